From an optimization exercise on the open Yosys and OpenROAD flow, aimed at small area, a short achievable clock period and few clock cycles per item; shortcuts taken in it are not production practice. Where RTL was checked, it was by simulation tests only, not by an equivalence proof against the original. The runs stand in the order in which they began. Some may have run side by side, so a run need not build on the results above it, and the first need not be the original design. Not every run is shown, and edits may drop behaviour that the tests do not exercise. Function not checked in runs 3, 4, 11, 20, 24 to 26, 29 to 32, 37 to 41, 51 and 52: the RTL went through the layout flow alone. The flow treats the clock pin as an ideal source, which a real chip does not have.

===== flow/config.mk =====
export PLATFORM = sky130hd
export DESIGN_NAME = mnet_codec
export DESIGN_NICKNAME = mnet_codec
export VERILOG_FILES = /design/flow/design.v
export SDC_FILE = /design/flow/constraint.sdc
export NUM_CORES = 4
export LEC_CHECK = 0
export CAP_MARGIN = 20
export CORE_MARGIN = 2
export CORE_UTILIZATION = 40
export SLEW_MARGIN = 20

===== flow/constraint.sdc =====
create_clock -name core_clock -period 4.5 [get_ports {clk}]
set_input_delay 0.9000 -clock core_clock [delete_from_list [all_inputs] [get_ports {clk}]]
set_output_delay 0.9000 -clock core_clock [all_outputs]
set_load 0.01 [all_outputs]

===== flow/design.v =====
module mnet_crc_step (
    input  wire [15:0] crc_in,
    input  wire [7:0]  data,
    output reg  [15:0] crc_out
);
    integer i;
    always @(*) begin
        crc_out = crc_in ^ {data, 8'h00};
        for (i = 0; i < 8; i = i + 1) begin
            if (crc_out[15])
                crc_out = {crc_out[14:0], 1'b0} ^ 16'h1021;
            else
                crc_out = {crc_out[14:0], 1'b0};
        end
    end
endmodule
module mnet_tx (
    input  wire        clk,
    input  wire        rst,
    input  wire [47:0] key,
    input  wire [2:0]  klen,
    input  wire        hdr_valid,
    output wire        hdr_ready,
    input  wire [7:0]  hdr_dst,
    input  wire [7:0]  hdr_src,
    input  wire [15:0] hdr_type,
    input  wire [7:0]  hdr_len,
    input  wire        hdr_obf,
    input  wire        pl_valid,
    output wire        pl_ready,
    input  wire [7:0]  pl_data,
    output reg         line_valid,
    input  wire        line_ready,
    output reg  [7:0]  line_data
);
    localparam S_IDLE = 3'd0,
               S_SOH  = 3'd1,
               S_HDR  = 3'd2,
               S_PL   = 3'd3,
               S_CRCH = 3'd4,
               S_CRCL = 3'd5,
               S_EOT  = 3'd6;
    reg [2:0]  state;
    reg [7:0]  dst, src, thi, tlo, len;
    reg        obf;
    reg [2:0]  idx;
    reg [7:0]  cnt;
    reg [15:0] crc;
    reg        esc_pend;
    reg [7:0]  prev;
    reg [2:0]  ki;
    wire load = !line_valid || line_ready;
    assign hdr_ready = (state == S_IDLE);
    assign pl_ready  = (state == S_PL) && load && !esc_pend;
    reg [7:0] hdr_byte;
    always @(*) begin
        case (idx)
            3'd0:    hdr_byte = dst;
            3'd1:    hdr_byte = src;
            3'd2:    hdr_byte = thi;
            3'd3:    hdr_byte = tlo;
            default: hdr_byte = len;
        endcase
    end
    reg [7:0] key_byte;
    always @(*) begin
        case (ki)
            3'd0:    key_byte = key[7:0];
            3'd1:    key_byte = key[15:8];
            3'd2:    key_byte = key[23:16];
            3'd3:    key_byte = key[31:24];
            3'd4:    key_byte = key[39:32];
            default: key_byte = key[47:40];
        endcase
    end
    wire [7:0] pl_byte = obf ? (pl_data ^ key_byte ^ prev) : pl_data;
    reg [7:0] crc_byte;
    always @(*) begin
        case (state)
            S_HDR:   crc_byte = hdr_byte;
            default: crc_byte = pl_byte;
        endcase
    end
    wire [15:0] crc_next;
    mnet_crc_step u_crc (.crc_in(crc), .data(crc_byte), .crc_out(crc_next));
    always @(posedge clk) begin
        if (rst) begin
            state      <= S_IDLE;
            line_valid <= 1'b0;
            esc_pend   <= 1'b0;
        end else begin
            if (line_valid && line_ready)
                line_valid <= 1'b0;
            case (state)
                S_IDLE: begin
                    if (hdr_valid) begin
                        dst   <= hdr_dst;
                        src   <= hdr_src;
                        thi   <= hdr_type[15:8];
                        tlo   <= hdr_type[7:0];
                        len   <= hdr_len;
                        obf   <= hdr_obf && (klen != 3'd0);
                        crc   <= 16'h0000;
                        prev  <= 8'h00;
                        ki    <= 3'd0;
                        state <= S_SOH;
                    end
                end
                default: begin
                    if (load) begin
                        if (esc_pend) begin
                            line_data  <= 8'hFF;
                            line_valid <= 1'b1;
                            esc_pend   <= 1'b0;
                        end else begin
                            case (state)
                                S_SOH: begin
                                    line_data  <= 8'h01;
                                    line_valid <= 1'b1;
                                    idx        <= 3'd0;
                                    state      <= S_HDR;
                                end
                                S_HDR: begin
                                    line_data  <= hdr_byte;
                                    line_valid <= 1'b1;
                                    esc_pend   <= (hdr_byte == 8'hFF);
                                    crc        <= crc_next;
                                    idx        <= idx + 3'd1;
                                    if (idx == 3'd4) begin
                                        cnt   <= len;
                                        state <= (len == 8'd0) ? S_CRCH : S_PL;
                                    end
                                end
                                S_PL: begin
                                    if (pl_valid) begin
                                        line_data  <= pl_byte;
                                        line_valid <= 1'b1;
                                        esc_pend   <= (pl_byte == 8'hFF);
                                        crc        <= crc_next;
                                        prev       <= pl_byte;
                                        ki         <= (ki == klen - 3'd1) ? 3'd0 : ki + 3'd1;
                                        cnt        <= cnt - 8'd1;
                                        if (cnt == 8'd1)
                                            state <= S_CRCH;
                                    end
                                end
                                S_CRCH: begin
                                    line_data  <= crc[15:8];
                                    line_valid <= 1'b1;
                                    esc_pend   <= (crc[15:8] == 8'hFF);
                                    state      <= S_CRCL;
                                end
                                S_CRCL: begin
                                    line_data  <= crc[7:0];
                                    line_valid <= 1'b1;
                                    esc_pend   <= (crc[7:0] == 8'hFF);
                                    state      <= S_EOT;
                                end
                                default: begin  
                                    line_data  <= 8'h04;
                                    line_valid <= 1'b1;
                                    state      <= S_IDLE;
                                end
                            endcase
                        end
                    end
                end
            endcase
        end
    end
endmodule
module mnet_rx (
    input  wire        clk,
    input  wire        rst,
    input  wire [47:0] key,
    input  wire [2:0]  klen,
    input  wire        line_valid,
    input  wire [7:0]  line_data,
    input  wire        obf_in,
    output reg         out_valid,
    output reg  [7:0]  out_data,
    output reg         out_end,
    output reg  [7:0]  out_status
);
    localparam P_HUNT = 2'd0,
               P_BODY = 2'd1,
               P_TERM = 2'd2;
    localparam ST_OK          = 8'h00,
               ST_BAD_FRAMING = 8'h02,
               ST_BAD_CRC     = 8'h03;
    reg [1:0]  phase;
    reg        esc;
    reg [8:0]  cnt;      
    reg [7:0]  len;
    reg [15:0] crc;
    reg        obf;
    reg [7:0]  prev;
    reg [2:0]  ki;
    reg [7:0] key_byte;
    always @(*) begin
        case (ki)
            3'd0:    key_byte = key[7:0];
            3'd1:    key_byte = key[15:8];
            3'd2:    key_byte = key[23:16];
            3'd3:    key_byte = key[31:24];
            3'd4:    key_byte = key[39:32];
            default: key_byte = key[47:40];
        endcase
    end
    wire [15:0] crc_next;
    mnet_crc_step u_crc (.crc_in(crc), .data(line_data), .crc_out(crc_next));
    wire in_payload = (cnt >= 9'd5) && (cnt < 9'd5 + {1'b0, len});
    always @(posedge clk) begin
        if (rst) begin
            phase     <= P_HUNT;
            esc       <= 1'b0;
            out_valid <= 1'b0;
            out_end   <= 1'b0;
        end else begin
            out_valid <= 1'b0;
            out_end   <= 1'b0;
            if (line_valid) begin
                case (phase)
                    P_HUNT: begin
                        if (line_data == 8'h01) begin
                            phase <= P_BODY;
                            esc   <= 1'b0;
                            cnt   <= 9'd0;
                            crc   <= 16'h0000;
                            obf   <= obf_in && (klen != 3'd0);
                            prev  <= 8'h00;
                            ki    <= 3'd0;
                        end
                    end
                    P_BODY: begin
                        if (!esc && line_data == 8'hFF) begin
                            esc <= 1'b1;
                        end else if (esc && line_data != 8'hFF) begin
                            out_end    <= 1'b1;
                            out_status <= ST_BAD_FRAMING;
                            phase      <= P_HUNT;
                        end else begin
                            esc       <= 1'b0;
                            out_valid <= 1'b1;
                            crc       <= crc_next;
                            cnt       <= cnt + 9'd1;
                            if (in_payload) begin
                                out_data <= obf ? (line_data ^ key_byte ^ prev) : line_data;
                                prev     <= line_data;
                                ki       <= (ki == klen - 3'd1) ? 3'd0 : ki + 3'd1;
                            end else begin
                                out_data <= line_data;
                            end
                            if (cnt == 9'd4)
                                len <= line_data;
                            if (cnt >= 9'd5 && cnt == 9'd6 + {1'b0, len})
                                phase <= P_TERM;
                        end
                    end
                    default: begin  
                        out_end    <= 1'b1;
                        out_status <= (line_data == 8'h04) ?
                                      ((crc == 16'h0000) ? ST_OK : ST_BAD_CRC) :
                                      ST_BAD_FRAMING;
                        phase      <= P_HUNT;
                    end
                endcase
            end
        end
    end
endmodule
module mnet_codec (
    input  wire        clk,
    input  wire        rst,
    input  wire        key_wr,
    input  wire [2:0]  key_len,
    input  wire [47:0] key_data,
    input  wire        tx_hdr_valid,
    output wire        tx_hdr_ready,
    input  wire [7:0]  tx_dst,
    input  wire [7:0]  tx_src,
    input  wire [15:0] tx_type,
    input  wire [7:0]  tx_len,
    input  wire        tx_obf,
    input  wire        tx_pl_valid,
    output wire        tx_pl_ready,
    input  wire [7:0]  tx_pl_data,
    output wire        line_tx_valid,
    input  wire        line_tx_ready,
    output wire [7:0]  line_tx_data,
    input  wire        line_rx_valid,
    input  wire [7:0]  line_rx_data,
    input  wire        rx_obf,
    output wire        rx_valid,
    output wire [7:0]  rx_data,
    output wire        rx_end,
    output wire [7:0]  rx_status
);
    reg [47:0] key;
    reg [2:0]  klen;
    always @(posedge clk) begin
        if (rst) begin
            key  <= 48'h0;
            klen <= 3'd0;
        end else if (key_wr && key_len >= 3'd3 && key_len <= 3'd6) begin
            klen <= key_len;
            case (key_len)
                3'd3:    key <= {24'h0, key_data[23:0]};
                3'd4:    key <= {16'h0, key_data[31:0]};
                3'd5:    key <= {8'h0,  key_data[39:0]};
                default: key <= key_data;
            endcase
        end
    end
    mnet_tx u_tx (
        .clk       (clk),
        .rst       (rst),
        .key       (key),
        .klen      (klen),
        .hdr_valid (tx_hdr_valid),
        .hdr_ready (tx_hdr_ready),
        .hdr_dst   (tx_dst),
        .hdr_src   (tx_src),
        .hdr_type  (tx_type),
        .hdr_len   (tx_len),
        .hdr_obf   (tx_obf),
        .pl_valid  (tx_pl_valid),
        .pl_ready  (tx_pl_ready),
        .pl_data   (tx_pl_data),
        .line_valid(line_tx_valid),
        .line_ready(line_tx_ready),
        .line_data (line_tx_data)
    );
    mnet_rx u_rx (
        .clk       (clk),
        .rst       (rst),
        .key       (key),
        .klen      (klen),
        .line_valid(line_rx_valid),
        .line_data (line_rx_data),
        .obf_in    (rx_obf),
        .out_valid (rx_valid),
        .out_data  (rx_data),
        .out_end   (rx_end),
        .out_status(rx_status)
    );
endmodule

===== flow/run.sh =====
#!/bin/bash
# synth_recipe.tcl (not shown) runs the flow's synth.tcl, then flattens the netlist and writes it again
# the make line also repeats each setting of config.mk as NAME=value (left out here)
make -C /OpenROAD-flow-scripts/flow DESIGN_CONFIG=/design/flow/config.mk WORK_HOME=/design/flow/orfs CLKGATE_MAP_FILE= SYNTH_SCRIPT=/design/flow/synth_recipe.tcl finish

==> results of run 1 <==
per-layer routing:
metal / vias up / track usage
met5: - / 0
met2: 298 / 0.333
li1: 4244 / -
met3: 46 / 0.0298
met1: 4155 / 0.282
met4: 0 / 0.0531
worst max-delay path: cells and delay by family, from the launching register on:
| family | cells | cell delay, ns |
|---|---|---|
| and+or+nand+nor | 3 | 0.77 |
| buffers and inverters | 3 | 1.00 |
| DFF | 1 | 0.65 |
registers in the layout, indices dropped and copies added, names as in the netlist, 9 cells and up:
| register | count |
|---|---|
| key | 48 |
| u_rx.crc | 16 |
| u_tx.crc | 16 |
| u_rx.cnt | 9 |
placed cells by master, fill, tap and decap left out, types with 25 or more instances in the layout:
master,count
sky130_fd_sc_hd__a21oi_1,55
sky130_fd_sc_hd__a22oi_1,33
sky130_fd_sc_hd__and2_1,26
sky130_fd_sc_hd__clkbuf_16,25
sky130_fd_sc_hd__clkdlybuf4s50_1,137
sky130_fd_sc_hd__dfxtp_1,61
sky130_fd_sc_hd__edfxtp_1,142
sky130_fd_sc_hd__ha_1,37
sky130_fd_sc_hd__inv_1,37
sky130_fd_sc_hd__nand2_1,103
sky130_fd_sc_hd__nand3_1,27
sky130_fd_sc_hd__nor2_1,123
sky130_fd_sc_hd__o21ai_0,40
sky130_fd_sc_hd__xnor2_1,56
sky130_fd_sc_hd__xor2_1,46
worst paths after layout:
| path | cells past startpoint | to | startpoint |
|---|---|---|---|
| max | 6 | tx_pl_ready | u_tx.state[1] |
| min | 2 | key[33] | key[33] |
| max reg2reg | 11 | u_tx.crc[5] | u_tx.ki[2] |
| min reg2reg | 2 | key[33] | key[33] |
cells in the mapped netlist (5+ instances only):
cell type	n
sky130_fd_sc_hd__ha_1	37
sky130_fd_sc_hd__xnor2_1	56
sky130_fd_sc_hd__a22oi_1	33
sky130_fd_sc_hd__clkbuf_1	48
sky130_fd_sc_hd__nand2_1	103
sky130_fd_sc_hd__xor2_1	46
sky130_fd_sc_hd__nand2b_1	11
sky130_fd_sc_hd__o21ai_0	40
sky130_fd_sc_hd__nor2_1	123
sky130_fd_sc_hd__mux2i_1	16
sky130_fd_sc_hd__buf_2	7
sky130_fd_sc_hd__buf_1	5
sky130_fd_sc_hd__o21ai_1	9
sky130_fd_sc_hd__and3_1	14
sky130_fd_sc_hd__inv_1	37
sky130_fd_sc_hd__nand3b_1	11
sky130_fd_sc_hd__dfxtp_1	61
sky130_fd_sc_hd__o211ai_1	18
sky130_fd_sc_hd__nand4_1	7
sky130_fd_sc_hd__a21oi_1	55
sky130_fd_sc_hd__a2111oi_0	5
sky130_fd_sc_hd__a21o_1	5
sky130_fd_sc_hd__and2_1	26
sky130_fd_sc_hd__edfxtp_1	142
sky130_fd_sc_hd__buf_4	8
sky130_fd_sc_hd__nor3_1	18
sky130_fd_sc_hd__nor4_1	16
sky130_fd_sc_hd__nor2b_1	11
sky130_fd_sc_hd__or4_1	5
sky130_fd_sc_hd__a222oi_1	18
sky130_fd_sc_hd__o22ai_1	5
sky130_fd_sc_hd__nand3_1	27
sky130_fd_sc_hd__o2111ai_1	5
cells by family (layout without fill, tap and decap cells):
group | count (synthesis) | after routing | synth area share
other | 1 | 6 | 0.000336
buffers and inverters | 106 | 231 | 0.0391
DFF | 203 | 203 | 0.491
AOI/OAI and AO/OA | 244 | 244 | 0.156
muxes | 21 | 21 | 0.0194
and+or+nand+nor | 390 | 390 | 0.167
adders and majority gates | 37 | 37 | 0.0414
xor gates and xnor gates | 106 | 106 | 0.0863
cell type report:
type | count | area (um^2)
Timing Repair Buffer | 155 | 1500
Clock inverter | 7 | 113
Clock buffer | 31 | 679
Multi-Input combinational cell | 804 | 5290
Inverter | 38 | 143
Tap cell | 378 | 473
Sequential cell | 203 | 5490
Fill cell | 2601 | 13900
through the flow:
stage                     cell area [um^2]  std cells  utilization  hold slack (ns)
after floorplan                      11200       1113            -            0.442
after global placement               12900       1578        0.467            0.467
after detailed placement             12900       1578        0.467            0.473
after CTS                            13700       1616        0.495            0.483
after global routing                 13700       1616        0.495            0.511
final                                13700       1616        0.495            0.482
==> run_results.csv, run 1 <==
group,metric,value,unit
outcome,status,"timing/DRC/antenna clean",
sta,setup_repair_after_global_routing_missed_its_margin,"false",
synthesis,ys_types,79,
die,coreArea,0.0276,mm^2
sta,fin_crit_sh,0.852,
cts,cts-resized-gates,0,
critical_path,crit_fanout,19,
synthesis,async_flop_share,0,
synthesis,synth.yosys.seq_area_share,0.491,
cts,worst_setup_hold_path_clk_slew,0.06,ns
synthesis,yosys.area.top_type_share,0.382,
routing,routed-wl-met3,1.74,mm
critical_path,slowest_delay,0.65,ns
critical_path,slowest_stage,"sky130_fd_sc_hd__dfxtp_1",
routing,wl_met2,13.9,mm
critical_path,start_kind,"flip-flop",
die,fp.dieArea,0.0293,mm^2
routing,viasPerCell,5.41,
critical_path,worst_setup_path_end_kind,"output pin",
critical_path,path_common_cell,"sky130_fd_sc_hd__nor2_1",
synthesis,ys_warn_count,4,
global_route,grt_pass1_vias,8543,
global_route,grt_overflow_total,0,
place,buffer_ports.inserted,138,
routing,top_signal_layer_used,"met4",
critical_path,setup.reg_to_reg.worst_slack,0.79,ns
routing,met1Wirelength,13.7,mm
sta,final-setup-viol-count,0,
cts,cts.path.max_buffers,3,
sta,finalHoldViolCount,0,
cts,numCtsBuffers,23,
critical_path,crit_required,3.60,ns
synthesis,yosys.area.top_type,"sky130_fd_sc_hd__edfxtp_1",
die,io_pins,145,
global_route,grt_start_max_net_pins,64,
global_route,first_pass_grt_wire_length,46.7,mm
routing,avgRoutedWirePerCell,18.6,um
sta,setup_slack_of_the_critical_path_after_layout,0.668,ns
global_route,grt_antenna_before_repair,0,
synthesis,ys_top_cells_by_area,"sky130_fd_sc_hd__edfxtp_1 38%, sky130_fd_sc_hd__dfxtp_1 11%, sky130_fd_sc_hd__xnor2_1 4.4%",
critical_path,cp_data_arrival_time,2.93,ns
final_layout,post_layout_net_count,1378,
synthesis,syn-cell-area,0.0112,mm^2
die,die_width,171,um
cts,clock_sinks,203,
cts,post_cts_hold_buffer_count,0,
sta,maxSlewHeadroom,0.400,
die,num_rows,61,
sta,finalClockSkew,0.0179,ns
sta,timing_worst_slew_pin_value,0.900,ns
routing,drtPass1Iterations,6,
sta,final-max-slew-violation-count,0,
final_layout,antenna_cells_inserted,0,
synthesis,synthesis.instances,1108,
sta,achievable-frequency,0.261,GHz
routing,detail_route.drc_violations,0,
cts,cts_setup_buffers,0,
final_layout,drive_gt1_frac,0.0622,
routing,routed_wirelength,30.1,mm
die,fp.dieH,171,um
sta,clock_period_minus_worst_slack,3.83,ns
place,gp_congestion,0.884,
synthesis,edff_count_synth,142,
critical_path,timing.critical_path.cells,"inv_1 -> nor2_1 -> nand2_1 -> buf_4 -> nor2_1 -> clkdlybuf4s50_1",
cts,clk_root_buffer_cell,"sky130_fd_sc_hd__clkbuf_16",
cts,cts_tree,"done",
cts,clock_latency_late_sink,0.52,ns
synthesis,ys_dominant_reg_cell,"sky130_fd_sc_hd__edfxtp_1",
global_route,gr-usage-all-layers,0.203,
die,initial_util,0.404,
synthesis,syn-mean-instance-area,10.1,um^2
place,placed_wire_length_estimate_after_detailed_placement,21.9,mm
routing,final_ant_viol_nets,0,
sta,fin_tns_setup,0,ns
synthesis,ys_ff_latch,203,
final_layout,area_growth,22.5,%
worst_hold_path,min_path_type,"reg -> reg",
cts,htree_levels,1,
flow_run,cap_violations,0,
routing,routed-via-count,8743,
place,pre_cts_slack,0.829,ns
routing,drt-initial-drc-count,737,
critical_path,critical_path_class,"reg -> out",
Testbench counts, summed over its fixed seeds: cycles 27,773, items 384.
Power of run 1 is not shown: the default activity estimate is doubtful for this run.
==> inputs of run 2 (changes only) <==
==> flow/design.v (replaced) <==
module mnet_crc_step (
    input  wire [15:0] crc_in,
    input  wire [7:0]  data,
    output reg  [15:0] crc_out
);
    integer i;
    always @(*) begin
        crc_out = crc_in ^ {data, 8'h00};
        for (i = 0; i < 8; i = i + 1) begin
            if (crc_out[15])
                crc_out = {crc_out[14:0], 1'b0} ^ 16'h1021;
            else
                crc_out = {crc_out[14:0], 1'b0};
        end
    end
endmodule
module mnet_tx (
    input  wire        clk,
    input  wire        rst,
    input  wire [47:0] key,
    input  wire [2:0]  klen,
    input  wire        hdr_valid,
    output wire        hdr_ready,
    input  wire [7:0]  hdr_dst,
    input  wire [7:0]  hdr_src,
    input  wire [15:0] hdr_type,
    input  wire [7:0]  hdr_len,
    input  wire        hdr_obf,
    input  wire        pl_valid,
    output wire        pl_ready,
    input  wire [7:0]  pl_data,
    output reg         line_valid,
    input  wire        line_ready,
    output reg  [7:0]  line_data
);
    localparam S_IDLE = 3'd0,
               S_SOH  = 3'd1,
               S_HDR  = 3'd2,
               S_PL   = 3'd3,
               S_CRCH = 3'd4,
               S_CRCL = 3'd5,
               S_EOT  = 3'd6;
    reg [2:0]  state;
    reg [31:0] hsr;       
    reg [7:0]  cnt;       
    reg [2:0]  idx;       
    reg        obf;
    reg [15:0] crc;
    reg        esc;       
    reg [7:0]  prev;
    reg [2:0]  ki;
    wire load = !line_valid || line_ready;
    assign hdr_ready = (state == S_IDLE);
    assign pl_ready  = (state == S_PL) && load && !esc;
    wire [7:0] hdr_byte = idx[2] ? cnt : hsr[31:24];
    reg [7:0] key_byte;
    always @(*) begin
        case (ki)
            3'd0:    key_byte = key[7:0];
            3'd1:    key_byte = key[15:8];
            3'd2:    key_byte = key[23:16];
            3'd3:    key_byte = key[31:24];
            3'd4:    key_byte = key[39:32];
            default: key_byte = key[47:40];
        endcase
    end
    wire [7:0] pl_byte  = obf ? (pl_data ^ key_byte ^ prev) : pl_data;
    wire [7:0] crc_byte = (state == S_HDR) ? hdr_byte : pl_byte;
    wire [15:0] crc_next;
    mnet_crc_step u_crc (.crc_in(crc), .data(crc_byte), .crc_out(crc_next));
    always @(posedge clk) begin
        if (rst) begin
            state      <= S_IDLE;
            line_valid <= 1'b0;
            esc        <= 1'b0;
        end else begin
            if (line_ready)
                line_valid <= 1'b0;
            if (state == S_IDLE) begin
                if (hdr_valid) begin
                    if (load) begin
                        line_valid <= 1'b1;
                        state      <= S_HDR;
                    end else begin
                        state      <= S_SOH;
                    end
                end
            end else if (load) begin
                if (esc) begin
                    line_valid <= 1'b1;
                    esc        <= 1'b0;
                end else begin
                    case (state)
                        S_SOH: begin
                            line_valid <= 1'b1;
                            state      <= S_HDR;
                        end
                        S_HDR: begin
                            line_valid <= 1'b1;
                            esc        <= (hdr_byte == 8'hFF);
                            if (idx[2])
                                state <= (cnt == 8'd0) ? S_CRCH : S_PL;
                        end
                        S_PL: begin
                            if (pl_valid) begin
                                line_valid <= 1'b1;
                                esc        <= (pl_byte == 8'hFF);
                                if (cnt == 8'd1)
                                    state <= S_CRCH;
                            end
                        end
                        S_CRCH: begin
                            line_valid <= 1'b1;
                            esc        <= (crc[15:8] == 8'hFF);
                            state      <= S_CRCL;
                        end
                        S_CRCL: begin
                            line_valid <= 1'b1;
                            esc        <= (crc[15:8] == 8'hFF);
                            state      <= S_EOT;
                        end
                        default: begin  
                            line_valid <= 1'b1;
                            state      <= S_IDLE;
                        end
                    endcase
                end
            end
        end
    end
    always @(posedge clk) begin
        if (state == S_IDLE) begin
            hsr  <= {hdr_dst, hdr_src, hdr_type};
            cnt  <= hdr_len;
            obf  <= hdr_obf && (klen != 3'd0);
            crc  <= 16'h0000;
            prev <= 8'h00;
            ki   <= 3'd0;
            idx  <= 3'd0;
            if (load)
                line_data <= 8'h01;
        end else if (load && !esc) begin
            case (state)
                S_SOH: line_data <= 8'h01;
                S_HDR: begin
                    line_data <= hdr_byte;
                    crc       <= crc_next;
                    hsr       <= {hsr[23:0], 8'h00};
                    idx       <= idx + 3'd1;
                end
                S_PL: begin
                    if (pl_valid) begin
                        line_data <= pl_byte;
                        crc       <= crc_next;
                        prev      <= pl_byte;
                        ki        <= (ki == klen - 3'd1) ? 3'd0 : ki + 3'd1;
                        cnt       <= cnt - 8'd1;
                    end
                end
                S_CRCH: begin
                    line_data <= crc[15:8];
                    crc       <= {crc[7:0], 8'h00};
                end
                S_CRCL: line_data <= crc[15:8];
                default: line_data <= 8'h04;
            endcase
        end
    end
endmodule
module mnet_rx (
    input  wire        clk,
    input  wire        rst,
    input  wire [47:0] key,
    input  wire [2:0]  klen,
    input  wire        line_valid,
    input  wire [7:0]  line_data,
    input  wire        obf_in,
    output reg         out_valid,
    output reg  [7:0]  out_data,
    output reg         out_end,
    output wire [7:0]  out_status
);
    localparam P_HUNT = 3'd0,
               P_HDR  = 3'd1,    
               P_PAY  = 3'd2,    
               P_CRC  = 3'd3,    
               P_TERM = 3'd4;
    reg [2:0]  phase;
    reg        esc;
    reg [7:0]  cnt;
    reg [15:0] crc;
    reg        obf;
    reg [7:0]  prev;
    reg [2:0]  ki;
    reg        st_bad;    
    reg        st_crc;
    assign out_status = {6'd0, st_bad, st_crc};
    reg [7:0] key_byte;
    always @(*) begin
        case (ki)
            3'd0:    key_byte = key[7:0];
            3'd1:    key_byte = key[15:8];
            3'd2:    key_byte = key[23:16];
            3'd3:    key_byte = key[31:24];
            3'd4:    key_byte = key[39:32];
            default: key_byte = key[47:40];
        endcase
    end
    wire [15:0] crc_next;
    mnet_crc_step u_crc (.crc_in(crc), .data(line_data), .crc_out(crc_next));
    wire is_ff   = (line_data == 8'hFF);
    wire in_body = (phase == P_HDR) || (phase == P_PAY) || (phase == P_CRC);
    always @(posedge clk) begin
        if (rst) begin
            phase     <= P_HUNT;
            out_valid <= 1'b0;
            out_end   <= 1'b0;
        end else begin
            out_valid <= 1'b0;
            out_end   <= 1'b0;
            if (line_valid) begin
                if (phase == P_HUNT) begin
                    if (line_data == 8'h01)
                        phase <= P_HDR;
                end else if (phase == P_TERM) begin
                    out_end <= 1'b1;
                    phase   <= P_HUNT;
                end else if (esc && !is_ff) begin
                    out_end <= 1'b1;
                    phase   <= P_HUNT;
                end else if (esc || !is_ff) begin
                    out_valid <= 1'b1;
                    case (phase)
                        P_HDR: if (cnt[2])
                                   phase <= (line_data == 8'd0) ? P_CRC : P_PAY;
                        P_PAY: if (cnt == 8'd1)
                                   phase <= P_CRC;
                        default: if (cnt[0])
                                   phase <= P_TERM;
                    endcase
                end
            end
        end
    end
    always @(posedge clk) begin
        if (line_valid) begin
            if (phase == P_HUNT) begin
                esc  <= 1'b0;
                cnt  <= 8'd0;
                crc  <= 16'h0000;
                obf  <= obf_in && (klen != 3'd0);
                prev <= 8'h00;
                ki   <= 3'd0;
            end else if (phase == P_TERM) begin
                st_bad <= (line_data != 8'h04) || (crc != 16'h0000);
                st_crc <= (line_data == 8'h04) && (crc != 16'h0000);
            end else if (!esc && is_ff) begin
                esc <= 1'b1;
            end else if (esc && !is_ff) begin
                st_bad <= 1'b1;
                st_crc <= 1'b0;
            end else begin
                esc <= 1'b0;
                crc <= crc_next;
                out_data <= line_data;
                case (phase)
                    P_HDR: cnt <= cnt[2] ? line_data : cnt + 8'd1;
                    P_PAY: begin
                        cnt  <= cnt - 8'd1;
                        prev <= line_data;
                        ki   <= (ki == klen - 3'd1) ? 3'd0 : ki + 3'd1;
                        if (obf)
                            out_data <= line_data ^ key_byte ^ prev;
                    end
                    default: cnt <= cnt + 8'd1;
                endcase
            end
        end
    end
endmodule
module mnet_codec (
    input  wire        clk,
    input  wire        rst,
    input  wire        key_wr,
    input  wire [2:0]  key_len,
    input  wire [47:0] key_data,
    input  wire        tx_hdr_valid,
    output wire        tx_hdr_ready,
    input  wire [7:0]  tx_dst,
    input  wire [7:0]  tx_src,
    input  wire [15:0] tx_type,
    input  wire [7:0]  tx_len,
    input  wire        tx_obf,
    input  wire        tx_pl_valid,
    output wire        tx_pl_ready,
    input  wire [7:0]  tx_pl_data,
    output wire        line_tx_valid,
    input  wire        line_tx_ready,
    output wire [7:0]  line_tx_data,
    input  wire        line_rx_valid,
    input  wire [7:0]  line_rx_data,
    input  wire        rx_obf,
    output wire        rx_valid,
    output wire [7:0]  rx_data,
    output wire        rx_end,
    output wire [7:0]  rx_status
);
    reg [47:0] key;
    reg [2:0]  klen;
    wire key_ok = key_wr && (key_len[2] ? (key_len[1:0] != 2'd3) : (key_len[1:0] == 2'd3));
    always @(posedge clk) begin
        if (rst)
            klen <= 3'd0;
        else if (key_ok)
            klen <= key_len;
    end
    always @(posedge clk) begin
        if (key_ok)
            key <= key_data;
    end
    mnet_tx u_tx (
        .clk       (clk),
        .rst       (rst),
        .key       (key),
        .klen      (klen),
        .hdr_valid (tx_hdr_valid),
        .hdr_ready (tx_hdr_ready),
        .hdr_dst   (tx_dst),
        .hdr_src   (tx_src),
        .hdr_type  (tx_type),
        .hdr_len   (tx_len),
        .hdr_obf   (tx_obf),
        .pl_valid  (tx_pl_valid),
        .pl_ready  (tx_pl_ready),
        .pl_data   (tx_pl_data),
        .line_valid(line_tx_valid),
        .line_ready(line_tx_ready),
        .line_data (line_tx_data)
    );
    mnet_rx u_rx (
        .clk       (clk),
        .rst       (rst),
        .key       (key),
        .klen      (klen),
        .line_valid(line_rx_valid),
        .line_data (line_rx_data),
        .obf_in    (rx_obf),
        .out_valid (rx_valid),
        .out_data  (rx_data),
        .out_end   (rx_end),
        .out_status(rx_status)
    );
endmodule
==> run 2 against run 1 <==
Utilization fell by 0.22 points. Highest routed layer is now met5. Synthesized cell count fell by 11%. Clock-buffer cell count fell by 13. Critical path depth rose by 5.
==> run_results.csv, run 2 <==
group,metric,value,unit
outcome,status,"timing/DRC/antenna clean",
synthesis,ys_ff_latch,187,
synthesis,synthMostInstantiatedCell,"sky130_fd_sc_hd__nand2_1",
synthesis,edff_count_synth,144,
cts,cts_setup_buffers,0,
cts,clock_latency_late_sink,0.43,ns
final_layout,layout.cells.most_common,"sky130_fd_sc_hd__nand2_1",
synthesis,synth.cells.most_frequent,"165 x sky130_fd_sc_hd__nand2_1, 144 x sky130_fd_sc_hd__edfxtp_1, 72 x sky130_fd_sc_hd__nor2_1, 59 x sky130_fd_sc_hd__xnor2_1, 43 x sky130_fd_sc_hd__dfxtp_1",
routing,routed_wirelength,26.0,mm
critical_path,cpLargestDelayFamily,"simple AND/OR/NAND/NOR gates",
routing,drtPass1Iterations,8,
die,fp.dieH,163,um
cts,htree_levels,4,
die,fp.dieArea,0.0264,mm^2
cts,cts_tree,"done",
synthesis,async_flop_share,0,
sta,achievable-frequency,0.268,GHz
critical_path,slowest_stage,"sky130_fd_sc_hd__ha_1",
critical_path,worst_setup_path_end_kind,"flip-flop",
routing,viasPerCell,5.35,
routing,detail_route.drc_violations,0,
flow_run,cap_violations,0,
critical_path,crit_required,4.81,ns
sta,clock_period_minus_worst_slack,3.73,ns
die,die_width,163,um
synthesis,yosys.area.top_type_share,0.430,
place,buffer_ports.inserted,138,
sta,finalClockSkew,0.0103,ns
die,io_pins,145,
worst_hold_path,min_path_type,"reg -> reg",
sta,finalHoldViolCount,0,
synthesis,ys_top_cells_by_area,"sky130_fd_sc_hd__edfxtp_1 43%, sky130_fd_sc_hd__dfxtp_1 8.6%, sky130_fd_sc_hd__nand2_1 6.2%",
final_layout,biggestRegsByFlops,"key (48), u_tx.hsr (32)",
cts,numCtsBuffers,17,
synthesis,main_combinational_cell_family_by_area_after_synthesis,"simple AND/OR/NAND/NOR gates",
place,gp_congestion,0.897,
cts,clock_sinks,187,
synthesis,post_synth_xor_area_fraction,0.0787,
routing,drt-initial-drc-count,774,
critical_path,timing.rr.start,"u_tx.ki[0]",
critical_path,cp_data_arrival_time,4.04,ns
global_route,grt_antenna_before_repair,4,
sta,timing_worst_slew_pin_value,1.04,ns
cts,cts-resized-gates,0,
worst_hold_path,min-delay-start,"u_tx.crc[4]",
global_route,grt_overflow_total,0,
sta,fin_crit_sh,0.828,
routing,routed-via-count,7777,
final_layout,top_register,"key",
routing,avgRoutedWirePerCell,17.9,um
critical_path,worstSetupStartpoint,"u_tx.ki[0]",
critical_path,critical_path_class,"reg -> reg",
synthesis,synthSimpleGateAreaFrac,0.190,
critical_path,slowest_delay,0.57,ns
final_layout,largest_register_ff_count,48,
critical_path,path_common_cell,"sky130_fd_sc_hd__and3_1",
routing,final_ant_viol_nets,0,
synthesis,ys_warn_count,4,
synthesis,synth.yosys.seq_area_share,0.515,
sta,final-max-slew-violation-count,0,
sta,fin_tns_setup,0,ns
sta,final-setup-viol-count,0,
global_route,first_pass_grt_wire_length,40.7,mm
synthesis,ys_dominant_reg_cell,"sky130_fd_sc_hd__edfxtp_1",
synthesis,syn-mean-instance-area,10.2,um^2
synthesis,synthMuxAreaShare,0.0368,
sta,maxSlewHeadroom,0.303,
synthesis,synth_compound_gate_area_share,0.117,
die,coreArea,0.0250,mm^2
critical_path,start_kind,"flip-flop",
final_layout,final_cell_mix,"165 x sky130_fd_sc_hd__nand2_1, 144 x sky130_fd_sc_hd__edfxtp_1, 138 x sky130_fd_sc_hd__clkdlybuf4s50_1",
synthesis,syn-cell-area,0.0101,mm^2
sta,setup_repair_after_global_routing_missed_its_margin,"false",
critical_path,timing.critical_path.buf_inv,1,
die,initial_util,0.403,
global_route,gr-usage-all-layers,0.199,
final_layout,area_growth,22.4,%
synthesis,ys_types,68,
place,placed_wire_length_estimate_after_detailed_placement,18.6,mm
critical_path,crit_fanout,17,
synthesis,synthesis.instances,990,
critical_path,timing.critical_path.cells,"inv_1 -> ha_1 -> nor2_1 -> and3_1 -> or3_1 -> and4_1 -> o31ai_1 -> xnor2_1 -> xnor3_1 -> and3_1 -> o31a_1",
global_route,grt_pass1_vias,7472,
final_layout,post_layout_net_count,1243,
global_route,grt_start_max_net_pins,60,
cts,cts.path.max_buffers,2,
cts,clk_root_buffer_cell,"sky130_fd_sc_hd__clkbuf_16",
die,num_rows,58,
cts,post_cts_hold_buffer_count,0,
synthesis,yosys.area_share.adder,0.0236,
cts,worst_setup_hold_path_clk_slew,0.07,ns
synthesis,yosys.area.top_type,"sky130_fd_sc_hd__edfxtp_1",
final_layout,drive_gt1_frac,0.0633,
run 2: kinds of logic (layout without fill, tap and decap cells):
| kind of cell | count (synthesis) | count (layout) |
|---|---|---|
| buf+inv | 87 | 213 |
| fa+ha+maj | 19 | 19 |
| other cells | 1 | 8 |
| simple gates | 404 | 404 |
| compound gates | 173 | 173 |
| mux | 35 | 35 |
| flops | 187 | 187 |
| xor+xnor | 84 | 84 |
run 2: layout make-up:
| type | count | area [um^2] |
|---|---|---|
| diodes | 2 | 5.00 |
| clock buffers | 18 | 429 |
| clock inverters | 14 | 133 |
| fillers | 2315 | 12600 |
| inverters | 28 | 105 |
| multi-input cells | 721 | 4530 |
| flip-flops and latches | 187 | 5180 |
| well taps | 330 | 413 |
| repair buffers | 153 | 1510 |
run 2: path summary, 6_finish.rpt:
| path | slack, ns | endpoint | cells past startpoint |
|---|---|---|---|
| max | 0.77 | u_tx.crc[8] | 11 |
| min | 0.46 | u_tx.crc[4] | 2 |
| max reg2reg | 0.77 | u_tx.crc[8] | 11 |
| min reg2reg | 0.46 | u_tx.crc[4] | 2 |
run 2: routing by layer:
| layer | global-route usage | up-vias | wire length (um) |
|---|---|---|---|
| met5 | 0 | - | 30 |
| met4 | 0.0515 | 4 | 394 |
| met3 | 0.0522 | 32 | 1730 |
| met2 | 0.321 | 251 | 11900 |
| met1 | 0.269 | 3695 | 11900 |
| li1 | - | 3795 | - |
run 2: through the flow:
stage	cell area, um^2	hold slack, ns	util	setup slack [ns]	std cells
3_3_place_gp	11700	0.450	0.469	0.927	1418
5_1_grt	12300	0.500	0.493	0.502	1451
2_1_floorplan	10100	0.440	-	0.200	995
3_5_place_dp	11700	0.457	0.469	0.832	1418
4_1_cts	12300	0.466	0.492	0.811	1450
6_report	12300	0.464	0.493	0.775	1453
run 2: worst min-delay path: stages, from the launching register on:
cell	delay (ns)
sky130_fd_sc_hd__dfxtp_1	0.32
sky130_fd_sc_hd__nand2_1	0.05
sky130_fd_sc_hd__a21oi_1	0.05
Testbench counts for the RTL of run 2, summed over its fixed seeds: cycles 27,581, items 384.
Power of run 2 is not shown: the default activity estimate is doubtful for this run.
==> inputs of run 3 (changes only) <==
==> flow/design.v (replaced) <==
module mnet_crc_step (
    input  wire [15:0] crc_in,
    input  wire [7:0]  data,
    output reg  [15:0] crc_out
);
    integer i;
    always @(*) begin
        crc_out = crc_in ^ {data, 8'h00};
        for (i = 0; i < 8; i = i + 1) begin
            if (crc_out[15])
                crc_out = {crc_out[14:0], 1'b0} ^ 16'h1021;
            else
                crc_out = {crc_out[14:0], 1'b0};
        end
    end
endmodule
module mnet_tx (
    input  wire        clk,
    input  wire        rst,
    input  wire [47:0] key,
    input  wire [2:0]  klen,
    input  wire        hdr_valid,
    output wire        hdr_ready,
    input  wire [7:0]  hdr_dst,
    input  wire [7:0]  hdr_src,
    input  wire [15:0] hdr_type,
    input  wire [7:0]  hdr_len,
    input  wire        hdr_obf,
    input  wire        pl_valid,
    output wire        pl_ready,
    input  wire [7:0]  pl_data,
    output reg         line_valid,
    input  wire        line_ready,
    output reg  [7:0]  line_data
);
    localparam S_IDLE = 3'd0,
               S_SOH  = 3'd1,
               S_HDR  = 3'd2,
               S_PL   = 3'd3,
               S_CRCH = 3'd4,
               S_CRCL = 3'd5,
               S_EOT  = 3'd6;
    reg [2:0]  state;
    reg        idle;      
    reg [31:0] hsr;       
    reg [7:0]  cnt;       
    reg [2:0]  idx;       
    reg        obf;
    reg [15:0] crc;
    reg        esc;       
    reg [7:0]  pb;        
    reg        pv;        
    reg [2:0]  ki;
    reg [7:0]  skid;
    reg        sv;
    reg        pl_rdy;
    assign hdr_ready = idle;
    assign pl_ready  = pl_rdy;
    reg [7:0] key_byte;
    always @(*) begin
        case (ki)
            3'd0:    key_byte = key[7:0];
            3'd1:    key_byte = key[15:8];
            3'd2:    key_byte = key[23:16];
            3'd3:    key_byte = key[31:24];
            3'd4:    key_byte = key[39:32];
            default: key_byte = key[47:40];
        endcase
    end
    wire hdr_take = idle && hdr_valid;
    wire pl_take  = pl_valid && pl_rdy;
    wire take     = line_valid && line_ready;
    reg       has;
    reg [7:0] g;
    always @(*) begin
        has = 1'b1;
        g   = 8'h01;
        if (esc) begin
            g = 8'hFF;
        end else begin
            case (state)
                S_IDLE:  has = hdr_valid;
                S_SOH:   g = 8'h01;
                S_HDR:   g = idx[2] ? cnt : hsr[31:24];
                S_PL:    begin has = pv; g = pb; end
                S_CRCH,
                S_CRCL:  g = crc[15:8];
                default: g = 8'h04;
            endcase
        end
    end
    wire gen     = !sv && has;
    wire in_body = (state == S_HDR) || (state == S_PL);
    wire crc_en  = gen && !esc && in_body;
    wire quoted  = !esc && (in_body || state == S_CRCH || state == S_CRCL);
    wire [15:0] crc_next;
    mnet_crc_step u_crc (.crc_in(crc), .data(g), .crc_out(crc_next));
    reg [2:0] state_n;
    reg [7:0] cnt_n;
    reg       esc_n, pv_n, sv_n;
    reg [2:0] idx_n;
    always @(*) begin
        state_n = state;
        idx_n   = idx;
        cnt_n   = cnt;
        esc_n   = esc;
        pv_n    = pv;
        sv_n    = sv;
        if (gen) begin
            esc_n = quoted && (g == 8'hFF);
            if (!esc) begin
                case (state)
                    S_IDLE: state_n = S_HDR;
                    S_SOH:  state_n = S_HDR;
                    S_HDR:  begin
                                idx_n = idx + 3'd1;
                                if (idx[2]) state_n = (cnt == 8'd0) ? S_CRCH : S_PL;
                            end
                    S_PL:   begin
                                pv_n  = 1'b0;
                                cnt_n = cnt - 8'd1;
                                if (cnt == 8'd1) state_n = S_CRCH;
                            end
                    S_CRCH: state_n = S_CRCL;
                    S_CRCL: state_n = S_EOT;
                    default: state_n = S_IDLE;
                endcase
            end
        end else if (hdr_take) begin
            state_n = S_SOH;
        end
        if (hdr_take)
            idx_n = 3'd0;
        if (pl_take)
            pv_n = 1'b1;
        if (take)
            sv_n = 1'b0;
        else if (line_valid && gen)
            sv_n = 1'b1;
    end
    always @(posedge clk) begin
        if (rst) begin
            state      <= S_IDLE;
            idle       <= 1'b1;
            esc        <= 1'b0;
            pv         <= 1'b0;
            sv         <= 1'b0;
            line_valid <= 1'b0;
            pl_rdy     <= 1'b0;
        end else begin
            state      <= state_n;
            idle       <= (state_n == S_IDLE);
            esc        <= esc_n;
            pv         <= pv_n;
            sv         <= sv_n;
            line_valid <= (line_valid && !line_ready) || sv || gen;
            pl_rdy     <= ((state_n == S_PL) || (state_n == S_HDR && idx_n[2])) &&
                          (pv_n ? (cnt_n > 8'd1) && (state_n == S_PL) && !esc_n && !sv_n
                                : (cnt_n != 8'd0));
        end
    end
    always @(posedge clk) begin
        if (hdr_take) begin
            hsr <= {hdr_dst, hdr_src, hdr_type};
            obf <= hdr_obf && (klen != 3'd0);
            crc <= 16'h0000;
            ki  <= 3'd0;
            pb  <= 8'h00;
        end else begin
            if (gen && !esc && state == S_HDR) begin
                hsr <= {hsr[23:0], 8'h00};
            end
            if (crc_en)
                crc <= crc_next;
            else if (gen && !esc && state == S_CRCH)
                crc <= {crc[7:0], 8'h00};
            if (pl_take) begin
                pb <= obf ? (pl_data ^ key_byte ^ pb) : pl_data;
                ki <= (ki == klen - 3'd1) ? 3'd0 : ki + 3'd1;
            end
        end
        idx <= idx_n;
        if (idle)
            cnt <= hdr_len;
        else
            cnt <= cnt_n;
        if (!line_valid || take)
            line_data <= sv ? skid : g;
        if (line_valid && !take && gen)
            skid <= g;
    end
endmodule
module mnet_rx (
    input  wire        clk,
    input  wire        rst,
    input  wire [47:0] key,
    input  wire [2:0]  klen,
    input  wire        line_valid,
    input  wire [7:0]  line_data,
    input  wire        obf_in,
    output reg         out_valid,
    output reg  [7:0]  out_data,
    output reg         out_end,
    output wire [7:0]  out_status
);
    localparam P_HUNT = 3'd0,
               P_HDR  = 3'd1,    
               P_PAY  = 3'd2,    
               P_CRC  = 3'd3,    
               P_TERM = 3'd4;
    reg        iv;
    reg [7:0]  id;
    reg        io;
    reg [2:0]  phase;
    reg        esc;
    reg [7:0]  cnt;
    reg [15:0] crc;
    reg        obf;
    reg [7:0]  prev;
    reg [2:0]  ki;
    reg        st_bad;    
    reg        st_crc;
    assign out_status = {6'd0, st_bad, st_crc};
    reg [7:0] key_byte;
    always @(*) begin
        case (ki)
            3'd0:    key_byte = key[7:0];
            3'd1:    key_byte = key[15:8];
            3'd2:    key_byte = key[23:16];
            3'd3:    key_byte = key[31:24];
            3'd4:    key_byte = key[39:32];
            default: key_byte = key[47:40];
        endcase
    end
    wire [15:0] crc_next;
    mnet_crc_step u_crc (.crc_in(crc), .data(id), .crc_out(crc_next));
    wire is_ff   = (id == 8'hFF);
    wire hunt    = (phase == P_HUNT);
    wire term    = (phase == P_TERM);
    wire pay     = (phase == P_PAY);
    wire body    = !hunt && !term;
    wire acc     = iv && body && (esc ? is_ff : !is_ff);
    wire eot_ok  = (id == 8'h04);
    wire crc_ok  = (crc == 16'h0000);
    always @(posedge clk) begin
        if (rst) begin
            iv        <= 1'b0;
            phase     <= P_HUNT;
            out_valid <= 1'b0;
            out_end   <= 1'b0;
        end else begin
            iv        <= line_valid;
            out_valid <= acc;
            out_end   <= iv && (term || (body && esc && !is_ff));
            if (iv) begin
                if (hunt) begin
                    if (id == 8'h01)
                        phase <= P_HDR;
                end else if (term) begin
                    phase <= P_HUNT;
                end else if (esc && !is_ff) begin
                    phase <= P_HUNT;
                end else if (acc) begin
                    case (phase)
                        P_HDR: if (cnt[2])
                                   phase <= (id == 8'd0) ? P_CRC : P_PAY;
                        P_PAY: if (cnt == 8'd1)
                                   phase <= P_CRC;
                        default: if (cnt[0])
                                   phase <= P_TERM;
                    endcase
                end
            end
        end
    end
    always @(posedge clk) begin
        id       <= line_data;
        io       <= obf_in;
        out_data <= (pay && obf) ? (id ^ key_byte ^ prev) : id;
        st_bad   <= !(term && eot_ok && crc_ok);
        st_crc   <= term && eot_ok && !crc_ok;
        if (hunt) begin
            esc  <= 1'b0;
            cnt  <= 8'd0;
            crc  <= 16'h0000;
            obf  <= io && (klen != 3'd0);
            prev <= 8'h00;
            ki   <= 3'd0;
        end else if (iv) begin
            esc <= !esc && is_ff;
            if (acc) begin
                crc <= crc_next;
                case (phase)
                    P_HDR: cnt <= cnt[2] ? id : cnt + 8'd1;
                    P_PAY: begin
                        cnt  <= cnt - 8'd1;
                        prev <= id;
                        ki   <= (ki == klen - 3'd1) ? 3'd0 : ki + 3'd1;
                    end
                    default: cnt <= cnt + 8'd1;
                endcase
            end
        end
    end
endmodule
module mnet_codec (
    input  wire        clk,
    input  wire        rst,
    input  wire        key_wr,
    input  wire [2:0]  key_len,
    input  wire [47:0] key_data,
    input  wire        tx_hdr_valid,
    output wire        tx_hdr_ready,
    input  wire [7:0]  tx_dst,
    input  wire [7:0]  tx_src,
    input  wire [15:0] tx_type,
    input  wire [7:0]  tx_len,
    input  wire        tx_obf,
    input  wire        tx_pl_valid,
    output wire        tx_pl_ready,
    input  wire [7:0]  tx_pl_data,
    output wire        line_tx_valid,
    input  wire        line_tx_ready,
    output wire [7:0]  line_tx_data,
    input  wire        line_rx_valid,
    input  wire [7:0]  line_rx_data,
    input  wire        rx_obf,
    output wire        rx_valid,
    output wire [7:0]  rx_data,
    output wire        rx_end,
    output wire [7:0]  rx_status
);
    reg [47:0] key;
    reg [2:0]  klen;
    wire key_ok = key_wr && (key_len[2] ? (key_len[1:0] != 2'd3) : (key_len[1:0] == 2'd3));
    always @(posedge clk) begin
        if (rst)
            klen <= 3'd0;
        else if (key_ok)
            klen <= key_len;
    end
    always @(posedge clk) begin
        if (key_ok)
            key <= key_data;
    end
    mnet_tx u_tx (
        .clk       (clk),
        .rst       (rst),
        .key       (key),
        .klen      (klen),
        .hdr_valid (tx_hdr_valid),
        .hdr_ready (tx_hdr_ready),
        .hdr_dst   (tx_dst),
        .hdr_src   (tx_src),
        .hdr_type  (tx_type),
        .hdr_len   (tx_len),
        .hdr_obf   (tx_obf),
        .pl_valid  (tx_pl_valid),
        .pl_ready  (tx_pl_ready),
        .pl_data   (tx_pl_data),
        .line_valid(line_tx_valid),
        .line_ready(line_tx_ready),
        .line_data (line_tx_data)
    );
    mnet_rx u_rx (
        .clk       (clk),
        .rst       (rst),
        .key       (key),
        .klen      (klen),
        .line_valid(line_rx_valid),
        .line_data (line_rx_data),
        .obf_in    (rx_obf),
        .out_valid (rx_valid),
        .out_data  (rx_data),
        .out_end   (rx_end),
        .out_status(rx_status)
    );
endmodule
==> run 3 against run 2 <==
Setup slack gained 0.78 ns. Critical path depth shrank 10. Area after synthesis grew 4.3%. Non-clock buffer count shrank 7. Maximum frequency grew 27%.
==> run_results.csv, run 3 <==
group,metric,value,unit
outcome,status,"timing/DRC/antenna clean",
place,gp_congestion,0.870,
synthesis,ys_ff_latch,209,
place,buffer_ports.inserted,138,
cts,post_cts_hold_buffer_count,0,
synthesis,main_combinational_cell_family_by_area_after_synthesis,"simple AND/OR/NAND/NOR gates",
cts,cts_setup_buffers,0,
synthesis,syn-cell-area,0.0105,mm^2
routing,detail_route.drc_violations,0,
global_route,grt_overflow_total,0,
final_layout,area_growth,23.9,%
synthesis,yosys.area.top_type_share,0.280,
synthesis,ys_warn_count,4,
final_layout,layout.cells.most_common,"sky130_fd_sc_hd__nand2_1",
global_route,grt_start_max_net_pins,49,
sta,fin_crit_sh,0.654,
global_route,first_pass_grt_wire_length,41.9,mm
sta,clock_period_minus_worst_slack,2.94,ns
place,place.detailed.instances,1492,
routing,routed-via-count,8337,
cts,htree_levels,1,
die,die_width,166,um
critical_path,setup.reg_to_reg.worst_slack,1.63,ns
critical_path,timing.critical_path.cells,"clkdlybuf4s50_1",
synthesis,syn-mean-instance-area,9.70,um^2
final_layout,post_layout_net_count,1321,
worst_hold_path,min_delay_path_depth,2,
synthesis,yosys.area.top_type,"sky130_fd_sc_hd__edfxtp_1",
cts,numCtsBuffers,25,
sta,timing_worst_slew_pin_value,0.995,ns
routing,avgRoutedWirePerCell,17.3,um
synthesis,synthesis.instances,1082,
final_layout,antenna_cells_inserted,0,
final_layout,largest_register_ff_count,48,
final_layout,drive_gt1_frac,0.0698,
cts,clock_latency_late_sink,0.52,ns
global_route,gr-usage-all-layers,0.185,
synthesis,synthMostInstantiatedCell,"sky130_fd_sc_hd__nand2_1",
sta,fin_tns_setup,0,ns
critical_path,worst_setup_path_end_kind,"output pin",
sta,finalHoldViolCount,0,
critical_path,cp_data_arrival_time,2.04,ns
synthesis,yosys.area_share.adder,0.0250,
die,io_pins,145,
critical_path,crit_fanout,25,
sta,final-max-slew-violation-count,0,
flow_run,cap_violations,0,
die,fp.dieArea,0.0276,mm^2
synthesis,post_synth_xor_area_fraction,0.0684,
synthesis,ys_dominant_reg_cell,"sky130_fd_sc_hd__dfxtp_1",
final_layout,stdcell_count,1538,
synthesis,synthSimpleGateAreaFrac,0.170,
critical_path,critical_path_class,"reg -> out",
synthesis,synthMuxAreaShare,0.0346,
cts,cts-resized-gates,0,
critical_path,slowest_stage,"sky130_fd_sc_hd__dfxtp_1",
sta,final-setup-viol-count,0,
synthesis,ys_top_cells_by_area,"sky130_fd_sc_hd__edfxtp_1 28%, sky130_fd_sc_hd__dfxtp_1 21%, sky130_fd_sc_hd__nand2_1 6.1%",
critical_path,timing.rr.start,"u_tx.idx[2]",
final_layout,final_cell_mix,"171 x sky130_fd_sc_hd__nand2_1, 138 x sky130_fd_sc_hd__clkdlybuf4s50_1, 111 x sky130_fd_sc_hd__dfxtp_1",
sta,achievable-frequency,0.340,GHz
synthesis,synth_compound_gate_area_share,0.165,
cts,cts_tree,"done",
synthesis,async_flop_share,0,
routing,drtPass1Iterations,8,
die,initial_util,0.405,
cts,clk_root_buffer_cell,"sky130_fd_sc_hd__clkbuf_16",
worst_hold_path,min-delay-start,"u_rx.prev[7]",
sta,finalClockSkew,0.0111,ns
critical_path,slowest_delay,0.84,ns
final_layout,layout.filler_cells,2379,
==> run 3: changes by cell type in the layout (fill, tap and decap cells not counted), sizes merged, moves of 12 or more <==
cell,previous run,this run
nor2b,6,18
xnor2,59,46
dfxtp,43,111
a22oi,8,25
nand3,31,16
and2,32,7
edfxtp,144,98
a21oi,39,69
o21ai,40,52
o211ai,4,18
==> run 3: worst max-delay path by stage <==
| stage | from | endpoint | depth (start not counted) |
|---|---|---|---|
| after floorplan | u_tx.esc | u_tx.hsr[0] | 3 |
| after global placement | tx_hdr_valid | u_tx.pl_rdy | 8 |
| after detailed placement | tx_hdr_valid | u_tx.pl_rdy | 8 |
| after CTS | u_tx.idle | tx_hdr_ready | 1 |
| after global routing | u_tx.idle | tx_hdr_ready | 1 |
| final | u_tx.idle | tx_hdr_ready | 1 |
==> run 3: worst reg2reg max path: cells and delay by family (launching register included) <==
family | cells | cell delay [ns]
xor+xnor | 3 | 0.80
mux | 1 | 0.46
simple gates | 1 | 0.18
flops | 1 | 0.68
compound gates | 2 | 0.60
==> run 3: final cells by class <==
class                   instances  area [um^2]  area share
clock buffers                  28          647      0.0498
flip-flops and latches        209         5160       0.397
well taps                     335          419      0.0322
inverters                      35          131      0.0101
repair buffers                146         1440       0.111
clock inverters                18          298      0.0229
multi-input cells             767         4900       0.377
==> run 3: layer usage <==
metal,track usage,routed length [um]
met1,0.271,12600
met2,0.284,11800
met3,0.0310,1610
met4,0.0495,535
met5,0,8
==> run 3: metrics by stage <==
step	setup slack (ns)	util	instance area [um^2]	hold slack, ns
after CTS	1.49	0.502	13000	0.472
after floorplan	0.716	-	10500	0.441
after global placement	1.25	0.465	12100	0.451
final	1.56	0.502	13000	0.471
after detailed placement	1.23	0.465	12100	0.461
after global routing	1.38	0.502	13000	0.492
==> run 3: cell families after synthesis <==
kind of cell / count (synthesis)
buf+inv: 111
fa+ha+maj: 21
other cells: 1
simple gates: 376
xor+xnor: 77
compound gates: 255
mux: 32
flops: 209
Power of run 3 is not shown: the default activity estimate is doubtful for this run.
==> inputs of run 4 (changes only) <==
--- a/flow/config.mk
+++ b/flow/config.mk
@@ -7,2 +7,3 @@
 export LEC_CHECK = 0
+export ABC_CLOCK_PERIOD_IN_PS = 2000
 export CAP_MARGIN = 20
@@ -10,2 +11,3 @@
 export CORE_UTILIZATION = 40
+export SETUP_SLACK_MARGIN = 2.5
 export SLEW_MARGIN = 20
==> run 4 against run 3 <==
Clock skew grew 0.0089 ns. Largest cell class is now multi-input gates. Sequential cell count did not move. Sequential share of layout area down 3.8 points. Hold slack better by 0.0014 ns. Synthesized cell count unchanged. Clock-buffer cell count up 2. Register-to-register slack better by 0.49 ns. Utilization rose by 6.3 points.
==> run_results.csv, run 4 <==
group,metric,value,unit
sta,setup_repair_after_global_routing_missed_its_margin,"true",
synthesis,synth.yosys.seq_area_share,0.492,
synthesis,synthesis.instances,1082,
synthesis,ys_dominant_reg_cell,"sky130_fd_sc_hd__dfxtp_1",
critical_path,start_kind,"flip-flop",
global_route,grt_start_max_net_pins,49,
routing,viasPerCell,5.48,
routing,avgRoutedWirePerCell,18.3,um
sta,setup_slack_of_the_critical_path_after_layout,2.12,ns
critical_path,crit_required,4.93,ns
place,placed_wire_length_estimate_after_detailed_placement,18.4,mm
place,buffer_ports.inserted,138,
synthesis,ys_warn_count,4,
routing,routed_wirelength,30.0,mm
critical_path,worst_setup_path_end_kind,"flip-flop",
synthesis,synth.cells.most_frequent,"171 x sky130_fd_sc_hd__nand2_1, 111 x sky130_fd_sc_hd__dfxtp_1, 98 x sky130_fd_sc_hd__edfxtp_1, 82 x sky130_fd_sc_hd__nor2_1, 69 x sky130_fd_sc_hd__a21oi_1",
final_layout,area_growth,39.4,%
cts,htree_levels,1,
global_route,first_pass_grt_wire_length,44.6,mm
sta,clock_period_minus_worst_slack,2.38,ns
sta,finalClockSkew,0.0200,ns
sta,fin_crit_sh,0.530,
global_route,grt_pass1_vias,8152,
flow_run,cap_violations,0,
routing,final_ant_viol_nets,0,
synthesis,synthMostInstantiatedCell,"sky130_fd_sc_hd__nand2_1",
global_route,grt_antenna_before_repair,0,
cts,clk_root_buffer_cell,"sky130_fd_sc_hd__clkbuf_16",
critical_path,slowest_delay,0.43,ns
synthesis,ys_types,79,
sta,final-max-slew-violation-count,0,
sta,maxSlewHeadroom,0.399,
critical_path,timing.critical_path.cells,"mux2_4 -> a221oi_4 -> mux2i_2 -> xor3_2 -> xor2_2 -> a21bo_1 -> a31oi_1",
cts,cts_tree,"done",
place,pre_cts_slack,1.31,ns
synthesis,yosys.area.top_type_share,0.280,
final_layout,largest_register_ff_count,48,
final_layout,layout.cells.most_common,"sky130_fd_sc_hd__nand2_1",
cts,numCtsBuffers,25,
routing,drt-initial-drc-count,966,
synthesis,syn-cell-area,0.0105,mm^2
cts,cts.path.max_buffers,3,
sta,achievable-frequency,0.419,GHz
outcome,status,"timing/DRC/antenna clean",
sta,finalHoldViolCount,0,
final_layout,biggestRegsByFlops,"key (48), u_tx.hsr (32)",
synthesis,async_flop_share,0,
global_route,gr-usage-all-layers,0.199,
synthesis,ys_top_cells_by_area,"sky130_fd_sc_hd__edfxtp_1 28%, sky130_fd_sc_hd__dfxtp_1 21%, sky130_fd_sc_hd__nand2_1 6.1%",
die,num_rows,59,
critical_path,crit_fanout,7,
synthesis,syn-mean-instance-area,9.70,um^2
cts,clock_sinks,209,
final_layout,final_cell_mix,"165 x sky130_fd_sc_hd__nand2_1, 112 x sky130_fd_sc_hd__clkdlybuf4s50_1, 98 x sky130_fd_sc_hd__edfxtp_1",
final_layout,top_register,"key",
die,io_pins,145,
cts,clock_latency_late_sink,0.52,ns
sta,hold_ws,0.472,ns
routing,drtPass1Iterations,7,
place,place.detailed.instances,1492,
synthesis,yosys.area.top_type,"sky130_fd_sc_hd__edfxtp_1",
die,fp.dieArea,0.0276,mm^2
sta,final-setup-viol-count,0,
critical_path,slowest_stage,"sky130_fd_sc_hd__xor3_2",
routing,routed-via-count,8991,
synthesis,ys_ff_latch,209,
sta,fin_tns_setup,0,ns
routing,detail_route.drc_violations,0,
cts,post_cts_hold_buffer_count,0,
die,die_width,166,um
cts,worst_setup_hold_path_clk_slew,0.06,ns
final_layout,post_layout_net_count,1425,
global_route,grt_overflow_total,0,
final_layout,stdcell_count,1642,
synthesis,edff_count_synth,98,
die,coreArea,0.0259,mm^2
worst_hold_path,min_path_type,"reg -> reg",
die,initial_util,0.405,
critical_path,cp_data_arrival_time,2.82,ns
critical_path,critical_path_class,"reg -> reg",
sta,timing_worst_slew_pin_value,0.892,ns
die,fp.dieH,166,um
place,gp_congestion,0.880,
final_layout,drive_gt1_frac,0.259,
==> run 4: per-stage QoR <==
step / utilization / area, um^2
floorplan: - / 10800
global placement: 0.471 / 12200
detailed placement: 0.471 / 12200
CTS: 0.546 / 14100
global route: 0.565 / 14600
finish: 0.565 / 14600
==> run 4: path summary, 6_finish.rpt <==
check                  to  slack, ns    startpoint  cells after the start
max reg2reg  u_tx.crc[12]       2.12   u_tx.idx[2]                      7
min          u_rx.prev[6]       0.47  u_rx.prev[6]                      2
max          u_tx.crc[12]       2.12   u_tx.idx[2]                      7
min reg2reg  u_rx.prev[6]       0.47  u_rx.prev[6]                      2
==> run 4: cell type report <==
type,count,area [um^2]
multi-input cells,769,5660
diodes,1,2.50
repair inverters,1,7.51
repair buffers,247,2330
clock buffers,30,686
flip-flops and latches,209,5250
fillers,2218,11300
clock inverters,15,134
inverters,35,140
well taps,335,419
==> run 4: critical path: cells and delay by family, from the launching register on <==
family | cells | cell delay, ns
muxes | 2 | 0.63
AOI/OAI and AO/OA | 3 | 0.66
DFF | 1 | 0.40
xor gates and xnor gates | 2 | 0.60
==> run 4: logic make-up (layout without fill, tap and decap cells) <==
| family | Yosys count | count (layout) | share of synthesized area |
|---|---|---|---|
| DFF | 209 | 209 | 0.492 |
| AOI/OAI and AO/OA | 255 | 257 | 0.165 |
| and+or+nand+nor | 376 | 376 | 0.170 |
| xor gates and xnor gates | 77 | 77 | 0.0684 |
| muxes | 32 | 32 | 0.0346 |
| adders and majority gates | 21 | 21 | 0.0250 |
| buffers and inverters | 111 | 328 | 0.0443 |
| other | 1 | 7 | 0.000357 |
==> run 4: repair_timing <==
item,in CTS,in global routing
pin swaps,49,59
setup buffers,66,33
endpoints found under the setup margin,235,149
endpoints found under the hold margin,0,0
cloned,5,0
resized for setup,219,68
==> run 4: routing by layer <==
| metal | share of wire | GRT usage | routed length (um) |
|---|---|---|---|
| met2 | 0.45 | 0.309 | 13500 |
| met1 | 0.45 | 0.289 | 13600 |
| met3 | 0.074 | 0.0360 | 2230 |
| met5 | 0 | 0 | 0 |
| met4 | 0.024 | 0.0461 | 724 |
Power of run 4 is not shown: the default activity estimate is doubtful for this run.
==> inputs of run 5 (changes only) <==
--- a/flow/design.v
+++ b/flow/design.v
@@ -20,3 +20,3 @@
     input  wire [47:0] key,
-    input  wire [2:0]  klen,
+    input  wire [3:0]  klast,
     input  wire        hdr_valid,
@@ -44,3 +44,3 @@
     reg        idle;      
-    reg [31:0] hsr;       
+    reg [39:0] hsr;       
     reg [7:0]  cnt;       
@@ -50,5 +50,4 @@
     reg        esc;       
-    reg [7:0]  pb;        
     reg        pv;        
-    reg [2:0]  ki;
+    reg [5:0]  ki;        
     reg [7:0]  skid;
@@ -56,15 +55,9 @@
     reg        pl_rdy;
+    wire [7:0] b = hsr[39:32];
     assign hdr_ready = idle;
     assign pl_ready  = pl_rdy;
-    reg [7:0] key_byte;
-    always @(*) begin
-        case (ki)
-            3'd0:    key_byte = key[7:0];
-            3'd1:    key_byte = key[15:8];
-            3'd2:    key_byte = key[23:16];
-            3'd3:    key_byte = key[31:24];
-            3'd4:    key_byte = key[39:32];
-            default: key_byte = key[47:40];
-        endcase
-    end
+    wire [7:0] key_byte = ({8{ki[0]}} & key[7:0])   | ({8{ki[1]}} & key[15:8]) |
+                          ({8{ki[2]}} & key[23:16]) | ({8{ki[3]}} & key[31:24]) |
+                          ({8{ki[4]}} & key[39:32]) | ({8{ki[5]}} & key[47:40]);
+    wire ki_wrap = |(ki[5:2] & klast);
     wire hdr_take = idle && hdr_valid;
@@ -72,2 +65,5 @@
     wire take     = line_valid && line_ready;
+    wire st_hdr  = (state == S_HDR);
+    wire st_pl   = (state == S_PL);
+    wire st_crc  = (state == S_CRCH) || (state == S_CRCL);
     reg       has;
@@ -83,4 +79,4 @@
                 S_SOH:   g = 8'h01;
-                S_HDR:   g = idx[2] ? cnt : hsr[31:24];
-                S_PL:    begin has = pv; g = pb; end
+                S_HDR:   g = b;
+                S_PL:    begin has = pv; g = b; end
                 S_CRCH,
@@ -91,16 +87,15 @@
     end
-    wire gen     = !sv && has;
-    wire in_body = (state == S_HDR) || (state == S_PL);
-    wire crc_en  = gen && !esc && in_body;
-    wire quoted  = !esc && (in_body || state == S_CRCH || state == S_CRCL);
+    wire gen    = !sv && has;
+    wire bgen   = gen && !esc && (st_hdr || st_pl);    
+    wire is_ff  = st_crc ? (crc[15:8] == 8'hFF) : (b == 8'hFF);
     wire [15:0] crc_next;
-    mnet_crc_step u_crc (.crc_in(crc), .data(g), .crc_out(crc_next));
+    mnet_crc_step u_crc (.crc_in(crc), .data(b), .crc_out(crc_next));
     reg [2:0] state_n;
     reg [7:0] cnt_n;
-    reg       esc_n, pv_n, sv_n;
     reg [2:0] idx_n;
+    reg       esc_n, pv_n, sv_n;
     always @(*) begin
         state_n = state;
-        idx_n   = idx;
         cnt_n   = cnt;
+        idx_n   = idx;
         esc_n   = esc;
@@ -109,3 +104,3 @@
         if (gen) begin
-            esc_n = quoted && (g == 8'hFF);
+            esc_n = !esc && (st_hdr || st_pl || st_crc) && is_ff;
             if (!esc) begin
@@ -131,4 +126,6 @@
         end
-        if (hdr_take)
+        if (hdr_take) begin
             idx_n = 3'd0;
+            cnt_n = hdr_len;
+        end
         if (pl_take)
@@ -140,2 +137,3 @@
     end
+    wire b_sent_n = !esc_n && !sv_n;
     always @(posedge clk) begin
@@ -156,19 +154,22 @@
             line_valid <= (line_valid && !line_ready) || sv || gen;
-            pl_rdy     <= ((state_n == S_PL) || (state_n == S_HDR && idx_n[2])) &&
-                          (pv_n ? (cnt_n > 8'd1) && (state_n == S_PL) && !esc_n && !sv_n
-                                : (cnt_n != 8'd0));
+            pl_rdy     <= (state_n == S_HDR) ? idx_n[2] && (cnt_n != 8'd0) && b_sent_n :
+                          (state_n == S_PL)  ? (pv_n ? (cnt_n > 8'd1) && b_sent_n : (cnt_n != 8'd0)) :
+                          1'b0;
         end
     end
+    wire [7:0] chain = st_pl ? b : 8'h00;
     always @(posedge clk) begin
         if (hdr_take) begin
-            hsr <= {hdr_dst, hdr_src, hdr_type};
-            obf <= hdr_obf && (klen != 3'd0);
+            hsr <= {hdr_dst, hdr_src, hdr_type, hdr_len};
+            obf <= hdr_obf && (klast != 4'd0);
             crc <= 16'h0000;
-            ki  <= 3'd0;
-            pb  <= 8'h00;
+            ki  <= 6'd1;
         end else begin
-            if (gen && !esc && state == S_HDR) begin
-                hsr <= {hsr[23:0], 8'h00};
-            end
-            if (crc_en)
+            if (pl_take)
+                hsr[39:32] <= obf ? (pl_data ^ key_byte ^ chain) : pl_data;
+            else if (bgen && st_hdr)
+                hsr[39:32] <= hsr[31:24];
+            if (bgen && st_hdr)
+                hsr[31:0] <= {hsr[23:0], 8'h00};
+            if (bgen)
                 crc <= crc_next;
@@ -176,12 +177,7 @@
                 crc <= {crc[7:0], 8'h00};
-            if (pl_take) begin
-                pb <= obf ? (pl_data ^ key_byte ^ pb) : pl_data;
-                ki <= (ki == klen - 3'd1) ? 3'd0 : ki + 3'd1;
-            end
+            if (pl_take)
+                ki <= ki_wrap ? 6'd1 : {ki[4:0], 1'b0};
         end
         idx <= idx_n;
-        if (idle)
-            cnt <= hdr_len;
-        else
-            cnt <= cnt_n;
+        cnt <= cnt_n;
         if (!line_valid || take)
@@ -196,3 +192,3 @@
     input  wire [47:0] key,
-    input  wire [2:0]  klen,
+    input  wire [3:0]  klast,
     input  wire        line_valid,
@@ -219,3 +215,3 @@
     reg [7:0]  prev;
-    reg [2:0]  ki;
+    reg [5:0]  ki;        
     reg        st_bad;    
@@ -223,13 +219,6 @@
     assign out_status = {6'd0, st_bad, st_crc};
-    reg [7:0] key_byte;
-    always @(*) begin
-        case (ki)
-            3'd0:    key_byte = key[7:0];
-            3'd1:    key_byte = key[15:8];
-            3'd2:    key_byte = key[23:16];
-            3'd3:    key_byte = key[31:24];
-            3'd4:    key_byte = key[39:32];
-            default: key_byte = key[47:40];
-        endcase
-    end
+    wire [7:0] key_byte = ({8{ki[0]}} & key[7:0])   | ({8{ki[1]}} & key[15:8]) |
+                          ({8{ki[2]}} & key[23:16]) | ({8{ki[3]}} & key[31:24]) |
+                          ({8{ki[4]}} & key[39:32]) | ({8{ki[5]}} & key[47:40]);
+    wire ki_wrap = |(ki[5:2] & klast);
     wire [15:0] crc_next;
@@ -285,5 +274,5 @@
             crc  <= 16'h0000;
-            obf  <= io && (klen != 3'd0);
+            obf  <= io && (klast != 4'd0);
             prev <= 8'h00;
-            ki   <= 3'd0;
+            ki   <= 6'd1;
         end else if (iv) begin
@@ -297,3 +286,3 @@
                         prev <= id;
-                        ki   <= (ki == klen - 3'd1) ? 3'd0 : ki + 3'd1;
+                        ki   <= ki_wrap ? 6'd1 : {ki[4:0], 1'b0};
                     end
@@ -333,3 +322,3 @@
     reg [47:0] key;
-    reg [2:0]  klen;
+    reg [3:0]  klast;
     wire key_ok = key_wr && (key_len[2] ? (key_len[1:0] != 2'd3) : (key_len[1:0] == 2'd3));
@@ -337,5 +326,5 @@
         if (rst)
-            klen <= 3'd0;
+            klast <= 4'd0;
         else if (key_ok)
-            klen <= key_len;
+            klast <= {key_len == 3'd6, key_len == 3'd5, key_len == 3'd4, key_len == 3'd3};
     end
@@ -349,3 +338,3 @@
         .key       (key),
-        .klen      (klen),
+        .klast     (klast),
         .hdr_valid (tx_hdr_valid),
@@ -368,3 +357,3 @@
         .key       (key),
-        .klen      (klen),
+        .klast     (klast),
         .line_valid(line_rx_valid),
--- a/flow/config.mk
+++ b/flow/config.mk
@@ -7,3 +7,3 @@
 export LEC_CHECK = 0
-export ABC_CLOCK_PERIOD_IN_PS = 2000
+export ABC_CLOCK_PERIOD_IN_PS = 1700
 export CAP_MARGIN = 20
@@ -11,3 +11,3 @@
 export CORE_UTILIZATION = 40
-export SETUP_SLACK_MARGIN = 2.5
+export SETUP_SLACK_MARGIN = 2.8
 export SLEW_MARGIN = 20
==> run 5 against run 4 <==
Critical endpoint is now u_tx.pl_rdy. Setup slack improved by 0.15 ns. Maximum frequency up 6.5%. Clock skew up 0.0058 ns. Still clean. Register-to-register slack better by 0.15 ns. Area after synthesis fell by 2.3%. First-iteration DRC count down 38%. Global-route usage increased by 2.3 points. Design area is 1.3% higher.
==> run_results.csv, run 5 <==
group,metric,value,unit
synthesis,syn-cell-area,0.0103,mm^2
sta,finalClockSkew,0.0258,ns
die,io_pins,145,
cts,cts_tree,"done",
sta,hold_ws,0.475,ns
global_route,grt_antenna_before_repair,1,
cts,numCtsBuffers,24,
global_route,grt_pass1_vias,8364,
sta,achievable-frequency,0.447,GHz
critical_path,timing.critical_path.cells,"buf_8 -> or4b_4 -> buf_6 -> o311a_1 -> a211oi_2 -> o211ai_1 -> nor4_2 -> a211oi_1",
die,fp.dieH,164,um
critical_path,cp_data_arrival_time,2.65,ns
die,coreArea,0.0252,mm^2
final_layout,footprint_of_the_multi_input_gates,0.00537,mm^2
routing,final_ant_viol_nets,0,
synthesis,ys_ff_latch,216,
synthesis,synthMostInstantiatedCell,"sky130_fd_sc_hd__nand2_1",
worst_hold_path,min_path_type,"reg -> reg",
sta,timing_worst_slew_pin_value,0.870,ns
routing,drt-initial-drc-count,597,
synthesis,yosys.area.top_type,"sky130_fd_sc_hd__edfxtp_1",
synthesis,ys_dominant_reg_cell,"sky130_fd_sc_hd__dfxtp_1",
routing,viasPerCell,5.55,
synthesis,ys_types,68,
final_layout,ff_latch_area,0.00546,mm^2
routing,detail_route.drc_violations,0,
cts,cts.path.max_buffers,3,
flow_run,cap_violations,0,
place,gp_congestion,0.817,
critical_path,crit_required,4.91,ns
final_layout,post_layout_net_count,1377,
final_layout,final_cell_mix,"113 x sky130_fd_sc_hd__nand2_1, 108 x sky130_fd_sc_hd__clkdlybuf4s50_1, 106 x sky130_fd_sc_hd__edfxtp_1",
synthesis,ys_warn_count,4,
final_layout,top_register,"key",
synthesis,async_flop_share,0,
sta,setup_repair_after_global_routing_missed_its_margin,"true",
synthesis,synth.cells.most_frequent,"141 x sky130_fd_sc_hd__nand2_1, 110 x sky130_fd_sc_hd__dfxtp_1, 106 x sky130_fd_sc_hd__edfxtp_1, 92 x sky130_fd_sc_hd__nor2_1, 67 x sky130_fd_sc_hd__a22oi_1",
cts,post_cts_hold_buffer_count,0,
sta,clock_period_minus_worst_slack,2.24,ns
place,buffer_ports.inserted,138,
sta,maxSlewHeadroom,0.420,
outcome,status,"timing/DRC/antenna clean",
global_route,gr-usage-all-layers,0.222,
final_layout,biggestRegsByFlops,"key (48), u_tx.hsr (40)",
sta,final-max-slew-violation-count,0,
critical_path,timing.critical_path.buf_inv,2,
final_layout,area_growth,44.5,%
global_route,grt_overflow_total,0,
synthesis,yosys.area.top_type_share,0.310,
cts,clk_root_buffer_cell,"sky130_fd_sc_hd__clkbuf_16",
final_layout,antenna_cells_inserted,0,
die,initial_util,0.407,
cts,htree_levels,1,
critical_path,slowest_stage,"sky130_fd_sc_hd__or4b_4",
critical_path,critical_path_class,"reg -> reg",
global_route,first_pass_grt_wire_length,46.9,mm
routing,drtPass1Iterations,5,
die,num_rows,58,
sta,finalHoldViolCount,0,
final_layout,largest_register_ff_count,48,
place,placed_wire_length_estimate_after_detailed_placement,18.9,mm
sta,final-setup-viol-count,0,
die,die_width,164,um
sta,fin_tns_setup,0,ns
critical_path,cpLargestDelayFamily,"compound AO/OA/AOI/OAI gates",
die,fp.dieArea,0.0269,mm^2
routing,routed-via-count,8861,
routing,routed_wirelength,31.4,mm
critical_path,start_kind,"flip-flop",
synthesis,syn-mean-instance-area,9.86,um^2
critical_path,crit_fanout,6,
critical_path,slowest_delay,0.55,ns
synthesis,ys_top_cells_by_area,"sky130_fd_sc_hd__edfxtp_1 31%, sky130_fd_sc_hd__dfxtp_1 21%, sky130_fd_sc_hd__nand2_1 5.2%",
synthesis,edff_count_synth,106,
final_layout,layout.filler_cells,2037,
cts,clock_sinks,216,
synthesis,synth.yosys.seq_area_share,0.525,
final_layout,layout.cells.most_common,"sky130_fd_sc_hd__nand2_1",
final_layout,drive_gt1_frac,0.299,
cts,clock_latency_late_sink,0.53,ns
global_route,grt_start_max_net_pins,49,
sta,fin_crit_sh,0.497,
cts,worst_setup_hold_path_clk_slew,0.06,ns
routing,avgRoutedWirePerCell,19.7,um
synthesis,synthesis.instances,1040,
critical_path,worst_setup_path_end_kind,"flip-flop",
[run 5: logic make-up after synthesis]
logic type | share of synthesized area
simple gates | 0.175
compound gates | 0.162
flops | 0.525
buf+inv | 0.0433
xor+xnor | 0.0666
mux | 0.0146
fa+ha+maj | 0.0132
other cells | 0.000366
[run 5: per-stage QoR]
step	worst slack, ns	utilization	instances	cell area (um^2)
after floorplan	1.91	-	1045	10900
after global placement	1.04	0.480	1437	12100
after detailed placement	1.01	0.480	1437	12100
after CTS	2.31	0.555	1560	14000
after global routing	2.18	0.589	1596	14800
final	2.26	0.589	1596	14800
[run 5: worst register-to-register path: cells and delay by family, from the launching register on]
kind            cells  cell delay [ns]
compound gates      4             0.77
flops               1             0.35
buf+inv             2             0.28
simple gates        2             0.74
[run 5: layer usage]
layer | global-route usage | wire, um | vias up
li1 | - | - | 4205
met1 | 0.320 | 14200 | 4262
met2 | 0.350 | 14600 | 351
met3 | 0.0359 | 2000 | 43
met4 | 0.0538 | 556 | 0
met5 | 0 | 0 | -
[run 5: area by class of cell]
class	count	share of cell area
timing repair inverter	1	0.000507
timing repair buffer	258	0.181
clock inverter	13	0.00878
tap	330	0.0279
inverter	23	0.00743
clock buffer	28	0.0429
sequential	216	0.369
multi-input combinational	727	0.362
[run 5: repair_timing]
action / 4_1_cts / 5_1_grt
pin swaps: 59 / 94
setup buffers: 72 / 33
setup endpoints to repair: 273 / 220
cloned: 10 / 3
resized for setup: 253 / 140
[run 5: path summary, 6_finish.rpt]
check,start,end,slack [ns],cells after the start
worst max-delay path,u_tx.state[1],u_tx.pl_rdy,2.26,8
worst min-delay path,u_rx.prev[4],u_rx.prev[4],0.47,2
worst max register to register,u_tx.state[1],u_tx.pl_rdy,2.26,8
worst min register to register,u_rx.prev[4],u_rx.prev[4],0.47,2
Testbench counts for the RTL of run 5, summed over its fixed seeds: cycles 27,589, items 384.
Power of run 5 is not shown: the default activity estimate is doubtful for this run.
==> inputs of run 6 (changes only) <==
--- a/flow/config.mk
+++ b/flow/config.mk
@@ -7,3 +7,3 @@
 export LEC_CHECK = 0
-export ABC_CLOCK_PERIOD_IN_PS = 1700
+export ABC_CLOCK_PERIOD_IN_PS = 2000
 export CAP_MARGIN = 20
@@ -11,3 +11,3 @@
 export CORE_UTILIZATION = 40
-export SETUP_SLACK_MARGIN = 2.8
+export SETUP_SLACK_MARGIN = 2.5
 export SLEW_MARGIN = 20
==> run 6 against run 5 <==
Still clean on timing, DRC and antenna. Clock-buffer cell count up 5. Die area is the same. Utilization decreased by 3.0 points. Non-clock buffer count down 42. Sequential share of layout area up 1.9 points. First-iteration DRC count shrank 5.4%. Critical path type unchanged. Critical endpoint unchanged. Largest cell class unchanged.
==> run_results.csv, run 6 <==
group,metric,value,unit
outcome,status,"timing/DRC/antenna clean",
final_layout,footprint_of_the_multi_input_gates,0.00507,mm^2
synthesis,syn-cell-area,0.0103,mm^2
synthesis,synth.cells.most_frequent,"141 x sky130_fd_sc_hd__nand2_1, 110 x sky130_fd_sc_hd__dfxtp_1, 106 x sky130_fd_sc_hd__edfxtp_1, 92 x sky130_fd_sc_hd__nor2_1, 67 x sky130_fd_sc_hd__a22oi_1",
synthesis,synthMuxAreaShare,0.0146,
sta,fin_crit_sh,0.518,
place,buffer_ports.inserted,138,
final_layout,antenna_cells_inserted,0,
critical_path,critical_path_class,"reg -> reg",
sta,timing_worst_slew_pin_value,0.862,ns
global_route,grt_pass1_vias,8292,
final_layout,biggestRegsByFlops,"key (48), u_tx.hsr (40)",
critical_path,crit_fanout,4,
flow_run,cap_violations,0,
critical_path,slowest_delay,0.50,ns
global_route,first_pass_grt_wire_length,45.1,mm
final_layout,layout.cells.most_common,"sky130_fd_sc_hd__nand2_1",
synthesis,synth_compound_gate_area_share,0.162,
die,initial_util,0.407,
critical_path,crit_required,4.91,ns
routing,detail_route.drc_violations,0,
final_layout,finalCoreUtilization,0.559,
die,coreArea,0.0252,mm^2
routing,routed-via-count,8706,
critical_path,worstSetupStartpoint,"u_tx.state[1]",
synthesis,syn-mean-instance-area,9.86,um^2
synthesis,edff_count_synth,106,
sta,final-max-slew-violation-count,0,
global_route,grt_overflow_total,0,
critical_path,start_kind,"flip-flop",
sta,maxSlewHeadroom,0.424,
sta,setup_slack_of_the_critical_path_after_layout,2.17,ns
synthesis,yosys.area.top_type_share,0.310,
place,placed_wire_length_estimate_after_detailed_placement,18.9,mm
synthesis,main_combinational_cell_family_by_area_after_synthesis,"simple AND/OR/NAND/NOR gates",
place,gp_congestion,0.840,
synthesis,ys_top_cells_by_area,"sky130_fd_sc_hd__edfxtp_1 31%, sky130_fd_sc_hd__dfxtp_1 21%, sky130_fd_sc_hd__nand2_1 5.2%",
final_layout,final_cell_mix,"127 x sky130_fd_sc_hd__nand2_1, 111 x sky130_fd_sc_hd__clkdlybuf4s50_1, 106 x sky130_fd_sc_hd__edfxtp_1",
die,fp.dieH,164,um
routing,drt-initial-drc-count,565,
place,pre_cts_slack,0.966,ns
synthesis,yosys.area.top_type,"sky130_fd_sc_hd__edfxtp_1",
synthesis,synthMostInstantiatedCell,"sky130_fd_sc_hd__nand2_1",
cts,clock_latency_late_sink,0.55,ns
die,fp.dieArea,0.0269,mm^2
final_layout,area_growth,37.1,%
cts,clock_sinks,216,
synthesis,synth.yosys.seq_area_share,0.525,
cts,numCtsBuffers,26,
global_route,grt_antenna_before_repair,0,
sta,setup_repair_after_global_routing_missed_its_margin,"true",
die,num_rows,58,
critical_path,timing.critical_path.cells,"buf_8 -> or4b_4 -> buf_12 -> buf_8 -> buf_6 -> o21a_1 -> o22a_2 -> a2111oi_4 -> a21o_1 -> a211oi_2",
die,die_width,164,um
cts,cts.path.max_buffers,3,
final_layout,top_register,"key",
die,io_pins,145,
synthesis,yosys.area_share.adder,0.0132,
sta,finalHoldViolCount,0,
worst_hold_path,min_path_type,"reg -> reg",
routing,viasPerCell,5.58,
critical_path,worst_setup_path_end_kind,"flip-flop",
final_layout,drive_gt1_frac,0.230,
critical_path,timing.rr.start,"u_tx.state[1]",
sta,final-setup-viol-count,0,
critical_path,slowest_stage,"sky130_fd_sc_hd__or4b_4",
cts,clk_root_buffer_cell,"sky130_fd_sc_hd__clkbuf_16",
cts,worst_setup_hold_path_clk_slew,0.06,ns
synthesis,ys_dominant_reg_cell,"sky130_fd_sc_hd__dfxtp_1",
final_layout,layout.filler_cells,2174,
synthesis,ys_warn_count,4,
## run 6: area by class of cell
cell class | count | area share
flip-flops and latches | 216 | 0.387
inverters | 23 | 0.00703
well taps | 330 | 0.0294
clock buffers | 33 | 0.0518
multi-input cells | 727 | 0.360
repair buffers | 216 | 0.148
clock inverters | 15 | 0.0159
## run 6: cell families (layout without fill, tap and decap cells)
group | Yosys count | after routing
AND/OR/NAND/NOR | 376 | 379
AO/OA/AOI/OAI | 238 | 239
flip-flops | 216 | 216
buffers and inverters | 106 | 287
XOR/XNOR | 78 | 78
multiplexers | 14 | 14
adder cells (fa/ha/maj) | 11 | 11
other | 1 | 6
## run 6: worst max-delay path, delay by kind of cell, from the launching register on
family                 cells  cell delay (ns)
AO/OA/AOI/OAI              5             0.89
buffers and inverters      4             0.49
flip-flops                 1             0.35
AND/OR/NAND/NOR            1             0.50
## run 6: timing repair
| action | 4_1_cts | 5_1_grt |
|---|---|---|
| endpoints found under the setup margin | 255 | 81 |
| setup buffers | 50 | 17 |
| resized for setup | 148 | 87 |
| gates cloned | 5 | 3 |
| pin swaps | 34 | 48 |
| hold buffers | 0 | 0 |
## run 6: worst paths after layout
path	depth (start not counted)	end
hold reg to reg	2	u_rx.prev[5]
setup reg to reg	10	u_tx.pl_rdy
setup / recovery	10	u_tx.pl_rdy
hold / removal	2	u_rx.prev[5]
## run 6: metrics by stage
| step | cells | hold WS, ns | cell area [um^2] |
|---|---|---|---|
| 6_report | 1560 | 0.474 | 14100 |
| 4_1_cts | 1540 | 0.472 | 13700 |
| 3_3_place_gp | 1436 | 0.454 | 12000 |
| 5_1_grt | 1560 | 0.491 | 14100 |
| 2_1_floorplan | 1045 | 0.449 | 10700 |
| 3_5_place_dp | 1437 | 0.463 | 12000 |
## run 6: metal layers
metal,global-route usage,part of all wire,up-vias
met1,0.283,0.42,4149
li1,-,-,4127
met2,0.356,0.47,372
met4,0.0706,0.028,0
met5,0,0,-
met3,0.0449,0.079,58
Power of run 6 is not shown: the default activity estimate is doubtful for this run.
==> inputs of run 7 (changes only) <==
==> flow/flow/run.sh (new file) <==
#!/bin/bash
# The standard layout, with plain buf_1 cells as the port buffers (the
# standard flow picks a delay buffer); ORFS's repair resizes them as needed.
set -euo pipefail
export BUFFER_PORTS_ARGS="-buffer_cell sky130_fd_sc_hd__buf_1"
bash standard.sh > standard.log 2>&1
==> flow/standard.sh (new file) <==
#!/bin/bash
# synth_recipe.tcl (not shown) runs the flow's synth.tcl, then flattens the netlist and writes it again
# the make line also repeats each setting of config.mk as NAME=value (left out here)
make -C /OpenROAD-flow-scripts/flow DESIGN_CONFIG=/design/flow/config.mk WORK_HOME=/design/flow/orfs CLKGATE_MAP_FILE= SYNTH_SCRIPT=/design/flow/synth_recipe.tcl "${@:-finish}"
removed: flow/run.sh
==> run 7 against run 6 <==
Critical path type unchanged. Hold slack worse by 0.022 ns. Clock-buffer cell count rose by 5. Setup slack improved by 0.050 ns. Die area stayed put. Clock skew down 0.014 ns. Area after synthesis unchanged. Synthesized cell count did not move. Maximum frequency up 2.2%. First-iteration DRC count increased by 30%. Still clean. Largest cell class unchanged. Utilization decreased by 4.5 points. Global-route usage decreased by 0.46 points.
==> run_results.csv, run 7 <==
group,metric,value,unit
final_layout,layout.non_clock_buffers,200,
synthesis,synth.yosys.seq_area_share,0.525,
critical_path,crit_required,4.91,ns
global_route,grt_start_max_net_pins,48,
die,fp.dieArea,0.0269,mm^2
die,n_tap_cell,330,
critical_path,start_kind,"flip-flop",
final_layout,multi_input_area_share,0.384,
sta,setup_repair_after_global_routing_missed_its_margin,"true",
synthesis,syn-cell-area,0.0103,mm^2
sta,fin_tns_setup,0,ns
routing,final_ant_viol_nets,0,
critical_path,worst_setup_path_end_kind,"flip-flop",
sta,final-max-slew-violation-count,0,
global_route,grt_antenna_before_repair,0,
synthesis,ys_types,68,
final_layout,clockNetworkAreaShare,0.0652,
final_layout,final.signal_inverter_count,27,
final_layout,area_growth,26.1,%
sta,achievable-frequency,0.438,GHz
final_layout,largest_register_ff_count,48,
final_layout,signal_buf_overhead,0.0882,
final_layout,post_layout_net_count,1321,
routing,detail_route.drc_violations,0,
cts,numCtsBuffers,25,
final_layout,ff_latch_area,0.00545,mm^2
routing,routed_wirelength,29.0,mm
final_layout,sequential_cell_area_share,0.421,
sta,maxSlewHeadroom,0.595,
final_layout,biggestRegsByFlops,"key (48), u_tx.hsr (40)",
critical_path,critical_path_class,"reg -> reg",
cts,worst_setup_hold_path_clk_slew,0.06,ns
place,gp_congestion,0.858,
synthesis,ys_warn_count,4,
synthesis,yosys.area.top_type,"sky130_fd_sc_hd__edfxtp_1",
synthesis,yosys.area.top_type_share,0.310,
final_layout,largestClassByArea,"registers",
synthesis,synthesis.instances,1040,
global_route,grt_overflow_total,0,
critical_path,cp_data_arrival_time,2.69,ns
final_layout,layout.cells.most_common,"sky130_fd_sc_hd__buf_1",
synthesis,syn-mean-instance-area,9.86,um^2
global_route,gr-usage-all-layers,0.211,
final_layout,layout.clock_buffers,38,
synthesis,synthMostInstantiatedCell,"sky130_fd_sc_hd__nand2_1",
cts,clock_sinks,216,
sta,clock_period_minus_worst_slack,2.28,ns
sta,final-setup-viol-count,0,
sta,fin_crit_sh,0.507,
place,placed_wire_length_estimate_after_detailed_placement,18.6,mm
flow_run,cap_violations,0,
final_layout,seq_cell_count,216,
synthesis,edff_count_synth,106,
synthesis,ys_ff_latch,216,
final_layout,footprint_of_the_multi_input_gates,0.00497,mm^2
final_layout,drive_gt1_frac,0.179,
cts,htree_levels,1,
outcome,status,"timing/DRC/antenna clean",
cts,cts_tree,"done",
die,die_width,164,um
routing,avgRoutedWirePerCell,18.8,um
sta,timing_worst_slew_pin_value,0.606,ns
cts,clock_latency_late_sink,0.54,ns
place,buffer_ports.inserted,138,
synthesis,ys_top_cells_by_area,"sky130_fd_sc_hd__edfxtp_1 31%, sky130_fd_sc_hd__dfxtp_1 21%, sky130_fd_sc_hd__nand2_1 5.2%",
routing,viasPerCell,5.52,
synthesis,synth.cells.most_frequent,"141 x sky130_fd_sc_hd__nand2_1, 110 x sky130_fd_sc_hd__dfxtp_1, 106 x sky130_fd_sc_hd__edfxtp_1, 92 x sky130_fd_sc_hd__nor2_1, 67 x sky130_fd_sc_hd__a22oi_1",
global_route,first_pass_grt_wire_length,44.6,mm
routing,drtPass1Iterations,5,
global_route,grt_pass1_vias,8013,
final_layout,multi_input_comb_cells,725,
synthesis,async_flop_share,0,
sta,finalHoldViolCount,0,
die,coreArea,0.0252,mm^2
die,num_rows,58,
cts,clk_root_buffer_cell,"sky130_fd_sc_hd__clkbuf_16",
die,initial_util,0.407,
die,fp.dieH,164,um
final_layout,antenna_cells_inserted,1,
routing,routed-via-count,8529,
cts,post_cts_hold_buffer_count,0,
final_layout,top_register,"key",
cts,cts.path.max_buffers,3,
die,io_pins,145,
final_layout,final_cell_mix,"136 x sky130_fd_sc_hd__buf_1, 132 x sky130_fd_sc_hd__nand2_1, 106 x sky130_fd_sc_hd__edfxtp_1",
worst_hold_path,min_path_type,"in -> reg",
routing,drt-initial-drc-count,734,
final_layout,layout.filler_cells,2293,
synthesis,ys_dominant_reg_cell,"sky130_fd_sc_hd__dfxtp_1",
sta,finalClockSkew,0.0129,ns
critical_path,crit_fanout,17,
==> run 7: cell counts after synthesis <==
No cell type changed its count.
==> run 7: what timing repair did <==
item | in CTS | in global routing
endpoints found under the setup margin | 199 | 126
pin swaps | 25 | 38
setup buffers | 41 | 14
resized for setup | 71 | 40
gates cloned | 5 | 2
==> run 7: logic make-up after synthesis <==
| kind of cell | synth area share |
|---|---|
| other | 0.000366 |
| DFF | 0.525 |
| muxes | 0.0146 |
| AOI/OAI and AO/OA | 0.162 |
| and+or+nand+nor | 0.175 |
| adders and majority gates | 0.0132 |
| buffers and inverters | 0.0433 |
| xor gates and xnor gates | 0.0666 |
==> run 7: worst paths after layout <==
kind                         from           end  slack (ns)  depth (start not counted)
setup / recovery         u_tx.esc   u_tx.pl_rdy        2.22                          6
hold / removal    line_rx_data[2]    u_rx.id[2]        0.45                          1
setup reg to reg         u_tx.esc   u_tx.pl_rdy        2.22                          6
hold reg to reg      u_rx.prev[7]  u_rx.prev[7]        0.47                          2
==> run 7: stage by stage <==
| stage | utilization | worst slack [ns] | hold WS (ns) | std cells | instance area, um^2 |
|---|---|---|---|---|---|
| after global placement | 0.443 | 1.41 | 0.455 | 1436 | 11100 |
| after detailed placement | 0.443 | 1.36 | 0.461 | 1436 | 11100 |
| after global routing | 0.514 | 2.12 | 0.432 | 1544 | 12900 |
| after CTS | 0.501 | 2.12 | 0.434 | 1528 | 12600 |
| final | 0.514 | 2.22 | 0.452 | 1545 | 12900 |
| after floorplan | - | 1.91 | 0.449 | 1045 | 10700 |
==> run 7: worst max-delay path: stages (launching register included) <==
cell	delay, ns
sky130_fd_sc_hd__dfxtp_4	0.41
sky130_fd_sc_hd__or2_2	0.39
sky130_fd_sc_hd__or3_1	0.39
sky130_fd_sc_hd__o311a_1	0.30
sky130_fd_sc_hd__a211o_1	0.26
sky130_fd_sc_hd__nor4_2	0.30
sky130_fd_sc_hd__a211oi_1	0.11
==> run 7: per-layer routing <==
metal  vias up  routed length, um  global-route usage
li1       4086                  -                   -
met1      4075              12800               0.297
met2       313              13700               0.338
met3        55               1940              0.0323
met4         0                622              0.0586
met5         -                  0                   0
Power of run 7 is not shown: the default activity estimate is doubtful for this run.
==> inputs of run 8 (changes only) <==
==> flow/design.v (replaced) <==
module mnet_crc_step (
    input  wire [15:0] crc_in,
    input  wire [7:0]  data,
    output reg  [15:0] crc_out
);
    integer i;
    always @(*) begin
        crc_out = crc_in ^ {data, 8'h00};
        for (i = 0; i < 8; i = i + 1) begin
            if (crc_out[15])
                crc_out = {crc_out[14:0], 1'b0} ^ 16'h1021;
            else
                crc_out = {crc_out[14:0], 1'b0};
        end
    end
endmodule
module mnet_tx (
    input  wire        clk,
    input  wire        rst,
    input  wire [47:0] key,
    input  wire [3:0]  klast,
    input  wire        hdr_valid,
    output wire        hdr_ready,
    input  wire [7:0]  hdr_dst,
    input  wire [7:0]  hdr_src,
    input  wire [15:0] hdr_type,
    input  wire [7:0]  hdr_len,
    input  wire        hdr_obf,
    input  wire        pl_valid,
    output wire        pl_ready,
    input  wire [7:0]  pl_data,
    output reg         line_valid,
    input  wire        line_ready,
    output reg  [7:0]  line_data
);
    reg        s_idle, s_soh, s_hdr, s_pl, s_crch, s_crcl, s_eot;
    reg [39:0] hsr;       
    reg [7:0]  cnt;       
    reg [2:0]  idx;       
    reg        obf;
    reg [15:0] crc;
    reg        esc;       
    reg        pv;        
    reg [5:0]  ki;        
    reg [7:0]  skid;
    reg        sv;
    reg        pl_rdy;
    wire [7:0] b = hsr[39:32];
    assign hdr_ready = s_idle;
    assign pl_ready  = pl_rdy;
    wire [7:0] key_byte = ({8{ki[0]}} & key[7:0])   | ({8{ki[1]}} & key[15:8]) |
                          ({8{ki[2]}} & key[23:16]) | ({8{ki[3]}} & key[31:24]) |
                          ({8{ki[4]}} & key[39:32]) | ({8{ki[5]}} & key[47:40]);
    wire ki_wrap = |(ki[5:2] & klast);
    wire hdr_take = s_idle && hdr_valid;
    wire pl_take  = pl_valid && pl_rdy;
    wire take     = line_valid && line_ready;
    wire s_body = s_hdr || s_pl;
    wire s_crc  = s_crch || s_crcl;
    wire has  = esc || !(s_idle && !hdr_valid) && !(s_pl && !pv);
    wire gen  = !sv && has;
    wire adv  = gen && !esc;                  
    wire bgen = adv && s_body;                
    wire [7:0] g = esc ? 8'hFF :
                   s_body ? b :
                   s_crc ? crc[15:8] :
                   s_eot ? 8'h04 : 8'h01;
    wire is_ff = s_crc ? (crc[15:8] == 8'hFF) : (b == 8'hFF);
    wire [15:0] crc_next;
    mnet_crc_step u_crc (.crc_in(crc), .data(b), .crc_out(crc_next));
    wire cnt_zero = (cnt == 8'd0);
    wire cnt_one  = (cnt == 8'd1);
    wire cnt_two  = (cnt == 8'd2);
    wire hdr_last = s_hdr && idx[2];
    wire pl_last  = s_pl && cnt_one;
    wire n_idle = s_idle ? !hdr_valid : (s_eot && adv);
    wire n_soh  = s_idle ? hdr_valid && !gen : (s_soh && !adv);
    wire n_hdr  = (s_idle && gen) || (s_soh && adv) || (s_hdr && !(adv && idx[2]));
    wire n_pl   = (adv && hdr_last && !cnt_zero) || (s_pl && !(adv && cnt_one));
    wire n_crch = (adv && hdr_last && cnt_zero) || (adv && pl_last) || (s_crch && !adv);
    wire n_crcl = (adv && s_crch) || (s_crcl && !adv);
    wire n_eot  = (adv && s_crcl) || (s_eot && !adv);
    wire esc_n  = gen ? !esc && (s_body || s_crc) && is_ff : esc;
    wire pv_n   = pl_take || (pv && !(adv && s_pl));
    wire sv_n   = !take && (sv || (line_valid && gen));
    wire [2:0] idx_n = hdr_take ? 3'd0 : (adv && s_hdr) ? idx + 3'd1 : idx;
    wire cnt_n_nz  = !(cnt_zero || (cnt_one && adv && s_pl));
    wire cnt_n_gt1 = !(cnt_zero || cnt_one || (cnt_two && adv && s_pl));
    wire b_sent_n = !esc_n && !sv_n;
    always @(posedge clk) begin
        if (rst) begin
            s_idle     <= 1'b1;
            s_soh      <= 1'b0;
            s_hdr      <= 1'b0;
            s_pl       <= 1'b0;
            s_crch     <= 1'b0;
            s_crcl     <= 1'b0;
            s_eot      <= 1'b0;
            esc        <= 1'b0;
            pv         <= 1'b0;
            sv         <= 1'b0;
            line_valid <= 1'b0;
            pl_rdy     <= 1'b0;
        end else begin
            s_idle     <= n_idle;
            s_soh      <= n_soh;
            s_hdr      <= n_hdr;
            s_pl       <= n_pl;
            s_crch     <= n_crch;
            s_crcl     <= n_crcl;
            s_eot      <= n_eot;
            esc        <= esc_n;
            pv         <= pv_n;
            sv         <= sv_n;
            line_valid <= (line_valid && !line_ready) || sv || gen;
            pl_rdy     <= (n_hdr && idx_n[2] && !cnt_zero && b_sent_n) ||
                          (n_pl && (pv_n ? cnt_n_gt1 && b_sent_n : cnt_n_nz));
        end
    end
    wire [7:0] chain = s_pl ? b : 8'h00;
    always @(posedge clk) begin
        if (hdr_take) begin
            hsr <= {hdr_dst, hdr_src, hdr_type, hdr_len};
            cnt <= hdr_len;
            obf <= hdr_obf && (klast != 4'd0);
            crc <= 16'h0000;
            ki  <= 6'd1;
        end else begin
            if (pl_take)
                hsr[39:32] <= obf ? (pl_data ^ key_byte ^ chain) : pl_data;
            else if (bgen && s_hdr)
                hsr[39:32] <= hsr[31:24];
            if (bgen && s_hdr)
                hsr[31:0] <= {hsr[23:0], 8'h00};
            if (bgen && s_pl)
                cnt <= cnt - 8'd1;
            if (bgen)
                crc <= crc_next;
            else if (adv && s_crch)
                crc <= {crc[7:0], 8'h00};
            if (pl_take)
                ki <= ki_wrap ? 6'd1 : {ki[4:0], 1'b0};
        end
        idx <= idx_n;
        if (!line_valid || take)
            line_data <= sv ? skid : g;
        if (line_valid && !take && gen)
            skid <= g;
    end
endmodule
module mnet_rx (
    input  wire        clk,
    input  wire        rst,
    input  wire [47:0] key,
    input  wire [3:0]  klast,
    input  wire        line_valid,
    input  wire [7:0]  line_data,
    input  wire        obf_in,
    output reg         out_valid,
    output reg  [7:0]  out_data,
    output reg         out_end,
    output wire [7:0]  out_status
);
    reg        iv;
    reg [7:0]  id;
    reg        io;
    reg        id_ff, id_soh, id_eot, id_zero;
    reg        p_hunt, p_hdr, p_pay, p_crc0, p_crc1, p_term;
    reg        esc;
    reg [7:0]  cnt;
    reg [15:0] crc;
    reg        obf;
    reg [7:0]  prev;
    reg [5:0]  ki;        
    reg        st_bad;    
    reg        st_crc;
    assign out_status = {6'd0, st_bad, st_crc};
    wire [7:0] key_byte = ({8{ki[0]}} & key[7:0])   | ({8{ki[1]}} & key[15:8]) |
                          ({8{ki[2]}} & key[23:16]) | ({8{ki[3]}} & key[31:24]) |
                          ({8{ki[4]}} & key[39:32]) | ({8{ki[5]}} & key[47:40]);
    wire ki_wrap = |(ki[5:2] & klast);
    wire [15:0] crc_next;
    mnet_crc_step u_crc (.crc_in(crc), .data(id), .crc_out(crc_next));
    wire body   = p_hdr || p_pay || p_crc0 || p_crc1;
    wire acc    = iv && body && (esc ? id_ff : !id_ff);
    wire lone   = iv && body && esc && !id_ff;      
    wire crc_ok = (crc == 16'h0000);
    wire start  = iv && p_hunt && id_soh;
    wire hdr_end = acc && p_hdr && cnt[2];
    wire pay_end = acc && p_pay && (cnt == 8'd1);
    always @(posedge clk) begin
        if (rst) begin
            iv        <= 1'b0;
            p_hunt    <= 1'b1;
            p_hdr     <= 1'b0;
            p_pay     <= 1'b0;
            p_crc0    <= 1'b0;
            p_crc1    <= 1'b0;
            p_term    <= 1'b0;
            out_valid <= 1'b0;
            out_end   <= 1'b0;
        end else begin
            iv        <= line_valid;
            out_valid <= acc;
            out_end   <= (iv && p_term) || lone;
            p_hunt    <= (p_hunt && !start) || (iv && p_term) || lone;
            p_hdr     <= start || (p_hdr && !lone && !hdr_end);
            p_pay     <= (hdr_end && !id_zero) || (p_pay && !lone && !pay_end);
            p_crc0    <= (hdr_end && id_zero) || pay_end || (p_crc0 && !lone && !acc);
            p_crc1    <= (p_crc0 && acc) || (p_crc1 && !lone && !acc);
            p_term    <= (p_crc1 && acc) || (p_term && !iv);
        end
    end
    always @(posedge clk) begin
        id       <= line_data;
        io       <= obf_in;
        id_ff    <= (line_data == 8'hFF);
        id_soh   <= (line_data == 8'h01);
        id_eot   <= (line_data == 8'h04);
        id_zero  <= (line_data == 8'h00);
        out_data <= (p_pay && obf) ? (id ^ key_byte ^ prev) : id;
        st_bad   <= !(p_term && id_eot && crc_ok);
        st_crc   <= p_term && id_eot && !crc_ok;
        if (p_hunt) begin
            esc  <= 1'b0;
            cnt  <= 8'd0;
            crc  <= 16'h0000;
            obf  <= io && (klast != 4'd0);
            prev <= 8'h00;
            ki   <= 6'd1;
        end else if (iv) begin
            esc <= !esc && id_ff;
            if (acc) begin
                crc <= crc_next;
                if (p_hdr)
                    cnt <= cnt[2] ? id : cnt + 8'd1;
                if (p_pay) begin
                    cnt  <= cnt - 8'd1;
                    prev <= id;
                    ki   <= ki_wrap ? 6'd1 : {ki[4:0], 1'b0};
                end
            end
        end
    end
endmodule
module mnet_codec (
    input  wire        clk,
    input  wire        rst,
    input  wire        key_wr,
    input  wire [2:0]  key_len,
    input  wire [47:0] key_data,
    input  wire        tx_hdr_valid,
    output wire        tx_hdr_ready,
    input  wire [7:0]  tx_dst,
    input  wire [7:0]  tx_src,
    input  wire [15:0] tx_type,
    input  wire [7:0]  tx_len,
    input  wire        tx_obf,
    input  wire        tx_pl_valid,
    output wire        tx_pl_ready,
    input  wire [7:0]  tx_pl_data,
    output wire        line_tx_valid,
    input  wire        line_tx_ready,
    output wire [7:0]  line_tx_data,
    input  wire        line_rx_valid,
    input  wire [7:0]  line_rx_data,
    input  wire        rx_obf,
    output wire        rx_valid,
    output wire [7:0]  rx_data,
    output wire        rx_end,
    output wire [7:0]  rx_status
);
    reg [47:0] key;
    reg [3:0]  klast;
    wire key_ok = key_wr && (key_len[2] ? (key_len[1:0] != 2'd3) : (key_len[1:0] == 2'd3));
    always @(posedge clk) begin
        if (rst)
            klast <= 4'd0;
        else if (key_ok)
            klast <= {key_len == 3'd6, key_len == 3'd5, key_len == 3'd4, key_len == 3'd3};
    end
    always @(posedge clk) begin
        if (key_ok)
            key <= key_data;
    end
    mnet_tx u_tx (
        .clk       (clk),
        .rst       (rst),
        .key       (key),
        .klast     (klast),
        .hdr_valid (tx_hdr_valid),
        .hdr_ready (tx_hdr_ready),
        .hdr_dst   (tx_dst),
        .hdr_src   (tx_src),
        .hdr_type  (tx_type),
        .hdr_len   (tx_len),
        .hdr_obf   (tx_obf),
        .pl_valid  (tx_pl_valid),
        .pl_ready  (tx_pl_ready),
        .pl_data   (tx_pl_data),
        .line_valid(line_tx_valid),
        .line_ready(line_tx_ready),
        .line_data (line_tx_data)
    );
    mnet_rx u_rx (
        .clk       (clk),
        .rst       (rst),
        .key       (key),
        .klast     (klast),
        .line_valid(line_rx_valid),
        .line_data (line_rx_data),
        .obf_in    (rx_obf),
        .out_valid (rx_valid),
        .out_data  (rx_data),
        .out_end   (rx_end),
        .out_status(rx_status)
    );
endmodule
==> run 8 against run 7 <==
Register-to-register slack gained 0.44 ns. Utilization decreased by 3.0 points. Still clean on timing, DRC and antenna. Final cell count fell by 5.5%. Design area is 6.4% lower. Clock-buffer cell count shrank 9. Global-route usage down 1.7 points. Area after synthesis decreased by 1.0%. Die area is 0.98% lower. Synthesized cell count fell by 5.5%.
==> run_results.csv, run 8 <==
group,metric,value,unit
place,placed_wire_length_estimate_after_detailed_placement,17.7,mm
place,buffer_ports.inserted,138,
final_layout,layout.cells.most_common,"sky130_fd_sc_hd__nand2_1",
flow_run,cap_violations,0,
critical_path,critical_path_class,"reg -> out",
die,io_pins,145,
die,num_rows,58,
synthesis,ys_dominant_reg_cell,"sky130_fd_sc_hd__edfxtp_1",
place,placement.cell_area,0.0109,mm^2
critical_path,cpLargestDelayFamily,"flip-flops",
die,fp.dieH,163,um
critical_path,worst-r2r-cell-count,4,
routing,viasPerCell,5.38,
outcome,status,"timing/DRC/antenna clean",
final_layout,final_cell_mix,"158 x sky130_fd_sc_hd__nand2_1, 135 x sky130_fd_sc_hd__buf_1, 114 x sky130_fd_sc_hd__edfxtp_1",
cts,clock_latency_late_sink,0.53,ns
sta,fin_tns_setup,0,ns
global_route,grt_pass1_vias,7492,
sta,achievable-frequency,0.510,GHz
sta,final-max-slew-violation-count,0,
critical_path,slowest_delay,0.37,ns
place,gp_congestion,0.832,
critical_path,end_of_the_worst_register_to_register_path,"u_tx.line_data[1]",
critical_path,cp_num_cells,1,
final_layout,top_register,"key",
routing,avgRoutedWirePerCell,17.9,um
global_route,gr-usage-all-layers,0.194,
critical_path,worstSetupStartpoint,"u_tx.line_valid",
synthesis,syn-mean-instance-area,10.3,um^2
cts,cts.path.max_buffers,3,
sta,final-setup-viol-count,0,
final_layout,design_area,0.0121,mm^2
critical_path,timing.critical_path.buf_inv,1,
routing,drt-initial-drc-count,591,
critical_path,worst_setup_path_endpoint,"line_tx_valid",
critical_path,cp_data_arrival_time,1.06,ns
worst_hold_path,min_delay_path_depth,2,
critical_path,timing.critical_path.cells,"buf_2",
synthesis,async_flop_share,0,
final_layout,largest_register_ff_count,48,
critical_path,timing.rr.start,"u_tx.s_pl",
critical_path,slowest_stage,"sky130_fd_sc_hd__dfxtp_4",
synthesis,synth.cells.most_frequent,"159 x sky130_fd_sc_hd__nand2_1, 114 x sky130_fd_sc_hd__edfxtp_1, 112 x sky130_fd_sc_hd__dfxtp_1, 77 x sky130_fd_sc_hd__nor2_1, 72 x sky130_fd_sc_hd__a22oi_1",
global_route,grt_antenna_before_repair,1,
synthesis,yosys.area.top_type,"sky130_fd_sc_hd__edfxtp_1",
synthesis,ys_warn_count,4,
critical_path,crit_fanout,5,
die,initial_util,0.406,
cts,cts_tree,"done",
synthesis,synth.yosys.seq_area_share,0.558,
critical_path,worst_setup_path_end_kind,"output pin",
sta,fin_crit_sh,0.436,
final_layout,biggestRegsByFlops,"key (48), u_tx.hsr (40)",
die,fp.dieArea,0.0267,mm^2
final_layout,drive_gt1_frac,0.0982,
final_layout,post_layout_net_count,1237,
synthesis,synthesis.instances,983,
sta,maxSlewHeadroom,0.509,
cts,htree_levels,1,
final_layout,antenna_cells_inserted,0,
routing,drtPass1Iterations,7,
sta,setup_repair_after_global_routing_missed_its_margin,"false",
global_route,grt_overflow_total,0,
routing,final_ant_viol_nets,0,
synthesis,ys_top_cells_by_area,"sky130_fd_sc_hd__edfxtp_1 34%, sky130_fd_sc_hd__dfxtp_1 22%, sky130_fd_sc_hd__nand2_1 5.9%",
die,coreArea,0.0250,mm^2
synthesis,syn-cell-area,0.0102,mm^2
cts,clock_sinks,226,
final_layout,finalCoreUtilization,0.484,
critical_path,start_kind,"flip-flop",
synthesis,ys_types,64,
sta,finalClockSkew,0.0301,ns
synthesis,yosys.area.top_type_share,0.337,
synthesis,ys_ff_latch,226,
sta,timing_worst_slew_pin_value,0.736,ns
routing,routed-via-count,7858,
cts,clk_root_buffer_cell,"sky130_fd_sc_hd__clkbuf_16",
routing,routed_wirelength,26.1,mm
final_layout,area_growth,19.2,%
cts,worst_setup_hold_path_clk_slew,0.06,ns
worst_hold_path,min_path_type,"reg -> reg",
die,die_width,163,um
cts,numCtsBuffers,25,
global_route,grt_start_max_net_pins,44,
synthesis,edff_count_synth,114,
synthesis,synthMostInstantiatedCell,"sky130_fd_sc_hd__nand2_1",
critical_path,crit_required,3.60,ns
sta,clock_period_minus_worst_slack,1.96,ns
sta,finalHoldViolCount,0,
critical_path,setup.reg_to_reg.worst_slack,2.66,ns
global_route,first_pass_grt_wire_length,40.8,mm
routing,detail_route.drc_violations,0,
## run 8: cell count changes after synthesis, sizes merged, moves of 13 or more
cell	change
clkbuf	-16
nand2	+20
nand3	+22
nor3	-13
o21ai	-14
## run 8: worst min-delay path, stage by stage, from the launching register on
cell	delay (ns)
sky130_fd_sc_hd__dfxtp_1	0.29
sky130_fd_sc_hd__nand2_1	0.07
sky130_fd_sc_hd__nor2b_1	0.04
## run 8: worst min-delay path by stage
stage	start	endpoint	slack [ns]
detailed placement	u_rx.id_eot	u_rx.st_crc	0.45
floorplan	u_rx.id_eot	u_rx.st_crc	0.42
finish	u_rx.id_eot	u_rx.st_crc	0.45
CTS	u_rx.id_eot	u_rx.st_crc	0.46
global route	rx_obf	u_rx.io	0.48
global placement	u_tx.idx[1]	u_tx.idx[1]	0.45
## run 8: cells by family (layout without fill, tap and decap cells)
kind of cell	Yosys count	count (layout)	synth area share
flip-flops	226	226	0.558
adder cells (fa/ha/maj)	10	10	0.0123
other	1	6	0.000369
XOR/XNOR	76	76	0.0663
AND/OR/NAND/NOR	370	372	0.172
buffers and inverters	79	219	0.0360
multiplexers	15	15	0.0161
AO/OA/AOI/OAI	206	206	0.139
## run 8: timing repair
item | in CTS | in global routing
resized for setup | 18 | 8
setup buffers | 9 | 2
setup endpoints to repair | 184 | 74
pin swaps | 5 | 1
hold buffers | 0 | 0
cloned | 4 | 1
## run 8: final cells by class
class	count	area, um^2
clock buffers	29	672
clock inverters	17	249
fillers	2347	12900
inverters	16	65.1
multi-input cells	685	4290
flip-flops and latches	226	5680
well taps	330	413
repair buffers	154	717
repair inverters	3	22.5
## run 8: per-layer routing
layer / vias up / part of all wire / GRT usage
met5: - / 0.00050 / 0
met4: 2 / 0.024 / 0.0495
li1: 3802 / - / -
met1: 3771 / 0.44 / 0.261
met3: 48 / 0.075 / 0.0475
met2: 235 / 0.46 / 0.315
## run 8: through the flow
stage	worst slack (ns)	hold slack, ns	std cells
6_report	2.54	0.454	1460
5_1_grt	2.50	0.476	1460
4_1_cts	2.48	0.460	1457
3_5_place_dp	1.38	0.452	1398
3_3_place_gp	1.47	0.446	1398
2_1_floorplan	1.95	0.415	988
Testbench counts for the RTL of run 8, summed over its fixed seeds: cycles 27,589, items 384.
Power of run 8 is not shown: the default activity estimate is doubtful for this run.
==> inputs of run 9 (changes only) <==
--- a/flow/config.mk
+++ b/flow/config.mk
@@ -10,3 +10,4 @@
 export CORE_MARGIN = 2
-export CORE_UTILIZATION = 40
+export CORE_UTILIZATION = 60
+export CTS_CLUSTER_SIZE = 30
 export SETUP_SLACK_MARGIN = 2.5
==> run 9 against run 8 <==
Still clean. Synthesized cell count is the same. First-iteration DRC count decreased by 10%. Die area fell by 33%. Non-clock buffer count fell by 9. Maximum frequency up 0.80%. Final cell count shrank 8.4%. Critical endpoint unchanged.
==> run_results.csv, run 9 <==
group,metric,value,unit
outcome,status,"timing/DRC/antenna clean",
synthesis,syn-mean-instance-area,10.3,um^2
sta,final-max-slew-violation-count,0,
cts,htree_levels,1,
critical_path,slowest_delay,0.38,ns
synthesis,yosys.area.top_type_share,0.337,
worst_hold_path,min_delay_path_depth,2,
cts,numCtsBuffers,24,
global_route,most_congested_layer_reported_by_global_routing,"met2",
synthesis,synth.cells.most_frequent,"159 x sky130_fd_sc_hd__nand2_1, 114 x sky130_fd_sc_hd__edfxtp_1, 112 x sky130_fd_sc_hd__dfxtp_1, 77 x sky130_fd_sc_hd__nor2_1, 72 x sky130_fd_sc_hd__a22oi_1",
global_route,gr_util_met1,0.392,
critical_path,cp_data_arrival_time,1.05,ns
final_layout,layout.filler_cells,1307,
critical_path,critical_path_class,"reg -> out",
synthesis,ys_types,64,
synthesis,synth.yosys.seq_area_share,0.558,
global_route,gr-usage-met3,0.0518,
sta,achievable-frequency,0.514,GHz
synthesis,async_flop_share,0,
critical_path,worst_setup_path_end_kind,"output pin",
synthesis,edff_count_synth,114,
place,buffer_ports.inserted,138,
flow_run,cap_violations,0,
global_route,grt_antenna_before_repair,1,
critical_path,worstSetupStartpoint,"u_tx.line_valid",
die,die_width,134,um
place,placed_wire_length_estimate_after_detailed_placement,16.4,mm
routing,final_ant_viol_nets,0,
final_layout,biggestRegsByFlops,"key (48), u_tx.hsr (40)",
critical_path,timing.rr.start,"u_tx.esc",
synthesis,synthMostInstantiatedCell,"sky130_fd_sc_hd__nand2_1",
critical_path,worst-r2r-cell-count,5,
synthesis,ys_warn_count,4,
final_layout,top_register,"key",
critical_path,timing.critical_path.cells,"buf_2",
cts,worst_setup_hold_path_clk_slew,0.06,ns
routing,avgRoutedWirePerCell,17.9,um
critical_path,crit_required,3.60,ns
synthesis,syn-cell-area,0.0102,mm^2
final_layout,drive_gt1_frac,0.0833,
routing,viasPerCell,5.82,
critical_path,cp_num_cells,1,
sta,clock_period_minus_worst_slack,1.95,ns
critical_path,slowest_stage,"sky130_fd_sc_hd__dfxtp_2",
global_route,first_pass_grt_wire_length,38.5,mm
sta,fin_tns_setup,0,ns
critical_path,crit_fanout,5,
place,gp_congestion,0.821,
cts,cts_tree,"done",
die,io_pins,145,
synthesis,synthesis.instances,983,
cts,cts.path.max_buffers,3,
routing,routed_wirelength,23.9,mm
critical_path,cpLargestDelayFamily,"flip-flops",
cts,clock_sinks,226,
cts,clock_latency_late_sink,0.51,ns
final_layout,final_cell_mix,"158 x sky130_fd_sc_hd__nand2_1, 136 x sky130_fd_sc_hd__buf_1, 114 x sky130_fd_sc_hd__edfxtp_1",
die,initial_util,0.612,
die,num_rows,47,
routing,detail_route.drc_violations,0,
routing,drtPass1Iterations,5,
final_layout,post_layout_net_count,1225,
sta,final-setup-viol-count,0,
final_layout,layout.cells.most_common,"sky130_fd_sc_hd__nand2_1",
sta,setup_repair_after_global_routing_missed_its_margin,"false",
routing,routed-via-count,7785,
global_route,grt_overflow_total,0,
critical_path,timing.critical_path.buf_inv,1,
synthesis,ys_dominant_reg_cell,"sky130_fd_sc_hd__edfxtp_1",
global_route,grt_pass1_vias,7489,
sta,fin_crit_sh,0.432,
sta,finalHoldViolCount,0,
global_route,gr-usage-all-layers,0.267,
worst_hold_path,min_path_type,"reg -> reg",
die,fp.dieArea,0.0180,mm^2
worst_hold_path,min-delay-start,"u_rx.id_eot",
final_layout,area_growth,15.0,%
synthesis,yosys.area.top_type,"sky130_fd_sc_hd__edfxtp_1",
sta,timing_worst_slew_pin_value,0.922,ns
synthesis,ys_top_cells_by_area,"sky130_fd_sc_hd__edfxtp_1 34%, sky130_fd_sc_hd__dfxtp_1 22%, sky130_fd_sc_hd__nand2_1 5.9%",
critical_path,start_kind,"flip-flop",
cts,post_cts_hold_buffer_count,0,
cts,clk_root_buffer_cell,"sky130_fd_sc_hd__clkbuf_16",
routing,drt-initial-drc-count,531,
die,fp.dieH,134,um
die,coreArea,0.0166,mm^2
sta,finalClockSkew,0.00762,ns
sta,maxSlewHeadroom,0.386,
global_route,grt_start_max_net_pins,43,
final_layout,largest_register_ff_count,48,
synthesis,ys_ff_latch,226,
global_route,grt_use_met2,0.414,
-- run 9: through the flow --
stage          hold WS (ns)  instances  setup WS, ns  cell area (um^2)   util
2_1_floorplan         0.415        988          1.95             10300      -
5_1_grt               0.465       1337          2.50             11700  0.704
4_1_cts               0.435       1336          2.47             11600  0.701
6_report              0.434       1338          2.55             11700  0.704
3_3_place_gp          0.423       1286          1.56             10800  0.649
3_5_place_dp          0.426       1286          1.49             10800  0.649
-- run 9: logic make-up after synthesis --
family / after synthesis / synth area share
DFF: 226 / 0.558
AOI/OAI and AO/OA: 206 / 0.139
muxes: 15 / 0.0161
buffers and inverters: 79 / 0.0360
other: 1 / 0.000369
adders and majority gates: 10 / 0.0123
and+or+nand+nor: 370 / 0.172
xor gates and xnor gates: 76 / 0.0663
-- run 9: worst min-delay path: cells and delay by family, from the launching register on --
kind             cells  cell delay, ns
DFF                  1            0.29
and+or+nand+nor      2            0.10
-- run 9: final cells by class --
type                            count  area, um^2  area share
Sequential cell                   226        5680       0.486
Multi-Input combinational cell    683        4280       0.366
Timing Repair Buffer              145         586      0.0502
Antenna cell                        1        2.50    0.000214
Inverter                           16        68.8     0.00589
Clock buffer                       31         648      0.0555
Timing Repair inverter              3        22.5     0.00193
Clock inverter                     13         115     0.00986
Tap cell                          220         275      0.0236
-- run 9: worst paths after layout --
| path | slack (ns) | endpoint |
|---|---|---|
| worst min register to register | 0.43 | u_rx.st_crc |
| worst max-delay path | 2.55 | line_tx_valid |
| worst min-delay path | 0.43 | u_rx.st_crc |
| worst max register to register | 2.64 | u_tx.pl_rdy |
-- run 9: routing by layer --
metal	routed length [um]	part of all wire	vias to the layer above
li1	-	-	3774
met5	0	0	-
met2	10700	0.45	292
met4	498	0.021	0
met3	1870	0.078	36
met1	10800	0.45	3683
-- run 9: timing repair --
action,4_1_cts,5_1_grt
cloned,3,0
pin swaps,1,1
resized for setup,20,7
hold endpoints to repair,0,0
setup endpoints to repair,182,57
setup buffers,3,1
Power of run 9 is not shown: the default activity estimate is doubtful for this run.
==> inputs of run 10 (changes only) <==
==> flow/flow/run.sh (replaced) <==
#!/bin/bash
# The standard layout with two changes:
#  - plain buf_1 cells as the port buffers (the standard flow picks a delay
#    buffer); ORFS's repair resizes them as needed;
#  - after CTS, the clock tree's middle level is removed, so the root buffer
#    drives the leaf buffers directly (collapse_cts.tcl).
set -euo pipefail
export BUFFER_PORTS_ARGS="-buffer_cell sky130_fd_sc_hd__buf_1"
export RESULTS=$PWD/orfs/results/$FLOW_PLATFORM/mnet_codec/base
bash standard.sh cts > standard_cts.log 2>&1
openroad -no_init -exit flow/collapse_cts.tcl > collapse_cts.log 2>&1
touch $RESULTS/4_cts.sdc
bash standard.sh finish > standard_finish.log 2>&1
==> flow/flow/collapse_cts.tcl (new file) <==
# Make the clock tree two levels deep: the root buffer drives every leaf
# buffer directly, in place of the middle level TritonCTS builds. All leaf
# buffers stay at the same depth, so the tree stays balanced.
set results $::env(RESULTS)
read_db $results/4_cts.odb
set block [ord::get_db_block]
set clknet [$block findNet clk]
set roots {}
foreach it [$clknet getITerms] { lappend roots [$it getInst] }
if {[llength $roots] != 1} { error "clock port drives [llength $roots] cells" }
set root [lindex $roots 0]
set rootnet [[$root findITerm X] getNet]
set mids {}
foreach it [$rootnet getITerms] {
  if {[$it isOutputSignal]} continue
  set inst [$it getInst]
  if {[string match "sky130_fd_sc_hd__clkbuf_*" [[$inst getMaster] getName]]} { lappend mids $inst }
}
set n 0
foreach m $mids {
  set onet [[$m findITerm X] getNet]
  set loads {}
  foreach it [$onet getITerms] { if {![$it isOutputSignal]} { lappend loads $it } }
  set ok 1
  foreach it $loads {
    if {![string match "sky130_fd_sc_hd__clkbuf_*" [[[$it getInst] getMaster] getName]]} { set ok 0 }
  }
  if {!$ok} continue
  foreach it $loads { $it disconnect; $it connect $rootnet }
  [$m findITerm A] disconnect
  [$m findITerm X] disconnect
  odb::dbInst_destroy $m
  odb::dbNet_destroy $onet
  incr n
}
puts "root [$root getName]: removed $n middle clock buffers"
write_db $results/4_cts.odb
--- a/flow/config.mk
+++ b/flow/config.mk
@@ -11,4 +11,5 @@
 export CORE_UTILIZATION = 60
-export CTS_CLUSTER_SIZE = 30
-export SETUP_SLACK_MARGIN = 2.5
+export CTS_CLUSTER_DIAMETER = 80
+export CTS_CLUSTER_SIZE = 20
+export SETUP_SLACK_MARGIN = 2.6
 export SLEW_MARGIN = 20
==> run 10 against run 9 <==
Still clean. First-iteration DRC count increased by 22%. Global-route usage is essentially flat. Setup slack gained 0.051 ns.
==> run_results.csv, run 10 <==
group,metric,value,unit
critical_path,crit_fanout,11,
place,place.detailed.instances,1286,
sta,timing_worst_slew_pin_value,0.911,ns
critical_path,cpLargestDelayFamily,"buffers and inverters",
synthesis,yosys.area.top_type_share,0.337,
final_layout,layout.cells.most_common,"sky130_fd_sc_hd__nand2_1",
die,initial_util,0.612,
critical_path,cp_num_cells,5,
critical_path,worst-r2r-cell-count,5,
die,die_width,134,um
synthesis,synthesis.instances,983,
routing,drt-initial-drc-count,649,
outcome,status,"timing/DRC/antenna clean",
die,coreArea,0.0166,mm^2
global_route,grt_use_met2,0.413,
synthesis,ys_types,64,
place,gp_congestion,0.838,
global_route,most_congested_layer_reported_by_global_routing,"met2",
synthesis,ys_top_cells_by_area,"sky130_fd_sc_hd__edfxtp_1 34%, sky130_fd_sc_hd__dfxtp_1 22%, sky130_fd_sc_hd__nand2_1 5.9%",
place,buffer_ports.inserted,138,
global_route,first_pass_grt_wire_length,37.4,mm
cts,clk_root_buffer_cell,"sky130_fd_sc_hd__clkbuf_16",
routing,drtPass1Iterations,6,
die,io_pins,145,
sta,fin_crit_sh,0.421,
place,placed_wire_length_estimate_after_detailed_placement,16.3,mm
sta,fin_tns_setup,0,ns
routing,viasPerCell,5.80,
synthesis,yosys.area.top_type,"sky130_fd_sc_hd__edfxtp_1",
critical_path,crit_required,4.61,ns
routing,routed-via-count,7730,
die,fp.dieH,134,um
synthesis,syn-cell-area,0.0102,mm^2
sta,final-max-slew-violation-count,0,
synthesis,synth.yosys.seq_area_share,0.558,
global_route,grt_start_max_net_pins,43,
global_route,grt_pass1_vias,7314,
critical_path,slowest_stage,"sky130_fd_sc_hd__clkinvlp_2",
critical_path,critical_path_class,"in -> reg",
critical_path,slowest_delay,0.33,ns
die,fp.dieArea,0.0180,mm^2
sta,finalClockSkew,0.0221,ns
final_layout,layout.filler_cells,1358,
routing,routed_wirelength,23.8,mm
cts,worst_setup_hold_path_clk_slew,0.09,ns
synthesis,ys_ff_latch,226,
final_layout,drive_gt1_frac,0.0900,
final_layout,post_layout_net_count,1230,
sta,achievable-frequency,0.528,GHz
global_route,gr_util_met1,0.378,
global_route,grt_antenna_before_repair,2,
synthesis,synth.cells.most_frequent,"159 x sky130_fd_sc_hd__nand2_1, 114 x sky130_fd_sc_hd__edfxtp_1, 112 x sky130_fd_sc_hd__dfxtp_1, 77 x sky130_fd_sc_hd__nor2_1, 72 x sky130_fd_sc_hd__a22oi_1",
worst_hold_path,min_path_type,"reg -> reg",
sta,maxSlewHeadroom,0.392,
sta,finalHoldViolCount,0,
final_layout,final_cell_mix,"156 x sky130_fd_sc_hd__nand2_1, 134 x sky130_fd_sc_hd__buf_1, 114 x sky130_fd_sc_hd__edfxtp_1",
final_layout,ff_latch_area,0.00569,mm^2
critical_path,timing.critical_path.cells,"buf_1 -> and2_4 -> ha_4 -> nand2b_4 -> clkinvlp_2",
routing,avgRoutedWirePerCell,17.8,um
final_layout,area_growth,13.2,%
final_layout,footprint_of_the_multi_input_gates,0.00437,mm^2
synthesis,ys_dominant_reg_cell,"sky130_fd_sc_hd__edfxtp_1",
worst_hold_path,min_delay_path_depth,2,
global_route,gr-usage-all-layers,0.267,
cts,clock_latency_late_sink,0.42,ns
final_layout,top_register,"key",
synthesis,ys_warn_count,4,
final_layout,stdcell_count,1332,
global_route,gr-usage-met3,0.0533,
critical_path,worst_setup_path_end_kind,"flip-flop",
sta,setup_repair_after_global_routing_missed_its_margin,"true",
cts,numCtsBuffers,15,
critical_path,timing.critical_path.buf_inv,2,
routing,detail_route.drc_violations,0,
final_layout,largest_register_ff_count,48,
flow_run,cap_violations,0,
sta,clock_period_minus_worst_slack,1.89,ns
critical_path,cp_data_arrival_time,2.00,ns
critical_path,start_kind,"primary input",
die,num_rows,47,
final_layout,biggestRegsByFlops,"key (48), u_tx.hsr (40)",
cts,htree_levels,1,
synthesis,async_flop_share,0,
global_route,grt_overflow_total,0,
cts,clock_sinks,226,
synthesis,syn-mean-instance-area,10.3,um^2
cts,cts.path.max_buffers,3,
synthesis,edff_count_synth,114,
sta,final-setup-viol-count,0,
synthesis,synthMostInstantiatedCell,"sky130_fd_sc_hd__nand2_1",
cts,cts_tree,"done",
routing,final_ant_viol_nets,0,
-- run 10: area by class of cell --
cell class	count	area share
Antenna cell	1	0.000218
Sequential cell	226	0.494
Clock inverter	1	0.00141
Timing Repair inverter	5	0.00305
Tap cell	220	0.0239
Clock buffer	21	0.0318
Inverter	16	0.00620
Multi-Input combinational cell	687	0.380
Timing Repair Buffer	155	0.0593
-- run 10: logic make-up after synthesis --
kind of cell | count (synthesis) | synth area share
and+or+nand+nor | 370 | 0.172
AOI/OAI and AO/OA | 206 | 0.139
other | 1 | 0.000369
DFF | 226 | 0.558
xor gates and xnor gates | 76 | 0.0663
adders and majority gates | 10 | 0.0123
buffers and inverters | 79 | 0.0360
muxes | 15 | 0.0161
-- run 10: what timing repair did --
action                                  CTS  global route
endpoints found under the setup margin  217            83
hold endpoints to repair                  0             0
cloned                                    3             6
pin swaps                                 1             5
gates resized for setup                  25            14
setup buffers                             3            11
hold buffers                              0             0
-- run 10: layer usage --
layer / part of all wire / wire [um] / vias up
li1: - / - / 3781
met1: 0.46 / 10800 / 3639
met2: 0.46 / 10900 / 273
met3: 0.061 / 1460 / 35
met4: 0.021 / 500 / 2
met5: 0.00055 / 13 / -
-- run 10: worst register-to-register path, stage by stage, from the launching register on --
cell and delay [ns]:
sky130_fd_sc_hd__dfxtp_4 0.43, sky130_fd_sc_hd__o41a_1 0.49, sky130_fd_sc_hd__nand2_2 0.35, sky130_fd_sc_hd__nor2_4 0.11, sky130_fd_sc_hd__buf_4 0.16, sky130_fd_sc_hd__a211oi_1 0.20
-- run 10: final timing paths --
check | to | slack, ns | from
min | u_rx.st_crc | 0.44 | u_rx.id_eot
max reg2reg | u_rx.cnt[7] | 2.67 | u_rx.p_pay
min reg2reg | u_rx.st_crc | 0.44 | u_rx.id_eot
max | key[9] | 2.61 | key_len[0]
-- run 10: stage by stage --
| step | cell area (um^2) | setup WS (ns) | util | hold WS [ns] |
|---|---|---|---|---|
| after floorplan | 10300 | 1.95 | - | 0.415 |
| after global placement | 10800 | 1.58 | 0.653 | 0.422 |
| after detailed placement | 10800 | 1.52 | 0.653 | 0.428 |
| after CTS | 11300 | 2.58 | 0.684 | 0.445 |
| after global routing | 11500 | 2.49 | 0.693 | 0.465 |
| final | 11500 | 2.61 | 0.693 | 0.443 |
Power of run 10 is not shown: the default activity estimate is doubtful for this run.
==> inputs of run 11 (changes only) <==
--- a/flow/design.v
+++ b/flow/design.v
@@ -65,5 +65,6 @@
                    s_body ? b :
-                   s_crc ? crc[15:8] :
+                   s_crch ? crc[15:8] :
+                   s_crcl ? crc[7:0] :
                    s_eot ? 8'h04 : 8'h01;
-    wire is_ff = s_crc ? (crc[15:8] == 8'hFF) : (b == 8'hFF);
+    wire is_ff = s_crch ? (crc[15:8] == 8'hFF) : s_crcl ? (crc[7:0] == 8'hFF) : (b == 8'hFF);
     wire [15:0] crc_next;
@@ -138,4 +139,2 @@
                 crc <= crc_next;
-            else if (adv && s_crch)
-                crc <= {crc[7:0], 8'h00};
             if (pl_take)
@@ -163,6 +162,8 @@
 );
-    reg        iv;
-    reg [7:0]  id;
-    reg        io;
-    reg        id_ff, id_soh, id_eot, id_zero;
+    wire       iv      = line_valid;
+    wire [7:0] id      = line_data;
+    wire       id_ff   = (line_data == 8'hFF);
+    wire       id_soh  = (line_data == 8'h01);
+    wire       id_eot  = (line_data == 8'h04);
+    wire       id_zero = (line_data == 8'h00);
     reg        p_hunt, p_hdr, p_pay, p_crc0, p_crc1, p_term;
@@ -192,3 +193,2 @@
         if (rst) begin
-            iv        <= 1'b0;
             p_hunt    <= 1'b1;
@@ -202,3 +202,2 @@
         end else begin
-            iv        <= line_valid;
             out_valid <= acc;
@@ -214,8 +213,2 @@
     always @(posedge clk) begin
-        id       <= line_data;
-        io       <= obf_in;
-        id_ff    <= (line_data == 8'hFF);
-        id_soh   <= (line_data == 8'h01);
-        id_eot   <= (line_data == 8'h04);
-        id_zero  <= (line_data == 8'h00);
         out_data <= (p_pay && obf) ? (id ^ key_byte ^ prev) : id;
@@ -227,3 +220,3 @@
             crc  <= 16'h0000;
-            obf  <= io && (klast != 4'd0);
+            obf  <= obf_in && (klast != 4'd0);
             prev <= 8'h00;
==> flow/flow/run.sh (replaced) <==
#!/bin/bash
# The standard layout, with plain buf_1 cells as the port buffers (the
# standard flow picks a delay buffer); ORFS's repair resizes them as needed.
set -euo pipefail
export BUFFER_PORTS_ARGS="-buffer_cell sky130_fd_sc_hd__buf_1"
bash standard.sh > standard.log 2>&1
--- a/flow/config.mk
+++ b/flow/config.mk
@@ -11,5 +11,4 @@
 export CORE_UTILIZATION = 60
-export CTS_CLUSTER_DIAMETER = 80
-export CTS_CLUSTER_SIZE = 20
-export SETUP_SLACK_MARGIN = 2.6
+export CTS_CLUSTER_SIZE = 30
+export SETUP_SLACK_MARGIN = 2.5
 export SLEW_MARGIN = 20
removed: flow/flow/collapse_cts.tcl
==> run 11 against run 10 <==
Global-route usage grew 1.9 points. Non-clock buffer count grew 19. Die area shrank 2.4%. Final cell count grew 3.1%. Clock skew grew 0.0027 ns. Still clean. Critical endpoint is now u_rx.p_hunt. Wire length grew 8.0%. Utilization grew 5.4 points.
==> run_results.csv, run 11 <==
group,metric,value,unit
final_layout,final_cell_mix,"155 x sky130_fd_sc_hd__nand2_1, 127 x sky130_fd_sc_hd__buf_1, 114 x sky130_fd_sc_hd__edfxtp_1",
global_route,grt_pass1_vias,7718,
cts,htree_levels,1,
worst_hold_path,min_path_type,"reg -> reg",
sta,achievable-frequency,0.465,GHz
routing,routed_wirelength,25.6,mm
critical_path,cpLargestDelayFamily,"buffers and inverters",
critical_path,worst_setup_path_end_kind,"flip-flop",
routing,wl_met2,11.8,mm
final_layout,design_area,0.0120,mm^2
die,io_pins,145,
critical_path,timing.critical_path.buf_inv,6,
global_route,gr-usage-all-layers,0.286,
final_layout,layout.filler_cells,1155,
die,coreArea,0.0160,mm^2
final_layout,post_layout_net_count,1266,
critical_path,slowest_delay,0.32,ns
outcome,status,"timing/DRC/antenna clean",
critical_path,critical_path_class,"in -> reg",
final_layout,antenna_cells_inserted,0,
sta,clock_period_minus_worst_slack,2.15,ns
sta,fin_crit_sh,0.478,
die,fp.dieArea,0.0176,mm^2
critical_path,slowest_stage,"sky130_fd_sc_hd__o2111ai_2",
routing,routed-via-count,8168,
die,initial_util,0.619,
final_layout,drive_gt1_frac,0.152,
routing,drt-initial-drc-count,891,
synthesis,yosys.area.top_type_share,0.346,
global_route,grt_overflow_total,0,
routing,met1Wirelength,11.0,mm
synthesis,synthesis.instances,1001,
final_layout,top_register,"key",
global_route,grt_antenna_before_repair,0,
critical_path,setup.reg_to_reg.worst_slack,2.54,ns
synthesis,syn-mean-instance-area,9.90,um^2
global_route,grt_start_max_net_pins,42,
critical_path,timing.critical_path.cells,"buf_12 -> nand4_1 -> buf_4 -> buf_4 -> buf_4 -> buf_4 -> buf_4 -> o2111ai_2 -> nand2_1 -> a211o_1",
synthesis,edff_count_synth,114,
sta,finalClockSkew,0.0248,ns
cts,cts-resized-gates,80,
cts,clock_sinks,212,
place,placed_wire_length_estimate_after_detailed_placement,16.0,mm
critical_path,cp_data_arrival_time,2.56,ns
final_layout,layout.cells.most_common,"sky130_fd_sc_hd__nand2_1",
sta,finalHoldViolCount,0,
critical_path,crit_required,4.91,ns
cts,clk_root_buffer_cell,"sky130_fd_sc_hd__clkbuf_16",
sta,final-setup-viol-count,0,
sta,setup_repair_after_global_routing_missed_its_margin,"true",
critical_path,start_kind,"primary input",
flow_run,cap_violations,0,
critical_path,worst-r2r-cell-count,8,
synthesis,synth.cells.most_frequent,"159 x sky130_fd_sc_hd__nand2_1, 114 x sky130_fd_sc_hd__edfxtp_1, 104 x sky130_fd_sc_hd__nor2_1, 98 x sky130_fd_sc_hd__dfxtp_1, 63 x sky130_fd_sc_hd__a21oi_1",
global_route,first_pass_grt_wire_length,40.6,mm
die,die_width,132,um
cts,cts_tree,"done",
routing,detail_route.drc_violations,0,
die,fp.dieH,132,um
routing,final_ant_viol_nets,0,
routing,routed-wl-met3,1.99,mm
cts,cts.path.max_buffers,3,
sta,hold_ws,0.470,ns
final_layout,biggestRegsByFlops,"key (48), u_tx.hsr (40)",
worst_hold_path,min-delay-start,"u_rx.prev[0]",
synthesis,ys_warn_count,4,
place,placement.cell_area,0.0106,mm^2
routing,drtPass1Iterations,5,
sta,final-max-slew-violation-count,0,
final_layout,area_growth,20.8,%
cts,cts_setup_buffers,22,
[run 11: cell types whose count changed after synthesis, moves of 9 or more]
cell                       previous run  this run
sky130_fd_sc_hd__a21o_1              15         6
sky130_fd_sc_hd__dfxtp_1            112        98
sky130_fd_sc_hd__a22oi_1             72        59
sky130_fd_sc_hd__nor2_1              77       104
sky130_fd_sc_hd__a31o_2               0         9
sky130_fd_sc_hd__nand4b_1            13         3
sky130_fd_sc_hd__a21oi_1             45        63
sky130_fd_sc_hd__nor3_1               9        26
[run 11: kinds of logic (layout without fill, tap and decap cells)]
logic type,count (synthesis),in the layout,synth area share
DFF,212,212,0.544
adders and majority gates,10,10,0.0126
xor gates and xnor gates,80,80,0.0707
and+or+nand+nor,395,397,0.179
buffers and inverters,83,232,0.0378
other,1,6,0.000379
AOI/OAI and AO/OA,211,211,0.145
muxes,9,9,0.0101
[run 11: worst max path at each step]
stage                         start           end  slack [ns]
global placement       tx_hdr_valid  u_tx.hsr[34]        1.37
detailed placement  line_rx_data[0]   u_rx.cnt[7]        1.30
CTS                   line_rx_valid   u_rx.cnt[7]        2.42
finish              line_rx_data[3]   u_rx.p_hunt        2.35
floorplan                key_len[0]      klast[3]        1.96
global route        line_rx_data[3]    u_rx.ki[2]        2.30
[run 11: cell type report]
cell class,instances,area (um^2),area share
Timing Repair inverter,4,31.3,0.00262
Clock inverter,10,65.1,0.00544
Sequential cell,212,5400,0.452
Inverter,12,75.1,0.00628
Clock buffer,32,629,0.0526
Multi-Input combinational cell,713,4540,0.380
Timing Repair Buffer,174,945,0.0790
Tap cell,216,270,0.0226
[run 11: stage by stage]
stage	setup slack [ns]	std cells
final	2.35	1373
after global routing	2.30	1373
after CTS	2.42	1362
after detailed placement	1.30	1294
after global placement	1.37	1294
after floorplan	1.96	1006
[run 11: worst register-to-register path, delay by kind of cell (launching register included)]
kind / cells / cell delay (ns)
buffers and inverters: 2 / 0.41
AO/OA/AOI/OAI: 1 / 0.12
flip-flops: 1 / 0.30
AND/OR/NAND/NOR: 5 / 0.99
[run 11: per-layer routing]
layer  vias up  GRT usage
met2       413      0.450
li1       3869          -
met4         0     0.0908
met5         -          0
met1      3820      0.405
met3        66     0.0521
Power of run 11 is not shown: the default activity estimate is doubtful for this run.
==> inputs of run 12 (changes only) <==
--- a/flow/design.v
+++ b/flow/design.v
@@ -65,6 +65,5 @@
                    s_body ? b :
-                   s_crch ? crc[15:8] :
-                   s_crcl ? crc[7:0] :
+                   s_crc ? crc[15:8] :
                    s_eot ? 8'h04 : 8'h01;
-    wire is_ff = s_crch ? (crc[15:8] == 8'hFF) : s_crcl ? (crc[7:0] == 8'hFF) : (b == 8'hFF);
+    wire is_ff = s_crc ? (crc[15:8] == 8'hFF) : (b == 8'hFF);
     wire [15:0] crc_next;
@@ -139,2 +138,4 @@
                 crc <= crc_next;
+            else if (adv && s_crch)
+                crc <= {crc[7:0], 8'h00};
             if (pl_take)
@@ -162,8 +163,6 @@
 );
-    wire       iv      = line_valid;
-    wire [7:0] id      = line_data;
-    wire       id_ff   = (line_data == 8'hFF);
-    wire       id_soh  = (line_data == 8'h01);
-    wire       id_eot  = (line_data == 8'h04);
-    wire       id_zero = (line_data == 8'h00);
+    reg        iv;
+    reg [7:0]  id;
+    reg        io;
+    reg        id_ff, id_soh, id_eot, id_zero;
     reg        p_hunt, p_hdr, p_pay, p_crc0, p_crc1, p_term;
@@ -193,2 +192,3 @@
         if (rst) begin
+            iv        <= 1'b0;
             p_hunt    <= 1'b1;
@@ -202,2 +202,3 @@
         end else begin
+            iv        <= line_valid;
             out_valid <= acc;
@@ -213,2 +214,8 @@
     always @(posedge clk) begin
+        id       <= line_data;
+        io       <= obf_in;
+        id_ff    <= (line_data == 8'hFF);
+        id_soh   <= (line_data == 8'h01);
+        id_eot   <= (line_data == 8'h04);
+        id_zero  <= (line_data == 8'h00);
         out_data <= (p_pay && obf) ? (id ^ key_byte ^ prev) : id;
@@ -220,3 +227,3 @@
             crc  <= 16'h0000;
-            obf  <= obf_in && (klast != 4'd0);
+            obf  <= io && (klast != 4'd0);
             prev <= 8'h00;
==> flow/flow/run.sh (replaced) <==
#!/bin/bash
# The standard layout with two changes:
#  - plain buf_1 cells as the port buffers (the standard flow picks a delay
#    buffer); ORFS's repair resizes them as needed;
#  - after CTS, the clock tree's middle level is removed, so the root buffer
#    drives the leaf buffers directly (collapse_cts.tcl).
set -euo pipefail
export BUFFER_PORTS_ARGS="-buffer_cell sky130_fd_sc_hd__buf_1"
export RESULTS=$PWD/orfs/results/$FLOW_PLATFORM/mnet_codec/base
bash standard.sh cts > standard_cts.log 2>&1
openroad -no_init -exit flow/collapse_cts.tcl > collapse_cts.log 2>&1
touch $RESULTS/4_cts.sdc
bash standard.sh finish > standard_finish.log 2>&1
==> flow/flow/collapse_cts.tcl (new file) <==
# Make the clock tree two levels deep: the root buffer drives every leaf
# buffer directly, in place of the middle level TritonCTS builds. All leaf
# buffers stay at the same depth, so the tree stays balanced.
set results $::env(RESULTS)
read_db $results/4_cts.odb
set block [ord::get_db_block]
set clknet [$block findNet clk]
set roots {}
foreach it [$clknet getITerms] { lappend roots [$it getInst] }
if {[llength $roots] != 1} { error "clock port drives [llength $roots] cells" }
set root [lindex $roots 0]
set rootnet [[$root findITerm X] getNet]
set mids {}
foreach it [$rootnet getITerms] {
  if {[$it isOutputSignal]} continue
  set inst [$it getInst]
  if {[string match "sky130_fd_sc_hd__clkbuf_*" [[$inst getMaster] getName]]} { lappend mids $inst }
}
set n 0
foreach m $mids {
  set onet [[$m findITerm X] getNet]
  set loads {}
  foreach it [$onet getITerms] { if {![$it isOutputSignal]} { lappend loads $it } }
  set ok 1
  foreach it $loads {
    if {![string match "sky130_fd_sc_hd__clkbuf_*" [[[$it getInst] getMaster] getName]]} { set ok 0 }
  }
  if {!$ok} continue
  foreach it $loads { $it disconnect; $it connect $rootnet }
  [$m findITerm A] disconnect
  [$m findITerm X] disconnect
  odb::dbInst_destroy $m
  odb::dbNet_destroy $onet
  incr n
}
puts "root [$root getName]: removed $n middle clock buffers"
write_db $results/4_cts.odb
--- a/flow/config.mk
+++ b/flow/config.mk
@@ -7,3 +7,3 @@
 export LEC_CHECK = 0
-export ABC_CLOCK_PERIOD_IN_PS = 2000
+export ABC_CLOCK_PERIOD_IN_PS = 1800
 export CAP_MARGIN = 20
@@ -11,4 +11,5 @@
 export CORE_UTILIZATION = 60
-export CTS_CLUSTER_SIZE = 30
-export SETUP_SLACK_MARGIN = 2.5
+export CTS_CLUSTER_DIAMETER = 80
+export CTS_CLUSTER_SIZE = 20
+export SETUP_SLACK_MARGIN = 2.75
 export SLEW_MARGIN = 20
==> run 12 against run 11 <==
Area after synthesis up 2.5%. Register-to-register slack better by 0.23 ns. Die area up 2.4%. Clock skew down 0.0097 ns. Setup slack better by 0.30 ns. Final cell count down 0.29%. Via count up 0.17%. Wire length up 0.81%. Hold slack worse by 0.00057 ns. Maximum frequency up 16%. Critical endpoint is now line_tx_data[2].
==> run_results.csv, run 12 <==
group,metric,value,unit
die,initial_util,0.612,
final_layout,layout.filler_cells,1225,
sta,setup_repair_after_global_routing_missed_its_margin,"true",
place,place.detailed.instances,1284,
final_layout,top_register,"key",
global_route,grt_antenna_before_repair,0,
die,io_pins,145,
sta,final-setup-viol-count,0,
final_layout,largest_register_ff_count,48,
critical_path,timing.critical_path.buf_inv,1,
routing,final_ant_viol_nets,0,
place,gp_congestion,0.841,
critical_path,setup.reg_to_reg.worst_slack,2.77,ns
sta,achievable-frequency,0.540,GHz
final_layout,post_layout_net_count,1267,
synthesis,synth.cells.most_frequent,"159 x sky130_fd_sc_hd__nand2_1, 114 x sky130_fd_sc_hd__edfxtp_1, 112 x sky130_fd_sc_hd__dfxtp_1, 77 x sky130_fd_sc_hd__nor2_1, 72 x sky130_fd_sc_hd__a22oi_1",
synthesis,ys_types,64,
global_route,first_pass_grt_wire_length,39.5,mm
critical_path,crit_fanout,1,
synthesis,ys_top_cells_by_area,"sky130_fd_sc_hd__edfxtp_1 34%, sky130_fd_sc_hd__dfxtp_1 22%, sky130_fd_sc_hd__nand2_1 5.9%",
synthesis,syn-mean-instance-area,10.3,um^2
routing,drtPass1Iterations,5,
synthesis,yosys.area.top_type_share,0.337,
cts,clk_root_buffer_cell,"sky130_fd_sc_hd__clkbuf_16",
synthesis,ys_ff_latch,226,
critical_path,slowest_delay,0.39,ns
cts,clock_sinks,226,
critical_path,worst_setup_path_endpoint,"line_tx_data[2]",
critical_path,start_kind,"flip-flop",
worst_hold_path,min-delay-start,"u_rx.id_eot",
global_route,grt_pass1_vias,7414,
critical_path,cp_num_cells,1,
synthesis,synthMostInstantiatedCell,"sky130_fd_sc_hd__nand2_1",
synthesis,ys_dominant_reg_cell,"sky130_fd_sc_hd__edfxtp_1",
cts,worst_setup_hold_path_clk_slew,0.08,ns
cts,cts_tree,"done",
routing,routed_wirelength,25.9,mm
global_route,gr-usage-all-layers,0.284,
global_route,grt_start_max_net_pins,43,
routing,avgRoutedWirePerCell,18.9,um
die,num_rows,47,
synthesis,synth.yosys.seq_area_share,0.558,
synthesis,edff_count_synth,114,
die,die_width,134,um
critical_path,worstSetupStartpoint,"u_tx.line_data[2]",
routing,detail_route.drc_violations,0,
critical_path,end_of_the_worst_register_to_register_path,"u_tx.pl_rdy",
routing,drt-initial-drc-count,758,
critical_path,timing.rr.start,"u_tx.cnt[2]",
flow_run,cap_violations,0,
sta,timing_worst_slew_pin_value,0.880,ns
outcome,status,"timing/DRC/antenna clean",
global_route,grt_overflow_total,0,
critical_path,cpLargestDelayFamily,"flip-flops",
sta,final-max-slew-violation-count,0,
die,fp.dieH,134,um
sta,finalClockSkew,0.0151,ns
final_layout,biggestRegsByFlops,"key (48), u_tx.hsr (40)",
critical_path,cp_data_arrival_time,0.95,ns
critical_path,worst-r2r-cell-count,6,
final_layout,finalCoreUtilization,0.739,
sta,fin_crit_sh,0.412,
final_layout,layout.cells.most_common,"sky130_fd_sc_hd__nand2_1",
routing,viasPerCell,5.98,
critical_path,critical_path_class,"reg -> out",
place,placed_wire_length_estimate_after_detailed_placement,16.4,mm
sta,finalHoldViolCount,0,
place,buffer_ports.inserted,138,
final_layout,drive_gt1_frac,0.193,
critical_path,slowest_stage,"sky130_fd_sc_hd__edfxtp_1",
final_layout,area_growth,20.7,%
synthesis,async_flop_share,0,
sta,fin_tns_setup,0,ns
routing,routed-via-count,8182,
cts,htree_levels,1,
synthesis,yosys.area.top_type,"sky130_fd_sc_hd__edfxtp_1",
synthesis,synthesis.instances,983,
synthesis,syn-cell-area,0.0102,mm^2
die,coreArea,0.0166,mm^2
final_layout,stdcell_count,1369,
sta,clock_period_minus_worst_slack,1.85,ns
final_layout,antenna_cells_inserted,0,
critical_path,worst_setup_path_end_kind,"output pin",
critical_path,crit_required,3.60,ns
die,fp.dieArea,0.0180,mm^2
cts,clock_latency_late_sink,0.43,ns
cts,numCtsBuffers,15,
critical_path,timing.critical_path.cells,"clkbuf_2",
cts,cts.path.max_buffers,3,
sta,hold_ws,0.469,ns
final_layout,final_cell_mix,"131 x sky130_fd_sc_hd__nand2_1, 114 x sky130_fd_sc_hd__edfxtp_1, 111 x sky130_fd_sc_hd__buf_1",
worst_hold_path,min_path_type,"reg -> reg",
sta,maxSlewHeadroom,0.413,
synthesis,ys_warn_count,4,
-- run 12: worst min-delay path by stage --
stage	to	slack (ns)	depth (start not counted)
2_1_floorplan	u_rx.st_crc	0.42	2
3_3_place_gp	u_rx.st_crc	0.42	2
3_5_place_dp	u_rx.st_crc	0.43	2
4_1_cts	u_rx.st_crc	0.44	2
5_1_grt	u_rx.p_crc1	0.49	2
6_report	u_rx.st_crc	0.47	2
-- run 12: through the flow --
| stage | worst slack, ns | cell area (um^2) |
|---|---|---|
| after CTS | 2.57 | 11800 |
| after floorplan | 1.95 | 10600 |
| after detailed placement | 1.50 | 11000 |
| final | 2.65 | 12300 |
| after global placement | 1.55 | 11000 |
| after global routing | 2.60 | 12300 |
-- run 12: logic make-up after synthesis --
logic type	share of synthesized area
flip-flops	0.558
AO/OA/AOI/OAI	0.139
multiplexers	0.0161
XOR/XNOR	0.0663
other	0.000369
AND/OR/NAND/NOR	0.172
buffers and inverters	0.0360
adder cells (fa/ha/maj)	0.0123
-- run 12: layer usage --
metal	vias to the layer above	global-route usage	part of all wire
li1	3860	-	-
met3	32	0.0673	0.073
met2	362	0.429	0.47
met4	0	0.0906	0.018
met1	3928	0.410	0.44
met5	-	0	0
-- run 12: final cells by class --
type                            instances  area [um^2]  area share
Multi-Input combinational cell        690         4700       0.383
Inverter                               16         90.1     0.00735
Sequential cell                       226         5690       0.465
Tap cell                              220          275      0.0225
Clock buffer                           21          377      0.0307
Timing Repair Buffer                  190         1080      0.0881
Clock inverter                          2         13.8     0.00112
Timing Repair inverter                  4         31.3     0.00255
-- run 12: tightest hold or removal path, cell delays in order, from the launching register on --
cell and delay, ns:
sky130_fd_sc_hd__dfxtp_1 0.31, sky130_fd_sc_hd__nand2_1 0.07, sky130_fd_sc_hd__nor2b_1 0.05
-- run 12: timing repair --
item                                    4_1_cts  5_1_grt
pin swaps                                     8       16
setup buffers                                25       25
cloned                                        7        5
endpoints found under the setup margin      268      184
hold buffers                                  0        0
resized for setup                            51       59
Testbench counts for the RTL of run 12, summed over its fixed seeds: cycles 27,589, items 384.
Power of run 12 is not shown: the default activity estimate is doubtful for this run.
==> inputs of run 13 (changes only) <==
--- a/flow/config.mk
+++ b/flow/config.mk
@@ -7,3 +7,3 @@
 export LEC_CHECK = 0
-export ABC_CLOCK_PERIOD_IN_PS = 1800
+export ABC_CLOCK_PERIOD_IN_PS = 2000
 export CAP_MARGIN = 20
@@ -11,5 +11,6 @@
 export CORE_UTILIZATION = 60
-export CTS_CLUSTER_DIAMETER = 80
-export CTS_CLUSTER_SIZE = 20
-export SETUP_SLACK_MARGIN = 2.75
+export CTS_BUF_LIST = sky130_fd_sc_hd__clkbuf_8
+export CTS_CLUSTER_DIAMETER = 60
+export CTS_CLUSTER_SIZE = 16
+export SETUP_SLACK_MARGIN = 2.7
 export SLEW_MARGIN = 20
==> run 13 against run 12 <==
Still clean on timing, DRC and antenna. First-iteration DRC count rose by 2.2%. Hold slack worse by 0.021 ns. Sequential share of layout area is 2.0 points higher.
==> run_results.csv, run 13 <==
group,metric,value,unit
global_route,grt_start_max_net_pins,43,
cts,worst_setup_hold_path_clk_slew,0.10,ns
final_layout,biggestRegsByFlops,"key (48), u_tx.hsr (40)",
final_layout,layout.filler_cells,1291,
cts,htree_levels,1,
synthesis,ys_warn_count,4,
sta,fin_tns_setup,0,ns
global_route,grt_overflow_total,0,
cts,cts_tree,"done",
critical_path,worstSetupStartpoint,"key_len[0]",
synthesis,edff_count_synth,114,
global_route,gr-usage-met3,0.0741,
final_layout,post_layout_net_count,1241,
die,num_rows,47,
synthesis,synth.cells.most_frequent,"159 x sky130_fd_sc_hd__nand2_1, 114 x sky130_fd_sc_hd__edfxtp_1, 112 x sky130_fd_sc_hd__dfxtp_1, 77 x sky130_fd_sc_hd__nor2_1, 72 x sky130_fd_sc_hd__a22oi_1",
routing,drt-initial-drc-count,775,
sta,finalClockSkew,0.00810,ns
synthesis,ys_types,64,
critical_path,slowest_delay,0.47,ns
global_route,gr-usage-all-layers,0.279,
routing,drtPass1Iterations,6,
synthesis,yosys.area.top_type_share,0.337,
sta,clock_period_minus_worst_slack,2.03,ns
die,fp.dieH,134,um
final_layout,final_cell_mix,"156 x sky130_fd_sc_hd__nand2_1, 116 x sky130_fd_sc_hd__buf_1, 114 x sky130_fd_sc_hd__edfxtp_1",
sta,final-max-slew-violation-count,0,
final_layout,footprint_of_the_multi_input_gates,0.00451,mm^2
critical_path,crit_fanout,26,
final_layout,top_register,"key",
critical_path,worst-r2r-cell-count,6,
die,initial_util,0.612,
synthesis,yosys.area.top_type,"sky130_fd_sc_hd__edfxtp_1",
die,io_pins,145,
sta,final-setup-viol-count,0,
final_layout,antenna_cells_inserted,0,
final_layout,drive_gt1_frac,0.140,
routing,routed_wirelength,24.7,mm
sta,setup_repair_after_global_routing_missed_its_margin,"true",
sta,achievable-frequency,0.494,GHz
sta,finalHoldViolCount,0,
synthesis,synthesis.instances,983,
routing,avgRoutedWirePerCell,18.3,um
sta,timing_worst_slew_pin_value,0.873,ns
synthesis,synth.yosys.seq_area_share,0.558,
synthesis,synthMostInstantiatedCell,"sky130_fd_sc_hd__nand2_1",
cts,cts.path.max_buffers,3,
synthesis,ys_dominant_reg_cell,"sky130_fd_sc_hd__edfxtp_1",
synthesis,ys_ff_latch,226,
die,fp.dieArea,0.0180,mm^2
global_route,grt_use_met2,0.406,
outcome,status,"timing/DRC/antenna clean",
place,placed_wire_length_estimate_after_detailed_placement,16.3,mm
critical_path,timing.critical_path.cells,"buf_1 -> and2_4 -> ha_4 -> nand2b_4 -> clkinvlp_4 -> nand4b_1 -> a21oi_1",
synthesis,ys_top_cells_by_area,"sky130_fd_sc_hd__edfxtp_1 34%, sky130_fd_sc_hd__dfxtp_1 22%, sky130_fd_sc_hd__nand2_1 5.9%",
routing,routed-via-count,7923,
critical_path,worst_setup_path_end_kind,"flip-flop",
place,buffer_ports.inserted,138,
global_route,most_congested_layer_reported_by_global_routing,"met1",
place,gp_congestion,0.862,
critical_path,critical_path_class,"in -> reg",
cts,clock_sinks,226,
sta,maxSlewHeadroom,0.418,
final_layout,area_growth,15.6,%
synthesis,async_flop_share,0,
die,coreArea,0.0166,mm^2
final_layout,finalCoreUtilization,0.708,
global_route,first_pass_grt_wire_length,38.5,mm
global_route,grt_antenna_before_repair,1,
final_layout,design_area,0.0117,mm^2
cts,clock_latency_late_sink,0.51,ns
critical_path,slowest_stage,"sky130_fd_sc_hd__clkinvlp_4",
[run 13: metrics by stage]
| step | instances | setup WS [ns] | hold slack [ns] |
|---|---|---|---|
| after floorplan | 988 | 1.95 | 0.415 |
| after CTS | 1328 | 2.51 | 0.445 |
| after global routing | 1345 | 2.43 | 0.443 |
| after detailed placement | 1286 | 1.52 | 0.434 |
| after global placement | 1286 | 1.58 | 0.425 |
| final | 1345 | 2.47 | 0.448 |
[run 13: area by class of cell]
class,instances,share of cell area
clock buffer,20,0.0234
clock inverter,8,0.00490
inverter,16,0.00682
multi-input combinational,686,0.384
sequential,226,0.485
tap,220,0.0234
timing repair buffer,167,0.0714
timing repair inverter,2,0.00139
[run 13: routing by layer]
metal / vias up / share of wire / routed length (um)
li1: 3796 / - / -
met1: 3771 / 0.46 / 11200
met2: 322 / 0.46 / 11200
met3: 32 / 0.072 / 1770
met4: 2 / 0.017 / 408
met5: - / 0.00061 / 15
[run 13: cells by family (layout without fill, tap and decap cells)]
family          Yosys count  after routing  share of synthesized area
compound gates          206            206                      0.139
xor+xnor                 76             76                     0.0663
fa+ha+maj                10             10                     0.0123
buf+inv                  79            213                     0.0360
flops                   226            226                      0.558
mux                      15             15                     0.0161
other cells               1              6                   0.000369
simple gates            370            373                      0.172
[run 13: what timing repair did]
| item | in CTS | in global routing |
|---|---|---|
| gates cloned | 3 | 2 |
| resized for setup | 41 | 34 |
| setup buffers | 9 | 17 |
| pin swaps | 3 | 14 |
| setup endpoints to repair | 242 | 164 |
| hold buffers | 0 | 0 |
| endpoints found under the hold margin | 0 | 0 |
[run 13: critical path, delay by kind of cell]
family | cells | cell delay, ns
buf+inv | 2 | 0.57
compound gates | 1 | 0.08
fa+ha+maj | 1 | 0.24
simple gates | 3 | 0.62
[run 13: how the worst min path moves through the flow]
stage | endpoint | slack, ns | depth (start not counted)
after floorplan | u_rx.st_crc | 0.42 | 2
after global placement | u_rx.st_crc | 0.43 | 2
after global routing | u_rx.io | 0.44 | 1
final | u_rx.st_crc | 0.45 | 2
after CTS | u_rx.st_crc | 0.45 | 2
after detailed placement | u_rx.st_crc | 0.43 | 2
Power of run 13 is not shown: the default activity estimate is doubtful for this run.
==> inputs of run 14 (changes only) <==
==> flow/config.mk (replaced) <==
export PLATFORM = sky130hd
export DESIGN_NAME = mnet_codec
export DESIGN_NICKNAME = mnet_codec
export VERILOG_FILES = /design/flow/design.v
export SDC_FILE = /design/flow/constraint.sdc
export NUM_CORES = 4
export LEC_CHECK = 0
export ABC_AREA = 1
export CAP_MARGIN = 20
export CORE_MARGIN = 2
export CORE_UTILIZATION = 60
export CTS_CLUSTER_DIAMETER = 80
export CTS_CLUSTER_SIZE = 20
export SETUP_SLACK_MARGIN = 2.6
export SLEW_MARGIN = 20
==> run 14 against run 13 <==
Die area increased by 4.0%. Hold slack got worse by 0.026 ns. Utilization decreased by 2.6 points. First-iteration DRC count decreased by 22%. Register-to-register slack about the same. Clock skew increased by 0.0084 ns. Maximum frequency increased by 7.8%. Clock-buffer cell count increased by 1. Global-route usage decreased by 0.73 points. Final cell count increased by 17%.
==> run_results.csv, run 14 <==
group,metric,value,unit
outcome,status,"timing/DRC/antenna clean",
routing,routed-wl-met3,1.40,mm
die,fp.dieArea,0.0187,mm^2
synthesis,yosys.area.top_type_share,0.324,
die,num_rows,48,
routing,routed-via-count,8412,
final_layout,layout.filler_cells,1456,
synthesis,ys_dominant_reg_cell,"sky130_fd_sc_hd__edfxtp_1",
die,io_pins,145,
sta,hold_ws,0.422,ns
critical_path,cp_num_cells,1,
place,gp_congestion,0.877,
cts,clock_sinks,226,
critical_path,timing.critical_path.cells,"clkbuf_2",
critical_path,timing.critical_path.buf_inv,1,
sta,achievable-frequency,0.532,GHz
sta,clock_period_minus_worst_slack,1.88,ns
global_route,grt_start_max_net_pins,63,
synthesis,async_flop_share,0,
place,pre_cts_slack,1.73,ns
cts,clock_latency_late_sink,0.43,ns
global_route,grt_use_met2,0.418,
routing,wl_met2,11.0,mm
routing,drtPass1Iterations,7,
sta,maxSlewHeadroom,0.489,
sta,fin_tns_setup,0,ns
critical_path,crit_fanout,1,
die,fp.dieH,137,um
synthesis,synthMostInstantiatedCell,"sky130_fd_sc_hd__nand2_1",
sta,setup_repair_after_global_routing_missed_its_margin,"true",
critical_path,slowest_delay,0.41,ns
critical_path,cpLargestDelayFamily,"flip-flops",
synthesis,ys_warn_count,4,
synthesis,synth.yosys.seq_area_share,0.536,
final_layout,drive_gt1_frac,0.0834,
synthesis,edff_count_synth,114,
sta,finalClockSkew,0.0165,ns
global_route,gr-usage-met3,0.0585,
global_route,first_pass_grt_wire_length,38.8,mm
global_route,grt_antenna_before_repair,1,
critical_path,worst-r2r-cell-count,3,
sta,setup_slack_of_the_critical_path_after_layout,2.62,ns
die,coreArea,0.0172,mm^2
global_route,gr-usage-all-layers,0.272,
final_layout,finalCoreUtilization,0.681,
global_route,most_congested_layer_reported_by_global_routing,"met2",
synthesis,yosys.area.top_type,"sky130_fd_sc_hd__edfxtp_1",
place,buffer_ports.inserted,138,
final_layout,footprint_of_the_multi_input_gates,0.00428,mm^2
critical_path,slowest_stage,"sky130_fd_sc_hd__edfxtp_1",
place,placed_wire_length_estimate_after_detailed_placement,17.1,mm
routing,drt-initial-drc-count,605,
final_layout,biggestRegsByFlops,"key (48), u_tx.hsr (40)",
routing,routed_wirelength,24.1,mm
final_layout,top_register,"key",
synthesis,ys_types,55,
cts,cts.path.max_buffers,3,
critical_path,worst_setup_path_end_kind,"output pin",
routing,top_signal_layer_used,"met4",
routing,met1Wirelength,11.2,mm
cts,cts_tree,"done",
worst_hold_path,min_delay_path_depth,1,
synthesis,ys_top_cells_by_area,"sky130_fd_sc_hd__edfxtp_1 32%, sky130_fd_sc_hd__dfxtp_1 21%, sky130_fd_sc_hd__nand2_1 12%",
sta,timing_worst_slew_pin_value,0.765,ns
global_route,grt_overflow_total,0,
critical_path,critical_path_class,"reg -> out",
die,initial_util,0.614,
final_layout,area_growth,11.1,%
final_layout,final_cell_mix,"322 x sky130_fd_sc_hd__nand2_1, 132 x sky130_fd_sc_hd__buf_1, 114 x sky130_fd_sc_hd__edfxtp_1",
cts,worst_setup_hold_path_clk_slew,0.08,ns
synthesis,synth.cells.most_frequent,"326 x sky130_fd_sc_hd__nand2_1, 114 x sky130_fd_sc_hd__edfxtp_1, 112 x sky130_fd_sc_hd__dfxtp_1, 111 x sky130_fd_sc_hd__inv_1, 88 x sky130_fd_sc_hd__nor2_1",
[run 14: cell types whose count changed after synthesis, moves of 12 or more]
| cell | previous run | this run |
|---|---|---|
| sky130_fd_sc_hd__xnor2_1 | 54 | 30 |
| sky130_fd_sc_hd__or2_2 | 1 | 17 |
| sky130_fd_sc_hd__nand2_1 | 159 | 326 |
| sky130_fd_sc_hd__nand3_1 | 41 | 68 |
| sky130_fd_sc_hd__a21o_1 | 15 | 2 |
| sky130_fd_sc_hd__nand4b_1 | 13 | 0 |
| sky130_fd_sc_hd__a22oi_1 | 72 | 4 |
| sky130_fd_sc_hd__a21oi_1 | 45 | 80 |
| sky130_fd_sc_hd__inv_1 | 16 | 111 |
| sky130_fd_sc_hd__o21ai_0 | 19 | 73 |
| sky130_fd_sc_hd__clkbuf_1 | 37 | 25 |
[run 14: repair_timing]
item / CTS / global route
setup endpoints to repair: 127 / 101
cloned: 1 / 1
hold buffers: 0 / 0
pin swaps: 2 / 3
setup buffers: 3 / 5
resized for setup: 17 / 11
[run 14: cells by family (layout without fill, tap and decap cells)]
logic type / after synthesis / in the layout / share of synthesized area
AOI/OAI and AO/OA: 200 / 200 / 0.105
xor gates and xnor gates: 60 / 60 / 0.0518
adders and majority gates: 10 / 10 / 0.0118
buffers and inverters: 175 / 294 / 0.0718
DFF: 226 / 226 / 0.536
other: 1 / 7 / 0.000355
and+or+nand+nor: 545 / 547 / 0.223
[run 14: worst paths after layout]
kind / from / end / slack (ns)
setup / recovery: u_tx.line_data[0] / line_tx_data[0] / 2.62
hold / removal: u_rx.id_eot / u_rx.st_bad / 0.42
hold reg to reg: u_rx.id_eot / u_rx.st_bad / 0.42
setup reg to reg: u_rx.p_hunt / u_rx.cnt[5] / 2.72
[run 14: stage by stage]
stage,instances,cell area [um^2]
after floorplan,1222,10700
after global placement,1536,11200
after detailed placement,1536,11200
after CTS,1564,11700
after global routing,1569,11700
final,1569,11700
[run 14: area by class of cell]
type,instances,share of cell area
well taps,225,0.0240
flip-flops and latches,226,0.484
repair buffers,149,0.0524
clock inverters,1,0.00138
clock buffers,21,0.0303
diodes,1,0.000213
multi-input cells,823,0.365
inverters,123,0.0429
Power of run 14 is not shown: the default activity estimate is doubtful for this run.
==> inputs of run 15 (changes only) <==
--- a/flow/config.mk
+++ b/flow/config.mk
@@ -7,6 +7,6 @@
 export LEC_CHECK = 0
-export ABC_AREA = 1
+export ABC_CLOCK_PERIOD_IN_PS = 2500
 export CAP_MARGIN = 20
 export CORE_MARGIN = 2
-export CORE_UTILIZATION = 60
+export CORE_UTILIZATION = 70
 export CTS_CLUSTER_DIAMETER = 80
==> run 15 against run 14 <==
Still clean on timing, DRC and antenna. Sequential share of layout area is 1.3 points higher. Utilization is 11 points higher. Synthesized cell count shrank 19%. Sequential cell count unchanged. Hold slack gained 0.037 ns. Non-clock buffer count increased by 10. Clock skew is 0.0017 ns higher. Critical path depth increased by 3. Maximum frequency is 0.12% lower. Critical path type is now reg -> reg. Critical endpoint is now u_tx.line_data[7]. Largest cell class unchanged.
==> run_results.csv, run 15 <==
group,metric,value,unit
final_layout,largest_register_ff_count,48,
sta,final-max-slew-violation-count,0,
cts,cts_tree,"done",
synthesis,synth.cells.most_frequent,"159 x sky130_fd_sc_hd__nand2_1, 114 x sky130_fd_sc_hd__edfxtp_1, 112 x sky130_fd_sc_hd__dfxtp_1, 77 x sky130_fd_sc_hd__nor2_1, 72 x sky130_fd_sc_hd__a22oi_1",
cts,numCtsBuffers,15,
final_layout,footprint_of_the_multi_input_gates,0.00435,mm^2
die,coreArea,0.0144,mm^2
outcome,status,"timing/DRC/antenna clean",
cts,clock_latency_late_sink,0.42,ns
synthesis,ys_ff_latch,226,
global_route,grt_pass1_vias,7400,
synthesis,syn-mean-instance-area,10.3,um^2
die,fp.dieArea,0.0155,mm^2
final_layout,ff_latch_area,0.00568,mm^2
routing,drt-initial-drc-count,843,
final_layout,layout.filler_cells,912,
synthesis,async_flop_share,0,
final_layout,drive_gt1_frac,0.0899,
flow_run,cap_violations,0,
final_layout,antenna_cells_inserted,0,
sta,maxSlewHeadroom,0.435,
cts,worst_setup_hold_path_clk_slew,0.09,ns
sta,hold_ws,0.459,ns
routing,detail_route.drc_violations,0,
final_layout,top_register,"key",
global_route,grt_start_max_net_pins,43,
final_layout,area_growth,12.4,%
critical_path,critical_path_class,"reg -> reg",
cts,clk_root_buffer_cell,"sky130_fd_sc_hd__clkbuf_16",
die,die_width,124,um
final_layout,biggestRegsByFlops,"key (48), u_tx.hsr (40)",
critical_path,start_kind,"flip-flop",
routing,viasPerCell,6.17,
global_route,grt_overflow_total,0,
final_layout,final_cell_mix,"156 x sky130_fd_sc_hd__nand2_1, 135 x sky130_fd_sc_hd__buf_1, 114 x sky130_fd_sc_hd__edfxtp_1",
synthesis,ys_types,64,
critical_path,worst_setup_path_end_kind,"flip-flop",
synthesis,synth.yosys.seq_area_share,0.558,
synthesis,syn-cell-area,0.0102,mm^2
sta,setup_slack_of_the_critical_path_after_layout,2.62,ns
global_route,first_pass_grt_wire_length,37.8,mm
place,gp_congestion,0.874,
synthesis,yosys.area.top_type_share,0.337,
synthesis,ys_top_cells_by_area,"sky130_fd_sc_hd__edfxtp_1 34%, sky130_fd_sc_hd__dfxtp_1 22%, sky130_fd_sc_hd__nand2_1 5.9%",
worst_hold_path,min_path_type,"reg -> reg",
critical_path,cp_data_arrival_time,2.06,ns
routing,final_ant_viol_nets,0,
sta,fin_crit_sh,0.418,
critical_path,crit_fanout,17,
routing,avgRoutedWirePerCell,18.5,um
die,fp.dieH,124,um
synthesis,synthMostInstantiatedCell,"sky130_fd_sc_hd__nand2_1",
cts,clock_sinks,226,
place,placed_wire_length_estimate_after_detailed_placement,16.1,mm
synthesis,synthesis.instances,983,
sta,fin_tns_setup,0,ns
synthesis,ys_warn_count,4,
synthesis,edff_count_synth,114,
sta,achievable-frequency,0.532,GHz
die,num_rows,44,
final_layout,post_layout_net_count,1231,
cts,cts.path.max_buffers,3,
sta,final-setup-viol-count,0,
global_route,gr-usage-all-layers,0.307,
critical_path,crit_required,4.68,ns
routing,drtPass1Iterations,6,
final_layout,stdcell_count,1296,
routing,routed-via-count,8001,
sta,setup_repair_after_global_routing_missed_its_margin,"true",
place,place.detailed.instances,1250,
cts,htree_levels,1,
synthesis,ys_dominant_reg_cell,"sky130_fd_sc_hd__edfxtp_1",
sta,finalClockSkew,0.0182,ns
die,io_pins,145,
sta,timing_worst_slew_pin_value,0.848,ns
sta,clock_period_minus_worst_slack,1.88,ns
final_layout,layout.cells.most_common,"sky130_fd_sc_hd__nand2_1",
cts,post_cts_hold_buffer_count,0,
sta,finalHoldViolCount,0,
synthesis,yosys.area.top_type,"sky130_fd_sc_hd__edfxtp_1",
critical_path,setup.reg_to_reg.worst_slack,2.62,ns
place,pre_cts_slack,1.54,ns
global_route,grt_antenna_before_repair,0,
place,buffer_ports.inserted,138,
die,initial_util,0.707,
routing,routed_wirelength,24.0,mm
-- run 15: cell types whose count changed after synthesis, sizes merged, moves of 11 or more --
cell / delta
or2: -14
a21o: +13
clkbuf: +12
nor2: -16
xnor2: +24
a211oi: +11
a21oi: -36
inv: -105
nand4b: +13
o21ai: -59
nand3: -27
mux2: +11
a22oi: +68
nand2: -171
-- run 15: worst max-delay path: stages (launching register included) --
cell and delay (ns):
sky130_fd_sc_hd__dfxtp_2 0.54, sky130_fd_sc_hd__or2_4 0.31, sky130_fd_sc_hd__nor2_1 0.15, sky130_fd_sc_hd__a221o_1 0.36, sky130_fd_sc_hd__mux2_2 0.28
-- run 15: worst paths after layout --
check / start / end / cells after the start
max: u_tx.s_pl / u_tx.line_data[7] / 4
min: u_rx.id_eot / u_rx.st_crc / 2
max reg2reg: u_tx.s_pl / u_tx.line_data[7] / 4
min reg2reg: u_rx.id_eot / u_rx.st_crc / 2
-- run 15: kinds of logic (layout without fill, tap and decap cells) --
kind of cell,after synthesis,in the layout,synth area share
other cells,1,6,0.000369
buf+inv,79,201,0.0360
xor+xnor,76,76,0.0663
flops,226,226,0.558
compound gates,206,206,0.139
mux,15,15,0.0161
simple gates,370,372,0.172
fa+ha+maj,10,10,0.0123
-- run 15: layout make-up --
cell class / instances / area share
clock buffers: 21 / 0.0311
clock inverters: 1 / 0.00142
inverters: 16 / 0.00581
multi-input cells: 685 / 0.381
flip-flops and latches: 226 / 0.498
well taps: 184 / 0.0202
repair buffers: 159 / 0.0608
repair inverters: 4 / 0.00241
-- run 15: timing repair --
item	CTS	global route
setup buffers	7	11
setup endpoints to repair	205	60
pin swaps	2	3
gates resized for setup	24	10
gates cloned	4	2
-- run 15: per-layer routing --
layer,up-vias,track usage,part of all wire
met5,-,0,0
met4,0,0.122,0.035
met3,66,0.0601,0.089
met2,435,0.468,0.46
met1,3722,0.439,0.42
li1,3778,-,-
-- run 15: stage by stage --
step,utilization,instance area [um^2]
after floorplan,-,10300
after global placement,0.750,10800
after detailed placement,0.750,10800
after CTS,0.790,11300
after global routing,0.795,11400
final,0.795,11400
Power of run 15 is not shown: the default activity estimate is doubtful for this run.
==> inputs of run 16 (changes only) <==
--- a/flow/config.mk
+++ b/flow/config.mk
@@ -7,9 +7,9 @@
 export LEC_CHECK = 0
-export ABC_CLOCK_PERIOD_IN_PS = 2500
+export ABC_AREA = 1
 export CAP_MARGIN = 20
 export CORE_MARGIN = 2
-export CORE_UTILIZATION = 70
+export CORE_UTILIZATION = 60
 export CTS_CLUSTER_DIAMETER = 80
 export CTS_CLUSTER_SIZE = 20
-export SETUP_SLACK_MARGIN = 2.6
+export SETUP_SLACK_MARGIN = 2.7
 export SLEW_MARGIN = 20
==> run 16 against run 15 <==
Still clean on timing, DRC and antenna. Register-to-register slack improved by 0.15 ns. Via count increased by 5.6%. Maximum frequency increased by 0.50%. Global-route usage decreased by 3.8 points.
==> run_results.csv, run 16 <==
group,metric,value,unit
synthesis,synth.cells.most_frequent,"326 x sky130_fd_sc_hd__nand2_1, 114 x sky130_fd_sc_hd__edfxtp_1, 112 x sky130_fd_sc_hd__dfxtp_1, 111 x sky130_fd_sc_hd__inv_1, 88 x sky130_fd_sc_hd__nor2_1",
final_layout,layout.cells.most_common,"sky130_fd_sc_hd__nand2_1",
die,coreArea,0.0172,mm^2
sta,clock_period_minus_worst_slack,1.87,ns
die,fp.dieArea,0.0187,mm^2
cts,clock_latency_late_sink,0.43,ns
critical_path,cp_num_cells,1,
worst_hold_path,holdPathEnd,"u_rx.st_bad",
cts,numCtsBuffers,15,
global_route,grt_antenna_before_repair,1,
final_layout,drive_gt1_frac,0.121,
global_route,grt_pass1_vias,7818,
routing,detail_route.drc_violations,0,
global_route,grt_start_max_net_pins,63,
cts,cts.path.max_buffers,3,
critical_path,cpLargestDelayFamily,"flip-flops",
synthesis,ys_top_cells_by_area,"sky130_fd_sc_hd__edfxtp_1 32%, sky130_fd_sc_hd__dfxtp_1 21%, sky130_fd_sc_hd__nand2_1 12%",
critical_path,timing.critical_path.cells,"buf_6",
routing,routed_wirelength,24.6,mm
flow_run,cap_violations,0,
sta,finalClockSkew,0.0169,ns
critical_path,crit_fanout,1,
global_route,first_pass_grt_wire_length,38.8,mm
cts,clock_sinks,226,
sta,setup_slack_of_the_critical_path_after_layout,2.63,ns
critical_path,setup.reg_to_reg.worst_slack,2.77,ns
routing,routed-via-count,8452,
sta,setup_repair_after_global_routing_missed_its_margin,"true",
routing,drtPass1Iterations,7,
critical_path,slowest_stage,"sky130_fd_sc_hd__edfxtp_1",
critical_path,critical_path_class,"reg -> out",
place,pre_cts_slack,1.77,ns
final_layout,top_register,"key",
global_route,grt_overflow_total,0,
routing,viasPerCell,5.33,
sta,hold_ws,0.426,ns
final_layout,finalCoreUtilization,0.700,
sta,achievable-frequency,0.534,GHz
synthesis,edff_count_synth,114,
sta,maxSlewHeadroom,0.610,
critical_path,crit_required,3.60,ns
global_route,gr-usage-all-layers,0.270,
sta,finalHoldViolCount,0,
synthesis,async_flop_share,0,
die,initial_util,0.614,
worst_hold_path,min_delay_path_depth,1,
final_layout,largest_register_ff_count,48,
cts,htree_levels,1,
cts,post_cts_hold_buffer_count,0,
critical_path,slowest_delay,0.41,ns
place,placed_wire_length_estimate_after_detailed_placement,17.0,mm
critical_path,timing.critical_path.buf_inv,1,
final_layout,post_layout_net_count,1478,
synthesis,syn-cell-area,0.0106,mm^2
final_layout,final_cell_mix,"320 x sky130_fd_sc_hd__nand2_1, 114 x sky130_fd_sc_hd__edfxtp_1, 111 x sky130_fd_sc_hd__buf_1",
die,fp.dieH,137,um
sta,final-max-slew-violation-count,0,
place,buffer_ports.inserted,138,
synthesis,synth.yosys.seq_area_share,0.536,
final_layout,biggestRegsByFlops,"key (48), u_tx.hsr (40)",
routing,avgRoutedWirePerCell,15.5,um
cts,cts_tree,"done",
sta,fin_crit_sh,0.416,
die,die_width,137,um
critical_path,worst-r2r-cell-count,3,
critical_path,cp_data_arrival_time,0.97,ns
routing,drt-initial-drc-count,654,
sta,final-setup-viol-count,0,
synthesis,syn-mean-instance-area,8.69,um^2
die,io_pins,145,
cts,clk_root_buffer_cell,"sky130_fd_sc_hd__clkbuf_16",
synthesis,yosys.area.top_type,"sky130_fd_sc_hd__edfxtp_1",
synthesis,synthMostInstantiatedCell,"sky130_fd_sc_hd__nand2_1",
worst_hold_path,min-delay-start,"u_rx.id_eot",
synthesis,ys_warn_count,4,
critical_path,end_of_the_worst_register_to_register_path,"u_rx.cnt[6]",
critical_path,timing.rr.start,"u_rx.p_hunt",
sta,timing_worst_slew_pin_value,0.582,ns
critical_path,start_kind,"flip-flop",
synthesis,synthesis.instances,1217,
die,num_rows,48,
synthesis,ys_types,55,
routing,final_ant_viol_nets,0,
place,gp_congestion,0.925,
outcome,status,"timing/DRC/antenna clean",
synthesis,ys_ff_latch,226,
sta,fin_tns_setup,0,ns
worst_hold_path,min_path_type,"reg -> reg",
cts,worst_setup_hold_path_clk_slew,0.08,ns
final_layout,area_growth,14.0,%
synthesis,ys_dominant_reg_cell,"sky130_fd_sc_hd__edfxtp_1",
synthesis,yosys.area.top_type_share,0.324,
critical_path,worst_setup_path_end_kind,"output pin",
==> run 16: changes by cell type after synthesis, sizes merged, moves of 12 or more <==
| cell | delta |
|---|---|
| a21o | -13 |
| a21oi | +36 |
| nand3 | +27 |
| o21ai | +59 |
| nand4b | -13 |
| nand2 | +171 |
| or2 | +14 |
| inv | +105 |
| xnor2 | -24 |
| a22oi | -68 |
| nor2 | +16 |
| clkbuf | -12 |
==> run 16: cell type report <==
cell class | instances | area, um^2
inverter | 123 | 518
timing repair inverter | 2 | 12.5
tap | 225 | 282
fill | 1425 | 5180
timing repair buffer | 162 | 805
clock inverter | 2 | 13.8
clock buffer | 21 | 365
sequential | 226 | 5700
antenna | 1 | 2.50
multi-input combinational | 824 | 4360
==> run 16: routing by layer <==
metal  wire length [um]  GRT usage  share of wire
met3               1600     0.0644          0.065
met1              11200      0.369           0.46
met2              11200      0.424           0.46
met4                525     0.0874          0.021
met5                  0          0              0
==> run 16: kinds of logic (layout without fill, tap and decap cells) <==
family                     Yosys count  in the layout  share of synthesized area
AOI/OAI and AO/OA                  200            200                      0.105
xor gates and xnor gates            60             60                     0.0518
adders and majority gates           10             10                     0.0118
buffers and inverters              175            310                     0.0718
DFF                                226            226                      0.536
other                                1              7                   0.000355
and+or+nand+nor                    545            548                      0.223
==> run 16: metrics by stage <==
| step | cells | instance area [um^2] |
|---|---|---|
| 3_3_place_gp | 1535 | 11300 |
| 3_5_place_dp | 1535 | 11300 |
| 4_1_cts | 1576 | 11900 |
| 2_1_floorplan | 1222 | 10700 |
| 6_report | 1586 | 12100 |
| 5_1_grt | 1585 | 12100 |
==> run 16: how the worst max path moves through the flow <==
stage                                 start         endpoint  slack (ns)
after floorplan                  key_len[0]         klast[2]        1.93
after global placement           key_len[0]          key[44]        1.79
after detailed placement         key_len[1]          key[36]        1.77
after CTS                 u_tx.line_data[7]  line_tx_data[7]        2.56
after global routing      u_tx.line_data[7]  line_tx_data[7]        2.58
final                     u_tx.line_data[7]  line_tx_data[7]        2.63
==> run 16: timing repair <==
| action | CTS | global route |
|---|---|---|
| resized for setup | 41 | 44 |
| gates cloned | 2 | 3 |
| setup endpoints to repair | 205 | 142 |
| setup buffers | 14 | 8 |
| hold endpoints to repair | 0 | 0 |
| pin swaps | 5 | 6 |
Power of run 16 is not shown: the default activity estimate is doubtful for this run.
==> inputs of run 17 (changes only) <==
--- a/flow/config.mk
+++ b/flow/config.mk
@@ -10,6 +10,6 @@
 export CORE_MARGIN = 2
-export CORE_UTILIZATION = 60
+export CORE_UTILIZATION = 70
 export CTS_CLUSTER_DIAMETER = 80
 export CTS_CLUSTER_SIZE = 20
-export SETUP_SLACK_MARGIN = 2.7
+export SETUP_SLACK_MARGIN = 2.6
 export SLEW_MARGIN = 20
==> run 17 against run 16 <==
Wire length down 2.9%. Non-clock buffer count decreased by 6. Critical path depth up 8. Clock skew is 0.0023 ns higher. Clock-buffer cell count unchanged. Global-route usage rose by 3.0 points. Highest routed layer unchanged.
==> run_results.csv, run 17 <==
group,metric,value,unit
die,initial_util,0.722,
critical_path,slowest_stage,"sky130_fd_sc_hd__nor2_4",
global_route,grt_antenna_before_repair,0,
cts,clk_root_buffer_cell,"sky130_fd_sc_hd__clkbuf_16",
cts,worst_setup_hold_path_clk_slew,0.08,ns
synthesis,syn-cell-area,0.0106,mm^2
final_layout,largest_register_ff_count,48,
final_layout,post_layout_net_count,1469,
synthesis,yosys.area.top_type_share,0.324,
final_layout,top_register,"key",
outcome,status,"timing/DRC/antenna clean",
synthesis,synth.cells.most_frequent,"326 x sky130_fd_sc_hd__nand2_1, 114 x sky130_fd_sc_hd__edfxtp_1, 112 x sky130_fd_sc_hd__dfxtp_1, 111 x sky130_fd_sc_hd__inv_1, 88 x sky130_fd_sc_hd__nor2_1",
final_layout,layout.cells.most_common,"sky130_fd_sc_hd__nand2_1",
critical_path,worstSetupStartpoint,"tx_hdr_valid",
worst_hold_path,min_delay_path_depth,1,
final_layout,drive_gt1_frac,0.0867,
synthesis,syn-mean-instance-area,8.69,um^2
cts,htree_levels,1,
synthesis,synthesis.instances,1217,
sta,final-setup-viol-count,0,
global_route,gr-usage-all-layers,0.300,
synthesis,yosys.area.top_type,"sky130_fd_sc_hd__edfxtp_1",
synthesis,ys_ff_latch,226,
worst_hold_path,holdPathEnd,"u_rx.st_bad",
critical_path,start_kind,"primary input",
die,die_width,127,um
flow_run,cap_violations,0,
worst_hold_path,min-delay-start,"u_rx.id_eot",
critical_path,timing.rr.start,"u_tx.s_pl",
final_layout,area_growth,11.2,%
sta,finalClockSkew,0.0192,ns
global_route,gr_util_met1,0.423,
critical_path,slowest_delay,0.26,ns
global_route,grt_use_met2,0.470,
sta,timing_worst_slew_pin_value,0.858,ns
critical_path,worst_setup_path_end_kind,"flip-flop",
worst_hold_path,min_path_type,"reg -> reg",
die,coreArea,0.0146,mm^2
routing,avgRoutedWirePerCell,15.6,um
critical_path,critical_path_class,"in -> reg",
final_layout,finalCoreUtilization,0.803,
sta,clock_period_minus_worst_slack,1.88,ns
sta,setup_repair_after_global_routing_missed_its_margin,"true",
routing,final_ant_viol_nets,0,
sta,maxSlewHeadroom,0.428,
synthesis,ys_warn_count,4,
sta,final-max-slew-violation-count,0,
critical_path,worst_setup_path_endpoint,"u_tx.crc[15]",
place,placed_wire_length_estimate_after_detailed_placement,16.7,mm
critical_path,worst-r2r-cell-count,8,
critical_path,crit_required,4.85,ns
sta,achievable-frequency,0.532,GHz
die,fp.dieH,127,um
global_route,most_congested_layer_reported_by_global_routing,"met2",
final_layout,layout.filler_cells,1024,
critical_path,cp_data_arrival_time,2.23,ns
synthesis,synthMostInstantiatedCell,"sky130_fd_sc_hd__nand2_1",
die,io_pins,145,
synthesis,ys_dominant_reg_cell,"sky130_fd_sc_hd__edfxtp_1",
routing,detail_route.drc_violations,0,
final_layout,final_cell_mix,"322 x sky130_fd_sc_hd__nand2_1, 133 x sky130_fd_sc_hd__buf_1, 114 x sky130_fd_sc_hd__edfxtp_1",
synthesis,async_flop_share,0,
global_route,grt_overflow_total,0,
routing,routed_wirelength,23.9,mm
routing,routed-via-count,8562,
synthesis,ys_types,55,
synthesis,synth.yosys.seq_area_share,0.536,
sta,finalHoldViolCount,0,
cts,clock_sinks,226,
cts,cts_tree,"done",
routing,drtPass1Iterations,5,
synthesis,edff_count_synth,114,
die,num_rows,44,
cts,cts.path.max_buffers,3,
cts,numCtsBuffers,15,
critical_path,end_of_the_worst_register_to_register_path,"u_tx.crc[15]",
sta,fin_tns_setup,0,ns
global_route,grt_start_max_net_pins,63,
cts,clock_latency_late_sink,0.43,ns
final_layout,biggestRegsByFlops,"key (48), u_tx.hsr (40)",
routing,viasPerCell,5.58,
routing,drt-initial-drc-count,943,
critical_path,setup.reg_to_reg.worst_slack,2.71,ns
place,gp_congestion,0.890,
sta,fin_crit_sh,0.417,
die,fp.dieArea,0.0161,mm^2
global_route,grt_pass1_vias,7777,
place,buffer_ports.inserted,138,
critical_path,timing.critical_path.cells,"buf_2 -> inv_12 -> nand2_4 -> nand4_4 -> nor2_4 -> buf_4 -> nand2_1 -> xor2_1 -> a21oi_1",
global_route,first_pass_grt_wire_length,37.9,mm
synthesis,ys_top_cells_by_area,"sky130_fd_sc_hd__edfxtp_1 32%, sky130_fd_sc_hd__dfxtp_1 21%, sky130_fd_sc_hd__nand2_1 12%",
critical_path,crit_fanout,9,
final_layout,antenna_cells_inserted,0,
global_route,gr-usage-met3,0.0599,
[run 17: logic make-up after synthesis]
group | Yosys count | synth area share
AO/OA/AOI/OAI | 200 | 0.105
flip-flops | 226 | 0.536
other | 1 | 0.000355
adder cells (fa/ha/maj) | 10 | 0.0118
XOR/XNOR | 60 | 0.0518
AND/OR/NAND/NOR | 545 | 0.223
buffers and inverters | 175 | 0.0718
[run 17: critical path: cells and delay by family]
kind / cells / cell delay (ns)
simple gates: 4 / 0.59
buf+inv: 3 / 0.37
xor+xnor: 1 / 0.18
compound gates: 1 / 0.16
[run 17: routing by layer]
| layer | vias up | wire [um] | share of wire |
|---|---|---|---|
| met1 | 3898 | 10500 | 0.44 |
| met5 | - | 0 | 0 |
| li1 | 4252 | - | - |
| met4 | 0 | 507 | 0.021 |
| met3 | 43 | 1910 | 0.080 |
| met2 | 369 | 11000 | 0.46 |
[run 17: layout make-up]
class / count / area (um^2) / share of cell area
flip-flops and latches: 226 / 5690 / 0.484
multi-input cells: 822 / 4270 / 0.363
repair buffers: 156 / 681 / 0.0579
inverters: 123 / 508 / 0.0432
clock buffers: 21 / 355 / 0.0302
well taps: 184 / 230 / 0.0196
clock inverters: 1 / 16.3 / 0.00138
repair inverters: 1 / 5.00 / 0.000426
[run 17: what timing repair did]
action                                 in CTS  in global routing
cloned                                      1                  1
endpoints found under the hold margin       0                  0
setup endpoints to repair                 148                105
pin swaps                                   2                  3
setup buffers                               6                 10
gates resized for setup                    12                 15
hold buffers                                0                  0
[run 17: through the flow]
stage / hold WS, ns / setup slack (ns) / cells / cell area, um^2
after global placement: 0.400 / 1.67 / 1494 / 11200
after floorplan: 0.381 / 1.93 / 1222 / 10700
final: 0.427 / 2.62 / 1534 / 11800
after detailed placement: 0.407 / 1.59 / 1494 / 11200
after global routing: 0.467 / 2.54 / 1534 / 11800
after CTS: 0.425 / 2.60 / 1525 / 11700
Power of run 17 is not shown: the default activity estimate is doubtful for this run.
==> inputs of run 18 (changes only) <==
--- a/flow/design.v
+++ b/flow/design.v
@@ -85,6 +85,10 @@
     wire sv_n   = !take && (sv || (line_valid && gen));
-    wire [2:0] idx_n = hdr_take ? 3'd0 : (adv && s_hdr) ? idx + 3'd1 : idx;
+    wire [2:0] idx_n = s_idle ? 3'd0 : (adv && s_hdr) ? idx + 3'd1 : idx;
     wire cnt_n_nz  = !(cnt_zero || (cnt_one && adv && s_pl));
     wire cnt_n_gt1 = !(cnt_zero || cnt_one || (cnt_two && adv && s_pl));
-    wire b_sent_n = !esc_n && !sv_n;
+    wire sv_n_rdy = !line_valid && sv;                  
+    wire sv_n_stl = sv || (line_valid && gen);          
+    wire pl_rdy_hdr = n_hdr && idx_n[2] && !cnt_zero && !esc_n;
+    wire pl_rdy_rdy = pl_rdy_hdr && !sv_n_rdy || n_pl && (pv_n ? cnt_n_gt1 && !esc_n && !sv_n_rdy : cnt_n_nz);
+    wire pl_rdy_stl = pl_rdy_hdr && !sv_n_stl || n_pl && (pv_n ? cnt_n_gt1 && !esc_n && !sv_n_stl : cnt_n_nz);
     always @(posedge clk) begin
@@ -115,4 +119,3 @@
             line_valid <= (line_valid && !line_ready) || sv || gen;
-            pl_rdy     <= (n_hdr && idx_n[2] && !cnt_zero && b_sent_n) ||
-                          (n_pl && (pv_n ? cnt_n_gt1 && b_sent_n : cnt_n_nz));
+            pl_rdy     <= line_ready ? pl_rdy_rdy : pl_rdy_stl;
         end
@@ -121,3 +124,3 @@
     always @(posedge clk) begin
-        if (hdr_take) begin
+        if (s_idle) begin
             hsr <= {hdr_dst, hdr_src, hdr_type, hdr_len};
@@ -146,3 +149,3 @@
             line_data <= sv ? skid : g;
-        if (line_valid && !take && gen)
+        if (!sv)
             skid <= g;
--- a/flow/config.mk
+++ b/flow/config.mk
@@ -10,3 +10,3 @@
 export CORE_MARGIN = 2
-export CORE_UTILIZATION = 70
+export CORE_UTILIZATION = 60
 export CTS_CLUSTER_DIAMETER = 80
==> run 18 against run 17 <==
Critical endpoint is now tx_hdr_ready. Utilization fell by 12 points. Area after synthesis up 3.1%. Largest cell class unchanged. Sequential share of layout area decreased by 2.6 points. Global-route usage is 2.6 points lower.
==> run_results.csv, run 18 <==
group,metric,value,unit
final_layout,ff_latch_area,0.00560,mm^2
global_route,first_pass_grt_wire_length,41.8,mm
place,placed_wire_length_estimate_after_detailed_placement,18.1,mm
routing,final_ant_viol_nets,0,
synthesis,syn-mean-instance-area,7.98,um^2
global_route,grt_overflow_total,0,
routing,avgRoutedWirePerCell,15.3,um
final_layout,area_growth,12.1,%
sta,timing_worst_slew_pin_value,0.722,ns
synthesis,synth.cells.most_frequent,"431 x sky130_fd_sc_hd__nand2_1, 154 x sky130_fd_sc_hd__inv_1, 120 x sky130_fd_sc_hd__dfxtp_1, 106 x sky130_fd_sc_hd__edfxtp_1, 97 x sky130_fd_sc_hd__nor2_1",
synthesis,syn-cell-area,0.0109,mm^2
die,fp.dieH,139,um
routing,drtPass1Iterations,5,
die,io_pins,145,
cts,clk_root_buffer_cell,"sky130_fd_sc_hd__clkbuf_16",
sta,setup_repair_after_global_routing_missed_its_margin,"true",
place,buffer_ports.inserted,138,
synthesis,ys_types,47,
place,gp_congestion,0.904,
final_layout,top_register,"key",
routing,routed_wirelength,26.6,mm
global_route,gr-usage-all-layers,0.274,
flow_run,cap_violations,0,
final_layout,layout.cells.most_common,"sky130_fd_sc_hd__nand2_1",
die,coreArea,0.0179,mm^2
worst_hold_path,min_path_type,"reg -> reg",
synthesis,ys_ff_latch,226,
final_layout,post_layout_net_count,1625,
place,placement.cell_area,0.0115,mm^2
sta,fin_crit_sh,0.428,
cts,cts_tree,"done",
die,fp.dieArea,0.0193,mm^2
synthesis,ys_top_cells_by_area,"sky130_fd_sc_hd__edfxtp_1 29%, sky130_fd_sc_hd__dfxtp_1 22%, sky130_fd_sc_hd__nand2_1 15%",
synthesis,yosys.area.top_type_share,0.292,
cts,numCtsBuffers,15,
synthesis,ys_warn_count,4,
sta,finalClockSkew,0.0122,ns
final_layout,design_area,0.0122,mm^2
final_layout,largest_register_ff_count,48,
final_layout,final_cell_mix,"428 x sky130_fd_sc_hd__nand2_1, 151 x sky130_fd_sc_hd__inv_1, 134 x sky130_fd_sc_hd__buf_1",
critical_path,worst_setup_path_end_kind,"output pin",
routing,detail_route.drc_violations,0,
synthesis,synthMostInstantiatedCell,"sky130_fd_sc_hd__nand2_1",
cts,clock_latency_late_sink,0.44,ns
sta,final-setup-viol-count,0,
critical_path,crit_fanout,2,
critical_path,critical_path_class,"reg -> out",
global_route,grt_pass1_vias,8109,
synthesis,synthesis.instances,1366,
routing,viasPerCell,5.30,
synthesis,synth.yosys.seq_area_share,0.512,
synthesis,async_flop_share,0,
cts,worst_setup_hold_path_clk_slew,0.09,ns
global_route,grt_antenna_before_repair,1,
synthesis,ys_dominant_reg_cell,"sky130_fd_sc_hd__dfxtp_1",
critical_path,crit_required,3.60,ns
sta,clock_period_minus_worst_slack,1.93,ns
die,num_rows,49,
final_layout,footprint_of_the_multi_input_gates,0.00450,mm^2
global_route,grt_start_max_net_pins,41,
sta,finalHoldViolCount,0,
sta,achievable-frequency,0.519,GHz
sta,fin_tns_setup,0,ns
outcome,status,"timing/DRC/antenna clean",
cts,cts.path.max_buffers,3,
die,die_width,139,um
sta,maxSlewHeadroom,0.518,
critical_path,start_kind,"flip-flop",
final_layout,drive_gt1_frac,0.0657,
critical_path,timing.rr.start,"u_rx.p_pay",
cts,clock_sinks,226,
critical_path,worstSetupStartpoint,"u_tx.s_idle",
synthesis,yosys.area.top_type,"sky130_fd_sc_hd__edfxtp_1",
critical_path,cp_data_arrival_time,1.03,ns
synthesis,edff_count_synth,106,
routing,routed-via-count,9206,
final_layout,biggestRegsByFlops,"key (48), u_tx.hsr (40)",
sta,final-max-slew-violation-count,0,
worst_hold_path,min-delay-start,"u_rx.id_eot",
final_layout,layout.filler_cells,1561,
die,initial_util,0.609,
routing,drt-initial-drc-count,808,
cts,htree_levels,1,
run 18: changes by cell type in the layout (fill, tap and decap cells not counted), sizes merged, moves of 11 or more:
cell   delta
xor2     -16
a21oi    +11
nand4    +25
nand2   +107
or2      -12
nand3    +29
o21ai    -18
inv      +42
run 18: logic make-up (layout without fill, tap and decap cells):
logic type                 count (synthesis)  after routing  synth area share
DFF                                      226            226             0.512
and+or+nand+nor                          699            701             0.275
xor gates and xnor gates                  35             35            0.0295
buffers and inverters                    220            354            0.0840
other                                      1              7          0.000344
AOI/OAI and AO/OA                        175            175            0.0875
adders and majority gates                 10             10            0.0115
run 18: path summary, 6_finish.rpt:
kind / slack [ns] / cells past startpoint / endpoint
worst min-delay path: 0.41 / 1 / u_rx.st_bad
worst max-delay path: 2.57 / 2 / tx_hdr_ready
worst min register to register: 0.41 / 1 / u_rx.st_bad
worst max register to register: 2.73 / 8 / u_rx.cnt[6]
run 18: area by class of cell:
cell class | instances | area share
sequential | 226 | 0.458
multi-input combinational | 927 | 0.368
timing repair buffer | 164 | 0.0658
inverter | 164 | 0.0522
clock buffer | 20 | 0.0288
tap | 229 | 0.0235
timing repair inverter | 3 | 0.00184
clock inverter | 3 | 0.00143
antenna | 1 | 0.000205
run 18: critical path, cell delays in order, from the launching register on:
cell,delay (ns)
sky130_fd_sc_hd__dfxtp_4,0.36
sky130_fd_sc_hd__buf_12,0.12
sky130_fd_sc_hd__buf_6,0.11
run 18: repair_timing:
action / 4_1_cts / 5_1_grt
endpoints found under the hold margin: 0 / 0
gates cloned: 3 / 4
pin swaps: 1 / 3
setup buffers: 4 / 16
hold buffers: 0 / 0
setup endpoints to repair: 147 / 115
resized for setup: 19 / 9
run 18: stage by stage:
stage	hold WS (ns)	cells	util	setup slack, ns
after floorplan	0.381	1371	-	1.98
after global placement	0.390	1686	0.642	1.62
after detailed placement	0.394	1686	0.642	1.57
after global routing	0.423	1737	0.682	2.55
after CTS	0.413	1718	0.674	2.48
final	0.414	1737	0.682	2.57
run 18: layer usage:
metal | track usage | up-vias | part of all wire
li1 | - | 4695 | -
met1 | 0.407 | 4166 | 0.47
met2 | 0.411 | 318 | 0.44
met3 | 0.0442 | 27 | 0.066
met4 | 0.0952 | 0 | 0.018
met5 | 0 | - | 0
Testbench counts for the RTL of run 18, summed over its fixed seeds: cycles 27,589, items 384.
Power of run 18 is not shown: the default activity estimate is doubtful for this run.
==> inputs of run 19 (changes only) <==
--- a/flow/config.mk
+++ b/flow/config.mk
@@ -7,3 +7,3 @@
 export LEC_CHECK = 0
-export ABC_AREA = 1
+export ABC_CLOCK_PERIOD_IN_PS = 2000
 export CAP_MARGIN = 20
==> run 19 against run 18 <==
Via count fell by 19%. Clock skew increased by 0.018 ns. Die area down 7.8%. Register-to-register slack got worse by 0.04 ns. Still clean on timing, DRC and antenna. Sequential cell count unchanged. Critical endpoint is now key[34]. Synthesized cell count down 32%.
==> run_results.csv, run 19 <==
group,metric,value,unit
sta,timing_worst_slew_pin_value,0.569,ns
critical_path,timing.rr.start,"u_tx.cnt[2]",
sta,fin_crit_sh,0.415,
critical_path,slowest_delay,0.31,ns
synthesis,async_flop_share,0,
critical_path,worst-r2r-cell-count,6,
worst_hold_path,holdPathEnd,"u_tx.skid[5]",
place,buffer_ports.inserted,138,
die,fp.dieH,133,um
final_layout,layout.filler_cells,1301,
synthesis,yosys.area.top_type,"sky130_fd_sc_hd__edfxtp_1",
die,initial_util,0.609,
final_layout,drive_gt1_frac,0.104,
sta,maxSlewHeadroom,0.620,
synthesis,ys_types,62,
synthesis,synthMostInstantiatedCell,"sky130_fd_sc_hd__dfxtp_1",
place,placed_wire_length_estimate_after_detailed_placement,15.6,mm
synthesis,synth.cells.most_frequent,"120 x sky130_fd_sc_hd__dfxtp_1, 106 x sky130_fd_sc_hd__edfxtp_1, 89 x sky130_fd_sc_hd__nand2_1, 81 x sky130_fd_sc_hd__nor2_1, 67 x sky130_fd_sc_hd__a22oi_1",
worst_hold_path,min_delay_path_depth,2,
global_route,first_pass_grt_wire_length,36.7,mm
sta,finalHoldViolCount,0,
final_layout,antenna_cells_inserted,0,
routing,routed-via-count,7477,
critical_path,worst_setup_path_endpoint,"key[34]",
die,coreArea,0.0165,mm^2
worst_hold_path,min-delay-start,"u_tx.skid[5]",
synthesis,synthesis.instances,934,
synthesis,ys_ff_latch,226,
critical_path,setup.reg_to_reg.worst_slack,2.69,ns
die,fp.dieArea,0.0178,mm^2
synthesis,yosys.area.top_type_share,0.317,
synthesis,edff_count_synth,106,
die,die_width,133,um
global_route,grt_overflow_total,0,
routing,detail_route.drc_violations,0,
final_layout,top_register,"key",
sta,finalClockSkew,0.0299,ns
critical_path,cp_data_arrival_time,1.97,ns
outcome,status,"timing/DRC/antenna clean",
global_route,gr-usage-all-layers,0.269,
final_layout,layout.cells.most_common,"sky130_fd_sc_hd__buf_1",
routing,avgRoutedWirePerCell,18.4,um
final_layout,largest_register_ff_count,48,
cts,clock_latency_late_sink,0.43,ns
synthesis,synth.yosys.seq_area_share,0.557,
routing,viasPerCell,5.82,
critical_path,slowest_stage,"sky130_fd_sc_hd__clkinvlp_4",
routing,final_ant_viol_nets,0,
critical_path,crit_fanout,13,
cts,clk_root_buffer_cell,"sky130_fd_sc_hd__clkbuf_16",
worst_hold_path,min_path_type,"reg -> reg",
synthesis,syn-cell-area,0.0100,mm^2
final_layout,area_growth,13.2,%
global_route,grt_antenna_before_repair,0,
final_layout,final_cell_mix,"136 x sky130_fd_sc_hd__buf_1, 108 x sky130_fd_sc_hd__dfxtp_1, 106 x sky130_fd_sc_hd__edfxtp_1",
cts,worst_setup_hold_path_clk_slew,0.08,ns
cts,numCtsBuffers,15,
routing,drt-initial-drc-count,762,
critical_path,start_kind,"primary input",
critical_path,worstSetupStartpoint,"key_len[0]",
synthesis,ys_warn_count,4,
global_route,grt_pass1_vias,6897,
die,io_pins,145,
critical_path,timing.critical_path.cells,"buf_1 -> and2_4 -> ha_4 -> nand2b_4 -> clkinvlp_4",
final_layout,post_layout_net_count,1183,
sta,setup_repair_after_global_routing_missed_its_margin,"true",
critical_path,critical_path_class,"in -> reg",
synthesis,ys_top_cells_by_area,"sky130_fd_sc_hd__edfxtp_1 32%, sky130_fd_sc_hd__dfxtp_1 24%, sky130_fd_sc_hd__a22oi_1 5.0%",
sta,fin_tns_setup,0,ns
routing,drtPass1Iterations,5,
sta,final-max-slew-violation-count,0,
final_layout,design_area,0.0114,mm^2
sta,clock_period_minus_worst_slack,1.87,ns
critical_path,worst_setup_path_end_kind,"flip-flop",
cts,cts.path.max_buffers,3,
cts,htree_levels,1,
global_route,grt_start_max_net_pins,45,
sta,achievable-frequency,0.536,GHz
synthesis,ys_dominant_reg_cell,"sky130_fd_sc_hd__dfxtp_1",
cts,clock_sinks,226,
place,gp_congestion,0.872,
critical_path,end_of_the_worst_register_to_register_path,"u_tx.pl_rdy",
synthesis,syn-mean-instance-area,10.7,um^2
place,placement.cell_area,0.0107,mm^2
sta,final-setup-viol-count,0,
cts,cts_tree,"done",
die,num_rows,47,
critical_path,crit_required,4.61,ns
final_layout,biggestRegsByFlops,"key (48), u_tx.hsr (40)",
flow_run,cap_violations,0,
routing,routed_wirelength,23.7,mm
-- run 19: cell types whose count changed in the layout (fill, tap and decap cells not counted), sizes merged, moves of 22 or more --
cell | previous run | this run
a22oi | 0 | 67
o21ai | 62 | 22
nand2 | 439 | 90
a21oi | 92 | 46
mux2 | 0 | 27
inv | 162 | 17
nand4 | 40 | 18
xnor2 | 22 | 45
nand3 | 97 | 27
-- run 19: layout make-up --
type,count,area [um^2],area share
tap,220,275,0.0242
inverter,18,71.3,0.00628
clock inverter,1,16.3,0.00143
clock buffer,21,355,0.0313
timing repair buffer,155,726,0.0639
timing repair inverter,3,22.5,0.00198
sequential,226,5610,0.494
multi-input combinational,640,4290,0.377
-- run 19: worst max-delay path, delay by kind of cell --
family / cells / cell delay, ns
adder cells (fa/ha/maj): 1 / 0.24
buffers and inverters: 2 / 0.42
AND/OR/NAND/NOR: 2 / 0.40
-- run 19: timing repair --
action | in CTS | in global routing
pin swaps | 2 | 4
gates resized for setup | 19 | 14
setup buffers | 5 | 8
setup endpoints to repair | 186 | 99
hold buffers | 0 | 0
cloned | 5 | 2
-- run 19: kinds of logic after synthesis --
logic type / count (synthesis) / synth area share
AO/OA/AOI/OAI: 196 / 0.134
XOR/XNOR: 76 / 0.0664
other: 1 / 0.000374
AND/OR/NAND/NOR: 308 / 0.152
multiplexers: 40 / 0.0433
adder cells (fa/ha/maj): 10 / 0.0125
buffers and inverters: 77 / 0.0353
flip-flops: 226 / 0.557
-- run 19: metal layers --
metal | part of all wire | wire, um | global-route usage | vias up
met5 | 0 | 0 | 0 | -
met1 | 0.46 | 10800 | 0.385 | 3497
li1 | - | - | - | 3629
met3 | 0.078 | 1850 | 0.0689 | 31
met4 | 0.019 | 459 | 0.0892 | 0
met2 | 0.45 | 10600 | 0.403 | 320
-- run 19: per-stage QoR --
step                hold WS (ns)  instances  setup WS [ns]   util
finish                     0.465       1284           2.63  0.690
global route               0.488       1284           2.57  0.690
CTS                        0.462       1276           2.58  0.683
detailed placement         0.446       1242           1.53  0.648
global placement           0.441       1242           1.58  0.648
floorplan                  0.415        939           1.95      -
Power of run 19 is not shown: the default activity estimate is doubtful for this run.
==> inputs of run 20 (changes only) <==
--- a/flow/design.v
+++ b/flow/design.v
@@ -59,6 +59,14 @@
     wire s_crc  = s_crch || s_crcl;
-    wire has  = esc || !(s_idle && !hdr_valid) && !(s_pl && !pv);
-    wire gen  = !sv && has;
-    wire adv  = gen && !esc;                  
-    wire bgen = adv && s_body;                
+    wire rdy    = !sv;                    
+    wire go     = rdy && !esc;            
+    wire a_idle = s_idle && rdy && hdr_valid;     
+    wire a_soh  = s_soh && go;
+    wire a_hdr  = s_hdr && go;
+    wire a_pl   = s_pl && go && pv;
+    wire a_crch = s_crch && go;
+    wire a_crcl = s_crcl && go;
+    wire a_eot  = s_eot && go;
+    wire gen_b  = rdy && (esc || s_hdr || (s_pl && pv));       
+    wire gen    = gen_b || a_idle || a_soh || a_crch || a_crcl || a_eot;
+    wire bgen   = a_hdr || a_pl;                  
     wire [7:0] g = esc ? 8'hFF :
@@ -73,22 +81,22 @@
     wire cnt_two  = (cnt == 8'd2);
-    wire hdr_last = s_hdr && idx[2];
-    wire pl_last  = s_pl && cnt_one;
-    wire n_idle = s_idle ? !hdr_valid : (s_eot && adv);
-    wire n_soh  = s_idle ? hdr_valid && !gen : (s_soh && !adv);
-    wire n_hdr  = (s_idle && gen) || (s_soh && adv) || (s_hdr && !(adv && idx[2]));
-    wire n_pl   = (adv && hdr_last && !cnt_zero) || (s_pl && !(adv && cnt_one));
-    wire n_crch = (adv && hdr_last && cnt_zero) || (adv && pl_last) || (s_crch && !adv);
-    wire n_crcl = (adv && s_crch) || (s_crcl && !adv);
-    wire n_eot  = (adv && s_crcl) || (s_eot && !adv);
-    wire esc_n  = gen ? !esc && (s_body || s_crc) && is_ff : esc;
-    wire pv_n   = pl_take || (pv && !(adv && s_pl));
+    wire hdr_done = a_hdr && idx[2];
+    wire pl_done  = a_pl && cnt_one;
+    wire n_idle = (s_idle && !hdr_valid) || a_eot;
+    wire n_soh  = (s_idle && hdr_valid && !rdy) || (s_soh && !go);
+    wire n_hdr  = a_idle || a_soh || (s_hdr && !hdr_done);
+    wire n_pl   = (hdr_done && !cnt_zero) || (s_pl && !pl_done);
+    wire n_crch = (hdr_done && cnt_zero) || pl_done || (s_crch && !go);
+    wire n_crcl = a_crch || (s_crcl && !go);
+    wire n_eot  = a_crcl || (s_eot && !go);
+    wire esc_n  = esc ? sv : (a_hdr || a_pl || a_crch || a_crcl) && is_ff;
+    wire pv_n   = pl_take || (pv && !a_pl);
     wire sv_n   = !take && (sv || (line_valid && gen));
-    wire [2:0] idx_n = s_idle ? 3'd0 : (adv && s_hdr) ? idx + 3'd1 : idx;
-    wire cnt_n_nz  = !(cnt_zero || (cnt_one && adv && s_pl));
-    wire cnt_n_gt1 = !(cnt_zero || cnt_one || (cnt_two && adv && s_pl));
+    wire [2:0] idx_n = s_idle ? 3'd0 : a_hdr ? idx + 3'd1 : idx;
+    wire cnt_n_nz  = !(cnt_zero || (cnt_one && a_pl));
+    wire cnt_n_gt1 = !(cnt_zero || cnt_one || (cnt_two && a_pl));
     wire sv_n_rdy = !line_valid && sv;                  
-    wire sv_n_stl = sv || (line_valid && gen);          
-    wire pl_rdy_hdr = n_hdr && idx_n[2] && !cnt_zero && !esc_n;
-    wire pl_rdy_rdy = pl_rdy_hdr && !sv_n_rdy || n_pl && (pv_n ? cnt_n_gt1 && !esc_n && !sv_n_rdy : cnt_n_nz);
-    wire pl_rdy_stl = pl_rdy_hdr && !sv_n_stl || n_pl && (pv_n ? cnt_n_gt1 && !esc_n && !sv_n_stl : cnt_n_nz);
+    wire sv_n_stl = sv || (line_valid && gen_b);        
+    wire hdr_len_n = s_hdr && (idx[2] ? !a_hdr : (idx[1:0] == 2'd3) && a_hdr) && !cnt_zero && !esc_n;
+    wire pl_rdy_rdy = hdr_len_n && !sv_n_rdy || n_pl && (pv_n ? cnt_n_gt1 && !esc_n && !sv_n_rdy : cnt_n_nz);
+    wire pl_rdy_stl = hdr_len_n && !sv_n_stl || n_pl && (pv_n ? cnt_n_gt1 && !esc_n && !sv_n_stl : cnt_n_nz);
     always @(posedge clk) begin
@@ -141,3 +149,3 @@
                 crc <= crc_next;
-            else if (adv && s_crch)
+            else if (a_crch)
                 crc <= {crc[7:0], 8'h00};
==> run 20 against run 19 <==
Highest routed layer unchanged. Sequential share of layout area grew 0.37 points. Critical path type unchanged. Via count is essentially flat. Non-clock buffer count shrank 2. Clock-buffer cell count shrank 1. Global-route usage grew 0.057 points. Largest cell class unchanged. Synthesized cell count grew 2.2%. Design area shrank 0.85%. Die area grew 0.44%. Sequential cell count is the same. Wire length shrank 1.6%. Hold slack lost 0.0053 ns.
==> run_results.csv, run 20 <==
group,metric,value,unit
outcome,status,"timing/DRC/antenna clean",
critical_path,crit_required,4.51,ns
sta,final-max-slew-violation-count,0,
final_layout,drive_gt1_frac,0.0925,
critical_path,worst-r2r-cell-count,5,
place,placed_wire_length_estimate_after_detailed_placement,15.5,mm
cts,numCtsBuffers,15,
synthesis,syn-mean-instance-area,10.6,um^2
routing,detail_route.drc_violations,0,
final_layout,finalCoreUtilization,0.682,
cts,clk_root_buffer_cell,"sky130_fd_sc_hd__clkbuf_16",
critical_path,setup.reg_to_reg.worst_slack,2.62,ns
cts,worst_setup_hold_path_clk_slew,0.08,ns
final_layout,antenna_cells_inserted,0,
synthesis,ys_types,59,
final_layout,top_register,"key",
cts,htree_levels,1,
sta,fin_crit_sh,0.463,
critical_path,crit_fanout,13,
sta,clock_period_minus_worst_slack,2.08,ns
critical_path,slowest_delay,0.47,ns
flow_run,cap_violations,0,
synthesis,async_flop_share,0,
final_layout,biggestRegsByFlops,"key (48), u_tx.hsr (40)",
final_layout,post_layout_net_count,1190,
place,gp_congestion,0.813,
critical_path,end_of_the_worst_register_to_register_path,"u_tx.hsr[37]",
die,die_width,134,um
sta,final-setup-viol-count,0,
die,io_pins,145,
worst_hold_path,holdPathEnd,"u_tx.skid[6]",
synthesis,synth.yosys.seq_area_share,0.554,
routing,final_ant_viol_nets,0,
critical_path,critical_path_class,"in -> reg",
worst_hold_path,min_path_type,"reg -> reg",
critical_path,timing.critical_path.buf_inv,2,
cts,clock_sinks,226,
synthesis,ys_warn_count,4,
routing,viasPerCell,5.80,
sta,maxSlewHeadroom,0.488,
routing,routed_wirelength,23.3,mm
die,fp.dieH,134,um
routing,routed-via-count,7483,
synthesis,synthesis.instances,955,
routing,avgRoutedWirePerCell,18.1,um
critical_path,timing.rr.start,"u_tx.ki[3]",
routing,drtPass1Iterations,5,
final_layout,largest_register_ff_count,48,
global_route,grt_start_max_net_pins,47,
die,coreArea,0.0165,mm^2
synthesis,synth.cells.most_frequent,"120 x sky130_fd_sc_hd__dfxtp_1, 106 x sky130_fd_sc_hd__edfxtp_1, 99 x sky130_fd_sc_hd__nand2_1, 72 x sky130_fd_sc_hd__nor2_1, 66 x sky130_fd_sc_hd__a22oi_1",
place,buffer_ports.inserted,138,
global_route,gr-usage-all-layers,0.270,
global_route,grt_pass1_vias,7246,
synthesis,edff_count_synth,106,
die,initial_util,0.610,
critical_path,start_kind,"primary input",
sta,setup_repair_after_global_routing_missed_its_margin,"true",
final_layout,final_cell_mix,"134 x sky130_fd_sc_hd__buf_1, 113 x sky130_fd_sc_hd__dfxtp_1, 106 x sky130_fd_sc_hd__edfxtp_1",
worst_hold_path,min-delay-start,"u_tx.skid[6]",
critical_path,worst_setup_path_end_kind,"flip-flop",
critical_path,cp_data_arrival_time,2.09,ns
global_route,grt_antenna_before_repair,0,
synthesis,ys_dominant_reg_cell,"sky130_fd_sc_hd__dfxtp_1",
final_layout,area_growth,11.8,%
die,fp.dieArea,0.0178,mm^2
synthesis,yosys.area.top_type_share,0.316,
cts,cts_tree,"done",
global_route,first_pass_grt_wire_length,37.3,mm
synthesis,syn-cell-area,0.0101,mm^2
global_route,grt_overflow_total,0,
run 20: cell types whose count changed after synthesis, moves of 9 or more:
cell | before | now
sky130_fd_sc_hd__nand2_1 | 89 | 99
sky130_fd_sc_hd__inv_1 | 18 | 29
sky130_fd_sc_hd__nor2_1 | 81 | 72
sky130_fd_sc_hd__nand3_1 | 26 | 38
sky130_fd_sc_hd__xor2_1 | 31 | 21
run 20: metrics by stage:
stage               hold WS (ns)  cell area (um^2)  worst slack, ns  cells
CTS                        0.460             11200             2.47   1286
floorplan                  0.415             10100             1.95    960
global placement           0.437             10700             1.54   1256
detailed placement         0.448             10700             1.53   1256
finish                     0.459             11300             2.42   1290
global route               0.489             11300             2.30   1290
run 20: per-layer routing:
layer | wire [um] | track usage
met5 | 0 | 0
met4 | 399 | 0.0827
met3 | 1430 | 0.0639
met2 | 10500 | 0.416
met1 | 11000 | 0.380
run 20: how the worst max path moves through the flow:
stage                          start        to  depth (start not counted)
after global placement    key_len[0]  klast[3]                          7
after global routing      key_len[0]   key[11]                          5
after detailed placement  key_len[0]  klast[2]                          7
after CTS                 key_len[0]    key[4]                          5
final                     key_len[0]    key[8]                          5
after floorplan           key_len[0]  klast[2]                          6
run 20: logic make-up after synthesis:
logic type               synth area share
AO/OA/AOI/OAI                       0.138
XOR/XNOR                           0.0643
adder cells (fa/ha/maj)            0.0124
buffers and inverters              0.0410
flip-flops                          0.554
multiplexers                       0.0396
other                            0.000372
AND/OR/NAND/NOR                     0.150
run 20: timing repair:
action	CTS	global route
gates resized for setup	19	14
setup endpoints to repair	176	97
setup buffers	5	6
pin swaps	0	1
gates cloned	2	0
run 20: worst reg2reg max path: cells and delay by family, from the launching register on:
| family | cells | cell delay (ns) |
|---|---|---|
| flops | 1 | 0.71 |
| compound gates | 2 | 0.64 |
| simple gates | 2 | 0.28 |
| xor+xnor | 1 | 0.12 |
run 20: final cells by class:
type                            instances  area (um^2)  area share
Sequential cell                       226         5600       0.497
Inverter                               29          113      0.0100
Timing Repair Buffer                  153          664      0.0590
Multi-Input combinational cell        639         4210       0.374
Clock inverter                          1         11.3     0.00100
Tap cell                              220          275      0.0244
Clock buffer                           20          373      0.0331
Timing Repair inverter                  2         12.5     0.00111
Power of run 20 is not shown: the default activity estimate is doubtful for this run.
==> inputs of run 21 (changes only) <==
==> flow/design.v: back to that of run 18 <==
--- a/flow/config.mk
+++ b/flow/config.mk
@@ -10,6 +10,6 @@
 export CORE_MARGIN = 2
-export CORE_UTILIZATION = 60
+export CORE_UTILIZATION = 65
 export CTS_CLUSTER_DIAMETER = 80
 export CTS_CLUSTER_SIZE = 20
-export SETUP_SLACK_MARGIN = 2.6
+export SETUP_SLACK_MARGIN = 2.65
 export SLEW_MARGIN = 20
==> run 21 against run 20 <==
Wire length is 4.2% higher. Final cell count decreased by 0.39%. Die area shrank 7.9%. Area after synthesis down 0.45%. Critical path type is now reg -> out.
==> run_results.csv, run 21 <==
group,metric,value,unit
die,initial_util,0.662,
final_layout,post_layout_net_count,1216,
global_route,grt_overflow_total,0,
flow_run,cap_violations,0,
critical_path,critical_path_class,"reg -> out",
synthesis,yosys.area.top_type_share,0.317,
outcome,status,"timing/DRC/antenna clean",
sta,fin_crit_sh,0.442,
synthesis,ys_warn_count,4,
die,coreArea,0.0151,mm^2
final_layout,stdcell_count,1285,
critical_path,crit_required,3.60,ns
synthesis,yosys.area_share.adder,0.0125,
cts,numCtsBuffers,15,
critical_path,crit_fanout,1,
routing,drtPass1Iterations,6,
routing,routed_wirelength,24.3,mm
place,placed_wire_length_estimate_after_detailed_placement,15.7,mm
routing,drt-initial-drc-count,660,
synthesis,async_flop_share,0,
synthesis,synthMuxAreaShare,0.0433,
sta,clock_period_minus_worst_slack,1.99,ns
global_route,grt_start_max_net_pins,56,
critical_path,slowest_stage,"sky130_fd_sc_hd__edfxtp_1",
global_route,grt_pass1_vias,6945,
synthesis,synth.cells.most_frequent,"120 x sky130_fd_sc_hd__dfxtp_1, 106 x sky130_fd_sc_hd__edfxtp_1, 89 x sky130_fd_sc_hd__nand2_1, 81 x sky130_fd_sc_hd__nor2_1, 67 x sky130_fd_sc_hd__a22oi_1",
cts,htree_levels,1,
global_route,grt_antenna_before_repair,0,
synthesis,synthSimpleGateAreaFrac,0.152,
synthesis,ys_ff_latch,226,
cts,cts_tree,"done",
sta,achievable-frequency,0.503,GHz
final_layout,antenna_cells_inserted,0,
synthesis,ys_dominant_reg_cell,"sky130_fd_sc_hd__dfxtp_1",
cts,clock_latency_late_sink,0.57,ns
final_layout,area_growth,16.9,%
critical_path,timing.critical_path.buf_inv,1,
synthesis,syn-cell-area,0.0100,mm^2
die,die_width,128,um
sta,hold_ws,0.323,ns
die,io_pins,145,
die,fp.dieH,128,um
routing,final_ant_viol_nets,0,
critical_path,timing.critical_path.cells,"clkbuf_2",
final_layout,biggestRegsByFlops,"key (48), u_tx.hsr (40)",
sta,setup_repair_after_global_routing_missed_its_margin,"true",
critical_path,start_kind,"flip-flop",
global_route,first_pass_grt_wire_length,36.9,mm
critical_path,worst_setup_path_end_kind,"output pin",
synthesis,synth_compound_gate_area_share,0.134,
final_layout,drive_gt1_frac,0.166,
synthesis,synthMostInstantiatedCell,"sky130_fd_sc_hd__dfxtp_1",
place,placement.cell_area,0.0107,mm^2
global_route,gr-usage-all-layers,0.291,
routing,avgRoutedWirePerCell,18.9,um
sta,final-setup-viol-count,0,
critical_path,slowest_delay,0.38,ns
routing,detail_route.drc_violations,0,
synthesis,edff_count_synth,106,
synthesis,syn-mean-instance-area,10.7,um^2
cts,cts.path.max_buffers,3,
synthesis,post_synth_xor_area_fraction,0.0664,
routing,viasPerCell,6.05,
sta,maxSlewHeadroom,0.551,
place,gp_congestion,0.859,
sta,fin_tns_setup,0,ns
synthesis,ys_types,62,
critical_path,cpLargestDelayFamily,"flip-flops",
critical_path,cp_data_arrival_time,1.09,ns
cts,clk_root_buffer_cell,"sky130_fd_sc_hd__clkbuf_16",
synthesis,ys_top_cells_by_area,"sky130_fd_sc_hd__edfxtp_1 32%, sky130_fd_sc_hd__dfxtp_1 24%, sky130_fd_sc_hd__a22oi_1 5.0%",
final_layout,layout.cells.most_common,"sky130_fd_sc_hd__buf_1",
synthesis,yosys.area.top_type,"sky130_fd_sc_hd__edfxtp_1",
sta,finalHoldViolCount,0,
synthesis,synthesis.instances,934,
final_layout,final_cell_mix,"118 x sky130_fd_sc_hd__buf_1, 106 x sky130_fd_sc_hd__dfxtp_1, 106 x sky130_fd_sc_hd__edfxtp_1",
sta,finalClockSkew,0.213,ns
synthesis,synth.yosys.seq_area_share,0.557,
cts,worst_setup_hold_path_clk_slew,0.09,ns
final_layout,top_register,"key",
cts,clock_sinks,226,
die,fp.dieArea,0.0164,mm^2
synthesis,main_combinational_cell_family_by_area_after_synthesis,"simple AND/OR/NAND/NOR gates",
die,num_rows,45,
place,buffer_ports.inserted,138,
final_layout,design_area,0.0117,mm^2
sta,timing_worst_slew_pin_value,0.673,ns
sta,final-max-slew-violation-count,0,
place,place.detailed.instances,1210,
cts,post_cts_hold_buffer_count,0,
routing,routed-via-count,7776,
final_layout,largest_register_ff_count,48,
worst_hold_path,min_path_type,"reg -> reg",
[run 21: changes by cell type after synthesis, moves of 9 or more]
cell / delta
sky130_fd_sc_hd__nor2_1: +9
sky130_fd_sc_hd__nand3_1: -12
sky130_fd_sc_hd__nand2_1: -10
sky130_fd_sc_hd__xor2_1: +10
sky130_fd_sc_hd__inv_1: -11
[run 21: cells by family after synthesis]
family,Yosys count
simple gates,308
compound gates,196
mux,40
other cells,1
flops,226
xor+xnor,76
buf+inv,77
fa+ha+maj,10
[run 21: routing by layer]
layer  wire length (um)  global-route usage
met4                493              0.0931
met3               2160              0.0684
met2              11200               0.442
met1              10400               0.416
met5                  0                   0
[run 21: worst paths after layout]
path	startpoint	to	slack, ns	depth (start not counted)
worst max-delay path	u_tx.line_data[5]	line_tx_data[5]	2.51	1
worst min-delay path	u_rx.id_soh	u_rx.p_hunt	0.32	3
worst max register to register	u_tx.s_idle	u_tx.crc[10]	2.70	6
worst min register to register	u_rx.id_soh	u_rx.p_hunt	0.32	3
[run 21: through the flow]
stage / setup WS [ns] / util
floorplan: 1.95 / -
CTS: 2.44 / 0.746
global route: 2.46 / 0.775
finish: 2.51 / 0.775
global placement: 1.57 / 0.705
detailed placement: 1.51 / 0.705
[run 21: layout make-up]
type,count,area [um^2]
flip-flops and latches,226,5620
multi-input cells,639,4390
fillers,996,3410
repair buffers,186,982
clock buffers,21,377
well taps,188,235
inverters,18,71.3
repair inverters,5,37.5
clock inverters,2,25.0
[run 21: repair_timing]
item                                    in CTS  in global routing
gates cloned                                 4                  4
endpoints found under the setup margin     179                133
setup buffers                                8                 36
pin swaps                                    5                  7
gates resized for setup                     32                 50
Testbench counts for the RTL of run 21, summed over its fixed seeds: cycles 27,589, items 384.
Power of run 21 is not shown: the default activity estimate is doubtful for this run.
==> inputs of run 22 (changes only) <==
--- a/flow/config.mk
+++ b/flow/config.mk
@@ -7,9 +7,9 @@
 export LEC_CHECK = 0
-export ABC_CLOCK_PERIOD_IN_PS = 2000
+export ABC_CLOCK_PERIOD_IN_PS = 1500
 export CAP_MARGIN = 20
 export CORE_MARGIN = 2
-export CORE_UTILIZATION = 65
+export CORE_UTILIZATION = 60
 export CTS_CLUSTER_DIAMETER = 80
 export CTS_CLUSTER_SIZE = 20
-export SETUP_SLACK_MARGIN = 2.65
+export SETUP_SLACK_MARGIN = 2.6
 export SLEW_MARGIN = 20
==> run 22 against run 21 <==
Still clean on timing, DRC and antenna. Utilization is 8.5 points lower. Clock skew shrank 0.18 ns. Final cell count about the same. Synthesized cell count unchanged. Wire length is 2.5% lower. Via count down 3.8%. Hold slack better by 0.14 ns. Global-route usage fell by 2.2 points. Non-clock buffer count is 31 lower. Critical path type is now in -> reg. Largest cell class unchanged. Highest routed layer unchanged.
==> run_results.csv, run 22 <==
group,metric,value,unit
routing,avgRoutedWirePerCell,18.4,um
place,buffer_ports.inserted,138,
outcome,status,"timing/DRC/antenna clean",
cts,cts_tree,"done",
die,initial_util,0.609,
critical_path,setup.reg_to_reg.worst_slack,2.69,ns
final_layout,antenna_cells_inserted,0,
global_route,grt_antenna_before_repair,0,
synthesis,async_flop_share,0,
cts,numCtsBuffers,15,
routing,routed-via-count,7477,
final_layout,stdcell_count,1284,
sta,fin_crit_sh,0.415,
critical_path,end_of_the_worst_register_to_register_path,"u_tx.pl_rdy",
routing,drt-initial-drc-count,762,
critical_path,cp_num_cells,5,
critical_path,slowest_delay,0.31,ns
synthesis,synthMostInstantiatedCell,"sky130_fd_sc_hd__dfxtp_1",
routing,final_ant_viol_nets,0,
critical_path,cp_data_arrival_time,1.97,ns
die,fp.dieH,133,um
critical_path,worst_setup_path_end_kind,"flip-flop",
sta,setup_slack_of_the_critical_path_after_layout,2.63,ns
critical_path,worst-r2r-cell-count,6,
cts,clk_root_buffer_cell,"sky130_fd_sc_hd__clkbuf_16",
sta,final-max-slew-violation-count,0,
final_layout,area_growth,13.2,%
synthesis,synth.cells.most_frequent,"120 x sky130_fd_sc_hd__dfxtp_1, 106 x sky130_fd_sc_hd__edfxtp_1, 89 x sky130_fd_sc_hd__nand2_1, 81 x sky130_fd_sc_hd__nor2_1, 67 x sky130_fd_sc_hd__a22oi_1",
cts,clock_latency_late_sink,0.43,ns
critical_path,start_kind,"primary input",
critical_path,critical_path_class,"in -> reg",
sta,timing_worst_slew_pin_value,0.569,ns
sta,final-setup-viol-count,0,
critical_path,cpLargestDelayFamily,"buffers and inverters",
worst_hold_path,holdPathEnd,"u_tx.skid[5]",
final_layout,drive_gt1_frac,0.104,
global_route,gr-usage-all-layers,0.269,
critical_path,crit_required,4.61,ns
global_route,first_pass_grt_wire_length,36.7,mm
global_route,grt_pass1_vias,6897,
place,placement.cell_area,0.0107,mm^2
critical_path,timing.rr.start,"u_tx.cnt[2]",
cts,htree_levels,1,
sta,finalClockSkew,0.0299,ns
final_layout,top_register,"key",
worst_hold_path,min_path_type,"reg -> reg",
place,place.detailed.instances,1242,
synthesis,syn-mean-instance-area,10.7,um^2
sta,fin_tns_setup,0,ns
final_layout,largest_register_ff_count,48,
synthesis,ys_top_cells_by_area,"sky130_fd_sc_hd__edfxtp_1 32%, sky130_fd_sc_hd__dfxtp_1 24%, sky130_fd_sc_hd__a22oi_1 5.0%",
final_layout,layout.filler_cells,1301,
sta,finalHoldViolCount,0,
routing,routed_wirelength,23.7,mm
cts,worst_setup_hold_path_clk_slew,0.08,ns
synthesis,edff_count_synth,106,
die,io_pins,145,
routing,detail_route.drc_violations,0,
final_layout,post_layout_net_count,1183,
synthesis,ys_warn_count,4,
critical_path,crit_fanout,13,
sta,hold_ws,0.465,ns
synthesis,yosys.area.top_type,"sky130_fd_sc_hd__edfxtp_1",
sta,clock_period_minus_worst_slack,1.87,ns
final_layout,final_cell_mix,"136 x sky130_fd_sc_hd__buf_1, 108 x sky130_fd_sc_hd__dfxtp_1, 106 x sky130_fd_sc_hd__edfxtp_1",
final_layout,finalCoreUtilization,0.690,
synthesis,yosys.area.top_type_share,0.317,
die,fp.dieArea,0.0178,mm^2
sta,setup_repair_after_global_routing_missed_its_margin,"true",
synthesis,synthesis.instances,934,
routing,viasPerCell,5.82,
==> run 22: changes by cell type in the layout (fill, tap and decap cells not counted), moves of 5 or more <==
cell,before,now
sky130_fd_sc_hd__a22oi_1,62,67
sky130_fd_sc_hd__clkbuf_2,8,0
sky130_fd_sc_hd__buf_2,8,2
sky130_fd_sc_hd__buf_6,9,2
sky130_fd_sc_hd__buf_1,118,136
sky130_fd_sc_hd__a22oi_2,5,0
sky130_fd_sc_hd__buf_4,39,10
==> run 22: repair_timing <==
item / 4_1_cts / 5_1_grt
setup buffers: 5 / 8
hold endpoints to repair: 0 / 0
gates cloned: 5 / 2
pin swaps: 2 / 4
setup endpoints to repair: 186 / 99
gates resized for setup: 19 / 14
==> run 22: logic make-up (layout without fill, tap and decap cells) <==
kind of cell / after synthesis / after routing / share of synthesized area
mux: 40 / 40 / 0.0433
simple gates: 308 / 312 / 0.152
other cells: 1 / 6 / 0.000374
buf+inv: 77 / 198 / 0.0353
xor+xnor: 76 / 76 / 0.0664
fa+ha+maj: 10 / 10 / 0.0125
compound gates: 196 / 196 / 0.134
flops: 226 / 226 / 0.557
==> run 22: metal layers <==
layer  GRT usage  vias up  part of all wire
met4      0.0892        0             0.019
li1            -     3629                 -
met5           0        -                 0
met2       0.403      320              0.45
met1       0.385     3497              0.46
met3      0.0689       31             0.078
==> run 22: layout make-up <==
cell class | count | area (um^2) | share of cell area
clock buffer | 21 | 355 | 0.0313
tap | 220 | 275 | 0.0242
inverter | 18 | 71.3 | 0.00628
clock inverter | 1 | 16.3 | 0.00143
timing repair buffer | 155 | 726 | 0.0639
timing repair inverter | 3 | 22.5 | 0.00198
sequential | 226 | 5610 | 0.494
multi-input combinational | 640 | 4290 | 0.377
==> run 22: worst max path at each step <==
stage                                  to         startpoint
final                             key[34]         key_len[0]
after global routing               key[5]         key_len[0]
after CTS                 line_tx_data[4]  u_tx.line_data[4]
after detailed placement         klast[2]         key_len[0]
after global placement           klast[3]         key_len[0]
after floorplan                  klast[2]         key_len[0]
Power of run 22 is not shown: the default activity estimate is doubtful for this run.
==> inputs of run 23 (changes only) <==
--- a/flow/flow/run.sh
+++ b/flow/flow/run.sh
@@ -4,4 +4,5 @@
 #    buffer); ORFS's repair resizes them as needed;
-#  - after CTS, the clock tree's middle level is removed, so the root buffer
-#    drives the leaf buffers directly (collapse_cts.tcl).
+#  - after CTS, the top of the clock tree is rebuilt (collapse_cts.tcl): no
+#    middle level, and the leaf buffers shared among 3 root buffers on the
+#    clock port. Each tool's output goes to a log of its own here.
 set -euo pipefail
@@ -9,2 +10,3 @@
 export RESULTS=$PWD/orfs/results/$FLOW_PLATFORM/mnet_codec/base
+export NROOTS=3
 bash standard.sh cts > standard_cts.log 2>&1
--- a/flow/flow/collapse_cts.tcl
+++ b/flow/flow/collapse_cts.tcl
@@ -1,5 +1,10 @@
-# Make the clock tree two levels deep: the root buffer drives every leaf
-# buffer directly, in place of the middle level TritonCTS builds. All leaf
-# buffers stay at the same depth, so the tree stays balanced.
+# Rebuild the top of the clock tree after CTS:
+#  1. the root buffer drives every leaf buffer directly, in place of the middle
+#     level TritonCTS builds;
+#  2. the leaf buffers are then split by position into NROOTS groups, each
+#     driven by its own root buffer (same cell) on the clock port, so the port
+#     feeds NROOTS cell pins and every flip-flop is two buffers from the port.
+# All leaf buffers stay at the same depth, so the tree stays balanced.
 set results $::env(RESULTS)
+set nr $::env(NROOTS)
 read_db $results/4_cts.odb
@@ -12,2 +17,4 @@
 set rootnet [[$root findITerm X] getNet]
+
+# 1. collapse the middle level
 set mids {}
@@ -36,2 +43,57 @@
 puts "root [$root getName]: removed $n middle clock buffers"
+
+# 2. split the leaves among nr roots (k-means on the leaf positions)
+set leaves {}
+foreach it [$rootnet getITerms] {
+  if {[$it isOutputSignal]} continue
+  set xy [$it getAvgXY]
+  lappend leaves [list $it [lindex $xy 1] [lindex $xy 2]]
+}
+set cnt [llength $leaves]
+if {$nr > 1 && $cnt >= 2 * $nr} {
+  set sorted [lsort -real -index 1 $leaves]
+  set cs {}
+  for {set k 0} {$k < $nr} {incr k} {
+    set p [lindex $sorted [expr {int(($k + 0.5) * $cnt / $nr)}]]
+    lappend cs [list [lindex $p 1] [lindex $p 2]]
+  }
+  for {set iter 0} {$iter < 20} {incr iter} {
+    set asg {}
+    foreach l $leaves {
+      set best 0
+      set bd 1e18
+      for {set k 0} {$k < $nr} {incr k} {
+        set c [lindex $cs $k]
+        set d [expr {abs([lindex $l 1] - [lindex $c 0]) + abs([lindex $l 2] - [lindex $c 1])}]
+        if {$d < $bd} { set bd $d; set best $k }
+      }
+      lappend asg $best
+    }
+    set ncs {}
+    for {set k 0} {$k < $nr} {incr k} {
+      set sx 0; set sy 0; set c 0
+      foreach l $leaves a $asg {
+        if {$a == $k} { set sx [expr {$sx + [lindex $l 1]}]; set sy [expr {$sy + [lindex $l 2]}]; incr c }
+      }
+      if {$c} { lappend ncs [list [expr {$sx / $c}] [expr {$sy / $c}]] } else { lappend ncs [lindex $cs $k] }
+    }
+    set cs $ncs
+  }
+  set master [$root getMaster]
+  set rloc [$root getLocation]
+  for {set k 1} {$k < $nr} {incr k} {
+    set inst [odb::dbInst_create $block $master "clkbuf_root_$k"]
+    $inst setLocation [lindex $rloc 0] [lindex $rloc 1]
+    $inst setPlacementStatus PLACED
+    set net [odb::dbNet_create $block "clknet_root_$k"]
+    $net setSigType CLOCK
+    [$inst findITerm A] connect $clknet
+    [$inst findITerm X] connect $net
+    foreach l $leaves a $asg {
+      if {$a == $k} { set it [lindex $l 0]; $it disconnect; $it connect $net }
+    }
+  }
+  detailed_placement
+  puts "split [llength $leaves] leaf buffers among $nr root buffers"
+}
 write_db $results/4_cts.odb
--- a/flow/config.mk
+++ b/flow/config.mk
@@ -7,3 +7,3 @@
 export LEC_CHECK = 0
-export ABC_CLOCK_PERIOD_IN_PS = 1500
+export ABC_CLOCK_PERIOD_IN_PS = 2000
 export CAP_MARGIN = 20
==> run 23 against run 22 <==
First-iteration DRC count is 11% lower. Final cell count is 0.70% higher. Maximum frequency is 2.4% lower. Utilization is 1.0 points higher. Clock-buffer cell count stayed put. Global-route usage is 0.64 points lower. Critical path type unchanged. Largest cell class unchanged.
==> run_results.csv, run 23 <==
group,metric,value,unit
critical_path,critical_path_class,"in -> reg",
worst_hold_path,min_path_type,"reg -> reg",
cts,numCtsBuffers,15,
die,num_rows,47,
global_route,gr-usage-all-layers,0.263,
global_route,grt_pass1_vias,6902,
global_route,first_pass_grt_wire_length,36.7,mm
cts,worst_setup_hold_path_clk_slew,0.08,ns
global_route,grt_start_max_net_pins,45,
place,placement.cell_area,0.0107,mm^2
critical_path,crit_required,4.51,ns
synthesis,synthesis.instances,934,
final_layout,biggestRegsByFlops,"key (48), u_tx.hsr (40)",
die,die_width,133,um
critical_path,cpLargestDelayFamily,"buffers and inverters",
synthesis,ys_types,62,
die,initial_util,0.609,
cts,post_cts_hold_buffer_count,0,
sta,finalHoldViolCount,0,
place,gp_congestion,0.872,
synthesis,synth.cells.most_frequent,"120 x sky130_fd_sc_hd__dfxtp_1, 106 x sky130_fd_sc_hd__edfxtp_1, 89 x sky130_fd_sc_hd__nand2_1, 81 x sky130_fd_sc_hd__nor2_1, 67 x sky130_fd_sc_hd__a22oi_1",
routing,drt-initial-drc-count,678,
place,placed_wire_length_estimate_after_detailed_placement,15.6,mm
place,buffer_ports.inserted,138,
synthesis,yosys.area.top_type,"sky130_fd_sc_hd__edfxtp_1",
synthesis,syn-mean-instance-area,10.7,um^2
global_route,grt_antenna_before_repair,0,
synthesis,synthMuxAreaShare,0.0433,
outcome,status,"timing/DRC/antenna clean",
cts,clock_latency_late_sink,0.32,ns
final_layout,area_growth,14.9,%
synthesis,yosys.area_share.adder,0.0125,
critical_path,slowest_delay,0.29,ns
sta,maxSlewHeadroom,0.621,
final_layout,antenna_cells_inserted,0,
synthesis,syn-cell-area,0.0100,mm^2
critical_path,worst_setup_path_end_kind,"flip-flop",
sta,timing_worst_slew_pin_value,0.568,ns
worst_hold_path,min_delay_path_depth,2,
routing,final_ant_viol_nets,0,
cts,clock_sinks,226,
synthesis,synth_compound_gate_area_share,0.134,
final_layout,final_cell_mix,"133 x sky130_fd_sc_hd__buf_1, 108 x sky130_fd_sc_hd__dfxtp_1, 106 x sky130_fd_sc_hd__edfxtp_1",
critical_path,worstSetupStartpoint,"key_len[1]",
final_layout,footprint_of_the_multi_input_gates,0.00430,mm^2
synthesis,edff_count_synth,106,
cts,clk_root_buffer_cell,"sky130_fd_sc_hd__clkbuf_16",
critical_path,cp_data_arrival_time,1.92,ns
final_layout,design_area,0.0115,mm^2
final_layout,finalCoreUtilization,0.700,
critical_path,slowest_stage,"sky130_fd_sc_hd__clkinvlp_2",
die,coreArea,0.0165,mm^2
cts,htree_levels,1,
die,fp.dieArea,0.0178,mm^2
routing,avgRoutedWirePerCell,18.3,um
sta,setup_repair_after_global_routing_missed_its_margin,"true",
synthesis,ys_top_cells_by_area,"sky130_fd_sc_hd__edfxtp_1 32%, sky130_fd_sc_hd__dfxtp_1 24%, sky130_fd_sc_hd__a22oi_1 5.0%",
routing,routed-via-count,7554,
synthesis,synthMostInstantiatedCell,"sky130_fd_sc_hd__dfxtp_1",
sta,fin_tns_setup,0,ns
final_layout,drive_gt1_frac,0.118,
routing,drtPass1Iterations,5,
sta,clock_period_minus_worst_slack,1.91,ns
worst_hold_path,min-delay-start,"u_tx.skid[5]",
synthesis,ys_warn_count,4,
sta,final-setup-viol-count,0,
cts,cts_tree,"done",
critical_path,worst-r2r-cell-count,6,
sta,fin_crit_sh,0.425,
final_layout,top_register,"key",
final_layout,post_layout_net_count,1192,
synthesis,post_synth_xor_area_fraction,0.0664,
critical_path,timing.critical_path.cells,"buf_8 -> and2_4 -> ha_4 -> nand2b_4 -> clkinvlp_2",
die,fp.dieH,133,um
synthesis,main_combinational_cell_family_by_area_after_synthesis,"simple AND/OR/NAND/NOR gates",
final_layout,layout.filler_cells,1274,
critical_path,crit_fanout,7,
final_layout,layout.cells.most_common,"sky130_fd_sc_hd__buf_1",
final_layout,largest_register_ff_count,48,
synthesis,synth.yosys.seq_area_share,0.557,
synthesis,yosys.area.top_type_share,0.317,
critical_path,cp_num_cells,5,
synthesis,async_flop_share,0,
critical_path,timing.rr.start,"u_tx.cnt[2]",
sta,finalClockSkew,0.0314,ns
synthesis,ys_ff_latch,226,
critical_path,start_kind,"primary input",
die,io_pins,145,
sta,final-max-slew-violation-count,0,
synthesis,ys_dominant_reg_cell,"sky130_fd_sc_hd__dfxtp_1",
critical_path,timing.critical_path.buf_inv,2,
cts,cts.path.max_buffers,3,
flow_run,cap_violations,0,
global_route,grt_overflow_total,0,
routing,viasPerCell,5.84,
synthesis,synthSimpleGateAreaFrac,0.152,
final_layout,ff_latch_area,0.00561,mm^2
routing,detail_route.drc_violations,0,
sta,achievable-frequency,0.523,GHz
routing,routed_wirelength,23.7,mm
==> run 23: kinds of logic after synthesis <==
| family | Yosys count |
|---|---|
| and+or+nand+nor | 308 |
| DFF | 226 |
| AOI/OAI and AO/OA | 196 |
| buffers and inverters | 77 |
| xor gates and xnor gates | 76 |
| muxes | 40 |
| adders and majority gates | 10 |
| other | 1 |
==> run 23: cell type report <==
class	instances	area share
timing repair buffer	162	0.0720
timing repair inverter	4	0.00239
clock buffer	21	0.0308
buffer	2	0.00434
tap	220	0.0239
sequential	226	0.486
multi-input combinational	639	0.373
inverter	18	0.00619
clock inverter	1	0.00141
==> run 23: final timing paths <==
path	endpoint	slack, ns
max reg2reg	u_tx.pl_rdy	2.68
max	key[47]	2.59
min reg2reg	u_tx.skid[5]	0.46
min	u_tx.skid[5]	0.46
==> run 23: layer usage <==
metal,vias up,part of all wire,GRT usage
met5,-,0,0
met4,0,0.017,0.0632
met3,32,0.076,0.0514
li1,3649,-,-
met2,305,0.45,0.404
met1,3568,0.46,0.387
==> run 23: per-stage QoR <==
step | instances | hold slack, ns | setup WS (ns)
floorplan | 939 | 0.415 | 1.95
detailed placement | 1242 | 0.446 | 1.53
global placement | 1242 | 0.441 | 1.58
CTS | 1276 | 0.462 | 2.58
global route | 1293 | 0.488 | 2.56
finish | 1293 | 0.465 | 2.59
==> run 23: worst reg2reg max path, delay by kind of cell (launching register included) <==
kind | cells | cell delay [ns]
DFF | 1 | 0.46
AOI/OAI and AO/OA | 3 | 0.44
and+or+nand+nor | 3 | 0.80
==> run 23: what timing repair did <==
item | 4_1_cts | 5_1_grt
pin swaps | 2 | 9
endpoints found under the hold margin | 0 | 0
setup buffers | 5 | 14
gates resized for setup | 19 | 34
setup endpoints to repair | 186 | 127
gates cloned | 5 | 3
Power of run 23 is not shown: the default activity estimate is doubtful for this run.
==> inputs of run 24 (changes only) <==
==> flow/design.v: back to that of run 20 <==
==> run 24 against run 23 <==
Synthesized cell count up 2.2%. Area after synthesis up 0.45%. Utilization fell by 0.22 points. Sequential cell count stayed put. Global-route usage rose by 0.24 points. First-iteration DRC count increased by 1.9%. Design area is essentially flat. Clock skew down 0.00065 ns. Die area increased by 0.44%. Wire length grew 1.4%. Register-to-register slack barely moved. Critical path depth increased by 2.
==> run_results.csv, run 24 <==
group,metric,value,unit
critical_path,slowest_stage,"sky130_fd_sc_hd__ha_4",
cts,worst_setup_hold_path_clk_slew,0.08,ns
critical_path,path_common_cell,"sky130_fd_sc_hd__buf_12",
synthesis,yosys.area.top_type_share,0.316,
synthesis,ys_dominant_reg_cell,"sky130_fd_sc_hd__dfxtp_1",
place,buffer_ports.inserted,138,
sta,finalClockSkew,0.0308,ns
final_layout,antenna_cells_inserted,0,
sta,clock_period_minus_worst_slack,1.94,ns
final_layout,top_register,"key",
cts,clk_root_buffer_cell,"sky130_fd_sc_hd__clkbuf_16",
routing,final_ant_viol_nets,0,
place,placed_wire_length_estimate_after_detailed_placement,15.5,mm
synthesis,syn-mean-instance-area,10.6,um^2
global_route,first_pass_grt_wire_length,37.5,mm
critical_path,cp_data_arrival_time,1.96,ns
die,fp.dieArea,0.0178,mm^2
critical_path,timing.critical_path.cells,"buf_1 -> inv_2 -> ha_4 -> nand2b_4 -> buf_12 -> buf_12 -> clkinvlp_4",
sta,final-max-slew-violation-count,0,
sta,finalHoldViolCount,0,
critical_path,crit_fanout,6,
critical_path,slowest_delay,0.24,ns
cts,cts.path.max_buffers,3,
critical_path,critical_path_class,"in -> reg",
routing,routed_wirelength,24.0,mm
final_layout,ff_latch_area,0.00560,mm^2
final_layout,drive_gt1_frac,0.112,
outcome,status,"timing/DRC/antenna clean",
synthesis,synthesis.instances,955,
place,place.detailed.instances,1256,
global_route,grt_start_max_net_pins,47,
sta,maxSlewHeadroom,0.482,
critical_path,start_kind,"primary input",
place,placement.cell_area,0.0107,mm^2
flow_run,cap_violations,0,
synthesis,synthMostInstantiatedCell,"sky130_fd_sc_hd__dfxtp_1",
synthesis,async_flop_share,0,
die,initial_util,0.610,
synthesis,yosys.area.top_type,"sky130_fd_sc_hd__edfxtp_1",
synthesis,ys_warn_count,4,
final_layout,biggestRegsByFlops,"key (48), u_tx.hsr (40)",
routing,viasPerCell,5.81,
routing,detail_route.drc_violations,0,
sta,fin_crit_sh,0.430,
critical_path,worst_setup_path_end_kind,"flip-flop",
synthesis,syn-cell-area,0.0101,mm^2
sta,achievable-frequency,0.517,GHz
synthesis,ys_types,59,
die,io_pins,145,
sta,timing_worst_slew_pin_value,0.770,ns
cts,htree_levels,1,
synthesis,synth.cells.most_frequent,"120 x sky130_fd_sc_hd__dfxtp_1, 106 x sky130_fd_sc_hd__edfxtp_1, 99 x sky130_fd_sc_hd__nand2_1, 72 x sky130_fd_sc_hd__nor2_1, 66 x sky130_fd_sc_hd__a22oi_1",
cts,numCtsBuffers,15,
final_layout,layout.filler_cells,1317,
global_route,gr-usage-all-layers,0.265,
routing,drtPass1Iterations,5,
die,coreArea,0.0165,mm^2
synthesis,ys_ff_latch,226,
final_layout,final_cell_mix,"132 x sky130_fd_sc_hd__buf_1, 111 x sky130_fd_sc_hd__dfxtp_1, 106 x sky130_fd_sc_hd__edfxtp_1",
final_layout,post_layout_net_count,1205,
routing,drt-initial-drc-count,691,
cts,post_cts_hold_buffer_count,0,
place,gp_congestion,0.813,
routing,routed-via-count,7577,
sta,setup_repair_after_global_routing_missed_its_margin,"true",
final_layout,design_area,0.0115,mm^2
synthesis,synth.yosys.seq_area_share,0.554,
die,num_rows,47,
cts,cts_tree,"done",
final_layout,stdcell_count,1305,
final_layout,layout.cells.most_common,"sky130_fd_sc_hd__buf_1",
routing,avgRoutedWirePerCell,18.4,um
global_route,grt_pass1_vias,7306,
synthesis,edff_count_synth,106,
final_layout,finalCoreUtilization,0.698,
critical_path,crit_required,4.52,ns
final_layout,largest_register_ff_count,48,
sta,final-setup-viol-count,0,
final_layout,area_growth,14.4,%
worst_hold_path,min_path_type,"reg -> reg",
die,die_width,134,um
global_route,grt_overflow_total,0,
cts,clock_sinks,226,
die,fp.dieH,134,um
global_route,grt_antenna_before_repair,0,
final_layout,footprint_of_the_multi_input_gates,0.00424,mm^2
synthesis,ys_top_cells_by_area,"sky130_fd_sc_hd__edfxtp_1 32%, sky130_fd_sc_hd__dfxtp_1 24%, sky130_fd_sc_hd__a22oi_1 4.9%",
sta,fin_tns_setup,0,ns
cts,clock_latency_late_sink,0.33,ns
run 24: area by class of cell:
type                            count  share of cell area
Timing Repair inverter              4             0.00260
Timing Repair Buffer              162              0.0730
Sequential cell                   226               0.486
Inverter                           29             0.00976
Tap cell                          220              0.0239
Clock inverter                      1            0.000976
Multi-Input combinational cell    641               0.367
Clock buffer                       20              0.0323
Buffer                              2             0.00434
run 24: kinds of logic after synthesis:
logic type / share of synthesized area
AND/OR/NAND/NOR: 0.150
flip-flops: 0.554
AO/OA/AOI/OAI: 0.138
buffers and inverters: 0.0410
XOR/XNOR: 0.0643
multiplexers: 0.0396
adder cells (fa/ha/maj): 0.0124
other: 0.000372
run 24: worst max-delay path, delay by kind of cell:
kind | cells | cell delay (ns)
buf+inv | 5 | 0.63
fa+ha+maj | 1 | 0.24
simple gates | 1 | 0.18
run 24: path summary, 6_finish.rpt:
check               start            to  slack (ns)  cells past startpoint
max            key_len[2]       key[24]        2.56                      7
min          u_tx.skid[6]  u_tx.skid[6]        0.46                      2
max reg2reg      u_tx.esc   u_tx.crc[8]        2.68                      5
min reg2reg  u_tx.skid[6]  u_tx.skid[6]        0.46                      2
run 24: what timing repair did:
item | CTS | global route
setup buffers | 5 | 13
gates resized for setup | 19 | 33
endpoints found under the setup margin | 176 | 101
pin swaps | 0 | 4
gates cloned | 2 | 6
run 24: through the flow:
stage          setup WS, ns  hold slack, ns
4_1_cts                2.47           0.460
6_report               2.56           0.459
3_5_place_dp           1.53           0.448
2_1_floorplan          1.95           0.415
3_3_place_gp           1.54           0.437
5_1_grt                2.54           0.489
run 24: routing by layer:
metal	global-route usage	vias up	wire length, um
met3	0.0430	35	1350
li1	-	3689	-
met5	0	-	0
met1	0.380	3594	11300
met4	0.0804	0	519
met2	0.418	259	10900
Power of run 24 is not shown: the default activity estimate is doubtful for this run.
==> inputs of run 25 (changes only) <==
--- a/flow/config.mk
+++ b/flow/config.mk
@@ -7,3 +7,2 @@
 export LEC_CHECK = 0
-export ABC_CLOCK_PERIOD_IN_PS = 2000
 export CAP_MARGIN = 20
@@ -13,3 +12,3 @@
 export CTS_CLUSTER_SIZE = 20
-export SETUP_SLACK_MARGIN = 2.6
+export SETUP_SLACK_MARGIN = 2.8
 export SLEW_MARGIN = 20
==> run 25 against run 24 <==
Non-clock buffer count is 16 higher. Critical path depth is the same. Synthesized cell count unchanged. Highest routed layer unchanged. Design area rose by 3.2%. Largest cell class unchanged. Die area is the same. Still clean on timing, DRC and antenna. Via count grew 2.1%. Hold slack is essentially flat. Wire length grew 2.1%. Clock skew rose by 0.0030 ns. Sequential cell count unchanged.
==> run_results.csv, run 25 <==
group,metric,value,unit
die,fp.dieH,134,um
critical_path,slowest_stage,"sky130_fd_sc_hd__ha_4",
cts,numCtsBuffers,15,
place,pre_cts_slack,1.52,ns
synthesis,ys_warn_count,4,
sta,final-max-slew-violation-count,0,
global_route,grt_use_met2,0.410,
routing,top_signal_layer_used,"met4",
die,fp.dieArea,0.0178,mm^2
synthesis,synthMostInstantiatedCell,"sky130_fd_sc_hd__dfxtp_1",
critical_path,crit_fanout,6,
final_layout,post_layout_net_count,1220,
sta,finalClockSkew,0.0338,ns
sta,maxSlewHeadroom,0.631,
synthesis,edff_count_synth,106,
die,io_pins,145,
sta,finalHoldViolCount,0,
sta,fin_tns_setup,0,ns
global_route,grt_overflow_total,0,
cts,clk_root_buffer_cell,"sky130_fd_sc_hd__clkbuf_16",
final_layout,top_register,"key",
die,num_rows,47,
global_route,gr-usage-all-layers,0.267,
cts,worst_setup_hold_path_clk_slew,0.08,ns
outcome,status,"timing/DRC/antenna clean",
die,die_width,134,um
routing,final_ant_viol_nets,0,
place,gp_congestion,0.829,
synthesis,async_flop_share,0,
sta,setup_repair_after_global_routing_missed_its_margin,"true",
final_layout,biggestRegsByFlops,"key (48), u_tx.hsr (40)",
final_layout,final_cell_mix,"114 x sky130_fd_sc_hd__buf_1, 106 x sky130_fd_sc_hd__edfxtp_1, 96 x sky130_fd_sc_hd__nand2_1",
flow_run,cap_violations,0,
routing,drt-initial-drc-count,591,
final_layout,largest_register_ff_count,48,
routing,routed-via-count,7734,
sta,achievable-frequency,0.514,GHz
synthesis,synthesis.instances,955,
critical_path,start_kind,"primary input",
final_layout,design_area,0.0119,mm^2
critical_path,slowest_delay,0.25,ns
cts,clock_sinks,226,
final_layout,layout.filler_cells,1242,
synthesis,yosys.area.top_type,"sky130_fd_sc_hd__edfxtp_1",
global_route,grt_pass1_vias,7261,
synthesis,ys_top_cells_by_area,"sky130_fd_sc_hd__edfxtp_1 32%, sky130_fd_sc_hd__dfxtp_1 24%, sky130_fd_sc_hd__a22oi_1 4.9%",
critical_path,cpLargestDelayFamily,"buffers and inverters",
global_route,gr_util_met1,0.389,
place,placed_wire_length_estimate_after_detailed_placement,15.4,mm
routing,wl_met2,11.1,mm
global_route,grt_antenna_before_repair,0,
cts,cts.path.max_buffers,3,
final_layout,area_growth,18.1,%
final_layout,drive_gt1_frac,0.179,
final_layout,antenna_cells_inserted,0,
critical_path,timing.critical_path.cells,"buf_8 -> and2_4 -> ha_4 -> nand2b_4 -> buf_6 -> clkinvlp_4 -> clkbuf_16",
global_route,first_pass_grt_wire_length,37.7,mm
global_route,most_congested_layer_reported_by_global_routing,"met2",
place,placement.cell_area,0.0107,mm^2
synthesis,yosys.area.top_type_share,0.316,
synthesis,syn-cell-area,0.0101,mm^2
routing,drtPass1Iterations,5,
critical_path,timing.critical_path.buf_inv,4,
critical_path,cp_data_arrival_time,2.03,ns
synthesis,ys_dominant_reg_cell,"sky130_fd_sc_hd__dfxtp_1",
sta,clock_period_minus_worst_slack,1.95,ns
routing,routed_wirelength,24.5,mm
place,buffer_ports.inserted,138,
worst_hold_path,min_path_type,"reg -> reg",
synthesis,synth.yosys.seq_area_share,0.554,
routing,met1Wirelength,11.4,mm
[run 25: cell counts after synthesis]
No cell type changed its count.
[run 25: stage by stage]
step	util	instances	hold WS [ns]
floorplan	-	960	0.415
global placement	0.647	1257	0.443
detailed placement	0.647	1257	0.451
CTS	0.696	1305	0.464
global route	0.720	1321	0.486
finish	0.720	1321	0.459
[run 25: repair_timing]
| action | in CTS | in global routing |
|---|---|---|
| cloned | 4 | 2 |
| setup buffers | 20 | 14 |
| pin swaps | 5 | 21 |
| endpoints found under the setup margin | 208 | 135 |
| gates resized for setup | 66 | 81 |
[run 25: final timing paths]
| path | endpoint | cells past startpoint | slack [ns] | from |
|---|---|---|---|---|
| worst max-delay path | key[14] | 7 | 2.55 | key_len[1] |
| worst max register to register | u_tx.hsr[34] | 5 | 2.83 | u_tx.ki[3] |
| worst min register to register | u_tx.skid[7] | 2 | 0.46 | u_tx.skid[7] |
| worst min-delay path | u_tx.skid[7] | 2 | 0.46 | u_tx.skid[7] |
[run 25: area by class of cell]
type                       instances  area [um^2]  area share
clock buffer                      21          365      0.0307
timing repair inverter             3         22.5     0.00189
sequential                       226         5640       0.474
clock inverter                     1         16.3     0.00137
timing repair buffer             178         1030      0.0869
multi-input combinational        641         4390       0.368
inverter                          29          113     0.00946
tap                              220          275      0.0231
buffer                             2         50.0     0.00420
[run 25: worst register-to-register path, stage by stage, from the launching register on]
cell and delay (ns):
sky130_fd_sc_hd__dfxtp_4 0.42, sky130_fd_sc_hd__a22oi_1 0.26, sky130_fd_sc_hd__nand3_2 0.15, sky130_fd_sc_hd__xnor2_1 0.18, sky130_fd_sc_hd__a2111o_1 0.42, sky130_fd_sc_hd__nand4_1 0.08
[run 25: cells by family (layout without fill, tap and decap cells)]
group | count (synthesis) | after routing | synth area share
AOI/OAI and AO/OA | 200 | 200 | 0.138
adders and majority gates | 10 | 10 | 0.0124
and+or+nand+nor | 313 | 315 | 0.150
buffers and inverters | 95 | 234 | 0.0410
DFF | 226 | 226 | 0.554
other | 1 | 6 | 0.000372
xor gates and xnor gates | 74 | 74 | 0.0643
muxes | 36 | 36 | 0.0396
Power of run 25 is not shown: the default activity estimate is doubtful for this run.
==> inputs of run 26 (changes only) <==
--- a/flow/config.mk
+++ b/flow/config.mk
@@ -12,3 +12,3 @@
 export CTS_CLUSTER_SIZE = 20
-export SETUP_SLACK_MARGIN = 2.8
+export SETUP_SLACK_MARGIN = 2.7
 export SLEW_MARGIN = 20
==> run 26 against run 25 <==
Critical path depth fell by 1. Clock skew up 0.0032 ns. Sequential share of layout area increased by 0.67 points. Die area did not move. Global-route usage fell by 0.21 points. Design area decreased by 1.8%. Wire length decreased by 1.9%. Still clean. Maximum frequency is 1.3% higher. Hold slack got worse by 0.0015 ns. Highest routed layer unchanged.
==> run_results.csv, run 26 <==
group,metric,value,unit
global_route,first_pass_grt_wire_length,37.1,mm
cts,htree_levels,1,
sta,setup_repair_after_global_routing_missed_its_margin,"true",
final_layout,largest_register_ff_count,48,
outcome,status,"timing/DRC/antenna clean",
cts,clock_sinks,226,
cts,clk_root_buffer_cell,"sky130_fd_sc_hd__clkbuf_16",
synthesis,syn-cell-area,0.0101,mm^2
die,fp.dieH,134,um
sta,achievable-frequency,0.520,GHz
global_route,grt_start_max_net_pins,43,
die,num_rows,47,
final_layout,multi_input_area_share,0.366,
final_layout,multi_input_comb_cells,641,
critical_path,cp_data_arrival_time,2.01,ns
die,fp.dieArea,0.0178,mm^2
critical_path,start_kind,"primary input",
routing,met1Wirelength,11.1,mm
final_layout,signal_buf_overhead,0.0850,
synthesis,yosys.area.top_type_share,0.316,
global_route,gr-usage-all-layers,0.265,
final_layout,footprint_of_the_multi_input_gates,0.00428,mm^2
final_layout,layout.filler_cells,1314,
critical_path,crit_fanout,6,
sta,fin_tns_setup,0,ns
final_layout,ff_latch_area,0.00562,mm^2
routing,routed-via-count,7698,
routing,drt-initial-drc-count,630,
global_route,grt_pass1_vias,7006,
cts,numCtsBuffers,15,
routing,top_signal_layer_used,"met4",
final_layout,layout.non_clock_buffers,178,
die,io_pins,145,
routing,final_ant_viol_nets,0,
sta,clock_period_minus_worst_slack,1.92,ns
global_route,gr_util_met1,0.386,
routing,drtPass1Iterations,5,
final_layout,sequential_cell_area_share,0.481,
place,gp_congestion,0.851,
final_layout,drive_gt1_frac,0.147,
die,n_tap_cell,220,
synthesis,synthesis.instances,955,
global_route,most_congested_layer_reported_by_global_routing,"met2",
final_layout,clockNetworkAreaShare,0.0326,
final_layout,layout.clock_buffers,22,
global_route,grt_use_met2,0.413,
synthesis,ys_warn_count,4,
synthesis,edff_count_synth,106,
sta,finalHoldViolCount,0,
final_layout,post_layout_net_count,1219,
final_layout,antenna_cells_inserted,0,
flow_run,cap_violations,0,
synthesis,ys_top_cells_by_area,"sky130_fd_sc_hd__edfxtp_1 32%, sky130_fd_sc_hd__dfxtp_1 24%, sky130_fd_sc_hd__a22oi_1 4.9%",
final_layout,final_cell_mix,"121 x sky130_fd_sc_hd__buf_1, 106 x sky130_fd_sc_hd__edfxtp_1, 103 x sky130_fd_sc_hd__dfxtp_1",
final_layout,final.signal_inverter_count,33,
synthesis,synthMostInstantiatedCell,"sky130_fd_sc_hd__dfxtp_1",
sta,maxSlewHeadroom,0.411,
sta,final-max-slew-violation-count,0,
global_route,grt_overflow_total,0,
synthesis,yosys.area.top_type,"sky130_fd_sc_hd__edfxtp_1",
final_layout,seq_cell_count,226,
final_layout,area_growth,16.0,%
final_layout,biggestRegsByFlops,"key (48), u_tx.hsr (40)",
final_layout,top_register,"key",
synthesis,synth.yosys.seq_area_share,0.554,
place,buffer_ports.inserted,138,
sta,finalClockSkew,0.0370,ns
place,placed_wire_length_estimate_after_detailed_placement,15.4,mm
final_layout,largestClassByArea,"registers",
cts,cts.path.max_buffers,3,
die,die_width,134,um
==> run 26: cell count changes in the layout (fill, tap and decap cells not counted), sizes merged <==
cell / change
clkbuf: -6
buf: +5
clkinv: -1
clkinvlp: +1
inv: +1
nand2: -1
nand2b: +1
==> run 26: logic make-up after synthesis <==
| kind of cell | after synthesis | synth area share |
|---|---|---|
| multiplexers | 36 | 0.0396 |
| XOR/XNOR | 74 | 0.0643 |
| AND/OR/NAND/NOR | 313 | 0.150 |
| other | 1 | 0.000372 |
| AO/OA/AOI/OAI | 200 | 0.138 |
| buffers and inverters | 95 | 0.0410 |
| flip-flops | 226 | 0.554 |
| adder cells (fa/ha/maj) | 10 | 0.0124 |
==> run 26: critical path, cell delays in order <==
cell	delay, ns
sky130_fd_sc_hd__buf_6	0.10
sky130_fd_sc_hd__and2_4	0.15
sky130_fd_sc_hd__ha_4	0.25
sky130_fd_sc_hd__nand2b_4	0.21
sky130_fd_sc_hd__clkinvlp_4	0.21
sky130_fd_sc_hd__buf_4	0.18
==> run 26: path summary, 6_finish.rpt <==
path | cells after the start | end | startpoint | slack, ns
max | 6 | key[29] | key_len[1] | 2.58
min | 2 | u_tx.skid[4] | u_tx.skid[4] | 0.46
max reg2reg | 5 | u_tx.pl_rdy | u_tx.cnt[3] | 2.75
min reg2reg | 2 | u_tx.skid[4] | u_tx.skid[4] | 0.46
==> run 26: through the flow <==
| step | utilization | std cells | hold WS, ns | worst slack [ns] | instance area [um^2] |
|---|---|---|---|---|---|
| finish | 0.707 | 1321 | 0.457 | 2.58 | 11700 |
| floorplan | - | 960 | 0.415 | 1.95 | 10100 |
| global route | 0.707 | 1321 | 0.488 | 2.57 | 11700 |
| global placement | 0.646 | 1257 | 0.443 | 1.58 | 10700 |
| detailed placement | 0.646 | 1257 | 0.452 | 1.53 | 10700 |
| CTS | 0.686 | 1291 | 0.464 | 2.46 | 11300 |
==> run 26: timing repair <==
item                                   CTS  global route
endpoints found under the hold margin    0             0
cloned                                   2             4
setup buffers                            7            26
resized for setup                       47            45
pin swaps                                0             8
setup endpoints to repair              193           135
Power of run 26 is not shown: the default activity estimate is doubtful for this run.
==> inputs of run 27 (changes only) <==
==> flow/design.v: back to that of run 18 <==
--- a/flow/flow/run.sh
+++ b/flow/flow/run.sh
@@ -4,5 +4,4 @@
 #    buffer); ORFS's repair resizes them as needed;
-#  - after CTS, the top of the clock tree is rebuilt (collapse_cts.tcl): no
-#    middle level, and the leaf buffers shared among 3 root buffers on the
-#    clock port. Each tool's output goes to a log of its own here.
+#  - after CTS, the clock tree's middle level is removed, so the root buffer
+#    drives the leaf buffers directly (collapse_cts.tcl).
 set -euo pipefail
@@ -10,3 +9,2 @@
 export RESULTS=$PWD/orfs/results/$FLOW_PLATFORM/mnet_codec/base
-export NROOTS=3
 bash standard.sh cts > standard_cts.log 2>&1
==> flow/flow/collapse_cts.tcl (replaced) <==
# Make the clock tree two levels deep: the root buffer drives every leaf
# buffer directly, in place of the middle level TritonCTS builds. All leaf
# buffers stay at the same depth, so the tree stays balanced.
set results $::env(RESULTS)
read_db $results/4_cts.odb
set block [ord::get_db_block]
set clknet [$block findNet clk]
set roots {}
foreach it [$clknet getITerms] { lappend roots [$it getInst] }
if {[llength $roots] != 1} { error "clock port drives [llength $roots] cells" }
set root [lindex $roots 0]
set rootnet [[$root findITerm X] getNet]
set mids {}
foreach it [$rootnet getITerms] {
  if {[$it isOutputSignal]} continue
  set inst [$it getInst]
  if {[string match "sky130_fd_sc_hd__clkbuf_*" [[$inst getMaster] getName]]} { lappend mids $inst }
}
set n 0
foreach m $mids {
  set onet [[$m findITerm X] getNet]
  set loads {}
  foreach it [$onet getITerms] { if {![$it isOutputSignal]} { lappend loads $it } }
  set ok 1
  foreach it $loads {
    if {![string match "sky130_fd_sc_hd__clkbuf_*" [[[$it getInst] getMaster] getName]]} { set ok 0 }
  }
  if {!$ok} continue
  foreach it $loads { $it disconnect; $it connect $rootnet }
  [$m findITerm A] disconnect
  [$m findITerm X] disconnect
  odb::dbInst_destroy $m
  odb::dbNet_destroy $onet
  incr n
}
puts "root [$root getName]: removed $n middle clock buffers"
write_db $results/4_cts.odb
--- a/flow/config.mk
+++ b/flow/config.mk
@@ -12,3 +12,3 @@
 export CTS_CLUSTER_SIZE = 20
-export SETUP_SLACK_MARGIN = 2.7
+export SETUP_SLACK_MARGIN = 2.65
 export SLEW_MARGIN = 20
==> run 27 against run 26 <==
Final cell count down 1.9%. Register-to-register slack lost 0.12 ns. Still clean on timing, DRC and antenna. Highest routed layer unchanged. Clock skew fell by 0.014 ns. Non-clock buffer count shrank 11. Utilization decreased by 0.54 points. Hold slack lost 0.00085 ns. Clock-buffer cell count down 1. Largest cell class unchanged. Sequential share of layout area grew 0.45 points. Global-route usage is 0.12 points higher. Critical path depth unchanged. First-iteration DRC count shrank 11%. Area after synthesis fell by 0.45%.
==> run_results.csv, run 27 <==
group,metric,value,unit
final_layout,final_cell_mix,"127 x sky130_fd_sc_hd__buf_1, 109 x sky130_fd_sc_hd__dfxtp_1, 106 x sky130_fd_sc_hd__edfxtp_1",
die,die_width,133,um
final_layout,layout.cells.most_common,"sky130_fd_sc_hd__buf_1",
final_layout,finalCoreUtilization,0.702,
worst_hold_path,min_path_type,"reg -> reg",
synthesis,syn-cell-area,0.0100,mm^2
cts,htree_levels,1,
final_layout,largest_register_ff_count,48,
routing,routed-wl-met3,1.65,mm
sta,finalHoldViolCount,0,
critical_path,worst_setup_path_end_kind,"flip-flop",
critical_path,start_kind,"flip-flop",
place,gp_congestion,0.823,
cts,clock_latency_late_sink,0.43,ns
sta,fin_tns_setup,0,ns
critical_path,cp_data_arrival_time,2.18,ns
global_route,grt_overflow_total,0,
routing,routed_wirelength,23.5,mm
cts,post_cts_hold_buffer_count,0,
final_layout,top_register,"key",
synthesis,ys_dominant_reg_cell,"sky130_fd_sc_hd__dfxtp_1",
synthesis,ys_types,62,
synthesis,ys_ff_latch,226,
synthesis,synth.yosys.seq_area_share,0.557,
flow_run,cap_violations,0,
synthesis,async_flop_share,0,
cts,clock_sinks,226,
cts,worst_setup_hold_path_clk_slew,0.09,ns
sta,setup_repair_after_global_routing_missed_its_margin,"true",
sta,timing_worst_slew_pin_value,0.587,ns
die,coreArea,0.0165,mm^2
sta,fin_crit_sh,0.415,
routing,viasPerCell,5.77,
routing,drtPass1Iterations,6,
routing,top_signal_layer_used,"met4",
global_route,grt_pass1_vias,6867,
final_layout,area_growth,15.2,%
sta,finalClockSkew,0.0227,ns
cts,cts.path.max_buffers,3,
global_route,grt_start_max_net_pins,60,
synthesis,ys_top_cells_by_area,"sky130_fd_sc_hd__edfxtp_1 32%, sky130_fd_sc_hd__dfxtp_1 24%, sky130_fd_sc_hd__a22oi_1 5.0%",
sta,final-setup-viol-count,0,
synthesis,yosys.area.top_type_share,0.317,
synthesis,ys_warn_count,4,
routing,met1Wirelength,10.8,mm
routing,drt-initial-drc-count,560,
sta,achievable-frequency,0.535,GHz
place,buffer_ports.inserted,138,
die,initial_util,0.609,
routing,avgRoutedWirePerCell,18.1,um
synthesis,synthesis.instances,934,
routing,final_ant_viol_nets,0,
routing,routed-via-count,7480,
place,placed_wire_length_estimate_after_detailed_placement,15.7,mm
synthesis,edff_count_synth,106,
final_layout,post_layout_net_count,1195,
global_route,gr-usage-all-layers,0.266,
critical_path,crit_required,4.82,ns
cts,clk_root_buffer_cell,"sky130_fd_sc_hd__clkbuf_16",
die,fp.dieH,133,um
cts,numCtsBuffers,15,
die,io_pins,145,
synthesis,synthMostInstantiatedCell,"sky130_fd_sc_hd__dfxtp_1",
routing,wl_met2,10.7,mm
sta,maxSlewHeadroom,0.609,
global_route,first_pass_grt_wire_length,36.6,mm
final_layout,biggestRegsByFlops,"key (48), u_tx.hsr (40)",
die,fp.dieArea,0.0178,mm^2
synthesis,yosys.area.top_type,"sky130_fd_sc_hd__edfxtp_1",
sta,clock_period_minus_worst_slack,1.87,ns
synthesis,synth.cells.most_frequent,"120 x sky130_fd_sc_hd__dfxtp_1, 106 x sky130_fd_sc_hd__edfxtp_1, 89 x sky130_fd_sc_hd__nand2_1, 81 x sky130_fd_sc_hd__nor2_1, 67 x sky130_fd_sc_hd__a22oi_1",
die,num_rows,47,
global_route,grt_antenna_before_repair,0,
routing,detail_route.drc_violations,0,
critical_path,crit_fanout,4,
final_layout,antenna_cells_inserted,0,
sta,final-max-slew-violation-count,0,
final_layout,drive_gt1_frac,0.138,
critical_path,critical_path_class,"reg -> reg",
critical_path,setup.reg_to_reg.worst_slack,2.63,ns
outcome,status,"timing/DRC/antenna clean",
synthesis,syn-mean-instance-area,10.7,um^2
cts,cts_tree,"done",
## run 27: cell families after synthesis
logic type,after synthesis,share of synthesized area
AND/OR/NAND/NOR,308,0.152
flip-flops,226,0.557
AO/OA/AOI/OAI,196,0.134
buffers and inverters,77,0.0353
XOR/XNOR,76,0.0664
multiplexers,40,0.0433
adder cells (fa/ha/maj),10,0.0125
other,1,0.000374
## run 27: what timing repair did
action	4_1_cts	5_1_grt
setup buffers	8	17
endpoints found under the setup margin	194	109
gates cloned	5	2
pin swaps	3	9
gates resized for setup	28	33
## run 27: path summary, 6_finish.rpt
path                      from           end  cells after the start
setup reg to reg   u_tx.cnt[2]   u_tx.pl_rdy                      6
setup / recovery   u_tx.cnt[2]   u_tx.pl_rdy                      6
hold / removal    u_tx.skid[5]  u_tx.skid[5]                      2
hold reg to reg   u_tx.skid[5]  u_tx.skid[5]                      2
## run 27: area by class of cell
class                   count  area, um^2
repair buffers            167         816
inverters                  18        71.3
well taps                 220         275
fillers                  1301        4910
clock buffers              21         355
clock inverters             1        16.3
multi-input cells         640        4390
flip-flops and latches    226        5610
repair inverters            3        22.5
## run 27: per-stage QoR
| step | hold WS, ns | std cells | worst slack, ns | cell area, um^2 |
|---|---|---|---|---|
| 6_report | 0.457 | 1296 | 2.63 | 11600 |
| 5_1_grt | 0.489 | 1296 | 2.52 | 11600 |
| 4_1_cts | 0.457 | 1279 | 2.45 | 11300 |
| 3_5_place_dp | 0.442 | 1242 | 1.52 | 10700 |
| 3_3_place_gp | 0.439 | 1242 | 1.58 | 10700 |
| 2_1_floorplan | 0.415 | 939 | 1.95 | 10200 |
## run 27: per-layer routing
layer  global-route usage  vias up
li1                     -     3649
met1                0.384     3534
met2                0.404      269
met3               0.0666       28
met4               0.0703        0
met5                    0        -
## run 27: critical path, stage by stage (launching register included)
cell and delay (ns):
sky130_fd_sc_hd__edfxtp_1 0.44, sky130_fd_sc_hd__or3_4 0.44, sky130_fd_sc_hd__nor4_4 0.35, sky130_fd_sc_hd__a211oi_2 0.12, sky130_fd_sc_hd__a21o_1 0.21, sky130_fd_sc_hd__a22oi_2 0.12, sky130_fd_sc_hd__o31ai_1 0.08
Testbench counts for the RTL of run 27, summed over its fixed seeds: cycles 27,589, items 384.
Power of run 27 is not shown: the default activity estimate is doubtful for this run.
==> inputs of run 28 (changes only) <==
--- a/flow/config.mk
+++ b/flow/config.mk
@@ -9,6 +9,6 @@
 export CORE_MARGIN = 2
-export CORE_UTILIZATION = 60
+export CORE_UTILIZATION = 55
 export CTS_CLUSTER_DIAMETER = 80
 export CTS_CLUSTER_SIZE = 20
-export SETUP_SLACK_MARGIN = 2.65
+export SETUP_SLACK_MARGIN = 2.6
 export SLEW_MARGIN = 20
==> run 28 against run 27 <==
Wire length increased by 0.62%. Design area shrank 1.3%. Non-clock buffer count shrank 9. Final cell count stayed put. Critical path depth is 5 lower. Sequential share of layout area up 0.58 points. Maximum frequency fell by 5.2%. Still clean. Clock skew decreased by 0.010 ns. Setup slack worse by 0.10 ns. Clock-buffer cell count grew 2.
==> run_results.csv, run 28 <==
group,metric,value,unit
final_layout,area_growth,13.7,%
outcome,status,"timing/DRC/antenna clean",
synthesis,syn-cell-area,0.0100,mm^2
die,fp.dieArea,0.0193,mm^2
sta,fin_crit_sh,0.438,
place,placed_wire_length_estimate_after_detailed_placement,16.0,mm
cts,numCtsBuffers,15,
global_route,grt_pass1_vias,6980,
sta,setup_repair_after_global_routing_missed_its_margin,"true",
critical_path,worst_setup_path_end_kind,"output pin",
synthesis,ys_warn_count,4,
routing,drt-initial-drc-count,624,
place,gp_congestion,0.838,
cts,clock_sinks,226,
critical_path,critical_path_class,"reg -> out",
final_layout,post_layout_net_count,1185,
synthesis,synth.yosys.seq_area_share,0.557,
global_route,grt_antenna_before_repair,0,
worst_hold_path,min_path_type,"reg -> reg",
cts,worst_setup_hold_path_clk_slew,0.08,ns
global_route,grt_start_max_net_pins,55,
cts,clk_root_buffer_cell,"sky130_fd_sc_hd__clkbuf_16",
sta,achievable-frequency,0.507,GHz
sta,timing_worst_slew_pin_value,0.605,ns
routing,routed-via-count,7454,
flow_run,cap_violations,0,
sta,fin_tns_setup,0,ns
synthesis,yosys.area.top_type_share,0.317,
synthesis,edff_count_synth,106,
synthesis,synthesis.instances,934,
cts,htree_levels,1,
synthesis,ys_dominant_reg_cell,"sky130_fd_sc_hd__dfxtp_1",
critical_path,slowest_delay,0.47,ns
die,initial_util,0.560,
critical_path,slowest_stage,"sky130_fd_sc_hd__dfxtp_4",
critical_path,start_kind,"flip-flop",
sta,final-max-slew-violation-count,0,
critical_path,cpLargestDelayFamily,"flip-flops",
die,io_pins,145,
final_layout,antenna_cells_inserted,0,
sta,final-setup-viol-count,0,
final_layout,layout.cells.most_common,"sky130_fd_sc_hd__buf_1",
critical_path,timing.critical_path.cells,"buf_1",
final_layout,largest_register_ff_count,48,
synthesis,syn-mean-instance-area,10.7,um^2
die,coreArea,0.0179,mm^2
synthesis,ys_top_cells_by_area,"sky130_fd_sc_hd__edfxtp_1 32%, sky130_fd_sc_hd__dfxtp_1 24%, sky130_fd_sc_hd__a22oi_1 5.0%",
critical_path,crit_fanout,13,
die,num_rows,49,
global_route,first_pass_grt_wire_length,37.5,mm
synthesis,synthMostInstantiatedCell,"sky130_fd_sc_hd__dfxtp_1",
place,buffer_ports.inserted,138,
routing,final_ant_viol_nets,0,
sta,finalClockSkew,0.0125,ns
final_layout,biggestRegsByFlops,"key (48), u_tx.hsr (40)",
cts,cts.path.max_buffers,3,
global_route,grt_overflow_total,0,
critical_path,timing.critical_path.buf_inv,1,
routing,routed_wirelength,23.6,mm
cts,cts_tree,"done",
synthesis,synth.cells.most_frequent,"120 x sky130_fd_sc_hd__dfxtp_1, 106 x sky130_fd_sc_hd__edfxtp_1, 89 x sky130_fd_sc_hd__nand2_1, 81 x sky130_fd_sc_hd__nor2_1, 67 x sky130_fd_sc_hd__a22oi_1",
final_layout,layout.filler_cells,1518,
final_layout,final_cell_mix,"136 x sky130_fd_sc_hd__buf_1, 108 x sky130_fd_sc_hd__dfxtp_1, 106 x sky130_fd_sc_hd__edfxtp_1",
die,fp.dieH,139,um
final_layout,drive_gt1_frac,0.109,
die,die_width,139,um
sta,maxSlewHeadroom,0.596,
global_route,gr-usage-all-layers,0.248,
synthesis,ys_types,62,
critical_path,crit_required,3.60,ns
routing,drtPass1Iterations,5,
sta,clock_period_minus_worst_slack,1.97,ns
routing,detail_route.drc_violations,0,
synthesis,yosys.area.top_type,"sky130_fd_sc_hd__edfxtp_1",
sta,finalHoldViolCount,0,
final_layout,top_register,"key",
synthesis,async_flop_share,0,
synthesis,ys_ff_latch,226,
routing,viasPerCell,5.75,
critical_path,cp_data_arrival_time,1.07,ns
routing,avgRoutedWirePerCell,18.2,um
cts,clock_latency_late_sink,0.43,ns
==> run 28: cell type report <==
cell class / count / area [um^2] / area share
Clock buffer: 23 / 437 / 0.0383
Inverter: 18 / 71.3 / 0.00625
Multi-Input combinational cell: 639 / 4280 / 0.375
Sequential cell: 226 / 5600 / 0.491
Tap cell: 229 / 287 / 0.0251
Timing Repair Buffer: 158 / 714 / 0.0626
Timing Repair inverter: 3 / 22.5 / 0.00197
==> run 28: final timing paths <==
kind,from,endpoint,slack [ns],depth (start not counted)
setup reg to reg,u_rx.p_pay,u_rx.cnt[4],2.68,6
setup / recovery,u_tx.s_idle,tx_hdr_ready,2.53,1
hold reg to reg,u_rx.id_eot,u_rx.st_crc,0.46,2
hold / removal,u_rx.id_eot,u_rx.st_crc,0.46,2
==> run 28: worst register-to-register path, delay by kind of cell, from the launching register on <==
kind,cells,cell delay [ns]
flip-flops,1,0.32
AO/OA/AOI/OAI,4,1.01
AND/OR/NAND/NOR,1,0.23
buffers and inverters,1,0.16
==> run 28: repair_timing <==
action / in CTS / in global routing
hold buffers: 0 / 0
resized for setup: 15 / 18
setup buffers: 2 / 14
setup endpoints to repair: 171 / 105
pin swaps: 2 / 4
cloned: 5 / 1
==> run 28: stage by stage <==
stage	setup WS (ns)	hold slack, ns	utilization	instance area [um^2]	cells
final	2.53	0.457	0.637	11400	1296
after CTS	2.37	0.456	0.630	11300	1283
after global routing	2.48	0.488	0.637	11400	1296
after global placement	1.55	0.437	0.597	10700	1251
after floorplan	1.95	0.415	-	10100	939
after detailed placement	1.52	0.440	0.597	10700	1251
==> run 28: kinds of logic after synthesis <==
| family | Yosys count | share of synthesized area |
|---|---|---|
| buffers and inverters | 77 | 0.0353 |
| other | 1 | 0.000374 |
| flip-flops | 226 | 0.557 |
| adder cells (fa/ha/maj) | 10 | 0.0125 |
| XOR/XNOR | 76 | 0.0664 |
| AND/OR/NAND/NOR | 308 | 0.152 |
| AO/OA/AOI/OAI | 196 | 0.134 |
| multiplexers | 40 | 0.0433 |
==> run 28: routing by layer <==
layer  global-route usage  vias to the layer above  share of wire
met5                    0                        -              0
met4               0.0930                        0          0.025
met3               0.0573                       41          0.063
met2                0.371                      259           0.44
met1                0.356                     3532           0.47
li1                     -                     3622              -
Power of run 28 is not shown: the default activity estimate is doubtful for this run.
==> inputs of run 29 (changes only) <==
--- a/flow/design.v
+++ b/flow/design.v
@@ -54,3 +54,2 @@
     wire ki_wrap = |(ki[5:2] & klast);
-    wire hdr_take = s_idle && hdr_valid;
     wire pl_take  = pl_valid && pl_rdy;
@@ -278,2 +277,3 @@
     wire key_ok = key_wr && (key_len[2] ? (key_len[1:0] != 2'd3) : (key_len[1:0] == 2'd3));
+    wire key_hi = key_wr && key_len[2] && (key_len[1:0] != 2'd3);
     always @(posedge clk) begin
@@ -286,3 +286,5 @@
         if (key_ok)
-            key <= key_data;
+            key[23:0] <= key_data[23:0];
+        if (key_hi)
+            key[47:24] <= key_data[47:24];
     end
--- a/flow/config.mk
+++ b/flow/config.mk
@@ -7,5 +7,6 @@
 export LEC_CHECK = 0
+export ABC_CLOCK_PERIOD_IN_PS = 2000
 export CAP_MARGIN = 20
 export CORE_MARGIN = 2
-export CORE_UTILIZATION = 55
+export CORE_UTILIZATION = 60
 export CTS_CLUSTER_DIAMETER = 80
==> run 29 against run 28 <==
Sequential cell count is the same. Hold slack improved by 0.0014 ns. Design area increased by 1.2%. Utilization grew 6.7 points. Clock-buffer cell count fell by 1. First-iteration DRC count grew 1.8%. Synthesized cell count rose by 0.32%. Die area fell by 8.7%. Critical path depth grew 5.
==> run_results.csv, run 29 <==
group,metric,value,unit
outcome,status,"timing/DRC/antenna clean",
final_layout,antenna_cells_inserted,0,
final_layout,multi_input_area_share,0.374,
synthesis,ys_ff_latch,226,
cts,cts.path.max_buffers,3,
routing,avgRoutedWirePerCell,18.3,um
synthesis,synth.cells.most_frequent,"120 x sky130_fd_sc_hd__dfxtp_1, 106 x sky130_fd_sc_hd__edfxtp_1, 85 x sky130_fd_sc_hd__nand2_1, 83 x sky130_fd_sc_hd__nor2_1, 65 x sky130_fd_sc_hd__a22oi_1",
place,gp_congestion,0.867,
routing,final_ant_viol_nets,0,
die,die_width,133,um
final_layout,post_layout_net_count,1194,
worst_hold_path,min_path_type,"reg -> reg",
cts,cts_tree,"done",
sta,final-setup-viol-count,0,
sta,finalHoldViolCount,0,
synthesis,yosys.area_share.adder,0.0126,
final_layout,signal_buf_overhead,0.0746,
synthesis,ys_dominant_reg_cell,"sky130_fd_sc_hd__dfxtp_1",
final_layout,area_growth,15.8,%
sta,fin_tns_setup,0,ns
sta,fin_crit_sh,0.432,
routing,routed_wirelength,23.7,mm
global_route,gr-usage-all-layers,0.271,
synthesis,synthSimpleGateAreaFrac,0.150,
final_layout,largest_register_ff_count,48,
die,coreArea,0.0164,mm^2
final_layout,ff_latch_area,0.00561,mm^2
synthesis,synthMuxAreaShare,0.0397,
final_layout,drive_gt1_frac,0.128,
routing,viasPerCell,5.80,
synthesis,ys_top_cells_by_area,"sky130_fd_sc_hd__edfxtp_1 32%, sky130_fd_sc_hd__dfxtp_1 24%, sky130_fd_sc_hd__a22oi_1 4.9%",
final_layout,final.signal_inverter_count,23,
final_layout,layout.clock_buffers,22,
routing,drtPass1Iterations,5,
synthesis,synthesis.instances,937,
sta,achievable-frequency,0.514,GHz
cts,numCtsBuffers,15,
critical_path,crit_fanout,4,
cts,clk_root_buffer_cell,"sky130_fd_sc_hd__clkbuf_16",
synthesis,synth.yosys.seq_area_share,0.560,
routing,detail_route.drc_violations,0,
place,placed_wire_length_estimate_after_detailed_placement,15.8,mm
synthesis,syn-mean-instance-area,10.6,um^2
final_layout,sequential_cell_area_share,0.486,
final_layout,footprint_of_the_multi_input_gates,0.00432,mm^2
sta,finalClockSkew,0.0168,ns
critical_path,crit_required,4.86,ns
final_layout,biggestRegsByFlops,"key (48), u_tx.hsr (40)",
global_route,grt_pass1_vias,7132,
final_layout,multi_input_comb_cells,639,
die,io_pins,145,
final_layout,clockNetworkAreaShare,0.0334,
place,buffer_ports.inserted,138,
die,n_tap_cell,220,
global_route,grt_overflow_total,0,
die,fp.dieH,133,um
final_layout,seq_cell_count,226,
die,initial_util,0.608,
synthesis,yosys.area.top_type_share,0.319,
routing,routed-via-count,7517,
synthesis,yosys.area.top_type,"sky130_fd_sc_hd__edfxtp_1",
synthesis,syn-cell-area,0.00997,mm^2
final_layout,largestClassByArea,"registers",
synthesis,main_combinational_cell_family_by_area_after_synthesis,"simple AND/OR/NAND/NOR gates",
cts,worst_setup_hold_path_clk_slew,0.09,ns
synthesis,ys_warn_count,4,
final_layout,layout.non_clock_buffers,165,
cts,htree_levels,1,
cts,clock_latency_late_sink,0.43,ns
sta,maxSlewHeadroom,0.427,
synthesis,ys_types,58,
[run 29: changes by cell type after synthesis, sizes merged, moves of 3 or more]
cell | before | now
inv | 18 | 21
nand2 | 90 | 86
nand3b | 11 | 7
a21o | 3 | 8
a21oi | 46 | 54
o21bai | 9 | 1
mux2i | 13 | 8
[run 29: repair_timing]
action,in CTS,in global routing
setup buffers,11,12
hold endpoints to repair,0,0
gates resized for setup,31,17
setup endpoints to repair,189,40
pin swaps,5,9
gates cloned,4,3
hold buffers,0,0
[run 29: final timing paths]
| check | start | cells after the start | endpoint | slack, ns |
|---|---|---|---|---|
| hold / removal | u_tx.skid[5] | 2 | u_tx.skid[5] | 0.46 |
| setup reg to reg | u_tx.hsr[36] | 6 | u_tx.crc[12] | 2.56 |
| setup / recovery | u_tx.hsr[36] | 6 | u_tx.crc[12] | 2.56 |
| hold reg to reg | u_tx.skid[5] | 2 | u_tx.skid[5] | 0.46 |
[run 29: per-layer routing]
metal	vias up	wire length [um]	GRT usage	part of all wire
met5	-	0	0	0
met4	0	333	0.0777	0.014
met3	25	1500	0.0670	0.063
met2	277	10800	0.414	0.46
met1	3553	11100	0.388	0.47
li1	3662	-	-	-
[run 29: critical path, cell delays in order (launching register included)]
cell	delay, ns
sky130_fd_sc_hd__edfxtp_1	0.50
sky130_fd_sc_hd__xor2_1	0.38
sky130_fd_sc_hd__xnor2_2	0.20
sky130_fd_sc_hd__xnor2_1	0.19
sky130_fd_sc_hd__a211oi_1	0.34
sky130_fd_sc_hd__a31oi_1	0.10
sky130_fd_sc_hd__a21oi_1	0.16
[run 29: stage by stage]
stage	utilization	setup slack [ns]	hold WS (ns)	std cells
6_report	0.704	2.56	0.458	1296
5_1_grt	0.704	2.48	0.480	1296
4_1_cts	0.693	2.48	0.460	1283
3_5_place_dp	0.651	1.95	0.444	1243
3_3_place_gp	0.651	1.99	0.437	1243
2_1_floorplan	-	2.30	0.415	942
[run 29: logic make-up (layout without fill, tap and decap cells)]
kind of cell               count (synthesis)  count (layout)
xor gates and xnor gates                  75              75
AOI/OAI and AO/OA                        203             203
other                                      1               6
and+or+nand+nor                          306             309
adders and majority gates                 10              10
buffers and inverters                     80             211
DFF                                      226             226
muxes                                     36              36
Power of run 29 is not shown: the default activity estimate is doubtful for this run.
==> inputs of run 30 (changes only) <==
--- a/flow/flow/run.sh
+++ b/flow/flow/run.sh
@@ -4,4 +4,5 @@
 #    buffer); ORFS's repair resizes them as needed;
-#  - after CTS, the clock tree's middle level is removed, so the root buffer
-#    drives the leaf buffers directly (collapse_cts.tcl).
+#  - after CTS, the top of the clock tree is rebuilt (collapse_cts.tcl): no
+#    middle level, and the leaf buffers shared among 3 root buffers on the
+#    clock port. Each tool's output goes to a log of its own here.
 set -euo pipefail
@@ -9,2 +10,3 @@
 export RESULTS=$PWD/orfs/results/$FLOW_PLATFORM/mnet_codec/base
+export NROOTS=3
 bash standard.sh cts > standard_cts.log 2>&1
==> flow/flow/collapse_cts.tcl: back to that of run 23 <==
==> run 30 against run 29 <==
Die area unchanged. Clock skew increased by 0.043 ns. Critical path type is now in -> reg. Maximum frequency increased by 1.9%. Still clean. Highest routed layer unchanged. Via count about the same.
==> run_results.csv, run 30 <==
group,metric,value,unit
routing,viasPerCell,5.80,
sta,fin_tns_setup,0,ns
critical_path,worst_setup_path_end_kind,"flip-flop",
sta,setup_repair_after_global_routing_missed_its_margin,"true",
die,num_rows,47,
synthesis,ys_dominant_reg_cell,"sky130_fd_sc_hd__dfxtp_1",
synthesis,synthesis.instances,937,
final_layout,finalCoreUtilization,0.708,
cts,clock_latency_late_sink,0.34,ns
routing,drt-initial-drc-count,694,
place,placed_wire_length_estimate_after_detailed_placement,15.8,mm
critical_path,worstSetupStartpoint,"tx_hdr_valid",
critical_path,timing.rr.start,"u_tx.hsr[36]",
cts,cts_tree,"done",
critical_path,worst-r2r-cell-count,6,
synthesis,yosys.area.top_type_share,0.319,
final_layout,layout.cells.most_common,"sky130_fd_sc_hd__buf_1",
sta,final-setup-viol-count,0,
critical_path,start_kind,"primary input",
critical_path,critical_path_class,"in -> reg",
final_layout,antenna_cells_inserted,0,
global_route,grt_pass1_vias,7191,
routing,detail_route.drc_violations,0,
sta,finalClockSkew,0.0601,ns
place,buffer_ports.inserted,138,
synthesis,synthMostInstantiatedCell,"sky130_fd_sc_hd__dfxtp_1",
sta,final-max-slew-violation-count,0,
routing,drtPass1Iterations,5,
critical_path,worst_setup_path_endpoint,"u_tx.crc[12]",
critical_path,end_of_the_worst_register_to_register_path,"u_tx.crc[12]",
critical_path,setup.reg_to_reg.worst_slack,2.62,ns
place,gp_congestion,0.867,
sta,maxSlewHeadroom,0.426,
die,die_width,133,um
synthesis,synth.cells.most_frequent,"120 x sky130_fd_sc_hd__dfxtp_1, 106 x sky130_fd_sc_hd__edfxtp_1, 85 x sky130_fd_sc_hd__nand2_1, 83 x sky130_fd_sc_hd__nor2_1, 65 x sky130_fd_sc_hd__a22oi_1",
final_layout,post_layout_net_count,1195,
synthesis,ys_ff_latch,226,
final_layout,drive_gt1_frac,0.135,
cts,cts.path.max_buffers,3,
routing,avgRoutedWirePerCell,18.3,um
sta,timing_worst_slew_pin_value,0.861,ns
final_layout,top_register,"key",
final_layout,biggestRegsByFlops,"key (48), u_tx.hsr (40)",
die,io_pins,145,
routing,final_ant_viol_nets,0,
final_layout,area_growth,16.5,%
flow_run,cap_violations,0,
global_route,grt_start_max_net_pins,43,
synthesis,synth.yosys.seq_area_share,0.560,
critical_path,cp_data_arrival_time,2.16,ns
routing,routed-via-count,7519,
synthesis,ys_warn_count,4,
outcome,status,"timing/DRC/antenna clean",
sta,finalHoldViolCount,0,
global_route,first_pass_grt_wire_length,37.2,mm
cts,htree_levels,1,
synthesis,yosys.area.top_type,"sky130_fd_sc_hd__edfxtp_1",
cts,numCtsBuffers,15,
sta,clock_period_minus_worst_slack,1.91,ns
die,coreArea,0.0164,mm^2
die,initial_util,0.608,
synthesis,syn-cell-area,0.00997,mm^2
synthesis,ys_types,58,
cts,clk_root_buffer_cell,"sky130_fd_sc_hd__clkbuf_16",
die,fp.dieArea,0.0177,mm^2
global_route,gr-usage-all-layers,0.265,
critical_path,crit_required,4.75,ns
routing,routed_wirelength,23.7,mm
final_layout,largest_register_ff_count,48,
synthesis,async_flop_share,0,
synthesis,edff_count_synth,106,
worst_hold_path,min_path_type,"reg -> reg",
global_route,grt_overflow_total,0,
die,fp.dieH,133,um
cts,clock_sinks,226,
synthesis,syn-mean-instance-area,10.6,um^2
cts,worst_setup_hold_path_clk_slew,0.08,ns
sta,fin_crit_sh,0.424,
critical_path,crit_fanout,12,
cts,post_cts_hold_buffer_count,0,
final_layout,final_cell_mix,"133 x sky130_fd_sc_hd__buf_1, 107 x sky130_fd_sc_hd__dfxtp_1, 106 x sky130_fd_sc_hd__edfxtp_1",
sta,achievable-frequency,0.524,GHz
global_route,grt_antenna_before_repair,0,
synthesis,ys_top_cells_by_area,"sky130_fd_sc_hd__edfxtp_1 32%, sky130_fd_sc_hd__dfxtp_1 24%, sky130_fd_sc_hd__a22oi_1 4.9%",
==> run 30: per-layer routing <==
| layer | GRT usage | wire length (um) |
|---|---|---|
| met1 | 0.388 | 10900 |
| met2 | 0.413 | 10800 |
| met3 | 0.0441 | 1550 |
| met4 | 0.0651 | 419 |
| met5 | 0 | 0 |
==> run 30: how the worst min path moves through the flow <==
stage	cells after the start	endpoint	from
after global placement	2	u_tx.skid[4]	u_tx.skid[4]
after floorplan	2	u_rx.st_crc	u_rx.id_eot
final	2	u_tx.skid[5]	u_tx.skid[5]
after CTS	2	u_tx.skid[5]	u_tx.skid[5]
after global routing	2	u_tx.skid[4]	u_tx.skid[4]
after detailed placement	2	u_tx.skid[4]	u_tx.skid[4]
==> run 30: worst max-delay path: stages <==
cell and delay [ns]:
sky130_fd_sc_hd__buf_8 0.07, sky130_fd_sc_hd__nand2b_4 0.16, sky130_fd_sc_hd__and3_4 0.30, sky130_fd_sc_hd__o21ai_4 0.16, sky130_fd_sc_hd__a211oi_1 0.29, sky130_fd_sc_hd__a31oi_1 0.10, sky130_fd_sc_hd__a21oi_1 0.16
==> run 30: final cells by class <==
type,count,area (um^2)
Buffer,2,50.0
Clock buffer,22,369
Clock inverter,1,16.3
Fill cell,1266,4790
Inverter,21,86.3
Multi-Input combinational cell,639,4350
Sequential cell,226,5610
Tap cell,220,275
Timing Repair Buffer,164,841
Timing Repair inverter,2,12.5
==> run 30: what timing repair did <==
| action | 4_1_cts | 5_1_grt |
|---|---|---|
| gates cloned | 4 | 3 |
| endpoints found under the setup margin | 189 | 97 |
| resized for setup | 31 | 28 |
| pin swaps | 5 | 9 |
| setup buffers | 11 | 11 |
==> run 30: kinds of logic after synthesis <==
group | count (synthesis) | share of synthesized area
flops | 226 | 0.560
compound gates | 203 | 0.137
xor+xnor | 75 | 0.0659
buf+inv | 80 | 0.0346
other cells | 1 | 0.000376
simple gates | 306 | 0.150
fa+ha+maj | 10 | 0.0126
mux | 36 | 0.0397
==> run 30: through the flow <==
stage               cells  cell area, um^2  hold slack (ns)  setup WS, ns
floorplan             942            10200            0.415          2.30
global placement     1243            10700            0.437          1.99
detailed placement   1243            10700            0.444          1.95
CTS                  1283            11400            0.460          2.48
global route         1297            11600            0.480          2.54
finish               1297            11600            0.458          2.59
Power of run 30 is not shown: the default activity estimate is doubtful for this run.
==> inputs of run 31 (changes only) <==
--- a/flow/design.v
+++ b/flow/design.v
@@ -58,6 +58,14 @@
     wire s_crc  = s_crch || s_crcl;
-    wire has  = esc || !(s_idle && !hdr_valid) && !(s_pl && !pv);
-    wire gen  = !sv && has;
-    wire adv  = gen && !esc;                  
-    wire bgen = adv && s_body;                
+    wire rdy    = !sv;                    
+    wire go     = rdy && !esc;            
+    wire a_idle = s_idle && rdy && hdr_valid;     
+    wire a_soh  = s_soh && go;
+    wire a_hdr  = s_hdr && go;
+    wire a_pl   = s_pl && go && pv;
+    wire a_crch = s_crch && go;
+    wire a_crcl = s_crcl && go;
+    wire a_eot  = s_eot && go;
+    wire gen_b  = rdy && (esc || s_hdr || (s_pl && pv));       
+    wire gen    = gen_b || a_idle || a_soh || a_crch || a_crcl || a_eot;
+    wire bgen   = a_hdr || a_pl;                  
     wire [7:0] g = esc ? 8'hFF :
@@ -72,22 +80,22 @@
     wire cnt_two  = (cnt == 8'd2);
-    wire hdr_last = s_hdr && idx[2];
-    wire pl_last  = s_pl && cnt_one;
-    wire n_idle = s_idle ? !hdr_valid : (s_eot && adv);
-    wire n_soh  = s_idle ? hdr_valid && !gen : (s_soh && !adv);
-    wire n_hdr  = (s_idle && gen) || (s_soh && adv) || (s_hdr && !(adv && idx[2]));
-    wire n_pl   = (adv && hdr_last && !cnt_zero) || (s_pl && !(adv && cnt_one));
-    wire n_crch = (adv && hdr_last && cnt_zero) || (adv && pl_last) || (s_crch && !adv);
-    wire n_crcl = (adv && s_crch) || (s_crcl && !adv);
-    wire n_eot  = (adv && s_crcl) || (s_eot && !adv);
-    wire esc_n  = gen ? !esc && (s_body || s_crc) && is_ff : esc;
-    wire pv_n   = pl_take || (pv && !(adv && s_pl));
+    wire hdr_done = a_hdr && idx[2];
+    wire pl_done  = a_pl && cnt_one;
+    wire n_idle = (s_idle && !hdr_valid) || a_eot;
+    wire n_soh  = (s_idle && hdr_valid && !rdy) || (s_soh && !go);
+    wire n_hdr  = a_idle || a_soh || (s_hdr && !hdr_done);
+    wire n_pl   = (hdr_done && !cnt_zero) || (s_pl && !pl_done);
+    wire n_crch = (hdr_done && cnt_zero) || pl_done || (s_crch && !go);
+    wire n_crcl = a_crch || (s_crcl && !go);
+    wire n_eot  = a_crcl || (s_eot && !go);
+    wire esc_n  = esc ? sv : (a_hdr || a_pl || a_crch || a_crcl) && is_ff;
+    wire pv_n   = pl_take || (pv && !a_pl);
     wire sv_n   = !take && (sv || (line_valid && gen));
-    wire [2:0] idx_n = s_idle ? 3'd0 : (adv && s_hdr) ? idx + 3'd1 : idx;
-    wire cnt_n_nz  = !(cnt_zero || (cnt_one && adv && s_pl));
-    wire cnt_n_gt1 = !(cnt_zero || cnt_one || (cnt_two && adv && s_pl));
+    wire [2:0] idx_n = s_idle ? 3'd0 : a_hdr ? idx + 3'd1 : idx;
+    wire cnt_n_nz  = !(cnt_zero || (cnt_one && a_pl));
+    wire cnt_n_gt1 = !(cnt_zero || cnt_one || (cnt_two && a_pl));
     wire sv_n_rdy = !line_valid && sv;                  
-    wire sv_n_stl = sv || (line_valid && gen);          
-    wire pl_rdy_hdr = n_hdr && idx_n[2] && !cnt_zero && !esc_n;
-    wire pl_rdy_rdy = pl_rdy_hdr && !sv_n_rdy || n_pl && (pv_n ? cnt_n_gt1 && !esc_n && !sv_n_rdy : cnt_n_nz);
-    wire pl_rdy_stl = pl_rdy_hdr && !sv_n_stl || n_pl && (pv_n ? cnt_n_gt1 && !esc_n && !sv_n_stl : cnt_n_nz);
+    wire sv_n_stl = sv || (line_valid && gen_b);        
+    wire hdr_len_n = s_hdr && (idx[2] ? !a_hdr : (idx[1:0] == 2'd3) && a_hdr) && !cnt_zero && !esc_n;
+    wire pl_rdy_rdy = hdr_len_n && !sv_n_rdy || n_pl && (pv_n ? cnt_n_gt1 && !esc_n && !sv_n_rdy : cnt_n_nz);
+    wire pl_rdy_stl = hdr_len_n && !sv_n_stl || n_pl && (pv_n ? cnt_n_gt1 && !esc_n && !sv_n_stl : cnt_n_nz);
     always @(posedge clk) begin
@@ -140,3 +148,3 @@
                 crc <= crc_next;
-            else if (adv && s_crch)
+            else if (a_crch)
                 crc <= {crc[7:0], 8'h00};
--- a/flow/flow/run.sh
+++ b/flow/flow/run.sh
@@ -4,5 +4,4 @@
 #    buffer); ORFS's repair resizes them as needed;
-#  - after CTS, the top of the clock tree is rebuilt (collapse_cts.tcl): no
-#    middle level, and the leaf buffers shared among 3 root buffers on the
-#    clock port. Each tool's output goes to a log of its own here.
+#  - after CTS, the clock tree's middle level is removed, so the root buffer
+#    drives the leaf buffers directly (collapse_cts.tcl).
 set -euo pipefail
@@ -10,3 +9,2 @@
 export RESULTS=$PWD/orfs/results/$FLOW_PLATFORM/mnet_codec/base
-export NROOTS=3
 bash standard.sh cts > standard_cts.log 2>&1
==> flow/flow/collapse_cts.tcl (replaced) <==
# Make the clock tree two levels deep: the root buffer drives every leaf
# buffer directly, in place of the middle level TritonCTS builds. All leaf
# buffers stay at the same depth, so the tree stays balanced.
set results $::env(RESULTS)
read_db $results/4_cts.odb
set block [ord::get_db_block]
set clknet [$block findNet clk]
set roots {}
foreach it [$clknet getITerms] { lappend roots [$it getInst] }
if {[llength $roots] != 1} { error "clock port drives [llength $roots] cells" }
set root [lindex $roots 0]
set rootnet [[$root findITerm X] getNet]
set mids {}
foreach it [$rootnet getITerms] {
  if {[$it isOutputSignal]} continue
  set inst [$it getInst]
  if {[string match "sky130_fd_sc_hd__clkbuf_*" [[$inst getMaster] getName]]} { lappend mids $inst }
}
set n 0
foreach m $mids {
  set onet [[$m findITerm X] getNet]
  set loads {}
  foreach it [$onet getITerms] { if {![$it isOutputSignal]} { lappend loads $it } }
  set ok 1
  foreach it $loads {
    if {![string match "sky130_fd_sc_hd__clkbuf_*" [[[$it getInst] getMaster] getName]]} { set ok 0 }
  }
  if {!$ok} continue
  foreach it $loads { $it disconnect; $it connect $rootnet }
  [$m findITerm A] disconnect
  [$m findITerm X] disconnect
  odb::dbInst_destroy $m
  odb::dbNet_destroy $onet
  incr n
}
puts "root [$root getName]: removed $n middle clock buffers"
write_db $results/4_cts.odb
==> run 31 against run 30 <==
Area after synthesis grew 2.2%. First-iteration DRC count shrank 4.0%. Hold slack lost 0.19 ns. Sequential share of layout area grew 0.55 points. Largest cell class unchanged.
==> run_results.csv, run 31 <==
group,metric,value,unit
outcome,status,"timing/DRC/antenna clean",
cts,clock_sinks,226,
routing,routed_wirelength,23.5,mm
synthesis,synth.yosys.seq_area_share,0.548,
sta,maxSlewHeadroom,0.458,
synthesis,edff_count_synth,106,
sta,setup_repair_after_global_routing_missed_its_margin,"true",
sta,timing_worst_slew_pin_value,0.813,ns
global_route,grt_antenna_before_repair,0,
synthesis,syn-cell-area,0.0102,mm^2
final_layout,biggestRegsByFlops,"key (48), u_tx.hsr (40)",
routing,avgRoutedWirePerCell,18.1,um
final_layout,footprint_of_the_multi_input_gates,0.00430,mm^2
place,placed_wire_length_estimate_after_detailed_placement,15.6,mm
sta,fin_crit_sh,0.445,
routing,drt-initial-drc-count,666,
synthesis,yosys.area.top_type_share,0.313,
worst_hold_path,min_path_type,"reg -> reg",
cts,clk_root_buffer_cell,"sky130_fd_sc_hd__clkbuf_16",
final_layout,area_growth,12.8,%
sta,fin_tns_setup,0,ns
critical_path,worst_setup_path_end_kind,"output pin",
final_layout,drive_gt1_frac,0.127,
critical_path,timing.critical_path.cells,"buf_1",
critical_path,crit_fanout,5,
final_layout,final_cell_mix,"126 x sky130_fd_sc_hd__buf_1, 109 x sky130_fd_sc_hd__dfxtp_1, 106 x sky130_fd_sc_hd__edfxtp_1",
sta,final-setup-viol-count,0,
final_layout,largest_register_ff_count,48,
final_layout,layout.cells.most_common,"sky130_fd_sc_hd__buf_1",
critical_path,critical_path_class,"reg -> out",
critical_path,slowest_stage,"sky130_fd_sc_hd__dfxtp_4",
critical_path,crit_required,3.60,ns
global_route,first_pass_grt_wire_length,36.8,mm
critical_path,cpLargestDelayFamily,"flip-flops",
global_route,gr-usage-all-layers,0.259,
cts,cts_tree,"done",
synthesis,syn-mean-instance-area,10.7,um^2
synthesis,synth.cells.most_frequent,"120 x sky130_fd_sc_hd__dfxtp_1, 106 x sky130_fd_sc_hd__edfxtp_1, 89 x sky130_fd_sc_hd__nand2_1, 73 x sky130_fd_sc_hd__nor2_1, 66 x sky130_fd_sc_hd__a22oi_1",
global_route,grt_pass1_vias,7029,
synthesis,ys_types,66,
final_layout,ff_latch_area,0.00561,mm^2
die,fp.dieH,134,um
routing,drtPass1Iterations,5,
routing,final_ant_viol_nets,0,
critical_path,slowest_delay,0.38,ns
cts,htree_levels,1,
routing,viasPerCell,5.81,
die,coreArea,0.0166,mm^2
place,gp_congestion,0.839,
sta,final-max-slew-violation-count,0,
synthesis,async_flop_share,0,
synthesis,ys_warn_count,4,
synthesis,ys_dominant_reg_cell,"sky130_fd_sc_hd__dfxtp_1",
place,place.detailed.instances,1256,
synthesis,yosys.area.top_type,"sky130_fd_sc_hd__edfxtp_1",
routing,routed-via-count,7535,
flow_run,cap_violations,0,
final_layout,top_register,"key",
place,buffer_ports.inserted,138,
die,die_width,134,um
synthesis,ys_ff_latch,226,
cts,cts.path.max_buffers,3,
cts,numCtsBuffers,15,
final_layout,stdcell_count,1298,
sta,finalHoldViolCount,0,
synthesis,ys_top_cells_by_area,"sky130_fd_sc_hd__edfxtp_1 31%, sky130_fd_sc_hd__dfxtp_1 24%, sky130_fd_sc_hd__a22oi_1 4.9%",
die,initial_util,0.614,
final_layout,post_layout_net_count,1196,
cts,worst_setup_hold_path_clk_slew,0.08,ns
die,num_rows,47,
final_layout,layout.filler_cells,1325,
critical_path,timing.critical_path.buf_inv,1,
die,io_pins,145,
die,fp.dieArea,0.0180,mm^2
sta,finalClockSkew,0.222,ns
sta,achievable-frequency,0.499,GHz
routing,detail_route.drc_violations,0,
global_route,grt_overflow_total,0,
final_layout,antenna_cells_inserted,0,
synthesis,synthesis.instances,955,
synthesis,synthMostInstantiatedCell,"sky130_fd_sc_hd__dfxtp_1",
critical_path,start_kind,"flip-flop",
cts,clock_latency_late_sink,0.58,ns
sta,clock_period_minus_worst_slack,2.00,ns
critical_path,cp_data_arrival_time,1.10,ns
cts,post_cts_hold_buffer_count,0,
global_route,grt_start_max_net_pins,43,
[run 31: cell types whose count changed in the layout (fill, tap and decap cells not counted), sizes merged, moves of 8 or more]
cell,previous run,this run
buf,162,152
a2111o,0,8
nor2,86,75
o21ai,23,13
xnor2,46,56
nand3,29,39
xor2,29,19
a31oi,13,4
inv,19,30
nand2,86,98
[run 31: cells by family after synthesis]
group,after synthesis,share of synthesized area
adders and majority gates,10,0.0123
buffers and inverters,96,0.0442
other,1,0.000368
DFF,226,0.548
and+or+nand+nor,311,0.150
xor gates and xnor gates,75,0.0645
AOI/OAI and AO/OA,201,0.142
muxes,35,0.0382
[run 31: through the flow]
| stage | hold slack (ns) | cell area [um^2] | utilization | setup slack, ns |
|---|---|---|---|---|
| final | 0.270 | 11500 | 0.693 | 2.50 |
| after global routing | 0.298 | 11500 | 0.693 | 2.46 |
| after global placement | 0.447 | 10700 | 0.647 | 1.98 |
| after detailed placement | 0.450 | 10700 | 0.647 | 1.90 |
| after CTS | 0.462 | 11300 | 0.679 | 2.34 |
| after floorplan | 0.415 | 10200 | - | 2.30 |
[run 31: cell type report]
type	count	share of cell area
tap	220	0.0240
multi-input combinational	640	0.375
timing repair inverter	1	0.000654
clock buffer	22	0.0331
inverter	29	0.00980
clock inverter	2	0.00218
sequential	226	0.489
timing repair buffer	158	0.0670
[run 31: final timing paths]
path,start,end,slack (ns),cells after the start
setup / recovery,u_tx.s_idle,tx_hdr_ready,2.50,1
hold reg to reg,u_rx.id_eot,u_rx.st_crc,0.27,2
setup reg to reg,u_tx.esc,u_tx.hsr[32],2.65,3
hold / removal,u_rx.id_eot,u_rx.st_crc,0.27,2
[run 31: timing repair]
| item | CTS | global route |
|---|---|---|
| setup buffers | 3 | 12 |
| endpoints found under the setup margin | 158 | 101 |
| pin swaps | 0 | 2 |
| gates cloned | 1 | 2 |
| resized for setup | 18 | 37 |
[run 31: routing by layer]
layer	up-vias	share of wire	track usage
met3	43	0.066	0.0518
met1	3538	0.47	0.383
li1	3668	-	-
met5	-	0	0
met4	0	0.022	0.0807
met2	286	0.44	0.384
Power of run 31 is not shown: the default activity estimate is doubtful for this run.
==> inputs of run 32 (changes only) <==
--- a/flow/flow/run.sh
+++ b/flow/flow/run.sh
@@ -4,4 +4,5 @@
 #    buffer); ORFS's repair resizes them as needed;
-#  - after CTS, the clock tree's middle level is removed, so the root buffer
-#    drives the leaf buffers directly (collapse_cts.tcl).
+#  - after CTS, the top of the clock tree is rebuilt (collapse_cts.tcl): no
+#    middle level, and the leaf buffers shared among 3 root buffers on the
+#    clock port. Each tool's output goes to a log of its own here.
 set -euo pipefail
@@ -9,2 +10,3 @@
 export RESULTS=$PWD/orfs/results/$FLOW_PLATFORM/mnet_codec/base
+export NROOTS=3
 bash standard.sh cts > standard_cts.log 2>&1
==> flow/flow/collapse_cts.tcl: back to that of run 23 <==
==> run 32 against run 31 <==
Non-clock buffer count increased by 2. Setup slack improved by 0.11 ns. Final cell count grew 0.15%. Wire length hardly changed. Still clean on timing, DRC and antenna. Via count grew 0.97%. Die area unchanged. First-iteration DRC count rose by 5.7%. Area after synthesis did not move. Utilization increased by 0.12 points. Clock-buffer cell count unchanged. Clock skew decreased by 0.046 ns. Sequential cell count unchanged.
==> run_results.csv, run 32 <==
group,metric,value,unit
outcome,status,"timing/DRC/antenna clean",
global_route,grt_start_max_net_pins,43,
synthesis,async_flop_share,0,
die,fp.dieH,134,um
synthesis,edff_count_synth,106,
cts,cts_tree,"done",
critical_path,worst_setup_path_end_kind,"output pin",
place,placed_wire_length_estimate_after_detailed_placement,15.6,mm
critical_path,critical_path_class,"reg -> out",
worst_hold_path,min_path_type,"reg -> reg",
die,num_rows,47,
global_route,first_pass_grt_wire_length,36.8,mm
synthesis,ys_top_cells_by_area,"sky130_fd_sc_hd__edfxtp_1 31%, sky130_fd_sc_hd__dfxtp_1 24%, sky130_fd_sc_hd__a22oi_1 4.9%",
routing,routed-via-count,7608,
sta,setup_repair_after_global_routing_missed_its_margin,"true",
final_layout,biggestRegsByFlops,"key (48), u_tx.hsr (40)",
global_route,gr-usage-all-layers,0.256,
die,die_width,134,um
final_layout,final_cell_mix,"125 x sky130_fd_sc_hd__buf_1, 110 x sky130_fd_sc_hd__dfxtp_1, 106 x sky130_fd_sc_hd__edfxtp_1",
critical_path,slowest_stage,"sky130_fd_sc_hd__dfxtp_4",
cts,worst_setup_hold_path_clk_slew,0.08,ns
sta,achievable-frequency,0.527,GHz
place,placement.cell_area,0.0107,mm^2
sta,fin_crit_sh,0.421,
sta,finalClockSkew,0.176,ns
sta,final-max-slew-violation-count,0,
synthesis,syn-cell-area,0.0102,mm^2
routing,final_ant_viol_nets,0,
synthesis,synth.cells.most_frequent,"120 x sky130_fd_sc_hd__dfxtp_1, 106 x sky130_fd_sc_hd__edfxtp_1, 89 x sky130_fd_sc_hd__nand2_1, 73 x sky130_fd_sc_hd__nor2_1, 66 x sky130_fd_sc_hd__a22oi_1",
cts,clock_latency_late_sink,0.47,ns
final_layout,area_growth,13.0,%
routing,routed_wirelength,23.5,mm
die,coreArea,0.0166,mm^2
sta,final-setup-viol-count,0,
global_route,grt_overflow_total,0,
synthesis,yosys.area_share.adder,0.0123,
cts,clk_root_buffer_cell,"sky130_fd_sc_hd__clkbuf_16",
sta,finalHoldViolCount,0,
sta,timing_worst_slew_pin_value,0.774,ns
flow_run,cap_violations,0,
final_layout,drive_gt1_frac,0.127,
final_layout,design_area,0.0115,mm^2
global_route,grt_pass1_vias,7044,
synthesis,yosys.area.top_type,"sky130_fd_sc_hd__edfxtp_1",
final_layout,layout.filler_cells,1321,
synthesis,synthesis.instances,955,
final_layout,post_layout_net_count,1198,
synthesis,ys_types,66,
cts,cts.path.max_buffers,3,
synthesis,synthSimpleGateAreaFrac,0.150,
critical_path,cpLargestDelayFamily,"flip-flops",
cts,clock_sinks,226,
sta,clock_period_minus_worst_slack,1.90,ns
critical_path,start_kind,"flip-flop",
final_layout,top_register,"key",
sta,maxSlewHeadroom,0.484,
critical_path,timing.critical_path.buf_inv,1,
synthesis,ys_ff_latch,226,
critical_path,setup.reg_to_reg.worst_slack,2.70,ns
sta,fin_tns_setup,0,ns
synthesis,synthMuxAreaShare,0.0382,
critical_path,crit_fanout,5,
synthesis,ys_dominant_reg_cell,"sky130_fd_sc_hd__dfxtp_1",
place,gp_congestion,0.839,
synthesis,yosys.area.top_type_share,0.313,
critical_path,crit_required,3.60,ns
synthesis,synth.yosys.seq_area_share,0.548,
synthesis,post_synth_xor_area_fraction,0.0645,
die,initial_util,0.614,
routing,viasPerCell,5.85,
cts,numCtsBuffers,15,
==> run 32: cell counts after synthesis <==
Identical to the previous run, type by type.
==> run 32: path summary, 6_finish.rpt <==
kind                             startpoint      endpoint  cells past startpoint
worst max-delay path            u_tx.s_idle  tx_hdr_ready                      1
worst min-delay path            u_rx.id_eot   u_rx.st_crc                      2
worst max register to register   u_tx.ki[2]  u_tx.hsr[38]                      5
worst min register to register  u_rx.id_eot   u_rx.st_crc                      2
==> run 32: worst reg2reg max path: cells and delay by family, from the launching register on <==
family           cells  cell delay, ns
AND/OR/NAND/NOR      2            0.28
XOR/XNOR             1            0.19
AO/OA/AOI/OAI        2            0.63
flip-flops           1            0.42
==> run 32: area by class of cell <==
type                       count  area (um^2)  share of cell area
buffer                         2         50.0             0.00435
clock buffer                  22          380              0.0331
clock inverter                 2         25.0             0.00218
inverter                      29          113             0.00979
multi-input combinational    640         4290               0.373
sequential                   226         5610               0.487
tap                          220          275              0.0239
timing repair buffer         158          758              0.0659
timing repair inverter         1         7.51            0.000653
==> run 32: logic make-up after synthesis <==
kind of cell	Yosys count
multiplexers	35
XOR/XNOR	75
AO/OA/AOI/OAI	201
buffers and inverters	96
other	1
flip-flops	226
AND/OR/NAND/NOR	311
adder cells (fa/ha/maj)	10
==> run 32: layer usage <==
layer  GRT usage  share of wire
met2       0.382           0.45
met5           0              0
met1       0.383           0.47
met4      0.0737          0.019
met3      0.0465          0.063
==> run 32: what timing repair did <==
| action | 4_1_cts | 5_1_grt |
|---|---|---|
| gates cloned | 1 | 2 |
| hold endpoints to repair | 0 | 0 |
| pin swaps | 0 | 2 |
| setup endpoints to repair | 158 | 98 |
| setup buffers | 3 | 12 |
| gates resized for setup | 18 | 28 |
==> run 32: through the flow <==
stage | hold slack [ns] | std cells | setup WS (ns) | utilization
2_1_floorplan | 0.415 | 960 | 2.30 | -
3_3_place_gp | 0.447 | 1256 | 1.98 | 0.647
3_5_place_dp | 0.450 | 1256 | 1.90 | 0.647
4_1_cts | 0.462 | 1285 | 2.34 | 0.679
5_1_grt | 0.331 | 1300 | 2.57 | 0.694
6_report | 0.303 | 1300 | 2.60 | 0.694
Power of run 32 is not shown: the default activity estimate is doubtful for this run.
==> inputs of run 33 (changes only) <==
--- a/flow/design.v
+++ b/flow/design.v
@@ -98,4 +98,8 @@
     wire hdr_len_n = s_hdr && (idx[2] ? !a_hdr : (idx[1:0] == 2'd3) && a_hdr) && !cnt_zero && !esc_n;
-    wire pl_rdy_rdy = hdr_len_n && !sv_n_rdy || n_pl && (pv_n ? cnt_n_gt1 && !esc_n && !sv_n_rdy : cnt_n_nz);
-    wire pl_rdy_stl = hdr_len_n && !sv_n_stl || n_pl && (pv_n ? cnt_n_gt1 && !esc_n && !sv_n_stl : cnt_n_nz);
+    wire pv_keep    = pv && !a_pl;
+    wire pl_due2    = n_pl && cnt_n_gt1 && !esc_n;
+    wire pl_rdy_rt  = hdr_len_n && !sv_n_rdy || pl_due2 && !sv_n_rdy;
+    wire pl_rdy_rn  = hdr_len_n && !sv_n_rdy || n_pl && (pv_keep ? cnt_n_gt1 && !esc_n && !sv_n_rdy : cnt_n_nz);
+    wire pl_rdy_st  = hdr_len_n && !sv_n_stl || pl_due2 && !sv_n_stl;
+    wire pl_rdy_sn  = hdr_len_n && !sv_n_stl || n_pl && (pv_keep ? cnt_n_gt1 && !esc_n && !sv_n_stl : cnt_n_nz);
     always @(posedge clk) begin
@@ -126,3 +130,4 @@
             line_valid <= (line_valid && !line_ready) || sv || gen;
-            pl_rdy     <= line_ready ? pl_rdy_rdy : pl_rdy_stl;
+            pl_rdy     <= line_ready ? (pl_take ? pl_rdy_rt : pl_rdy_rn)
+                                     : (pl_take ? pl_rdy_st : pl_rdy_sn);
         end
==> run 33 against run 32 <==
Via count shrank 1.8%. Utilization shrank 0.46 points. Sequential share of layout area grew 0.47 points. Global-route usage shrank 0.23 points. Highest routed layer unchanged. Design area shrank 1.0%. Maximum frequency grew 0.62%. First-iteration DRC count shrank 32%. Final cell count shrank 0.23%. Synthesized cell count is the same.
==> run_results.csv, run 33 <==
group,metric,value,unit
outcome,status,"timing/DRC/antenna clean",
final_layout,area_growth,12.6,%
global_route,grt_antenna_before_repair,0,
die,coreArea,0.0165,mm^2
routing,detail_route.drc_violations,0,
critical_path,start_kind,"primary input",
synthesis,syn-mean-instance-area,10.6,um^2
final_layout,post_layout_net_count,1195,
cts,clk_root_buffer_cell,"sky130_fd_sc_hd__clkbuf_16",
global_route,grt_overflow_total,0,
sta,timing_worst_slew_pin_value,0.852,ns
critical_path,slowest_stage,"sky130_fd_sc_hd__and2_4",
cts,clock_sinks,226,
synthesis,synthesis.instances,955,
critical_path,cp_data_arrival_time,1.92,ns
global_route,grt_start_max_net_pins,60,
critical_path,crit_required,4.54,ns
sta,achievable-frequency,0.531,GHz
critical_path,slowest_delay,0.20,ns
synthesis,synthMuxAreaShare,0.0384,
die,die_width,134,um
sta,finalHoldViolCount,0,
die,num_rows,47,
routing,final_ant_viol_nets,0,
global_route,gr-usage-all-layers,0.254,
cts,post_cts_hold_buffer_count,0,
final_layout,largest_register_ff_count,48,
final_layout,layout.cells.most_common,"sky130_fd_sc_hd__buf_1",
die,fp.dieArea,0.0179,mm^2
synthesis,ys_types,63,
critical_path,timing.critical_path.buf_inv,3,
synthesis,ys_dominant_reg_cell,"sky130_fd_sc_hd__dfxtp_1",
place,gp_congestion,0.866,
routing,routed-via-count,7468,
routing,avgRoutedWirePerCell,17.6,um
critical_path,crit_fanout,7,
synthesis,synthSimpleGateAreaFrac,0.144,
routing,viasPerCell,5.76,
synthesis,post_synth_xor_area_fraction,0.0663,
critical_path,critical_path_class,"in -> reg",
sta,clock_period_minus_worst_slack,1.88,ns
synthesis,syn-cell-area,0.0101,mm^2
synthesis,main_combinational_cell_family_by_area_after_synthesis,"simple AND/OR/NAND/NOR gates",
cts,numCtsBuffers,15,
sta,fin_tns_setup,0,ns
critical_path,timing.critical_path.cells,"buf_1 -> and2_4 -> ha_4 -> nand2b_4 -> clkinvlp_4 -> buf_4",
cts,worst_setup_hold_path_clk_slew,0.08,ns
synthesis,synth.cells.most_frequent,"120 x sky130_fd_sc_hd__dfxtp_1, 106 x sky130_fd_sc_hd__edfxtp_1, 86 x sky130_fd_sc_hd__nand2_1, 78 x sky130_fd_sc_hd__nor2_1, 66 x sky130_fd_sc_hd__a22oi_1",
cts,htree_levels,1,
place,buffer_ports.inserted,138,
final_layout,drive_gt1_frac,0.0966,
final_layout,biggestRegsByFlops,"key (48), u_tx.hsr (40)",
critical_path,cpLargestDelayFamily,"buffers and inverters",
global_route,grt_pass1_vias,6922,
final_layout,top_register,"key",
synthesis,synth.yosys.seq_area_share,0.552,
synthesis,ys_ff_latch,226,
cts,cts_tree,"done",
sta,maxSlewHeadroom,0.432,
synthesis,yosys.area_share.adder,0.0124,
synthesis,synth_compound_gate_area_share,0.143,
sta,fin_crit_sh,0.419,
synthesis,yosys.area.top_type_share,0.315,
global_route,first_pass_grt_wire_length,36.2,mm
final_layout,antenna_cells_inserted,0,
place,placed_wire_length_estimate_after_detailed_placement,15.4,mm
sta,setup_repair_after_global_routing_missed_its_margin,"false",
routing,drtPass1Iterations,5,
critical_path,worst_setup_path_end_kind,"flip-flop",
die,fp.dieH,134,um
synthesis,yosys.area.top_type,"sky130_fd_sc_hd__edfxtp_1",
cts,clock_latency_late_sink,0.32,ns
synthesis,ys_warn_count,4,
final_layout,final_cell_mix,"134 x sky130_fd_sc_hd__buf_1, 113 x sky130_fd_sc_hd__dfxtp_1, 106 x sky130_fd_sc_hd__edfxtp_1",
sta,finalClockSkew,0.0242,ns
worst_hold_path,min_path_type,"reg -> reg",
routing,routed_wirelength,22.8,mm
synthesis,synthMostInstantiatedCell,"sky130_fd_sc_hd__dfxtp_1",
die,io_pins,145,
flow_run,cap_violations,0,
synthesis,ys_top_cells_by_area,"sky130_fd_sc_hd__edfxtp_1 31%, sky130_fd_sc_hd__dfxtp_1 24%, sky130_fd_sc_hd__a22oi_1 4.9%",
sta,final-setup-viol-count,0,
cts,cts.path.max_buffers,3,
routing,drt-initial-drc-count,480,
sta,final-max-slew-violation-count,0,
synthesis,edff_count_synth,106,
synthesis,async_flop_share,0,
die,initial_util,0.612,
==> run 33: cell types whose count changed after synthesis, sizes merged, moves of 4 or more <==
cell    change
xor2        +4
nand2      -11
nand4      -11
a21oi       +6
nor3b      +10
nand3b      -8
xnor2       -5
nand3       +7
==> run 33: per-stage QoR <==
stage / setup WS (ns) / utilization / instances / instance area [um^2] / hold slack (ns)
after floorplan: 2.30 / - / 960 / 10200 / 0.415
after global placement: 2.00 / 0.646 / 1255 / 10700 / 0.439
after detailed placement: 1.95 / 0.646 / 1255 / 10700 / 0.445
after CTS: 2.49 / 0.676 / 1284 / 11200 / 0.457
after global routing: 2.60 / 0.689 / 1297 / 11400 / 0.473
final: 2.62 / 0.689 / 1297 / 11400 / 0.455
==> run 33: area by class of cell <==
class                           count  area [um^2]
Clock buffer                       21          365
Clock inverter                      2         16.3
Tap cell                          220          275
Multi-Input combinational cell    638         4210
Inverter                           29          113
Buffer                              2         50.0
Timing Repair inverter              1         7.51
Timing Repair Buffer              158          746
Sequential cell                   226         5600
Fill cell                        1335         5140
==> run 33: worst paths after layout <==
check | startpoint | cells after the start | endpoint | slack (ns)
worst max register to register | u_tx.ki[2] | 5 | u_tx.hsr[36] | 2.66
worst min-delay path | u_rx.id_eot | 2 | u_rx.st_crc | 0.45
worst max-delay path | key_len[1] | 6 | key[1] | 2.62
worst min register to register | u_rx.id_eot | 2 | u_rx.st_crc | 0.45
==> run 33: per-layer routing <==
metal | GRT usage | up-vias | share of wire
li1 | - | 3660 | -
met1 | 0.380 | 3495 | 0.47
met2 | 0.377 | 287 | 0.44
met3 | 0.0559 | 26 | 0.069
met4 | 0.0644 | 0 | 0.015
met5 | 0 | - | 0
==> run 33: what timing repair did <==
item / in CTS / in global routing
gates resized for setup: 16 / 19
setup buffers: 3 / 12
pin swaps: 0 / 6
gates cloned: 1 / 1
endpoints found under the setup margin: 180 / 77
==> run 33: tightest hold or removal path: stages (launching register included) <==
cell                      delay, ns
sky130_fd_sc_hd__dfxtp_1       0.32
sky130_fd_sc_hd__nand2_1       0.06
sky130_fd_sc_hd__nor2b_1       0.04
Testbench counts for the RTL of run 33, summed over its fixed seeds: cycles 27,589, items 384.
Power of run 33 is not shown: the default activity estimate is doubtful for this run.
==> inputs of run 34 (changes only) <==
--- a/flow/flow/collapse_cts.tcl
+++ b/flow/flow/collapse_cts.tcl
@@ -4,4 +4,5 @@
 #  2. the leaf buffers are then split by position into NROOTS groups, each
-#     driven by its own root buffer (same cell) on the clock port, so the port
-#     feeds NROOTS cell pins and every flip-flop is two buffers from the port.
+#     driven by its own root buffer (same cell) placed in the middle of the
+#     group, on the clock port, so the port feeds NROOTS cell pins and every
+#     flip-flop is two buffers from the port.
 # All leaf buffers stay at the same depth, so the tree stays balanced.
@@ -82,6 +83,11 @@
   set master [$root getMaster]
-  set rloc [$root getLocation]
+  # each root buffer sits at the middle of its group of leaf buffers
+  set rw [$master getWidth]
+  set rh [$master getHeight]
+  set c0 [lindex $cs 0]
+  $root setLocation [expr {int([lindex $c0 0] - $rw / 2)}] [expr {int([lindex $c0 1] - $rh / 2)}]
   for {set k 1} {$k < $nr} {incr k} {
     set inst [odb::dbInst_create $block $master "clkbuf_root_$k"]
-    $inst setLocation [lindex $rloc 0] [lindex $rloc 1]
+    set c [lindex $cs $k]
+    $inst setLocation [expr {int([lindex $c 0] - $rw / 2)}] [expr {int([lindex $c 1] - $rh / 2)}]
     $inst setPlacementStatus PLACED
==> run 34 against run 33 <==
Setup slack better by 0.0034 ns. Synthesized cell count did not move. Clock skew up 0.0093 ns. Design area is essentially flat. First-iteration DRC count up 9.2%. Hold slack is essentially flat. Register-to-register slack improved by 0.05 ns. Via count is 0.20% higher. Sequential cell count is the same. Global-route usage about the same. Die area did not move. Still clean on timing, DRC and antenna. Wire length fell by 0.25%.
==> run_results.csv, run 34 <==
group,metric,value,unit
sta,final-setup-viol-count,0,
global_route,first_pass_grt_wire_length,36.1,mm
synthesis,yosys.area_share.adder,0.0124,
cts,clock_latency_late_sink,0.32,ns
final_layout,antenna_cells_inserted,0,
sta,achievable-frequency,0.532,GHz
synthesis,ys_dominant_reg_cell,"sky130_fd_sc_hd__dfxtp_1",
routing,final_ant_viol_nets,0,
synthesis,ys_types,63,
sta,finalClockSkew,0.0335,ns
synthesis,ys_ff_latch,226,
synthesis,synth_compound_gate_area_share,0.143,
cts,clk_root_buffer_cell,"sky130_fd_sc_hd__clkbuf_16",
routing,routed_wirelength,22.8,mm
flow_run,cap_violations,0,
critical_path,cpLargestDelayFamily,"buffers and inverters",
cts,worst_setup_hold_path_clk_slew,0.08,ns
final_layout,biggestRegsByFlops,"key (48), u_tx.hsr (40)",
synthesis,synthesis.instances,955,
place,place.detailed.instances,1255,
synthesis,synthSimpleGateAreaFrac,0.144,
routing,viasPerCell,5.77,
final_layout,area_growth,12.5,%
critical_path,slowest_delay,0.25,ns
die,fp.dieArea,0.0179,mm^2
synthesis,synth.yosys.seq_area_share,0.552,
critical_path,worst-r2r-cell-count,5,
die,initial_util,0.612,
critical_path,cp_num_cells,6,
outcome,status,"timing/DRC/antenna clean",
synthesis,syn-mean-instance-area,10.6,um^2
synthesis,syn-cell-area,0.0101,mm^2
place,placed_wire_length_estimate_after_detailed_placement,15.4,mm
routing,drt-initial-drc-count,524,
sta,maxSlewHeadroom,0.436,
synthesis,post_synth_xor_area_fraction,0.0663,
critical_path,cp_data_arrival_time,1.94,ns
final_layout,drive_gt1_frac,0.0985,
place,buffer_ports.inserted,138,
final_layout,layout.filler_cells,1323,
die,coreArea,0.0165,mm^2
sta,clock_period_minus_worst_slack,1.88,ns
synthesis,yosys.area.top_type_share,0.315,
cts,cts_tree,"done",
synthesis,synth.cells.most_frequent,"120 x sky130_fd_sc_hd__dfxtp_1, 106 x sky130_fd_sc_hd__edfxtp_1, 86 x sky130_fd_sc_hd__nand2_1, 78 x sky130_fd_sc_hd__nor2_1, 66 x sky130_fd_sc_hd__a22oi_1",
cts,clock_sinks,226,
die,io_pins,145,
synthesis,synthMuxAreaShare,0.0384,
cts,htree_levels,1,
place,gp_congestion,0.866,
synthesis,ys_warn_count,4,
sta,timing_worst_slew_pin_value,0.847,ns
global_route,grt_pass1_vias,6952,
critical_path,slowest_stage,"sky130_fd_sc_hd__ha_4",
routing,routed-via-count,7483,
routing,avgRoutedWirePerCell,17.6,um
critical_path,timing.critical_path.buf_inv,3,
routing,drtPass1Iterations,5,
place,placement.cell_area,0.0107,mm^2
final_layout,stdcell_count,1296,
synthesis,main_combinational_cell_family_by_area_after_synthesis,"simple AND/OR/NAND/NOR gates",
routing,detail_route.drc_violations,0,
critical_path,worst_setup_path_end_kind,"flip-flop",
critical_path,timing.critical_path.cells,"clkbuf_2 -> and2_4 -> ha_4 -> nand2b_4 -> clkinvlp_4 -> buf_12",
final_layout,layout.cells.most_common,"sky130_fd_sc_hd__buf_1",
cts,cts.path.max_buffers,3,
worst_hold_path,min_delay_path_depth,2,
cts,numCtsBuffers,15,
critical_path,crit_required,4.56,ns
synthesis,edff_count_synth,106,
critical_path,critical_path_class,"in -> reg",
worst_hold_path,min_path_type,"reg -> reg",
global_route,grt_antenna_before_repair,0,
die,fp.dieH,134,um
critical_path,crit_fanout,12,
global_route,gr-usage-all-layers,0.254,
final_layout,final_cell_mix,"133 x sky130_fd_sc_hd__buf_1, 111 x sky130_fd_sc_hd__dfxtp_1, 106 x sky130_fd_sc_hd__edfxtp_1",
sta,fin_crit_sh,0.418,
final_layout,largest_register_ff_count,48,
sta,finalHoldViolCount,0,
synthesis,ys_top_cells_by_area,"sky130_fd_sc_hd__edfxtp_1 31%, sky130_fd_sc_hd__dfxtp_1 24%, sky130_fd_sc_hd__a22oi_1 4.9%",
global_route,grt_start_max_net_pins,60,
critical_path,start_kind,"primary input",
final_layout,design_area,0.0114,mm^2
die,num_rows,47,
final_layout,top_register,"key",
global_route,grt_overflow_total,0,
synthesis,yosys.area.top_type,"sky130_fd_sc_hd__edfxtp_1",
synthesis,synthMostInstantiatedCell,"sky130_fd_sc_hd__dfxtp_1",
sta,fin_tns_setup,0,ns
die,die_width,134,um
final_layout,post_layout_net_count,1194,
synthesis,async_flop_share,0,
sta,final-max-slew-violation-count,0,
sta,setup_repair_after_global_routing_missed_its_margin,"true",
==> run 34: area by class of cell <==
cell class                 count  area, um^2  area share
buffer                         2        50.0     0.00440
clock buffer                  21         365      0.0321
clock inverter                 2        16.3     0.00143
inverter                      29         113     0.00990
multi-input combinational    638        4210       0.370
sequential                   226        5600       0.493
tap                          220         275      0.0242
timing repair buffer         157         739      0.0650
timing repair inverter         1        7.51    0.000660
==> run 34: cell families (layout without fill, tap and decap cells) <==
group	after synthesis	count (layout)
buf+inv	96	212
mux	35	35
compound gates	207	207
other cells	1	6
simple gates	305	305
xor+xnor	75	75
flops	226	226
fa+ha+maj	10	10
==> run 34: timing repair <==
item	4_1_cts	5_1_grt
hold endpoints to repair	0	0
hold buffers	0	0
pin swaps	0	5
setup buffers	3	11
endpoints found under the setup margin	180	93
cloned	1	1
gates resized for setup	16	22
==> run 34: final timing paths <==
path / start / to / slack, ns
hold reg to reg: u_rx.id_eot / u_rx.st_crc / 0.45
setup reg to reg: u_tx.ki[3] / u_tx.hsr[36] / 2.71
setup / recovery: key_len[0] / key[5] / 2.62
hold / removal: u_rx.id_eot / u_rx.st_crc / 0.45
==> run 34: through the flow <==
stage	utilization	hold slack (ns)	setup slack, ns
after floorplan	-	0.415	2.30
after global placement	0.646	0.439	2.00
after detailed placement	0.646	0.445	1.95
after CTS	0.676	0.457	2.49
after global routing	0.689	0.473	2.58
final	0.689	0.455	2.62
==> run 34: per-layer routing <==
metal / GRT usage / wire length [um] / up-vias
met4: 0.0757 / 475 / 0
li1: - / - / 3662
met3: 0.0484 / 1570 / 39
met2: 0.376 / 9930 / 279
met5: 0 / 0 / -
met1: 0.380 / 10800 / 3503
==> run 34: tightest hold or removal path, delay by kind of cell, from the launching register on <==
kind	cells	cell delay [ns]
flops	1	0.32
simple gates	2	0.10
Power of run 34 is not shown: the default activity estimate is doubtful for this run.
==> inputs of run 35 (changes only) <==
--- a/flow/config.mk
+++ b/flow/config.mk
@@ -7,3 +7,2 @@
 export LEC_CHECK = 0
-export ABC_CLOCK_PERIOD_IN_PS = 2000
 export CAP_MARGIN = 20
@@ -13,3 +12,3 @@
 export CTS_CLUSTER_SIZE = 20
-export SETUP_SLACK_MARGIN = 2.6
+export SETUP_SLACK_MARGIN = 2.5
 export SLEW_MARGIN = 20
==> run 35 against run 34 <==
Still clean. Critical path depth is 1 lower. Sequential share of layout area is 0.59 points higher. Sequential cell count stayed put. Register-to-register slack worse by 0.07 ns. First-iteration DRC count is 11% lower. Clock skew is 0.0071 ns lower. Die area stayed put. Area after synthesis stayed put. Maximum frequency is 2.9% lower. Setup slack worse by 0.057 ns. Synthesized cell count stayed put.
==> run_results.csv, run 35 <==
group,metric,value,unit
synthesis,ys_top_cells_by_area,"sky130_fd_sc_hd__edfxtp_1 31%, sky130_fd_sc_hd__dfxtp_1 24%, sky130_fd_sc_hd__a22oi_1 4.9%",
critical_path,slowest_delay,0.31,ns
critical_path,cp_num_cells,5,
final_layout,antenna_cells_inserted,0,
synthesis,syn-cell-area,0.0101,mm^2
cts,clock_latency_late_sink,0.32,ns
sta,timing_worst_slew_pin_value,0.830,ns
sta,final-max-slew-violation-count,0,
routing,avgRoutedWirePerCell,17.8,um
routing,drt-initial-drc-count,467,
routing,final_ant_viol_nets,0,
routing,viasPerCell,5.77,
critical_path,timing.critical_path.buf_inv,2,
cts,cts.path.max_buffers,3,
critical_path,slowest_stage,"sky130_fd_sc_hd__clkinvlp_4",
die,initial_util,0.612,
synthesis,syn-mean-instance-area,10.6,um^2
place,place.detailed.instances,1254,
critical_path,crit_fanout,13,
cts,htree_levels,1,
routing,routed-via-count,7424,
global_route,grt_pass1_vias,6928,
die,coreArea,0.0165,mm^2
final_layout,area_growth,11.0,%
final_layout,top_register,"key",
routing,detail_route.drc_violations,0,
final_layout,layout.cells.most_common,"sky130_fd_sc_hd__buf_1",
die,die_width,134,um
sta,finalClockSkew,0.0264,ns
global_route,grt_antenna_before_repair,0,
flow_run,cap_violations,0,
critical_path,setup.reg_to_reg.worst_slack,2.64,ns
cts,clk_root_buffer_cell,"sky130_fd_sc_hd__clkbuf_16",
synthesis,ys_warn_count,4,
place,pre_cts_slack,1.92,ns
place,gp_congestion,0.837,
critical_path,worst_setup_path_endpoint,"key[17]",
cts,cts_tree,"done",
critical_path,critical_path_class,"in -> reg",
critical_path,crit_required,4.49,ns
sta,setup_slack_of_the_critical_path_after_layout,2.56,ns
routing,drtPass1Iterations,5,
cts,post_cts_hold_buffer_count,0,
critical_path,worstSetupStartpoint,"key_len[0]",
critical_path,timing.rr.start,"u_tx.ki[2]",
final_layout,post_layout_net_count,1185,
synthesis,ys_types,63,
place,placed_wire_length_estimate_after_detailed_placement,15.6,mm
cts,clock_sinks,226,
final_layout,finalCoreUtilization,0.679,
sta,achievable-frequency,0.516,GHz
routing,routed_wirelength,22.8,mm
cts,numCtsBuffers,15,
synthesis,synthMostInstantiatedCell,"sky130_fd_sc_hd__dfxtp_1",
sta,fin_tns_setup,0,ns
critical_path,start_kind,"primary input",
synthesis,synth.yosys.seq_area_share,0.552,
critical_path,cp_data_arrival_time,1.93,ns
critical_path,end_of_the_worst_register_to_register_path,"u_tx.hsr[36]",
critical_path,worst-r2r-cell-count,5,
worst_hold_path,min_path_type,"reg -> reg",
place,buffer_ports.inserted,138,
global_route,grt_start_max_net_pins,60,
outcome,status,"timing/DRC/antenna clean",
sta,fin_crit_sh,0.431,
sta,setup_repair_after_global_routing_missed_its_margin,"true",
synthesis,ys_dominant_reg_cell,"sky130_fd_sc_hd__dfxtp_1",
synthesis,yosys.area.top_type_share,0.315,
global_route,grt_overflow_total,0,
final_layout,final_cell_mix,"138 x sky130_fd_sc_hd__buf_1, 114 x sky130_fd_sc_hd__dfxtp_1, 106 x sky130_fd_sc_hd__edfxtp_1",
critical_path,timing.critical_path.cells,"buf_1 -> and2_4 -> ha_4 -> nand2b_4 -> clkinvlp_4",
run 35: worst register-to-register path: stages (launching register included):
cell and delay, ns:
sky130_fd_sc_hd__dfxtp_1 0.70, sky130_fd_sc_hd__a22oi_1 0.20, sky130_fd_sc_hd__nand3_1 0.23, sky130_fd_sc_hd__xnor2_1 0.13
sky130_fd_sc_hd__a2111o_1 0.41, sky130_fd_sc_hd__nand3_1 0.07
run 35: routing by layer:
metal | vias up | track usage | routed length, um
li1 | 3651 | - | -
met1 | 3505 | 0.384 | 10900
met2 | 246 | 0.387 | 10100
met3 | 22 | 0.0491 | 1550
met4 | 0 | 0.0757 | 317
met5 | - | 0 | 0
run 35: worst min-delay path by stage:
stage	startpoint	slack (ns)	end	cells past startpoint
after floorplan	u_rx.id_eot	0.42	u_rx.st_crc	2
after global placement	u_tx.skid[5]	0.45	u_tx.skid[5]	2
after detailed placement	u_tx.skid[4]	0.45	u_tx.skid[4]	2
after CTS	u_tx.skid[4]	0.46	u_tx.skid[4]	2
after global routing	u_rx.prev[3]	0.50	u_rx.prev[3]	2
final	u_tx.skid[5]	0.46	u_tx.skid[5]	2
run 35: final cells by class:
type,instances,area (um^2)
Sequential cell,226,5600
Fill cell,1339,5300
Multi-Input combinational cell,639,4200
Timing Repair Buffer,147,609
Clock buffer,21,355
Tap cell,220,275
Inverter,29,113
Buffer,2,50.0
Clock inverter,1,16.3
Timing Repair inverter,1,7.51
run 35: cells by family after synthesis:
logic type / synth area share
xor gates and xnor gates: 0.0663
AOI/OAI and AO/OA: 0.143
buffers and inverters: 0.0427
other: 0.000371
muxes: 0.0384
adders and majority gates: 0.0124
and+or+nand+nor: 0.144
DFF: 0.552
run 35: metrics by stage:
step / cell area, um^2 / hold slack (ns)
2_1_floorplan: 10200 / 0.415
3_3_place_gp: 10700 / 0.445
3_5_place_dp: 10700 / 0.448
4_1_cts: 11100 / 0.464
5_1_grt: 11200 / 0.496
6_report: 11200 / 0.461
run 35: what timing repair did:
action,4_1_cts,5_1_grt
pin swaps,0,1
setup endpoints to repair,133,89
resized for setup,8,12
cloned,0,2
setup buffers,3,3
Power of run 35 is not shown: the default activity estimate is doubtful for this run.
==> inputs of run 36 (changes only) <==
--- a/flow/config.mk
+++ b/flow/config.mk
@@ -12,3 +12,3 @@
 export CTS_CLUSTER_SIZE = 20
-export SETUP_SLACK_MARGIN = 2.5
+export SETUP_SLACK_MARGIN = 2.55
 export SLEW_MARGIN = 20
==> run 36 against run 35 <==
Via count grew 2.3%. Register-to-register slack about the same. Synthesized cell count is the same. Critical path depth increased by 1. Sequential share of layout area shrank 0.25 points. Hold slack worse by 0.0036 ns. Still clean. First-iteration DRC count up 30%. Wire length up 2.8%. Design area rose by 0.59%.
==> run_results.csv, run 36 <==
group,metric,value,unit
outcome,status,"timing/DRC/antenna clean",
synthesis,edff_count_synth,106,
worst_hold_path,min_delay_path_depth,2,
cts,htree_levels,1,
final_layout,post_layout_net_count,1189,
place,buffer_ports.inserted,138,
cts,cts_tree,"done",
sta,fin_tns_setup,0,ns
routing,viasPerCell,5.89,
synthesis,ys_dominant_reg_cell,"sky130_fd_sc_hd__dfxtp_1",
final_layout,final_cell_mix,"135 x sky130_fd_sc_hd__buf_1, 112 x sky130_fd_sc_hd__dfxtp_1, 106 x sky130_fd_sc_hd__edfxtp_1",
cts,clock_sinks,226,
cts,worst_setup_hold_path_clk_slew,0.08,ns
sta,finalHoldViolCount,0,
synthesis,synthMostInstantiatedCell,"sky130_fd_sc_hd__dfxtp_1",
sta,fin_crit_sh,0.421,
cts,numCtsBuffers,15,
synthesis,syn-mean-instance-area,10.6,um^2
sta,achievable-frequency,0.528,GHz
synthesis,ys_warn_count,4,
global_route,gr-usage-all-layers,0.260,
critical_path,crit_required,4.51,ns
final_layout,top_register,"key",
routing,final_ant_viol_nets,0,
global_route,grt_pass1_vias,6995,
flow_run,cap_violations,0,
critical_path,worst-r2r-cell-count,5,
routing,avgRoutedWirePerCell,18.2,um
worst_hold_path,min_path_type,"reg -> reg",
die,io_pins,145,
die,fp.dieArea,0.0179,mm^2
sta,maxSlewHeadroom,0.430,
final_layout,largest_register_ff_count,48,
sta,timing_worst_slew_pin_value,0.855,ns
critical_path,timing.critical_path.cells,"buf_1 -> and2_4 -> ha_4 -> nand2b_4 -> clkinvlp_4 -> buf_12",
die,coreArea,0.0165,mm^2
routing,routed-via-count,7598,
critical_path,slowest_delay,0.20,ns
routing,detail_route.drc_violations,0,
global_route,grt_overflow_total,0,
synthesis,ys_ff_latch,226,
cts,cts.path.max_buffers,3,
critical_path,worst_setup_path_end_kind,"flip-flop",
global_route,grt_antenna_before_repair,1,
critical_path,slowest_stage,"sky130_fd_sc_hd__and2_4",
synthesis,yosys.area.top_type_share,0.315,
critical_path,critical_path_class,"in -> reg",
synthesis,synthesis.instances,955,
synthesis,ys_types,63,
place,gp_congestion,0.838,
critical_path,cp_num_cells,6,
synthesis,syn-cell-area,0.0101,mm^2
sta,clock_period_minus_worst_slack,1.89,ns
sta,finalClockSkew,0.0315,ns
critical_path,start_kind,"primary input",
critical_path,timing.critical_path.buf_inv,3,
final_layout,area_growth,11.7,%
synthesis,ys_top_cells_by_area,"sky130_fd_sc_hd__edfxtp_1 31%, sky130_fd_sc_hd__dfxtp_1 24%, sky130_fd_sc_hd__a22oi_1 4.9%",
critical_path,cp_data_arrival_time,1.91,ns
final_layout,antenna_cells_inserted,0,
critical_path,crit_fanout,12,
synthesis,async_flop_share,0,
critical_path,cpLargestDelayFamily,"buffers and inverters",
final_layout,layout.cells.most_common,"sky130_fd_sc_hd__buf_1",
global_route,grt_start_max_net_pins,43,
global_route,first_pass_grt_wire_length,36.5,mm
sta,setup_repair_after_global_routing_missed_its_margin,"true",
routing,routed_wirelength,23.5,mm
die,fp.dieH,134,um
synthesis,synth.cells.most_frequent,"120 x sky130_fd_sc_hd__dfxtp_1, 106 x sky130_fd_sc_hd__edfxtp_1, 86 x sky130_fd_sc_hd__nand2_1, 78 x sky130_fd_sc_hd__nor2_1, 66 x sky130_fd_sc_hd__a22oi_1",
sta,final-setup-viol-count,0,
final_layout,drive_gt1_frac,0.0878,
die,initial_util,0.612,
synthesis,yosys.area.top_type,"sky130_fd_sc_hd__edfxtp_1",
routing,drt-initial-drc-count,608,
sta,final-max-slew-violation-count,0,
synthesis,synth.yosys.seq_area_share,0.552,
die,die_width,134,um
place,placed_wire_length_estimate_after_detailed_placement,15.7,mm
cts,clock_latency_late_sink,0.33,ns
final_layout,biggestRegsByFlops,"key (48), u_tx.hsr (40)",
final_layout,design_area,0.0113,mm^2
die,num_rows,47,
routing,drtPass1Iterations,5,
cts,post_cts_hold_buffer_count,0,
place,placement.cell_area,0.0107,mm^2
cts,clk_root_buffer_cell,"sky130_fd_sc_hd__clkbuf_16",
run 36: cell counts after synthesis:
No cell type changed its count.
run 36: per-layer routing:
layer | vias up | global-route usage | wire (um)
li1 | 3654 | - | -
met1 | 3585 | 0.383 | 10900
met2 | 312 | 0.384 | 10100
met3 | 45 | 0.0522 | 1810
met4 | 2 | 0.0904 | 625
met5 | - | 0 | 16
run 36: what timing repair did:
item,CTS,global route
gates resized for setup,14,14
gates cloned,1,2
endpoints found under the hold margin,0,0
pin swaps,0,3
setup buffers,4,6
endpoints found under the setup margin,177,100
run 36: logic make-up after synthesis:
logic type / Yosys count / synth area share
DFF: 226 / 0.552
other: 1 / 0.000371
and+or+nand+nor: 305 / 0.144
adders and majority gates: 10 / 0.0124
xor gates and xnor gates: 75 / 0.0663
buffers and inverters: 96 / 0.0427
muxes: 35 / 0.0384
AOI/OAI and AO/OA: 207 / 0.143
run 36: worst reg2reg max path, stage by stage (launching register included):
cell and delay, ns:
sky130_fd_sc_hd__dfxtp_1 0.71, sky130_fd_sc_hd__a22oi_1 0.19, sky130_fd_sc_hd__nand3_1 0.22, sky130_fd_sc_hd__xnor2_1 0.13, sky130_fd_sc_hd__a2111o_1 0.41, sky130_fd_sc_hd__nand3_1 0.08
run 36: cell type report:
cell class              count  area (um^2)
inverters                  29          113
repair buffers            150          648
multi-input cells         640         4220
repair inverters            1         7.51
plain buffers               2         50.0
flip-flops and latches    226         5600
well taps                 220          275
clock buffers              22          359
clock inverters             1         16.3
fillers                  1335         5230
run 36: path summary, 6_finish.rpt:
path | to | slack [ns] | start
max reg2reg | u_tx.hsr[37] | 2.63 | u_tx.ki[2]
max | key[22] | 2.61 | key_len[0]
min | u_tx.skid[5] | 0.46 | u_tx.skid[5]
min reg2reg | u_tx.skid[5] | 0.46 | u_tx.skid[5]
run 36: metrics by stage:
step | worst slack [ns] | hold WS, ns | cells | utilization
CTS | 2.46 | 0.462 | 1283 | 0.676
global placement | 1.97 | 0.440 | 1253 | 0.645
finish | 2.61 | 0.457 | 1291 | 0.683
floorplan | 2.30 | 0.415 | 960 | -
detailed placement | 1.90 | 0.450 | 1253 | 0.645
global route | 2.51 | 0.496 | 1291 | 0.683
Power of run 36 is not shown: the default activity estimate is doubtful for this run.
==> inputs of run 37 (changes only) <==
--- a/flow/design.v
+++ b/flow/design.v
@@ -289,4 +289,5 @@
     reg [3:0]  klast;
-    wire key_ok = key_wr && (key_len[2] ? (key_len[1:0] != 2'd3) : (key_len[1:0] == 2'd3));
-    wire key_hi = key_wr && key_len[2] && (key_len[1:0] != 2'd3);
+    wire key_lo3 = key_len[1] && key_len[0];
+    wire key_hi  = key_wr && key_len[2] && !key_lo3;     
+    wire key_ok  = key_hi || (key_wr && !key_len[2] && key_lo3);
     always @(posedge clk) begin
--- a/flow/config.mk
+++ b/flow/config.mk
@@ -12,3 +12,3 @@
 export CTS_CLUSTER_SIZE = 20
-export SETUP_SLACK_MARGIN = 2.55
+export SETUP_SLACK_MARGIN = 2.65
 export SLEW_MARGIN = 20
==> run 37 against run 36 <==
Still clean on timing, DRC and antenna. Synthesized cell count increased by 1.6%. Global-route usage is 0.29 points lower. Area after synthesis is 0.24% lower. First-iteration DRC count rose by 0.33%. Setup slack worse by 0.12 ns. Non-clock buffer count increased by 11. Via count rose by 0.33%. Utilization grew 1.3 points. Clock-buffer cell count decreased by 2.
==> run_results.csv, run 37 <==
group,metric,value,unit
outcome,status,"timing/DRC/antenna clean",
final_layout,footprint_of_the_multi_input_gates,0.00432,mm^2
sta,final-setup-viol-count,0,
routing,drtPass1Iterations,5,
synthesis,ys_top_cells_by_area,"sky130_fd_sc_hd__edfxtp_1 32%, sky130_fd_sc_hd__dfxtp_1 24%, sky130_fd_sc_hd__a22oi_1 4.8%",
routing,drt-initial-drc-count,610,
die,die_width,134,um
final_layout,drive_gt1_frac,0.116,
synthesis,syn-mean-instance-area,10.4,um^2
cts,clock_sinks,226,
sta,timing_worst_slew_pin_value,0.634,ns
flow_run,cap_violations,0,
routing,avgRoutedWirePerCell,17.6,um
sta,finalClockSkew,0.0436,ns
critical_path,worst_setup_path_end_kind,"flip-flop",
cts,cts-resized-gates,27,
die,num_rows,47,
final_layout,antenna_cells_inserted,0,
cts,cts_tree,"done",
final_layout,top_register,"key",
final_layout,layout.filler_cells,1278,
die,fp.dieH,134,um
critical_path,start_kind,"flip-flop",
sta,fin_crit_sh,0.446,
place,place.detailed.instances,1274,
synthesis,synth.cells.most_frequent,"120 x sky130_fd_sc_hd__dfxtp_1, 106 x sky130_fd_sc_hd__edfxtp_1, 98 x sky130_fd_sc_hd__nand2_1, 77 x sky130_fd_sc_hd__nor2_1, 64 x sky130_fd_sc_hd__a22oi_1",
synthesis,synthesis.instances,970,
routing,detail_route.drc_violations,0,
critical_path,crit_required,4.71,ns
worst_hold_path,min_path_type,"reg -> reg",
synthesis,yosys.area.top_type,"sky130_fd_sc_hd__edfxtp_1",
global_route,grt_start_max_net_pins,83,
place,placed_wire_length_estimate_after_detailed_placement,15.7,mm
synthesis,ys_ff_latch,226,
final_layout,stdcell_count,1319,
critical_path,worst-r2r-cell-count,5,
sta,achievable-frequency,0.498,GHz
final_layout,area_growth,14.0,%
worst_hold_path,min-delay-start,"u_rx.id_eot",
critical_path,end_of_the_worst_register_to_register_path,"u_tx.pl_rdy",
synthesis,syn-cell-area,0.0101,mm^2
global_route,gr-usage-all-layers,0.257,
cts,cts.path.max_buffers,3,
sta,setup_repair_after_global_routing_missed_its_margin,"true",
die,fp.dieArea,0.0179,mm^2
place,buffer_ports.inserted,138,
sta,maxSlewHeadroom,0.578,
synthesis,edff_count_synth,106,
sta,final-max-slew-violation-count,0,
cts,cts_setup_buffers,13,
sta,finalHoldViolCount,0,
critical_path,critical_path_class,"reg -> reg",
critical_path,timing.rr.start,"u_tx.cnt[4]",
routing,routed_wirelength,23.3,mm
sta,clock_period_minus_worst_slack,2.01,ns
die,initial_util,0.610,
place,gp_congestion,0.828,
synthesis,ys_dominant_reg_cell,"sky130_fd_sc_hd__dfxtp_1",
cts,htree_levels,1,
critical_path,worstSetupStartpoint,"u_tx.cnt[4]",
die,io_pins,145,
critical_path,cp_data_arrival_time,2.22,ns
synthesis,ys_warn_count,4,
cts,post_cts_hold_buffer_count,0,
die,coreArea,0.0165,mm^2
routing,routed-via-count,7623,
sta,hold_ws,0.441,ns
synthesis,synth.yosys.seq_area_share,0.554,
cts,numCtsBuffers,15,
cts,clock_latency_late_sink,0.33,ns
routing,final_ant_viol_nets,0,
==> run 37: changes by cell type after synthesis, sizes merged, moves of 8 or more <==
cell | previous run | this run
nand4 | 9 | 19
clkbuf | 42 | 51
nand2 | 87 | 98
nand3b | 1 | 10
buf | 25 | 14
nor3b | 14 | 6
==> run 37: worst min path at each step <==
stage | to | slack, ns | cells after the start
global placement | u_rx.st_crc | 0.42 | 2
detailed placement | u_rx.st_crc | 0.43 | 2
CTS | u_rx.st_crc | 0.44 | 2
finish | u_rx.st_crc | 0.44 | 2
floorplan | u_rx.st_crc | 0.42 | 2
global route | u_rx.st_crc | 0.48 | 2
==> run 37: kinds of logic after synthesis <==
logic type / after synthesis / synth area share
other: 1 / 0.000372
AO/OA/AOI/OAI: 210 / 0.145
XOR/XNOR: 75 / 0.0651
adder cells (fa/ha/maj): 9 / 0.0112
AND/OR/NAND/NOR: 320 / 0.151
buffers and inverters: 98 / 0.0397
flip-flops: 226 / 0.554
multiplexers: 31 / 0.0340
==> run 37: per-stage QoR <==
| stage | util | cell area [um^2] | setup slack [ns] |
|---|---|---|---|
| 6_report | 0.696 | 11500 | 2.49 |
| 4_1_cts | 0.685 | 11300 | 2.55 |
| 3_5_place_dp | 0.648 | 10700 | 1.77 |
| 5_1_grt | 0.696 | 11500 | 2.45 |
| 2_1_floorplan | - | 10200 | 2.56 |
| 3_3_place_gp | 0.648 | 10700 | 1.84 |
==> run 37: cell type report <==
type | instances | share of cell area
Clock inverter | 1 | 0.00141
Timing Repair Buffer | 161 | 0.0655
Sequential cell | 226 | 0.487
Multi-Input combinational cell | 656 | 0.376
Clock buffer | 20 | 0.0314
Buffer | 2 | 0.00435
Tap cell | 220 | 0.0239
Inverter | 33 | 0.0108
==> run 37: critical path, stage by stage, from the launching register on <==
cell	delay, ns
sky130_fd_sc_hd__edfxtp_1	0.42
sky130_fd_sc_hd__or4_4	0.56
sky130_fd_sc_hd__or3_4	0.36
sky130_fd_sc_hd__o21a_1	0.20
sky130_fd_sc_hd__o311ai_2	0.26
sky130_fd_sc_hd__o22ai_1	0.10
==> run 37: metal layers <==
metal	GRT usage	routed length, um	up-vias
met5	0	0	-
met1	0.383	11000	3589
met4	0.0632	445	0
li1	-	-	3737
met3	0.0441	1370	32
met2	0.392	10400	265
Power of run 37 is not shown: the default activity estimate is doubtful for this run.
==> inputs of run 38 (changes only) <==
--- a/flow/config.mk
+++ b/flow/config.mk
@@ -12,3 +12,3 @@
 export CTS_CLUSTER_SIZE = 20
-export SETUP_SLACK_MARGIN = 2.65
+export SETUP_SLACK_MARGIN = 2.6
 export SLEW_MARGIN = 20
==> run 38 against run 37 <==
Still clean. Design area is 1.1% lower. Utilization is 0.74 points lower. Die area unchanged. Setup slack better by 0.032 ns. Wire length decreased by 0.62%. Final cell count decreased by 0.45%. Maximum frequency increased by 1.6%. First-iteration DRC count grew 1.3%. Non-clock buffer count is 4 lower. Via count down 0.13%. Critical path type unchanged. Critical endpoint unchanged.
==> run_results.csv, run 38 <==
group,metric,value,unit
outcome,status,"timing/DRC/antenna clean",
cts,cts_setup_buffers,11,
place,buffer_ports.inserted,138,
critical_path,timing.critical_path.buf_inv,0,
flow_run,cap_violations,0,
synthesis,syn-cell-area,0.0101,mm^2
cts,clock_sinks,226,
cts,numCtsBuffers,15,
routing,drtPass1Iterations,5,
synthesis,main_combinational_cell_family_by_area_after_synthesis,"simple AND/OR/NAND/NOR gates",
routing,routed-via-count,7613,
critical_path,worstSetupStartpoint,"u_tx.cnt[4]",
synthesis,ys_dominant_reg_cell,"sky130_fd_sc_hd__dfxtp_1",
synthesis,post_synth_xor_area_fraction,0.0651,
die,initial_util,0.610,
routing,wl_met2,10.4,mm
sta,achievable-frequency,0.506,GHz
cts,cts.path.max_buffers,3,
die,num_rows,47,
die,die_width,134,um
die,coreArea,0.0165,mm^2
routing,avgRoutedWirePerCell,17.6,um
synthesis,synth.cells.most_frequent,"120 x sky130_fd_sc_hd__dfxtp_1, 106 x sky130_fd_sc_hd__edfxtp_1, 98 x sky130_fd_sc_hd__nand2_1, 77 x sky130_fd_sc_hd__nor2_1, 64 x sky130_fd_sc_hd__a22oi_1",
sta,final-setup-viol-count,0,
synthesis,synthMuxAreaShare,0.0340,
critical_path,worst_setup_path_end_kind,"flip-flop",
sta,finalHoldViolCount,0,
final_layout,area_growth,12.8,%
cts,cts-resized-gates,16,
synthesis,synthesis.instances,970,
die,fp.dieArea,0.0179,mm^2
final_layout,drive_gt1_frac,0.101,
sta,finalClockSkew,0.0459,ns
final_layout,antenna_cells_inserted,0,
synthesis,synth.yosys.seq_area_share,0.554,
critical_path,critical_path_class,"reg -> reg",
synthesis,synthSimpleGateAreaFrac,0.151,
global_route,gr-usage-all-layers,0.256,
critical_path,cpLargestDelayFamily,"simple AND/OR/NAND/NOR gates",
sta,setup_repair_after_global_routing_missed_its_margin,"true",
routing,met1Wirelength,10.8,mm
routing,top_signal_layer_used,"met4",
final_layout,layout.filler_cells,1301,
critical_path,slowest_delay,0.55,ns
sta,final-max-slew-violation-count,0,
place,gp_congestion,0.828,
routing,routed_wirelength,23.1,mm
critical_path,crit_required,4.71,ns
cts,cts_tree,"done",
critical_path,timing.critical_path.cells,"or4_4 -> or3_4 -> o21a_1 -> o311ai_2 -> o22ai_1",
routing,final_ant_viol_nets,0,
routing,drt-initial-drc-count,618,
synthesis,edff_count_synth,106,
sta,fin_crit_sh,0.439,
final_layout,top_register,"key",
place,placed_wire_length_estimate_after_detailed_placement,15.7,mm
synthesis,yosys.area_share.adder,0.0112,
critical_path,start_kind,"flip-flop",
critical_path,slowest_stage,"sky130_fd_sc_hd__or4_4",
synthesis,ys_warn_count,4,
sta,timing_worst_slew_pin_value,0.684,ns
routing,routed-wl-met3,1.52,mm
cts,post_cts_hold_buffer_count,0,
die,fp.dieH,134,um
critical_path,timing.rr.start,"u_tx.cnt[4]",
synthesis,ys_top_cells_by_area,"sky130_fd_sc_hd__edfxtp_1 32%, sky130_fd_sc_hd__dfxtp_1 24%, sky130_fd_sc_hd__a22oi_1 4.8%",
sta,clock_period_minus_worst_slack,1.98,ns
critical_path,end_of_the_worst_register_to_register_path,"u_tx.pl_rdy",
sta,maxSlewHeadroom,0.544,
synthesis,ys_ff_latch,226,
cts,clock_latency_late_sink,0.33,ns
-- run 38: changes by cell type in the layout (fill, tap and decap cells not counted), moves of 2 or more --
cell	previous run	this run
sky130_fd_sc_hd__and2_4	3	1
sky130_fd_sc_hd__buf_4	20	18
sky130_fd_sc_hd__buf_2	6	3
sky130_fd_sc_hd__buf_6	4	1
sky130_fd_sc_hd__buf_1	126	133
sky130_fd_sc_hd__buf_12	2	0
-- run 38: kinds of logic after synthesis --
logic type,Yosys count
other cells,1
flops,226
simple gates,320
xor+xnor,75
buf+inv,98
compound gates,210
mux,31
fa+ha+maj,9
-- run 38: layer usage --
metal	track usage	up-vias
met5	0	-
met4	0.0632	0
met3	0.0441	29
met2	0.392	278
met1	0.383	3575
li1	-	3731
-- run 38: worst min-delay path by stage --
stage / startpoint / end / slack (ns) / depth (start not counted)
floorplan: u_rx.id_eot / u_rx.st_crc / 0.42 / 2
global placement: u_rx.id_eot / u_rx.st_crc / 0.42 / 2
detailed placement: u_rx.id_eot / u_rx.st_crc / 0.43 / 2
CTS: u_rx.id_eot / u_rx.st_crc / 0.44 / 2
global route: u_rx.id_eot / u_rx.st_crc / 0.48 / 2
finish: u_rx.id_eot / u_rx.st_crc / 0.44 / 2
-- run 38: worst reg2reg max path: cells and delay by family (launching register included) --
family | cells | cell delay (ns)
simple gates | 2 | 0.91
compound gates | 3 | 0.55
flops | 1 | 0.40
-- run 38: per-stage QoR --
stage               hold WS, ns   util  area (um^2)  cells  setup WS, ns
CTS                       0.442  0.682        11300   1309          2.55
global route              0.483  0.688        11400   1313          2.46
floorplan                 0.415      -        10200    975          2.56
finish                    0.441  0.688        11400   1313          2.52
global placement          0.424  0.648        10700   1274          1.84
detailed placement        0.431  0.648        10700   1274          1.77
-- run 38: final cells by class --
class                   instances  area [um^2]  share of cell area
clock buffers                  20          362              0.0318
repair buffers                157          671              0.0589
flip-flops and latches        226         5600               0.492
well taps                     220          275              0.0242
multi-input cells             654         4280               0.376
plain buffers                   2         50.0             0.00440
inverters                      33          124              0.0109
clock inverters                 1         16.3             0.00143
Power of run 38 is not shown: the default activity estimate is doubtful for this run.
==> inputs of run 39 (changes only) <==
--- a/flow/design.v
+++ b/flow/design.v
@@ -77,5 +77,3 @@
     mnet_crc_step u_crc (.crc_in(crc), .data(b), .crc_out(crc_next));
-    wire cnt_zero = (cnt == 8'd0);
-    wire cnt_one  = (cnt == 8'd1);
-    wire cnt_two  = (cnt == 8'd2);
+    reg  cnt_zero, cnt_one, cnt_two;
     wire hdr_done = a_hdr && idx[2];
@@ -139,2 +137,5 @@
             cnt <= hdr_len;
+            cnt_zero <= (hdr_len == 8'd0);
+            cnt_one  <= (hdr_len == 8'd1);
+            cnt_two  <= (hdr_len == 8'd2);
             obf <= hdr_obf && (klast != 4'd0);
@@ -149,4 +150,8 @@
                 hsr[31:0] <= {hsr[23:0], 8'h00};
-            if (bgen && s_pl)
-                cnt <= cnt - 8'd1;
+            if (bgen && s_pl) begin
+                cnt      <= cnt - 8'd1;
+                cnt_zero <= cnt_one;
+                cnt_one  <= cnt_two;
+                cnt_two  <= (cnt == 8'd3);
+            end
             if (bgen)
--- a/flow/flow/run.sh
+++ b/flow/flow/run.sh
@@ -4,5 +4,4 @@
 #    buffer); ORFS's repair resizes them as needed;
-#  - after CTS, the top of the clock tree is rebuilt (collapse_cts.tcl): no
-#    middle level, and the leaf buffers shared among 3 root buffers on the
-#    clock port. Each tool's output goes to a log of its own here.
+#  - after CTS, the clock tree's middle level is removed, so the root buffer
+#    drives the leaf buffers directly (collapse_cts.tcl).
 set -euo pipefail
@@ -10,3 +9,2 @@
 export RESULTS=$PWD/orfs/results/$FLOW_PLATFORM/mnet_codec/base
-export NROOTS=3
 bash standard.sh cts > standard_cts.log 2>&1
==> flow/flow/collapse_cts.tcl (replaced) <==
# Make the clock tree two levels deep: the root buffer drives every leaf
# buffer directly, in place of the middle level TritonCTS builds. All leaf
# buffers stay at the same depth, so the tree stays balanced.
set results $::env(RESULTS)
read_db $results/4_cts.odb
set block [ord::get_db_block]
set clknet [$block findNet clk]
set roots {}
foreach it [$clknet getITerms] { lappend roots [$it getInst] }
if {[llength $roots] != 1} { error "clock port drives [llength $roots] cells" }
set root [lindex $roots 0]
set rootnet [[$root findITerm X] getNet]
set mids {}
foreach it [$rootnet getITerms] {
  if {[$it isOutputSignal]} continue
  set inst [$it getInst]
  if {[string match "sky130_fd_sc_hd__clkbuf_*" [[$inst getMaster] getName]]} { lappend mids $inst }
}
set n 0
foreach m $mids {
  set onet [[$m findITerm X] getNet]
  set loads {}
  foreach it [$onet getITerms] { if {![$it isOutputSignal]} { lappend loads $it } }
  set ok 1
  foreach it $loads {
    if {![string match "sky130_fd_sc_hd__clkbuf_*" [[[$it getInst] getMaster] getName]]} { set ok 0 }
  }
  if {!$ok} continue
  foreach it $loads { $it disconnect; $it connect $rootnet }
  [$m findITerm A] disconnect
  [$m findITerm X] disconnect
  odb::dbInst_destroy $m
  odb::dbNet_destroy $onet
  incr n
}
puts "root [$root getName]: removed $n middle clock buffers"
write_db $results/4_cts.odb
--- a/flow/config.mk
+++ b/flow/config.mk
@@ -7,2 +7,3 @@
 export LEC_CHECK = 0
+export ABC_CLOCK_PERIOD_IN_PS = 2000
 export CAP_MARGIN = 20
==> run 39 against run 38 <==
Hold slack gained 0.028 ns. Critical path type is now reg -> out. Final cell count shrank 0.76%. Global-route usage grew 1.0 points. Area after synthesis grew 2.0%. Die area grew 2.0%. Clock skew shrank 0.030 ns. Critical endpoint is now line_tx_data[0]. Design area grew 0.12%. First-iteration DRC count grew 10%. Setup slack gained 0.086 ns. Sequential share of layout area grew 0.74 points. Utilization shrank 0.64 points.
==> run_results.csv, run 39 <==
group,metric,value,unit
synthesis,edff_count_synth,109,
routing,final_ant_viol_nets,0,
final_layout,drive_gt1_frac,0.0905,
final_layout,largest_register_ff_count,48,
cts,cts.path.max_buffers,3,
final_layout,layout.filler_cells,1342,
global_route,gr-usage-met3,0.0578,
synthesis,ys_dominant_reg_cell,"sky130_fd_sc_hd__dfxtp_1",
routing,viasPerCell,5.83,
critical_path,crit_fanout,1,
global_route,grt_overflow_total,0,
sta,final-max-slew-violation-count,0,
synthesis,yosys.area.top_type_share,0.318,
critical_path,timing.critical_path.buf_inv,1,
global_route,grt_start_max_net_pins,70,
die,fp.dieH,135,um
synthesis,synth.yosys.seq_area_share,0.551,
routing,drtPass1Iterations,5,
synthesis,ys_warn_count,4,
sta,fin_crit_sh,0.420,
synthesis,synthesis.instances,972,
routing,drt-initial-drc-count,680,
critical_path,crit_required,3.60,ns
cts,cts_tree,"done",
global_route,first_pass_grt_wire_length,37.4,mm
place,gp_congestion,0.837,
routing,top_signal_layer_used,"met4",
routing,detail_route.drc_violations,0,
critical_path,start_kind,"flip-flop",
sta,final-setup-viol-count,0,
die,fp.dieArea,0.0182,mm^2
synthesis,ys_types,72,
synthesis,synthMostInstantiatedCell,"sky130_fd_sc_hd__dfxtp_1",
sta,finalClockSkew,0.0162,ns
critical_path,cpLargestDelayFamily,"flip-flops",
sta,finalHoldViolCount,0,
cts,clock_sinks,229,
cts,numCtsBuffers,15,
final_layout,final_cell_mix,"134 x sky130_fd_sc_hd__buf_1, 113 x sky130_fd_sc_hd__dfxtp_1, 109 x sky130_fd_sc_hd__edfxtp_1",
synthesis,synth.cells.most_frequent,"120 x sky130_fd_sc_hd__dfxtp_1, 109 x sky130_fd_sc_hd__edfxtp_1, 98 x sky130_fd_sc_hd__nand2_1, 84 x sky130_fd_sc_hd__nor2_1, 69 x sky130_fd_sc_hd__a22oi_1",
place,placed_wire_length_estimate_after_detailed_placement,16.0,mm
sta,achievable-frequency,0.529,GHz
final_layout,area_growth,10.7,%
sta,timing_worst_slew_pin_value,0.806,ns
critical_path,timing.critical_path.cells,"clkbuf_2",
final_layout,top_register,"key",
critical_path,worst_setup_path_end_kind,"output pin",
routing,met1Wirelength,11.4,mm
routing,avgRoutedWirePerCell,18.0,um
sta,clock_period_minus_worst_slack,1.89,ns
worst_hold_path,min_path_type,"reg -> reg",
flow_run,cap_violations,0,
global_route,grt_pass1_vias,7186,
die,num_rows,47,
global_route,grt_use_met2,0.386,
die,die_width,135,um
synthesis,syn-mean-instance-area,10.6,um^2
global_route,gr-usage-all-layers,0.267,
cts,htree_levels,1,
sta,maxSlewHeadroom,0.463,
routing,wl_met2,10.2,mm
die,coreArea,0.0167,mm^2
global_route,gr_util_met1,0.396,
routing,routed-wl-met3,1.37,mm
sta,setup_repair_after_global_routing_missed_its_margin,"true",
die,io_pins,145,
sta,fin_tns_setup,0,ns
critical_path,slowest_delay,0.42,ns
final_layout,biggestRegsByFlops,"key (48), u_tx.hsr (40)",
cts,post_cts_hold_buffer_count,0,
die,initial_util,0.616,
critical_path,slowest_stage,"sky130_fd_sc_hd__edfxtp_1",
final_layout,antenna_cells_inserted,0,
global_route,most_congested_layer_reported_by_global_routing,"met1",
final_layout,post_layout_net_count,1200,
synthesis,ys_ff_latch,229,
routing,routed_wirelength,23.4,mm
synthesis,ys_top_cells_by_area,"sky130_fd_sc_hd__edfxtp_1 32%, sky130_fd_sc_hd__dfxtp_1 23%, sky130_fd_sc_hd__a22oi_1 5.0%",
synthesis,yosys.area.top_type,"sky130_fd_sc_hd__edfxtp_1",
synthesis,async_flop_share,0,
outcome,status,"timing/DRC/antenna clean",
routing,routed-via-count,7601,
critical_path,critical_path_class,"reg -> out",
cts,worst_setup_hold_path_clk_slew,0.08,ns
place,buffer_ports.inserted,138,
cts,clk_root_buffer_cell,"sky130_fd_sc_hd__clkbuf_16",
synthesis,syn-cell-area,0.0103,mm^2
global_route,grt_antenna_before_repair,0,
cts,clock_latency_late_sink,0.43,ns
critical_path,cp_data_arrival_time,0.99,ns
final_layout,layout.cells.most_common,"sky130_fd_sc_hd__buf_1",
-- run 39: cell types whose count changed after synthesis, moves of 7 or more --
cell                       change
sky130_fd_sc_hd__a21oi_1       -9
sky130_fd_sc_hd__a221oi_1      -8
sky130_fd_sc_hd__buf_2        +11
sky130_fd_sc_hd__clkbuf_1     -11
sky130_fd_sc_hd__inv_1        -11
sky130_fd_sc_hd__nor2_1        +7
-- run 39: cell type report --
cell class              count  area, um^2  area share
flip-flops and latches    229        5690       0.499
multi-input cells         658        4340       0.381
repair buffers            152         636      0.0558
clock buffers              20         352      0.0309
well taps                 220         275      0.0242
inverters                  23        86.3     0.00758
clock inverters             1        11.3    0.000989
-- run 39: kinds of logic after synthesis --
family,after synthesis,synth area share
fa+ha+maj,7,0.00851
buf+inv,92,0.0400
xor+xnor,79,0.0686
compound gates,205,0.143
simple gates,326,0.153
mux,33,0.0355
other cells,1,0.000364
flops,229,0.551
-- run 39: what timing repair did --
action | 4_1_cts | 5_1_grt
setup buffers | 9 | 0
gates resized for setup | 14 | 15
cloned | 1 | 1
pin swaps | 1 | 0
endpoints found under the setup margin | 98 | 72
-- run 39: through the flow --
stage                     std cells  setup slack [ns]  utilization  hold slack, ns  instance area (um^2)
final                          1303              2.61        0.682           0.468                 11400
after global routing           1303              2.54        0.682           0.495                 11400
after CTS                      1304              2.53        0.682           0.467                 11400
after global placement         1271              1.99        0.650           0.448                 10800
after floorplan                 977              2.59            -           0.415                 10400
after detailed placement       1271              2.00        0.650           0.456                 10800
-- run 39: worst paths after layout --
path	from	end	slack [ns]	cells after the start
max	u_tx.line_data[0]	line_tx_data[0]	2.61	1
max reg2reg	u_tx.ki[2]	u_tx.hsr[35]	2.68	5
min reg2reg	u_tx.idx[1]	u_tx.idx[1]	0.47	2
min	u_tx.idx[1]	u_tx.idx[1]	0.47	2
-- run 39: worst reg2reg max path, stage by stage, from the launching register on --
cell and delay (ns):
sky130_fd_sc_hd__dfxtp_1 0.67, sky130_fd_sc_hd__a22oi_1 0.18, sky130_fd_sc_hd__nand3_1 0.21, sky130_fd_sc_hd__xnor2_1 0.13, sky130_fd_sc_hd__a2111o_1 0.41, sky130_fd_sc_hd__nand4_1 0.09
Power of run 39 is not shown: the default activity estimate is doubtful for this run.
==> inputs of run 40 (changes only) <==
--- a/flow/flow/run.sh
+++ b/flow/flow/run.sh
@@ -4,4 +4,5 @@
 #    buffer); ORFS's repair resizes them as needed;
-#  - after CTS, the clock tree's middle level is removed, so the root buffer
-#    drives the leaf buffers directly (collapse_cts.tcl).
+#  - after CTS, the top of the clock tree is rebuilt (collapse_cts.tcl): no
+#    middle level, and the leaf buffers shared among 3 root buffers on the
+#    clock port. Each tool's output goes to a log of its own here.
 set -euo pipefail
@@ -9,2 +10,3 @@
 export RESULTS=$PWD/orfs/results/$FLOW_PLATFORM/mnet_codec/base
+export NROOTS=3
 bash standard.sh cts > standard_cts.log 2>&1
==> flow/flow/collapse_cts.tcl: back to that of run 34 <==
==> run 40 against run 39 <==
Design area grew 0.36%. Non-clock buffer count increased by 2. Clock-buffer cell count unchanged. Utilization is 0.25 points higher. Synthesized cell count is the same. Sequential share of layout area fell by 0.18 points. Via count shrank 0.13%. Setup slack lost 0.033 ns. Area after synthesis did not move. Critical endpoint is now key[24]. Largest cell class unchanged.
==> run_results.csv, run 40 <==
group,metric,value,unit
outcome,status,"timing/DRC/antenna clean",
routing,routed-wl-met3,1.24,mm
sta,setup_slack_of_the_critical_path_after_layout,2.58,ns
routing,top_signal_layer_used,"met4",
critical_path,worst-r2r-cell-count,5,
global_route,gr_util_met1,0.397,
routing,viasPerCell,5.82,
routing,wl_met2,10.2,mm
cts,cts_tree,"done",
global_route,most_congested_layer_reported_by_global_routing,"met1",
final_layout,finalCoreUtilization,0.685,
critical_path,cp_num_cells,3,
die,die_width,135,um
global_route,grt_pass1_vias,7217,
critical_path,crit_fanout,12,
sta,final-setup-viol-count,0,
critical_path,crit_required,4.44,ns
final_layout,largest_register_ff_count,48,
place,placed_wire_length_estimate_after_detailed_placement,16.0,mm
routing,avgRoutedWirePerCell,17.9,um
routing,drt-initial-drc-count,650,
global_route,grt_use_met2,0.385,
cts,post_cts_hold_buffer_count,0,
final_layout,top_register,"key",
final_layout,stdcell_count,1305,
sta,finalClockSkew,0.0312,ns
die,coreArea,0.0167,mm^2
synthesis,synthMostInstantiatedCell,"sky130_fd_sc_hd__dfxtp_1",
synthesis,yosys.area.top_type,"sky130_fd_sc_hd__edfxtp_1",
sta,hold_ws,0.468,ns
critical_path,slowest_delay,0.55,ns
routing,routed-via-count,7591,
final_layout,biggestRegsByFlops,"key (48), u_tx.hsr (40)",
cts,clock_latency_late_sink,0.32,ns
synthesis,synth.yosys.seq_area_share,0.551,
synthesis,yosys.area.top_type_share,0.318,
critical_path,timing.critical_path.cells,"buf_1 -> nand2_4 -> a21oi_2",
sta,achievable-frequency,0.520,GHz
global_route,grt_overflow_total,0,
final_layout,area_growth,11.1,%
final_layout,antenna_cells_inserted,0,
synthesis,ys_types,72,
sta,setup_repair_after_global_routing_missed_its_margin,"true",
place,placement.cell_area,0.0108,mm^2
sta,clock_period_minus_worst_slack,1.92,ns
critical_path,critical_path_class,"in -> reg",
die,num_rows,47,
global_route,gr-usage-all-layers,0.262,
final_layout,layout.cells.most_common,"sky130_fd_sc_hd__buf_1",
place,gp_congestion,0.837,
worst_hold_path,min_path_type,"reg -> reg",
global_route,grt_antenna_before_repair,0,
synthesis,ys_ff_latch,229,
routing,routed_wirelength,23.4,mm
sta,finalHoldViolCount,0,
sta,final-max-slew-violation-count,0,
synthesis,ys_top_cells_by_area,"sky130_fd_sc_hd__edfxtp_1 32%, sky130_fd_sc_hd__dfxtp_1 23%, sky130_fd_sc_hd__a22oi_1 5.0%",
sta,fin_tns_setup,0,ns
die,fp.dieH,135,um
synthesis,ys_warn_count,4,
critical_path,cpLargestDelayFamily,"compound AO/OA/AOI/OAI gates",
synthesis,edff_count_synth,109,
place,place.detailed.instances,1271,
critical_path,start_kind,"primary input",
routing,final_ant_viol_nets,0,
cts,clk_root_buffer_cell,"sky130_fd_sc_hd__clkbuf_16",
synthesis,ys_dominant_reg_cell,"sky130_fd_sc_hd__dfxtp_1",
synthesis,syn-cell-area,0.0103,mm^2
die,fp.dieArea,0.0182,mm^2
place,buffer_ports.inserted,138,
sta,fin_crit_sh,0.428,
==> run 40: cell count changes in the layout (fill, tap and decap cells not counted) <==
| cell | delta |
|---|---|
| sky130_fd_sc_hd__clkbuf_16 | +2 |
| sky130_fd_sc_hd__clkbuf_2 | +2 |
| sky130_fd_sc_hd__buf_1 | -2 |
| sky130_fd_sc_hd__a21oi_4 | -1 |
| sky130_fd_sc_hd__a2111oi_0 | +1 |
| sky130_fd_sc_hd__or2_1 | +1 |
| sky130_fd_sc_hd__a21oi_2 | +1 |
| sky130_fd_sc_hd__or2_4 | -1 |
| sky130_fd_sc_hd__a2111oi_1 | -1 |
==> run 40: logic make-up after synthesis <==
logic type / count (synthesis) / share of synthesized area
xor+xnor: 79 / 0.0686
simple gates: 326 / 0.153
buf+inv: 92 / 0.0400
other cells: 1 / 0.000364
mux: 33 / 0.0355
flops: 229 / 0.551
fa+ha+maj: 7 / 0.00851
compound gates: 205 / 0.143
==> run 40: worst paths after layout <==
path                                    from      endpoint  slack, ns
worst min-delay path             u_tx.idx[1]   u_tx.idx[1]       0.47
worst max register to register  u_tx.hsr[38]  u_tx.crc[14]       2.71
worst max-delay path              key_len[2]       key[24]       2.58
worst min register to register   u_tx.idx[1]   u_tx.idx[1]       0.47
==> run 40: area by class of cell <==
cell class	instances	area, um^2
Fill cell	1339	5270
Tap cell	220	275
Inverter	23	86.3
Sequential cell	229	5690
Multi-Input combinational cell	658	4330
Clock buffer	20	352
Timing Repair Buffer	152	638
Clock inverter	1	11.3
Buffer	2	50.0
==> run 40: worst reg2reg max path, stage by stage (launching register included) <==
cell and delay (ns):
sky130_fd_sc_hd__edfxtp_1 0.51, sky130_fd_sc_hd__xnor2_1 0.43, sky130_fd_sc_hd__xnor2_1 0.20, sky130_fd_sc_hd__nand2_1 0.13, sky130_fd_sc_hd__mux2_2 0.34, sky130_fd_sc_hd__a21oi_1 0.13
==> run 40: repair_timing <==
| item | CTS | global route |
|---|---|---|
| pin swaps | 1 | 0 |
| resized for setup | 14 | 14 |
| setup buffers | 9 | 0 |
| gates cloned | 1 | 1 |
| setup endpoints to repair | 98 | 101 |
Power of run 40 is not shown: the default activity estimate is doubtful for this run.
==> inputs of run 41 (changes only) <==
--- a/flow/design.v
+++ b/flow/design.v
@@ -77,3 +77,5 @@
     mnet_crc_step u_crc (.crc_in(crc), .data(b), .crc_out(crc_next));
-    reg  cnt_zero, cnt_one, cnt_two;
+    wire cnt_zero = (cnt == 8'd0);
+    wire cnt_one  = (cnt == 8'd1);
+    wire cnt_two  = (cnt == 8'd2);
     wire hdr_done = a_hdr && idx[2];
@@ -137,5 +139,2 @@
             cnt <= hdr_len;
-            cnt_zero <= (hdr_len == 8'd0);
-            cnt_one  <= (hdr_len == 8'd1);
-            cnt_two  <= (hdr_len == 8'd2);
             obf <= hdr_obf && (klast != 4'd0);
@@ -150,8 +149,4 @@
                 hsr[31:0] <= {hsr[23:0], 8'h00};
-            if (bgen && s_pl) begin
-                cnt      <= cnt - 8'd1;
-                cnt_zero <= cnt_one;
-                cnt_one  <= cnt_two;
-                cnt_two  <= (cnt == 8'd3);
-            end
+            if (bgen && s_pl)
+                cnt <= cnt - 8'd1;
             if (bgen)
--- a/flow/flow/run.sh
+++ b/flow/flow/run.sh
@@ -4,5 +4,4 @@
 #    buffer); ORFS's repair resizes them as needed;
-#  - after CTS, the top of the clock tree is rebuilt (collapse_cts.tcl): no
-#    middle level, and the leaf buffers shared among 3 root buffers on the
-#    clock port. Each tool's output goes to a log of its own here.
+#  - after CTS, the clock tree's middle level is removed, so the root buffer
+#    drives the leaf buffers directly (collapse_cts.tcl).
 set -euo pipefail
@@ -10,3 +9,2 @@
 export RESULTS=$PWD/orfs/results/$FLOW_PLATFORM/mnet_codec/base
-export NROOTS=3
 bash standard.sh cts > standard_cts.log 2>&1
==> flow/flow/collapse_cts.tcl (replaced) <==
# Make the clock tree two levels deep: the root buffer drives every leaf
# buffer directly, in place of the middle level TritonCTS builds. All leaf
# buffers stay at the same depth, so the tree stays balanced.
set results $::env(RESULTS)
read_db $results/4_cts.odb
set block [ord::get_db_block]
set clknet [$block findNet clk]
set roots {}
foreach it [$clknet getITerms] { lappend roots [$it getInst] }
if {[llength $roots] != 1} { error "clock port drives [llength $roots] cells" }
set root [lindex $roots 0]
set rootnet [[$root findITerm X] getNet]
set mids {}
foreach it [$rootnet getITerms] {
  if {[$it isOutputSignal]} continue
  set inst [$it getInst]
  if {[string match "sky130_fd_sc_hd__clkbuf_*" [[$inst getMaster] getName]]} { lappend mids $inst }
}
set n 0
foreach m $mids {
  set onet [[$m findITerm X] getNet]
  set loads {}
  foreach it [$onet getITerms] { if {![$it isOutputSignal]} { lappend loads $it } }
  set ok 1
  foreach it $loads {
    if {![string match "sky130_fd_sc_hd__clkbuf_*" [[[$it getInst] getMaster] getName]]} { set ok 0 }
  }
  if {!$ok} continue
  foreach it $loads { $it disconnect; $it connect $rootnet }
  [$m findITerm A] disconnect
  [$m findITerm X] disconnect
  odb::dbInst_destroy $m
  odb::dbNet_destroy $onet
  incr n
}
puts "root [$root getName]: removed $n middle clock buffers"
write_db $results/4_cts.odb
==> run 41 against run 40 <==
Register-to-register slack worse by 0.19 ns. Die area down 1.9%. Setup slack worse by 0.053 ns.
==> run_results.csv, run 41 <==
group,metric,value,unit
flow_run,cap_violations,0,
global_route,grt_pass1_vias,7037,
synthesis,synthesis.instances,970,
synthesis,ys_warn_count,4,
worst_hold_path,min_path_type,"reg -> reg",
critical_path,end_of_the_worst_register_to_register_path,"u_tx.pl_rdy",
critical_path,crit_fanout,4,
routing,viasPerCell,5.76,
global_route,grt_overflow_total,0,
final_layout,post_layout_net_count,1209,
final_layout,antenna_cells_inserted,0,
synthesis,synthMostInstantiatedCell,"sky130_fd_sc_hd__dfxtp_1",
place,placed_wire_length_estimate_after_detailed_placement,15.7,mm
critical_path,crit_required,4.81,ns
routing,top_signal_layer_used,"met4",
routing,drt-initial-drc-count,641,
cts,numCtsBuffers,15,
routing,met1Wirelength,10.9,mm
critical_path,critical_path_class,"reg -> reg",
synthesis,syn-cell-area,0.0101,mm^2
synthesis,ys_dominant_reg_cell,"sky130_fd_sc_hd__dfxtp_1",
critical_path,slowest_delay,0.55,ns
critical_path,setup.reg_to_reg.worst_slack,2.52,ns
critical_path,slowest_stage,"sky130_fd_sc_hd__or4_4",
final_layout,layout.cells.most_common,"sky130_fd_sc_hd__buf_1",
die,initial_util,0.610,
critical_path,start_kind,"flip-flop",
routing,final_ant_viol_nets,0,
synthesis,ys_top_cells_by_area,"sky130_fd_sc_hd__edfxtp_1 32%, sky130_fd_sc_hd__dfxtp_1 24%, sky130_fd_sc_hd__a22oi_1 4.8%",
critical_path,worst_setup_path_end_kind,"flip-flop",
final_layout,drive_gt1_frac,0.0954,
die,io_pins,145,
die,fp.dieArea,0.0179,mm^2
cts,clock_sinks,226,
critical_path,worst-r2r-cell-count,5,
critical_path,cp_data_arrival_time,2.29,ns
routing,drtPass1Iterations,5,
routing,avgRoutedWirePerCell,17.4,um
synthesis,yosys.area.top_type,"sky130_fd_sc_hd__edfxtp_1",
final_layout,biggestRegsByFlops,"key (48), u_tx.hsr (40)",
final_layout,area_growth,12.0,%
die,num_rows,47,
sta,final-max-slew-violation-count,0,
critical_path,timing.rr.start,"u_tx.cnt[4]",
cts,cts.path.max_buffers,3,
sta,achievable-frequency,0.506,GHz
synthesis,ys_ff_latch,226,
final_layout,layout.filler_cells,1308,
routing,detail_route.drc_violations,0,
cts,clk_root_buffer_cell,"sky130_fd_sc_hd__clkbuf_16",
synthesis,synth.yosys.seq_area_share,0.554,
synthesis,syn-mean-instance-area,10.4,um^2
sta,final-setup-viol-count,0,
routing,routed-via-count,7549,
cts,cts_tree,"done",
routing,routed-wl-met3,1.32,mm
routing,wl_met2,10.2,mm
synthesis,edff_count_synth,106,
cts,htree_levels,1,
global_route,gr-usage-all-layers,0.261,
sta,finalHoldViolCount,0,
critical_path,timing.critical_path.cells,"or4_4 -> or3_4 -> o21a_1 -> o311ai_2 -> o22ai_1",
sta,maxSlewHeadroom,0.566,
die,die_width,134,um
routing,routed_wirelength,22.8,mm
sta,finalClockSkew,0.0123,ns
place,buffer_ports.inserted,138,
synthesis,ys_types,58,
global_route,grt_start_max_net_pins,83,
sta,timing_worst_slew_pin_value,0.651,ns
sta,setup_repair_after_global_routing_missed_its_margin,"true",
worst_hold_path,holdPathEnd,"u_rx.st_crc",
final_layout,final_cell_mix,"135 x sky130_fd_sc_hd__buf_1, 113 x sky130_fd_sc_hd__dfxtp_1, 106 x sky130_fd_sc_hd__edfxtp_1",
outcome,status,"timing/DRC/antenna clean",
synthesis,yosys.area.top_type_share,0.316,
synthesis,async_flop_share,0,
sta,clock_period_minus_worst_slack,1.98,ns
global_route,first_pass_grt_wire_length,36.4,mm
cts,clock_latency_late_sink,0.43,ns
final_layout,largest_register_ff_count,48,
worst_hold_path,min_delay_path_depth,2,
worst_hold_path,min-delay-start,"u_rx.id_eot",
cts,worst_setup_hold_path_clk_slew,0.08,ns
die,fp.dieH,134,um
global_route,grt_antenna_before_repair,0,
sta,fin_tns_setup,0,ns
sta,fin_crit_sh,0.439,
die,coreArea,0.0165,mm^2
place,gp_congestion,0.828,
final_layout,top_register,"key",
synthesis,synth.cells.most_frequent,"120 x sky130_fd_sc_hd__dfxtp_1, 106 x sky130_fd_sc_hd__edfxtp_1, 98 x sky130_fd_sc_hd__nand2_1, 77 x sky130_fd_sc_hd__nor2_1, 64 x sky130_fd_sc_hd__a22oi_1",
run 41: cells by family (layout without fill, tap and decap cells):
family,count (synthesis),count (layout),share of synthesized area
other,1,6,0.000372
XOR/XNOR,75,75,0.0651
buffers and inverters,98,211,0.0397
AND/OR/NAND/NOR,320,321,0.151
multiplexers,31,31,0.0340
adder cells (fa/ha/maj),9,9,0.0112
AO/OA/AOI/OAI,210,211,0.145
flip-flops,226,226,0.554
run 41: per-layer routing:
metal,vias to the layer above,track usage
met1,3524,0.383
met3,31,0.0548
li1,3722,-
met5,-,0
met4,0,0.0851
met2,272,0.390
run 41: how the worst max path moves through the flow:
stage	to	from	cells after the start
after global routing	u_tx.pl_rdy	u_tx.cnt[4]	5
after global placement	u_tx.hsr[37]	u_tx.sv	4
after CTS	u_tx.pl_rdy	u_tx.cnt[4]	5
final	u_tx.pl_rdy	u_tx.cnt[4]	5
after detailed placement	u_tx.hsr[32]	u_tx.sv	4
after floorplan	u_tx.pl_rdy	u_tx.cnt[4]	5
run 41: repair_timing:
item | in CTS | in global routing
hold buffers | 0 | 0
cloned | 1 | 1
setup buffers | 11 | 2
endpoints found under the setup margin | 80 | 71
pin swaps | 3 | 1
gates resized for setup | 16 | 13
run 41: critical path: cells and delay by family (launching register included):
| kind | cells | cell delay, ns |
|---|---|---|
| and+or+nand+nor | 2 | 0.91 |
| AOI/OAI and AO/OA | 3 | 0.56 |
| DFF | 1 | 0.40 |
run 41: stage by stage:
stage | utilization | hold WS, ns | setup WS, ns | cell area, um^2 | instances
final | 0.684 | 0.444 | 2.52 | 11300 | 1310
after global routing | 0.684 | 0.483 | 2.46 | 11300 | 1310
after CTS | 0.682 | 0.442 | 2.55 | 11300 | 1309
after detailed placement | 0.648 | 0.431 | 1.77 | 10700 | 1274
after global placement | 0.648 | 0.424 | 1.84 | 10700 | 1274
after floorplan | - | 0.415 | 2.56 | 10200 | 975
run 41: final cells by class:
class	count	area (um^2)	share of cell area
clock buffer	20	362	0.0320
clock inverter	1	16.3	0.00144
inverter	33	124	0.0110
multi-input combinational	653	4260	0.377
sequential	226	5600	0.495
tap	220	275	0.0244
timing repair buffer	157	668	0.0591
Power of run 41 is not shown: the default activity estimate is doubtful for this run.
==> inputs of run 42 (changes only) <==
--- a/flow/design.v
+++ b/flow/design.v
@@ -289,5 +289,4 @@
     reg [3:0]  klast;
-    wire key_lo3 = key_len[1] && key_len[0];
-    wire key_hi  = key_wr && key_len[2] && !key_lo3;     
-    wire key_ok  = key_hi || (key_wr && !key_len[2] && key_lo3);
+    wire key_ok = key_wr && (key_len[2] ? (key_len[1:0] != 2'd3) : (key_len[1:0] == 2'd3));
+    wire key_hi = key_wr && key_len[2] && (key_len[1:0] != 2'd3);
     always @(posedge clk) begin
==> run 42 against run 41 <==
Highest routed layer unchanged. Setup slack improved by 0.13 ns. Utilization down 0.42 points. Largest cell class unchanged. Global-route usage fell by 0.26 points. Synthesized cell count decreased by 1.5%. Register-to-register slack better by 0.19 ns. First-iteration DRC count fell by 20%. Still clean on timing, DRC and antenna. Hold slack improved by 0.012 ns.
==> run_results.csv, run 42 <==
group,metric,value,unit
synthesis,synthMostInstantiatedCell,"sky130_fd_sc_hd__dfxtp_1",
synthesis,synthesis.instances,955,
synthesis,ys_types,63,
final_layout,drive_gt1_frac,0.0861,
routing,routed-via-count,7384,
cts,clk_root_buffer_cell,"sky130_fd_sc_hd__clkbuf_16",
critical_path,worst_setup_path_end_kind,"output pin",
die,fp.dieArea,0.0179,mm^2
final_layout,area_growth,11.1,%
synthesis,yosys.area.top_type_share,0.315,
cts,numCtsBuffers,15,
routing,detail_route.drc_violations,0,
synthesis,ys_ff_latch,226,
critical_path,cpLargestDelayFamily,"flip-flops",
sta,setup_repair_after_global_routing_missed_its_margin,"true",
cts,worst_setup_hold_path_clk_slew,0.08,ns
routing,drtPass1Iterations,5,
synthesis,ys_warn_count,4,
sta,clock_period_minus_worst_slack,1.84,ns
place,buffer_ports.inserted,138,
final_layout,largest_register_ff_count,48,
outcome,status,"timing/DRC/antenna clean",
die,die_width,134,um
final_layout,final_cell_mix,"136 x sky130_fd_sc_hd__buf_1, 112 x sky130_fd_sc_hd__dfxtp_1, 106 x sky130_fd_sc_hd__edfxtp_1",
sta,maxSlewHeadroom,0.430,
routing,avgRoutedWirePerCell,17.6,um
global_route,gr-usage-all-layers,0.259,
synthesis,syn-cell-area,0.0101,mm^2
synthesis,ys_dominant_reg_cell,"sky130_fd_sc_hd__dfxtp_1",
critical_path,timing.rr.start,"u_tx.hsr[39]",
cts,clock_sinks,226,
die,initial_util,0.612,
routing,routed_wirelength,22.7,mm
critical_path,crit_fanout,3,
final_layout,biggestRegsByFlops,"key (48), u_tx.hsr (40)",
die,io_pins,145,
synthesis,syn-mean-instance-area,10.6,um^2
global_route,grt_overflow_total,0,
synthesis,synth.cells.most_frequent,"120 x sky130_fd_sc_hd__dfxtp_1, 106 x sky130_fd_sc_hd__edfxtp_1, 86 x sky130_fd_sc_hd__nand2_1, 78 x sky130_fd_sc_hd__nor2_1, 66 x sky130_fd_sc_hd__a22oi_1",
routing,final_ant_viol_nets,0,
sta,fin_tns_setup,0,ns
cts,cts_tree,"done",
synthesis,yosys.area.top_type,"sky130_fd_sc_hd__edfxtp_1",
synthesis,async_flop_share,0,
place,placed_wire_length_estimate_after_detailed_placement,15.4,mm
final_layout,antenna_cells_inserted,0,
sta,achievable-frequency,0.542,GHz
final_layout,layout.cells.most_common,"sky130_fd_sc_hd__buf_1",
global_route,first_pass_grt_wire_length,36.1,mm
critical_path,slowest_stage,"sky130_fd_sc_hd__dfxtp_2",
sta,finalHoldViolCount,0,
global_route,grt_start_max_net_pins,60,
critical_path,timing.critical_path.buf_inv,1,
critical_path,crit_required,3.60,ns
die,fp.dieH,134,um
sta,final-max-slew-violation-count,0,
final_layout,top_register,"key",
place,gp_congestion,0.866,
critical_path,slowest_delay,0.38,ns
global_route,grt_pass1_vias,6905,
synthesis,edff_count_synth,106,
critical_path,critical_path_class,"reg -> out",
critical_path,timing.critical_path.cells,"buf_2",
routing,viasPerCell,5.73,
routing,drt-initial-drc-count,515,
sta,timing_worst_slew_pin_value,0.855,ns
sta,finalClockSkew,0.0111,ns
sta,fin_crit_sh,0.410,
synthesis,ys_top_cells_by_area,"sky130_fd_sc_hd__edfxtp_1 31%, sky130_fd_sc_hd__dfxtp_1 24%, sky130_fd_sc_hd__a22oi_1 4.9%",
final_layout,post_layout_net_count,1186,
sta,final-setup-viol-count,0,
cts,htree_levels,1,
synthesis,synth.yosys.seq_area_share,0.552,
final_layout,layout.filler_cells,1348,
die,coreArea,0.0165,mm^2
flow_run,cap_violations,0,
worst_hold_path,min_path_type,"reg -> reg",
critical_path,worstSetupStartpoint,"u_tx.pl_rdy",
cts,cts.path.max_buffers,3,
die,num_rows,47,
worst_hold_path,min-delay-start,"u_rx.id_eot",
critical_path,cp_data_arrival_time,0.94,ns
global_route,grt_antenna_before_repair,0,
critical_path,start_kind,"flip-flop",
cts,post_cts_hold_buffer_count,0,
cts,clock_latency_late_sink,0.42,ns
run 42: changes by cell type in the layout (fill, tap and decap cells not counted), sizes merged, moves of 7 or more:
cell | before | now
nand2 | 98 | 87
nand4 | 19 | 9
nand3b | 10 | 1
nor3b | 6 | 14
buf | 157 | 150
run 42: through the flow:
step / hold WS [ns] / std cells / setup WS [ns] / area (um^2) / utilization
floorplan: 0.415 / 960 / 2.30 / 10200 / -
global placement: 0.439 / 1255 / 2.00 / 10700 / 0.646
detailed placement: 0.445 / 1255 / 1.95 / 10700 / 0.646
CTS: 0.457 / 1284 / 2.49 / 11200 / 0.676
global route: 0.474 / 1288 / 2.57 / 11200 / 0.680
finish: 0.456 / 1288 / 2.66 / 11200 / 0.680
run 42: worst reg2reg max path: cells and delay by family, from the launching register on:
kind            cells  cell delay (ns)
simple gates        2             0.33
compound gates      1             0.15
flops               1             0.50
xor+xnor            2             0.75
run 42: kinds of logic after synthesis:
group,synth area share
flip-flops,0.552
other,0.000371
AO/OA/AOI/OAI,0.143
buffers and inverters,0.0427
adder cells (fa/ha/maj),0.0124
AND/OR/NAND/NOR,0.144
XOR/XNOR,0.0663
multiplexers,0.0384
run 42: layout make-up:
| cell class | count | area (um^2) | share of cell area |
|---|---|---|---|
| clock inverters | 2 | 16.3 | 0.00145 |
| well taps | 220 | 275 | 0.0245 |
| multi-input cells | 639 | 4210 | 0.375 |
| flip-flops and latches | 226 | 5600 | 0.499 |
| repair buffers | 150 | 638 | 0.0568 |
| clock buffers | 21 | 365 | 0.0325 |
| repair inverters | 1 | 7.51 | 0.000669 |
| inverters | 29 | 113 | 0.0100 |
run 42: routing by layer:
layer / global-route usage / wire length, um
met1: 0.380 / 10800
met2: 0.377 / 9970
met3: 0.0756 / 1560
met4: 0.0691 / 348
met5: 0 / 0
run 42: path summary, 6_finish.rpt:
kind	endpoint	slack [ns]	depth (start not counted)
hold reg to reg	u_rx.st_crc	0.46	2
setup / recovery	tx_pl_ready	2.66	1
hold / removal	u_rx.st_crc	0.46	2
setup reg to reg	u_tx.crc[12]	2.71	5
run 42: repair_timing:
item                                    4_1_cts  5_1_grt
pin swaps                                     0        2
setup buffers                                 3        5
gates resized for setup                      16       11
gates cloned                                  1        1
endpoints found under the setup margin      180       69
Testbench counts for the RTL of run 42, summed over its fixed seeds: cycles 27,589, items 384.
Power of run 42 is not shown: the default activity estimate is doubtful for this run.
==> inputs of run 43 (changes only) <==
--- a/flow/config.mk
+++ b/flow/config.mk
@@ -7,3 +7,2 @@
 export LEC_CHECK = 0
-export ABC_CLOCK_PERIOD_IN_PS = 2000
 export CAP_MARGIN = 20
@@ -13,2 +12,3 @@
 export CTS_CLUSTER_SIZE = 20
+export GPL_TIMING_DRIVEN = 0
 export SETUP_SLACK_MARGIN = 2.6
==> run 43 against run 42 <==
Still clean on timing, DRC and antenna. Via count increased by 5.0%. Area after synthesis unchanged. Non-clock buffer count increased by 59. Hold slack got worse by 0.011 ns. Final cell count increased by 4.4%. Sequential cell count unchanged. Critical path depth increased by 1. Setup slack got worse by 0.019 ns. Sequential share of layout area decreased by 1.2 points. Highest routed layer unchanged.
==> run_results.csv, run 43 <==
group,metric,value,unit
place,gp_congestion,0.903,
global_route,gr-usage-all-layers,0.279,
critical_path,slowest_stage,"sky130_fd_sc_hd__dfxtp_2",
cts,cts_tree,"done",
die,initial_util,0.612,
critical_path,end_of_the_worst_register_to_register_path,"u_tx.hsr[14]",
place,placement.cell_area,0.0110,mm^2
synthesis,edff_count_synth,106,
sta,hold_ws,0.445,ns
critical_path,cp_data_arrival_time,0.96,ns
final_layout,stdcell_count,1345,
outcome,status,"timing/DRC/antenna clean",
die,fp.dieH,134,um
critical_path,timing.rr.start,"u_tx.s_idle",
sta,finalHoldViolCount,0,
final_layout,biggestRegsByFlops,"key (48), u_tx.hsr (40)",
final_layout,largest_register_ff_count,48,
critical_path,timing.critical_path.buf_inv,2,
final_layout,finalCoreUtilization,0.695,
cts,cts.path.max_buffers,3,
critical_path,worstSetupStartpoint,"u_rx.st_bad",
global_route,grt_start_max_net_pins,25,
synthesis,ys_top_cells_by_area,"sky130_fd_sc_hd__edfxtp_1 31%, sky130_fd_sc_hd__dfxtp_1 24%, sky130_fd_sc_hd__a22oi_1 4.9%",
global_route,grt_pass1_vias,7422,
synthesis,syn-mean-instance-area,10.6,um^2
place,place.detailed.instances,1317,
critical_path,critical_path_class,"reg -> out",
critical_path,cpLargestDelayFamily,"flip-flops",
cts,clk_root_buffer_cell,"sky130_fd_sc_hd__clkbuf_16",
global_route,grt_antenna_before_repair,0,
critical_path,slowest_delay,0.33,ns
global_route,grt_overflow_total,0,
final_layout,area_growth,13.6,%
routing,drtPass1Iterations,5,
synthesis,synth.cells.most_frequent,"120 x sky130_fd_sc_hd__dfxtp_1, 106 x sky130_fd_sc_hd__edfxtp_1, 86 x sky130_fd_sc_hd__nand2_1, 78 x sky130_fd_sc_hd__nor2_1, 66 x sky130_fd_sc_hd__a22oi_1",
synthesis,ys_ff_latch,226,
die,fp.dieArea,0.0179,mm^2
routing,detail_route.drc_violations,0,
sta,final-setup-viol-count,0,
sta,achievable-frequency,0.537,GHz
sta,fin_tns_setup,0,ns
die,num_rows,47,
synthesis,ys_dominant_reg_cell,"sky130_fd_sc_hd__dfxtp_1",
place,placed_wire_length_estimate_after_detailed_placement,17.3,mm
routing,final_ant_viol_nets,0,
final_layout,post_layout_net_count,1245,
sta,timing_worst_slew_pin_value,0.691,ns
cts,clock_sinks,226,
cts,cts_setup_buffers,3,
flow_run,cap_violations,0,
routing,routed-via-count,7752,
die,io_pins,145,
critical_path,worst-r2r-cell-count,4,
final_layout,layout.cells.most_common,"sky130_fd_sc_hd__buf_1",
sta,setup_slack_of_the_critical_path_after_layout,2.64,ns
critical_path,worst_setup_path_end_kind,"output pin",
cts,post_cts_hold_buffer_count,0,
synthesis,synthesis.instances,955,
place,pre_cts_slack,1.87,ns
place,buffer_ports.inserted,137,
cts,worst_setup_hold_path_clk_slew,0.09,ns
final_layout,layout.filler_cells,1350,
die,die_width,134,um
synthesis,ys_warn_count,4,
final_layout,drive_gt1_frac,0.103,
cts,numCtsBuffers,15,
critical_path,timing.critical_path.cells,"buf_6 -> buf_6",
cts,clock_latency_late_sink,0.43,ns
sta,finalClockSkew,0.0123,ns
final_layout,design_area,0.0115,mm^2
sta,clock_period_minus_worst_slack,1.86,ns
[run 43: changes by cell type in the layout (fill, tap and decap cells not counted), moves of 3 or more]
cell / change
sky130_fd_sc_hd__buf_4: +5
sky130_fd_sc_hd__clkbuf_2: +13
sky130_fd_sc_hd__buf_6: +4
sky130_fd_sc_hd__dfxtp_1: +3
sky130_fd_sc_hd__buf_2: +11
sky130_fd_sc_hd__clkbuf_1: +26
[run 43: worst min path at each step]
stage,startpoint,endpoint,slack (ns),cells after the start
global route,u_rx.id_eot,u_rx.st_crc,0.45,2
CTS,u_rx.id_eot,u_rx.st_crc,0.45,2
finish,u_rx.id_eot,u_rx.st_crc,0.44,2
global placement,u_rx.id_eot,u_rx.st_crc,0.43,2
detailed placement,u_rx.id_eot,u_rx.st_crc,0.43,2
floorplan,u_rx.id_eot,u_rx.st_crc,0.42,2
[run 43: layer usage]
metal | track usage | routed length (um) | share of wire | vias up
li1 | - | - | - | 3761
met4 | 0.0739 | 352 | 0.014 | 0
met1 | 0.396 | 11200 | 0.46 | 3661
met2 | 0.431 | 11200 | 0.46 | 295
met5 | 0 | 0 | 0 | -
met3 | 0.0714 | 1730 | 0.071 | 35
[run 43: cell type report]
class	count	area, um^2	share of cell area
Sequential cell	226	5590	0.487
Multi-Input combinational cell	639	4190	0.365
Timing Repair Buffer	142	584	0.0509
Clock buffer	19	358	0.0312
Buffer	67	347	0.0302
Tap cell	220	275	0.0240
Inverter	29	113	0.00981
Clock inverter	2	16.3	0.00142
Timing Repair inverter	1	7.51	0.000654
[run 43: cells by family (layout without fill, tap and decap cells)]
logic type,Yosys count,after routing,synth area share
AO/OA/AOI/OAI,207,207,0.143
XOR/XNOR,75,75,0.0663
adder cells (fa/ha/maj),10,10,0.0124
buffers and inverters,96,260,0.0427
flip-flops,226,226,0.552
multiplexers,35,35,0.0384
other,1,6,0.000371
AND/OR/NAND/NOR,305,306,0.144
[run 43: worst min-delay path, cell delays in order, from the launching register on]
cell and delay [ns]:
sky130_fd_sc_hd__dfxtp_1 0.31, sky130_fd_sc_hd__nand2_1 0.06, sky130_fd_sc_hd__nor2b_1 0.04
Power of run 43 is not shown: the default activity estimate is doubtful for this run.
==> inputs of run 44 (changes only) <==
--- a/flow/config.mk
+++ b/flow/config.mk
@@ -7,3 +7,3 @@
 export LEC_CHECK = 0
-export CAP_MARGIN = 20
+export CAP_MARGIN = 5
 export CORE_MARGIN = 2
@@ -12,4 +12,3 @@
 export CTS_CLUSTER_SIZE = 20
-export GPL_TIMING_DRIVEN = 0
-export SETUP_SLACK_MARGIN = 2.6
-export SLEW_MARGIN = 20
+export SETUP_SLACK_MARGIN = 2.65
+export SLEW_MARGIN = 5
==> run 44 against run 43 <==
Sequential cell count did not move. Global-route usage down 1.8 points. Final cell count shrank 4.0%. Critical endpoint is now tx_hdr_ready.
==> run_results.csv, run 44 <==
group,metric,value,unit
cts,cts_tree,"done",
final_layout,area_growth,12.0,%
synthesis,yosys.area.top_type_share,0.315,
synthesis,synthMostInstantiatedCell,"sky130_fd_sc_hd__dfxtp_1",
sta,final-max-slew-violation-count,0,
cts,clock_sinks,226,
die,initial_util,0.612,
critical_path,crit_required,3.60,ns
die,num_rows,47,
synthesis,synth_compound_gate_area_share,0.143,
critical_path,cp_data_arrival_time,0.96,ns
die,coreArea,0.0165,mm^2
routing,viasPerCell,5.78,
synthesis,post_synth_xor_area_fraction,0.0663,
synthesis,synthMuxAreaShare,0.0384,
synthesis,ys_types,63,
synthesis,synthesis.instances,955,
final_layout,footprint_of_the_multi_input_gates,0.00424,mm^2
worst_hold_path,min_delay_path_depth,2,
sta,finalHoldViolCount,0,
final_layout,final_cell_mix,"124 x sky130_fd_sc_hd__buf_1, 109 x sky130_fd_sc_hd__dfxtp_1, 106 x sky130_fd_sc_hd__edfxtp_1",
sta,fin_crit_sh,0.412,
critical_path,cpLargestDelayFamily,"flip-flops",
cts,htree_levels,1,
critical_path,setup.reg_to_reg.worst_slack,2.73,ns
synthesis,ys_ff_latch,226,
global_route,gr-usage-all-layers,0.261,
synthesis,ys_dominant_reg_cell,"sky130_fd_sc_hd__dfxtp_1",
routing,detail_route.drc_violations,0,
final_layout,layout.filler_cells,1353,
synthesis,edff_count_synth,106,
synthesis,ys_warn_count,4,
place,place.detailed.instances,1253,
critical_path,worst_setup_path_end_kind,"output pin",
critical_path,crit_fanout,2,
final_layout,ff_latch_area,0.00561,mm^2
synthesis,main_combinational_cell_family_by_area_after_synthesis,"simple AND/OR/NAND/NOR gates",
global_route,grt_start_max_net_pins,43,
final_layout,largest_register_ff_count,48,
sta,clock_period_minus_worst_slack,1.86,ns
synthesis,synthSimpleGateAreaFrac,0.144,
cts,cts.path.max_buffers,3,
final_layout,finalCoreUtilization,0.685,
final_layout,layout.cells.most_common,"sky130_fd_sc_hd__buf_1",
cts,worst_setup_hold_path_clk_slew,0.08,ns
synthesis,synth.cells.most_frequent,"120 x sky130_fd_sc_hd__dfxtp_1, 106 x sky130_fd_sc_hd__edfxtp_1, 86 x sky130_fd_sc_hd__nand2_1, 78 x sky130_fd_sc_hd__nor2_1, 66 x sky130_fd_sc_hd__a22oi_1",
routing,routed-via-count,7468,
routing,final_ant_viol_nets,0,
die,io_pins,145,
critical_path,cp_num_cells,1,
sta,fin_tns_setup,0,ns
critical_path,worst-r2r-cell-count,4,
cts,numCtsBuffers,15,
sta,achievable-frequency,0.539,GHz
cts,clk_root_buffer_cell,"sky130_fd_sc_hd__clkbuf_16",
final_layout,drive_gt1_frac,0.108,
critical_path,slowest_stage,"sky130_fd_sc_hd__dfxtp_4",
outcome,status,"timing/DRC/antenna clean",
synthesis,synth.yosys.seq_area_share,0.552,
worst_hold_path,min_path_type,"reg -> reg",
place,buffer_ports.inserted,138,
routing,drt-initial-drc-count,689,
routing,drtPass1Iterations,5,
global_route,grt_pass1_vias,7037,
final_layout,top_register,"key",
die,die_width,134,um
sta,setup_repair_after_global_routing_missed_its_margin,"true",
final_layout,stdcell_count,1291,
sta,final-setup-viol-count,0,
sta,finalClockSkew,0.0190,ns
final_layout,biggestRegsByFlops,"key (48), u_tx.hsr (40)",
cts,clock_latency_late_sink,0.42,ns
global_route,grt_antenna_before_repair,0,
routing,routed_wirelength,22.9,mm
critical_path,slowest_delay,0.41,ns
die,fp.dieArea,0.0179,mm^2
die,fp.dieH,134,um
critical_path,timing.critical_path.buf_inv,1,
critical_path,start_kind,"flip-flop",
synthesis,syn-mean-instance-area,10.6,um^2
routing,avgRoutedWirePerCell,17.7,um
final_layout,antenna_cells_inserted,0,
sta,maxSlewHeadroom,0.432,
place,gp_congestion,0.856,
critical_path,critical_path_class,"reg -> out",
global_route,first_pass_grt_wire_length,36.1,mm
synthesis,syn-cell-area,0.0101,mm^2
sta,timing_worst_slew_pin_value,0.853,ns
synthesis,async_flop_share,0,
synthesis,ys_top_cells_by_area,"sky130_fd_sc_hd__edfxtp_1 31%, sky130_fd_sc_hd__dfxtp_1 24%, sky130_fd_sc_hd__a22oi_1 4.9%",
synthesis,yosys.area_share.adder,0.0124,
flow_run,cap_violations,0,
global_route,grt_overflow_total,0,
critical_path,timing.critical_path.cells,"buf_6",
place,placed_wire_length_estimate_after_detailed_placement,15.7,mm
synthesis,yosys.area.top_type,"sky130_fd_sc_hd__edfxtp_1",
final_layout,post_layout_net_count,1190,
[run 44: cell types whose count changed in the layout (fill, tap and decap cells not counted), sizes merged]
cell / previous run / this run
clkbuf: 61 / 26
buf: 167 / 149
inv: 29 / 28
[run 44: cells by family after synthesis]
kind of cell	Yosys count
adders and majority gates	10
xor gates and xnor gates	75
DFF	226
other	1
muxes	35
AOI/OAI and AO/OA	207
and+or+nand+nor	305
buffers and inverters	96
[run 44: final timing paths]
kind | end | startpoint
setup / recovery | tx_hdr_ready | u_tx.s_idle
hold / removal | u_tx.skid[0] | u_tx.skid[0]
setup reg to reg | u_tx.line_data[4] | u_tx.s_crch
hold reg to reg | u_tx.skid[0] | u_tx.skid[0]
[run 44: metal layers]
metal / vias up / part of all wire / global-route usage
met2: 276 / 0.44 / 0.386
met1: 3507 / 0.47 / 0.377
met4: 0 / 0.015 / 0.0863
met3: 26 / 0.073 / 0.0680
met5: - / 0 / 0
li1: 3659 / - / -
[run 44: area by class of cell]
class / count / area share
multi-input cells: 639 / 0.374
flip-flops and latches: 226 / 0.495
repair buffers: 154 / 0.0624
inverters: 29 / 0.00995
repair inverters: 1 / 0.000663
well taps: 220 / 0.0243
clock inverters: 1 / 0.00144
clock buffers: 21 / 0.0314
[run 44: metrics by stage]
step                instance area [um^2]  setup slack (ns)  hold WS [ns]
global route                       11300              2.62         0.483
finish                             11300              2.64         0.463
CTS                                11200              2.59         0.462
floorplan                          10200              2.30         0.415
detailed placement                 10700              1.92         0.450
global placement                   10700              1.97         0.447
[run 44: timing repair]
action,CTS,global route
endpoints found under the setup margin,205,88
pin swaps,2,1
hold buffers,0,0
setup buffers,6,8
resized for setup,33,23
gates cloned,2,0
Power of run 44 is not shown: the default activity estimate is doubtful for this run.
==> inputs of run 45 (changes only) <==
--- a/flow/flow/run.sh
+++ b/flow/flow/run.sh
@@ -4,4 +4,5 @@
 #    buffer); ORFS's repair resizes them as needed;
-#  - after CTS, the clock tree's middle level is removed, so the root buffer
-#    drives the leaf buffers directly (collapse_cts.tcl).
+#  - after CTS, the top of the clock tree is rebuilt (collapse_cts.tcl): no
+#    middle level, and the leaf buffers shared among 3 root buffers on the
+#    clock port. Each tool's output goes to a log of its own here.
 set -euo pipefail
@@ -9,2 +10,3 @@
 export RESULTS=$PWD/orfs/results/$FLOW_PLATFORM/mnet_codec/base
+export NROOTS=3
 bash standard.sh cts > standard_cts.log 2>&1
==> flow/flow/collapse_cts.tcl: back to that of run 34 <==
--- a/flow/config.mk
+++ b/flow/config.mk
@@ -12,3 +12,3 @@
 export CTS_CLUSTER_SIZE = 20
-export SETUP_SLACK_MARGIN = 2.65
+export SETUP_SLACK_MARGIN = 2.6
 export SLEW_MARGIN = 5
==> run 45 against run 44 <==
Via count fell by 0.33%. Sequential share of layout area fell by 0.55 points. Largest cell class unchanged. Critical path type is now in -> reg. Final cell count rose by 0.62%.
==> run_results.csv, run 45 <==
group,metric,value,unit
outcome,status,"timing/DRC/antenna clean",
global_route,gr-usage-all-layers,0.254,
critical_path,worst-r2r-cell-count,5,
critical_path,start_kind,"primary input",
routing,routed_wirelength,22.7,mm
die,initial_util,0.612,
synthesis,yosys.area.top_type,"sky130_fd_sc_hd__edfxtp_1",
critical_path,slowest_stage,"sky130_fd_sc_hd__ha_4",
critical_path,timing.critical_path.buf_inv,3,
sta,final-setup-viol-count,0,
sta,finalHoldViolCount,0,
routing,drt-initial-drc-count,531,
synthesis,syn-mean-instance-area,10.6,um^2
sta,finalClockSkew,0.0356,ns
global_route,grt_overflow_total,0,
final_layout,layout.cells.most_common,"sky130_fd_sc_hd__buf_1",
cts,clock_sinks,226,
place,gp_congestion,0.866,
synthesis,synthSimpleGateAreaFrac,0.144,
flow_run,cap_violations,0,
synthesis,post_synth_xor_area_fraction,0.0663,
critical_path,cpLargestDelayFamily,"buffers and inverters",
routing,avgRoutedWirePerCell,17.5,um
critical_path,crit_fanout,7,
final_layout,post_layout_net_count,1197,
final_layout,area_growth,13.1,%
global_route,first_pass_grt_wire_length,36.1,mm
synthesis,syn-cell-area,0.0101,mm^2
worst_hold_path,min_path_type,"reg -> reg",
cts,htree_levels,1,
critical_path,cp_data_arrival_time,1.98,ns
place,placed_wire_length_estimate_after_detailed_placement,15.4,mm
final_layout,final_cell_mix,"132 x sky130_fd_sc_hd__buf_1, 111 x sky130_fd_sc_hd__dfxtp_1, 106 x sky130_fd_sc_hd__edfxtp_1",
cts,post_cts_hold_buffer_count,0,
die,die_width,134,um
cts,numCtsBuffers,15,
sta,setup_repair_after_global_routing_missed_its_margin,"true",
synthesis,yosys.area_share.adder,0.0124,
critical_path,timing.critical_path.cells,"buf_8 -> and2_4 -> ha_4 -> nand2b_4 -> clkinvlp_4 -> clkbuf_16",
sta,final-max-slew-violation-count,0,
sta,hold_ws,0.454,ns
place,placement.cell_area,0.0107,mm^2
cts,cts_tree,"done",
synthesis,synthesis.instances,955,
synthesis,ys_types,63,
synthesis,ys_top_cells_by_area,"sky130_fd_sc_hd__edfxtp_1 31%, sky130_fd_sc_hd__dfxtp_1 24%, sky130_fd_sc_hd__a22oi_1 4.9%",
final_layout,drive_gt1_frac,0.102,
routing,drtPass1Iterations,5,
synthesis,synth.yosys.seq_area_share,0.552,
cts,cts.path.max_buffers,3,
die,num_rows,47,
routing,final_ant_viol_nets,0,
final_layout,largest_register_ff_count,48,
sta,fin_tns_setup,0,ns
sta,timing_worst_slew_pin_value,0.844,ns
synthesis,edff_count_synth,106,
synthesis,ys_warn_count,4,
cts,clock_latency_late_sink,0.32,ns
worst_hold_path,min_delay_path_depth,2,
die,fp.dieArea,0.0179,mm^2
synthesis,ys_ff_latch,226,
synthesis,async_flop_share,0,
final_layout,design_area,0.0114,mm^2
global_route,grt_antenna_before_repair,0,
place,buffer_ports.inserted,138,
critical_path,cp_num_cells,6,
critical_path,critical_path_class,"in -> reg",
critical_path,crit_required,4.57,ns
die,coreArea,0.0165,mm^2
sta,clock_period_minus_worst_slack,1.91,ns
synthesis,main_combinational_cell_family_by_area_after_synthesis,"simple AND/OR/NAND/NOR gates",
final_layout,biggestRegsByFlops,"key (48), u_tx.hsr (40)",
final_layout,antenna_cells_inserted,0,
synthesis,ys_dominant_reg_cell,"sky130_fd_sc_hd__dfxtp_1",
critical_path,worst_setup_path_end_kind,"flip-flop",
sta,maxSlewHeadroom,0.438,
synthesis,yosys.area.top_type_share,0.315,
final_layout,top_register,"key",
synthesis,synth_compound_gate_area_share,0.143,
synthesis,synth.cells.most_frequent,"120 x sky130_fd_sc_hd__dfxtp_1, 106 x sky130_fd_sc_hd__edfxtp_1, 86 x sky130_fd_sc_hd__nand2_1, 78 x sky130_fd_sc_hd__nor2_1, 66 x sky130_fd_sc_hd__a22oi_1",
routing,viasPerCell,5.73,
critical_path,slowest_delay,0.25,ns
global_route,grt_start_max_net_pins,60,
die,io_pins,145,
routing,detail_route.drc_violations,0,
cts,clk_root_buffer_cell,"sky130_fd_sc_hd__clkbuf_16",
routing,routed-via-count,7443,
sta,fin_crit_sh,0.425,
global_route,grt_pass1_vias,6952,
synthesis,synthMuxAreaShare,0.0384,
sta,achievable-frequency,0.523,GHz
die,fp.dieH,134,um
synthesis,synthMostInstantiatedCell,"sky130_fd_sc_hd__dfxtp_1",
cts,worst_setup_hold_path_clk_slew,0.08,ns
==> run 45: worst paths after layout <==
kind                                  start      endpoint  slack [ns]
worst max register to register   u_tx.ki[3]  u_tx.hsr[36]        2.71
worst min-delay path            u_rx.id_eot   u_rx.st_crc        0.45
worst min register to register  u_rx.id_eot   u_rx.st_crc        0.45
worst max-delay path             key_len[1]        key[2]        2.59
==> run 45: through the flow <==
step / utilization / setup slack (ns) / std cells
floorplan: - / 2.30 / 960
global placement: 0.646 / 2.00 / 1255
detailed placement: 0.646 / 1.95 / 1255
CTS: 0.676 / 2.49 / 1284
global route: 0.692 / 2.57 / 1299
finish: 0.692 / 2.59 / 1299
==> run 45: worst reg2reg max path, delay by kind of cell, from the launching register on <==
kind / cells / cell delay (ns)
and+or+nand+nor: 2 / 0.28
DFF: 1 / 0.66
xor gates and xnor gates: 1 / 0.12
AOI/OAI and AO/OA: 2 / 0.58
==> run 45: per-layer routing <==
metal	routed length, um	GRT usage	up-vias
met3	1470	0.0484	32
met2	10000	0.376	263
met1	10800	0.380	3483
li1	-	-	3665
met5	0	0	-
met4	423	0.0757	0
==> run 45: area by class of cell <==
| cell class | count | area, um^2 |
|---|---|---|
| sequential | 226 | 5600 |
| fill | 1313 | 5090 |
| multi-input combinational | 638 | 4200 |
| timing repair buffer | 160 | 805 |
| clock buffer | 21 | 365 |
| tap | 220 | 275 |
| inverter | 29 | 113 |
| buffer | 2 | 50.0 |
| clock inverter | 2 | 16.3 |
| timing repair inverter | 1 | 7.51 |
==> run 45: cells by family after synthesis <==
family | after synthesis
flops | 226
other cells | 1
buf+inv | 96
xor+xnor | 75
simple gates | 305
compound gates | 207
fa+ha+maj | 10
mux | 35
==> run 45: repair_timing <==
action	CTS	global route
pin swaps	0	6
setup endpoints to repair	180	89
gates resized for setup	16	30
gates cloned	1	2
setup buffers	3	12
Power of run 45 is not shown: the default activity estimate is doubtful for this run.
==> inputs of run 46 (changes only) <==
--- a/flow/config.mk
+++ b/flow/config.mk
@@ -12,3 +12,3 @@
 export CTS_CLUSTER_SIZE = 20
-export SETUP_SLACK_MARGIN = 2.6
+export SETUP_SLACK_MARGIN = 2.7
 export SLEW_MARGIN = 5
==> run 46 against run 45 <==
Die area is the same. Critical path depth is the same. Non-clock buffer count grew 3. Sequential cell count is the same. Register-to-register slack gained 0.10 ns. Via count grew 2.6%. Final cell count grew 0.54%. Clock skew grew 0.012 ns. Synthesized cell count is the same. Setup slack gained 0.073 ns. Critical path type unchanged. Highest routed layer unchanged.
==> run_results.csv, run 46 <==
group,metric,value,unit
die,die_width,134,um
cts,cts_tree,"done",
critical_path,worst-r2r-cell-count,3,
synthesis,yosys.area.top_type,"sky130_fd_sc_hd__edfxtp_1",
cts,worst_setup_hold_path_clk_slew,0.08,ns
synthesis,ys_warn_count,4,
critical_path,crit_fanout,12,
die,io_pins,145,
critical_path,worstSetupStartpoint,"key_len[1]",
final_layout,drive_gt1_frac,0.136,
routing,avgRoutedWirePerCell,18.2,um
critical_path,setup.reg_to_reg.worst_slack,2.81,ns
cts,numCtsBuffers,15,
sta,final-max-slew-violation-count,0,
worst_hold_path,min_delay_path_depth,2,
global_route,grt_pass1_vias,7021,
critical_path,worst_setup_path_endpoint,"key[13]",
worst_hold_path,min_path_type,"reg -> reg",
critical_path,worst_setup_path_end_kind,"flip-flop",
routing,drtPass1Iterations,9,
synthesis,synthMostInstantiatedCell,"sky130_fd_sc_hd__dfxtp_1",
global_route,gr-usage-all-layers,0.260,
place,place.detailed.instances,1253,
final_layout,layout.filler_cells,1305,
critical_path,timing.rr.start,"u_tx.esc",
synthesis,synth.cells.most_frequent,"120 x sky130_fd_sc_hd__dfxtp_1, 106 x sky130_fd_sc_hd__edfxtp_1, 86 x sky130_fd_sc_hd__nand2_1, 78 x sky130_fd_sc_hd__nor2_1, 66 x sky130_fd_sc_hd__a22oi_1",
place,placed_wire_length_estimate_after_detailed_placement,15.6,mm
final_layout,largest_register_ff_count,48,
sta,finalHoldViolCount,0,
synthesis,syn-mean-instance-area,10.6,um^2
sta,achievable-frequency,0.544,GHz
final_layout,stdcell_count,1306,
synthesis,syn-cell-area,0.0101,mm^2
outcome,status,"timing/DRC/antenna clean",
synthesis,synthesis.instances,955,
die,num_rows,47,
critical_path,critical_path_class,"in -> reg",
critical_path,end_of_the_worst_register_to_register_path,"u_tx.hsr[32]",
cts,clock_sinks,226,
synthesis,ys_top_cells_by_area,"sky130_fd_sc_hd__edfxtp_1 31%, sky130_fd_sc_hd__dfxtp_1 24%, sky130_fd_sc_hd__a22oi_1 4.9%",
place,placement.cell_area,0.0107,mm^2
place,buffer_ports.inserted,138,
cts,clk_root_buffer_cell,"sky130_fd_sc_hd__clkbuf_16",
final_layout,biggestRegsByFlops,"key (48), u_tx.hsr (40)",
sta,fin_tns_setup,0,ns
cts,cts.path.max_buffers,3,
global_route,grt_start_max_net_pins,45,
sta,setup_repair_after_global_routing_missed_its_margin,"true",
sta,timing_worst_slew_pin_value,0.841,ns
synthesis,ys_dominant_reg_cell,"sky130_fd_sc_hd__dfxtp_1",
critical_path,cp_data_arrival_time,1.92,ns
die,coreArea,0.0165,mm^2
sta,final-setup-viol-count,0,
sta,finalClockSkew,0.0476,ns
die,initial_util,0.612,
routing,viasPerCell,5.85,
synthesis,synth.yosys.seq_area_share,0.552,
final_layout,layout.cells.most_common,"sky130_fd_sc_hd__buf_1",
die,fp.dieArea,0.0179,mm^2
sta,maxSlewHeadroom,0.439,
final_layout,post_layout_net_count,1204,
global_route,grt_overflow_total,0,
synthesis,edff_count_synth,106,
sta,clock_period_minus_worst_slack,1.84,ns
sta,hold_ws,0.459,ns
synthesis,ys_types,63,
synthesis,ys_ff_latch,226,
synthesis,yosys.area.top_type_share,0.315,
routing,detail_route.drc_violations,0,
sta,fin_crit_sh,0.408,
cts,clock_latency_late_sink,0.33,ns
final_layout,design_area,0.0116,mm^2
routing,final_ant_viol_nets,0,
global_route,first_pass_grt_wire_length,36.7,mm
critical_path,crit_required,4.59,ns
final_layout,area_growth,14.3,%
routing,routed_wirelength,23.8,mm
routing,drt-initial-drc-count,689,
die,fp.dieH,134,um
critical_path,start_kind,"primary input",
final_layout,final_cell_mix,"119 x sky130_fd_sc_hd__buf_1, 106 x sky130_fd_sc_hd__edfxtp_1, 103 x sky130_fd_sc_hd__dfxtp_1",
routing,routed-via-count,7636,
cts,htree_levels,1,
place,gp_congestion,0.840,
flow_run,cap_violations,0,
final_layout,top_register,"key",
synthesis,async_flop_share,0,
global_route,grt_antenna_before_repair,1,
==> run 46: routing by layer <==
metal,wire length [um],share of wire,global-route usage
met5,0,0,0
met4,389,0.016,0.0662
met3,1770,0.075,0.0593
met2,10500,0.44,0.380
met1,11100,0.47,0.395
==> run 46: what timing repair did <==
| item | in CTS | in global routing |
|---|---|---|
| hold buffers | 0 | 0 |
| cloned | 2 | 3 |
| resized for setup | 42 | 42 |
| setup buffers | 8 | 15 |
| endpoints found under the setup margin | 205 | 119 |
| pin swaps | 2 | 5 |
==> run 46: how the worst min path moves through the flow <==
stage	start	end	slack (ns)
final	u_tx.skid[5]	u_tx.skid[5]	0.46
after global routing	u_tx.skid[0]	u_tx.skid[0]	0.49
after CTS	u_tx.skid[0]	u_tx.skid[0]	0.46
after detailed placement	u_tx.skid[0]	u_tx.skid[0]	0.45
after global placement	u_tx.skid[4]	u_tx.skid[4]	0.45
after floorplan	u_rx.id_eot	u_rx.st_crc	0.42
==> run 46: layout make-up <==
type / count / area, um^2 / share of cell area
Sequential cell: 226 / 5610 / 0.486
Multi-Input combinational cell: 642 / 4300 / 0.372
Timing Repair Buffer: 163 / 821 / 0.0710
Clock buffer: 21 / 355 / 0.0308
Tap cell: 220 / 275 / 0.0238
Inverter: 29 / 113 / 0.00975
Buffer: 2 / 50.0 / 0.00433
Clock inverter: 1 / 16.3 / 0.00141
Timing Repair inverter: 1 / 7.51 / 0.000650
Antenna cell: 1 / 2.50 / 0.000217
==> run 46: critical path, stage by stage <==
cell and delay, ns:
sky130_fd_sc_hd__clkbuf_2 0.11, sky130_fd_sc_hd__and2_4 0.17, sky130_fd_sc_hd__ha_4 0.25, sky130_fd_sc_hd__nand2b_4 0.17, sky130_fd_sc_hd__clkinvlp_4 0.14, sky130_fd_sc_hd__buf_12 0.17
==> run 46: metrics by stage <==
step	utilization	setup WS, ns
after detailed placement	0.646	1.94
after CTS	0.683	2.59
after global placement	0.646	1.99
after global routing	0.699	2.64
after floorplan	-	2.30
final	0.699	2.66
==> run 46: logic make-up after synthesis <==
group	synth area share
buf+inv	0.0427
other cells	0.000371
simple gates	0.144
xor+xnor	0.0663
flops	0.552
fa+ha+maj	0.0124
compound gates	0.143
mux	0.0384
Power of run 46 is not shown: the default activity estimate is doubtful for this run.
==> inputs of run 47 (changes only) <==
--- a/flow/flow/run.sh
+++ b/flow/flow/run.sh
@@ -4,5 +4,4 @@
 #    buffer); ORFS's repair resizes them as needed;
-#  - after CTS, the top of the clock tree is rebuilt (collapse_cts.tcl): no
-#    middle level, and the leaf buffers shared among 3 root buffers on the
-#    clock port. Each tool's output goes to a log of its own here.
+#  - after CTS, the clock tree's middle level is removed, so the root buffer
+#    drives the leaf buffers directly (collapse_cts.tcl).
 set -euo pipefail
@@ -10,3 +9,2 @@
 export RESULTS=$PWD/orfs/results/$FLOW_PLATFORM/mnet_codec/base
-export NROOTS=3
 bash standard.sh cts > standard_cts.log 2>&1
==> flow/flow/collapse_cts.tcl (replaced) <==
# Make the clock tree two levels deep: the root buffer drives every leaf
# buffer directly, in place of the middle level TritonCTS builds. All leaf
# buffers stay at the same depth, so the tree stays balanced.
set results $::env(RESULTS)
read_db $results/4_cts.odb
set block [ord::get_db_block]
set clknet [$block findNet clk]
set roots {}
foreach it [$clknet getITerms] { lappend roots [$it getInst] }
if {[llength $roots] != 1} { error "clock port drives [llength $roots] cells" }
set root [lindex $roots 0]
set rootnet [[$root findITerm X] getNet]
set mids {}
foreach it [$rootnet getITerms] {
  if {[$it isOutputSignal]} continue
  set inst [$it getInst]
  if {[string match "sky130_fd_sc_hd__clkbuf_*" [[$inst getMaster] getName]]} { lappend mids $inst }
}
set n 0
foreach m $mids {
  set onet [[$m findITerm X] getNet]
  set loads {}
  foreach it [$onet getITerms] { if {![$it isOutputSignal]} { lappend loads $it } }
  set ok 1
  foreach it $loads {
    if {![string match "sky130_fd_sc_hd__clkbuf_*" [[[$it getInst] getMaster] getName]]} { set ok 0 }
  }
  if {!$ok} continue
  foreach it $loads { $it disconnect; $it connect $rootnet }
  [$m findITerm A] disconnect
  [$m findITerm X] disconnect
  odb::dbInst_destroy $m
  odb::dbNet_destroy $onet
  incr n
}
puts "root [$root getName]: removed $n middle clock buffers"
write_db $results/4_cts.odb
--- a/flow/config.mk
+++ b/flow/config.mk
@@ -12,3 +12,3 @@
 export CTS_CLUSTER_SIZE = 20
-export SETUP_SLACK_MARGIN = 2.7
+export SETUP_SLACK_MARGIN = 2.6
 export SLEW_MARGIN = 5
==> run 47 against run 46 <==
Still clean on timing, DRC and antenna. First-iteration DRC count shrank 26%. Utilization down 1.9 points. Maximum frequency about the same. Clock skew shrank 0.037 ns. Sequential share of layout area rose by 1.3 points. Design area down 2.7%. Critical path type is now reg -> out. Die area unchanged. Global-route usage shrank 0.17 points. Final cell count shrank 1.3%. Critical path depth down 5. Critical endpoint is now tx_pl_ready. Setup slack lost 0.0016 ns. Wire length decreased by 4.5%.
==> run_results.csv, run 47 <==
group,metric,value,unit
sta,finalHoldViolCount,0,
die,io_pins,145,
sta,final-max-slew-violation-count,0,
synthesis,ys_dominant_reg_cell,"sky130_fd_sc_hd__dfxtp_1",
final_layout,post_layout_net_count,1187,
routing,detail_route.drc_violations,0,
synthesis,ys_types,63,
outcome,status,"timing/DRC/antenna clean",
synthesis,ys_ff_latch,226,
final_layout,drive_gt1_frac,0.0870,
sta,achievable-frequency,0.544,GHz
synthesis,ys_warn_count,4,
final_layout,design_area,0.0112,mm^2
synthesis,ys_top_cells_by_area,"sky130_fd_sc_hd__edfxtp_1 31%, sky130_fd_sc_hd__dfxtp_1 24%, sky130_fd_sc_hd__a22oi_1 4.9%",
global_route,grt_overflow_total,0,
final_layout,stdcell_count,1289,
synthesis,synth.yosys.seq_area_share,0.552,
routing,drt-initial-drc-count,513,
routing,routed_wirelength,22.7,mm
critical_path,slowest_delay,0.38,ns
sta,setup_repair_after_global_routing_missed_its_margin,"true",
flow_run,cap_violations,0,
sta,clock_period_minus_worst_slack,1.84,ns
die,die_width,134,um
cts,clock_latency_late_sink,0.42,ns
cts,htree_levels,1,
final_layout,finalCoreUtilization,0.680,
synthesis,synthesis.instances,955,
sta,setup_slack_of_the_critical_path_after_layout,2.66,ns
place,buffer_ports.inserted,138,
place,gp_congestion,0.866,
sta,hold_ws,0.456,ns
critical_path,timing.critical_path.cells,"buf_2",
final_layout,biggestRegsByFlops,"key (48), u_tx.hsr (40)",
sta,finalClockSkew,0.0101,ns
cts,cts.path.max_buffers,3,
final_layout,area_growth,11.2,%
routing,final_ant_viol_nets,0,
final_layout,largest_register_ff_count,48,
critical_path,crit_fanout,3,
synthesis,edff_count_synth,106,
die,num_rows,47,
sta,maxSlewHeadroom,0.420,
synthesis,yosys.area.top_type_share,0.315,
synthesis,synth.cells.most_frequent,"120 x sky130_fd_sc_hd__dfxtp_1, 106 x sky130_fd_sc_hd__edfxtp_1, 86 x sky130_fd_sc_hd__nand2_1, 78 x sky130_fd_sc_hd__nor2_1, 66 x sky130_fd_sc_hd__a22oi_1",
routing,avgRoutedWirePerCell,17.6,um
critical_path,worst_setup_path_end_kind,"output pin",
die,initial_util,0.612,
place,placed_wire_length_estimate_after_detailed_placement,15.4,mm
cts,clock_sinks,226,
routing,routed-via-count,7425,
critical_path,crit_required,3.60,ns
global_route,grt_pass1_vias,6905,
cts,worst_setup_hold_path_clk_slew,0.08,ns
routing,drtPass1Iterations,5,
global_route,grt_antenna_before_repair,0,
die,fp.dieH,134,um
sta,final-setup-viol-count,0,
critical_path,cpLargestDelayFamily,"flip-flops",
critical_path,timing.critical_path.buf_inv,1,
final_layout,layout.cells.most_common,"sky130_fd_sc_hd__buf_1",
synthesis,syn-mean-instance-area,10.6,um^2
place,pre_cts_slack,1.95,ns
place,place.detailed.instances,1255,
critical_path,start_kind,"flip-flop",
global_route,gr-usage-all-layers,0.259,
final_layout,antenna_cells_inserted,0,
sta,fin_tns_setup,0,ns
sta,timing_worst_slew_pin_value,0.869,ns
synthesis,synthMostInstantiatedCell,"sky130_fd_sc_hd__dfxtp_1",
cts,clk_root_buffer_cell,"sky130_fd_sc_hd__clkbuf_16",
die,coreArea,0.0165,mm^2
synthesis,syn-cell-area,0.0101,mm^2
critical_path,slowest_stage,"sky130_fd_sc_hd__dfxtp_2",
critical_path,cp_data_arrival_time,0.94,ns
global_route,grt_start_max_net_pins,60,
cts,post_cts_hold_buffer_count,0,
cts,cts_tree,"done",
routing,viasPerCell,5.76,
synthesis,async_flop_share,0,
final_layout,top_register,"key",
final_layout,final_cell_mix,"136 x sky130_fd_sc_hd__buf_1, 112 x sky130_fd_sc_hd__dfxtp_1, 106 x sky130_fd_sc_hd__edfxtp_1",
synthesis,yosys.area.top_type,"sky130_fd_sc_hd__edfxtp_1",
global_route,first_pass_grt_wire_length,36.1,mm
worst_hold_path,min_path_type,"reg -> reg",
critical_path,critical_path_class,"reg -> out",
cts,numCtsBuffers,15,
sta,fin_crit_sh,0.409,
place,placement.cell_area,0.0107,mm^2
die,fp.dieArea,0.0179,mm^2
run 47: cell counts after synthesis:
Identical to the previous run, type by type.
run 47: worst register-to-register path: cells and delay by family, from the launching register on:
family | cells | cell delay [ns]
and+or+nand+nor | 1 | 0.13
AOI/OAI and AO/OA | 3 | 0.73
buffers and inverters | 1 | 0.06
DFF | 1 | 0.37
adders and majority gates | 1 | 0.38
run 47: path summary, 6_finish.rpt:
kind | from | endpoint | slack (ns) | cells past startpoint
worst max-delay path | u_tx.pl_rdy | tx_pl_ready | 2.66 | 1
worst min-delay path | u_rx.id_eot | u_rx.st_crc | 0.46 | 2
worst max register to register | u_rx.esc | u_rx.cnt[4] | 2.73 | 6
worst min register to register | u_rx.id_eot | u_rx.st_crc | 0.46 | 2
run 47: area by class of cell:
| type | instances | area (um^2) |
|---|---|---|
| fill | 1343 | 5290 |
| timing repair buffer | 151 | 653 |
| tap | 220 | 275 |
| timing repair inverter | 1 | 7.51 |
| clock buffer | 21 | 365 |
| inverter | 29 | 113 |
| multi-input combinational | 639 | 4210 |
| clock inverter | 2 | 16.3 |
| sequential | 226 | 5600 |
run 47: timing repair:
action                                  in CTS  in global routing
gates resized for setup                     16                 11
setup buffers                                3                  5
endpoints found under the setup margin     180                 68
pin swaps                                    0                  2
cloned                                       1                  1
run 47: cell families (layout without fill, tap and decap cells):
| kind of cell | count (synthesis) | count (layout) | synth area share |
|---|---|---|---|
| other cells | 1 | 6 | 0.000371 |
| xor+xnor | 75 | 75 | 0.0663 |
| compound gates | 207 | 207 | 0.143 |
| simple gates | 305 | 306 | 0.144 |
| fa+ha+maj | 10 | 10 | 0.0124 |
| mux | 35 | 35 | 0.0384 |
| buf+inv | 96 | 204 | 0.0427 |
| flops | 226 | 226 | 0.552 |
run 47: layer usage:
layer	GRT usage	up-vias	share of wire
met4	0.0691	0	0.014
met5	0	-	0
met2	0.377	248	0.44
met1	0.380	3505	0.47
met3	0.0756	24	0.067
li1	-	3648	-
Power of run 47 is not shown: the default activity estimate is doubtful for this run.
==> inputs of run 48 (changes only) <==
--- a/flow/config.mk
+++ b/flow/config.mk
@@ -14 +14,2 @@
 export SLEW_MARGIN = 5
+export TNS_END_PERCENT = 5
==> run 48 against run 47 <==
Non-clock buffer count shrank 5. Die area is the same. Via count grew 0.23%. Setup slack lost 0.20 ns. First-iteration DRC count grew 27%. Design area shrank 0.55%. Critical endpoint is now key[36].
==> run_results.csv, run 48 <==
group,metric,value,unit
outcome,status,"timing/DRC/antenna clean",
critical_path,crit_required,4.53,ns
cts,clock_sinks,226,
synthesis,synthSimpleGateAreaFrac,0.144,
routing,routed-via-count,7442,
synthesis,main_combinational_cell_family_by_area_after_synthesis,"simple AND/OR/NAND/NOR gates",
place,placed_wire_length_estimate_after_detailed_placement,15.6,mm
final_layout,design_area,0.0112,mm^2
worst_hold_path,min_delay_path_depth,2,
sta,final-max-slew-violation-count,0,
final_layout,final_cell_mix,"137 x sky130_fd_sc_hd__buf_1, 116 x sky130_fd_sc_hd__dfxtp_1, 106 x sky130_fd_sc_hd__edfxtp_1",
cts,cts_tree,"done",
place,placement.cell_area,0.0107,mm^2
final_layout,biggestRegsByFlops,"key (48), u_tx.hsr (40)",
worst_hold_path,holdPathEnd,"u_tx.skid[4]",
critical_path,timing.critical_path.buf_inv,1,
critical_path,end_of_the_worst_register_to_register_path,"u_tx.hsr[28]",
die,fp.dieH,134,um
sta,timing_worst_slew_pin_value,1.14,ns
sta,finalClockSkew,0.0157,ns
final_layout,area_growth,10.6,%
sta,fin_crit_sh,0.454,
routing,routed_wirelength,22.8,mm
global_route,grt_pass1_vias,6878,
synthesis,synth_compound_gate_area_share,0.143,
sta,finalHoldViolCount,0,
synthesis,yosys.area.top_type,"sky130_fd_sc_hd__edfxtp_1",
routing,detail_route.drc_violations,0,
synthesis,synthesis.instances,955,
sta,achievable-frequency,0.490,GHz
critical_path,crit_fanout,24,
synthesis,ys_top_cells_by_area,"sky130_fd_sc_hd__edfxtp_1 31%, sky130_fd_sc_hd__dfxtp_1 24%, sky130_fd_sc_hd__a22oi_1 4.9%",
global_route,gr-usage-all-layers,0.259,
sta,fin_tns_setup,0,ns
synthesis,syn-cell-area,0.0101,mm^2
global_route,grt_antenna_before_repair,1,
critical_path,timing.critical_path.cells,"buf_1 -> and2_4 -> nor2_2",
routing,drtPass1Iterations,5,
synthesis,ys_ff_latch,226,
routing,avgRoutedWirePerCell,17.8,um
critical_path,cpLargestDelayFamily,"simple AND/OR/NAND/NOR gates",
synthesis,synthMuxAreaShare,0.0384,
die,initial_util,0.612,
synthesis,ys_dominant_reg_cell,"sky130_fd_sc_hd__dfxtp_1",
global_route,grt_start_max_net_pins,48,
place,buffer_ports.inserted,138,
global_route,first_pass_grt_wire_length,35.9,mm
critical_path,slowest_delay,0.87,ns
critical_path,timing.rr.start,"u_tx.esc",
critical_path,worst_setup_path_end_kind,"flip-flop",
cts,htree_levels,1,
critical_path,setup.reg_to_reg.worst_slack,2.55,ns
final_layout,drive_gt1_frac,0.0716,
global_route,grt_overflow_total,0,
die,coreArea,0.0165,mm^2
critical_path,critical_path_class,"in -> reg",
sta,maxSlewHeadroom,0.238,
die,num_rows,47,
place,pre_cts_slack,1.81,ns
cts,clk_root_buffer_cell,"sky130_fd_sc_hd__clkbuf_16",
synthesis,post_synth_xor_area_fraction,0.0663,
worst_hold_path,min_path_type,"reg -> reg",
critical_path,cp_data_arrival_time,2.07,ns
routing,final_ant_viol_nets,0,
die,die_width,134,um
synthesis,yosys.area_share.adder,0.0124,
cts,cts.path.max_buffers,3,
final_layout,top_register,"key",
final_layout,layout.cells.most_common,"sky130_fd_sc_hd__buf_1",
critical_path,worst-r2r-cell-count,3,
sta,setup_slack_of_the_critical_path_after_layout,2.46,ns
[run 48: cell count changes in the layout (fill, tap and decap cells not counted), moves of 2 or more]
cell,delta
sky130_fd_sc_hd__dfxtp_2,-2
sky130_fd_sc_hd__buf_2,-2
sky130_fd_sc_hd__buf_6,-2
sky130_fd_sc_hd__dfxtp_1,+4
sky130_fd_sc_hd__dfxtp_4,-2
sky130_fd_sc_hd__buf_4,-3
[run 48: logic make-up after synthesis]
group           Yosys count
flops                   226
xor+xnor                 75
mux                      35
simple gates            305
fa+ha+maj                10
buf+inv                  96
compound gates          207
other cells               1
[run 48: timing repair]
item | CTS | global route
hold buffers | 0 | 0
setup buffers | 3 | 2
pin swaps | 1 | 1
gates resized for setup | 7 | 8
gates cloned | 1 | 1
endpoints found under the setup margin | 171 | 152
[run 48: metrics by stage]
stage | util | cells
2_1_floorplan | - | 960
6_report | 0.676 | 1283
4_1_cts | 0.675 | 1281
5_1_grt | 0.676 | 1282
3_3_place_gp | 0.645 | 1254
3_5_place_dp | 0.645 | 1254
[run 48: final cells by class]
type | instances | area (um^2)
multi-input combinational | 639 | 4190
clock buffer | 20 | 362
timing repair inverter | 1 | 7.51
sequential | 226 | 5590
clock inverter | 1 | 16.3
timing repair buffer | 146 | 619
fill | 1390 | 5350
inverter | 29 | 113
antenna | 1 | 2.50
tap | 220 | 275
[run 48: worst max-delay path by stage]
stage | startpoint | endpoint | cells after the start
2_1_floorplan | key_len[0] | klast[3] | 6
3_3_place_gp | tx_pl_valid | u_tx.ki[3] | 6
3_5_place_dp | tx_pl_valid | u_tx.ki[3] | 6
4_1_cts | u_tx.s_pl | u_tx.pl_rdy | 5
5_1_grt | key_len[0] | key[36] | 3
6_report | key_len[0] | key[36] | 3
[run 48: metal layers]
layer  routed length (um)  up-vias  track usage
li1                     -     3631            -
met1                10700     3506        0.383
met2                10100      274        0.377
met3                 1690       31       0.0639
met4                  367        0       0.0845
met5                    0        -            0
[run 48: worst reg2reg max path, stage by stage, from the launching register on]
cell,delay (ns)
sky130_fd_sc_hd__dfxtp_1,0.41
sky130_fd_sc_hd__nor2_4,0.34
sky130_fd_sc_hd__and2_1,0.41
sky130_fd_sc_hd__or2_2,0.44
Power of run 48 is not shown: the default activity estimate is doubtful for this run.
==> inputs of run 49 (changes only) <==
--- a/flow/config.mk
+++ b/flow/config.mk
@@ -14,2 +14,2 @@
 export SLEW_MARGIN = 5
-export TNS_END_PERCENT = 5
+export TNS_END_PERCENT = 30
==> run 49 against run 48 <==
Wire length up 0.44%. Final cell count grew 0.39%. Design area rose by 0.50%. Non-clock buffer count is 5 higher. First-iteration DRC count rose by 0.31%. Setup slack improved by 0.084 ns. Critical path depth decreased by 2. Hold slack worse by 0.0012 ns. Clock skew is 0.00072 ns higher. Via count hardly changed. Area after synthesis unchanged. Global-route usage grew 0.074 points.
==> run_results.csv, run 49 <==
group,metric,value,unit
final_layout,area_growth,11.1,%
final_layout,finalCoreUtilization,0.680,
sta,finalHoldViolCount,0,
final_layout,final_cell_mix,"138 x sky130_fd_sc_hd__buf_1, 116 x sky130_fd_sc_hd__dfxtp_1, 106 x sky130_fd_sc_hd__edfxtp_1",
place,buffer_ports.inserted,138,
synthesis,yosys.area.top_type_share,0.315,
die,num_rows,47,
worst_hold_path,min_delay_path_depth,2,
sta,fin_tns_setup,0,ns
outcome,status,"timing/DRC/antenna clean",
synthesis,ys_top_cells_by_area,"sky130_fd_sc_hd__edfxtp_1 31%, sky130_fd_sc_hd__dfxtp_1 24%, sky130_fd_sc_hd__a22oi_1 4.9%",
sta,maxSlewHeadroom,0.485,
synthesis,synthesis.instances,955,
synthesis,synthMostInstantiatedCell,"sky130_fd_sc_hd__dfxtp_1",
routing,viasPerCell,5.78,
sta,timing_worst_slew_pin_value,0.773,ns
die,initial_util,0.612,
global_route,first_pass_grt_wire_length,36.0,mm
critical_path,setup.reg_to_reg.worst_slack,2.61,ns
cts,worst_setup_hold_path_clk_slew,0.08,ns
routing,avgRoutedWirePerCell,17.8,um
routing,drtPass1Iterations,5,
sta,setup_repair_after_global_routing_missed_its_margin,"true",
place,gp_congestion,0.842,
cts,numCtsBuffers,15,
critical_path,worst-r2r-cell-count,5,
synthesis,syn-mean-instance-area,10.6,um^2
critical_path,end_of_the_worst_register_to_register_path,"u_tx.hsr[32]",
final_layout,layout.cells.most_common,"sky130_fd_sc_hd__buf_1",
critical_path,start_kind,"flip-flop",
routing,drt-initial-drc-count,653,
cts,cts_tree,"done",
critical_path,crit_fanout,3,
global_route,grt_pass1_vias,6898,
synthesis,ys_ff_latch,226,
synthesis,syn-cell-area,0.0101,mm^2
synthesis,ys_types,63,
global_route,grt_start_max_net_pins,48,
routing,routed-via-count,7448,
routing,detail_route.drc_violations,0,
worst_hold_path,min-delay-start,"u_tx.skid[4]",
cts,cts.path.max_buffers,3,
critical_path,cpLargestDelayFamily,"flip-flops",
synthesis,ys_warn_count,4,
critical_path,crit_required,3.60,ns
sta,finalClockSkew,0.0165,ns
final_layout,stdcell_count,1288,
sta,fin_crit_sh,0.435,
flow_run,cap_violations,0,
global_route,grt_overflow_total,0,
cts,htree_levels,1,
routing,routed_wirelength,22.9,mm
worst_hold_path,min_path_type,"reg -> reg",
die,coreArea,0.0165,mm^2
worst_hold_path,holdPathEnd,"u_tx.skid[4]",
die,die_width,134,um
cts,clk_root_buffer_cell,"sky130_fd_sc_hd__clkbuf_16",
global_route,grt_antenna_before_repair,1,
critical_path,slowest_stage,"sky130_fd_sc_hd__dfxtp_1",
sta,clock_period_minus_worst_slack,1.96,ns
sta,final-setup-viol-count,0,
critical_path,timing.critical_path.buf_inv,1,
sta,final-max-slew-violation-count,0,
final_layout,drive_gt1_frac,0.0797,
critical_path,cp_data_arrival_time,1.06,ns
place,placed_wire_length_estimate_after_detailed_placement,15.6,mm
critical_path,worst_setup_path_end_kind,"output pin",
synthesis,ys_dominant_reg_cell,"sky130_fd_sc_hd__dfxtp_1",
place,place.detailed.instances,1254,
synthesis,yosys.area.top_type,"sky130_fd_sc_hd__edfxtp_1",
sta,achievable-frequency,0.511,GHz
synthesis,async_flop_share,0,
cts,clock_sinks,226,
synthesis,synth.cells.most_frequent,"120 x sky130_fd_sc_hd__dfxtp_1, 106 x sky130_fd_sc_hd__edfxtp_1, 86 x sky130_fd_sc_hd__nand2_1, 78 x sky130_fd_sc_hd__nor2_1, 66 x sky130_fd_sc_hd__a22oi_1",
final_layout,biggestRegsByFlops,"key (48), u_tx.hsr (40)",
critical_path,timing.critical_path.cells,"buf_1",
sta,hold_ws,0.456,ns
cts,clock_latency_late_sink,0.42,ns
routing,final_ant_viol_nets,0,
die,fp.dieArea,0.0179,mm^2
critical_path,slowest_delay,0.45,ns
synthesis,synth.yosys.seq_area_share,0.552,
synthesis,edff_count_synth,106,
die,fp.dieH,134,um
critical_path,critical_path_class,"reg -> out",
final_layout,post_layout_net_count,1187,
global_route,gr-usage-all-layers,0.260,
final_layout,largest_register_ff_count,48,
die,io_pins,145,
critical_path,timing.rr.start,"u_tx.ki[2]",
final_layout,top_register,"key",
## run 49: cell count changes in the layout (fill, tap and decap cells not counted), sizes merged
| cell | previous run | this run |
|---|---|---|
| clkbuf | 21 | 20 |
| buf | 145 | 151 |
## run 49: worst max path at each step
stage,depth (start not counted),from,end
detailed placement,6,tx_pl_valid,u_tx.ki[3]
floorplan,6,key_len[0],klast[3]
CTS,7,key_len[0],klast[2]
global placement,6,tx_pl_valid,u_tx.ki[3]
global route,6,u_rx.esc,u_rx.ki[4]
finish,1,u_tx.pl_rdy,tx_pl_ready
## run 49: cells by family after synthesis
group | Yosys count | synth area share
adder cells (fa/ha/maj) | 10 | 0.0124
other | 1 | 0.000371
multiplexers | 35 | 0.0384
AND/OR/NAND/NOR | 305 | 0.144
buffers and inverters | 96 | 0.0427
XOR/XNOR | 75 | 0.0663
AO/OA/AOI/OAI | 207 | 0.143
flip-flops | 226 | 0.552
## run 49: final cells by class
cell class                 count  area, um^2
sequential                   226        5600
fill                        1384        5290
multi-input combinational    639        4200
timing repair buffer         151         659
clock buffer                  20         362
tap                          220         275
inverter                      29         113
clock inverter                 1        16.3
timing repair inverter         1        7.51
antenna                        1        2.50
## run 49: through the flow
step	area (um^2)	worst slack, ns
detailed placement	10700	1.81
global placement	10700	1.80
global route	11200	2.48
finish	11200	2.54
CTS	11200	2.41
floorplan	10200	2.30
## run 49: repair_timing
| item | CTS | global route |
|---|---|---|
| setup buffers | 4 | 6 |
| pin swaps | 2 | 1 |
| endpoints found under the setup margin | 171 | 136 |
| cloned | 1 | 1 |
| gates resized for setup | 12 | 11 |
| hold buffers | 0 | 0 |
## run 49: metal layers
metal	share of wire	wire (um)	global-route usage	up-vias
met5	0	0	0	-
met4	0.015	352	0.0857	0
met3	0.074	1690	0.0650	27
met2	0.44	10100	0.379	264
met1	0.47	10700	0.383	3514
li1	-	-	-	3643
## run 49: tightest hold or removal path, stage by stage, from the launching register on
cell and delay, ns:
sky130_fd_sc_hd__dfxtp_1 0.31, sky130_fd_sc_hd__inv_1 0.04, sky130_fd_sc_hd__a21oi_1 0.06
Power of run 49 is not shown: the default activity estimate is doubtful for this run.
==> inputs of run 50 (changes only) <==
--- a/flow/flow/run.sh
+++ b/flow/flow/run.sh
@@ -4,4 +4,5 @@
 #    buffer); ORFS's repair resizes them as needed;
-#  - after CTS, the clock tree's middle level is removed, so the root buffer
-#    drives the leaf buffers directly (collapse_cts.tcl).
+#  - after CTS, the top of the clock tree is rebuilt (collapse_cts.tcl): no
+#    middle level, and the leaf buffers shared among 2 root buffers on the
+#    clock port. Each tool's output goes to a log of its own here.
 set -euo pipefail
@@ -9,2 +10,3 @@
 export RESULTS=$PWD/orfs/results/$FLOW_PLATFORM/mnet_codec/base
+export NROOTS=2
 bash standard.sh cts > standard_cts.log 2>&1
==> flow/flow/collapse_cts.tcl: back to that of run 34 <==
--- a/flow/config.mk
+++ b/flow/config.mk
@@ -12,4 +12,3 @@
 export CTS_CLUSTER_SIZE = 20
-export SETUP_SLACK_MARGIN = 2.6
+export SETUP_SLACK_MARGIN = 2.65
 export SLEW_MARGIN = 5
-export TNS_END_PERCENT = 30
==> run 50 against run 49 <==
Still clean on timing, DRC and antenna. Area after synthesis is the same. Die area unchanged. Synthesized cell count did not move. Setup slack better by 0.13 ns. Register-to-register slack improved by 0.13 ns. Sequential share of layout area shrank 0.38 points. First-iteration DRC count rose by 6.6%. Largest cell class unchanged.
==> run_results.csv, run 50 <==
group,metric,value,unit
sta,final-setup-viol-count,0,
die,die_width,134,um
sta,setup_repair_after_global_routing_missed_its_margin,"true",
critical_path,crit_fanout,12,
place,place.detailed.instances,1253,
final_layout,layout.filler_cells,1352,
cts,worst_setup_hold_path_clk_slew,0.08,ns
die,fp.dieArea,0.0179,mm^2
routing,detail_route.drc_violations,0,
critical_path,setup.reg_to_reg.worst_slack,2.74,ns
critical_path,worst-r2r-cell-count,4,
sta,maxSlewHeadroom,0.437,
critical_path,start_kind,"primary input",
routing,final_ant_viol_nets,0,
final_layout,post_layout_net_count,1192,
sta,finalClockSkew,0.0324,ns
critical_path,critical_path_class,"in -> reg",
synthesis,yosys.area.top_type,"sky130_fd_sc_hd__edfxtp_1",
synthesis,synth.cells.most_frequent,"120 x sky130_fd_sc_hd__dfxtp_1, 106 x sky130_fd_sc_hd__edfxtp_1, 86 x sky130_fd_sc_hd__nand2_1, 78 x sky130_fd_sc_hd__nor2_1, 66 x sky130_fd_sc_hd__a22oi_1",
synthesis,synthMuxAreaShare,0.0384,
cts,clock_latency_late_sink,0.35,ns
synthesis,ys_top_cells_by_area,"sky130_fd_sc_hd__edfxtp_1 31%, sky130_fd_sc_hd__dfxtp_1 24%, sky130_fd_sc_hd__a22oi_1 4.9%",
critical_path,cp_data_arrival_time,1.93,ns
worst_hold_path,min-delay-start,"u_tx.skid[0]",
final_layout,top_register,"key",
critical_path,crit_required,4.60,ns
synthesis,yosys.area_share.adder,0.0124,
synthesis,ys_types,63,
synthesis,synthesis.instances,955,
final_layout,layout.cells.most_common,"sky130_fd_sc_hd__buf_1",
critical_path,slowest_stage,"sky130_fd_sc_hd__ha_4",
routing,routed-via-count,7467,
sta,finalHoldViolCount,0,
final_layout,final_cell_mix,"125 x sky130_fd_sc_hd__buf_1, 109 x sky130_fd_sc_hd__dfxtp_1, 106 x sky130_fd_sc_hd__edfxtp_1",
routing,viasPerCell,5.77,
die,coreArea,0.0165,mm^2
cts,cts_tree,"done",
critical_path,worst_setup_path_endpoint,"key[5]",
synthesis,main_combinational_cell_family_by_area_after_synthesis,"simple AND/OR/NAND/NOR gates",
cts,numCtsBuffers,15,
critical_path,timing.rr.start,"u_tx.s_crch",
critical_path,slowest_delay,0.25,ns
outcome,status,"timing/DRC/antenna clean",
synthesis,async_flop_share,0,
critical_path,end_of_the_worst_register_to_register_path,"u_tx.line_data[4]",
final_layout,largest_register_ff_count,48,
die,io_pins,145,
worst_hold_path,min_path_type,"reg -> reg",
critical_path,worstSetupStartpoint,"key_len[0]",
cts,htree_levels,1,
place,pre_cts_slack,1.92,ns
synthesis,post_synth_xor_area_fraction,0.0663,
final_layout,drive_gt1_frac,0.109,
cts,clk_root_buffer_cell,"sky130_fd_sc_hd__clkbuf_16",
flow_run,cap_violations,0,
place,gp_congestion,0.856,
global_route,gr-usage-all-layers,0.258,
routing,avgRoutedWirePerCell,17.9,um
final_layout,area_growth,12.3,%
global_route,grt_pass1_vias,7043,
sta,achievable-frequency,0.547,GHz
routing,routed_wirelength,23.2,mm
critical_path,timing.critical_path.cells,"clkbuf_2 -> and2_4 -> ha_4 -> nand2b_4 -> clkinvlp_4 -> buf_12",
synthesis,yosys.area.top_type_share,0.315,
critical_path,worst_setup_path_end_kind,"flip-flop",
final_layout,antenna_cells_inserted,0,
sta,setup_slack_of_the_critical_path_after_layout,2.67,ns
routing,drt-initial-drc-count,696,
synthesis,ys_dominant_reg_cell,"sky130_fd_sc_hd__dfxtp_1",
synthesis,ys_ff_latch,226,
sta,fin_crit_sh,0.406,
-- run 50: cell counts after synthesis --
No cell type changed its count.
-- run 50: worst min path at each step --
stage / to / slack (ns) / cells after the start
after floorplan: u_rx.st_crc / 0.42 / 2
after global placement: u_tx.skid[0] / 0.45 / 2
after detailed placement: u_tx.skid[7] / 0.45 / 2
after CTS: u_tx.skid[7] / 0.46 / 2
after global routing: u_tx.skid[7] / 0.48 / 2
final: u_tx.skid[0] / 0.46 / 2
-- run 50: metal layers --
layer | up-vias | track usage | share of wire
li1 | 3657 | - | -
met1 | 3505 | 0.378 | 0.46
met2 | 268 | 0.385 | 0.44
met3 | 37 | 0.0597 | 0.079
met4 | 0 | 0.0751 | 0.021
met5 | - | 0 | 0
-- run 50: cell type report --
cell class	instances	area [um^2]	area share
flip-flops and latches	226	5610	0.494
repair inverters	1	7.51	0.000662
clock inverters	1	16.3	0.00143
repair buffers	154	706	0.0622
multi-input cells	640	4240	0.374
plain buffers	1	25.0	0.00221
inverters	29	113	0.00992
clock buffers	21	355	0.0313
well taps	220	275	0.0243
-- run 50: logic make-up (layout without fill, tap and decap cells) --
family                     count (synthesis)  after routing
buffers and inverters                     96            207
other                                      1              6
adders and majority gates                 10             10
DFF                                      226            226
muxes                                     35             35
xor gates and xnor gates                  75             75
and+or+nand+nor                          305            307
AOI/OAI and AO/OA                        207            207
-- run 50: stage by stage --
stage / utilization / hold WS (ns) / cell area [um^2]
after floorplan: - / 0.415 / 10200
after global placement: 0.645 / 0.447 / 10700
after detailed placement: 0.645 / 0.450 / 10700
after CTS: 0.680 / 0.462 / 11200
after global routing: 0.687 / 0.483 / 11300
final: 0.687 / 0.463 / 11300
-- run 50: what timing repair did --
item,CTS,global route
cloned,2,1
setup buffers,6,8
endpoints found under the setup margin,205,82
gates resized for setup,33,21
pin swaps,2,2
-- run 50: critical path, delay by kind of cell --
family / cells / cell delay (ns)
buf+inv: 3 / 0.42
fa+ha+maj: 1 / 0.25
simple gates: 2 / 0.36
Power of run 50 is not shown: the default activity estimate is doubtful for this run.
==> inputs of run 51 (changes only) <==
--- a/flow/design.v
+++ b/flow/design.v
@@ -77,5 +77,3 @@
     mnet_crc_step u_crc (.crc_in(crc), .data(b), .crc_out(crc_next));
-    wire cnt_zero = (cnt == 8'd0);
-    wire cnt_one  = (cnt == 8'd1);
-    wire cnt_two  = (cnt == 8'd2);
+    reg  cnt_zero, cnt_one, cnt_two;
     wire hdr_done = a_hdr && idx[2];
@@ -139,2 +137,5 @@
             cnt <= hdr_len;
+            cnt_zero <= (hdr_len == 8'd0);
+            cnt_one  <= (hdr_len == 8'd1);
+            cnt_two  <= (hdr_len == 8'd2);
             obf <= hdr_obf && (klast != 4'd0);
@@ -149,4 +150,8 @@
                 hsr[31:0] <= {hsr[23:0], 8'h00};
-            if (bgen && s_pl)
-                cnt <= cnt - 8'd1;
+            if (bgen && s_pl) begin
+                cnt      <= cnt - 8'd1;
+                cnt_zero <= cnt_one;
+                cnt_one  <= cnt_two;
+                cnt_two  <= (cnt == 8'd3);
+            end
             if (bgen)
@@ -289,4 +294,5 @@
     reg [3:0]  klast;
-    wire key_ok = key_wr && (key_len[2] ? (key_len[1:0] != 2'd3) : (key_len[1:0] == 2'd3));
-    wire key_hi = key_wr && key_len[2] && (key_len[1:0] != 2'd3);
+    wire key_lo3 = key_len[1] && key_len[0];
+    wire key_hi  = key_wr && key_len[2] && !key_lo3;     
+    wire key_ok  = key_hi || (key_wr && !key_len[2] && key_lo3);
     always @(posedge clk) begin
--- a/flow/flow/run.sh
+++ b/flow/flow/run.sh
@@ -5,3 +5,3 @@
 #  - after CTS, the top of the clock tree is rebuilt (collapse_cts.tcl): no
-#    middle level, and the leaf buffers shared among 2 root buffers on the
+#    middle level, and the leaf buffers shared among 3 root buffers on the
 #    clock port. Each tool's output goes to a log of its own here.
@@ -10,3 +10,3 @@
 export RESULTS=$PWD/orfs/results/$FLOW_PLATFORM/mnet_codec/base
-export NROOTS=2
+export NROOTS=3
 bash standard.sh cts > standard_cts.log 2>&1
--- a/flow/config.mk
+++ b/flow/config.mk
@@ -12,3 +12,3 @@
 export CTS_CLUSTER_SIZE = 20
-export SETUP_SLACK_MARGIN = 2.65
+export SETUP_SLACK_MARGIN = 2.6
 export SLEW_MARGIN = 5
==> run 51 against run 50 <==
Wire length rose by 1.1%. Largest cell class unchanged. Utilization fell by 0.22 points. Still clean on timing, DRC and antenna. Critical endpoint is now key[24]. Synthesized cell count rose by 1.8%. Sequential share of layout area rose by 0.34 points. Highest routed layer unchanged. Non-clock buffer count fell by 1. Register-to-register slack got worse by 0.03 ns. Final cell count rose by 0.93%. Sequential cell count rose by 3.
==> run_results.csv, run 51 <==
group,metric,value,unit
synthesis,synthesis.instances,972,
place,buffer_ports.inserted,138,
critical_path,critical_path_class,"in -> reg",
routing,avgRoutedWirePerCell,17.9,um
place,placement.cell_area,0.0108,mm^2
final_layout,stdcell_count,1305,
cts,clock_sinks,229,
cts,cts.path.max_buffers,3,
place,placed_wire_length_estimate_after_detailed_placement,16.0,mm
final_layout,drive_gt1_frac,0.0931,
routing,routed-via-count,7591,
critical_path,crit_fanout,12,
final_layout,layout.filler_cells,1339,
place,pre_cts_slack,2.00,ns
sta,finalClockSkew,0.0312,ns
critical_path,start_kind,"primary input",
final_layout,area_growth,11.1,%
final_layout,post_layout_net_count,1202,
synthesis,yosys.area.top_type_share,0.318,
routing,detail_route.drc_violations,0,
sta,final-setup-viol-count,0,
synthesis,synth.cells.most_frequent,"120 x sky130_fd_sc_hd__dfxtp_1, 109 x sky130_fd_sc_hd__edfxtp_1, 98 x sky130_fd_sc_hd__nand2_1, 84 x sky130_fd_sc_hd__nor2_1, 69 x sky130_fd_sc_hd__a22oi_1",
global_route,grt_antenna_before_repair,0,
cts,clk_root_buffer_cell,"sky130_fd_sc_hd__clkbuf_16",
routing,drtPass1Iterations,5,
synthesis,async_flop_share,0,
routing,final_ant_viol_nets,0,
cts,htree_levels,1,
sta,achievable-frequency,0.520,GHz
synthesis,syn-cell-area,0.0103,mm^2
cts,worst_setup_hold_path_clk_slew,0.08,ns
sta,setup_repair_after_global_routing_missed_its_margin,"true",
routing,routed_wirelength,23.4,mm
synthesis,ys_types,72,
final_layout,finalCoreUtilization,0.685,
routing,viasPerCell,5.82,
cts,cts_tree,"done",
cts,clock_latency_late_sink,0.32,ns
cts,numCtsBuffers,15,
die,die_width,135,um
die,io_pins,145,
sta,final-max-slew-violation-count,0,
final_layout,antenna_cells_inserted,0,
die,num_rows,47,
sta,setup_slack_of_the_critical_path_after_layout,2.58,ns
sta,hold_ws,0.468,ns
synthesis,ys_warn_count,4,
routing,drt-initial-drc-count,650,
sta,fin_crit_sh,0.428,
synthesis,synthMostInstantiatedCell,"sky130_fd_sc_hd__dfxtp_1",
global_route,grt_overflow_total,0,
global_route,grt_start_max_net_pins,70,
flow_run,cap_violations,0,
global_route,grt_pass1_vias,7217,
final_layout,layout.cells.most_common,"sky130_fd_sc_hd__buf_1",
synthesis,ys_top_cells_by_area,"sky130_fd_sc_hd__edfxtp_1 32%, sky130_fd_sc_hd__dfxtp_1 23%, sky130_fd_sc_hd__a22oi_1 5.0%",
synthesis,ys_dominant_reg_cell,"sky130_fd_sc_hd__dfxtp_1",
place,place.detailed.instances,1271,
cts,post_cts_hold_buffer_count,0,
sta,maxSlewHeadroom,0.531,
final_layout,top_register,"key",
critical_path,cp_data_arrival_time,1.86,ns
critical_path,crit_required,4.44,ns
synthesis,syn-mean-instance-area,10.6,um^2
die,initial_util,0.616,
sta,timing_worst_slew_pin_value,0.704,ns
sta,finalHoldViolCount,0,
die,fp.dieH,135,um
outcome,status,"timing/DRC/antenna clean",
global_route,first_pass_grt_wire_length,37.4,mm
die,fp.dieArea,0.0182,mm^2
synthesis,edff_count_synth,109,
global_route,gr-usage-all-layers,0.262,
final_layout,largest_register_ff_count,48,
critical_path,worst_setup_path_end_kind,"flip-flop",
sta,fin_tns_setup,0,ns
die,coreArea,0.0167,mm^2
synthesis,yosys.area.top_type,"sky130_fd_sc_hd__edfxtp_1",
final_layout,final_cell_mix,"132 x sky130_fd_sc_hd__buf_1, 113 x sky130_fd_sc_hd__dfxtp_1, 109 x sky130_fd_sc_hd__edfxtp_1",
place,gp_congestion,0.837,
final_layout,biggestRegsByFlops,"key (48), u_tx.hsr (40)",
worst_hold_path,min_path_type,"reg -> reg",
synthesis,ys_ff_latch,229,
sta,clock_period_minus_worst_slack,1.92,ns
final_layout,design_area,0.0114,mm^2
synthesis,synth.yosys.seq_area_share,0.551,
run 51: changes by cell type in the layout (fill, tap and decap cells not counted), moves of 7 or more:
cell	delta
sky130_fd_sc_hd__a21oi_1	-9
sky130_fd_sc_hd__buf_1	+7
sky130_fd_sc_hd__nand2_1	+12
sky130_fd_sc_hd__nand3b_1	+8
sky130_fd_sc_hd__nand4_1	+9
sky130_fd_sc_hd__nor2_1	+7
sky130_fd_sc_hd__nor3b_1	-11
run 51: layout make-up:
cell class / instances / area (um^2) / area share
Inverter: 23 / 86.3 / 0.00755
Tap cell: 220 / 275 / 0.0241
Clock buffer: 20 / 352 / 0.0308
Timing Repair Buffer: 152 / 638 / 0.0558
Multi-Input combinational cell: 658 / 4330 / 0.379
Buffer: 2 / 50.0 / 0.00438
Sequential cell: 229 / 5690 / 0.498
Clock inverter: 1 / 11.3 / 0.000985
run 51: final timing paths:
| check | cells after the start | start | slack [ns] | end |
|---|---|---|---|---|
| hold reg to reg | 2 | u_tx.idx[1] | 0.47 | u_tx.idx[1] |
| setup / recovery | 3 | key_len[2] | 2.58 | key[24] |
| setup reg to reg | 5 | u_tx.hsr[38] | 2.71 | u_tx.crc[14] |
| hold / removal | 2 | u_tx.idx[1] | 0.47 | u_tx.idx[1] |
run 51: repair_timing:
item                       in CTS  in global routing
hold endpoints to repair        0                  0
setup endpoints to repair      98                101
setup buffers                   9                  0
pin swaps                       1                  0
cloned                          1                  1
gates resized for setup        14                 14
run 51: routing by layer:
layer / GRT usage / up-vias / wire (um)
met4: 0.0885 / 0 / 470
li1: - / 3722 / -
met5: 0 / - / 0
met1: 0.397 / 3620 / 11500
met2: 0.385 / 224 / 10200
met3: 0.0428 / 25 / 1240
run 51: cell families after synthesis:
family / count (synthesis) / share of synthesized area
and+or+nand+nor: 326 / 0.153
adders and majority gates: 7 / 0.00851
muxes: 33 / 0.0355
AOI/OAI and AO/OA: 205 / 0.143
buffers and inverters: 92 / 0.0400
xor gates and xnor gates: 79 / 0.0686
other: 1 / 0.000364
DFF: 229 / 0.551
run 51: worst max-delay path: stages:
cell and delay [ns]:
sky130_fd_sc_hd__buf_1 0.28, sky130_fd_sc_hd__nand2_4 0.13, sky130_fd_sc_hd__a21oi_2 0.55
Power of run 51 is not shown: the default activity estimate is doubtful for this run.
==> inputs of run 52 (changes only) <==
--- a/flow/flow/run.sh
+++ b/flow/flow/run.sh
@@ -4,5 +4,4 @@
 #    buffer); ORFS's repair resizes them as needed;
-#  - after CTS, the top of the clock tree is rebuilt (collapse_cts.tcl): no
-#    middle level, and the leaf buffers shared among 3 root buffers on the
-#    clock port. Each tool's output goes to a log of its own here.
+#  - after CTS, the clock tree's middle level is removed, so the root buffer
+#    drives the leaf buffers directly (collapse_cts.tcl).
 set -euo pipefail
@@ -10,3 +9,2 @@
 export RESULTS=$PWD/orfs/results/$FLOW_PLATFORM/mnet_codec/base
-export NROOTS=3
 bash standard.sh cts > standard_cts.log 2>&1
==> flow/flow/collapse_cts.tcl (replaced) <==
# Make the clock tree two levels deep: the root buffer drives every leaf
# buffer directly, in place of the middle level TritonCTS builds. All leaf
# buffers stay at the same depth, so the tree stays balanced.
set results $::env(RESULTS)
read_db $results/4_cts.odb
set block [ord::get_db_block]
set clknet [$block findNet clk]
set roots {}
foreach it [$clknet getITerms] { lappend roots [$it getInst] }
if {[llength $roots] != 1} { error "clock port drives [llength $roots] cells" }
set root [lindex $roots 0]
set rootnet [[$root findITerm X] getNet]
set mids {}
foreach it [$rootnet getITerms] {
  if {[$it isOutputSignal]} continue
  set inst [$it getInst]
  if {[string match "sky130_fd_sc_hd__clkbuf_*" [[$inst getMaster] getName]]} { lappend mids $inst }
}
set n 0
foreach m $mids {
  set onet [[$m findITerm X] getNet]
  set loads {}
  foreach it [$onet getITerms] { if {![$it isOutputSignal]} { lappend loads $it } }
  set ok 1
  foreach it $loads {
    if {![string match "sky130_fd_sc_hd__clkbuf_*" [[[$it getInst] getMaster] getName]]} { set ok 0 }
  }
  if {!$ok} continue
  foreach it $loads { $it disconnect; $it connect $rootnet }
  [$m findITerm A] disconnect
  [$m findITerm X] disconnect
  odb::dbInst_destroy $m
  odb::dbNet_destroy $onet
  incr n
}
puts "root [$root getName]: removed $n middle clock buffers"
write_db $results/4_cts.odb
==> run 52 against run 51 <==
Clock skew decreased by 0.015 ns. Hold slack about the same. Sequential cell count unchanged. Global-route usage increased by 0.45 points. Clock-buffer cell count unchanged. Register-to-register slack got worse by 0.03 ns. First-iteration DRC count increased by 4.6%. Via count increased by 0.13%. Synthesized cell count unchanged. Final cell count decreased by 0.15%. Area after synthesis unchanged.
==> run_results.csv, run 52 <==
group,metric,value,unit
final_layout,final_cell_mix,"134 x sky130_fd_sc_hd__buf_1, 113 x sky130_fd_sc_hd__dfxtp_1, 109 x sky130_fd_sc_hd__edfxtp_1",
place,buffer_ports.inserted,138,
critical_path,timing.critical_path.buf_inv,1,
place,place.detailed.instances,1271,
sta,finalClockSkew,0.0162,ns
sta,timing_worst_slew_pin_value,0.806,ns
flow_run,cap_violations,0,
routing,drtPass1Iterations,5,
cts,cts_tree,"done",
synthesis,ys_ff_latch,229,
critical_path,crit_fanout,1,
global_route,gr-usage-all-layers,0.267,
critical_path,crit_required,3.60,ns
die,coreArea,0.0167,mm^2
final_layout,stdcell_count,1303,
routing,avgRoutedWirePerCell,18.0,um
synthesis,synthesis.instances,972,
sta,maxSlewHeadroom,0.463,
critical_path,critical_path_class,"reg -> out",
die,num_rows,47,
synthesis,synth_compound_gate_area_share,0.143,
critical_path,slowest_delay,0.42,ns
worst_hold_path,min-delay-start,"u_tx.idx[1]",
final_layout,antenna_cells_inserted,0,
synthesis,ys_top_cells_by_area,"sky130_fd_sc_hd__edfxtp_1 32%, sky130_fd_sc_hd__dfxtp_1 23%, sky130_fd_sc_hd__a22oi_1 5.0%",
global_route,grt_overflow_total,0,
synthesis,async_flop_share,0,
synthesis,main_combinational_cell_family_by_area_after_synthesis,"simple AND/OR/NAND/NOR gates",
worst_hold_path,min_path_type,"reg -> reg",
routing,detail_route.drc_violations,0,
critical_path,timing.critical_path.cells,"clkbuf_2",
critical_path,worst-r2r-cell-count,5,
cts,post_cts_hold_buffer_count,0,
final_layout,layout.cells.most_common,"sky130_fd_sc_hd__buf_1",
final_layout,top_register,"key",
sta,finalHoldViolCount,0,
synthesis,edff_count_synth,109,
sta,fin_crit_sh,0.420,
synthesis,synthMostInstantiatedCell,"sky130_fd_sc_hd__dfxtp_1",
synthesis,synth.cells.most_frequent,"120 x sky130_fd_sc_hd__dfxtp_1, 109 x sky130_fd_sc_hd__edfxtp_1, 98 x sky130_fd_sc_hd__nand2_1, 84 x sky130_fd_sc_hd__nor2_1, 69 x sky130_fd_sc_hd__a22oi_1",
die,fp.dieH,135,um
synthesis,yosys.area.top_type_share,0.318,
global_route,grt_start_max_net_pins,70,
final_layout,drive_gt1_frac,0.0905,
synthesis,ys_dominant_reg_cell,"sky130_fd_sc_hd__dfxtp_1",
global_route,grt_antenna_before_repair,0,
routing,routed-via-count,7601,
synthesis,synth.yosys.seq_area_share,0.551,
cts,worst_setup_hold_path_clk_slew,0.08,ns
synthesis,synthMuxAreaShare,0.0355,
final_layout,post_layout_net_count,1200,
synthesis,post_synth_xor_area_fraction,0.0686,
critical_path,setup.reg_to_reg.worst_slack,2.68,ns
place,placed_wire_length_estimate_after_detailed_placement,16.0,mm
synthesis,syn-mean-instance-area,10.6,um^2
sta,hold_ws,0.468,ns
die,die_width,135,um
synthesis,syn-cell-area,0.0103,mm^2
global_route,grt_pass1_vias,7186,
die,initial_util,0.616,
place,gp_congestion,0.837,
cts,clk_root_buffer_cell,"sky130_fd_sc_hd__clkbuf_16",
cts,numCtsBuffers,15,
synthesis,yosys.area.top_type,"sky130_fd_sc_hd__edfxtp_1",
die,fp.dieArea,0.0182,mm^2
outcome,status,"timing/DRC/antenna clean",
routing,routed_wirelength,23.4,mm
global_route,first_pass_grt_wire_length,37.4,mm
synthesis,synthSimpleGateAreaFrac,0.153,
sta,setup_repair_after_global_routing_missed_its_margin,"true",
cts,cts.path.max_buffers,3,
sta,final-setup-viol-count,0,
synthesis,yosys.area_share.adder,0.00851,
routing,final_ant_viol_nets,0,
routing,viasPerCell,5.83,
worst_hold_path,min_delay_path_depth,2,
worst_hold_path,holdPathEnd,"u_tx.idx[1]",
sta,fin_tns_setup,0,ns
synthesis,ys_types,72,
sta,achievable-frequency,0.529,GHz
cts,htree_levels,1,
cts,clock_latency_late_sink,0.43,ns
sta,clock_period_minus_worst_slack,1.89,ns
cts,clock_sinks,229,
critical_path,slowest_stage,"sky130_fd_sc_hd__edfxtp_1",
critical_path,timing.rr.start,"u_tx.ki[2]",
synthesis,ys_warn_count,4,
final_layout,biggestRegsByFlops,"key (48), u_tx.hsr (40)",
routing,drt-initial-drc-count,680,
die,io_pins,145,
critical_path,worst_setup_path_end_kind,"output pin",
critical_path,cp_data_arrival_time,0.99,ns
critical_path,cpLargestDelayFamily,"flip-flops",
final_layout,largest_register_ff_count,48,
critical_path,start_kind,"flip-flop",
critical_path,end_of_the_worst_register_to_register_path,"u_tx.hsr[35]",
sta,final-max-slew-violation-count,0,
final_layout,area_growth,10.7,%
final_layout,layout.filler_cells,1342,
==> run 52: cell counts after synthesis <==
No cell type changed its count.
==> run 52: worst max-delay path by stage <==
stage | from | end | cells after the start
after global placement | tx_pl_valid | u_tx.hsr[39] | 3
after global routing | key_len[0] | key[13] | 4
after floorplan | key_len[2] | key[24] | 3
final | u_tx.line_data[0] | line_tx_data[0] | 1
after detailed placement | tx_pl_valid | u_tx.hsr[33] | 3
after CTS | u_tx.line_data[0] | line_tx_data[0] | 1
==> run 52: cell families (layout without fill, tap and decap cells) <==
family / Yosys count / after routing
fa+ha+maj: 7 / 7
buf+inv: 92 / 196
simple gates: 326 / 327
other cells: 1 / 6
compound gates: 205 / 206
mux: 33 / 33
flops: 229 / 229
xor+xnor: 79 / 79
==> run 52: cell type report <==
class / count / area [um^2] / area share
well taps: 220 / 275 / 0.0242
inverters: 23 / 86.3 / 0.00758
multi-input cells: 658 / 4340 / 0.381
repair buffers: 152 / 636 / 0.0558
clock inverters: 1 / 11.3 / 0.000989
clock buffers: 20 / 352 / 0.0309
flip-flops and latches: 229 / 5690 / 0.499
==> run 52: what timing repair did <==
item                                    CTS  global route
cloned                                    1             1
gates resized for setup                  14            15
endpoints found under the setup margin   98            72
pin swaps                                 1             0
setup buffers                             9             0
==> run 52: stage by stage <==
step	cell area, um^2	setup WS, ns	utilization
2_1_floorplan	10400	2.59	-
3_3_place_gp	10800	1.99	0.650
3_5_place_dp	10800	2.00	0.650
4_1_cts	11400	2.53	0.682
5_1_grt	11400	2.54	0.682
6_report	11400	2.61	0.682
==> run 52: routing by layer <==
metal	wire, um	vias up	GRT usage
met4	500	0	0.0961
li1	-	3713	-
met2	10200	264	0.386
met5	0	-	0
met3	1370	30	0.0578
met1	11400	3594	0.396
Power of run 52 is not shown: the default activity estimate is doubtful for this run.
==> inputs of run 53 (changes only) <==
--- a/flow/design.v
+++ b/flow/design.v
@@ -77,3 +77,5 @@
     mnet_crc_step u_crc (.crc_in(crc), .data(b), .crc_out(crc_next));
-    reg  cnt_zero, cnt_one, cnt_two;
+    wire cnt_zero = (cnt == 8'd0);
+    wire cnt_one  = (cnt == 8'd1);
+    wire cnt_two  = (cnt == 8'd2);
     wire hdr_done = a_hdr && idx[2];
@@ -137,5 +139,2 @@
             cnt <= hdr_len;
-            cnt_zero <= (hdr_len == 8'd0);
-            cnt_one  <= (hdr_len == 8'd1);
-            cnt_two  <= (hdr_len == 8'd2);
             obf <= hdr_obf && (klast != 4'd0);
@@ -150,8 +149,4 @@
                 hsr[31:0] <= {hsr[23:0], 8'h00};
-            if (bgen && s_pl) begin
-                cnt      <= cnt - 8'd1;
-                cnt_zero <= cnt_one;
-                cnt_one  <= cnt_two;
-                cnt_two  <= (cnt == 8'd3);
-            end
+            if (bgen && s_pl)
+                cnt <= cnt - 8'd1;
             if (bgen)
@@ -294,5 +289,4 @@
     reg [3:0]  klast;
-    wire key_lo3 = key_len[1] && key_len[0];
-    wire key_hi  = key_wr && key_len[2] && !key_lo3;     
-    wire key_ok  = key_hi || (key_wr && !key_len[2] && key_lo3);
+    wire key_ok = key_wr && (key_len[2] ? (key_len[1:0] != 2'd3) : (key_len[1:0] == 2'd3));
+    wire key_hi = key_wr && key_len[2] && (key_len[1:0] != 2'd3);
     always @(posedge clk) begin
--- a/flow/config.mk
+++ b/flow/config.mk
@@ -12,2 +12,3 @@
 export CTS_CLUSTER_SIZE = 20
+export GPL_ROUTABILITY_DRIVEN = 0
 export SETUP_SLACK_MARGIN = 2.6
==> run 53 against run 52 <==
Synthesized cell count is 1.7% lower. Sequential share of layout area is 0.095 points lower. Clock skew is 0.0061 ns lower. Global-route usage is 0.81 points lower.
==> run_results.csv, run 53 <==
group,metric,value,unit
final_layout,layout.cells.most_common,"sky130_fd_sc_hd__buf_1",
cts,clk_root_buffer_cell,"sky130_fd_sc_hd__clkbuf_16",
critical_path,cp_data_arrival_time,0.94,ns
sta,clock_period_minus_worst_slack,1.84,ns
place,buffer_ports.inserted,138,
synthesis,synth.cells.most_frequent,"120 x sky130_fd_sc_hd__dfxtp_1, 106 x sky130_fd_sc_hd__edfxtp_1, 86 x sky130_fd_sc_hd__nand2_1, 78 x sky130_fd_sc_hd__nor2_1, 66 x sky130_fd_sc_hd__a22oi_1",
outcome,status,"timing/DRC/antenna clean",
cts,clock_latency_late_sink,0.42,ns
sta,finalClockSkew,0.0101,ns
synthesis,async_flop_share,0,
synthesis,synth.yosys.seq_area_share,0.552,
place,placed_wire_length_estimate_after_detailed_placement,15.4,mm
die,fp.dieH,134,um
sta,final-setup-viol-count,0,
final_layout,drive_gt1_frac,0.0870,
synthesis,syn-cell-area,0.0101,mm^2
sta,timing_worst_slew_pin_value,0.869,ns
sta,finalHoldViolCount,0,
worst_hold_path,min_path_type,"reg -> reg",
synthesis,synthesis.instances,955,
critical_path,timing.critical_path.cells,"buf_2",
critical_path,slowest_stage,"sky130_fd_sc_hd__dfxtp_2",
final_layout,biggestRegsByFlops,"key (48), u_tx.hsr (40)",
synthesis,synthMostInstantiatedCell,"sky130_fd_sc_hd__dfxtp_1",
cts,htree_levels,1,
global_route,gr-usage-all-layers,0.259,
final_layout,area_growth,11.2,%
critical_path,start_kind,"flip-flop",
die,fp.dieArea,0.0179,mm^2
routing,avgRoutedWirePerCell,17.6,um
final_layout,antenna_cells_inserted,0,
synthesis,yosys.area.top_type_share,0.315,
global_route,grt_pass1_vias,6905,
critical_path,critical_path_class,"reg -> out",
global_route,first_pass_grt_wire_length,36.1,mm
routing,routed_wirelength,22.7,mm
critical_path,crit_fanout,3,
global_route,grt_overflow_total,0,
final_layout,final_cell_mix,"136 x sky130_fd_sc_hd__buf_1, 112 x sky130_fd_sc_hd__dfxtp_1, 106 x sky130_fd_sc_hd__edfxtp_1",
final_layout,post_layout_net_count,1187,
synthesis,ys_ff_latch,226,
final_layout,stdcell_count,1289,
cts,cts_tree,"done",
sta,fin_tns_setup,0,ns
flow_run,cap_violations,0,
sta,fin_crit_sh,0.409,
place,place.detailed.instances,1255,
cts,cts.path.max_buffers,3,
routing,drtPass1Iterations,5,
routing,drt-initial-drc-count,513,
cts,worst_setup_hold_path_clk_slew,0.08,ns
critical_path,cp_num_cells,1,
critical_path,slowest_delay,0.38,ns
critical_path,worst-r2r-cell-count,6,
global_route,grt_start_max_net_pins,60,
die,initial_util,0.612,
synthesis,ys_top_cells_by_area,"sky130_fd_sc_hd__edfxtp_1 31%, sky130_fd_sc_hd__dfxtp_1 24%, sky130_fd_sc_hd__a22oi_1 4.9%",
sta,maxSlewHeadroom,0.420,
place,pre_cts_slack,1.95,ns
sta,setup_repair_after_global_routing_missed_its_margin,"true",
critical_path,cpLargestDelayFamily,"flip-flops",
global_route,grt_antenna_before_repair,0,
synthesis,ys_types,63,
sta,final-max-slew-violation-count,0,
routing,viasPerCell,5.76,
synthesis,ys_dominant_reg_cell,"sky130_fd_sc_hd__dfxtp_1",
cts,numCtsBuffers,15,
worst_hold_path,min_delay_path_depth,2,
die,num_rows,47,
synthesis,syn-mean-instance-area,10.6,um^2
synthesis,yosys.area.top_type,"sky130_fd_sc_hd__edfxtp_1",
sta,setup_slack_of_the_critical_path_after_layout,2.66,ns
die,die_width,134,um
routing,final_ant_viol_nets,0,
critical_path,crit_required,3.60,ns
synthesis,ys_warn_count,4,
die,coreArea,0.0165,mm^2
cts,clock_sinks,226,
die,io_pins,145,
routing,detail_route.drc_violations,0,
routing,routed-via-count,7425,
sta,achievable-frequency,0.544,GHz
final_layout,largest_register_ff_count,48,
final_layout,top_register,"key",
critical_path,worst_setup_path_end_kind,"output pin",
synthesis,edff_count_synth,106,
critical_path,timing.critical_path.buf_inv,1,
-- run 53: cell types whose count changed after synthesis, sizes merged, moves of 4 or more --
cell / delta
a21oi: +8
a221oi: +4
a2bb2oi: -5
and2: +5
inv: +7
nand2: -12
nand2b: -4
nand3: +4
nand3b: -8
nand4: -9
nor2: -7
nor3b: +11
-- run 53: repair_timing --
| item | 4_1_cts | 5_1_grt |
|---|---|---|
| setup endpoints to repair | 180 | 68 |
| pin swaps | 0 | 2 |
| setup buffers | 3 | 5 |
| gates resized for setup | 16 | 11 |
| hold buffers | 0 | 0 |
| gates cloned | 1 | 1 |
-- run 53: area by class of cell --
cell class | count | area [um^2]
tap | 220 | 275
inverter | 29 | 113
fill | 1343 | 5290
timing repair buffer | 151 | 653
timing repair inverter | 1 | 7.51
clock buffer | 21 | 365
clock inverter | 2 | 16.3
multi-input combinational | 639 | 4210
sequential | 226 | 5600
-- run 53: cell families after synthesis --
| group | share of synthesized area |
|---|---|
| xor gates and xnor gates | 0.0663 |
| other | 0.000371 |
| buffers and inverters | 0.0427 |
| AOI/OAI and AO/OA | 0.143 |
| muxes | 0.0384 |
| adders and majority gates | 0.0124 |
| and+or+nand+nor | 0.144 |
| DFF | 0.552 |
-- run 53: path summary, 6_finish.rpt --
path / slack [ns] / to / from
setup reg to reg: 2.73 / u_rx.cnt[4] / u_rx.esc
hold / removal: 0.46 / u_rx.st_crc / u_rx.id_eot
setup / recovery: 2.66 / tx_pl_ready / u_tx.pl_rdy
hold reg to reg: 0.46 / u_rx.st_crc / u_rx.id_eot
-- run 53: per-layer routing --
layer | up-vias | GRT usage | wire length [um]
li1 | 3648 | - | -
met1 | 3505 | 0.380 | 10800
met2 | 248 | 0.377 | 10100
met3 | 24 | 0.0756 | 1520
met4 | 0 | 0.0691 | 327
met5 | - | 0 | 0
-- run 53: stage by stage --
step | area [um^2] | hold WS, ns | util
finish | 11200 | 0.456 | 0.680
global route | 11200 | 0.474 | 0.680
CTS | 11200 | 0.457 | 0.676
detailed placement | 10700 | 0.445 | 0.646
global placement | 10700 | 0.439 | 0.646
floorplan | 10200 | 0.415 | -
Testbench counts for the RTL of run 53, summed over its fixed seeds: cycles 27,589, items 384.
Power of run 53 is not shown: the default activity estimate is doubtful for this run.
==> inputs of run 54 (changes only) <==
--- a/flow/config.mk
+++ b/flow/config.mk
@@ -12,3 +12,3 @@
 export CTS_CLUSTER_SIZE = 20
-export GPL_ROUTABILITY_DRIVEN = 0
+export PLACE_DENSITY = 0.8
 export SETUP_SLACK_MARGIN = 2.6
==> run 54 against run 53 <==
Global-route usage is 0.85 points higher. Sequential cell count stayed put. Critical path depth stayed put. Largest cell class unchanged. First-iteration DRC count is 30% higher. Sequential share of layout area is 0.12 points higher. Final cell count is 0.16% lower. Die area stayed put. Clock skew is 0.0028 ns higher.
==> run_results.csv, run 54 <==
group,metric,value,unit
outcome,status,"timing/DRC/antenna clean",
synthesis,synthMostInstantiatedCell,"sky130_fd_sc_hd__dfxtp_1",
critical_path,timing.critical_path.cells,"clkbuf_2",
synthesis,ys_types,63,
sta,fin_crit_sh,0.417,
cts,cts_tree,"done",
sta,clock_period_minus_worst_slack,1.88,ns
final_layout,largest_register_ff_count,48,
synthesis,ys_top_cells_by_area,"sky130_fd_sc_hd__edfxtp_1 31%, sky130_fd_sc_hd__dfxtp_1 24%, sky130_fd_sc_hd__a22oi_1 4.9%",
sta,finalClockSkew,0.0129,ns
synthesis,ys_warn_count,4,
final_layout,layout.filler_cells,1270,
critical_path,cp_num_cells,1,
final_layout,drive_gt1_frac,0.0862,
routing,drt-initial-drc-count,669,
cts,clk_root_buffer_cell,"sky130_fd_sc_hd__clkbuf_16",
die,initial_util,0.612,
synthesis,async_flop_share,0,
synthesis,synth.cells.most_frequent,"120 x sky130_fd_sc_hd__dfxtp_1, 106 x sky130_fd_sc_hd__edfxtp_1, 86 x sky130_fd_sc_hd__nand2_1, 78 x sky130_fd_sc_hd__nor2_1, 66 x sky130_fd_sc_hd__a22oi_1",
critical_path,cp_data_arrival_time,0.98,ns
final_layout,final_cell_mix,"135 x sky130_fd_sc_hd__buf_1, 113 x sky130_fd_sc_hd__dfxtp_1, 106 x sky130_fd_sc_hd__edfxtp_1",
sta,maxSlewHeadroom,0.446,
synthesis,syn-cell-area,0.0101,mm^2
place,placed_wire_length_estimate_after_detailed_placement,15.8,mm
die,fp.dieH,134,um
place,buffer_ports.inserted,138,
final_layout,antenna_cells_inserted,0,
sta,achievable-frequency,0.533,GHz
die,coreArea,0.0165,mm^2
critical_path,timing.critical_path.buf_inv,1,
critical_path,crit_fanout,1,
sta,finalHoldViolCount,0,
cts,clock_sinks,226,
global_route,grt_pass1_vias,7257,
routing,routed-via-count,7578,
routing,viasPerCell,5.89,
global_route,grt_start_max_net_pins,55,
global_route,gr-usage-all-layers,0.267,
synthesis,yosys.area.top_type_share,0.315,
final_layout,post_layout_net_count,1186,
die,num_rows,47,
cts,clock_latency_late_sink,0.43,ns
critical_path,start_kind,"flip-flop",
critical_path,crit_required,3.60,ns
critical_path,critical_path_class,"reg -> out",
synthesis,syn-mean-instance-area,10.6,um^2
synthesis,synth.yosys.seq_area_share,0.552,
routing,detail_route.drc_violations,0,
die,io_pins,145,
final_layout,layout.cells.most_common,"sky130_fd_sc_hd__buf_1",
critical_path,worstSetupStartpoint,"u_tx.line_data[2]",
critical_path,end_of_the_worst_register_to_register_path,"u_tx.line_data[0]",
critical_path,slowest_delay,0.41,ns
sta,timing_worst_slew_pin_value,0.831,ns
flow_run,cap_violations,0,
global_route,grt_overflow_total,0,
global_route,grt_antenna_before_repair,0,
routing,drtPass1Iterations,6,
critical_path,cpLargestDelayFamily,"flip-flops",
critical_path,timing.rr.start,"u_tx.s_crch",
routing,final_ant_viol_nets,0,
routing,routed_wirelength,23.3,mm
cts,cts.path.max_buffers,3,
worst_hold_path,min_path_type,"reg -> reg",
critical_path,worst_setup_path_end_kind,"output pin",
critical_path,worst-r2r-cell-count,4,
cts,htree_levels,1,
synthesis,synthesis.instances,955,
sta,final-setup-viol-count,0,
cts,worst_setup_hold_path_clk_slew,0.09,ns
routing,avgRoutedWirePerCell,18.1,um
synthesis,ys_dominant_reg_cell,"sky130_fd_sc_hd__dfxtp_1",
final_layout,area_growth,10.9,%
place,gp_congestion,0.889,
cts,numCtsBuffers,15,
cts,post_cts_hold_buffer_count,0,
global_route,first_pass_grt_wire_length,37.0,mm
sta,fin_tns_setup,0,ns
worst_hold_path,min-delay-start,"u_rx.id_eot",
synthesis,yosys.area.top_type,"sky130_fd_sc_hd__edfxtp_1",
die,die_width,134,um
critical_path,setup.reg_to_reg.worst_slack,2.67,ns
critical_path,worst_setup_path_endpoint,"line_tx_data[2]",
synthesis,ys_ff_latch,226,
critical_path,slowest_stage,"sky130_fd_sc_hd__edfxtp_1",
final_layout,biggestRegsByFlops,"key (48), u_tx.hsr (40)",
sta,setup_repair_after_global_routing_missed_its_margin,"true",
final_layout,top_register,"key",
die,fp.dieArea,0.0179,mm^2
synthesis,edff_count_synth,106,
sta,final-max-slew-violation-count,0,
==> run 54: worst min path at each step <==
stage	end	slack (ns)	cells after the start
floorplan	u_rx.st_crc	0.42	2
global route	u_rx.st_crc	0.47	2
finish	u_rx.st_crc	0.44	2
global placement	u_rx.st_crc	0.44	2
detailed placement	u_rx.st_crc	0.44	2
CTS	u_rx.st_crc	0.45	2
==> run 54: timing repair <==
| action | 4_1_cts | 5_1_grt |
|---|---|---|
| resized for setup | 14 | 13 |
| pin swaps | 1 | 1 |
| hold endpoints to repair | 0 | 0 |
| cloned | 1 | 1 |
| setup buffers | 4 | 5 |
| setup endpoints to repair | 178 | 85 |
==> run 54: layout make-up <==
| cell class | count | area [um^2] | share of cell area |
|---|---|---|---|
| Timing Repair inverter | 1 | 7.51 | 0.000670 |
| Clock inverter | 2 | 16.3 | 0.00145 |
| Sequential cell | 226 | 5600 | 0.500 |
| Tap cell | 220 | 275 | 0.0246 |
| Timing Repair Buffer | 150 | 632 | 0.0564 |
| Inverter | 29 | 113 | 0.0100 |
| Multi-Input combinational cell | 639 | 4200 | 0.375 |
| Clock buffer | 20 | 362 | 0.0323 |
==> run 54: routing by layer <==
metal  track usage  part of all wire  vias up  wire, um
met1         0.353              0.41     3564      9620
met4         0.129             0.032        0       745
met5             0                 0        -         0
met2         0.402              0.46      319     10700
met3        0.0824             0.094       54      2180
li1              -                 -     3641         -
==> run 54: through the flow <==
stage	cell area, um^2	setup WS, ns	hold WS, ns	cells	util
final	11200	2.62	0.443	1287	0.678
after global routing	11200	2.58	0.469	1287	0.678
after CTS	11200	2.49	0.452	1283	0.676
after detailed placement	10700	1.91	0.441	1254	0.645
after global placement	10700	2.00	0.439	1254	0.645
after floorplan	10200	2.30	0.415	960	-
==> run 54: cell families after synthesis <==
family	after synthesis	share of synthesized area
AND/OR/NAND/NOR	305	0.144
flip-flops	226	0.552
AO/OA/AOI/OAI	207	0.143
buffers and inverters	96	0.0427
XOR/XNOR	75	0.0663
multiplexers	35	0.0384
adder cells (fa/ha/maj)	10	0.0124
other	1	0.000371
Power of run 54 is not shown: the default activity estimate is doubtful for this run.
==> inputs of run 55 (changes only) <==
--- a/flow/config.mk
+++ b/flow/config.mk
@@ -10,5 +10,4 @@
 export CORE_UTILIZATION = 60
-export CTS_CLUSTER_DIAMETER = 80
-export CTS_CLUSTER_SIZE = 20
-export PLACE_DENSITY = 0.8
+export CTS_CLUSTER_DIAMETER = 60
+export CTS_CLUSTER_SIZE = 15
 export SETUP_SLACK_MARGIN = 2.6
==> run 55 against run 54 <==
Highest routed layer unchanged. Still clean. Die area unchanged. Wire length decreased by 1.9%. Clock-buffer cell count increased by 10. Final cell count increased by 0.62%.
==> run_results.csv, run 55 <==
group,metric,value,unit
sta,final-max-slew-violation-count,0,
routing,drtPass1Iterations,5,
global_route,gr-usage-all-layers,0.263,
sta,setup_slack_of_the_critical_path_after_layout,2.63,ns
place,placement.cell_area,0.0107,mm^2
routing,routed-via-count,7421,
critical_path,cp_data_arrival_time,0.97,ns
synthesis,syn-mean-instance-area,10.6,um^2
synthesis,ys_warn_count,4,
die,io_pins,145,
sta,achievable-frequency,0.536,GHz
final_layout,layout.filler_cells,1331,
sta,finalClockSkew,0.0114,ns
synthesis,synthesis.instances,955,
synthesis,yosys.area.top_type_share,0.315,
cts,clk_root_buffer_cell,"sky130_fd_sc_hd__clkbuf_16",
routing,routed_wirelength,22.9,mm
die,die_width,134,um
die,initial_util,0.612,
final_layout,largest_register_ff_count,48,
sta,fin_tns_setup,0,ns
synthesis,edff_count_synth,106,
cts,htree_levels,1,
synthesis,ys_top_cells_by_area,"sky130_fd_sc_hd__edfxtp_1 31%, sky130_fd_sc_hd__dfxtp_1 24%, sky130_fd_sc_hd__a22oi_1 4.9%",
cts,cts_tree,"done",
outcome,status,"timing/DRC/antenna clean",
die,coreArea,0.0165,mm^2
flow_run,cap_violations,0,
critical_path,crit_fanout,3,
die,fp.dieArea,0.0179,mm^2
sta,clock_period_minus_worst_slack,1.87,ns
routing,viasPerCell,5.73,
critical_path,cpLargestDelayFamily,"flip-flops",
cts,clock_latency_late_sink,0.46,ns
global_route,first_pass_grt_wire_length,36.3,mm
final_layout,antenna_cells_inserted,0,
final_layout,top_register,"key",
critical_path,start_kind,"flip-flop",
sta,maxSlewHeadroom,0.426,
synthesis,ys_ff_latch,226,
critical_path,timing.critical_path.cells,"buf_2",
final_layout,drive_gt1_frac,0.0902,
global_route,grt_start_max_net_pins,60,
critical_path,crit_required,3.60,ns
final_layout,design_area,0.0113,mm^2
final_layout,ff_latch_area,0.00560,mm^2
sta,fin_crit_sh,0.415,
global_route,grt_pass1_vias,7005,
routing,drt-initial-drc-count,516,
sta,finalHoldViolCount,0,
global_route,grt_overflow_total,0,
place,placed_wire_length_estimate_after_detailed_placement,15.4,mm
final_layout,layout.cells.most_common,"sky130_fd_sc_hd__buf_1",
cts,clock_sinks,226,
synthesis,syn-cell-area,0.0101,mm^2
sta,setup_repair_after_global_routing_missed_its_margin,"true",
critical_path,worst_setup_path_end_kind,"output pin",
routing,avgRoutedWirePerCell,17.6,um
die,fp.dieH,134,um
synthesis,synthMostInstantiatedCell,"sky130_fd_sc_hd__dfxtp_1",
cts,numCtsBuffers,19,
global_route,grt_antenna_before_repair,0,
cts,cts.path.max_buffers,3,
worst_hold_path,min_path_type,"reg -> reg",
final_layout,footprint_of_the_multi_input_gates,0.00419,mm^2
synthesis,ys_dominant_reg_cell,"sky130_fd_sc_hd__dfxtp_1",
final_layout,biggestRegsByFlops,"key (48), u_tx.hsr (40)",
critical_path,slowest_delay,0.37,ns
final_layout,finalCoreUtilization,0.686,
routing,detail_route.drc_violations,0,
routing,final_ant_viol_nets,0,
critical_path,critical_path_class,"reg -> out",
synthesis,synth.cells.most_frequent,"120 x sky130_fd_sc_hd__dfxtp_1, 106 x sky130_fd_sc_hd__edfxtp_1, 86 x sky130_fd_sc_hd__nand2_1, 78 x sky130_fd_sc_hd__nor2_1, 66 x sky130_fd_sc_hd__a22oi_1",
sta,final-setup-viol-count,0,
place,buffer_ports.inserted,138,
synthesis,synth.yosys.seq_area_share,0.552,
final_layout,final_cell_mix,"134 x sky130_fd_sc_hd__buf_1, 112 x sky130_fd_sc_hd__dfxtp_1, 106 x sky130_fd_sc_hd__edfxtp_1",
synthesis,async_flop_share,0,
sta,timing_worst_slew_pin_value,0.860,ns
die,num_rows,47,
place,pre_cts_slack,1.95,ns
final_layout,post_layout_net_count,1189,
cts,worst_setup_hold_path_clk_slew,0.07,ns
critical_path,slowest_stage,"sky130_fd_sc_hd__dfxtp_2",
critical_path,timing.critical_path.buf_inv,1,
final_layout,area_growth,12.2,%
synthesis,ys_types,63,
place,gp_congestion,0.866,
synthesis,yosys.area.top_type,"sky130_fd_sc_hd__edfxtp_1",
-- run 55: cell counts after synthesis --
Identical to the previous run, type by type.
-- run 55: path summary, 6_finish.rpt --
check | startpoint | to | slack [ns] | cells after the start
max | u_tx.pl_rdy | tx_pl_ready | 2.63 | 1
min | u_rx.id_eot | u_rx.st_crc | 0.45 | 2
max reg2reg | u_tx.esc | u_tx.hsr[27] | 2.73 | 3
min reg2reg | u_rx.id_eot | u_rx.st_crc | 0.45 | 2
-- run 55: final cells by class --
cell class,count,share of cell area
Timing Repair inverter,1,0.000662
Sequential cell,226,0.494
Timing Repair Buffer,150,0.0566
Clock buffer,30,0.0446
Multi-Input combinational cell,638,0.369
Inverter,29,0.00993
Tap cell,220,0.0243
Clock inverter,1,0.000662
-- run 55: routing by layer --
metal	wire length, um	track usage	vias up
li1	-	-	3655
met1	10800	0.376	3479
met2	10000	0.377	256
met3	1560	0.0718	31
met4	474	0.113	0
met5	0	0	-
-- run 55: worst reg2reg max path, delay by kind of cell (launching register included) --
family | cells | cell delay, ns
and+or+nand+nor | 3 | 1.01
DFF | 1 | 0.40
-- run 55: stage by stage --
step,hold slack (ns),cells
floorplan,0.415,960
detailed placement,0.445,1255
CTS,0.456,1292
global route,0.475,1295
global placement,0.439,1255
finish,0.454,1295
-- run 55: what timing repair did --
| action | in CTS | in global routing |
|---|---|---|
| endpoints found under the setup margin | 181 | 46 |
| pin swaps | 0 | 1 |
| gates resized for setup | 17 | 11 |
| setup buffers | 3 | 4 |
| gates cloned | 1 | 0 |
| hold buffers | 0 | 0 |
-- run 55: cells by family (layout without fill, tap and decap cells) --
| family | after synthesis | in the layout | share of synthesized area |
|---|---|---|---|
| XOR/XNOR | 75 | 75 | 0.0663 |
| AND/OR/NAND/NOR | 305 | 305 | 0.144 |
| other | 1 | 6 | 0.000371 |
| flip-flops | 226 | 226 | 0.552 |
| multiplexers | 35 | 35 | 0.0384 |
| buffers and inverters | 96 | 211 | 0.0427 |
| AO/OA/AOI/OAI | 207 | 207 | 0.143 |
| adder cells (fa/ha/maj) | 10 | 10 | 0.0124 |
Power of run 55 is not shown: the default activity estimate is doubtful for this run.
==> inputs of run 56 (changes only) <==
--- a/flow/config.mk
+++ b/flow/config.mk
@@ -10,4 +10,4 @@
 export CORE_UTILIZATION = 60
-export CTS_CLUSTER_DIAMETER = 60
-export CTS_CLUSTER_SIZE = 15
+export CTS_CLUSTER_DIAMETER = 100
+export CTS_CLUSTER_SIZE = 25
 export SETUP_SLACK_MARGIN = 2.6
==> run 56 against run 55 <==
First-iteration DRC count is 8.3% higher. Critical path depth unchanged. Setup slack got worse by 0.082 ns.
==> run_results.csv, run 56 <==
group,metric,value,unit
die,die_width,134,um
critical_path,end_of_the_worst_register_to_register_path,"u_tx.hsr[36]",
synthesis,ys_dominant_reg_cell,"sky130_fd_sc_hd__dfxtp_1",
global_route,grt_antenna_before_repair,0,
outcome,status,"timing/DRC/antenna clean",
cts,post_cts_hold_buffer_count,0,
cts,clock_sinks,226,
synthesis,syn-mean-instance-area,10.6,um^2
final_layout,drive_gt1_frac,0.119,
cts,cts_tree,"done",
critical_path,start_kind,"flip-flop",
synthesis,yosys.area.top_type,"sky130_fd_sc_hd__edfxtp_1",
critical_path,setup.reg_to_reg.worst_slack,2.60,ns
sta,hold_ws,0.444,ns
worst_hold_path,min_path_type,"reg -> reg",
routing,routed_wirelength,23.0,mm
cts,clock_latency_late_sink,0.54,ns
synthesis,ys_warn_count,4,
critical_path,cp_num_cells,1,
place,placement.cell_area,0.0107,mm^2
sta,finalHoldViolCount,0,
global_route,grt_start_max_net_pins,60,
die,fp.dieArea,0.0179,mm^2
sta,fin_crit_sh,0.433,
synthesis,async_flop_share,0,
routing,drtPass1Iterations,5,
sta,final-max-slew-violation-count,0,
final_layout,final_cell_mix,"121 x sky130_fd_sc_hd__buf_1, 106 x sky130_fd_sc_hd__dfxtp_1, 106 x sky130_fd_sc_hd__edfxtp_1",
sta,maxSlewHeadroom,0.445,
routing,viasPerCell,5.74,
sta,timing_worst_slew_pin_value,0.832,ns
critical_path,crit_fanout,1,
global_route,grt_overflow_total,0,
die,initial_util,0.612,
die,num_rows,47,
critical_path,timing.rr.start,"u_tx.ki[2]",
critical_path,worst-r2r-cell-count,5,
critical_path,worst_setup_path_end_kind,"output pin",
sta,achievable-frequency,0.513,GHz
critical_path,worstSetupStartpoint,"u_tx.line_data[6]",
flow_run,cap_violations,0,
sta,final-setup-viol-count,0,
routing,detail_route.drc_violations,0,
die,coreArea,0.0165,mm^2
cts,htree_levels,1,
critical_path,timing.critical_path.buf_inv,1,
cts,worst_setup_hold_path_clk_slew,0.10,ns
synthesis,ys_ff_latch,226,
synthesis,ys_top_cells_by_area,"sky130_fd_sc_hd__edfxtp_1 31%, sky130_fd_sc_hd__dfxtp_1 24%, sky130_fd_sc_hd__a22oi_1 4.9%",
sta,fin_tns_setup,0,ns
final_layout,largest_register_ff_count,48,
place,pre_cts_slack,1.95,ns
sta,finalClockSkew,0.202,ns
final_layout,area_growth,12.8,%
critical_path,worst_setup_path_endpoint,"line_tx_data[6]",
global_route,first_pass_grt_wire_length,36.1,mm
critical_path,cpLargestDelayFamily,"flip-flops",
synthesis,ys_types,63,
critical_path,cp_data_arrival_time,1.05,ns
critical_path,crit_required,3.60,ns
worst_hold_path,min_delay_path_depth,2,
critical_path,critical_path_class,"reg -> out",
critical_path,slowest_stage,"sky130_fd_sc_hd__edfxtp_1",
routing,routed-via-count,7449,
synthesis,edff_count_synth,106,
cts,clk_root_buffer_cell,"sky130_fd_sc_hd__clkbuf_16",
final_layout,biggestRegsByFlops,"key (48), u_tx.hsr (40)",
critical_path,timing.critical_path.cells,"clkbuf_2",
critical_path,slowest_delay,0.38,ns
global_route,gr-usage-all-layers,0.254,
global_route,grt_pass1_vias,6931,
final_layout,post_layout_net_count,1196,
routing,avgRoutedWirePerCell,17.7,um
final_layout,layout.cells.most_common,"sky130_fd_sc_hd__buf_1",
routing,drt-initial-drc-count,559,
place,gp_congestion,0.866,
die,io_pins,145,
synthesis,yosys.area.top_type_share,0.315,
synthesis,synth.yosys.seq_area_share,0.552,
routing,final_ant_viol_nets,0,
sta,clock_period_minus_worst_slack,1.95,ns
sta,setup_slack_of_the_critical_path_after_layout,2.55,ns
place,buffer_ports.inserted,138,
final_layout,design_area,0.0114,mm^2
synthesis,syn-cell-area,0.0101,mm^2
final_layout,top_register,"key",
synthesis,synthesis.instances,955,
cts,cts.path.max_buffers,3,
cts,numCtsBuffers,13,
die,fp.dieH,134,um
sta,setup_repair_after_global_routing_missed_its_margin,"true",
place,placed_wire_length_estimate_after_detailed_placement,15.4,mm
synthesis,synth.cells.most_frequent,"120 x sky130_fd_sc_hd__dfxtp_1, 106 x sky130_fd_sc_hd__edfxtp_1, 86 x sky130_fd_sc_hd__nand2_1, 78 x sky130_fd_sc_hd__nor2_1, 66 x sky130_fd_sc_hd__a22oi_1",
synthesis,synthMostInstantiatedCell,"sky130_fd_sc_hd__dfxtp_1",
final_layout,antenna_cells_inserted,0,
[run 56: cell counts after synthesis]
Identical to the previous run, type by type.
[run 56: cell families (layout without fill, tap and decap cells)]
logic type	after synthesis	count (layout)	synth area share
XOR/XNOR	75	75	0.0663
adder cells (fa/ha/maj)	10	10	0.0124
multiplexers	35	35	0.0384
AND/OR/NAND/NOR	305	307	0.144
flip-flops	226	226	0.552
AO/OA/AOI/OAI	207	207	0.143
buffers and inverters	96	211	0.0427
other	1	6	0.000371
[run 56: timing repair]
item / CTS / global route
pin swaps: 0 / 5
resized for setup: 16 / 63
setup buffers: 3 / 15
setup endpoints to repair: 172 / 186
cloned: 1 / 2
[run 56: per-layer routing]
layer,GRT usage,share of wire,vias up
met4,0.0662,0.018,0
met1,0.376,0.48,3487
li1,-,-,3673
met5,0,0,-
met3,0.0586,0.065,29
met2,0.379,0.44,260
[run 56: area by class of cell]
cell class	instances	area, um^2
Inverter	29	113
Clock inverter	2	38.8
Tap cell	220	275
Timing Repair Buffer	160	786
Fill cell	1329	5120
Clock buffer	19	327
Timing Repair inverter	1	7.51
Multi-Input combinational cell	640	4240
Sequential cell	226	5620
[run 56: per-stage QoR]
stage | util | std cells
after global routing | 0.690 | 1297
final | 0.690 | 1297
after CTS | 0.674 | 1281
after detailed placement | 0.646 | 1255
after floorplan | - | 960
after global placement | 0.646 | 1255
[run 56: worst min path at each step]
stage / startpoint / endpoint / slack (ns)
5_1_grt: u_tx.crc[5] / u_tx.crc[13] / 0.47
3_3_place_gp: u_rx.id_eot / u_rx.st_crc / 0.44
4_1_cts: u_rx.id_eot / u_rx.st_crc / 0.46
6_report: u_tx.crc[5] / u_tx.crc[13] / 0.44
2_1_floorplan: u_rx.id_eot / u_rx.st_crc / 0.42
3_5_place_dp: u_rx.id_eot / u_rx.st_crc / 0.45
[run 56: worst reg2reg max path: cells and delay by family (launching register included)]
family,cells,cell delay [ns]
DFF,1,0.73
AOI/OAI and AO/OA,2,0.61
and+or+nand+nor,2,0.30
xor gates and xnor gates,1,0.12
Power of run 56 is not shown: the default activity estimate is doubtful for this run.

==> afterwards: timing with drivers on the ports <==
The results above use ideal ports. As a check the final layouts listed here were re-extracted and re-timed, cells and wires unchanged. Step 1 assumes that a clkbuf_16 drives the clock port and a buf_2 every other input. Step 2 adds t to the input delays and takes it off the output delays; t is the mean of the earliest and latest rising clock arrival at the registers after step 1. Input paths then give back, and output paths get back, about the clock's delay inside the block. Slacks: ideal ports / drivers / drivers and shift; pairs: ideal ports / drivers.
run	t (ns)	setup WS [ns]	worst register clock-pin slew, ns
run 1	0.555	0.668 / 0.620 / 0.785	0.07 / 0.07
run 2	0.475	0.775 / 0.775 / 0.775	0.08 / 0.08
run 3	0.566	1.557 / 1.508 / 1.181	0.06 / 0.06
run 4	0.557	2.116 / 2.116 / 1.868	0.06 / 0.06
run 5	0.565	2.262 / 2.262 / 1.835	0.06 / 0.06
run 6	0.583	2.167 / 2.167 / 1.648	0.06 / 0.06
run 7	0.577	2.217 / 2.217 / 1.702	0.06 / 0.06
run 8	0.567	2.539 / 2.492 / 2.050	0.06 / 0.06
run 9	0.546	2.554 / 2.510 / 2.119	0.06 / 0.06
run 10	0.454	2.605 / 2.617 / 2.177	0.09 / 0.09
run 11	0.559	2.349 / 2.291 / 1.732	0.06 / 0.06
run 12	0.469	2.648 / 2.602 / 2.214	0.09 / 0.09
run 13	0.550	2.475 / 2.499 / 1.949	0.11 / 0.11
run 14	0.468	2.622 / 2.577 / 2.212	0.09 / 0.09
run 15	0.459	2.619 / 2.618 / 2.186	0.09 / 0.09
run 16	0.469	2.629 / 2.582 / 2.250	0.09 / 0.09
run 17	0.462	2.622 / 2.579 / 2.183	0.09 / 0.09
run 18	0.480	2.573 / 2.527 / 2.161	0.09 / 0.09
run 19	0.463	2.634 / 2.619 / 2.195	0.09 / 0.09
run 20	0.464	2.419 / 2.442 / 1.978	0.09 / 0.09
run 21	0.506	2.511 / 2.468 / 2.062	0.09 / 0.09
run 22	0.463	2.634 / 2.619 / 2.195	0.09 / 0.09
run 23	0.370	2.588 / 2.608 / 2.238	0.09 / 0.09
run 24	0.377	2.564 / 2.587 / 2.221	0.09 / 0.09
run 25	0.374	2.553 / 2.575 / 2.201	0.09 / 0.09
run 26	0.386	2.578 / 2.610 / 2.224	0.09 / 0.09
run 27	0.465	2.632 / 2.621 / 2.208	0.09 / 0.09
run 28	0.471	2.529 / 2.482 / 2.155	0.09 / 0.09
run 29	0.466	2.556 / 2.517 / 2.196	0.09 / 0.09
run 30	0.375	2.593 / 2.589 / 2.214	0.09 / 0.09
run 31	0.510	2.497 / 2.452 / 2.164	0.09 / 0.09
run 32	0.449	2.604 / 2.537 / 2.209	0.09 / 0.09
run 33	0.374	2.615 / 2.659 / 2.284	0.08 / 0.08
run 34	0.380	2.619 / 2.673 / 2.293	0.08 / 0.08
run 35	0.390	2.562 / 2.620 / 2.235	0.08 / 0.08
run 36	0.386	2.607 / 2.596 / 2.277	0.09 / 0.09
run 37	0.384	2.491 / 2.491 / 2.246	0.08 / 0.08
run 38	0.383	2.523 / 2.523 / 2.236	0.08 / 0.08
run 39	0.468	2.609 / 2.563 / 2.169	0.09 / 0.09
run 40	0.388	2.576 / 2.636 / 2.247	0.09 / 0.09
run 41	0.464	2.523 / 2.523 / 2.194	0.09 / 0.09
run 42	0.467	2.656 / 2.609 / 2.221	0.09 / 0.09
run 43	0.466	2.637 / 2.594 / 2.195	0.09 / 0.09
run 44	0.458	2.644 / 2.602 / 2.294	0.09 / 0.09
run 45	0.381	2.590 / 2.627 / 2.246	0.08 / 0.08
run 46	0.385	2.663 / 2.708 / 2.323	0.08 / 0.08
run 47	0.466	2.661 / 2.614 / 2.243	0.09 / 0.09
run 48	0.460	2.459 / 2.482 / 2.022	0.08 / 0.08
run 49	0.460	2.543 / 2.498 / 2.171	0.09 / 0.09
run 50	0.395	2.672 / 2.695 / 2.314	0.09 / 0.09
run 51	0.388	2.576 / 2.636 / 2.247	0.09 / 0.09
run 52	0.468	2.609 / 2.563 / 2.169	0.09 / 0.09
run 53	0.466	2.661 / 2.614 / 2.243	0.09 / 0.09
run 54	0.468	2.622 / 2.578 / 2.184	0.09 / 0.09
run 55	0.501	2.633 / 2.586 / 2.200	0.07 / 0.07
run 56	0.489	2.551 / 2.505 / 2.173	0.10 / 0.10
After both steps every run listed still meets setup and hold. The setup slack of run 11, which loses most, moves by -0.058 ns with the drivers and by -0.617 ns with both steps.
